Background: an optimization exercise with open tools, aiming at small area, a short achievable clock period and few clock cycles per item. Do not read the settings as production practice.
Where RTL was checked, it was by simulation tests only, not by an equivalence proof against the original.
Runs are listed by start time; runs that overlapped did not see each other's results, and the first one shown may already differ from the original design.
Not every run is shown, and edits may drop behaviour that the tests do not exercise.
For runs 1 to 11, 15, 17 to 19, 23, 24, 27 to 31, 36 and 37, only the layout was checked, not whether the RTL still works.
Power figures rest on the tool's default switching activity, not on a simulated workload.

`run.sh`:
```
#!/bin/bash
# synth_recipe.tcl (not shown) runs the flow's synth.tcl, then flattens the netlist and writes it again
# the make line also repeats each setting of config.mk as NAME=value (left out here)
make -C /OpenROAD-flow-scripts/flow DESIGN_CONFIG=/design/flow/config.mk WORK_HOME=/design/flow/orfs CLKGATE_MAP_FILE= SYNTH_SCRIPT=/design/flow/synth_recipe.tcl finish
```
`config.mk`:
```
export PLATFORM = sky130hd
export DESIGN_NAME = ad5934_freq_encoder
export DESIGN_NICKNAME = ad5934_freq_encoder
export VERILOG_FILES = /design/flow/design.v
export SDC_FILE = /design/flow/constraint.sdc
export NUM_CORES = 4
export LEC_CHECK = 0
export CAP_MARGIN = 20
export CORE_MARGIN = 2
export CORE_UTILIZATION = 40
export PLACE_DENSITY = 0.6
export SLEW_MARGIN = 20
```
`constraint.sdc`:
```
create_clock -name core_clock -period 5.0 [get_ports {clk}]
set_input_delay 1.0000 -clock core_clock [delete_from_list [all_inputs] [get_ports {clk}]]
set_output_delay 1.0000 -clock core_clock [all_outputs]
set_load 0.01 [all_outputs]
```
`design.v`:
```
module ad5934_freq_encoder (
    input  wire        clk,
    input  wire        rst,         
    input  wire        in_valid,
    output wire        in_ready,
    input  wire [31:0] in_freq,
    input  wire [31:0] in_fclk,
    output reg         out_valid,
    output reg  [23:0] out_code,
    output reg         out_err
);
    localparam [1:0] S_IDLE   = 2'd0,
                     S_DIV    = 2'd1,
                     S_FINISH = 2'd2;
    reg  [1:0]  state;
    reg  [6:0]  count;       
    reg  [64:0] num;         
    reg  [32:0] den;         
    reg  [33:0] rem;         
    reg  [64:0] quo;         
    assign in_ready = (state == S_IDLE);
    wire        accept  = in_valid && in_ready;
    wire [33:0] rem_sh  = {rem[32:0], num[64]};
    wire        rem_ge  = (rem_sh >= {1'b0, den});
    wire [33:0] rem_sub = rem_sh - {1'b0, den};
    always @(posedge clk) begin
        if (rst) begin
            state     <= S_IDLE;
            count     <= 7'd0;
            out_valid <= 1'b0;
            out_err   <= 1'b0;
            out_code  <= 24'd0;
        end else begin
            out_valid <= 1'b0;
            case (state)
                S_IDLE: begin
                    if (accept) begin
                        if (in_fclk == 32'd0) begin
                            out_valid <= 1'b1;
                            out_err   <= 1'b1;
                            out_code  <= 24'd0;
                        end else begin
                            num   <= {1'b0, in_freq, 32'd0} + {33'd0, in_fclk};
                            den   <= {in_fclk, 1'b0};
                            rem   <= 34'd0;
                            quo   <= 65'd0;
                            count <= 7'd65;
                            state <= S_DIV;
                        end
                    end
                end
                S_DIV: begin
                    num <= {num[63:0], 1'b0};
                    if (rem_ge) begin
                        rem <= rem_sub;
                        quo <= {quo[63:0], 1'b1};
                    end else begin
                        rem <= rem_sh;
                        quo <= {quo[63:0], 1'b0};
                    end
                    count <= count - 7'd1;
                    if (count == 7'd1)
                        state <= S_FINISH;
                end
                S_FINISH: begin
                    out_valid <= 1'b1;
                    if (quo[64:24] != 41'd0) begin
                        out_err  <= 1'b1;
                        out_code <= 24'd0;
                    end else begin
                        out_err  <= 1'b0;
                        out_code <= quo[23:0];
                    end
                    state <= S_IDLE;
                end
                default: state <= S_IDLE;
            endcase
        end
    end
endmodule
```
==> results of run 1 <==
layout make-up:
| cell class | count | area [µm²] | share of cell area, % |
|---|---|---|---|
| Sequential cell | 230 | 6560 | 50.4 |
| Tap cell | 341 | 427 | 3.28 |
| Clock inverter | 14 | 168 | 1.29 |
| Inverter | 45 | 169 | 1.30 |
| Timing Repair Buffer | 102 | 1040 | 7.97 |
| Multi-Input combinational cell | 672 | 3970 | 30.6 |
| Clock buffer | 32 | 672 | 5.17 |
| Antenna cell | 1 | 2.50 | 0.0192 |
kinds of logic after synthesis:
kind of cell	count (synthesis)	share of synthesized area [%]
simple gates	437	18.3
flops	230	60.5
compound gates	148	9.28
buf+inv	89	3.37
fa+ha+maj	35	4.11
xor+xnor	31	2.50
mux	21	1.94
registers in the layout, summed over array words and instances, names as in the netlist:
signal and count:
num 65, quo 65, out_valid 1, out_code 24
count 7, rem 33, state 2, out_err 1
den 32
stage by stage:
| step | total power, µW | worst slack (ns) | hold slack [ns] | utilization, % | instance area, µm² |
|---|---|---|---|---|---|
| after global placement | 3100 | 1.28 | 0.447 | 45.3 | 12200 |
| after global routing | 5160 | 0.965 | 0.501 | 48.5 | 13000 |
| after floorplan | 2890 | 0.691 | 0.470 | - | 10800 |
| after CTS | 5000 | 1.18 | 0.467 | 48.5 | 13000 |
| final | 4930 | 1.22 | 0.461 | 48.5 | 13000 |
| after detailed placement | 3110 | 1.23 | 0.451 | 45.4 | 12200 |
power by group:
group / internal, µW / total (µW) / leakage, µW / switching [µW]
Clock: 1120 / 1870 / 0.000417 / 751
Sequential: 2260 / 2330 / 0.00216 / 62.2
Combinational: 305 / 742 / 0.00249 / 437
metal layers:
metal	wire (µm)	share of wire [%]
met4	534	2.3
met3	935	4.1
met5	0	0
met2	10700	47
met1	10800	47
final timing paths:
check | depth (start not counted) | to
worst max-delay path | 11 | rem[4]
worst min register to register | 2 | out_err
worst max register to register | 11 | rem[4]
worst min-delay path | 2 | out_err
worst register-to-register path: stages (launching register included):
cell	delay, ns
edfxtp_1	0.40
ha_1	0.45
nand4_2	0.18
a211oi_2	0.31
o311ai_1	0.17
a31o_1	0.27
a21boi_2	0.21
a2111oi_2	0.11
o31ai_4	0.61
buf_4	0.49
mux2i_1	0.25
nor2_1	0.06
Yosys cell counts (20+ instances only):
cell	number
nand2_1	221
edfxtp_1	195
nor2_1	77
and2_1	67
a21oi_1	45
inv_1	44
dfxtp_1	35
ha_1	34
clkbuf_1	32
a22oi_1	24
mux2i_1	21
xnor2_1	21
nor4_1	20
==> impl_metrics.yaml, run 1 <==
detailed_routing:
  wire_per_inst_um: 16.0
  via_count: 7354
  viasPerCell: 5.12
  drt_pass1_iterations: 5
  drt_iter0_drc: 482
  drcViolationCount: 0
  drt_wl_total_um: 22900
  drtAntennaViolNets: 0
worst_setup_path:
  r2r_slack_ns: 1.22
  worst_setup_path_end_kind: "flip-flop"
  criticalPathCategory: "flip-flop to flip-flop"
  crit_buf_inv: 1
  r2r-start: "rem[8]"
  cp_top_family: "compound AO/OA/AOI/OAI gates"
  required_ns: 5.25
  slowest_stage: "o31ai_4"
  start_kind: "flip-flop"
  path_cells: "ha_1 -> nand4_2 -> a211oi_2 -> o311ai_1 -> a31o_1 -> a21boi_2 -> a2111oi_2 -> o31ai_4 -> buf_4 -> mux2i_1 -> nor2_1"
  cp.arrival_ns: 4.03
  slowest_delay_ns: 0.61
  startpoint: "rem[8]"
  path_max_fanout: 24
placed_design:
  numPortBuffers: 93
  gp_congestion: 0.841
  dp_cells: 1390
  hpwl_um: 15600
logic_synthesis:
  synth-edff-count: 195
  netlist_instances: 991
  synth_area_leaders: "edfxtp_1 (54%), nand2_1 (7.7%), dfxtp_1 (6.5%), ha_1 (3.9%), and2_1 (3.9%)"
  ys_seq_area_share_pct: 60.5
  synth_warnings: 1
  syn-cell-area_mm2: 0.0108
  yosysTopAreaCellShare_pct: 54.0
  syn_area_per_cell_um2: 10.9
  ys_ff_latch: 230
  async_reset_ff_share_pct: 0
  synth_top_area_cell: "edfxtp_1"
  synthFlopType: "edfxtp_1"
  synth_nets: 1093
  ys_types: 58
global_routing:
  grt_max_degree: 99
  track_usage_pct: 16.1
  grtUsageMet2_pct: 25.9
  top_usage_layer: "met2"
  grt_pass1_wl_um: 37200
  grt_pass1_vias: 7208
  antenna_found_initial: 1
  gr-usage-met1_pct: 22.4
  grt_overflow: 0
  met3_usage_pct: 2.55
sta:
  hold_viol: 0
  fmax_mhz: 265
  slew-limit-headroom_pct: 37.4
  tightest_slew_ns: 0.937
  slew_violations: 0
  setup_tns_ns: 0
  rsz0062_at_grt: "false"
  skew_ns: 0.00946
  setup_viol: 0
  finalCritPeriodShare_pct: 75.6
  min_period_ns: 3.78
cts:
  clk_pin_slew_ns: 0.06
  clk_latency_ns: 0.52
  numCtsBuffers: 25
  post_cts_resize_count: 0
  clockBufferDepth: 3
  cts_setup_buffers: 0
  cts_tree: "built"
  cts_max_level: 1
  hold_buffers: 0
  cts.sinks: 230
  cts_root_buffer: "clkbuf_16"
layout:
  fillCellCount: 2403
  area_delta_synth_final_pct: 20.0
  fin_nets: 1178
  drive_above_1_share_pct: 6.67
  mostFrequentLayoutCell: "nand2_1"
  mostFrequentLayoutCells: "nand2_1 (221), edfxtp_1 (195), clkdlybuf4s50_1 (93), nor2_1 (74), and2_1 (67)"
  finalNonFillerCells: 1437
die:
  ios: 94
  coreArea_mm2: 0.0268
  rows: 60
  dieHeight_um: 169
  initial_utilization_pct: 40.4
  die_w_um: 169
  dieArea_mm2: 0.0284
worst_hold_path:
  hp-class: "flip-flop to flip-flop"
  min-delay-start: "out_err"
outcome:
  status: "complete, no violations"
pwr:
  pwr_density_cell_mw_per_mm2: 379
  peakVddDrop_v: 0.000216
  p_leak_uw: 0.00507
run:
  maxCapViolCount: 0
==> run 2: changes to the inputs <==
==> design.v (replaced) <==
module ad5934_freq_encoder (
    input  wire        clk,
    input  wire        rst,         
    input  wire        in_valid,
    output wire        in_ready,
    input  wire [31:0] in_freq,
    input  wire [31:0] in_fclk,
    output reg         out_valid,
    output wire [23:0] out_code,
    output wire        out_err
);
    localparam integer K  = 1;                  
    localparam integer C  = (25 + K - 1) / K;   
    localparam integer S  = C * K;              
    localparam integer CW = (C > 1) ? $clog2(C) : 1;
    reg            busy;        
    reg  [CW-1:0]  cnt;         
    reg            err;         
    reg  [31:0]    rem;         
    reg  [23:0]    qs;          
    assign in_ready = busy && (err || cnt == C - 1);
    assign out_code = err ? 24'd0 : qs;
    assign out_err  = err;
    function automatic [32:0] step(input [31:0] r, input b, input [31:0] d);
        reg [32:0] t, s;
        begin
            t = {r, b};
            s = t - {1'b0, d};
            if (s[32]) step = {1'b0, t[31:0]};
            else       step = {1'b1, s[31:0]};
        end
    endfunction
    reg  [31:0]   f_rem;
    reg  [23:0]   f_qs;
    reg           f_err;
    reg  [31:0]   n_rem;
    reg  [23:0]   n_qs;
    integer j;
    reg [32:0]  st;
    reg [S-1:0] nb;
    always @* begin
        nb    = in_fclk[S:1];
        f_rem = {1'b0, in_freq[S-1:0], in_fclk[31:S+1]};
        f_qs  = nb[S-K-1:0];
        f_err = |in_freq[31:S];
        for (j = 0; j < K; j = j + 1) begin
            st    = step(f_rem, nb[S-1-j], in_fclk);
            f_rem = st[31:0];
            if (j < S - 24) f_err = f_err | st[32];    
            else            f_qs  = {f_qs[22:0], st[32]};
        end
        n_rem = rem;
        n_qs  = qs;
        for (j = 0; j < K; j = j + 1) begin
            st    = step(n_rem, n_qs[23], in_fclk);
            n_rem = st[31:0];
            n_qs  = {n_qs[22:0], st[32]};
        end
    end
    always @(posedge clk) begin
        if (!busy) begin
            rem <= f_rem;
            qs  <= f_qs;
            err <= f_err;
            cnt <= 1;
        end else begin
            rem <= n_rem;
            qs  <= n_qs;
            cnt <= cnt + 1'b1;
        end
        if (rst) begin
            busy      <= 1'b0;
            out_valid <= 1'b0;
        end else begin
            out_valid <= in_ready && in_valid;
            if (!busy)
                busy <= in_valid;
            else if (in_ready && in_valid)
                busy <= 1'b0;
        end
    end
endmodule
==> run 2 against run 1 <==
  * Synthesized cell count is 16% lower
  * Largest cell class is now multi-input gates
  * Combinational power rose to 2.6 times the previous value
  * Core utilization is 1.2 points higher
  * Total power decreased by 33%
  * Non-clock buffer count shrank 1
  * Highest routed layer unchanged
  * Critical path type is now input port to flip-flop
  * Cell area shrank 40%
  * Synthesized area down 42%
  * Maximum frequency shrank 12%
  * Clock skew down 0.0053 ns
  * Routed wire length decreased by 23%
  * Sequential power decreased by about 70%
==> impl_metrics.yaml, run 2 <==
outcome:
  status: "complete, no violations"
sta:
  slew_violations: 0
  skew_ns: 0.00418
  setup_viol: 0
  fmax_mhz: 232
  min_period_ns: 4.32
  slew-limit-headroom_pct: 39.0
  finalCritPeriodShare_pct: 86.4
  tightest_slew_ns: 0.915
  hold_viol: 0
  rsz0062_at_grt: "false"
  setup_tns_ns: 0
cts:
  cts.sinks: 64
  post_cts_resize_count: 0
  cts_root_buffer: "clkbuf_16"
  hold_buffers: 0
  clockBufferDepth: 2
  numCtsBuffers: 9
  clk_latency_ns: 0.35
  clk_pin_slew_ns: 0.06
  cts_max_level: 3
  cts_setup_buffers: 0
  cts_tree: "built"
worst_hold_path:
  min-delay-start: "cnt[0]"
  holdPathEnd: "cnt[0]"
  holdPathStages: 1
  hp-class: "flip-flop to flip-flop"
layout:
  drive_above_1_share_pct: 6.03
  finalNonFillerCells: 1128
  mostFrequentLayoutCell: "clkdlybuf4s50_1"
  area_delta_synth_final_pct: 22.8
  fin_nets: 1042
  reg_top3: "rem (32), qs (24), cnt (5)"
  insertedDiodeCount: 0
  largest_register_ffs: 32
  largest-register: "rem"
  mostFrequentLayoutCells: "clkdlybuf4s50_1 (93), nand2_1 (92), a21oi_1 (73), o21ai_0 (67), ha_1 (66)"
die:
  ios: 94
  die_w_um: 130
  coreArea_mm2: 0.0157
  dieHeight_um: 130
  initial_utilization_pct: 40.5
  dieArea_mm2: 0.0169
  rows: 46
logic_synthesis:
  netlist_instances: 833
  synth_compound_area_share_pct: 29.5
  ys_types: 80
  synth_warnings: 1
  synthMuxAreaShare_pct: 3.81
  syn-cell-area_mm2: 0.00634
  syn_area_per_cell_um2: 7.61
  yosys.area_share.simple_pct: 19.8
  ys_ff_latch: 64
  synth_comb_area_leader: "compound AO/OA/AOI/OAI gates"
  yosys.area_share.xor_xnor_pct: 6.91
  yosysTopAreaCellShare_pct: 19.9
  synthFlopType: "dfxtp_1"
  ys_seq_area_share_pct: 20.4
  synth-edff-count: 1
  synth_nets: 968
  synth.most_common_cell: "nand2_1"
  synth_area_leaders: "dfxtp_1 (20%), ha_1 (13%), a21oi_1 (5.8%), nand2_1 (5.5%), o21ai_0 (5.3%)"
  synthTopCellsByCount: "nand2_1 (92), a21oi_1 (73), o21ai_0 (67), ha_1 (66), dfxtp_1 (63)"
  synth_top_area_cell: "dfxtp_1"
  synth-adder-area-share_pct: 13.7
  async_reset_ff_share_pct: 0
worst_setup_path:
  path_cells: "clkdlybuf4s50_1 -> inv_1 -> ha_1 -> fa_1 -> nor2b_1 -> o31ai_2 -> a2111oi_2 -> o2111ai_1 -> nand2_1 -> o311ai_2 -> a21oi_4 -> inv_1 -> a211oi_1 -> a21oi_1"
  worst_setup_path_end_kind: "flip-flop"
  r2r-end: "rem[1]"
  start_kind: "input port"
  worst_path_most_repeated_cell: "inv_1"
  r2r_cells: 14
  slowest_stage: "clkdlybuf4s50_1"
  cp.arrival_ns: 4.52
  required_ns: 5.20
  r2r_slack_ns: 1.70
  r2r-start: "qs[23]"
  criticalPathCategory: "input port to flip-flop"
  path_max_fanout: 11
  slowest_delay_ns: 0.47
run:
  maxCapViolCount: 0
detailed_routing:
  drt_wl_total_um: 17700
  drcViolationCount: 0
  drt_pass1_iterations: 5
  drt_iter0_drc: 408
  wire_per_inst_um: 15.7
  viasPerCell: 5.46
  drtAntennaViolNets: 0
  via_count: 6155
placed_design:
  hpwl_um: 13700
  dp_cells: 1111
  gp_congestion: 0.904
  numPortBuffers: 93
global_routing:
  grt_pass1_vias: 5885
  grt_max_degree: 94
  grt_overflow: 0
  track_usage_pct: 22.4
  antenna_found_initial: 0
  grt_pass1_wl_um: 29600
pwr:
  pwr_density_cell_mw_per_mm2: 427
  peakVddDrop_v: 0.000192
  p_leak_uw: 0.00333
==> run 2: changes by cell type after synthesis, moves of 15 or more <==
cell      previous run  this run
nor4_1              20         3
edfxtp_1           195         1
nor2b_1              4        30
and2_1              67         8
a21oi_1             45        73
nand2_1            221        92
ha_1                34        66
nor2_1              77        56
a21o_1              12        27
a22oi_1             24         2
o21ai_0             18        67
dfxtp_1             35        63
==> run 2: metrics by stage <==
step,hold slack [ns],instance area [µm²],setup slack [ns],utilization (%),power [µW]
after floorplan,0.388,6340,1.49,-,2170
after global routing,0.444,7780,0.363,49.7,3590
final,0.416,7780,0.681,49.7,3320
after CTS,0.419,7760,0.687,49.6,3320
after global placement,0.404,7430,0.481,47.5,2590
after detailed placement,0.406,7430,0.343,47.5,2590
==> run 2: worst max path at each step <==
stage | startpoint | endpoint | slack, ns | cells past startpoint
after CTS | in_fclk[25] | rem[17] | 0.69 | 14
after floorplan | in_fclk[25] | rem[23] | 1.49 | 14
after global placement | in_fclk[25] | rem[17] | 0.48 | 14
after global routing | in_fclk[25] | rem[14] | 0.36 | 14
after detailed placement | in_fclk[25] | rem[17] | 0.34 | 14
final | in_fclk[25] | rem[17] | 0.68 | 14
==> run 2: power by group <==
part           leakage [µW]  internal, µW  switching (µW)
clock              0.000159           464             252
sequential         0.000537           637            73.3
combinational       0.00263           816            1080
==> run 2: worst max-delay path: cells and delay by family <==
| family | cells | cell delay [ns] |
|---|---|---|
| AOI/OAI and AO/OA | 7 | 1.61 |
| and+or+nand+nor | 2 | 0.42 |
| adders and majority gates | 2 | 0.60 |
| buffers and inverters | 3 | 0.87 |
==> run 2: area by class of cell <==
type,instances,area [µm²]
fillers,1594,7880
multi-input cells,678,4670
flip-flops and latches,64,1290
repair buffers,101,1010
well taps,216,270
clock buffers,12,256
inverters,53,199
clock inverters,4,76.3
==> run 2: kinds of logic after synthesis <==
logic type,after synthesis
simple gates,260
xor+xnor,50
fa+ha+maj,68
compound gates,276
buf+inv,91
flops,64
mux,24
==> run 2: per-layer routing <==
metal | share of wire, % | global-route usage, % | vias to the layer above
li1 | - | - | 3127
met5 | 0 | 0 | -
met4 | 2.5 | 7.53 | 0
met1 | 48 | 29.8 | 2837
met3 | 6.0 | 4.51 | 25
met2 | 44 | 36.4 | 166
==> run 3: changes to the inputs <==
==> design.v (replaced) <==
module ad5934_freq_encoder (
    input  wire        clk,
    input  wire        rst,         
    input  wire        in_valid,
    output wire        in_ready,
    input  wire [31:0] in_freq,
    input  wire [31:0] in_fclk,
    output reg         out_valid,
    output wire [23:0] out_code,
    output wire        out_err
);
    localparam integer K  = 1;                  
    localparam integer C  = (25 + K - 1) / K;   
    localparam integer S  = C * K;              
    localparam integer E  = S - 24;             
    localparam integer CW = (C > 1) ? $clog2(C) : 1;
    reg            busy;        
    reg  [CW-1:0]  cnt;         
    reg            err;         
    reg  [31:0]    rem;         
    reg  [23:0]    qs;          
    assign in_ready = busy && (err || cnt == C - 1);
    assign out_code = err ? 24'd0 : qs;
    assign out_err  = err;
    wire [S-1:0] nb = in_fclk[S:1];
    reg  [31:0]  r;
    reg  [K-1:0] bits;
    reg  [K-1:0] qb;
    reg  [32:0]  t, s;
    integer j;
    always @* begin
        if (busy) begin
            r    = rem;
            bits = qs[23:24-K];
        end else begin
            r    = {1'b0, in_freq[S-1:0], in_fclk[31:S+1]};
            bits = nb[S-1:S-K];
        end
        for (j = 0; j < K; j = j + 1) begin
            t = {r, bits[K-1-j]};
            s = t - {1'b0, in_fclk};
            qb[K-1-j] = ~s[32];
            r = s[32] ? t[31:0] : s[31:0];
        end
    end
    wire [S-1:0] nbq      = {nb[S-K-1:0], {K{1'b0}}};
    wire [K-1:0] qb_low   = qb & ((1 << (K - E)) - 1);
    wire [23:0]  qs_first = nbq[S-1:E] | qb_low;
    wire        err_first = (|in_freq[31:S]) | (|qb[K-1:K-E]);
    always @(posedge clk) begin
        rem <= r;
        if (!busy) begin
            qs  <= qs_first;
            err <= err_first;
            cnt <= 1;
        end else begin
            qs  <= {qs[23-K:0], qb};
            cnt <= cnt + 1'b1;
        end
        if (rst) begin
            busy      <= 1'b0;
            out_valid <= 1'b0;
        end else begin
            out_valid <= in_ready && in_valid;
            if (!busy)
                busy <= in_valid;
            else if (in_ready && in_valid)
                busy <= 1'b0;
        end
    end
endmodule
==> run 3 against run 2 <==
  * Still clean
  * Cell area fell by 24%
  * Die area down 27%
  * Worst setup slack worse by 0.053 ns
  * Final cell count down 32%
  * Critical path depth decreased by 1
  * Clock power down 7.7%
  * Count of clock-buffer cells in the layout is 2 higher
  * Largest power group unchanged
==> impl_metrics.yaml, run 3 <==
sta:
  fmax_mhz: 229
  setup_tns_ns: 0
  min_period_ns: 4.37
  rsz0062_at_grt: "false"
  layout_setup_ws_ns: 0.628
  skew_ns: 0.00818
  slew_violations: 0
  setup_viol: 0
  hold_viol: 0
  finalCritPeriodShare_pct: 87.4
  tightest_slew_ns: 0.668
  slew-limit-headroom_pct: 55.5
worst_setup_path:
  criticalPathCategory: "input port to flip-flop"
  path_cells: "clkdlybuf4s50_1 -> mux2i_1 -> ha_1 -> fa_1 -> nor2b_1 -> o31ai_1 -> a21oi_1 -> a211oi_2 -> o41ai_2 -> a211oi_2 -> xnor2_4 -> buf_4 -> mux2_4"
  required_ns: 5.21
  crit_buf_inv: 2
  start_kind: "input port"
  worst_setup_path_end_kind: "flip-flop"
  cp.arrival_ns: 4.58
  slowest_delay_ns: 0.57
  worst_path_most_repeated_cell: "a211oi_2"
  cp_top_family: "compound AO/OA/AOI/OAI gates"
  slowest_stage: "xnor2_4"
  path_max_fanout: 13
logic_synthesis:
  ys_types: 58
  synth_nets: 622
  syn_area_per_cell_um2: 8.80
  syn-cell-area_mm2: 0.00458
  synth_area_leaders: "dfxtp_1 (28%), ha_1 (9.3%), mux2_4 (8.2%), mux2_2 (7.1%), o21ai_0 (4.5%)"
  async_reset_ff_share_pct: 0
  synth-edff-count: 1
  netlist_instances: 520
  synth_warnings: 1
  ys_seq_area_share_pct: 28.2
  synth_top_area_cell: "dfxtp_1"
  yosysTopAreaCellShare_pct: 27.6
  ys_ff_latch: 64
  synthTopCellsByCount: "dfxtp_1 (63), nand2_1 (52), inv_1 (44), o21ai_0 (41), ha_1 (34)"
  synthFlopType: "dfxtp_1"
  synth.most_common_cell: "dfxtp_1"
layout:
  fillCellCount: 1090
  multi_input_area_mm2: 0.00297
  reg_top3: "rem (32), qs (24), cnt (5)"
  fin_nets: 717
  drive_above_1_share_pct: 14.7
  area_delta_synth_final_pct: 30.0
  mostFrequentLayoutCell: "clkdlybuf4s50_1"
  largest_register_ffs: 32
  insertedDiodeCount: 0
  mostFrequentLayoutCells: "clkdlybuf4s50_1 (93), dfxtp_1 (62), nand2_1 (52), inv_1 (44), o21ai_0 (41)"
  largest-register: "rem"
  seqCellArea_mm2: 0.00129
cts:
  cts.sinks: 64
  cts_tree: "built"
  numCtsBuffers: 9
  cts_max_level: 3
  cts_setup_buffers: 0
  hold_buffers: 0
  clk_latency_ns: 0.33
  cts_root_buffer: "clkbuf_16"
  clk_pin_slew_ns: 0.05
  post_cts_resize_count: 0
  clockBufferDepth: 2
detailed_routing:
  wire_per_inst_um: 13.5
  viasPerCell: 5.03
  drt_wl_total_um: 10300
  dr_wl_met2_um: 4570
  drt_iter0_drc: 140
  drt_pass1_iterations: 4
  drtAntennaViolNets: 0
  via_count: 3840
  wl_met3_um: 435
  top_layer: "met4"
  wl_met1_um: 5070
  drcViolationCount: 0
pwr:
  p_leak_uw: 0.00260
  peakVddDrop_v: 0.000169
  pwr_density_cell_mw_per_mm2: 424
placed_design:
  gp_congestion: 0.857
  numPortBuffers: 93
  pre_cts_ws_ns: 0.228
  hpwl_um: 8070
global_routing:
  grt_max_degree: 27
  antenna_found_initial: 0
  grt_overflow: 0
  grt_pass1_vias: 3876
  track_usage_pct: 17.4
  grt_pass1_wl_um: 17900
die:
  coreArea_mm2: 0.0113
  ios: 94
  initial_utilization_pct: 40.6
  die_w_um: 111
  dieHeight_um: 111
  rows: 39
  dieArea_mm2: 0.0123
run:
  maxCapViolCount: 0
outcome:
  status: "complete, no violations"
worst_hold_path:
  hp-class: "flip-flop to flip-flop"
run 3: cell types whose count changed after synthesis, moves of 14 or more:
cell and delta:
a21oi_1 -50, nand2_1 -40, ha_1 -32, mux2_2 +28, o21ai_0 -26, mux2_4 +25, nor2_1 -23, mux2i_1 -16
a21o_1 -15, nand3_1 -14, xnor2_1 -14
run 3: layout make-up:
type	count	share of cell area (%)
multi-input cells	392	49.9
flip-flops and latches	64	21.7
repair buffers	104	17.2
clock buffers	14	4.77
well taps	143	3.01
inverters	44	2.78
clock inverters	2	0.589
run 3: per-stage QoR:
| stage | instances | area (µm²) | power [µW] | utilization [%] | hold WS, ns |
|---|---|---|---|---|---|
| 5_1_grt | 763 | 5950 | 2710 | 52.8 | 0.445 |
| 4_1_cts | 763 | 5950 | 2550 | 52.8 | 0.419 |
| 6_report | 763 | 5950 | 2520 | 52.8 | 0.414 |
| 2_1_floorplan | 520 | 4580 | 1650 | - | 0.388 |
| 3_3_place_gp | 747 | 5630 | 1860 | 49.9 | 0.400 |
| 3_5_place_dp | 747 | 5630 | 1870 | 49.9 | 0.407 |
run 3: metal layers:
metal | vias to the layer above | global-route usage, %
met3 | 17 | 3.88
met5 | - | 0
met1 | 1740 | 23.2
met4 | 0 | 6.50
li1 | 2005 | -
met2 | 78 | 27.6
run 3: final timing paths:
kind | start | end | slack, ns | cells past startpoint
setup / recovery | in_fclk[25] | rem[15] | 0.63 | 13
hold / removal | cnt[0] | cnt[0] | 0.41 | 1
setup reg to reg | busy | rem[15] | 0.86 | 11
hold reg to reg | cnt[0] | cnt[0] | 0.41 | 1
run 3: where the power goes:
| part | switching (µW) | total [µW] | leakage (µW) | internal (µW) |
|---|---|---|---|---|
| logic | 518 | 1140 | 0.00191 | 621 |
| registers | 48.2 | 725 | 0.000537 | 677 |
| clock network | 221 | 661 | 0.000159 | 439 |
run 3: cell families after synthesis:
logic type                 Yosys count  share of synthesized area, %
DFF                                 64                          28.2
muxes                               61                          16.9
xor gates and xnor gates            25                          4.95
and+or+nand+nor                    148                          15.4
buffers and inverters               64                          7.19
adders and majority gates           35                          9.73
AOI/OAI and AO/OA                  123                          17.6
==> run 4: changes to the inputs <==
--- a/design.v
+++ b/design.v
@@ -10,5 +10,5 @@
     output wire        out_err
 );
-    localparam integer K  = 1;                  
+    localparam integer K  = 2;                  
     localparam integer C  = (25 + K - 1) / K;   
     localparam integer S  = C * K;              
==> run 4 against run 3 <==
  * Die area increased by 43%
  * Synthesized cell count increased by 53%
  * Register-to-register slack got worse by 1.6 ns
  * Critical path depth increased by 13
  * Worst setup slack got worse by 1.5 ns
  * Highest routed layer unchanged
  * Combinational power increased to 5.0 times the previous value
  * Largest power group unchanged
  * Synthesized area increased by 45%
  * The layout now fails its checks (setup timing)
  * Clock skew increased by 0.0042 ns
==> impl_metrics.yaml, run 4 <==
sta:
  fmax_mhz: 171
  layout_setup_ws_ns: -0.855
  slew-limit-headroom_pct: 62.5
  hold_viol: 0
  min_period_ns: 5.85
  setup_viol: 34
  setup_tns_ns: -28.34
  skew_ns: 0.0124
  slew_violations: 0
  rsz0062_at_grt: "true"
  tightest_slew_ns: 0.546
  finalCritPeriodShare_pct: 117
die:
  dieHeight_um: 133
  initial_utilization_pct: 40.5
  dieArea_mm2: 0.0176
  die_w_um: 133
  ios: 94
  rows: 47
  coreArea_mm2: 0.0163
layout:
  area_delta_synth_final_pct: 70.8
  fin_nets: 1321
  seqCellArea_mm2: 0.00127
  fin_util_pct: 69.1
  mostFrequentLayoutCell: "buf_4"
  insertedDiodeCount: 0
  largest_register_ffs: 32
  mostFrequentLayoutCells: "buf_4 (300), nand2_1 (73), clkdlybuf4s50_1 (63), dfxtp_1 (61), a21oi_1 (58)"
  fillCellCount: 1347
  reg_top3: "rem (32), qs (24), cnt (4)"
  final_area_mm2: 0.0113
  largest-register: "rem"
  finalNonFillerCells: 1411
  multi_input_area_mm2: 0.00576
  drive_above_1_share_pct: 45.0
outcome:
  status: "finished with violations"
  so.violations: "setup timing"
cts:
  hold_buffers: 0
  clockBufferDepth: 2
  cts.sinks: 63
  cts_root_buffer: "clkbuf_16"
  cts_max_level: 3
  clk_pin_slew_ns: 0.07
  clk_latency_ns: 0.36
  numCtsBuffers: 9
  cts_tree: "built"
logic_synthesis:
  syn_area_per_cell_um2: 8.33
  async_reset_ff_share_pct: 0
  ys_types: 76
  netlist_instances: 794
  synth_top_area_cell: "dfxtp_1"
  synth_area_leaders: "dfxtp_1 (19%), ha_1 (12%), mux2_2 (7.8%), mux2_4 (6.1%), o21ai_0 (5.3%)"
  yosysTopAreaCellShare_pct: 18.8
  ys_seq_area_share_pct: 19.2
  synth.most_common_cell: "nand2_1"
  syn-cell-area_mm2: 0.00662
  ys_ff_latch: 63
  synthFlopType: "dfxtp_1"
  synthTopCellsByCount: "nand2_1 (76), o21ai_0 (70), ha_1 (66), a21oi_1 (64), dfxtp_1 (62)"
  synth_warnings: 1
  synth-edff-count: 1
  synth_nets: 929
worst_setup_path:
  start_kind: "input port"
  crit_buf_inv: 6
  cp.arrival_ns: 6.10
  slowest_stage: "fa_2"
  cp_top_family: "compound AO/OA/AOI/OAI gates"
  path_max_fanout: 6
  required_ns: 5.24
  criticalPathCategory: "input port to flip-flop"
  slowest_delay_ns: 0.42
  worst_setup_path_end_kind: "flip-flop"
pwr:
  peakVddDrop_v: 0.000385
  p_leak_uw: 0.00523
  pwr_density_cell_mw_per_mm2: 643
placed_design:
  dpl_cell_area_mm2: 0.00975
  dp_cells: 1342
  hpwl_um: 17800
  numPortBuffers: 93
  gp_congestion: 0.929
worst_hold_path:
  hp-class: "flip-flop to flip-flop"
detailed_routing:
  drcViolationCount: 0
  drt_iter0_drc: 434
  viasPerCell: 5.31
  via_count: 7488
  drtAntennaViolNets: 0
  wire_per_inst_um: 17.7
  drt_wl_total_um: 25000
  drt_pass1_iterations: 5
global_routing:
  grt_pass1_wl_um: 38800
  grt_overflow: 0
  grt_max_degree: 38
  grt_pass1_vias: 7713
  antenna_found_initial: 0
  track_usage_pct: 27.8
run:
  maxCapViolCount: 0
run 4: cell count changes in the layout (fill, tap and decap cells not counted), moves of 12 or more:
cell / delta
dlygate4sd2_1: +25
a21oi_1: +35
inv_1: -12
ha_4: +31
xnor2_1: +22
clkdlybuf4s50_1: -30
inv_2: +15
o21ai_0: +14
nand2_1: +21
buf_4: +290
mux2_4: +24
run 4: final cells by class:
| class | instances | share of cell area [%] |
|---|---|---|
| clock buffer | 9 | 1.99 |
| inverter | 47 | 1.56 |
| tap | 220 | 2.44 |
| timing repair buffer | 412 | 30.8 |
| multi-input combinational | 653 | 51.0 |
| sequential | 63 | 11.3 |
| clock inverter | 7 | 0.919 |
run 4: timing repair:
item,CTS,global route
setup endpoints to repair,34,34
setup buffers,42,9
pin swaps,66,32
gates cloned,4,0
resized for setup,165,26
hold endpoints to repair,0,0
run 4: kinds of logic after synthesis:
kind of cell | share of synthesized area (%)
AOI/OAI and AO/OA | 23.4
xor gates and xnor gates | 7.66
buffers and inverters | 6.17
DFF | 19.2
and+or+nand+nor | 15.6
adders and majority gates | 13.1
muxes | 14.9
run 4: worst paths after layout:
check	start	endpoint	slack, ns	cells after the start
max reg2reg	busy	rem[10]	-0.76	26
min reg2reg	cnt[0]	cnt[0]	0.43	1
min	cnt[0]	cnt[0]	0.43	1
max	in_fclk[26]	rem[10]	-0.85	26
run 4: layer usage:
layer / wire length, µm / track usage (%)
met2: 11900 / 47.3
met4: 924 / 11.8
met3: 1260 / 4.02
met5: 0 / 0
met1: 10900 / 35.1
run 4: report_power, final:
| group | switching (µW) | total [µW] | internal (µW) |
|---|---|---|---|
| clock network | 288 | 731 | 443 |
| registers | 75.0 | 780 | 705 |
| logic | 2450 | 5750 | 3310 |
| total | 2810 | 7260 | 4450 |
run 4: metrics by stage:
step	power [µW]	hold WS (ns)	worst slack [ns]
after global placement	5380	0.404	-1.67
after global routing	7690	0.461	-1.05
after detailed placement	5420	0.409	-1.82
final	7260	0.430	-0.855
after CTS	7050	0.425	-0.865
after floorplan	3740	0.388	-0.852
==> run 5: changes to the inputs <==
--- a/design.v
+++ b/design.v
@@ -10,5 +10,5 @@
     output wire        out_err
 );
-    localparam integer K  = 2;                  
+    localparam integer K  = 1;                  
     localparam integer C  = (25 + K - 1) / K;   
     localparam integer S  = C * K;              
--- a/config.mk
+++ b/config.mk
@@ -6,4 +6,5 @@
 export NUM_CORES = 4
 export LEC_CHECK = 0
+export ABC_CLOCK_PERIOD_IN_PS = 2500
 export CAP_MARGIN = 20
 export CORE_MARGIN = 2
==> run 5 against run 4 <==
  * Cell area fell by 47%
  * Highest routed layer unchanged
  * Now clean on timing, DRC and antenna
  * Clock skew fell by 0.0042 ns
  * First-iteration DRC count fell by 68%
  * Largest power group unchanged
  * Global-route usage fell by 10 points
  * Maximum frequency rose by 34%
==> impl_metrics.yaml, run 5 <==
outcome:
  status: "complete, no violations"
detailed_routing:
  viasPerCell: 5.03
  drt_wl_total_um: 10300
  drcViolationCount: 0
  wire_per_inst_um: 13.5
  dr_wl_met2_um: 4570
  via_count: 3840
  top_layer: "met4"
  wl_met3_um: 435
  drtAntennaViolNets: 0
  drt_pass1_iterations: 4
  drt_iter0_drc: 140
  wl_met1_um: 5070
cts:
  post_cts_resize_count: 0
  clockBufferDepth: 2
  clk_latency_ns: 0.33
  cts_tree: "built"
  cts_max_level: 3
  cts_setup_buffers: 0
  cts_root_buffer: "clkbuf_16"
  cts.sinks: 64
  clk_pin_slew_ns: 0.05
  hold_buffers: 0
  numCtsBuffers: 9
sta:
  fmax_mhz: 229
  hold_viol: 0
  rsz0062_at_grt: "false"
  layout_setup_ws_ns: 0.628
  slew_violations: 0
  setup_tns_ns: 0
  finalCritPeriodShare_pct: 87.4
  whs_ns: 0.414
  setup_viol: 0
  slew-limit-headroom_pct: 55.5
  min_period_ns: 4.37
  tightest_slew_ns: 0.668
  skew_ns: 0.00818
pwr:
  power.total_uw: 2520
  p_seq_share_pct: 28.7
  comb_power_share_pct: 45.1
  p_leak_uw: 0.00260
  pwr-share-clk_pct: 26.2
  p_switching_uw: 787
  swShare_pct: 31.2
  pwr_density_cell_mw_per_mm2: 424
  p_int_uw: 1740
  peakVddDrop_v: 0.000169
die:
  initial_utilization_pct: 40.6
  dieArea_mm2: 0.0123
  die_w_um: 111
  coreArea_mm2: 0.0113
  dieHeight_um: 111
  ios: 94
  rows: 39
worst_setup_path:
  slowest_stage: "xnor2_4"
  required_ns: 5.21
  cp.arrival_ns: 4.58
  path_cells: "clkdlybuf4s50_1 -> mux2i_1 -> ha_1 -> fa_1 -> nor2b_1 -> o31ai_1 -> a21oi_1 -> a211oi_2 -> o41ai_2 -> a211oi_2 -> xnor2_4 -> buf_4 -> mux2_4"
  criticalPathCategory: "input port to flip-flop"
  slowest_delay_ns: 0.57
  worst_path_most_repeated_cell: "a211oi_2"
  path_max_fanout: 13
  start_kind: "input port"
  worst_setup_path_end_kind: "flip-flop"
global_routing:
  antenna_found_initial: 0
  grt_max_degree: 27
  grt_pass1_wl_um: 17900
  grt_pass1_vias: 3876
  grt_overflow: 0
  track_usage_pct: 17.4
logic_synthesis:
  synth_top_area_cell: "dfxtp_1"
  synthFlopType: "dfxtp_1"
  synth_warnings: 1
  syn-cell-area_mm2: 0.00458
  ys_ff_latch: 64
  synth.most_common_cell: "dfxtp_1"
  synth_nets: 622
  syn_area_per_cell_um2: 8.80
  yosysTopAreaCellShare_pct: 27.6
  ys_types: 58
  async_reset_ff_share_pct: 0
  netlist_instances: 520
  synthTopCellsByCount: "dfxtp_1 (63), nand2_1 (52), inv_1 (44), o21ai_0 (41), ha_1 (34)"
  ys_seq_area_share_pct: 28.2
  synth-edff-count: 1
  synth_area_leaders: "dfxtp_1 (28%), ha_1 (9.3%), mux2_4 (8.2%), mux2_2 (7.1%), o21ai_0 (4.5%)"
layout:
  multi_input_area_mm2: 0.00297
  fin_nets: 717
  seqCellArea_mm2: 0.00129
  largest-register: "rem"
  fillCellCount: 1090
  mostFrequentLayoutCells: "clkdlybuf4s50_1 (93), dfxtp_1 (62), nand2_1 (52), inv_1 (44), o21ai_0 (41)"
  final_area_mm2: 0.00595
  mostFrequentLayoutCell: "clkdlybuf4s50_1"
  largest_register_ffs: 32
  insertedDiodeCount: 0
  drive_above_1_share_pct: 14.7
  reg_top3: "rem (32), qs (24), cnt (5)"
  area_delta_synth_final_pct: 30.0
run:
  maxCapViolCount: 0
placed_design:
  dpl_cell_area_mm2: 0.00563
  numPortBuffers: 93
  pre_cts_ws_ns: 0.228
  hpwl_um: 8070
  gp_congestion: 0.857
worst_hold_path:
  hp-class: "flip-flop to flip-flop"
-- run 5: changes by cell type in the layout (fill, tap and decap cells not counted), moves of 24 or more --
cell             previous run  this run
mux2_4                     49        25
clkdlybuf4s50_1            63        93
a21oi_1                    58        23
dlygate4sd2_1              25         0
ha_4                       31         0
buf_4                     300        10
-- run 5: area by class of cell --
cell class                 count  area share, %
multi-input combinational    392           49.9
sequential                    64           21.7
timing repair buffer         104           17.2
clock buffer                  14           4.77
tap                          143           3.01
inverter                      44           2.78
clock inverter                 2          0.589
-- run 5: critical path: cells and delay by family --
family	cells	cell delay (ns)
buf+inv	2	0.79
mux	2	0.40
xor+xnor	1	0.57
compound gates	5	0.99
simple gates	1	0.17
fa+ha+maj	2	0.65
-- run 5: worst paths after layout --
check                   start  endpoint  slack (ns)  depth (start not counted)
setup reg to reg         busy   rem[15]        0.86                         11
hold / removal         cnt[0]    cnt[0]        0.41                          1
hold reg to reg        cnt[0]    cnt[0]        0.41                          1
setup / recovery  in_fclk[25]   rem[15]        0.63                         13
-- run 5: per-stage QoR --
| stage | instances | util [%] |
|---|---|---|
| detailed placement | 747 | 49.9 |
| CTS | 763 | 52.8 |
| global placement | 747 | 49.9 |
| finish | 763 | 52.8 |
| floorplan | 520 | - |
| global route | 763 | 52.8 |
-- run 5: kinds of logic (layout without fill, tap and decap cells) --
family,count (synthesis),after routing,synth area share [%]
AND/OR/NAND/NOR,148,148,15.4
flip-flops,64,64,28.2
XOR/XNOR,25,25,4.95
AO/OA/AOI/OAI,123,123,17.6
adder cells (fa/ha/maj),35,35,9.73
multiplexers,61,61,16.9
buffers and inverters,64,164,7.19
-- run 5: layer usage --
metal,vias to the layer above,GRT usage [%]
met4,0,6.50
li1,2005,-
met3,17,3.88
met2,78,27.6
met5,-,0
met1,1740,23.2
-- run 5: power by group through the flow --
stage                     Clock [µW]  Combinational [µW]  Sequential, µW
after global routing             708                1260             742
after detailed placement           0                1140             736
final                            661                1140             725
after global placement             0                1120             734
after CTS                        681                1140             727
after floorplan                    0                 933             715
==> run 6: changes to the inputs <==
==> design.v (replaced) <==
module ad5934_freq_encoder (
    input  wire        clk,
    input  wire        rst,         
    input  wire        in_valid,
    output wire        in_ready,
    input  wire [31:0] in_freq,
    input  wire [31:0] in_fclk,
    output reg         out_valid,
    output wire [23:0] out_code,
    output wire        out_err
);
    reg         busy;        
    reg  [4:0]  cnt;         
    reg         err;         
    reg  [32:0] rem;         
    reg  [23:0] qs;          
    assign in_ready = busy && (err || cnt == 5'd24);
    assign out_code = err ? 24'd0 : qs;
    assign out_err  = err;
    wire [32:0] a    = busy ? {rem[31:0], qs[23]}
                            : {1'b0, in_freq[24:0], in_fclk[31:25]};
    wire        sub  = ~busy | ~rem[32];
    wire [32:0] sum  = a + ({33{sub}} ^ {1'b0, in_fclk}) + {32'd0, sub};
    wire        qbit = ~sum[32];
    always @(posedge clk) begin
        rem <= sum;
        if (!busy) begin
            qs  <= in_fclk[24:1];
            err <= (|in_freq[31:25]) | qbit;
            cnt <= 5'd1;
        end else begin
            qs  <= {qs[22:0], qbit};
            cnt <= cnt + 5'd1;
        end
        if (rst) begin
            busy      <= 1'b0;
            out_valid <= 1'b0;
        end else begin
            out_valid <= in_ready && in_valid;
            if (!busy)
                busy <= in_valid;
            else if (in_ready && in_valid)
                busy <= 1'b0;
        end
    end
endmodule
--- a/config.mk
+++ b/config.mk
@@ -6,5 +6,4 @@
 export NUM_CORES = 4
 export LEC_CHECK = 0
-export ABC_CLOCK_PERIOD_IN_PS = 2500
 export CAP_MARGIN = 20
 export CORE_MARGIN = 2
==> run 6 against run 5 <==
  * Worst setup slack gained 0.63 ns
  * Cell area shrank 4.5%
  * Synthesized cell count shrank 6.2%
  * Critical path depth shrank 2
  * Highest routed layer unchanged
  * Routed wire length grew 10%
  * Critical path type unchanged
  * Final cell count shrank 6.0%
  * Largest power group unchanged
  * Sequential cell count grew 1
  * Non-clock buffer count shrank 6
==> impl_metrics.yaml, run 6 <==
global_routing:
  grt_max_degree: 37
  grt_overflow: 0
  grt_pass1_vias: 3860
  grt_pass1_wl_um: 18600
  antenna_found_initial: 0
  track_usage_pct: 20.0
layout:
  area_delta_synth_final_pct: 27.7
  drive_above_1_share_pct: 14.0
  largest_register_ffs: 33
  largest-register: "rem"
  mostFrequentLayoutCell: "clkdlybuf4s50_1"
  fin_nets: 673
  fin_util_pct: 52.4
  multi_input_area_mm2: 0.00300
  insertedDiodeCount: 0
  mostFrequentLayoutCells: "clkdlybuf4s50_1 (93), dfxtp_1 (63), mux2_2 (54), xor2_1 (46), a21oi_1 (43)"
  final_area_mm2: 0.00568
  reg_top3: "rem (33), qs (24), cnt (5)"
  seqCellArea_mm2: 0.00131
  fillCellCount: 1054
sta:
  hold_viol: 0
  slew_violations: 0
  skew_ns: 0.00480
  tightest_slew_ns: 0.614
  setup_tns_ns: 0
  finalCritPeriodShare_pct: 74.9
  setup_viol: 0
  fmax_mhz: 267
  rsz0062_at_grt: "false"
  slew-limit-headroom_pct: 58.0
  min_period_ns: 3.74
logic_synthesis:
  ys_ff_latch: 65
  yosysTopAreaCellShare_pct: 28.8
  synthMuxAreaShare_pct: 14.1
  synthTopCellsByCount: "dfxtp_1 (64), mux2_2 (54), xor2_1 (46), a21oi_1 (43), nand2_1 (36)"
  ys_seq_area_share_pct: 29.5
  synth_warnings: 1
  ys_types: 51
  synth-adder-area-share_pct: 9.73
  yosys.area_share.xor_xnor_pct: 13.0
  synth_area_leaders: "dfxtp_1 (29%), mux2_2 (14%), ha_1 (9.3%), xor2_1 (9.1%), a21oi_1 (4.8%)"
  synth_compound_area_share_pct: 18.1
  yosys.area_share.simple_pct: 12.4
  netlist_instances: 488
  synth_nets: 589
  syn-cell-area_mm2: 0.00445
  syn_area_per_cell_um2: 9.12
  async_reset_ff_share_pct: 0
  synth.most_common_cell: "dfxtp_1"
  synth_comb_area_leader: "compound AO/OA/AOI/OAI gates"
  synth-edff-count: 1
  synth_top_area_cell: "dfxtp_1"
  synthFlopType: "dfxtp_1"
die:
  die_w_um: 109
  initial_utilization_pct: 41.0
  dieHeight_um: 109
  coreArea_mm2: 0.0108
  dieArea_mm2: 0.0120
  ios: 94
  rows: 38
placed_design:
  gp_congestion: 0.872
  hpwl_um: 8790
  numPortBuffers: 93
  dpl_cell_area_mm2: 0.00551
cts:
  clk_pin_slew_ns: 0.07
  cts.sinks: 65
  numCtsBuffers: 9
  hold_buffers: 0
  clockBufferDepth: 2
  clk_latency_ns: 0.33
  cts_root_buffer: "clkbuf_8"
  cts_max_level: 3
  cts_tree: "built"
  post_cts_resize_count: 0
  cts_setup_buffers: 0
detailed_routing:
  drt_pass1_iterations: 4
  drt_wl_total_um: 11300
  wire_per_inst_um: 15.8
  via_count: 3776
  drt_iter0_drc: 125
  drtAntennaViolNets: 0
  drcViolationCount: 0
  viasPerCell: 5.27
worst_setup_path:
  path_max_fanout: 4
  required_ns: 5.07
  worst_setup_path_end_kind: "flip-flop"
  endpoint: "err"
  startpoint: "in_fclk[0]"
  r2r_cells: 10
  criticalPathCategory: "input port to flip-flop"
  r2r_slack_ns: 1.37
  start_kind: "input port"
  cp.arrival_ns: 3.81
  r2r-start: "busy"
  r2r-end: "rem[29]"
pwr:
  peakVddDrop_v: 0.000179
  pwr_density_cell_mw_per_mm2: 456
  p_leak_uw: 0.00221
run:
  maxCapViolCount: 0
outcome:
  status: "complete, no violations"
worst_hold_path:
  hp-class: "flip-flop to flip-flop"
==> run 6: cell count changes in the layout (fill, tap and decap cells not counted), sizes merged, moves of 5 or more <==
cell,previous run,this run
a21o,13,8
a21oi,23,43
buf,11,5
inv,44,12
mux2i,7,2
nand2,52,36
nor2,33,23
nor2b,29,24
nor3,10,2
o21ai,41,23
xor2,8,46
==> run 6: layer usage <==
metal / GRT usage [%] / vias up / share of wire (%)
li1: - / 1911 / -
met1: 25.1 / 1758 / 46
met2: 34.0 / 92 / 47
met3: 4.27 / 15 / 4.8
met4: 6.51 / 0 / 1.9
met5: 0 / - / 0
==> run 6: area by class of cell <==
| type | count | share of cell area (%) |
|---|---|---|
| clock buffers | 13 | 2.80 |
| clock inverters | 3 | 0.264 |
| inverters | 12 | 0.793 |
| flip-flops and latches | 65 | 23.1 |
| multi-input cells | 386 | 52.7 |
| well taps | 140 | 3.08 |
| repair buffers | 98 | 17.3 |
==> run 6: kinds of logic (layout without fill, tap and decap cells) <==
kind of cell             count (synthesis)  count (layout)
adder cells (fa/ha/maj)                 34              34
buffers and inverters                   37             126
AO/OA/AOI/OAI                          117             117
flip-flops                              65              65
XOR/XNOR                                66              66
AND/OR/NAND/NOR                        113             113
multiplexers                            56              56
==> run 6: worst min path at each step <==
stage	to	depth (start not counted)	slack, ns	start
floorplan	cnt[0]	1	0.39	cnt[0]
global placement	cnt[0]	1	0.40	cnt[0]
detailed placement	cnt[0]	1	0.41	cnt[0]
CTS	cnt[0]	1	0.43	cnt[0]
global route	cnt[0]	1	0.45	cnt[0]
finish	cnt[0]	1	0.42	cnt[0]
==> run 6: where the power goes <==
| group | total (µW) | switching [µW] | leakage (µW) | internal (µW) |
|---|---|---|---|---|
| clock network | 412 | 206 | 0.0000932 | 205 |
| logic | 1430 | 810 | 0.00158 | 621 |
| registers | 749 | 50.6 | 0.000546 | 698 |
| total | 2590 | 1070 | 0.00221 | 1530 |
==> run 6: stage by stage <==
stage	hold WS, ns	cells	total power [µW]	setup slack [ns]
after floorplan	0.388	488	1840	1.47
after global placement	0.398	701	2180	1.01
after detailed placement	0.410	701	2180	0.901
after CTS	0.428	717	2610	1.26
after global routing	0.447	717	2820	1.02
final	0.422	717	2590	1.26
==> run 6: worst max-delay path, stage by stage <==
cell and delay [ns]:
clkdlybuf4s50_1 0.56, or2_1 0.15, a32oi_2 0.18, fa_1 0.46
a211o_1 0.34, a2111oi_2 0.37, nor4_1 0.14, o21ai_1 0.22
a21boi_0 0.13, xor2_1 0.18, nand3_1 0.08
==> run 7: changes to the inputs <==
--- a/config.mk
+++ b/config.mk
@@ -10,3 +10,4 @@
 export CORE_UTILIZATION = 40
 export PLACE_DENSITY = 0.6
+export SETUP_SLACK_MARGIN = 1.6
 export SLEW_MARGIN = 20
==> run 7 against run 6 <==
  * Register-to-register slack gained 0.45 ns
  * Critical endpoint is now rem[31]
  * Maximum frequency is 13% higher
  * Via count is 0.64% lower
  * Count of clock-buffer cells in the layout did not move
  * Sequential power about the same
  * Hold slack got worse by 0.0030 ns
  * Largest cell class unchanged
  * Global-route usage fell by 0.17 points
  * Core utilization increased by 5.1 points
  * Non-clock buffer count up 14
  * First-iteration DRC count fell by 15%
  * Combinational power is 21% higher
==> impl_metrics.yaml, run 7 <==
sta:
  slew_violations: 0
  finalCritPeriodShare_pct: 66.3
  setup_tns_ns: 0
  layout_setup_ws_ns: 1.69
  slew-limit-headroom_pct: 65.6
  min_period_ns: 3.31
  setup_viol: 0
  rsz0062_at_grt: "true"
  hold_viol: 0
  tightest_slew_ns: 0.516
  fmax_mhz: 302
  skew_ns: 0.00897
pwr:
  peakVddDrop_v: 0.000188
  swShare_pct: 40.7
  pwr_density_cell_mw_per_mm2: 471
  p_int_uw: 1740
  p_switching_uw: 1190
  comb_power_share_pct: 59.1
  pwr-share-clk_pct: 15.3
  power.total_uw: 2940
  p_leak_uw: 0.00245
  p_seq_share_pct: 25.6
logic_synthesis:
  synth-edff-count: 1
  syn-cell-area_mm2: 0.00445
  synth_top_area_cell: "dfxtp_1"
  yosysTopAreaCellShare_pct: 28.8
  synth_area_leaders: "dfxtp_1 (29%), mux2_2 (14%), ha_1 (9.3%), xor2_1 (9.1%), a21oi_1 (4.8%)"
  synth_nets: 589
  ys_types: 51
  async_reset_ff_share_pct: 0
  syn_area_per_cell_um2: 9.12
  netlist_instances: 488
  ys_seq_area_share_pct: 29.5
  synth.most_common_cell: "dfxtp_1"
  synth_warnings: 1
  synthTopCellsByCount: "dfxtp_1 (64), mux2_2 (54), xor2_1 (46), a21oi_1 (43), nand2_1 (36)"
  synthFlopType: "dfxtp_1"
  ys_ff_latch: 65
worst_setup_path:
  path_cells: "clkdlybuf4s50_1 -> mux2_2 -> ha_4 -> nand2_4 -> a31o_1 -> or4_4 -> o21ai_4 -> a21oi_4 -> o41ai_4 -> xor2_1"
  start_kind: "input port"
  required_ns: 5.28
  worst_setup_path_end_kind: "flip-flop"
  slowest_stage: "or4_4"
  slowest_delay_ns: 0.50
  path_max_fanout: 4
  cp.arrival_ns: 3.59
  crit_buf_inv: 1
  criticalPathCategory: "input port to flip-flop"
  cp_top_family: "compound AO/OA/AOI/OAI gates"
layout:
  fin_nets: 687
  largest-register: "rem"
  largest_register_ffs: 33
  final_area_mm2: 0.00624
  mostFrequentLayoutCell: "clkdlybuf4s50_1"
  mostFrequentLayoutCells: "clkdlybuf4s50_1 (79), dfxtp_1 (63), mux2_2 (50), xor2_1 (39)"
  area_delta_synth_final_pct: 40.2
  multi_input_area_mm2: 0.00340
  fillCellCount: 990
  drive_above_1_share_pct: 24.4
  insertedDiodeCount: 0
  reg_top3: "rem (33), qs (24), cnt (5)"
  seqCellArea_mm2: 0.00132
detailed_routing:
  drcViolationCount: 0
  drt_pass1_iterations: 4
  drt_iter0_drc: 106
  drt_wl_total_um: 11600
  viasPerCell: 5.13
  via_count: 3752
  wire_per_inst_um: 15.9
  drtAntennaViolNets: 0
run:
  maxCapViolCount: 0
cts:
  clk_pin_slew_ns: 0.08
  hold_buffers: 0
  numCtsBuffers: 9
  cts_max_level: 3
  cts_root_buffer: "clkbuf_8"
  cts.sinks: 65
  clk_latency_ns: 0.35
  clockBufferDepth: 2
  cts_tree: "built"
global_routing:
  grt_max_degree: 39
  antenna_found_initial: 0
  grt_pass1_wl_um: 18500
  track_usage_pct: 19.8
  grt_pass1_vias: 3846
  grt_overflow: 0
die:
  ios: 94
  dieArea_mm2: 0.0120
  initial_utilization_pct: 41.0
  dieHeight_um: 109
  coreArea_mm2: 0.0108
  rows: 38
  die_w_um: 109
placed_design:
  pre_cts_ws_ns: 0.917
  hpwl_um: 8680
  dpl_cell_area_mm2: 0.00551
  gp_congestion: 0.871
  numPortBuffers: 93
outcome:
  status: "complete, no violations"
worst_hold_path:
  hp-class: "flip-flop to flip-flop"
-- run 7: changes by cell type in the layout (fill, tap and decap cells not counted), moves of 5 or more --
| cell | before | now |
|---|---|---|
| ha_1 | 33 | 17 |
| ha_4 | 0 | 11 |
| a21oi_2 | 0 | 8 |
| buf_4 | 4 | 18 |
| a21oi_1 | 43 | 34 |
| xor2_1 | 46 | 39 |
| dlymetal6s2s_1 | 0 | 11 |
| clkdlybuf4s50_1 | 93 | 79 |
| xor2_2 | 0 | 7 |
| ha_2 | 0 | 5 |
-- run 7: kinds of logic after synthesis --
group                    Yosys count  share of synthesized area, %
XOR/XNOR                          66                          13.0
AND/OR/NAND/NOR                  113                          12.4
buffers and inverters             37                          3.21
flip-flops                        65                          29.5
adder cells (fa/ha/maj)           34                          9.73
AO/OA/AOI/OAI                    117                          18.1
multiplexers                      56                          14.1
-- run 7: per-layer routing --
metal | global-route usage, % | vias to the layer above | share of wire, %
met2 | 32.7 | 78 | 47
met1 | 25.5 | 1731 | 47
met5 | 0 | - | 0
li1 | - | 1926 | -
met3 | 4.15 | 17 | 4.3
met4 | 6.96 | 0 | 1.6
-- run 7: metrics by stage --
| step | utilization [%] | instances | hold slack, ns |
|---|---|---|---|
| finish | 57.5 | 731 | 0.419 |
| global route | 57.5 | 731 | 0.459 |
| CTS | 53.8 | 724 | 0.424 |
| detailed placement | 50.8 | 701 | 0.408 |
| global placement | 50.8 | 701 | 0.398 |
| floorplan | - | 488 | 0.388 |
-- run 7: final timing paths --
| check | from | endpoint | slack [ns] | cells after the start |
|---|---|---|---|---|
| worst min register to register | cnt[0] | cnt[0] | 0.42 | 1 |
| worst min-delay path | cnt[0] | cnt[0] | 0.42 | 1 |
| worst max register to register | busy | rem[31] | 1.82 | 10 |
| worst max-delay path | in_freq[6] | rem[31] | 1.69 | 10 |
-- run 7: worst reg2reg max path, stage by stage (launching register included) --
cell and delay (ns):
dfxtp_4 0.51, buf_12 0.28, mux2_2 0.42, ha_4 0.31, nand2_4 0.08, a31o_1 0.19
or4_4 0.50, o21ai_4 0.18, a21oi_4 0.10, o41ai_4 0.36, xor2_1 0.18
-- run 7: power by group through the flow --
stage	clock [µW]	combinational, µW	sequential [µW]
floorplan	0	1100	738
global placement	0	1420	759
detailed placement	0	1410	763
CTS	461	1500	751
global route	485	1900	767
finish	449	1730	752
-- run 7: cell type report --
cell class,instances,area share [%]
Clock buffer,13,2.39
Clock inverter,3,0.642
Inverter,12,0.722
Multi-Input combinational cell,386,54.5
Sequential cell,65,21.1
Tap cell,140,2.81
Timing Repair Buffer,112,17.8
-- run 7: what timing repair did --
action,CTS,global route
pin swaps,8,19
endpoints found under the setup margin,15,14
hold endpoints to repair,0,0
resized for setup,21,71
setup buffers,7,7
==> run 8: changes to the inputs <==
--- a/config.mk
+++ b/config.mk
@@ -9,5 +9,5 @@
 export CORE_MARGIN = 2
 export CORE_UTILIZATION = 40
+export CTS_BUF_LIST = sky130_fd_sc_hd__clkbuf_2 sky130_fd_sc_hd__clkbuf_4
 export PLACE_DENSITY = 0.6
-export SETUP_SLACK_MARGIN = 1.6
 export SLEW_MARGIN = 20
==> run 8 against run 7 <==
  * Maximum frequency shrank 9.4%
  * Non-clock buffer count fell by 14
  * Worst setup slack got worse by 0.34 ns
  * Global-route usage barely moved
  * Still clean on timing, DRC and antenna
==> impl_metrics.yaml, run 8 <==
outcome:
  status: "complete, no violations"
die:
  dieArea_mm2: 0.0120
  initial_utilization_pct: 41.0
  ios: 94
  dieHeight_um: 109
  rows: 38
  die_w_um: 109
  coreArea_mm2: 0.0108
worst_setup_path:
  start_kind: "flip-flop"
  cp.arrival_ns: 3.96
  worst_setup_path_end_kind: "flip-flop"
  path_max_fanout: 36
  criticalPathCategory: "flip-flop to flip-flop"
  required_ns: 5.30
layout:
  drive_above_1_share_pct: 14.0
  fin_nets: 673
  largest_register_ffs: 33
  fillCellCount: 1063
  largest-register: "rem"
  mostFrequentLayoutCell: "clkdlybuf4s50_1"
  mostFrequentLayoutCells: "clkdlybuf4s50_1 (93), dfxtp_1 (63), mux2_2 (54), xor2_1 (46), a21oi_1 (43)"
  final_area_mm2: 0.00561
  reg_top3: "rem (33), qs (24), cnt (5)"
  insertedDiodeCount: 0
  area_delta_synth_final_pct: 26.2
placed_design:
  dpl_cell_area_mm2: 0.00551
  pre_cts_ws_ns: 0.901
  gp_congestion: 0.872
  hpwl_um: 8790
  numPortBuffers: 93
global_routing:
  grt_overflow: 0
  grt_max_degree: 37
  antenna_found_initial: 0
  grt_pass1_vias: 3858
  grt_pass1_wl_um: 18400
  track_usage_pct: 19.8
sta:
  hold_viol: 0
  setup_viol: 0
  slew_violations: 0
  tightest_slew_ns: 0.637
  layout_setup_ws_ns: 1.34
  slew-limit-headroom_pct: 57.1
  skew_ns: 0.00472
  fmax_mhz: 274
  min_period_ns: 3.66
  finalCritPeriodShare_pct: 73.1
  rsz0062_at_grt: "false"
  setup_tns_ns: 0
cts:
  numCtsBuffers: 9
  cts_setup_buffers: 0
  post_cts_resize_count: 0
  hold_buffers: 0
  cts_root_buffer: "clkbuf_4"
  cts.sinks: 65
  cts_max_level: 3
  cts_tree: "built"
  clk_latency_ns: 0.41
  clk_pin_slew_ns: 0.11
  clockBufferDepth: 2
run:
  maxCapViolCount: 0
pwr:
  p_leak_uw: 0.00219
  peakVddDrop_v: 0.000158
  pwr_density_cell_mw_per_mm2: 442
logic_synthesis:
  synth_nets: 589
  ys_ff_latch: 65
  synthTopCellsByCount: "dfxtp_1 (64), mux2_2 (54), xor2_1 (46), a21oi_1 (43), nand2_1 (36)"
  synth.most_common_cell: "dfxtp_1"
  synth_top_area_cell: "dfxtp_1"
  synth-edff-count: 1
  syn_area_per_cell_um2: 9.12
  synthFlopType: "dfxtp_1"
  synth_area_leaders: "dfxtp_1 (29%), mux2_2 (14%), ha_1 (9.3%), xor2_1 (9.1%), a21oi_1 (4.8%)"
  synth_warnings: 1
  async_reset_ff_share_pct: 0
  ys_seq_area_share_pct: 29.5
  ys_types: 51
  syn-cell-area_mm2: 0.00445
  yosysTopAreaCellShare_pct: 28.8
  netlist_instances: 488
detailed_routing:
  drt_iter0_drc: 103
  via_count: 3761
  drt_pass1_iterations: 4
  wire_per_inst_um: 15.8
  viasPerCell: 5.25
  drt_wl_total_um: 11300
  drtAntennaViolNets: 0
  drcViolationCount: 0
worst_hold_path:
  hp-class: "flip-flop to flip-flop"
==> run 8: changes by cell type in the layout (fill, tap and decap cells not counted), moves of 8 or more <==
cell	before	now
dlymetal6s2s_1	11	0
a21oi_2	8	0
ha_4	11	0
buf_4	18	4
ha_1	17	33
a21oi_1	34	43
clkdlybuf4s50_1	79	93
clkbuf_4	0	11
clkbuf_8	10	0
==> run 8: path summary, 6_finish.rpt <==
| kind | from | to | slack (ns) | cells after the start |
|---|---|---|---|---|
| worst max-delay path | busy | rem[29] | 1.34 | 10 |
| worst min register to register | cnt[0] | cnt[0] | 0.43 | 1 |
| worst max register to register | busy | rem[29] | 1.34 | 10 |
| worst min-delay path | cnt[0] | cnt[0] | 0.43 | 1 |
==> run 8: kinds of logic after synthesis <==
group | synth area share (%)
mux | 14.1
xor+xnor | 13.0
simple gates | 12.4
flops | 29.5
fa+ha+maj | 9.73
buf+inv | 3.21
compound gates | 18.1
==> run 8: worst max-delay path, stage by stage (launching register included) <==
cell and delay [ns]:
dfxtp_2 0.67, buf_12 0.28, mux2_2 0.36, ha_1 0.39
a21oi_1 0.33, o21ai_0 0.18, nor3b_1 0.18, or4_1 0.42
a211oi_1 0.45, a311oi_2 0.10, xor2_1 0.15
==> run 8: where the power goes <==
group	switching, µW	internal [µW]	total (µW)
Sequential	51.1	698	749
Clock	195	108	303
Combinational	809	621	1430
Total	1050	1430	2480
==> run 8: stage by stage <==
stage / power (µW) / utilization, % / instances / hold slack [ns]
6_report: 2480 / 51.8 / 717 / 0.431
2_1_floorplan: 1840 / - / 488 / 0.388
5_1_grt: 2700 / 51.8 / 717 / 0.457
4_1_cts: 2500 / 51.8 / 717 / 0.438
3_3_place_gp: 2180 / 50.8 / 701 / 0.398
3_5_place_dp: 2180 / 50.8 / 701 / 0.410
==> run 8: area by class of cell <==
type	instances	area, µm²	area share, %
clock buffer	11	82.6	1.47
clock inverter	5	22.5	0.401
inverter	12	45.0	0.802
multi-input combinational	386	3000	53.4
sequential	65	1310	23.4
tap	140	175	3.12
timing repair buffer	98	981	17.5
==> run 8: metal layers <==
layer | GRT usage [%] | share of wire (%) | up-vias | routed length [µm]
met5 | 0 | 0 | - | 0
met4 | 7.23 | 2.2 | 0 | 252
met3 | 4.51 | 4.6 | 21 | 523
met2 | 33.5 | 46 | 88 | 5260
met1 | 24.6 | 47 | 1743 | 5280
li1 | - | - | 1909 | -
==> run 9: changes to the inputs <==
==> design.v (replaced) <==
module ad5934_freq_encoder (
    input  wire        clk,
    input  wire        rst,         
    input  wire        in_valid,
    output wire        in_ready,
    input  wire [31:0] in_freq,
    input  wire [31:0] in_fclk,
    output reg         out_valid,
    output wire [23:0] out_code,
    output wire        out_err
);
    reg         busy;        
    reg  [4:0]  cnt;         
    reg         err;         
    reg  [31:0] den;         
    reg  [32:0] rem;         
    reg  [24:0] qs;          
    assign in_ready = ~busy;
    assign out_code = err ? 24'd0 : qs[23:0];
    assign out_err  = err;
    wire        sub  = ~rem[32];
    wire [32:0] sum  = {rem[31:0], qs[24]} + ({33{sub}} ^ {1'b0, den}) + {32'd0, sub};
    wire        qbit = ~sum[32];
    wire        last = (cnt == 5'd24) || (cnt == 5'd0 && (err || qbit));
    always @(posedge clk) begin
        if (!busy) begin
            den <= in_fclk;
            rem <= {2'b0, in_freq[24:0], in_fclk[31:26]};
            qs  <= in_fclk[25:1];
            err <= |in_freq[31:25];
            cnt <= 5'd0;
        end else begin
            rem <= sum;
            qs  <= {qs[23:0], qbit};
            if (cnt == 5'd0) err <= err | qbit;
            cnt <= cnt + 5'd1;
        end
        if (rst) begin
            busy      <= 1'b0;
            out_valid <= 1'b0;
        end else begin
            out_valid <= busy && last;
            if (!busy)
                busy <= in_valid;
            else if (last)
                busy <= 1'b0;
        end
    end
endmodule
--- a/config.mk
+++ b/config.mk
@@ -9,5 +9,4 @@
 export CORE_MARGIN = 2
 export CORE_UTILIZATION = 40
-export CTS_BUF_LIST = sky130_fd_sc_hd__clkbuf_2 sky130_fd_sc_hd__clkbuf_4
 export PLACE_DENSITY = 0.6
 export SLEW_MARGIN = 20
==> run 9 against run 8 <==
  * Count of clock-buffer cells in the layout stayed put
  * Largest power group unchanged
  * Hold slack better by 0.035 ns
  * Die area is 25% higher
  * Synthesized cell count is 11% higher
  * Routed wire length is 11% higher
  * First-iteration DRC count is 86% higher
  * Global-route usage is 2.1 points lower
  * Still clean
  * Register-to-register slack better by 0.26 ns
  * Synthesized area is 26% higher
  * Core utilization is 1.0 points lower
  * Critical endpoint is now rem[25]
  * Final cell count is 13% higher
  * Highest routed layer unchanged
  * Total power is 100% higher
==> impl_metrics.yaml, run 9 <==
worst_setup_path:
  r2r_slack_ns: 1.61
  cp.arrival_ns: 3.63
  criticalPathCategory: "flip-flop to flip-flop"
  required_ns: 5.24
  start_kind: "flip-flop"
  r2r-end: "rem[25]"
  path_max_fanout: 25
  worst_setup_path_end_kind: "flip-flop"
  r2r-start: "rem[32]"
  r2r_cells: 10
pwr:
  peakVddDrop_v: 0.000365
  p_leak_uw: 0.00265
  power.total_uw: 4980
  p_seq_share_pct: 24.7
  p_int_uw: 2900
  swShare_pct: 41.7
  pwr-share-clk_pct: 15.2
  pwr_density_cell_mw_per_mm2: 709
  comb_power_share_pct: 60.1
  p_switching_uw: 2080
sta:
  slew_violations: 0
  fmax_mhz: 295
  finalCritPeriodShare_pct: 67.9
  hold_viol: 0
  layout_setup_ws_ns: 1.61
  slew-limit-headroom_pct: 40.4
  setup_viol: 0
  min_period_ns: 3.39
  skew_ns: 0.00814
  rsz0062_at_grt: "false"
  tightest_slew_ns: 0.894
  setup_tns_ns: 0
placed_design:
  gp_congestion: 0.861
  hpwl_um: 9100
  numPortBuffers: 93
  pre_cts_ws_ns: 1.64
layout:
  drive_above_1_share_pct: 14.6
  mostFrequentLayoutCell: "clkdlybuf4s50_1"
  largest-register: "rem"
  fin_nets: 726
  seqCellArea_mm2: 0.00229
  multi_input_area_mm2: 0.00314
  insertedDiodeCount: 0
  fillCellCount: 1264
  mostFrequentLayoutCells: "clkdlybuf4s50_1 (93), dfxtp_1 (63), xnor2_1 (50), mux2_2 (43)"
  reg_top3: "rem (33), den (32), qs (25)"
  area_delta_synth_final_pct: 25.0
  largest_register_ffs: 33
run:
  maxCapViolCount: 0
logic_synthesis:
  synth_nets: 644
  syn-cell-area_mm2: 0.00562
  synth_area_leaders: "dfxtp_1 (23%), edfxtp_1 (18%), mux2_2 (8.6%), xnor2_1 (7.8%), ha_1 (7.3%)"
  ys_seq_area_share_pct: 40.8
  synth_warnings: 1
  synth.most_common_cell: "dfxtp_1"
  synthTopCellsByCount: "dfxtp_1 (65), xnor2_1 (50), mux2_2 (43), a21oi_1 (35), nor2_1 (35)"
  ys_ff_latch: 98
  syn_area_per_cell_um2: 10.3
  ys_types: 75
  synthFlopType: "dfxtp_1"
  netlist_instances: 543
  async_reset_ff_share_pct: 0
  yosysTopAreaCellShare_pct: 23.2
  synth-edff-count: 33
  synth_top_area_cell: "dfxtp_1"
worst_hold_path:
  min-delay-start: "cnt[0]"
  holdPathEnd: "cnt[0]"
  holdPathStages: 1
  hp-class: "flip-flop to flip-flop"
global_routing:
  grt_max_degree: 73
  grt_pass1_vias: 4222
  grt_pass1_wl_um: 20600
  grt_overflow: 0
  antenna_found_initial: 0
  track_usage_pct: 17.7
detailed_routing:
  drt_wl_total_um: 12600
  wire_per_inst_um: 15.5
  drt_iter0_drc: 192
  drt_pass1_iterations: 4
  drcViolationCount: 0
  via_count: 4175
  viasPerCell: 5.15
  drtAntennaViolNets: 0
cts:
  cts_root_buffer: "clkbuf_16"
  post_cts_resize_count: 0
  clockBufferDepth: 2
  numCtsBuffers: 9
  cts_setup_buffers: 0
  clk_pin_slew_ns: 0.07
  cts_tree: "built"
  cts.sinks: 98
  hold_buffers: 0
  clk_latency_ns: 0.35
  cts_max_level: 3
die:
  coreArea_mm2: 0.0138
  initial_utilization_pct: 40.6
  dieHeight_um: 123
  rows: 43
  ios: 94
  die_w_um: 123
  dieArea_mm2: 0.0150
outcome:
  status: "complete, no violations"
[run 9: cell types whose count changed after synthesis, moves of 6 or more]
cell,delta
xnor2_1,+30
buf_1,-8
edfxtp_1,+32
nand2b_1,+6
xor2_1,-38
a21oi_1,-8
nor2_1,+12
nor3_1,+7
nand2_1,-9
mux2_2,-11
[run 9: final cells by class]
cell class | instances | area share [%]
clock buffer | 11 | 3.46
sequential | 98 | 32.7
multi-input combinational | 404 | 44.7
inverter | 15 | 0.802
clock inverter | 5 | 1.21
timing repair buffer | 97 | 14.0
tap | 180 | 3.21
[run 9: layer usage]
layer,GRT usage [%],wire length (µm),part of all wire (%),vias up
met2,29.5,5990,48,95
met3,4.60,569,4.5,11
met1,22.7,5850,47,1951
met5,0,0,0,-
met4,5.03,153,1.2,0
li1,-,-,-,2118
[run 9: how the worst max path moves through the flow]
stage / from / end / cells after the start
6_report: rem[32] / rem[25] / 10
5_1_grt: rem[32] / err / 10
4_1_cts: rem[32] / rem[25] / 10
3_5_place_dp: rem[32] / err / 11
3_3_place_gp: rem[32] / err / 11
2_1_floorplan: rem[32] / rem[25] / 13
[run 9: logic make-up (layout without fill, tap and decap cells)]
family,count (synthesis),count (layout),synth area share (%)
simple gates,149,149,13.8
fa+ha+maj,34,34,7.70
compound gates,117,117,16.0
xor+xnor,58,58,9.04
flops,98,98,40.8
buf+inv,41,128,3.38
mux,46,46,9.24
[run 9: through the flow]
step | utilization, % | instance area [µm²] | cells | hold slack, ns
CTS | 50.6 | 6990 | 809 | 0.473
finish | 50.8 | 7020 | 810 | 0.466
floorplan | - | 5620 | 543 | 0.430
detailed placement | 48.2 | 6670 | 793 | 0.456
global placement | 48.2 | 6670 | 793 | 0.440
global route | 50.8 | 7020 | 810 | 0.492
[run 9: power by group through the flow]
stage               Clock (µW)  Combinational (µW)  Sequential (µW)
CTS                        786                2990             1230
global placement             0                2940             1250
finish                     758                2990             1230
detailed placement           0                2970             1250
floorplan                    0                2460             1190
global route               819                3320             1260
[run 9: critical path, stage by stage, from the launching register on]
cell and delay, ns:
dfxtp_2 0.84, xnor2_1 0.16, ha_1 0.38, a21o_1 0.23
a311oi_2 0.33, nor3_2 0.14, a31oi_4 0.27, a2bb2oi_4 0.26
a21oi_2 0.10, o21a_1 0.18, a2111o_1 0.38
==> run 10: changes to the inputs <==
==> design.v (replaced) <==
module ad5934_freq_encoder (
    input  wire        clk,
    input  wire        rst,         
    input  wire        in_valid,
    output wire        in_ready,
    input  wire [31:0] in_freq,
    input  wire [31:0] in_fclk,
    output reg         out_valid,
    output wire [23:0] out_code,
    output wire        out_err
);
    reg         busy;        
    reg  [4:0]  cnt;         
    reg         err;         
    reg  [32:0] rem;         
    reg  [23:0] qs;          
    assign in_ready = busy && (err || cnt == 5'd24);
    assign out_code = err ? 24'd0 : qs;
    assign out_err  = err;
    wire [32:0] a    = busy ? {rem[31:0], qs[23]}
                            : {1'b0, in_freq[24:0], in_fclk[31:25]};
    wire        sub  = ~busy | ~rem[32];
    wire [32:0] sum  = a + ({33{sub}} ^ {1'b0, in_fclk}) + {32'd0, sub};
    wire        qbit = ~sum[32];
    always @(posedge clk) begin
        rem <= sum;
        if (!busy) begin
            qs  <= in_fclk[24:1];
            err <= (|in_freq[31:25]) | qbit;
            cnt <= 5'd1;
        end else begin
            qs  <= {qs[22:0], qbit};
            cnt <= cnt + 5'd1;
        end
        if (rst) begin
            busy      <= 1'b0;
            out_valid <= 1'b0;
        end else begin
            out_valid <= in_ready && in_valid;
            if (!busy)
                busy <= in_valid;
            else if (in_ready && in_valid)
                busy <= 1'b0;
        end
    end
endmodule
==> flow/run.sh (new file) <==
#!/bin/bash
# The standard layout (standard.sh: standard synthesis, floorplan,
# placement, CTS, routing), with the port buffers that placement inserts on
# every input and output made plain sky130 buffers instead of the default
# delay-buffer cell. Each tool's output is kept in its own log here.
set -euo pipefail
export BUFFER_PORTS_ARGS="-buffer_cell sky130_fd_sc_hd__buf_1"
bash standard.sh > standard_make.log 2>&1
==> standard.sh (new file) <==
#!/bin/bash
# synth_recipe.tcl (not shown) runs the flow's synth.tcl, then flattens the netlist and writes it again
# the make line also repeats each setting of config.mk as NAME=value (left out here)
make -C /OpenROAD-flow-scripts/flow DESIGN_CONFIG=/design/flow/config.mk WORK_HOME=/design/flow/orfs CLKGATE_MAP_FILE= SYNTH_SCRIPT=/design/flow/synth_recipe.tcl "${@:-finish}"
removed: run.sh
==> run 10 against run 9 <==
  * Still clean on timing, DRC and antenna
  * Total power shrank 49%
  * Maximum frequency shrank 8.4%
  * Clock power shrank 49%
  * Sequential share of layout area shrank 6.8 points
  * Critical path depth grew 1
  * Hold slack lost 0.039 ns
  * Die area shrank 20%
  * Critical path type unchanged
==> impl_metrics.yaml, run 10 <==
placed_design:
  gp_congestion: 0.843
  dp_cells: 700
  hpwl_um: 8340
  numPortBuffers: 93
die:
  coreArea_mm2: 0.0108
  dieArea_mm2: 0.0120
  dieHeight_um: 109
  initial_utilization_pct: 41.0
  rows: 38
  ios: 94
  die_w_um: 109
logic_synthesis:
  synthTopCellsByCount: "dfxtp_1 (64), mux2_2 (54), xor2_1 (46), a21oi_1 (43), nand2_1 (36)"
  ys_ff_latch: 65
  syn_area_per_cell_um2: 9.12
  ys_seq_area_share_pct: 29.5
  synth-edff-count: 1
  netlist_instances: 488
  synth_warnings: 1
  syn-cell-area_mm2: 0.00445
  synth_nets: 589
  synth.most_common_cell: "dfxtp_1"
  yosysTopAreaCellShare_pct: 28.8
  synth_top_area_cell: "dfxtp_1"
  synth_area_leaders: "dfxtp_1 (29%), mux2_2 (14%), ha_1 (9.3%), xor2_1 (9.1%), a21oi_1 (4.8%)"
  async_reset_ff_share_pct: 0
  ys_types: 51
  synthFlopType: "dfxtp_1"
layout:
  mostFrequentLayoutCell: "buf_1"
  mostFrequentLayoutCells: "buf_1 (93), dfxtp_1 (63), mux2_2 (54), xor2_1 (46), a21oi_1 (43)"
  insertedDiodeCount: 0
  fin_util_pct: 46.7
  largest_register_ffs: 33
  finalNonFillerCells: 716
  largest-register: "rem"
  reg_top3: "rem (33), qs (24), cnt (5)"
  fin_nets: 672
  drive_above_1_share_pct: 13.2
  area_delta_synth_final_pct: 13.9
cts:
  post_cts_resize_count: 0
  cts_root_buffer: "clkbuf_8"
  clk_latency_ns: 0.35
  cts_max_level: 3
  clockBufferDepth: 2
  cts.sinks: 65
  clk_pin_slew_ns: 0.07
  cts_tree: "built"
  cts_setup_buffers: 0
  numCtsBuffers: 9
  hold_buffers: 0
global_routing:
  grt_pass1_wl_um: 17300
  grt_pass1_vias: 3630
  track_usage_pct: 18.6
  grt_max_degree: 63
  antenna_found_initial: 0
  grt_overflow: 0
outcome:
  status: "complete, no violations"
worst_setup_path:
  startpoint: "rem[32]"
  path_max_fanout: 15
  slowest_stage: "nand2_1"
  endpoint: "rem[31]"
  required_ns: 5.28
  r2r_slack_ns: 1.29
  cp_top_family: "simple AND/OR/NAND/NOR gates"
  path_depth: 11
  r2r_cells: 11
  cp.arrival_ns: 3.99
  start_kind: "flip-flop"
  crit_buf_inv: 1
  slowest_delay_ns: 0.51
  r2r-start: "rem[32]"
  worst_setup_path_end_kind: "flip-flop"
  path_cells: "nand2_1 -> buf_4 -> xor2_1 -> ha_1 -> nand2_1 -> a31o_1 -> or4_1 -> o21ai_1 -> a21oi_1 -> o41ai_2 -> xor2_1"
  criticalPathCategory: "flip-flop to flip-flop"
  r2r-end: "rem[31]"
sta:
  whs_ns: 0.427
  fmax_mhz: 270
  finalCritPeriodShare_pct: 74.1
  slew_violations: 0
  hold_viol: 0
  slew-limit-headroom_pct: 43.6
  setup_viol: 0
  rsz0062_at_grt: "false"
  tightest_slew_ns: 0.844
  skew_ns: 0.00832
  setup_tns_ns: 0
  min_period_ns: 3.71
detailed_routing:
  via_count: 3738
  viasPerCell: 5.22
  drt_pass1_iterations: 4
  drtAntennaViolNets: 0
  drt_wl_total_um: 10700
  drcViolationCount: 0
  wire_per_inst_um: 14.9
  drt_iter0_drc: 191
pwr:
  pwr_density_cell_mw_per_mm2: 497
  p_leak_uw: 0.00195
  peakVddDrop_v: 0.000161
worst_hold_path:
  hp-class: "flip-flop to flip-flop"
run:
  maxCapViolCount: 0
## run 10: cell types whose count changed in the layout (fill, tap and decap cells not counted), sizes merged, moves of 8 or more
cell and change:
buf +93, clkdlybuf4s50 -93, xor2 +38, edfxtp -32, xnor2 -30, nor2 -12, mux2 +10, nor3 -8
## run 10: final cells by class
| class | count | area, µm² |
|---|---|---|
| Sequential cell | 65 | 1310 |
| Multi-Input combinational cell | 386 | 3000 |
| Timing Repair Buffer | 97 | 379 |
| Clock buffer | 16 | 160 |
| Inverter | 12 | 45.0 |
| Fill cell | 1122 | 5770 |
| Tap cell | 140 | 175 |
## run 10: layer usage
layer | global-route usage [%] | vias to the layer above | wire (µm)
li1 | - | 1911 | -
met1 | 23.9 | 1745 | 5070
met2 | 31.0 | 73 | 5050
met3 | 4.74 | 9 | 441
met4 | 5.15 | 0 | 119
met5 | 0 | - | 0
## run 10: report_power, final
part | internal [µW] | switching, µW | leakage [µW]
Combinational | 583 | 806 | 0.00133
Sequential | 699 | 45.3 | 0.000546
Clock | 195 | 192 | 0.0000790
## run 10: cells by family (layout without fill, tap and decap cells)
family,Yosys count,after routing,share of synthesized area (%)
fa+ha+maj,34,34,9.73
flops,65,65,29.5
xor+xnor,66,66,13.0
compound gates,117,117,18.1
buf+inv,37,125,3.21
simple gates,113,113,12.4
mux,56,56,14.1
## run 10: worst reg2reg max path, stage by stage, from the launching register on
cell and delay (ns):
dfxtp_1 0.37, nand2_1 0.51, buf_4 0.45, xor2_1 0.17, ha_1 0.40, nand2_1 0.18
a31o_1 0.21, or4_1 0.44, o21ai_1 0.23, a21oi_1 0.19, o41ai_2 0.32, xor2_1 0.19
## run 10: metrics by stage
step	worst slack [ns]	power, µW	instance area (µm²)
global route	0.906	2750	5070
floorplan	1.47	1840	4450
global placement	1.31	2130	4910
CTS	1.25	2550	5070
detailed placement	1.21	2140	4910
finish	1.29	2520	5070
## run 10: worst min-delay path by stage
stage                     startpoint      to  slack, ns  depth (start not counted)
after detailed placement      cnt[0]  cnt[0]       0.41                          1
after global placement        cnt[0]  cnt[0]       0.40                          1
final                         cnt[0]  cnt[0]       0.43                          1
after CTS                     cnt[0]  cnt[0]       0.43                          1
after global routing          cnt[0]  cnt[0]       0.45                          1
after floorplan               cnt[0]  cnt[0]       0.39                          1
==> run 11: changes to the inputs <==
--- a/config.mk
+++ b/config.mk
@@ -9,4 +9,6 @@
 export CORE_MARGIN = 2
 export CORE_UTILIZATION = 40
+export CTS_BUF_LIST = sky130_fd_sc_hd__clkbuf_2 sky130_fd_sc_hd__clkbuf_4
 export PLACE_DENSITY = 0.6
+export SETUP_SLACK_MARGIN = 1.5
 export SLEW_MARGIN = 20
==> run 11 against run 10 <==
  * Clock power is 5.9% higher
  * Synthesized cell count did not move
  * Routed wire length grew 4.3%
  * Global-route usage rose by 0.23 points
  * Core utilization is 0.62 points higher
  * Die area stayed put
  * Largest cell class unchanged
  * Count of clock-buffer cells in the layout fell by 6
  * Non-clock buffer count unchanged
  * Worst setup slack improved by 0.39 ns
  * First-iteration DRC count down 21%
  * Sequential cell count did not move
==> impl_metrics.yaml, run 11 <==
cts:
  cts_root_buffer: "clkbuf_4"
  cts.sinks: 65
  cts_setup_buffers: 0
  cts_max_level: 3
  clockBufferDepth: 2
  clk_pin_slew_ns: 0.12
  cts_tree: "built"
  numCtsBuffers: 9
  clk_latency_ns: 0.42
logic_synthesis:
  syn_area_per_cell_um2: 9.12
  synth_top_area_cell: "dfxtp_1"
  ys_ff_latch: 65
  syn-cell-area_mm2: 0.00445
  synth-edff-count: 1
  async_reset_ff_share_pct: 0
  netlist_instances: 488
  synth_nets: 589
  yosysTopAreaCellShare_pct: 28.8
  synth_warnings: 1
  synthTopCellsByCount: "dfxtp_1 (64), mux2_2 (54), xor2_1 (46), a21oi_1 (43), nand2_1 (36)"
  ys_seq_area_share_pct: 29.5
  ys_types: 51
  synthFlopType: "dfxtp_1"
  synth.most_common_cell: "dfxtp_1"
  synth_area_leaders: "dfxtp_1 (29%), mux2_2 (14%), ha_1 (9.3%), xor2_1 (9.1%), a21oi_1 (4.8%)"
layout:
  largest_register_ffs: 33
  mostFrequentLayoutCells: "buf_1 (93), dfxtp_1 (63), mux2_2 (54), xor2_1 (46), a21oi_1 (43)"
  mostFrequentLayoutCell: "buf_1"
  final_area_mm2: 0.00513
  drive_above_1_share_pct: 14.4
  fin_nets: 672
  area_delta_synth_final_pct: 15.4
  insertedDiodeCount: 0
  largest-register: "rem"
  reg_top3: "rem (33), qs (24), cnt (5)"
sta:
  fmax_mhz: 302
  setup_viol: 0
  slew-limit-headroom_pct: 56.3
  setup_tns_ns: 0
  rsz0062_at_grt: "false"
  hold_viol: 0
  skew_ns: 0.0193
  slew_violations: 0
  finalCritPeriodShare_pct: 66.3
  tightest_slew_ns: 0.639
  min_period_ns: 3.32
detailed_routing:
  via_count: 3739
  drt_pass1_iterations: 4
  wl_met3_um: 443
  drcViolationCount: 0
  dr_wl_met2_um: 5270
  top_layer: "met4"
  drt_iter0_drc: 151
  wl_met1_um: 5230
  drtAntennaViolNets: 0
  drt_wl_total_um: 11100
  wire_per_inst_um: 15.6
  viasPerCell: 5.22
die:
  die_w_um: 109
  initial_utilization_pct: 41.0
  coreArea_mm2: 0.0108
  dieArea_mm2: 0.0120
  rows: 38
  dieHeight_um: 109
  ios: 94
global_routing:
  antenna_found_initial: 0
  grt_max_degree: 63
  grt_pass1_wl_um: 17400
  grt_pass1_vias: 3641
  track_usage_pct: 18.9
  grt_overflow: 0
worst_setup_path:
  path_max_fanout: 4
  r2r_slack_ns: 1.69
  slowest_delay_ns: 0.46
  cp.arrival_ns: 3.48
  criticalPathCategory: "input port to flip-flop"
  start_kind: "input port"
  slowest_stage: "fa_1"
  required_ns: 5.17
  path_cells: "buf_1 -> or2_1 -> a32oi_2 -> fa_1 -> a211o_1 -> a2111oi_4 -> nor4_2 -> o21ai_1 -> a21boi_0 -> xor2_1 -> nand3_1"
  crit_buf_inv: 1
  worst_setup_path_end_kind: "flip-flop"
  cp_top_family: "compound AO/OA/AOI/OAI gates"
worst_hold_path:
  hp-class: "flip-flop to flip-flop"
pwr:
  peakVddDrop_v: 0.000176
  p_leak_uw: 0.00198
  pwr_density_cell_mw_per_mm2: 502
outcome:
  status: "complete, no violations"
run:
  maxCapViolCount: 0
placed_design:
  gp_congestion: 0.870
  hpwl_um: 8460
  dpl_cell_area_mm2: 0.00490
  numPortBuffers: 93
## run 11: cell counts after synthesis
Identical to the previous run, type by type.
## run 11: per-layer routing
metal,vias up,track usage [%]
met2,76,31.7
li1,1910,-
met1,1739,24.2
met4,0,7.23
met5,-,0
met3,14,3.20
## run 11: metrics by stage
step / cells / hold WS [ns] / utilization (%) / setup WS (ns) / power [µW]
after global placement: 699 / 0.399 / 45.2 / 1.30 / 2130
after global routing: 716 / 0.463 / 47.4 / 1.53 / 2790
final: 716 / 0.435 / 47.4 / 1.68 / 2580
after floorplan: 488 / 0.388 / - / 1.60 / 1840
after CTS: 715 / 0.435 / 46.7 / 1.37 / 2570
after detailed placement: 699 / 0.407 / 45.2 / 1.15 / 2140
## run 11: path summary, 6_finish.rpt
path | start | endpoint | cells past startpoint
setup / recovery | in_fclk[0] | err | 11
hold / removal | cnt[0] | cnt[0] | 1
setup reg to reg | busy | err | 10
hold reg to reg | cnt[0] | cnt[0] | 1
## run 11: layout make-up
| type | count | area (µm²) |
|---|---|---|
| fill | 1107 | 5710 |
| tap | 140 | 175 |
| clock buffer | 10 | 75.1 |
| inverter | 12 | 45.0 |
| timing repair buffer | 97 | 420 |
| sequential | 65 | 1320 |
| clock inverter | 6 | 82.6 |
| multi-input combinational | 386 | 3020 |
## run 11: what timing repair did
action,CTS,global route
setup endpoints to repair,10,11
gates cloned,0,1
hold buffers,0,0
gates resized for setup,2,9
## run 11: cell families after synthesis
family | share of synthesized area, %
DFF | 29.5
and+or+nand+nor | 12.4
adders and majority gates | 9.73
AOI/OAI and AO/OA | 18.1
xor gates and xnor gates | 13.0
buffers and inverters | 3.21
muxes | 14.1
## run 11: power by group
part / switching, µW / internal, µW / total, µW / leakage (µW)
Combinational: 826 / 594 / 1420 / 0.00135
Clock: 204 / 206 / 410 / 0.0000878
Sequential: 49.1 / 697 / 746 / 0.000546
Total: 1080 / 1500 / 2580 / 0.00198
==> run 12: changes to the inputs <==
--- a/design.v
+++ b/design.v
@@ -21,5 +21,27 @@
                             : {1'b0, in_freq[24:0], in_fclk[31:25]};
     wire        sub  = ~busy | ~rem[32];
-    wire [32:0] sum  = a + ({33{sub}} ^ {1'b0, in_fclk}) + {32'd0, sub};
+    wire [32:0] b    = {33{sub}} ^ {1'b0, in_fclk};
+    wire [32:0] p0   = a ^ b;
+    wire [32:0] g0   = (a & b) | {32'd0, p0[0] & sub};
+    wire [32:0] gl [0:6];
+    wire [32:0] pl [0:6];
+    assign gl[0] = g0;
+    assign pl[0] = p0;
+    genvar l, i;
+    generate
+        for (l = 0; l < 6; l = l + 1) begin : lvl
+            for (i = 0; i < 33; i = i + 1) begin : bitl
+                if ((i >> l) & 1) begin : comb
+                    localparam integer J = ((i >> l) << l) - 1;
+                    assign gl[l+1][i] = gl[l][i] | (pl[l][i] & gl[l][J]);
+                    assign pl[l+1][i] = pl[l][i] & pl[l][J];
+                end else begin : pass
+                    assign gl[l+1][i] = gl[l][i];
+                    assign pl[l+1][i] = pl[l][i];
+                end
+            end
+        end
+    endgenerate
+    wire [32:0] sum  = p0 ^ {gl[6][31:0], sub};
     wire        qbit = ~sum[32];
     always @(posedge clk) begin
--- a/config.mk
+++ b/config.mk
@@ -11,4 +11,3 @@
 export CTS_BUF_LIST = sky130_fd_sc_hd__clkbuf_2 sky130_fd_sc_hd__clkbuf_4
 export PLACE_DENSITY = 0.6
-export SETUP_SLACK_MARGIN = 1.5
 export SLEW_MARGIN = 20
==> run 12 against run 11 <==
  * Still clean
  * Global-route usage shrank 2.7 points
  * Count of clock-buffer cells in the layout shrank 1
  * Total power shrank 19%
  * Synthesized area shrank 11%
  * Hold slack gained 0.012 ns
  * Sequential cell count is the same
  * Critical endpoint is now rem[31]
  * Largest cell class unchanged
  * Largest power group unchanged
==> impl_metrics.yaml, run 12 <==
die:
  coreArea_mm2: 0.00968
  rows: 36
  ios: 94
  dieHeight_um: 103
  dieArea_mm2: 0.0107
  die_w_um: 103
  initial_utilization_pct: 40.7
logic_synthesis:
  ys_seq_area_share_pct: 33.2
  synth_top_area_cell: "dfxtp_1"
  syn_area_per_cell_um2: 10.1
  synth-edff-count: 1
  async_reset_ff_share_pct: 0
  syn-cell-area_mm2: 0.00395
  ys_types: 51
  ys_ff_latch: 65
  synth.most_common_cell: "dfxtp_1"
  netlist_instances: 392
  synthFlopType: "dfxtp_1"
  synth_area_leaders: "dfxtp_1 (32%), mux2_2 (15%), xor2_1 (10%), ha_1 (10%), nor2b_1 (4.1%)"
  synthTopCellsByCount: "dfxtp_1 (64), mux2_2 (53), xor2_1 (46), ha_1 (32), inv_1 (28)"
  synth_warnings: 1
  yosysTopAreaCellShare_pct: 32.5
  synth_nets: 496
detailed_routing:
  drt_pass1_iterations: 4
  wire_per_inst_um: 13.1
  drt_wl_total_um: 8150
  via_count: 2960
  drt_iter0_drc: 59
  viasPerCell: 4.74
  drcViolationCount: 0
  drtAntennaViolNets: 0
worst_setup_path:
  start_kind: "flip-flop"
  required_ns: 5.31
  worst_setup_path_end_kind: "flip-flop"
  cp.arrival_ns: 4.16
  criticalPathCategory: "flip-flop to flip-flop"
  path_max_fanout: 31
global_routing:
  antenna_found_initial: 0
  grt_pass1_wl_um: 13300
  grt_pass1_vias: 2952
  track_usage_pct: 16.1
  grt_max_degree: 32
  grt_overflow: 0
sta:
  min_period_ns: 3.85
  hold_viol: 0
  layout_setup_ws_ns: 1.15
  skew_ns: 0.0143
  slew_violations: 0
  finalCritPeriodShare_pct: 77.0
  fmax_mhz: 260
  setup_viol: 0
  rsz0062_at_grt: "false"
  setup_tns_ns: 0
  tightest_slew_ns: 0.925
  slew-limit-headroom_pct: 38.1
pwr:
  swShare_pct: 36.9
  pwr_density_cell_mw_per_mm2: 456
  pwr-share-clk_pct: 17.1
  p_int_uw: 1310
  comb_power_share_pct: 46.8
  peakVddDrop_v: 0.000180
  p_seq_share_pct: 36.1
  p_leak_uw: 0.00183
  p_switching_uw: 770
cts:
  cts.sinks: 65
  clk_latency_ns: 0.42
  cts_root_buffer: "clkbuf_4"
  post_cts_resize_count: 0
  cts_tree: "built"
  cts_setup_buffers: 0
  hold_buffers: 0
  cts_max_level: 3
  clockBufferDepth: 2
  clk_pin_slew_ns: 0.12
  numCtsBuffers: 9
layout:
  largest-register: "rem"
  fin_nets: 590
  mostFrequentLayoutCells: "buf_1 (93), dfxtp_1 (63), mux2_2 (53), xor2_1 (46), ha_1 (32)"
  drive_above_1_share_pct: 17.1
  reg_top3: "rem (33), qs (24), cnt (5)"
  largest_register_ffs: 33
  insertedDiodeCount: 0
  mostFrequentLayoutCell: "buf_1"
  multi_input_area_mm2: 0.00249
  fillCellCount: 959
  area_delta_synth_final_pct: 15.9
  seqCellArea_mm2: 0.00131
  final_area_mm2: 0.00457
placed_design:
  gp_congestion: 0.794
  numPortBuffers: 93
  dpl_cell_area_mm2: 0.00443
  hpwl_um: 6370
  pre_cts_ws_ns: 1.16
run:
  maxCapViolCount: 0
worst_hold_path:
  hp-class: "flip-flop to flip-flop"
outcome:
  status: "complete, no violations"
==> run 12: cell count changes in the layout (fill, tap and decap cells not counted), moves of 5 or more <==
cell | before | now
a21oi_1 | 43 | 18
nand2_1 | 35 | 12
inv_1 | 12 | 28
nor2_1 | 23 | 12
o21ai_0 | 16 | 9
a21o_1 | 8 | 2
nand3_1 | 9 | 3
o21ai_1 | 7 | 1
nand4_1 | 7 | 2
==> run 12: metal layers <==
layer / wire, µm / vias to the layer above / global-route usage [%]
li1: - / 1533 / -
met1: 3720 / 1355 / 19.7
met2: 3890 / 65 / 27.1
met3: 461 / 7 / 5.71
met4: 84 / 0 / 4.25
met5: 0 / - / 0
==> run 12: cells by family (layout without fill, tap and decap cells) <==
| logic type | after synthesis | after routing | synth area share [%] |
|---|---|---|---|
| mux | 56 | 56 | 15.9 |
| flops | 65 | 65 | 33.2 |
| fa+ha+maj | 37 | 37 | 12.7 |
| compound gates | 63 | 63 | 11.0 |
| buf+inv | 40 | 139 | 3.84 |
| simple gates | 68 | 68 | 9.35 |
| xor+xnor | 63 | 63 | 14.0 |
==> run 12: worst paths after layout <==
| path | start | endpoint | slack (ns) | depth (start not counted) |
|---|---|---|---|---|
| max reg2reg | busy | rem[31] | 1.15 | 10 |
| min | cnt[0] | cnt[0] | 0.45 | 1 |
| min reg2reg | cnt[0] | cnt[0] | 0.45 | 1 |
| max | busy | rem[31] | 1.15 | 10 |
==> run 12: critical path: stages (launching register included) <==
cell      delay (ns)
dfxtp_2         0.69
nand2_2         0.67
xor2_1          0.35
fa_1            0.49
a211oi_1        0.33
o211ai_1        0.15
nand4b_1        0.15
nand2_2         0.12
a31oi_2         0.41
o21ai_0         0.21
xnor2_1         0.15
==> run 12: cell type report <==
type | count | area share, %
Clock buffer | 9 | 1.48
Clock inverter | 7 | 1.53
Sequential cell | 65 | 28.7
Multi-Input combinational cell | 287 | 54.4
Inverter | 28 | 2.30
Timing Repair Buffer | 95 | 7.96
Tap cell | 133 | 3.64
==> run 12: power groups by stage <==
stage	Sequential [µW]	Combinational (µW)	Clock, µW
floorplan	741	803	0
global placement	762	956	0
detailed placement	767	978	0
CTS	754	988	372
global route	769	1120	394
finish	753	976	355
==> run 12: metrics by stage <==
step / power [µW] / cells / hold WS, ns / utilization [%]
finish: 2080 / 624 / 0.447 / 47.2
global route: 2280 / 624 / 0.471 / 47.2
CTS: 2110 / 624 / 0.446 / 47.2
detailed placement: 1740 / 608 / 0.415 / 45.8
global placement: 1720 / 608 / 0.413 / 45.8
floorplan: 1540 / 392 / 0.397 / -
Testbench counts for the RTL of run 12, summed over its fixed seeds: cycles 46,148, items 2,048.
==> run 13: changes to the inputs <==
--- a/config.mk
+++ b/config.mk
@@ -6,8 +6,10 @@
 export NUM_CORES = 4
 export LEC_CHECK = 0
+export ABC_CLOCK_PERIOD_IN_PS = 2500
 export CAP_MARGIN = 20
 export CORE_MARGIN = 2
 export CORE_UTILIZATION = 40
-export CTS_BUF_LIST = sky130_fd_sc_hd__clkbuf_2 sky130_fd_sc_hd__clkbuf_4
+export CTS_BUF_LIST = sky130_fd_sc_hd__clkbuf_4 sky130_fd_sc_hd__clkbuf_8
 export PLACE_DENSITY = 0.6
+export SETUP_SLACK_MARGIN = 1.5
 export SLEW_MARGIN = 20
==> run 13 against run 12 <==
  * Global-route usage is 0.17 points lower
  * Clock skew down 0.0062 ns
  * Core utilization increased by 0.88 points
  * Final cell count unchanged
  * Still clean on timing, DRC and antenna
  * Clock power up 25%
  * Via count is 0.27% higher
==> impl_metrics.yaml, run 13 <==
outcome:
  status: "complete, no violations"
layout:
  finalNonFillerCells: 624
  largest_register_ffs: 33
  fin_util_pct: 48.1
  reg_top3: "rem (33), qs (24), cnt (5)"
  final_area_mm2: 0.00466
  area_delta_synth_final_pct: 18.0
  drive_above_1_share_pct: 17.1
  mostFrequentLayoutCell: "buf_1"
  mostFrequentLayoutCells: "buf_1 (93), dfxtp_1 (63), mux2_2 (53), xor2_1 (46), ha_1 (32)"
  fin_nets: 590
  largest-register: "rem"
  insertedDiodeCount: 0
pwr:
  pwr_density_cell_mw_per_mm2: 469
  p_seq_share_pct: 34.7
  p_leak_uw: 0.00185
  pwr-share-clk_pct: 20.3
  p_switching_uw: 787
  peakVddDrop_v: 0.000176
  p_int_uw: 1400
  comb_power_share_pct: 45.0
  swShare_pct: 36.0
sta:
  hold_viol: 0
  finalCritPeriodShare_pct: 65.2
  slew_violations: 0
  tightest_slew_ns: 0.940
  setup_viol: 0
  setup_tns_ns: 0
  slew-limit-headroom_pct: 37.3
  min_period_ns: 3.26
  fmax_mhz: 307
  rsz0062_at_grt: "false"
  skew_ns: 0.00811
global_routing:
  grt_pass1_wl_um: 13300
  antenna_found_initial: 0
  grt_overflow: 0
  grt_max_degree: 32
  track_usage_pct: 16.0
  grt_pass1_vias: 2928
detailed_routing:
  via_count: 2968
  wire_per_inst_um: 13.1
  viasPerCell: 4.76
  drt_iter0_drc: 48
  drcViolationCount: 0
  drt_pass1_iterations: 4
  drt_wl_total_um: 8170
  drtAntennaViolNets: 0
logic_synthesis:
  ys_ff_latch: 65
  yosysTopAreaCellShare_pct: 32.5
  synth.most_common_cell: "dfxtp_1"
  synthTopCellsByCount: "dfxtp_1 (64), mux2_2 (53), xor2_1 (46), ha_1 (32), inv_1 (28)"
  syn-cell-area_mm2: 0.00395
  synthFlopType: "dfxtp_1"
  netlist_instances: 392
  synth_warnings: 1
  synth_area_leaders: "dfxtp_1 (32%), mux2_2 (15%), xor2_1 (10%), ha_1 (10%), nor2b_1 (4.1%)"
  ys_seq_area_share_pct: 33.2
  syn_area_per_cell_um2: 10.1
  synth_nets: 496
  synth-edff-count: 1
  async_reset_ff_share_pct: 0
  synth_top_area_cell: "dfxtp_1"
  ys_types: 51
placed_design:
  gp_congestion: 0.794
  dpl_cell_area_mm2: 0.00443
  dp_cells: 608
  hpwl_um: 6370
  numPortBuffers: 93
die:
  rows: 36
  die_w_um: 103
  coreArea_mm2: 0.00968
  dieHeight_um: 103
  ios: 94
  initial_utilization_pct: 40.7
  dieArea_mm2: 0.0107
cts:
  clk_pin_slew_ns: 0.08
  cts_root_buffer: "clkbuf_8"
  cts_tree: "built"
  hold_buffers: 0
  clk_latency_ns: 0.34
  cts.sinks: 65
  numCtsBuffers: 9
  cts_max_level: 3
  cts_setup_buffers: 0
  clockBufferDepth: 2
worst_setup_path:
  path_max_fanout: 24
  criticalPathCategory: "flip-flop to flip-flop"
  start_kind: "flip-flop"
  worst_setup_path_end_kind: "flip-flop"
  r2r-start: "busy"
  cp.arrival_ns: 3.49
  r2r_slack_ns: 1.74
  startpoint: "busy"
  required_ns: 5.23
worst_hold_path:
  min-delay-start: "cnt[0]"
  hp-class: "flip-flop to flip-flop"
run:
  maxCapViolCount: 0
run 13: changes by cell type in the layout (fill, tap and decap cells not counted):
| cell | change |
|---|---|
| buf_4 | -1 |
| nand2_8 | +1 |
| clkbuf_8 | +9 |
| clkbuf_4 | -9 |
| dfxtp_2 | -1 |
| buf_6 | +1 |
| a31oi_2 | -1 |
| a31oi_4 | +1 |
| dfxtp_4 | +1 |
| nand2_2 | -1 |
run 13: path summary, 6_finish.rpt:
path | to | cells after the start
max reg2reg | rem[15] | 10
min | cnt[0] | 1
max | rem[15] | 10
min reg2reg | cnt[0] | 1
run 13: critical path: stages (launching register included):
cell and delay [ns]:
dfxtp_4 0.58, buf_4 0.35, mux2_2 0.40, ha_1 0.31, a211oi_1 0.35, o211ai_1 0.15, a21bo_2 0.26, a221o_1 0.34
a21oi_2 0.18, o21bai_1 0.09, xor2_1 0.14
run 13: power by group through the flow:
stage          sequential (µW)  clock (µW)  combinational [µW]
2_1_floorplan              741           0                 803
3_3_place_gp               762           0                 956
3_5_place_dp               767           0                 978
4_1_cts                    760         459                 987
5_1_grt                    775         478                1130
6_report                   759         443                 982
run 13: cell type report:
type,instances,area (µm²)
clock inverter,7,70.1
clock buffer,9,124
fill,949,5030
tap,133,166
multi-input combinational,287,2510
timing repair buffer,95,368
sequential,65,1320
inverter,28,105
run 13: per-layer routing:
metal | vias to the layer above | GRT usage (%) | part of all wire [%]
met4 | 0 | 5.16 | 1.2
met1 | 1357 | 19.9 | 47
met3 | 8 | 4.30 | 4.8
met2 | 66 | 26.9 | 47
li1 | 1537 | - | -
met5 | - | 0 | 0
run 13: metrics by stage:
step	hold slack [ns]	worst slack (ns)	power [µW]
after floorplan	0.397	1.80	1540
after global placement	0.413	1.21	1720
after detailed placement	0.415	1.16	1740
after CTS	0.436	1.63	2210
after global routing	0.459	1.51	2380
final	0.437	1.74	2180
run 13: cells by family (layout without fill, tap and decap cells):
kind of cell | Yosys count | in the layout | share of synthesized area [%]
xor+xnor | 63 | 63 | 14.0
fa+ha+maj | 37 | 37 | 12.7
mux | 56 | 56 | 15.9
compound gates | 63 | 63 | 11.0
flops | 65 | 65 | 33.2
simple gates | 68 | 68 | 9.35
buf+inv | 40 | 139 | 3.84
run 13: repair_timing:
item | 4_1_cts | 5_1_grt
pin swaps | 0 | 0
endpoints found under the setup margin | 22 | 9
gates resized for setup | 3 | 2
==> run 14: changes to the inputs <==
--- a/config.mk
+++ b/config.mk
@@ -6,5 +6,4 @@
 export NUM_CORES = 4
 export LEC_CHECK = 0
-export ABC_CLOCK_PERIOD_IN_PS = 2500
 export CAP_MARGIN = 20
 export CORE_MARGIN = 2
@@ -12,4 +11,4 @@
 export CTS_BUF_LIST = sky130_fd_sc_hd__clkbuf_4 sky130_fd_sc_hd__clkbuf_8
 export PLACE_DENSITY = 0.6
-export SETUP_SLACK_MARGIN = 1.5
+export SETUP_SLACK_MARGIN = 2.2
 export SLEW_MARGIN = 20
==> run 14 against run 13 <==
  * Combinational power rose by 34%
  * Core utilization rose by 6.7 points
  * Sequential power rose by 2%
  * Cell area rose by 14%
  * Non-clock buffer count rose by 20
  * Clock skew rose by 0.0015 ns
  * Count of clock-buffer cells in the layout did not move
  * Routed wire length rose by 21%
  * Sequential share of layout area fell by 3.4 points
  * First-iteration DRC count rose by 52%
  * Total power rose by 19%
  * Critical endpoint unchanged
==> impl_metrics.yaml, run 14 <==
outcome:
  status: "complete, no violations"
logic_synthesis:
  syn-cell-area_mm2: 0.00395
  ys_types: 51
  async_reset_ff_share_pct: 0
  synth_top_area_cell: "dfxtp_1"
  synth-edff-count: 1
  yosysTopAreaCellShare_pct: 32.5
  synthTopCellsByCount: "dfxtp_1 (64), mux2_2 (53), xor2_1 (46), ha_1 (32), inv_1 (28)"
  synthFlopType: "dfxtp_1"
  synth_warnings: 1
  ys_ff_latch: 65
  ys_seq_area_share_pct: 33.2
  synth.most_common_cell: "dfxtp_1"
  synth_area_leaders: "dfxtp_1 (32%), mux2_2 (15%), xor2_1 (10%), ha_1 (10%), nor2b_1 (4.1%)"
  netlist_instances: 392
  synth_nets: 496
  syn_area_per_cell_um2: 10.1
cts:
  cts_root_buffer: "clkbuf_8"
  cts.sinks: 65
  cts_tree: "built"
  numCtsBuffers: 9
  cts_max_level: 3
  hold_buffers: 0
  clockBufferDepth: 2
  clk_pin_slew_ns: 0.08
  clk_latency_ns: 0.35
layout:
  fin_nets: 611
  area_delta_synth_final_pct: 34.5
  insertedDiodeCount: 0
  drive_above_1_share_pct: 29.7
  fin_util_pct: 54.8
  seqCellArea_mm2: 0.00132
  reg_top3: "rem (33), qs (24), cnt (5)"
  multi_input_area_mm2: 0.00286
  largest-register: "rem"
  fillCellCount: 889
  largest_register_ffs: 33
  mostFrequentLayoutCells: "buf_1 (88), dfxtp_1 (62), mux2_2 (50), xor2_1 (45), inv_1 (28)"
  mostFrequentLayoutCell: "buf_1"
pwr:
  pwr_density_cell_mw_per_mm2: 490
  swShare_pct: 36.4
  p_seq_share_pct: 29.9
  p_switching_uw: 948
  power.total_uw: 2600
  peakVddDrop_v: 0.000196
  comb_power_share_pct: 50.9
  pwr-share-clk_pct: 19.2
  p_leak_uw: 0.00207
  p_int_uw: 1650
sta:
  tightest_slew_ns: 0.744
  whs_ns: 0.429
  setup_tns_ns: 0
  finalCritPeriodShare_pct: 58.3
  min_period_ns: 2.91
  hold_viol: 0
  setup_viol: 0
  slew_violations: 0
  rsz0062_at_grt: "true"
  fmax_mhz: 343
  skew_ns: 0.00964
  slew-limit-headroom_pct: 50.4
die:
  die_w_um: 103
  coreArea_mm2: 0.00968
  dieArea_mm2: 0.0107
  initial_utilization_pct: 40.7
  dieHeight_um: 103
  rows: 36
  ios: 94
global_routing:
  grt_pass1_vias: 3137
  gr-usage-met1_pct: 22.8
  grt_overflow: 0
  met3_usage_pct: 4.17
  top_usage_layer: "met2"
  grtUsageMet2_pct: 30.7
  antenna_found_initial: 0
  grt_max_degree: 32
  track_usage_pct: 18.2
  grt_pass1_wl_um: 14700
worst_setup_path:
  slowest_stage: "fa_2"
  start_kind: "input port"
  slowest_delay_ns: 0.40
  path_cells: "buf_8 -> a21oi_2 -> a22oi_2 -> fa_2 -> a211oi_4 -> o211ai_1 -> a21bo_2 -> a221o_1 -> a21oi_2 -> o21bai_1 -> xor2_1"
  criticalPathCategory: "input port to flip-flop"
  crit_buf_inv: 1
  worst_path_most_repeated_cell: "a21oi_2"
  path_max_fanout: 4
  cp_top_family: "compound AO/OA/AOI/OAI gates"
  required_ns: 5.23
  cp.arrival_ns: 3.15
  worst_setup_path_end_kind: "flip-flop"
detailed_routing:
  drt_pass1_iterations: 5
  drt_wl_total_um: 9910
  viasPerCell: 4.91
  drt_iter0_drc: 73
  drtAntennaViolNets: 0
  wire_per_inst_um: 15.4
  via_count: 3164
  drcViolationCount: 0
placed_design:
  gp_congestion: 0.783
  hpwl_um: 6400
  numPortBuffers: 93
worst_hold_path:
  hp-class: "flip-flop to flip-flop"
run:
  maxCapViolCount: 0
## run 14: cell counts after synthesis
No cell type changed its count.
## run 14: cell families (layout without fill, tap and decap cells)
family	Yosys count	in the layout	synth area share (%)
AND/OR/NAND/NOR	68	69	9.35
flip-flops	65	65	33.2
AO/OA/AOI/OAI	63	63	11.0
XOR/XNOR	63	63	14.0
multiplexers	56	56	15.9
buffers and inverters	40	159	3.84
adder cells (fa/ha/maj)	37	37	12.7
## run 14: layout make-up
cell class                 instances  share of cell area [%]
clock inverter                     7                    1.79
tap                              133                    3.14
sequential                        65                    24.8
inverter                          28                    1.98
timing repair buffer             115                    12.0
multi-input combinational        288                    53.9
clock buffer                       9                    2.33
## run 14: power by group through the flow
stage | clock (µW) | sequential (µW) | combinational, µW
6_report | 501 | 777 | 1320
5_1_grt | 534 | 791 | 1470
4_1_cts | 514 | 761 | 1160
3_5_place_dp | 0 | 763 | 1060
3_3_place_gp | 0 | 760 | 1030
2_1_floorplan | 0 | 741 | 864
## run 14: metrics by stage
stage               cell area [µm²]  std cells  worst slack (ns)
finish                         5310        645              2.09
detailed placement             4530        607              1.53
global route                   5310        645              2.01
floorplan                      4060        392              1.95
CTS                            4980        633              2.06
global placement               4530        607              1.58
## run 14: path summary, 6_finish.rpt
| path | startpoint | end | slack, ns | cells past startpoint |
|---|---|---|---|---|
| hold reg to reg | cnt[0] | cnt[0] | 0.43 | 1 |
| setup / recovery | in_fclk[0] | rem[15] | 2.09 | 11 |
| hold / removal | cnt[0] | cnt[0] | 0.43 | 1 |
| setup reg to reg | busy | rem[15] | 2.14 | 11 |
## run 14: timing repair
action                                  CTS  global route
cloned                                    2             1
gates resized for setup                  16            52
setup buffers                             8            11
pin swaps                                 8            22
endpoints found under the setup margin   27            25
## run 14: layer usage
| layer | part of all wire [%] | wire length, µm | vias up |
|---|---|---|---|
| li1 | - | - | 1588 |
| met1 | 45 | 4460 | 1484 |
| met2 | 49 | 4870 | 78 |
| met3 | 3.9 | 390 | 14 |
| met4 | 1.8 | 179 | 0 |
| met5 | 0 | 0 | - |
==> run 15: changes to the inputs <==
--- a/design.v
+++ b/design.v
@@ -13,15 +13,16 @@
     reg  [4:0]  cnt;         
     reg         err;         
-    reg  [32:0] rem;         
+    reg  [32:0] tr;          
+    reg         neg;         
     reg  [23:0] qs;          
     assign in_ready = busy && (err || cnt == 5'd24);
     assign out_code = err ? 24'd0 : qs;
     assign out_err  = err;
-    wire [32:0] a    = busy ? {rem[31:0], qs[23]}
+    wire        rneg = tr[32] ^ neg;
+    wire [32:0] a    = busy ? {tr[31:0] ^ {32{tr[32]}}, qs[23] ^ rneg}
                             : {1'b0, in_freq[24:0], in_fclk[31:25]};
-    wire        sub  = ~busy | ~rem[32];
-    wire [32:0] b    = {33{sub}} ^ {1'b0, in_fclk};
+    wire [32:0] b    = ~{1'b0, in_fclk};
     wire [32:0] p0   = a ^ b;
-    wire [32:0] g0   = (a & b) | {32'd0, p0[0] & sub};
+    wire [32:0] g0   = (a & b) | {32'd0, p0[0]};
     wire [32:0] gl [0:6];
     wire [32:0] pl [0:6];
@@ -43,8 +44,10 @@
         end
     endgenerate
-    wire [32:0] sum  = p0 ^ {gl[6][31:0], sub};
-    wire        qbit = ~sum[32];
+    wire [32:0] s    = p0 ^ {gl[6][31:0], 1'b1};
+    wire        nneg = busy & rneg;
+    wire        qbit = ~(s[32] ^ nneg);
     always @(posedge clk) begin
-        rem <= sum;
+        tr  <= s;
+        neg <= nneg;
         if (!busy) begin
             qs  <= in_fclk[24:1];
--- a/config.mk
+++ b/config.mk
@@ -11,4 +11,4 @@
 export CTS_BUF_LIST = sky130_fd_sc_hd__clkbuf_4 sky130_fd_sc_hd__clkbuf_8
 export PLACE_DENSITY = 0.6
-export SETUP_SLACK_MARGIN = 2.2
+export SETUP_SLACK_MARGIN = 1.5
 export SLEW_MARGIN = 20
==> run 15 against run 14 <==
  * Via count up 5.5%
  * Critical path type is now flip-flop to flip-flop
  * First-iteration DRC count up 40%
  * Synthesized cell count up 22%
  * Still clean on timing, DRC and antenna
  * Core utilization down 5.2 points
  * Highest routed layer unchanged
  * Count of clock-buffer cells in the layout unchanged
  * Global-route usage down 0.19 points
  * Critical endpoint is now err
  * Critical path depth up 3
==> impl_metrics.yaml, run 15 <==
detailed_routing:
  wire_per_inst_um: 12.7
  viasPerCell: 4.69
  drt_iter0_drc: 102
  drt_pass1_iterations: 4
  drcViolationCount: 0
  drtAntennaViolNets: 0
  drt_wl_total_um: 9040
  via_count: 3337
sta:
  rsz0062_at_grt: "true"
  finalCritPeriodShare_pct: 69.0
  slew-limit-headroom_pct: 34.4
  setup_tns_ns: 0
  fmax_mhz: 290
  hold_viol: 0
  skew_ns: 0.00894
  setup_viol: 0
  layout_setup_ws_ns: 1.55
  tightest_slew_ns: 0.984
  min_period_ns: 3.45
  slew_violations: 0
layout:
  insertedDiodeCount: 0
  finalNonFillerCells: 711
  fin_util_pct: 49.6
  fin_nets: 678
  reg_top3: "tr (33), qs (24), cnt (5)"
  mostFrequentLayoutCells: "buf_1 (93), dfxtp_1 (62), xnor2_1 (49), nor2_1 (49), a21oi_1 (48)"
  largest_register_ffs: 33
  drive_above_1_share_pct: 7.44
  largest-register: "tr"
  area_delta_synth_final_pct: 21.4
  mostFrequentLayoutCell: "buf_1"
logic_synthesis:
  syn_area_per_cell_um2: 8.28
  async_reset_ff_share_pct: 0
  yosysTopAreaCellShare_pct: 32.9
  ys_ff_latch: 66
  synth_top_area_cell: "dfxtp_1"
  synth-edff-count: 1
  synth_warnings: 1
  netlist_instances: 478
  ys_types: 48
  synthTopCellsByCount: "dfxtp_1 (65), a21oi_1 (49), nor2_1 (49), xnor2_1 (49), inv_1 (45)"
  synth.most_common_cell: "dfxtp_1"
  syn-cell-area_mm2: 0.00396
  synth_area_leaders: "dfxtp_1 (33%), xnor2_1 (11%), ha_1 (10%), a21oi_1 (6.2%), nor2_1 (4.6%)"
  synth_nets: 583
  synthFlopType: "dfxtp_1"
  ys_seq_area_share_pct: 33.6
worst_setup_path:
  r2r_slack_ns: 1.55
  worst_setup_path_end_kind: "flip-flop"
  cp.arrival_ns: 3.57
  path_max_fanout: 5
  required_ns: 5.11
  start_kind: "flip-flop"
  criticalPathCategory: "flip-flop to flip-flop"
die:
  initial_utilization_pct: 40.9
  rows: 36
  die_w_um: 103
  ios: 94
  dieArea_mm2: 0.0107
  dieHeight_um: 103
  coreArea_mm2: 0.00968
cts:
  clockBufferDepth: 2
  cts.sinks: 66
  cts_tree: "built"
  numCtsBuffers: 9
  cts_max_level: 3
  clk_latency_ns: 0.36
  clk_pin_slew_ns: 0.08
  cts_root_buffer: "clkbuf_8"
  hold_buffers: 0
worst_hold_path:
  hp-class: "flip-flop to flip-flop"
placed_design:
  gp_congestion: 0.749
  dp_cells: 688
  numPortBuffers: 93
  pre_cts_ws_ns: 1.14
  hpwl_um: 6660
pwr:
  p_leak_uw: 0.00202
  power.total_uw: 2420
  pwr_density_cell_mw_per_mm2: 504
  peakVddDrop_v: 0.000185
run:
  maxCapViolCount: 0
global_routing:
  grt_overflow: 0
  antenna_found_initial: 0
  track_usage_pct: 18.0
  grt_max_degree: 33
  grt_pass1_vias: 3157
  grt_pass1_wl_um: 14700
outcome:
  status: "complete, no violations"
-- run 15: cell count changes in the layout (fill, tap and decap cells not counted), moves of 24 or more --
cell,before,now
mux2_2,50,0
xnor2_1,16,49
nor2_1,9,49
nand2_1,10,34
o21ai_0,4,30
a21oi_1,13,48
xor2_1,45,13
-- run 15: path summary, 6_finish.rpt --
kind / start / endpoint / depth (start not counted)
min reg2reg: cnt[0] / cnt[0] / 1
max reg2reg: tr[32] / err / 14
min: cnt[0] / cnt[0] / 1
max: tr[32] / err / 14
-- run 15: logic make-up after synthesis --
logic type,count (synthesis),synth area share (%)
fa+ha+maj,38,13.0
compound gates,110,16.8
flops,66,33.6
mux,1,0.253
simple gates,136,16.0
buf+inv,64,6.38
xor+xnor,63,13.9
-- run 15: metrics by stage --
| step | area (µm²) | hold WS [ns] |
|---|---|---|
| 2_1_floorplan | 3970 | 0.397 |
| 3_3_place_gp | 4430 | 0.414 |
| 3_5_place_dp | 4430 | 0.417 |
| 4_1_cts | 4730 | 0.437 |
| 5_1_grt | 4800 | 0.454 |
| 6_report | 4800 | 0.433 |
-- run 15: worst max-delay path: stages (launching register included) --
cell and delay [ns]:
dfxtp_4 0.38, xor2_4 0.19, xor2_1 0.15, mux2i_1 0.14, ha_1 0.16, inv_1 0.05
fa_2 0.37, a211oi_2 0.23, o211ai_1 0.19, nand4_1 0.15, a41oi_2 0.20, a311o_2 0.48
a211oi_4 0.26, xnor2_1 0.10, nand3b_1 0.15
-- run 15: cell type report --
cell class | instances | area (µm²)
tap | 133 | 166
timing repair buffer | 103 | 468
inverter | 45 | 169
fill | 980 | 4880
sequential | 66 | 1340
clock buffer | 9 | 124
clock inverter | 7 | 125
multi-input combinational | 348 | 2410
-- run 15: report_power, final --
part | total (µW) | internal, µW | switching (µW)
combinational | 1050 | 536 | 513
sequential | 795 | 706 | 89.5
clock | 574 | 336 | 238
-- run 15: routing by layer --
| layer | up-vias | GRT usage (%) | wire (µm) | part of all wire [%] |
|---|---|---|---|---|
| li1 | 1767 | - | - | - |
| met1 | 1506 | 22.6 | 4290 | 47 |
| met2 | 54 | 30.0 | 4260 | 47 |
| met3 | 10 | 3.83 | 344 | 3.8 |
| met4 | 0 | 7.29 | 140 | 1.5 |
| met5 | - | 0 | 0 | 0 |
-- run 15: what timing repair did --
action	in CTS	in global routing
cloned	0	0
gates resized for setup	2	11
setup buffers	3	4
setup endpoints to repair	4	5
pin swaps	2	6
==> run 16: changes to the inputs <==
--- a/design.v
+++ b/design.v
@@ -13,16 +13,15 @@
     reg  [4:0]  cnt;         
     reg         err;         
-    reg  [32:0] tr;          
-    reg         neg;         
+    reg  [32:0] rem;         
     reg  [23:0] qs;          
     assign in_ready = busy && (err || cnt == 5'd24);
     assign out_code = err ? 24'd0 : qs;
     assign out_err  = err;
-    wire        rneg = tr[32] ^ neg;
-    wire [32:0] a    = busy ? {tr[31:0] ^ {32{tr[32]}}, qs[23] ^ rneg}
+    wire [32:0] a    = busy ? {rem[31:0], qs[23]}
                             : {1'b0, in_freq[24:0], in_fclk[31:25]};
-    wire [32:0] b    = ~{1'b0, in_fclk};
+    wire        sub  = ~busy | ~rem[32];
+    wire [32:0] b    = {33{sub}} ^ {1'b0, in_fclk};
     wire [32:0] p0   = a ^ b;
-    wire [32:0] g0   = (a & b) | {32'd0, p0[0]};
+    wire [32:0] g0   = (a & b) | {32'd0, p0[0] & sub};
     wire [32:0] gl [0:6];
     wire [32:0] pl [0:6];
@@ -44,10 +43,8 @@
         end
     endgenerate
-    wire [32:0] s    = p0 ^ {gl[6][31:0], 1'b1};
-    wire        nneg = busy & rneg;
-    wire        qbit = ~(s[32] ^ nneg);
+    wire [32:0] sum  = p0 ^ {gl[6][31:0], sub};
+    wire        qbit = ~sum[32];
     always @(posedge clk) begin
-        tr  <= s;
-        neg <= nneg;
+        rem <= sum;
         if (!busy) begin
             qs  <= in_fclk[24:1];
==> run 16 against run 15 <==
  * Still clean
  * Final cell count decreased by 12%
  * Clock power shrank 23%
  * Via count fell by 11%
  * Register-to-register slack gained 0.19 ns
  * Hold slack better by 0.0036 ns
  * Critical path depth shrank 4
  * Sequential power decreased by 4.5%
  * Count of clock-buffer cells in the layout stayed put
  * Routed wire length down 9.7%
  * Die area is 0.31% lower
  * Sequential cell count down 1
  * Core utilization decreased by 1.5 points
==> impl_metrics.yaml, run 16 <==
cts:
  clk_pin_slew_ns: 0.08
  cts_root_buffer: "clkbuf_8"
  cts_max_level: 3
  clk_latency_ns: 0.34
  cts_tree: "built"
  hold_buffers: 0
  cts.sinks: 65
  post_cts_resize_count: 3
  clockBufferDepth: 2
  numCtsBuffers: 9
  cts_setup_buffers: 0
layout:
  drive_above_1_share_pct: 17.1
  area_delta_synth_final_pct: 18.0
  mostFrequentLayoutCell: "buf_1"
  largest_register_ffs: 33
  reg_top3: "rem (33), qs (24), cnt (5)"
  mostFrequentLayoutCells: "buf_1 (93), dfxtp_1 (63), mux2_2 (53), xor2_1 (46), ha_1 (32)"
  multi_input_area_mm2: 0.00251
  fin_nets: 590
  seqCellArea_mm2: 0.00132
  fillCellCount: 949
  largest-register: "rem"
  insertedDiodeCount: 0
detailed_routing:
  drt_iter0_drc: 48
  drt_wl_total_um: 8170
  drtAntennaViolNets: 0
  via_count: 2968
  wire_per_inst_um: 13.1
  drt_pass1_iterations: 4
  drcViolationCount: 0
  viasPerCell: 4.76
sta:
  rsz0062_at_grt: "false"
  finalCritPeriodShare_pct: 65.2
  whs_ns: 0.437
  layout_setup_ws_ns: 1.74
  setup_tns_ns: 0
  slew-limit-headroom_pct: 37.3
  skew_ns: 0.00811
  setup_viol: 0
  slew_violations: 0
  min_period_ns: 3.26
  hold_viol: 0
  tightest_slew_ns: 0.940
  fmax_mhz: 307
pwr:
  p_leak_uw: 0.00185
  swShare_pct: 36.0
  p_seq_share_pct: 34.7
  power.total_uw: 2180
  pwr_density_cell_mw_per_mm2: 469
  peakVddDrop_v: 0.000176
  p_int_uw: 1400
  comb_power_share_pct: 45.0
  pwr-share-clk_pct: 20.3
  p_switching_uw: 787
placed_design:
  numPortBuffers: 93
  hpwl_um: 6370
  gp_congestion: 0.794
  pre_cts_ws_ns: 1.16
logic_synthesis:
  synth_area_leaders: "dfxtp_1 (32%), mux2_2 (15%), xor2_1 (10%), ha_1 (10%), nor2b_1 (4.1%)"
  syn_area_per_cell_um2: 10.1
  ys_types: 51
  synth_nets: 496
  ys_ff_latch: 65
  yosysTopAreaCellShare_pct: 32.5
  netlist_instances: 392
  synthFlopType: "dfxtp_1"
  synthTopCellsByCount: "dfxtp_1 (64), mux2_2 (53), xor2_1 (46), ha_1 (32), inv_1 (28)"
  syn-cell-area_mm2: 0.00395
  synth.most_common_cell: "dfxtp_1"
  synth_warnings: 1
  async_reset_ff_share_pct: 0
  synth_top_area_cell: "dfxtp_1"
  ys_seq_area_share_pct: 33.2
  synth-edff-count: 1
die:
  ios: 94
  die_w_um: 103
  coreArea_mm2: 0.00968
  dieArea_mm2: 0.0107
  initial_utilization_pct: 40.7
  rows: 36
  dieHeight_um: 103
global_routing:
  grt_max_degree: 32
  track_usage_pct: 16.0
  grt_pass1_wl_um: 13300
  grt_pass1_vias: 2928
  antenna_found_initial: 0
  grt_overflow: 0
worst_hold_path:
  hp-class: "flip-flop to flip-flop"
worst_setup_path:
  cp.arrival_ns: 3.49
  required_ns: 5.23
  worst_setup_path_end_kind: "flip-flop"
  start_kind: "flip-flop"
  path_max_fanout: 24
  criticalPathCategory: "flip-flop to flip-flop"
run:
  maxCapViolCount: 0
outcome:
  status: "complete, no violations"
-- run 16: cell types whose count changed in the layout (fill, tap and decap cells not counted), moves of 4 or more --
cell,previous run,this run
xnor2_1,49,17
a21o_1,6,2
o21ai_0,30,9
mux2_2,0,53
nand2_1,34,12
buf_4,5,1
o21bai_1,1,6
xor2_1,13,46
nor2_1,49,12
inv_1,45,28
a21oi_1,48,18
nor3_1,5,1
-- run 16: path summary, 6_finish.rpt --
| kind | startpoint | endpoint | cells after the start | slack, ns |
|---|---|---|---|---|
| worst min register to register | cnt[0] | cnt[0] | 1 | 0.44 |
| worst max register to register | busy | rem[15] | 10 | 1.74 |
| worst max-delay path | busy | rem[15] | 10 | 1.74 |
| worst min-delay path | cnt[0] | cnt[0] | 1 | 0.44 |
-- run 16: metal layers --
metal	vias up	wire [µm]	track usage [%]
li1	1537	-	-
met2	66	3840	26.9
met1	1357	3830	19.9
met3	8	394	4.30
met4	0	99	5.16
met5	-	0	0
-- run 16: power by group through the flow --
stage	logic, µW	registers (µW)	clock network, µW
floorplan	803	741	0
global placement	956	762	0
detailed placement	978	767	0
CTS	987	760	459
global route	1130	775	478
finish	982	759	443
-- run 16: layout make-up --
cell class                      count  share of cell area (%)
Clock buffer                        9                    2.66
Sequential cell                    65                    28.2
Clock inverter                      7                    1.50
Multi-Input combinational cell    287                    53.9
Timing Repair Buffer               95                    7.90
Inverter                           28                    2.26
Tap cell                          133                    3.57
-- run 16: critical path, stage by stage, from the launching register on --
cell	delay (ns)
dfxtp_4	0.58
buf_4	0.35
mux2_2	0.40
ha_1	0.31
a211oi_1	0.35
o211ai_1	0.15
a21bo_2	0.26
a221o_1	0.34
a21oi_2	0.18
o21bai_1	0.09
xor2_1	0.14
-- run 16: metrics by stage --
| step | util (%) | instances | cell area, µm² |
|---|---|---|---|
| after CTS | 48.0 | 624 | 4640 |
| after global placement | 45.8 | 608 | 4430 |
| after detailed placement | 45.8 | 608 | 4430 |
| after global routing | 48.1 | 624 | 4660 |
| final | 48.1 | 624 | 4660 |
| after floorplan | - | 392 | 3950 |
-- run 16: kinds of logic (layout without fill, tap and decap cells) --
logic type	count (synthesis)	count (layout)	share of synthesized area [%]
adder cells (fa/ha/maj)	37	37	12.7
XOR/XNOR	63	63	14.0
multiplexers	56	56	15.9
AND/OR/NAND/NOR	68	68	9.35
AO/OA/AOI/OAI	63	63	11.0
flip-flops	65	65	33.2
buffers and inverters	40	139	3.84
Testbench counts for the RTL of run 16, summed over its fixed seeds: cycles 46,148, items 2,048.
==> run 17: changes to the inputs <==
--- a/design.v
+++ b/design.v
@@ -11,4 +11,5 @@
 );
     reg         busy;        
+    reg         idle;        
     reg  [4:0]  cnt;         
     reg         err;         
@@ -18,7 +19,7 @@
     assign out_code = err ? 24'd0 : qs;
     assign out_err  = err;
-    wire [32:0] a    = busy ? {rem[31:0], qs[23]}
-                            : {1'b0, in_freq[24:0], in_fclk[31:25]};
-    wire        sub  = ~busy | ~rem[32];
+    wire [32:0] a    = idle ? {1'b0, in_freq[24:0], in_fclk[31:25]}
+                            : {rem[31:0], qs[23]};
+    wire        sub  = idle | ~rem[32];
     wire [32:0] b    = {33{sub}} ^ {1'b0, in_fclk};
     wire [32:0] p0   = a ^ b;
@@ -57,11 +58,15 @@
         if (rst) begin
             busy      <= 1'b0;
+            idle      <= 1'b1;
             out_valid <= 1'b0;
         end else begin
             out_valid <= in_ready && in_valid;
-            if (!busy)
+            if (!busy) begin
                 busy <= in_valid;
-            else if (in_ready && in_valid)
+                idle <= ~in_valid;
+            end else if (in_ready && in_valid) begin
                 busy <= 1'b0;
+                idle <= 1'b1;
+            end
         end
     end
==> run 17 against run 16 <==
  * Hold slack gained 0.0025 ns
  * Critical path depth grew 2
  * First-iteration DRC count grew 17%
  * Via count grew 0.94%
  * Register-to-register slack gained 0.03 ns
  * Global-route usage grew 0.47 points
  * Core utilization grew 0.61 points
  * Sequential share of layout area shrank 0.062 points
==> impl_metrics.yaml, run 17 <==
global_routing:
  antenna_found_initial: 0
  grtUsageMet2_pct: 27.1
  grt_max_degree: 31
  grt_pass1_wl_um: 14300
  met3_usage_pct: 4.32
  grt_overflow: 0
  gr-usage-met1_pct: 20.9
  track_usage_pct: 16.4
  grt_pass1_vias: 3022
  top_usage_layer: "met2"
worst_setup_path:
  path_max_fanout: 7
  cp.arrival_ns: 3.35
  r2r-start: "idle"
  startpoint: "in_fclk[0]"
  slowest_delay_ns: 0.42
  path_cells: "buf_1 -> nor2_1 -> a211oi_1 -> a31oi_1 -> fa_1 -> a211oi_1 -> o211ai_2 -> nand4_4 -> a311oi_4 -> a211oi_2 -> xor2_1 -> nand3_1"
  r2r_slack_ns: 1.77
  r2r_cells: 10
  required_ns: 5.09
  start_kind: "input port"
  worst_setup_path_end_kind: "flip-flop"
  slowest_stage: "fa_1"
  worst_path_most_repeated_cell: "a211oi_1"
  criticalPathCategory: "input port to flip-flop"
  endpoint: "err"
  r2r-end: "err"
logic_synthesis:
  synth_top_area_cell: "dfxtp_1"
  synth.most_common_cell: "dfxtp_1"
  netlist_instances: 394
  async_reset_ff_share_pct: 0
  synth_nets: 498
  synth_area_leaders: "dfxtp_1 (33%), mux2_2 (15%), xnor2_1 (10%), ha_1 (10%), nor2b_1 (3.9%)"
  synth-edff-count: 1
  synthTopCellsByCount: "dfxtp_1 (65), mux2_2 (52), xnor2_1 (47), ha_1 (32), inv_1 (26)"
  ys_ff_latch: 66
  syn-cell-area_mm2: 0.00400
  ys_seq_area_share_pct: 33.3
  yosysTopAreaCellShare_pct: 32.5
  syn_area_per_cell_um2: 10.2
  synthFlopType: "dfxtp_1"
  synth_warnings: 1
  ys_types: 47
pwr:
  peakVddDrop_v: 0.000147
  p_leak_uw: 0.00187
  pwr_density_cell_mw_per_mm2: 453
cts:
  clk_latency_ns: 0.35
  clockBufferDepth: 2
  cts.sinks: 66
  hold_buffers: 0
  cts_max_level: 3
  numCtsBuffers: 9
  cts_root_buffer: "clkbuf_8"
  clk_pin_slew_ns: 0.08
  cts_tree: "built"
layout:
  largest_register_ffs: 33
  largest-register: "rem"
  area_delta_synth_final_pct: 18.5
  insertedDiodeCount: 0
  fillCellCount: 989
  mostFrequentLayoutCells: "buf_1 (93), dfxtp_1 (64), mux2_2 (52), xnor2_1 (47), ha_1 (32)"
  drive_above_1_share_pct: 18.6
  mostFrequentLayoutCell: "buf_1"
  fin_nets: 594
  reg_top3: "rem (33), qs (24), cnt (5)"
  fin_util_pct: 48.7
sta:
  setup_viol: 0
  slew_violations: 0
  fmax_mhz: 307
  min_period_ns: 3.25
  finalCritPeriodShare_pct: 65.1
  rsz0062_at_grt: "false"
  setup_tns_ns: 0
  hold_viol: 0
  slew-limit-headroom_pct: 33.5
  tightest_slew_ns: 0.998
  skew_ns: 0.00996
run:
  maxCapViolCount: 0
die:
  rows: 36
  initial_utilization_pct: 41.1
  coreArea_mm2: 0.00973
  dieHeight_um: 104
  dieArea_mm2: 0.0108
  die_w_um: 104
  ios: 94
worst_hold_path:
  hp-class: "flip-flop to flip-flop"
detailed_routing:
  drt_pass1_iterations: 4
  drt_wl_total_um: 8490
  drtAntennaViolNets: 0
  viasPerCell: 4.77
  via_count: 2996
  wire_per_inst_um: 13.5
  drcViolationCount: 0
  drt_iter0_drc: 56
placed_design:
  hpwl_um: 6490
  numPortBuffers: 93
  gp_congestion: 0.835
outcome:
  status: "complete, no violations"
==> run 17: per-stage QoR <==
stage | hold WS (ns) | instances | total power [µW] | worst slack, ns | instance area [µm²]
floorplan | 0.397 | 394 | 1490 | 1.70 | 4000
global placement | 0.416 | 611 | 1650 | 1.36 | 4500
detailed placement | 0.424 | 611 | 1670 | 1.27 | 4500
CTS | 0.440 | 627 | 2170 | 1.57 | 4720
global route | 0.457 | 628 | 2330 | 1.57 | 4740
finish | 0.439 | 628 | 2140 | 1.75 | 4740
==> run 17: logic make-up (layout without fill, tap and decap cells) <==
logic type                 count (synthesis)  in the layout  synth area share (%)
adders and majority gates                 37             37                  12.5
AOI/OAI and AO/OA                         61             61                  11.8
muxes                                     55             55                  15.4
DFF                                       66             66                  33.3
xor gates and xnor gates                  59             59                  12.9
buffers and inverters                     39            140                  3.69
and+or+nand+nor                           77             77                  10.4
==> run 17: report_power, final <==
part / switching [µW] / total, µW / internal, µW
Sequential: 51.1 / 752 / 701
Combinational: 477 / 909 / 432
Clock: 202 / 483 / 282
Total: 730 / 2140 / 1410
==> run 17: worst min path at each step <==
stage,from,slack [ns],end,cells after the start
2_1_floorplan,cnt[0],0.40,cnt[0],1
3_3_place_gp,cnt[0],0.42,cnt[0],1
3_5_place_dp,cnt[0],0.42,cnt[0],1
4_1_cts,cnt[0],0.44,cnt[0],1
5_1_grt,cnt[0],0.46,cnt[0],1
6_report,cnt[0],0.44,cnt[0],1
==> run 17: repair_timing <==
item / 4_1_cts / 5_1_grt
endpoints found under the setup margin: 4 / 2
gates resized for setup: 1 / 1
pin swaps: 0 / 1
hold endpoints to repair: 0 / 0
setup buffers: 0 / 1
==> run 17: area by class of cell <==
class                           instances  area [µm²]  share of cell area, %
Sequential cell                        66        1340                   28.2
Tap cell                              133         166                   3.51
Clock inverter                          2        35.0                  0.739
Inverter                               26        97.6                   2.06
Multi-Input combinational cell        289        2530                   53.5
Clock buffer                           14         180                   3.80
Timing Repair Buffer                   98         390                   8.24
==> run 17: layer usage <==
layer | vias to the layer above | wire [µm]
met5 | - | 0
li1 | 1547 | -
met1 | 1379 | 3990
met4 | 0 | 118
met2 | 59 | 4030
met3 | 11 | 350
==> run 17: critical path: cells and delay by family <==
kind | cells | cell delay, ns
AND/OR/NAND/NOR | 3 | 0.31
AO/OA/AOI/OAI | 6 | 1.22
buffers and inverters | 1 | 0.18
XOR/XNOR | 1 | 0.20
adder cells (fa/ha/maj) | 1 | 0.42
==> run 18: changes to the inputs <==
--- a/design.v
+++ b/design.v
@@ -16,9 +16,10 @@
     reg  [32:0] rem;         
     reg  [23:0] qs;          
-    assign in_ready = busy && (err || cnt == 5'd24);
+    assign in_ready = busy && (err || cnt == 5'd0);
     assign out_code = err ? 24'd0 : qs;
     assign out_err  = err;
+    wire        nbit = in_fclk[cnt + 5'd1];
     wire [32:0] a    = idle ? {1'b0, in_freq[24:0], in_fclk[31:25]}
-                            : {rem[31:0], qs[23]};
+                            : {rem[31:0], nbit};
     wire        sub  = idle | ~rem[32];
     wire [32:0] b    = {33{sub}} ^ {1'b0, in_fclk};
@@ -48,11 +49,10 @@
     always @(posedge clk) begin
         rem <= sum;
+        qs <= {qs[22:0], qbit};
         if (!busy) begin
-            qs  <= in_fclk[24:1];
             err <= (|in_freq[31:25]) | qbit;
-            cnt <= 5'd1;
+            cnt <= 5'd23;
         end else begin
-            qs  <= {qs[22:0], qbit};
-            cnt <= cnt + 5'd1;
+            cnt <= cnt - 5'd1;
         end
         if (rst) begin
==> run 18 against run 17 <==
  * Synthesized area is 0.38% higher
  * Clock skew is essentially flat
  * Worst setup slack got worse by 1.2 ns
  * Synthesized cell count fell by 0.51%
  * Routed wire length is 7.2% higher
  * Total power up 16%
  * Core utilization up 4.6 points
  * Count of clock-buffer cells in the layout fell by 5
  * Die area up 0.37%
  * Final cell count is 3.5% higher
  * Via count grew 6.0%
  * Register-to-register slack got worse by 1.1 ns
  * Critical endpoint is now rem[22]
==> impl_metrics.yaml, run 18 <==
outcome:
  status: "complete, no violations"
die:
  ios: 94
  coreArea_mm2: 0.00977
  dieHeight_um: 104
  die_w_um: 104
  initial_utilization_pct: 41.1
  dieArea_mm2: 0.0109
  rows: 36
global_routing:
  grt_pass1_wl_um: 15000
  track_usage_pct: 17.1
  antenna_found_initial: 0
  grt_pass1_vias: 3149
  grt_overflow: 0
  grt_max_degree: 28
detailed_routing:
  via_count: 3176
  drt_wl_total_um: 9100
  viasPerCell: 4.89
  drt_iter0_drc: 93
  wire_per_inst_um: 14.0
  drt_pass1_iterations: 4
  drcViolationCount: 0
  drtAntennaViolNets: 0
layout:
  fin_nets: 617
  largest_register_ffs: 33
  drive_above_1_share_pct: 26.1
  largest-register: "rem"
  mostFrequentLayoutCell: "buf_1"
  area_delta_synth_final_pct: 29.7
  insertedDiodeCount: 0
  final_area_mm2: 0.00521
  mostFrequentLayoutCells: "buf_1 (83), dfxtp_1 (64), xnor2_1 (45), ha_1 (32), mux2_2 (28)"
  reg_top3: "rem (33), qs (24), cnt (5)"
sta:
  hold_viol: 0
  setup_viol: 0
  rsz0062_at_grt: "true"
  fmax_mhz: 226
  skew_ns: 0.00989
  min_period_ns: 4.42
  slew-limit-headroom_pct: 47.1
  tightest_slew_ns: 0.794
  finalCritPeriodShare_pct: 88.5
  slew_violations: 0
  setup_tns_ns: 0
logic_synthesis:
  syn-cell-area_mm2: 0.00402
  async_reset_ff_share_pct: 0
  ys_types: 53
  synth-edff-count: 1
  synth_nets: 497
  synthTopCellsByCount: "dfxtp_1 (65), xnor2_1 (47), ha_1 (33), mux2_2 (28), nor2b_1 (27)"
  ys_seq_area_share_pct: 33.2
  netlist_instances: 392
  ys_ff_latch: 66
  syn_area_per_cell_um2: 10.2
  synth_top_area_cell: "dfxtp_1"
  synth.most_common_cell: "dfxtp_1"
  yosysTopAreaCellShare_pct: 32.4
  synth_warnings: 1
  synth_area_leaders: "dfxtp_1 (32%), ha_1 (10%), xnor2_1 (10%), mux2_2 (7.9%), mux4_2 (5.0%)"
  synthFlopType: "dfxtp_1"
worst_setup_path:
  worst_setup_path_end_kind: "flip-flop"
  slowest_stage: "mux4_2"
  criticalPathCategory: "input port to flip-flop"
  slowest_delay_ns: 0.51
  start_kind: "input port"
  r2r_slack_ns: 0.67
  path_max_fanout: 4
  path_cells: "buf_1 -> mux4_2 -> mux4_2 -> a22oi_2 -> o21ai_2 -> nor2_1 -> a21oi_2 -> fa_2 -> a211oi_2 -> o211ai_2 -> a311oi_4 -> buf_4 -> buf_6 -> a21o_4 -> a21oi_4 -> or4b_1 -> o2111ai_1"
  worst_path_most_repeated_cell: "mux4_2"
  cp.arrival_ns: 4.69
  required_ns: 5.27
cts:
  cts.sinks: 66
  cts_tree: "built"
  clk_pin_slew_ns: 0.08
  clk_latency_ns: 0.35
  cts_root_buffer: "clkbuf_8"
  hold_buffers: 0
  numCtsBuffers: 9
  cts_max_level: 3
  clockBufferDepth: 2
run:
  maxCapViolCount: 0
placed_design:
  numPortBuffers: 93
  dpl_cell_area_mm2: 0.00454
  hpwl_um: 6780
  gp_congestion: 0.782
worst_hold_path:
  hp-class: "flip-flop to flip-flop"
pwr:
  p_leak_uw: 0.00207
  peakVddDrop_v: 0.000216
  pwr_density_cell_mw_per_mm2: 479
run 18: changes by cell type after synthesis, sizes merged, moves of 3 or more:
cell	change
mux4	+10
o21ai	+3
mux2	-24
and3	+3
o211ai	-3
inv	-9
nor3	+5
nand4	-4
run 18: layout make-up:
type                       instances  area, µm²
fill                             937       4570
timing repair buffer             122        663
clock inverter                     7       75.1
clock buffer                       9        124
inverter                          17       63.8
tap                              133        166
multi-input combinational        296       2780
sequential                        66       1330
run 18: layer usage:
layer,up-vias,part of all wire [%],global-route usage (%)
met5,-,0,0
met4,0,1.4,4.83
met3,9,3.6,4.82
met2,57,51,29.5
met1,1488,44,20.9
li1,1622,-,-
run 18: cell families (layout without fill, tap and decap cells):
family / count (synthesis) / count (layout) / share of synthesized area, %
AO/OA/AOI/OAI: 64 / 64 / 11.4
XOR/XNOR: 59 / 59 / 12.9
adder cells (fa/ha/maj): 38 / 38 / 12.8
buffers and inverters: 30 / 155 / 2.96
flip-flops: 66 / 66 / 33.2
multiplexers: 42 / 42 / 14.6
AND/OR/NAND/NOR: 93 / 93 / 12.2
run 18: through the flow:
stage | setup WS [ns] | utilization, % | instances | hold slack, ns | total power (µW)
4_1_cts | 0.618 | 51.2 | 641 | 0.348 | 2410
3_5_place_dp | 0.102 | 46.5 | 609 | 0.331 | 1810
6_report | 0.577 | 53.3 | 650 | 0.346 | 2490
5_1_grt | 0.458 | 53.3 | 650 | 0.346 | 2690
2_1_floorplan | 0.510 | - | 392 | 0.324 | 1610
3_3_place_gp | 0.205 | 46.5 | 609 | 0.328 | 1790
run 18: report_power, final:
group | leakage [µW] | total (µW) | internal (µW) | switching (µW)
clock | 0.000101 | 457 | 234 | 223
combinational | 0.00141 | 1180 | 619 | 564
sequential | 0.000553 | 854 | 779 | 74.2
run 18: path summary, 6_finish.rpt:
check         startpoint  endpoint  depth (start not counted)
max reg2reg       cnt[0]   rem[22]                         17
min               qs[10]    qs[11]                          0
min reg2reg       qs[10]    qs[11]                          0
max          in_fclk[22]   rem[22]                         17
run 18: what timing repair did:
item,in CTS,in global routing
pin swaps,26,22
gates resized for setup,35,33
setup endpoints to repair,31,31
setup buffers,16,9
run 18: critical path: cells and delay by family:
kind / cells / cell delay [ns]
compound gates: 9 / 1.36
mux: 2 / 1.00
simple gates: 2 / 0.61
fa+ha+maj: 1 / 0.37
buf+inv: 3 / 0.34
==> run 19: changes to the inputs <==
--- a/design.v
+++ b/design.v
@@ -16,10 +16,9 @@
     reg  [32:0] rem;         
     reg  [23:0] qs;          
-    assign in_ready = busy && (err || cnt == 5'd0);
+    assign in_ready = busy && (err || cnt == 5'd24);
     assign out_code = err ? 24'd0 : qs;
     assign out_err  = err;
-    wire        nbit = in_fclk[cnt + 5'd1];
     wire [32:0] a    = idle ? {1'b0, in_freq[24:0], in_fclk[31:25]}
-                            : {rem[31:0], nbit};
+                            : {rem[31:0], qs[23]};
     wire        sub  = idle | ~rem[32];
     wire [32:0] b    = {33{sub}} ^ {1'b0, in_fclk};
@@ -49,10 +48,11 @@
     always @(posedge clk) begin
         rem <= sum;
-        qs <= {qs[22:0], qbit};
         if (!busy) begin
+            qs  <= in_fclk[24:1];
             err <= (|in_freq[31:25]) | qbit;
-            cnt <= 5'd23;
+            cnt <= 5'd1;
         end else begin
-            cnt <= cnt - 5'd1;
+            qs  <= {qs[22:0], qbit};
+            cnt <= cnt + 5'd1;
         end
         if (rst) begin
--- a/config.mk
+++ b/config.mk
@@ -6,4 +6,5 @@
 export NUM_CORES = 4
 export LEC_CHECK = 0
+export ABC_AREA = 1
 export CAP_MARGIN = 20
 export CORE_MARGIN = 2
==> run 19 against run 18 <==
  * First-iteration DRC count up 99%
  * Global-route usage up 0.48 points
  * Count of clock-buffer cells in the layout up 3
  * Clock power up 3%
  * Maximum frequency up 42%
  * Sequential share of layout area up 0.55 points
  * Cell area down 2.2%
  * Critical endpoint is now in_ready
==> impl_metrics.yaml, run 19 <==
outcome:
  status: "complete, no violations"
sta:
  setup_tns_ns: 0
  fmax_mhz: 321
  min_period_ns: 3.12
  layout_setup_ws_ns: 1.88
  rsz0062_at_grt: "false"
  whs_ns: 0.436
  slew-limit-headroom_pct: 40.6
  setup_viol: 0
  finalCritPeriodShare_pct: 62.3
  slew_violations: 0
  skew_ns: 0.0125
  tightest_slew_ns: 0.892
  hold_viol: 0
die:
  die_w_um: 109
  ios: 94
  initial_utilization_pct: 40.7
  dieArea_mm2: 0.0118
  dieHeight_um: 109
  coreArea_mm2: 0.0108
  rows: 38
pwr:
  p_int_uw: 1330
  pwr-share-clk_pct: 21.8
  p_leak_uw: 0.00255
  pwr_density_cell_mw_per_mm2: 425
  peakVddDrop_v: 0.000158
  p_seq_share_pct: 34.7
  power.total_uw: 2160
  swShare_pct: 38.4
  comb_power_share_pct: 43.5
  p_switching_uw: 831
logic_synthesis:
  synth-edff-count: 1
  ys_seq_area_share_pct: 30.3
  ys_ff_latch: 66
  netlist_instances: 609
  yosysTopAreaCellShare_pct: 29.6
  async_reset_ff_share_pct: 0
  synth_top_area_cell: "dfxtp_1"
  syn_area_per_cell_um2: 7.22
  syn-cell-area_mm2: 0.00440
  synth_area_leaders: "dfxtp_1 (30%), nand2_1 (16%), ha_1 (9.1%), inv_1 (7.3%), xnor2_1 (5.8%)"
  synthTopCellsByCount: "nand2_1 (189), inv_1 (85), dfxtp_1 (65), nor2_1 (42), ha_1 (32)"
  synthFlopType: "dfxtp_1"
  synth_warnings: 1
  synth.most_common_cell: "nand2_1"
  ys_types: 36
  synth_nets: 713
layout:
  finalNonFillerCells: 844
  largest_register_ffs: 33
  fin_nets: 803
  fillCellCount: 1112
  mostFrequentLayoutCell: "nand2_1"
  mostFrequentLayoutCells: "nand2_1 (189), buf_1 (93), inv_1 (84), dfxtp_1 (65), nor2_1 (42)"
  area_delta_synth_final_pct: 15.9
  insertedDiodeCount: 0
  drive_above_1_share_pct: 9.09
  reg_top3: "rem (33), qs (24), cnt (5)"
  largest-register: "rem"
worst_setup_path:
  start_kind: "flip-flop"
  path_max_fanout: 20
  slowest_delay_ns: 0.76
  cp_top_family: "flip-flops"
  slowest_stage: "dfxtp_1"
  required_ns: 4.00
  cp.arrival_ns: 2.12
  criticalPathCategory: "flip-flop to output pin"
  crit_buf_inv: 2
  path_cells: "clkinvlp_4 -> a21oi_1 -> buf_1"
  worst_setup_path_end_kind: "output pin"
  r2r_slack_ns: 2.11
placed_design:
  pre_cts_ws_ns: 1.77
  gp_congestion: 0.814
  hpwl_um: 7560
  numPortBuffers: 93
  dp_cells: 824
global_routing:
  grtUsageMet2_pct: 28.8
  grt_pass1_wl_um: 16300
  grt_overflow: 0
  top_usage_layer: "met2"
  met3_usage_pct: 3.83
  antenna_found_initial: 0
  track_usage_pct: 17.6
  gr-usage-met1_pct: 23.1
  grt_pass1_vias: 3625
  grt_max_degree: 41
cts:
  cts.sinks: 66
  clk_latency_ns: 0.36
  hold_buffers: 0
  clk_pin_slew_ns: 0.07
  numCtsBuffers: 9
  cts_root_buffer: "clkbuf_8"
  cts_max_level: 3
  clockBufferDepth: 2
  cts_tree: "built"
detailed_routing:
  drt_iter0_drc: 185
  viasPerCell: 4.53
  drcViolationCount: 0
  drtAntennaViolNets: 0
  wire_per_inst_um: 11.7
  drt_pass1_iterations: 4
  via_count: 3825
  drt_wl_total_um: 9910
worst_hold_path:
  hp-class: "flip-flop to flip-flop"
run:
  maxCapViolCount: 0
==> run 19: cell count changes after synthesis, sizes merged, moves of 14 or more <==
cell | previous run | this run
nand2 | 14 | 201
inv | 17 | 87
mux2 | 28 | 0
nor2 | 19 | 47
nor2b | 27 | 0
xnor2 | 47 | 29
xor2 | 12 | 29
o21ai | 14 | 30
nand3 | 7 | 21
==> run 19: logic make-up after synthesis <==
kind of cell,synth area share (%)
compound gates,8.57
simple gates,27.0
xor+xnor,12.6
fa+ha+maj,11.4
flops,30.3
buf+inv,10.1
==> run 19: path summary, 6_finish.rpt <==
path,start,end,cells after the start
max,busy,in_ready,3
min,cnt[0],cnt[0],1
max reg2reg,idle,rem[17],13
min reg2reg,cnt[0],cnt[0],1
==> run 19: worst reg2reg max path: stages (launching register included) <==
cell,delay (ns)
dfxtp_1,0.42
buf_4,0.39
o21ai_0,0.25
nand2_1,0.09
o21ai_0,0.10
fa_1,0.40
nand2_1,0.07
nand2_1,0.08
nand3_2,0.10
nand2_4,0.07
nand2_4,0.07
nand2_4,0.15
fa_1,0.42
xor2_1,0.17
==> run 19: layer usage <==
layer  routed length (µm)  share of wire, %
met2                 4450                45
met4                  147               1.5
met3                  484               4.9
met1                 4830                49
met5                    0                 0
==> run 19: power by group through the flow <==
stage	combinational, µW	sequential, µW	clock [µW]
after detailed placement	939	762	0
final	940	750	472
after floorplan	781	745	0
after CTS	945	750	486
after global placement	909	760	0
after global routing	1070	766	509
==> run 19: cell type report <==
cell class / count / area [µm²] / share of cell area [%]
Multi-Input combinational cell: 435 / 2620 / 51.5
Sequential cell: 66 / 1330 / 26.1
Timing Repair Buffer: 98 / 407 / 7.98
Inverter: 88 / 348 / 6.83
Tap cell: 140 / 175 / 3.44
Clock buffer: 12 / 153 / 3.00
Clock inverter: 4 / 51.3 / 1.01
Timing Repair inverter: 1 / 5.00 / 0.0983
==> run 19: per-stage QoR <==
step           instance area, µm²  utilization, %
2_1_floorplan                4400               -
3_3_place_gp                 4840            44.8
3_5_place_dp                 4840            44.8
4_1_cts                      5040            46.7
5_1_grt                      5090            47.2
6_report                     5090            47.2
==> run 19: timing repair <==
action | 4_1_cts | 5_1_grt
resized for setup | 0 | 1
endpoints found under the setup margin | 0 | 2
setup buffers | 0 | 2
==> run 20: changes to the inputs <==
--- a/design.v
+++ b/design.v
@@ -11,5 +11,4 @@
 );
     reg         busy;        
-    reg         idle;        
     reg  [4:0]  cnt;         
     reg         err;         
@@ -19,7 +18,7 @@
     assign out_code = err ? 24'd0 : qs;
     assign out_err  = err;
-    wire [32:0] a    = idle ? {1'b0, in_freq[24:0], in_fclk[31:25]}
-                            : {rem[31:0], qs[23]};
-    wire        sub  = idle | ~rem[32];
+    wire [32:0] a    = busy ? {rem[31:0], qs[23]}
+                            : {1'b0, in_freq[24:0], in_fclk[31:25]};
+    wire        sub  = ~busy | ~rem[32];
     wire [32:0] b    = {33{sub}} ^ {1'b0, in_fclk};
     wire [32:0] p0   = a ^ b;
@@ -58,15 +57,11 @@
         if (rst) begin
             busy      <= 1'b0;
-            idle      <= 1'b1;
             out_valid <= 1'b0;
         end else begin
             out_valid <= in_ready && in_valid;
-            if (!busy) begin
+            if (!busy)
                 busy <= in_valid;
-                idle <= ~in_valid;
-            end else if (in_ready && in_valid) begin
+            else if (in_ready && in_valid)
                 busy <= 1'b0;
-                idle <= 1'b1;
-            end
         end
     end
--- a/config.mk
+++ b/config.mk
@@ -6,10 +6,9 @@
 export NUM_CORES = 4
 export LEC_CHECK = 0
-export ABC_AREA = 1
 export CAP_MARGIN = 20
 export CORE_MARGIN = 2
-export CORE_UTILIZATION = 40
+export CORE_UTILIZATION = 60
 export CTS_BUF_LIST = sky130_fd_sc_hd__clkbuf_4 sky130_fd_sc_hd__clkbuf_8
-export PLACE_DENSITY = 0.6
+export PLACE_DENSITY = 0.75
 export SETUP_SLACK_MARGIN = 1.5
 export SLEW_MARGIN = 20
==> run 20 against run 19 <==
  * Core utilization rose by 25 points
  * Final cell count is 33% lower
  * Largest power group unchanged
  * Critical endpoint is now rem[26]
  * Clock power decreased by 2%
  * Largest cell class unchanged
==> impl_metrics.yaml, run 20 <==
outcome:
  status: "complete, no violations"
die:
  dieArea_mm2: 0.00724
  coreArea_mm2: 0.00635
  ios: 94
  initial_utilization_pct: 62.1
  die_w_um: 85.1
  dieHeight_um: 85.1
  rows: 29
layout:
  reg_top3: "rem (33), qs (24), cnt (5)"
  mostFrequentLayoutCell: "buf_1"
  seqCellArea_mm2: 0.00131
  area_delta_synth_final_pct: 16.0
  finalNonFillerCells: 568
  largest_register_ffs: 33
  drive_above_1_share_pct: 17.1
  fin_nets: 590
  multi_input_area_mm2: 0.00249
  insertedDiodeCount: 0
  fillCellCount: 511
  mostFrequentLayoutCells: "buf_1 (93), dfxtp_1 (63), mux2_2 (53), xor2_1 (46), ha_1 (32)"
  largest-register: "rem"
logic_synthesis:
  synth-edff-count: 1
  ys_seq_area_share_pct: 33.2
  netlist_instances: 392
  synth_warnings: 1
  yosysTopAreaCellShare_pct: 32.5
  synth_nets: 496
  synth_compound_area_share_pct: 11.0
  synth_comb_area_leader: "multiplexers"
  synthMuxAreaShare_pct: 15.9
  synthTopCellsByCount: "dfxtp_1 (64), mux2_2 (53), xor2_1 (46), ha_1 (32), inv_1 (28)"
  yosys.area_share.xor_xnor_pct: 14.0
  synth_area_leaders: "dfxtp_1 (32%), mux2_2 (15%), xor2_1 (10%), ha_1 (10%), nor2b_1 (4.1%)"
  syn-cell-area_mm2: 0.00395
  synth-adder-area-share_pct: 12.7
  synthFlopType: "dfxtp_1"
  synth.most_common_cell: "dfxtp_1"
  syn_area_per_cell_um2: 10.1
  synth_top_area_cell: "dfxtp_1"
  ys_types: 51
  ys_ff_latch: 65
  async_reset_ff_share_pct: 0
  yosys.area_share.simple_pct: 9.35
sta:
  slew_violations: 0
  slew-limit-headroom_pct: 34.5
  skew_ns: 0.00768
  fmax_mhz: 307
  min_period_ns: 3.26
  setup_tns_ns: 0
  layout_setup_ws_ns: 1.74
  rsz0062_at_grt: "false"
  finalCritPeriodShare_pct: 65.2
  setup_viol: 0
  tightest_slew_ns: 0.983
  hold_viol: 0
cts:
  cts_tree: "built"
  clk_latency_ns: 0.34
  cts_max_level: 3
  cts_root_buffer: "clkbuf_8"
  clk_pin_slew_ns: 0.07
  hold_buffers: 0
  numCtsBuffers: 9
  cts.sinks: 65
  clockBufferDepth: 2
detailed_routing:
  drt_pass1_iterations: 4
  drtAntennaViolNets: 0
  drt_wl_total_um: 7960
  wire_per_inst_um: 14.0
  drcViolationCount: 0
  via_count: 3051
  drt_iter0_drc: 74
  viasPerCell: 5.37
worst_setup_path:
  criticalPathCategory: "flip-flop to flip-flop"
  required_ns: 5.21
  path_max_fanout: 63
  worst_setup_path_end_kind: "flip-flop"
  start_kind: "flip-flop"
  cp.arrival_ns: 3.47
pwr:
  power.total_uw: 2210
  peakVddDrop_v: 0.000285
  p_leak_uw: 0.00186
  pwr_density_cell_mw_per_mm2: 483
global_routing:
  antenna_found_initial: 0
  grt_overflow: 0
  grt_pass1_wl_um: 13500
  grt_max_degree: 64
  track_usage_pct: 23.3
  grt_pass1_vias: 3058
placed_design:
  dp_cells: 552
  gp_congestion: 0.808
  numPortBuffers: 93
  pre_cts_ws_ns: 1.47
  hpwl_um: 5910
run:
  maxCapViolCount: 0
worst_hold_path:
  hp-class: "flip-flop to flip-flop"
[run 20: power breakdown]
| part | total (µW) | switching [µW] | internal (µW) |
|---|---|---|---|
| registers | 759 | 58.2 | 701 |
| logic | 992 | 526 | 466 |
| clock network | 461 | 193 | 267 |
| total | 2210 | 778 | 1430 |
[run 20: cell families (layout without fill, tap and decap cells)]
kind of cell             after synthesis  in the layout
multiplexers                          56             56
buffers and inverters                 40            139
AO/OA/AOI/OAI                         63             63
flip-flops                            65             65
XOR/XNOR                              63             63
adder cells (fa/ha/maj)               37             37
AND/OR/NAND/NOR                       68             68
[run 20: repair_timing]
item / 4_1_cts / 5_1_grt
hold endpoints to repair: 0 / 0
setup endpoints to repair: 2 / 4
resized for setup: 1 / 2
setup buffers: 0 / 0
[run 20: final timing paths]
check | slack [ns] | to | startpoint | cells past startpoint
setup / recovery | 1.74 | rem[26] | busy | 10
hold / removal | 0.44 | cnt[0] | cnt[0] | 1
setup reg to reg | 1.74 | rem[26] | busy | 10
hold reg to reg | 0.44 | cnt[0] | cnt[0] | 1
[run 20: layout make-up]
cell class | instances | share of cell area [%]
Clock inverter | 3 | 0.875
Tap cell | 77 | 2.10
Clock buffer | 13 | 3.63
Inverter | 28 | 2.30
Multi-Input combinational cell | 287 | 54.3
Sequential cell | 65 | 28.7
Timing Repair Buffer | 95 | 8.12
[run 20: per-layer routing]
metal	up-vias	wire length, µm	GRT usage [%]
li1	1538	-	-
met1	1437	3500	28.0
met2	68	4020	40.8
met3	8	368	5.93
met4	0	67	6.78
met5	-	0	0
[run 20: critical path, stage by stage, from the launching register on]
cell and delay, ns:
dfxtp_2 0.36, buf_8 0.37, mux2_2 0.41, fa_1 0.48
a211oi_1 0.33, o211ai_1 0.15, nand4b_1 0.15, nand2_2 0.13
a31oi_2 0.39, o21ai_0 0.19, xor2_1 0.16
[run 20: per-stage QoR]
| stage | utilization, % | hold WS (ns) | instance area, µm² |
|---|---|---|---|
| after global placement | 68.7 | 0.413 | 4360 |
| final | 72.1 | 0.436 | 4580 |
| after CTS | 72.0 | 0.437 | 4570 |
| after detailed placement | 68.7 | 0.419 | 4360 |
| after floorplan | - | 0.397 | 3950 |
| after global routing | 72.1 | 0.451 | 4580 |
Testbench counts for the RTL of run 20, summed over its fixed seeds: cycles 46,148, items 2,048.
==> run 21: changes to the inputs <==
--- a/config.mk
+++ b/config.mk
@@ -8,7 +8,7 @@
 export CAP_MARGIN = 20
 export CORE_MARGIN = 2
-export CORE_UTILIZATION = 60
+export CORE_UTILIZATION = 40
 export CTS_BUF_LIST = sky130_fd_sc_hd__clkbuf_4 sky130_fd_sc_hd__clkbuf_8
-export PLACE_DENSITY = 0.75
-export SETUP_SLACK_MARGIN = 1.5
+export PLACE_DENSITY = 0.6
+export SETUP_SLACK_MARGIN = 2.0
 export SLEW_MARGIN = 20
==> run 21 against run 20 <==
  * Still clean
  * Count of clock-buffer cells in the layout down 2
  * Sequential power hardly changed
  * Die area is 47% higher
  * Core utilization fell by 22 points
  * Combinational power rose by 12%
  * Critical endpoint is now rem[19]
  * Largest cell class unchanged
==> impl_metrics.yaml, run 21 <==
outcome:
  status: "complete, no violations"
sta:
  rsz0062_at_grt: "true"
  fmax_mhz: 338
  whs_ns: 0.435
  slew_violations: 0
  setup_tns_ns: 0
  min_period_ns: 2.96
  skew_ns: 0.00666
  tightest_slew_ns: 0.644
  slew-limit-headroom_pct: 57.1
  finalCritPeriodShare_pct: 59.2
  layout_setup_ws_ns: 2.04
  hold_viol: 0
  setup_viol: 0
cts:
  numCtsBuffers: 9
  hold_buffers: 0
  clockBufferDepth: 2
  cts_tree: "built"
  clk_latency_ns: 0.34
  cts_root_buffer: "clkbuf_8"
  cts.sinks: 65
  clk_pin_slew_ns: 0.07
  cts_max_level: 3
layout:
  seqCellArea_mm2: 0.00132
  drive_above_1_share_pct: 22.1
  multi_input_area_mm2: 0.00261
  reg_top3: "rem (33), qs (24), cnt (5)"
  largest-register: "rem"
  largest_register_ffs: 33
  mostFrequentLayoutCells: "buf_1 (92), dfxtp_1 (62), mux2_2 (53), xor2_1 (46), ha_1 (31)"
  mostFrequentLayoutCell: "buf_1"
  area_delta_synth_final_pct: 24.0
  insertedDiodeCount: 0
  fin_util_pct: 50.5
  fillCellCount: 964
  finalNonFillerCells: 635
  fin_nets: 601
placed_design:
  pre_cts_ws_ns: 1.59
  hpwl_um: 6200
  gp_congestion: 0.760
  numPortBuffers: 93
  dp_cells: 607
die:
  dieArea_mm2: 0.0107
  initial_utilization_pct: 40.7
  rows: 36
  coreArea_mm2: 0.00968
  dieHeight_um: 103
  ios: 94
  die_w_um: 103
detailed_routing:
  drcViolationCount: 0
  wl_met3_um: 429
  drt_wl_total_um: 9180
  viasPerCell: 4.86
  top_layer: "met4"
  dr_wl_met2_um: 4350
  drt_iter0_drc: 80
  drt_pass1_iterations: 4
  wl_met1_um: 4340
  drtAntennaViolNets: 0
  via_count: 3086
  wire_per_inst_um: 14.5
worst_setup_path:
  r2r-start: "busy"
  cp.arrival_ns: 3.23
  worst_setup_path_end_kind: "flip-flop"
  criticalPathCategory: "input port to flip-flop"
  startpoint: "in_freq[6]"
  start_kind: "input port"
  path_max_fanout: 6
  required_ns: 5.27
logic_synthesis:
  netlist_instances: 392
  synthFlopType: "dfxtp_1"
  synth_area_leaders: "dfxtp_1 (32%), mux2_2 (15%), xor2_1 (10%), ha_1 (10%), nor2b_1 (4.1%)"
  syn_area_per_cell_um2: 10.1
  synth_top_area_cell: "dfxtp_1"
  synth.most_common_cell: "dfxtp_1"
  synth_nets: 496
  syn-cell-area_mm2: 0.00395
  yosysTopAreaCellShare_pct: 32.5
  synth_warnings: 1
  async_reset_ff_share_pct: 0
  ys_seq_area_share_pct: 33.2
  ys_ff_latch: 65
  ys_types: 51
  synthTopCellsByCount: "dfxtp_1 (64), mux2_2 (53), xor2_1 (46), ha_1 (32), inv_1 (28)"
  synth-edff-count: 1
pwr:
  peakVddDrop_v: 0.000202
  p_leak_uw: 0.00195
  p_switching_uw: 848
  swShare_pct: 37.1
  pwr_density_cell_mw_per_mm2: 467
  pwr-share-clk_pct: 18.3
  p_int_uw: 1440
  comb_power_share_pct: 48.6
  p_seq_share_pct: 33.1
run:
  maxCapViolCount: 0
worst_hold_path:
  hp-class: "flip-flop to flip-flop"
  min-delay-start: "cnt[0]"
global_routing:
  grt_overflow: 0
  grt_pass1_vias: 2942
  grt_max_degree: 32
  track_usage_pct: 16.9
  antenna_found_initial: 0
  grt_pass1_wl_um: 13900
-- run 21: worst max-delay path: stages --
cell and delay (ns):
buf_1 0.08, mux2_2 0.27, ha_1 0.37, a21oi_1 0.19, o21bai_1 0.10, a221oi_2 0.39, nand2_4 0.16, a311o_2 0.42
a21oi_2 0.14, xnor2_1 0.12
-- run 21: power groups by stage --
stage | logic (µW) | registers [µW] | clock network, µW
after floorplan | 814 | 741 | 0
after global placement | 982 | 756 | 0
after detailed placement | 996 | 762 | 0
after CTS | 1030 | 755 | 430
after global routing | 1240 | 775 | 452
final | 1110 | 757 | 418
-- run 21: metrics by stage --
stage,area (µm²),power (µW)
floorplan,3970,1550
global placement,4450,1740
detailed placement,4450,1760
CTS,4730,2220
global route,4890,2470
finish,4890,2290
-- run 21: worst paths after layout --
check            end  slack [ns]  depth (start not counted)
min reg2reg   cnt[0]        0.44                          1
max          rem[19]        2.04                         10
min           cnt[0]        0.44                          1
max reg2reg  rem[19]        2.07                          9
-- run 21: logic make-up after synthesis --
kind of cell	after synthesis	share of synthesized area, %
AO/OA/AOI/OAI	63	11.0
XOR/XNOR	63	14.0
adder cells (fa/ha/maj)	37	12.7
buffers and inverters	40	3.84
flip-flops	65	33.2
multiplexers	56	15.9
AND/OR/NAND/NOR	68	9.35
-- run 21: cell type report --
cell class / instances / area share (%)
flip-flops and latches: 65 / 26.9
clock buffers: 11 / 3.09
multi-input cells: 288 / 53.3
inverters: 28 / 2.15
repair buffers: 105 / 10.6
clock inverters: 5 / 0.614
well taps: 133 / 3.40
-- run 21: routing by layer --
metal,up-vias,GRT usage (%)
met4,0,3.95
li1,1564,-
met5,-,0
met2,69,28.2
met1,1448,21.5
met3,5,5.44
-- run 21: timing repair --
item	4_1_cts	5_1_grt
pin swaps	0	14
hold endpoints to repair	0	0
setup buffers	0	9
gates resized for setup	7	23
cloned	2	1
setup endpoints to repair	25	20
==> run 22: changes to the inputs <==
--- a/config.mk
+++ b/config.mk
@@ -10,5 +10,7 @@
 export CORE_UTILIZATION = 40
 export CTS_BUF_LIST = sky130_fd_sc_hd__clkbuf_4 sky130_fd_sc_hd__clkbuf_8
+export CTS_CLUSTER_DIAMETER = 80
+export CTS_CLUSTER_SIZE = 32
 export PLACE_DENSITY = 0.6
-export SETUP_SLACK_MARGIN = 2.0
+export SETUP_SLACK_MARGIN = 1.8
 export SLEW_MARGIN = 20
==> run 22 against run 21 <==
  * Non-clock buffer count shrank 6
  * Still clean on timing, DRC and antenna
  * Highest routed layer unchanged
  * Final cell count fell by 1.1%
  * Critical endpoint is now rem[15]
  * Synthesized area did not move
==> impl_metrics.yaml, run 22 <==
outcome:
  status: "complete, no violations"
cts:
  cts_root_buffer: "clkbuf_8"
  clockBufferDepth: 2
  cts.sinks: 65
  clk_pin_slew_ns: 0.08
  cts_max_level: 3
  numCtsBuffers: 9
  cts_tree: "built"
  clk_latency_ns: 0.34
global_routing:
  grt_pass1_vias: 2936
  grt_pass1_wl_um: 13400
  track_usage_pct: 16.1
  antenna_found_initial: 0
  grt_overflow: 0
  grt_max_degree: 32
layout:
  reg_top3: "rem (33), qs (24), cnt (5)"
  largest_register_ffs: 33
  area_delta_synth_final_pct: 19.3
  finalNonFillerCells: 628
  fin_nets: 594
  mostFrequentLayoutCells: "buf_1 (92), dfxtp_1 (63), mux2_2 (53), xor2_1 (46), ha_1 (32)"
  drive_above_1_share_pct: 18.4
  largest-register: "rem"
  insertedDiodeCount: 0
  mostFrequentLayoutCell: "buf_1"
placed_design:
  dp_cells: 608
  numPortBuffers: 93
  gp_congestion: 0.794
  hpwl_um: 6370
  pre_cts_ws_ns: 1.16
detailed_routing:
  drt_iter0_drc: 52
  drcViolationCount: 0
  drt_pass1_iterations: 4
  viasPerCell: 4.75
  wire_per_inst_um: 13.2
  drtAntennaViolNets: 0
  via_count: 2984
  drt_wl_total_um: 8270
pwr:
  p_leak_uw: 0.00188
  p_seq_share_pct: 34.4
  comb_power_share_pct: 45.4
  peakVddDrop_v: 0.000176
  pwr_density_cell_mw_per_mm2: 466
  pwr-share-clk_pct: 20.2
  p_switching_uw: 791
  power.total_uw: 2200
  p_int_uw: 1400
  swShare_pct: 36.0
logic_synthesis:
  netlist_instances: 392
  synth-edff-count: 1
  synth_nets: 496
  synth_top_area_cell: "dfxtp_1"
  synth.most_common_cell: "dfxtp_1"
  ys_types: 51
  synth_warnings: 1
  async_reset_ff_share_pct: 0
  ys_seq_area_share_pct: 33.2
  synthFlopType: "dfxtp_1"
  syn_area_per_cell_um2: 10.1
  yosysTopAreaCellShare_pct: 32.5
  synthMuxAreaShare_pct: 15.9
  yosys.area_share.xor_xnor_pct: 14.0
  synth_comb_area_leader: "multiplexers"
  syn-cell-area_mm2: 0.00395
  synthTopCellsByCount: "dfxtp_1 (64), mux2_2 (53), xor2_1 (46), ha_1 (32), inv_1 (28)"
  synth-adder-area-share_pct: 12.7
  yosys.area_share.simple_pct: 9.35
  synth_area_leaders: "dfxtp_1 (32%), mux2_2 (15%), xor2_1 (10%), ha_1 (10%), nor2b_1 (4.1%)"
  ys_ff_latch: 65
  synth_compound_area_share_pct: 11.0
worst_setup_path:
  start_kind: "input port"
  cp.arrival_ns: 3.22
  criticalPathCategory: "input port to flip-flop"
  required_ns: 5.23
  worst_setup_path_end_kind: "flip-flop"
  path_max_fanout: 4
sta:
  setup_viol: 0
  min_period_ns: 2.99
  skew_ns: 0.00850
  rsz0062_at_grt: "false"
  fmax_mhz: 334
  setup_tns_ns: 0
  slew_violations: 0
  finalCritPeriodShare_pct: 59.8
  layout_setup_ws_ns: 2.01
  tightest_slew_ns: 0.942
  slew-limit-headroom_pct: 37.2
  hold_viol: 0
die:
  dieHeight_um: 103
  ios: 94
  initial_utilization_pct: 40.7
  coreArea_mm2: 0.00968
  die_w_um: 103
  rows: 36
  dieArea_mm2: 0.0107
worst_hold_path:
  hp-class: "flip-flop to flip-flop"
run:
  maxCapViolCount: 0
-- run 22: cell counts after synthesis --
Identical to the previous run, type by type.
-- run 22: logic make-up (layout without fill, tap and decap cells) --
logic type | Yosys count | count (layout)
simple gates | 68 | 68
xor+xnor | 63 | 63
fa+ha+maj | 37 | 37
mux | 56 | 56
buf+inv | 40 | 143
compound gates | 63 | 63
flops | 65 | 65
-- run 22: cell type report --
class	count	area [µm²]
Clock inverter	7	70.1
Inverter	28	105
Multi-Input combinational cell	287	2520
Sequential cell	65	1320
Tap cell	133	166
Clock buffer	9	124
Fill cell	943	4980
Timing Repair Buffer	99	410
-- run 22: critical path, cell delays in order --
cell      delay [ns]
buf_1           0.09
mux2_2          0.29
fa_2            0.42
a211oi_2        0.27
o211ai_1        0.13
a21bo_2         0.26
a221o_1         0.34
a21oi_2         0.18
o21bai_1        0.09
xor2_1          0.14
-- run 22: path summary, 6_finish.rpt --
kind	cells after the start	to	slack [ns]	startpoint
max	10	rem[15]	2.01	in_fclk[26]
min reg2reg	1	cnt[0]	0.44	cnt[0]
max reg2reg	10	rem[19]	2.04	busy
min	1	cnt[0]	0.44	cnt[0]
-- run 22: stage by stage --
step           hold slack, ns  utilization, %  area, µm²
4_1_cts                 0.436            48.2       4670
6_report                0.436            48.6       4710
2_1_floorplan           0.397               -       3950
3_5_place_dp            0.415            45.8       4430
5_1_grt                 0.459            48.6       4710
3_3_place_gp            0.413            45.8       4430
-- run 22: timing repair --
| action | 4_1_cts | 5_1_grt |
|---|---|---|
| setup endpoints to repair | 28 | 15 |
| pin swaps | 0 | 1 |
| cloned | 0 | 0 |
| setup buffers | 1 | 3 |
| resized for setup | 6 | 5 |
| hold endpoints to repair | 0 | 0 |
| hold buffers | 0 | 0 |
-- run 22: metal layers --
metal	track usage (%)	vias up	routed length, µm
met1	20.2	1363	3890
met3	4.17	8	398
met4	5.16	0	99
li1	-	1545	-
met2	27.2	68	3880
met5	0	-	0
-- run 22: power groups by stage --
stage / Combinational, µW / Sequential, µW / Clock [µW]
global route: 1140 / 770 / 478
CTS: 1000 / 759 / 459
floorplan: 803 / 741 / 0
finish: 996 / 755 / 445
global placement: 956 / 762 / 0
detailed placement: 978 / 767 / 0
==> run 23: changes to the inputs <==
--- a/design.v
+++ b/design.v
@@ -23,25 +23,122 @@
     wire [32:0] b    = {33{sub}} ^ {1'b0, in_fclk};
     wire [32:0] p0   = a ^ b;
-    wire [32:0] g0   = (a & b) | {32'd0, p0[0] & sub};
-    wire [32:0] gl [0:6];
-    wire [32:0] pl [0:6];
-    assign gl[0] = g0;
-    assign pl[0] = p0;
-    genvar l, i;
-    generate
-        for (l = 0; l < 6; l = l + 1) begin : lvl
-            for (i = 0; i < 33; i = i + 1) begin : bitl
-                if ((i >> l) & 1) begin : comb
-                    localparam integer J = ((i >> l) << l) - 1;
-                    assign gl[l+1][i] = gl[l][i] | (pl[l][i] & gl[l][J]);
-                    assign pl[l+1][i] = pl[l][i] & pl[l][J];
-                end else begin : pass
-                    assign gl[l+1][i] = gl[l][i];
-                    assign pl[l+1][i] = pl[l][i];
-                end
-            end
-        end
-    endgenerate
-    wire [32:0] sum  = p0 ^ {gl[6][31:0], sub};
+    wire [31:0] g0   = (a[31:0] & b[31:0]) | {31'd0, p0[0] & sub};
+    wire [31:0] c;
+    wire pg_g0 = g0[1] | (p0[1] & g0[0]);
+    wire pg_g1 = g0[3] | (p0[3] & g0[2]);
+    wire pg_p1 = p0[3] & p0[2];
+    wire pg_g2 = g0[5] | (p0[5] & g0[4]);
+    wire pg_p2 = p0[5] & p0[4];
+    wire pg_g3 = g0[7] | (p0[7] & g0[6]);
+    wire pg_p3 = p0[7] & p0[6];
+    wire pg_g4 = g0[9] | (p0[9] & g0[8]);
+    wire pg_p4 = p0[9] & p0[8];
+    wire pg_g5 = g0[11] | (p0[11] & g0[10]);
+    wire pg_p5 = p0[11] & p0[10];
+    wire pg_g6 = g0[13] | (p0[13] & g0[12]);
+    wire pg_p6 = p0[13] & p0[12];
+    wire pg_g7 = g0[15] | (p0[15] & g0[14]);
+    wire pg_p7 = p0[15] & p0[14];
+    wire pg_g8 = g0[17] | (p0[17] & g0[16]);
+    wire pg_p8 = p0[17] & p0[16];
+    wire pg_g9 = g0[19] | (p0[19] & g0[18]);
+    wire pg_p9 = p0[19] & p0[18];
+    wire pg_g10 = g0[21] | (p0[21] & g0[20]);
+    wire pg_p10 = p0[21] & p0[20];
+    wire pg_g11 = g0[23] | (p0[23] & g0[22]);
+    wire pg_p11 = p0[23] & p0[22];
+    wire pg_g12 = g0[25] | (p0[25] & g0[24]);
+    wire pg_p12 = p0[25] & p0[24];
+    wire pg_g13 = g0[27] | (p0[27] & g0[26]);
+    wire pg_p13 = p0[27] & p0[26];
+    wire pg_g14 = g0[29] | (p0[29] & g0[28]);
+    wire pg_p14 = p0[29] & p0[28];
+    wire pg_g15 = g0[31] | (p0[31] & g0[30]);
+    wire pg_p15 = p0[31] & p0[30];
+    wire pg_g16 = pg_g1 | (pg_p1 & pg_g0);
+    wire pg_g17 = pg_g3 | (pg_p3 & pg_g2);
+    wire pg_p17 = pg_p3 & pg_p2;
+    wire pg_g18 = pg_g5 | (pg_p5 & pg_g4);
+    wire pg_p18 = pg_p5 & pg_p4;
+    wire pg_g19 = pg_g7 | (pg_p7 & pg_g6);
+    wire pg_p19 = pg_p7 & pg_p6;
+    wire pg_g20 = pg_g9 | (pg_p9 & pg_g8);
+    wire pg_p20 = pg_p9 & pg_p8;
+    wire pg_g21 = pg_g11 | (pg_p11 & pg_g10);
+    wire pg_p21 = pg_p11 & pg_p10;
+    wire pg_g22 = pg_g13 | (pg_p13 & pg_g12);
+    wire pg_p22 = pg_p13 & pg_p12;
+    wire pg_g23 = pg_g15 | (pg_p15 & pg_g14);
+    wire pg_p23 = pg_p15 & pg_p14;
+    wire pg_g24 = pg_g17 | (pg_p17 & pg_g16);
+    wire pg_g25 = pg_g19 | (pg_p19 & pg_g18);
+    wire pg_p25 = pg_p19 & pg_p18;
+    wire pg_g26 = pg_g21 | (pg_p21 & pg_g20);
+    wire pg_p26 = pg_p21 & pg_p20;
+    wire pg_g27 = pg_g23 | (pg_p23 & pg_g22);
+    wire pg_p27 = pg_p23 & pg_p22;
+    wire pg_g28 = pg_g25 | (pg_p25 & pg_g24);
+    wire pg_g29 = pg_g27 | (pg_p27 & pg_g26);
+    wire pg_p29 = pg_p27 & pg_p26;
+    wire pg_g30 = pg_g29 | (pg_p29 & pg_g28);
+    wire pg_g31 = pg_g26 | (pg_p26 & pg_g28);
+    wire pg_g32 = pg_g18 | (pg_p18 & pg_g24);
+    wire pg_g33 = pg_g20 | (pg_p20 & pg_g28);
+    wire pg_g34 = pg_g22 | (pg_p22 & pg_g31);
+    wire pg_g35 = pg_g2 | (pg_p2 & pg_g16);
+    wire pg_g36 = pg_g4 | (pg_p4 & pg_g24);
+    wire pg_g37 = pg_g6 | (pg_p6 & pg_g32);
+    wire pg_g38 = pg_g8 | (pg_p8 & pg_g28);
+    wire pg_g39 = pg_g10 | (pg_p10 & pg_g33);
+    wire pg_g40 = pg_g12 | (pg_p12 & pg_g31);
+    wire pg_g41 = pg_g14 | (pg_p14 & pg_g34);
+    wire pg_g42 = g0[2] | (p0[2] & pg_g0);
+    wire pg_g43 = g0[4] | (p0[4] & pg_g16);
+    wire pg_g44 = g0[6] | (p0[6] & pg_g35);
+    wire pg_g45 = g0[8] | (p0[8] & pg_g24);
+    wire pg_g46 = g0[10] | (p0[10] & pg_g36);
+    wire pg_g47 = g0[12] | (p0[12] & pg_g32);
+    wire pg_g48 = g0[14] | (p0[14] & pg_g37);
+    wire pg_g49 = g0[16] | (p0[16] & pg_g28);
+    wire pg_g50 = g0[18] | (p0[18] & pg_g38);
+    wire pg_g51 = g0[20] | (p0[20] & pg_g33);
+    wire pg_g52 = g0[22] | (p0[22] & pg_g39);
+    wire pg_g53 = g0[24] | (p0[24] & pg_g31);
+    wire pg_g54 = g0[26] | (p0[26] & pg_g40);
+    wire pg_g55 = g0[28] | (p0[28] & pg_g34);
+    wire pg_g56 = g0[30] | (p0[30] & pg_g41);
+    assign c[0] = g0[0];
+    assign c[1] = pg_g0;
+    assign c[2] = pg_g42;
+    assign c[3] = pg_g16;
+    assign c[4] = pg_g43;
+    assign c[5] = pg_g35;
+    assign c[6] = pg_g44;
+    assign c[7] = pg_g24;
+    assign c[8] = pg_g45;
+    assign c[9] = pg_g36;
+    assign c[10] = pg_g46;
+    assign c[11] = pg_g32;
+    assign c[12] = pg_g47;
+    assign c[13] = pg_g37;
+    assign c[14] = pg_g48;
+    assign c[15] = pg_g28;
+    assign c[16] = pg_g49;
+    assign c[17] = pg_g38;
+    assign c[18] = pg_g50;
+    assign c[19] = pg_g33;
+    assign c[20] = pg_g51;
+    assign c[21] = pg_g39;
+    assign c[22] = pg_g52;
+    assign c[23] = pg_g31;
+    assign c[24] = pg_g53;
+    assign c[25] = pg_g40;
+    assign c[26] = pg_g54;
+    assign c[27] = pg_g34;
+    assign c[28] = pg_g55;
+    assign c[29] = pg_g41;
+    assign c[30] = pg_g56;
+    assign c[31] = pg_g30;
+    wire [32:0] sum  = p0 ^ {c, sub};
     wire        qbit = ~sum[32];
     always @(posedge clk) begin
--- a/config.mk
+++ b/config.mk
@@ -10,6 +10,4 @@
 export CORE_UTILIZATION = 40
 export CTS_BUF_LIST = sky130_fd_sc_hd__clkbuf_4 sky130_fd_sc_hd__clkbuf_8
-export CTS_CLUSTER_DIAMETER = 80
-export CTS_CLUSTER_SIZE = 32
 export PLACE_DENSITY = 0.6
 export SETUP_SLACK_MARGIN = 1.8
==> run 23 against run 22 <==
  * Still clean on timing, DRC and antenna
  * Register-to-register slack worse by 0.21 ns
  * Maximum frequency is 7.2% lower
  * Die area is 2.3% higher
  * Critical endpoint is now rem[30]
  * Largest power group unchanged
==> impl_metrics.yaml, run 23 <==
outcome:
  status: "complete, no violations"
logic_synthesis:
  synth_nets: 510
  synth_warnings: 1
  synth-adder-area-share_pct: 17.8
  yosys.area_share.xor_xnor_pct: 11.1
  synth.most_common_cell: "dfxtp_1"
  syn-cell-area_mm2: 0.00404
  yosysTopAreaCellShare_pct: 31.7
  synthTopCellsByCount: "dfxtp_1 (64), mux2_2 (49), inv_1 (45), xor2_1 (36), ha_1 (32)"
  netlist_instances: 395
  synth_compound_area_share_pct: 9.45
  synth_top_area_cell: "dfxtp_1"
  ys_seq_area_share_pct: 32.5
  synthMuxAreaShare_pct: 15.1
  syn_area_per_cell_um2: 10.2
  synthFlopType: "dfxtp_1"
  synth_area_leaders: "dfxtp_1 (32%), mux2_2 (14%), ha_1 (9.9%), fa_1 (7.9%), xor2_1 (7.8%)"
  synth-edff-count: 1
  yosys.area_share.simple_pct: 8.67
  ys_types: 42
  async_reset_ff_share_pct: 0
  synth_comb_area_leader: "adder cells"
  ys_ff_latch: 65
layout:
  mostFrequentLayoutCell: "buf_1"
  mostFrequentLayoutCells: "buf_1 (92), dfxtp_1 (62), mux2_2 (48), inv_1 (45), xor2_1 (36)"
  final_area_mm2: 0.00496
  fin_nets: 609
  area_delta_synth_final_pct: 22.7
  largest-register: "rem"
  reg_top3: "rem (33), qs (24), cnt (5)"
  largest_register_ffs: 33
  drive_above_1_share_pct: 20.4
  insertedDiodeCount: 0
  fillCellCount: 945
sta:
  slew_violations: 0
  tightest_slew_ns: 1.00
  setup_tns_ns: 0
  skew_ns: 0.00899
  layout_setup_ws_ns: 1.77
  min_period_ns: 3.23
  rsz0062_at_grt: "true"
  whs_ns: 0.434
  slew-limit-headroom_pct: 33.3
  finalCritPeriodShare_pct: 64.5
  hold_viol: 0
  setup_viol: 0
  fmax_mhz: 310
cts:
  cts_max_level: 3
  cts_root_buffer: "clkbuf_8"
  cts_tree: "built"
  numCtsBuffers: 9
  cts.sinks: 65
  clockBufferDepth: 2
  hold_buffers: 0
  clk_latency_ns: 0.35
  clk_pin_slew_ns: 0.07
detailed_routing:
  wl_met1_um: 4160
  via_count: 2986
  drtAntennaViolNets: 0
  viasPerCell: 4.72
  dr_wl_met2_um: 4270
  drt_iter0_drc: 53
  wl_met3_um: 301
  top_layer: "met4"
  wire_per_inst_um: 14.1
  drt_pass1_iterations: 4
  drt_wl_total_um: 8910
  drcViolationCount: 0
die:
  ios: 94
  rows: 36
  dieHeight_um: 105
  die_w_um: 105
  coreArea_mm2: 0.00977
  initial_utilization_pct: 41.3
  dieArea_mm2: 0.0109
global_routing:
  antenna_found_initial: 0
  grt_max_degree: 32
  grt_pass1_wl_um: 14900
  track_usage_pct: 17.2
  grt_pass1_vias: 3142
  grt_overflow: 0
pwr:
  peakVddDrop_v: 0.000127
  p_leak_uw: 0.00204
  power.total_uw: 2210
  pwr_density_cell_mw_per_mm2: 447
placed_design:
  pre_cts_ws_ns: 1.31
  gp_congestion: 0.838
  numPortBuffers: 93
  hpwl_um: 6520
  dpl_cell_area_mm2: 0.00457
worst_setup_path:
  start_kind: "input port"
  path_max_fanout: 4
  criticalPathCategory: "input port to flip-flop"
  required_ns: 5.25
  worst_setup_path_end_kind: "flip-flop"
  cp.arrival_ns: 3.47
run:
  maxCapViolCount: 0
worst_hold_path:
  hp-class: "flip-flop to flip-flop"
[run 23: cell count changes after synthesis, sizes merged, moves of 5 or more]
| cell | change |
|---|---|
| inv | +17 |
| fa | +11 |
| a21o | +5 |
| xor2 | -10 |
| o21bai | -6 |
[run 23: per-stage QoR]
stage / std cells / utilization [%]
3_3_place_gp: 610 / 46.8
4_1_cts: 628 / 49.7
6_report: 632 / 50.7
3_5_place_dp: 610 / 46.8
5_1_grt: 632 / 50.7
2_1_floorplan: 395 / -
[run 23: metal layers]
layer / track usage, % / up-vias
met5: 0 / -
met4: 7.34 / 0
met3: 3.63 / 15
met1: 21.8 / 1392
met2: 28.3 / 63
li1: - / 1516
[run 23: logic make-up after synthesis]
logic type	Yosys count
fa+ha+maj	48
xor+xnor	51
mux	55
buf+inv	57
simple gates	64
compound gates	55
flops	65
[run 23: power by group]
part | internal [µW] | switching, µW
Sequential | 699 | 59.4
Clock | 201 | 200
Combinational | 502 | 553
[run 23: what timing repair did]
action                                 4_1_cts  5_1_grt
gates cloned                                 2        0
setup endpoints to repair                   22       17
gates resized for setup                      9       20
endpoints found under the hold margin        0        0
pin swaps                                    2       18
setup buffers                                0        4
[run 23: layout make-up]
cell class              count  area [µm²]  area share (%)
clock buffers              12         153            3.08
flip-flops and latches     65        1320            26.6
well taps                 133         166            3.36
multi-input cells         273        2660            53.6
inverters                  45         169            3.41
repair buffers            100         475            9.59
clock inverters             4        20.0           0.404
[run 23: worst max-delay path: stages]
cell	delay (ns)
buf_8	0.11
nor2_4	0.09
a21oi_2	0.04
a22oi_2	0.25
fa_2	0.28
a211oi_2	0.07
o21ai_2	0.24
o2111ai_4	0.18
a21oi_4	0.23
a21oi_4	0.09
o31a_1	0.33
fa_2	0.53
inv_1	0.03
[run 23: worst paths after layout]
path,startpoint,to,slack (ns),depth (start not counted)
worst max-delay path,in_fclk[0],rem[30],1.77,13
worst min-delay path,cnt[0],cnt[0],0.43,1
worst max register to register,busy,rem[30],1.83,11
worst min register to register,cnt[0],cnt[0],0.43,1
==> run 24: changes to the inputs <==
==> design.v (replaced) <==
module ad5934_freq_encoder (
    input  wire        clk,
    input  wire        rst,         
    input  wire        in_valid,
    output wire        in_ready,
    input  wire [31:0] in_freq,
    input  wire [31:0] in_fclk,
    output reg         out_valid,
    output wire [23:0] out_code,
    output wire        out_err
);
    reg         busy;        
    reg  [4:0]  cnt;         
    reg         err;         
    reg  [32:0] rem;         
    reg  [23:0] qs;          
    assign in_ready = busy && (err || cnt == 5'd24);
    assign out_code = err ? 24'd0 : qs;
    assign out_err  = err;
    wire [32:0] a    = busy ? {rem[31:0], qs[23]}
                            : {1'b0, in_freq[24:0], in_fclk[31:25]};
    wire        sub  = ~busy | ~rem[32];
    wire [32:0] b    = {33{sub}} ^ {1'b0, in_fclk};
    wire [32:0] p0   = a ^ b;
    wire [31:0] g0   = (a[31:0] & b[31:0]) | {31'd0, p0[0] & sub};
    wire [31:0] c;
    wire pg_g0 = g0[1] | (p0[1] & g0[0]);
    wire pg_g1 = g0[3] | (p0[3] & g0[2]);
    wire pg_p1 = p0[3] & p0[2];
    wire pg_g2 = g0[5] | (p0[5] & g0[4]);
    wire pg_p2 = p0[5] & p0[4];
    wire pg_g3 = g0[7] | (p0[7] & g0[6]);
    wire pg_p3 = p0[7] & p0[6];
    wire pg_g4 = g0[9] | (p0[9] & g0[8]);
    wire pg_p4 = p0[9] & p0[8];
    wire pg_g5 = g0[11] | (p0[11] & g0[10]);
    wire pg_p5 = p0[11] & p0[10];
    wire pg_g6 = g0[13] | (p0[13] & g0[12]);
    wire pg_p6 = p0[13] & p0[12];
    wire pg_g7 = g0[15] | (p0[15] & g0[14]);
    wire pg_p7 = p0[15] & p0[14];
    wire pg_g8 = g0[17] | (p0[17] & g0[16]);
    wire pg_p8 = p0[17] & p0[16];
    wire pg_g9 = g0[19] | (p0[19] & g0[18]);
    wire pg_p9 = p0[19] & p0[18];
    wire pg_g10 = g0[21] | (p0[21] & g0[20]);
    wire pg_p10 = p0[21] & p0[20];
    wire pg_g11 = g0[23] | (p0[23] & g0[22]);
    wire pg_p11 = p0[23] & p0[22];
    wire pg_g12 = g0[25] | (p0[25] & g0[24]);
    wire pg_p12 = p0[25] & p0[24];
    wire pg_g13 = g0[27] | (p0[27] & g0[26]);
    wire pg_p13 = p0[27] & p0[26];
    wire pg_g14 = g0[29] | (p0[29] & g0[28]);
    wire pg_p14 = p0[29] & p0[28];
    wire pg_g15 = g0[31] | (p0[31] & g0[30]);
    wire pg_p15 = p0[31] & p0[30];
    wire pg_g16 = g0[2] | (p0[2] & pg_g0);
    wire pg_g17 = pg_g1 | (pg_p1 & pg_g0);
    wire pg_g18 = g0[6] | (p0[6] & pg_g2);
    wire pg_p18 = p0[6] & pg_p2;
    wire pg_g19 = pg_g3 | (pg_p3 & pg_g2);
    wire pg_p19 = pg_p3 & pg_p2;
    wire pg_g20 = g0[10] | (p0[10] & pg_g4);
    wire pg_p20 = p0[10] & pg_p4;
    wire pg_g21 = pg_g5 | (pg_p5 & pg_g4);
    wire pg_p21 = pg_p5 & pg_p4;
    wire pg_g22 = g0[14] | (p0[14] & pg_g6);
    wire pg_p22 = p0[14] & pg_p6;
    wire pg_g23 = pg_g7 | (pg_p7 & pg_g6);
    wire pg_p23 = pg_p7 & pg_p6;
    wire pg_g24 = g0[18] | (p0[18] & pg_g8);
    wire pg_p24 = p0[18] & pg_p8;
    wire pg_g25 = pg_g9 | (pg_p9 & pg_g8);
    wire pg_p25 = pg_p9 & pg_p8;
    wire pg_g26 = g0[22] | (p0[22] & pg_g10);
    wire pg_p26 = p0[22] & pg_p10;
    wire pg_g27 = pg_g11 | (pg_p11 & pg_g10);
    wire pg_p27 = pg_p11 & pg_p10;
    wire pg_g28 = g0[26] | (p0[26] & pg_g12);
    wire pg_p28 = p0[26] & pg_p12;
    wire pg_g29 = pg_g13 | (pg_p13 & pg_g12);
    wire pg_p29 = pg_p13 & pg_p12;
    wire pg_g30 = g0[30] | (p0[30] & pg_g14);
    wire pg_p30 = p0[30] & pg_p14;
    wire pg_g31 = pg_g15 | (pg_p15 & pg_g14);
    wire pg_p31 = pg_p15 & pg_p14;
    wire pg_g32 = g0[4] | (p0[4] & pg_g17);
    wire pg_g33 = pg_g2 | (pg_p2 & pg_g17);
    wire pg_g34 = pg_g18 | (pg_p18 & pg_g17);
    wire pg_g35 = pg_g19 | (pg_p19 & pg_g17);
    wire pg_g36 = g0[12] | (p0[12] & pg_g21);
    wire pg_p36 = p0[12] & pg_p21;
    wire pg_g37 = pg_g6 | (pg_p6 & pg_g21);
    wire pg_p37 = pg_p6 & pg_p21;
    wire pg_g38 = pg_g22 | (pg_p22 & pg_g21);
    wire pg_p38 = pg_p22 & pg_p21;
    wire pg_g39 = pg_g23 | (pg_p23 & pg_g21);
    wire pg_p39 = pg_p23 & pg_p21;
    wire pg_g40 = g0[20] | (p0[20] & pg_g25);
    wire pg_p40 = p0[20] & pg_p25;
    wire pg_g41 = pg_g10 | (pg_p10 & pg_g25);
    wire pg_p41 = pg_p10 & pg_p25;
    wire pg_g42 = pg_g26 | (pg_p26 & pg_g25);
    wire pg_p42 = pg_p26 & pg_p25;
    wire pg_g43 = pg_g27 | (pg_p27 & pg_g25);
    wire pg_p43 = pg_p27 & pg_p25;
    wire pg_g44 = g0[28] | (p0[28] & pg_g29);
    wire pg_p44 = p0[28] & pg_p29;
    wire pg_g45 = pg_g14 | (pg_p14 & pg_g29);
    wire pg_p45 = pg_p14 & pg_p29;
    wire pg_g46 = pg_g30 | (pg_p30 & pg_g29);
    wire pg_p46 = pg_p30 & pg_p29;
    wire pg_g47 = pg_g31 | (pg_p31 & pg_g29);
    wire pg_p47 = pg_p31 & pg_p29;
    wire pg_g48 = g0[8] | (p0[8] & pg_g35);
    wire pg_g49 = pg_g4 | (pg_p4 & pg_g35);
    wire pg_g50 = pg_g20 | (pg_p20 & pg_g35);
    wire pg_g51 = pg_g21 | (pg_p21 & pg_g35);
    wire pg_g52 = pg_g36 | (pg_p36 & pg_g35);
    wire pg_g53 = pg_g37 | (pg_p37 & pg_g35);
    wire pg_g54 = pg_g38 | (pg_p38 & pg_g35);
    wire pg_g55 = pg_g39 | (pg_p39 & pg_g35);
    wire pg_g56 = g0[24] | (p0[24] & pg_g43);
    wire pg_p56 = p0[24] & pg_p43;
    wire pg_g57 = pg_g12 | (pg_p12 & pg_g43);
    wire pg_p57 = pg_p12 & pg_p43;
    wire pg_g58 = pg_g28 | (pg_p28 & pg_g43);
    wire pg_p58 = pg_p28 & pg_p43;
    wire pg_g59 = pg_g29 | (pg_p29 & pg_g43);
    wire pg_p59 = pg_p29 & pg_p43;
    wire pg_g60 = pg_g44 | (pg_p44 & pg_g43);
    wire pg_p60 = pg_p44 & pg_p43;
    wire pg_g61 = pg_g45 | (pg_p45 & pg_g43);
    wire pg_p61 = pg_p45 & pg_p43;
    wire pg_g62 = pg_g46 | (pg_p46 & pg_g43);
    wire pg_p62 = pg_p46 & pg_p43;
    wire pg_g63 = pg_g47 | (pg_p47 & pg_g43);
    wire pg_p63 = pg_p47 & pg_p43;
    wire pg_g64 = g0[16] | (p0[16] & pg_g55);
    wire pg_g65 = pg_g8 | (pg_p8 & pg_g55);
    wire pg_g66 = pg_g24 | (pg_p24 & pg_g55);
    wire pg_g67 = pg_g25 | (pg_p25 & pg_g55);
    wire pg_g68 = pg_g40 | (pg_p40 & pg_g55);
    wire pg_g69 = pg_g41 | (pg_p41 & pg_g55);
    wire pg_g70 = pg_g42 | (pg_p42 & pg_g55);
    wire pg_g71 = pg_g43 | (pg_p43 & pg_g55);
    wire pg_g72 = pg_g56 | (pg_p56 & pg_g55);
    wire pg_g73 = pg_g57 | (pg_p57 & pg_g55);
    wire pg_g74 = pg_g58 | (pg_p58 & pg_g55);
    wire pg_g75 = pg_g59 | (pg_p59 & pg_g55);
    wire pg_g76 = pg_g60 | (pg_p60 & pg_g55);
    wire pg_g77 = pg_g61 | (pg_p61 & pg_g55);
    wire pg_g78 = pg_g62 | (pg_p62 & pg_g55);
    wire pg_g79 = pg_g63 | (pg_p63 & pg_g55);
    assign c[0] = g0[0];
    assign c[1] = pg_g0;
    assign c[2] = pg_g16;
    assign c[3] = pg_g17;
    assign c[4] = pg_g32;
    assign c[5] = pg_g33;
    assign c[6] = pg_g34;
    assign c[7] = pg_g35;
    assign c[8] = pg_g48;
    assign c[9] = pg_g49;
    assign c[10] = pg_g50;
    assign c[11] = pg_g51;
    assign c[12] = pg_g52;
    assign c[13] = pg_g53;
    assign c[14] = pg_g54;
    assign c[15] = pg_g55;
    assign c[16] = pg_g64;
    assign c[17] = pg_g65;
    assign c[18] = pg_g66;
    assign c[19] = pg_g67;
    assign c[20] = pg_g68;
    assign c[21] = pg_g69;
    assign c[22] = pg_g70;
    assign c[23] = pg_g71;
    assign c[24] = pg_g72;
    assign c[25] = pg_g73;
    assign c[26] = pg_g74;
    assign c[27] = pg_g75;
    assign c[28] = pg_g76;
    assign c[29] = pg_g77;
    assign c[30] = pg_g78;
    assign c[31] = pg_g79;
    wire [32:0] sum  = p0 ^ {c, sub};
    wire        qbit = ~sum[32];
    always @(posedge clk) begin
        rem <= sum;
        if (!busy) begin
            qs  <= in_fclk[24:1];
            err <= (|in_freq[31:25]) | qbit;
            cnt <= 5'd1;
        end else begin
            qs  <= {qs[22:0], qbit};
            cnt <= cnt + 5'd1;
        end
        if (rst) begin
            busy      <= 1'b0;
            out_valid <= 1'b0;
        end else begin
            out_valid <= in_ready && in_valid;
            if (!busy)
                busy <= in_valid;
            else if (in_ready && in_valid)
                busy <= 1'b0;
        end
    end
endmodule
==> run 24 against run 23 <==
  * Clock skew shrank 0.0025 ns
  * Final cell count down 0.32%
  * Core utilization shrank 1.2 points
  * Clock power grew 38%
  * Maximum frequency grew 5.9%
  * First-iteration DRC count rose by 60%
  * Cell area fell by 3.2%
  * Global-route usage is 1.3 points lower
==> impl_metrics.yaml, run 24 <==
outcome:
  status: "complete, no violations"
sta:
  fmax_mhz: 328
  slew_violations: 0
  hold_viol: 0
  tightest_slew_ns: 0.948
  min_period_ns: 3.05
  slew-limit-headroom_pct: 36.8
  rsz0062_at_grt: "false"
  setup_viol: 0
  finalCritPeriodShare_pct: 60.9
  layout_setup_ws_ns: 1.95
  skew_ns: 0.00654
  setup_tns_ns: 0
global_routing:
  grt_max_degree: 38
  track_usage_pct: 15.9
  antenna_found_initial: 0
  grt_overflow: 0
  grt_pass1_vias: 3097
  grt_pass1_wl_um: 14000
detailed_routing:
  drt_iter0_drc: 85
  drtAntennaViolNets: 0
  drt_wl_total_um: 8390
  wire_per_inst_um: 13.3
  drcViolationCount: 0
  via_count: 3028
  drt_pass1_iterations: 4
  viasPerCell: 4.81
layout:
  largest_register_ffs: 33
  seqCellArea_mm2: 0.00132
  fin_nets: 596
  mostFrequentLayoutCell: "buf_1"
  drive_above_1_share_pct: 18.1
  reg_top3: "rem (33), qs (24), cnt (5)"
  fillCellCount: 935
  largest-register: "rem"
  mostFrequentLayoutCells: "buf_1 (92), dfxtp_1 (63), mux2_2 (52), xor2_1 (46), ha_1 (32)"
  multi_input_area_mm2: 0.00255
  area_delta_synth_final_pct: 21.0
  finalNonFillerCells: 630
  insertedDiodeCount: 0
logic_synthesis:
  synth_top_area_cell: "dfxtp_1"
  synth_nets: 499
  synth_warnings: 1
  ys_types: 50
  syn-cell-area_mm2: 0.00397
  synthFlopType: "dfxtp_1"
  syn_area_per_cell_um2: 10.0
  synthTopCellsByCount: "dfxtp_1 (64), mux2_2 (52), xor2_1 (46), ha_1 (32), inv_1 (28)"
  synth_area_leaders: "dfxtp_1 (32%), mux2_2 (15%), xor2_1 (10%), ha_1 (10%), nor2b_1 (3.9%)"
  ys_ff_latch: 65
  synth.most_common_cell: "dfxtp_1"
  async_reset_ff_share_pct: 0
  netlist_instances: 395
  synth-edff-count: 1
  yosysTopAreaCellShare_pct: 32.3
  ys_seq_area_share_pct: 33.1
placed_design:
  pre_cts_ws_ns: 1.45
  numPortBuffers: 93
  hpwl_um: 6060
  gp_congestion: 0.746
  dp_cells: 611
worst_setup_path:
  required_ns: 5.23
  criticalPathCategory: "input port to flip-flop"
  cp.arrival_ns: 3.28
  start_kind: "input port"
  path_max_fanout: 4
  worst_setup_path_end_kind: "flip-flop"
die:
  die_w_um: 104
  rows: 36
  coreArea_mm2: 0.00968
  dieArea_mm2: 0.0107
  dieHeight_um: 104
  initial_utilization_pct: 41.0
  ios: 94
cts:
  clockBufferDepth: 2
  clk_latency_ns: 0.35
  cts_tree: "built"
  cts_root_buffer: "clkbuf_8"
  clk_pin_slew_ns: 0.07
  numCtsBuffers: 9
  cts_max_level: 3
  cts.sinks: 65
pwr:
  pwr_density_cell_mw_per_mm2: 489
  peakVddDrop_v: 0.000174
  p_leak_uw: 0.00194
worst_hold_path:
  hp-class: "flip-flop to flip-flop"
run:
  maxCapViolCount: 0
-- run 24: area by class of cell --
cell class / count / area share (%)
repair buffers: 97 / 8.63
inverters: 28 / 2.19
well taps: 133 / 3.47
clock inverters: 6 / 2.19
multi-input cells: 291 / 53.2
clock buffers: 10 / 2.87
flip-flops and latches: 65 / 27.4
-- run 24: final timing paths --
path         slack, ns  cells past startpoint  startpoint  endpoint
max               1.95                     12  in_fclk[0]   rem[15]
min               0.44                      1      cnt[0]    cnt[0]
max reg2reg       2.01                     10        busy   rem[15]
min reg2reg       0.44                      1      cnt[0]    cnt[0]
-- run 24: power breakdown --
part	switching [µW]	internal, µW	leakage (µW)	total [µW]
Clock	210	342	0.000126	553
Combinational	559	483	0.00126	1040
Sequential	53.2	698	0.000546	751
Total	822	1520	0.00194	2350
-- run 24: logic make-up after synthesis --
logic type	Yosys count	synth area share [%]
DFF	65	33.1
xor gates and xnor gates	63	13.9
and+or+nand+nor	71	9.84
buffers and inverters	40	3.82
adders and majority gates	37	12.6
muxes	55	15.5
AOI/OAI and AO/OA	64	11.2
-- run 24: per-layer routing --
layer	GRT usage, %	wire (µm)
met2	26.7	3860
met4	5.69	174
met1	19.5	3930
met3	4.66	421
met5	0	0
-- run 24: critical path: stages --
cell      delay, ns
clkbuf_2       0.12
nor2_1         0.05
a21oi_1        0.11
a22oi_1        0.13
fa_2           0.45
a211oi_4       0.26
o211ai_2       0.12
a21bo_2        0.26
a221o_1        0.35
a21oi_2        0.19
o21bai_1       0.09
xor2_1         0.14
-- run 24: what timing repair did --
| action | 4_1_cts | 5_1_grt |
|---|---|---|
| setup endpoints to repair | 18 | 18 |
| gates cloned | 0 | 2 |
| resized for setup | 2 | 13 |
| hold buffers | 0 | 0 |
| pin swaps | 0 | 3 |
| setup buffers | 0 | 1 |
-- run 24: metrics by stage --
stage	total power [µW]	hold slack, ns	cell area (µm²)	utilization (%)
2_1_floorplan	1560	0.397	3970	-
3_3_place_gp	1730	0.409	4450	46.0
3_5_place_dp	1750	0.422	4450	46.0
4_1_cts	2320	0.440	4710	48.6
5_1_grt	2540	0.458	4800	49.5
6_report	2350	0.437	4800	49.5
==> run 25: changes to the inputs <==
==> design.v (replaced) <==
module ad5934_freq_encoder (
    input  wire        clk,
    input  wire        rst,         
    input  wire        in_valid,
    output wire        in_ready,
    input  wire [31:0] in_freq,
    input  wire [31:0] in_fclk,
    output reg         out_valid,
    output wire [23:0] out_code,
    output wire        out_err
);
    reg         busy;        
    reg  [4:0]  cnt;         
    reg         err;         
    reg  [32:0] rem;         
    reg  [23:0] qs;          
    assign in_ready = busy && (err || cnt == 5'd24);
    assign out_code = err ? 24'd0 : qs;
    assign out_err  = err;
    wire [32:0] a    = busy ? {rem[31:0], qs[23]}
                            : {1'b0, in_freq[24:0], in_fclk[31:25]};
    wire        sub  = ~busy | ~rem[32];
    wire [32:0] b    = {33{sub}} ^ {1'b0, in_fclk};
    wire [32:0] p0   = a ^ b;
    wire [32:0] g0   = (a & b) | {32'd0, p0[0] & sub};
    wire [32:0] gl [0:6];
    wire [32:0] pl [0:6];
    assign gl[0] = g0;
    assign pl[0] = p0;
    genvar l, i;
    generate
        for (l = 0; l < 6; l = l + 1) begin : lvl
            for (i = 0; i < 33; i = i + 1) begin : bitl
                if ((i >> l) & 1) begin : comb
                    localparam integer J = ((i >> l) << l) - 1;
                    assign gl[l+1][i] = gl[l][i] | (pl[l][i] & gl[l][J]);
                    assign pl[l+1][i] = pl[l][i] & pl[l][J];
                end else begin : pass
                    assign gl[l+1][i] = gl[l][i];
                    assign pl[l+1][i] = pl[l][i];
                end
            end
        end
    endgenerate
    wire [32:0] sum  = p0 ^ {gl[6][31:0], sub};
    wire        qbit = ~sum[32];
    always @(posedge clk) begin
        rem <= sum;
        if (!busy) begin
            qs  <= in_fclk[24:1];
            err <= (|in_freq[31:25]) | qbit;
            cnt <= 5'd1;
        end else begin
            qs  <= {qs[22:0], qbit};
            cnt <= cnt + 5'd1;
        end
        if (rst) begin
            busy      <= 1'b0;
            out_valid <= 1'b0;
        end else begin
            out_valid <= in_ready && in_valid;
            if (!busy)
                busy <= in_valid;
            else if (in_ready && in_valid)
                busy <= 1'b0;
        end
    end
endmodule
==> run 25 against run 24 <==
  * Still clean on timing, DRC and antenna
  * Core utilization decreased by 0.94 points
  * Non-clock buffer count is 2 higher
  * Maximum frequency is 1.8% higher
  * Largest cell class unchanged
==> impl_metrics.yaml, run 25 <==
cts:
  clockBufferDepth: 2
  cts_max_level: 3
  clk_latency_ns: 0.34
  cts_root_buffer: "clkbuf_8"
  cts_tree: "built"
  numCtsBuffers: 9
  cts.sinks: 65
  clk_pin_slew_ns: 0.08
pwr:
  p_switching_uw: 791
  p_seq_share_pct: 34.4
  peakVddDrop_v: 0.000176
  swShare_pct: 36.0
  pwr-share-clk_pct: 20.2
  pwr_density_cell_mw_per_mm2: 466
  p_int_uw: 1400
  p_leak_uw: 0.00188
  comb_power_share_pct: 45.4
worst_hold_path:
  hp-class: "flip-flop to flip-flop"
logic_synthesis:
  yosys.area_share.xor_xnor_pct: 14.0
  synth_comb_area_leader: "multiplexers"
  synth-adder-area-share_pct: 12.7
  synth_warnings: 1
  yosysTopAreaCellShare_pct: 32.5
  synth_nets: 496
  ys_types: 51
  synthMuxAreaShare_pct: 15.9
  ys_seq_area_share_pct: 33.2
  synth-edff-count: 1
  syn_area_per_cell_um2: 10.1
  async_reset_ff_share_pct: 0
  netlist_instances: 392
  synth_compound_area_share_pct: 11.0
  synth_area_leaders: "dfxtp_1 (32%), mux2_2 (15%), xor2_1 (10%), ha_1 (10%), nor2b_1 (4.1%)"
  ys_ff_latch: 65
  synthFlopType: "dfxtp_1"
  yosys.area_share.simple_pct: 9.35
  syn-cell-area_mm2: 0.00395
  synth_top_area_cell: "dfxtp_1"
  synthTopCellsByCount: "dfxtp_1 (64), mux2_2 (53), xor2_1 (46), ha_1 (32), inv_1 (28)"
  synth.most_common_cell: "dfxtp_1"
worst_setup_path:
  path_max_fanout: 4
  slowest_stage: "fa_2"
  crit_buf_inv: 1
  required_ns: 5.23
  cp_top_family: "compound AO/OA/AOI/OAI gates"
  worst_setup_path_end_kind: "flip-flop"
  criticalPathCategory: "input port to flip-flop"
  slowest_delay_ns: 0.42
  cp.arrival_ns: 3.22
  path_cells: "buf_1 -> mux2_2 -> fa_2 -> a211oi_2 -> o211ai_1 -> a21bo_2 -> a221o_1 -> a21oi_2 -> o21bai_1 -> xor2_1"
  start_kind: "input port"
detailed_routing:
  drt_wl_total_um: 8270
  drtAntennaViolNets: 0
  viasPerCell: 4.75
  wire_per_inst_um: 13.2
  via_count: 2984
  drt_pass1_iterations: 4
  drcViolationCount: 0
  drt_iter0_drc: 52
die:
  dieHeight_um: 103
  initial_utilization_pct: 40.7
  die_w_um: 103
  coreArea_mm2: 0.00968
  rows: 36
  dieArea_mm2: 0.0107
  ios: 94
placed_design:
  hpwl_um: 6370
  gp_congestion: 0.794
  dp_cells: 608
  numPortBuffers: 93
global_routing:
  antenna_found_initial: 0
  grt_pass1_wl_um: 13400
  track_usage_pct: 16.1
  grt_pass1_vias: 2936
  grt_max_degree: 32
  grt_overflow: 0
layout:
  insertedDiodeCount: 0
  drive_above_1_share_pct: 18.4
  reg_top3: "rem (33), qs (24), cnt (5)"
  largest_register_ffs: 33
  seqCellArea_mm2: 0.00132
  fin_util_pct: 48.6
  largest-register: "rem"
  multi_input_area_mm2: 0.00252
  mostFrequentLayoutCell: "buf_1"
  mostFrequentLayoutCells: "buf_1 (92), dfxtp_1 (63), mux2_2 (53), xor2_1 (46), ha_1 (32)"
  area_delta_synth_final_pct: 19.3
  finalNonFillerCells: 628
  fillCellCount: 943
  fin_nets: 594
run:
  maxCapViolCount: 0
sta:
  slew-limit-headroom_pct: 37.2
  fmax_mhz: 334
  slew_violations: 0
  min_period_ns: 2.99
  finalCritPeriodShare_pct: 59.8
  setup_tns_ns: 0
  tightest_slew_ns: 0.942
  rsz0062_at_grt: "false"
  setup_viol: 0
  hold_viol: 0
  skew_ns: 0.00850
outcome:
  status: "complete, no violations"
==> run 25: what timing repair did <==
item / CTS / global route
setup buffers: 1 / 3
hold buffers: 0 / 0
pin swaps: 0 / 1
gates resized for setup: 6 / 5
endpoints found under the setup margin: 28 / 15
hold endpoints to repair: 0 / 0
==> run 25: per-layer routing <==
metal  up-vias  track usage [%]  wire length (µm)
met4         0             5.16                99
met2        68             27.2              3880
met1      1363             20.2              3890
met3         8             4.17               398
met5         -                0                 0
li1       1545                -                 -
==> run 25: through the flow <==
stage	setup slack [ns]	total power, µW	hold WS [ns]	cell area [µm²]
after CTS	1.88	2220	0.436	4670
after global placement	1.21	1720	0.413	4430
after global routing	1.81	2390	0.459	4710
after detailed placement	1.16	1740	0.415	4430
after floorplan	1.80	1540	0.397	3950
final	2.01	2200	0.436	4710
==> run 25: worst paths after layout <==
| kind | startpoint | to | slack, ns | depth (start not counted) |
|---|---|---|---|---|
| setup / recovery | in_fclk[26] | rem[15] | 2.01 | 10 |
| setup reg to reg | busy | rem[19] | 2.04 | 10 |
| hold reg to reg | cnt[0] | cnt[0] | 0.44 | 1 |
| hold / removal | cnt[0] | cnt[0] | 0.44 | 1 |
==> run 25: cell type report <==
class                           instances  area share, %
Multi-Input combinational cell        287           53.5
Sequential cell                        65           27.9
Timing Repair Buffer                   99           8.72
Tap cell                              133           3.54
Clock buffer                            9           2.63
Inverter                               28           2.23
Clock inverter                          7           1.49
==> run 25: worst register-to-register path, cell delays in order, from the launching register on <==
cell	delay [ns]
dfxtp_4	0.43
buf_8	0.22
mux2_2	0.38
ha_1	0.34
a21oi_1	0.18
o21ai_1	0.10
a221oi_2	0.34
nand2_2	0.17
a311o_2	0.45
a21oi_2	0.15
xnor2_1	0.12
==> run 25: logic make-up (layout without fill, tap and decap cells) <==
logic type / count (synthesis) / in the layout
DFF: 65 / 65
AOI/OAI and AO/OA: 63 / 63
muxes: 56 / 56
adders and majority gates: 37 / 37
and+or+nand+nor: 68 / 68
buffers and inverters: 40 / 143
xor gates and xnor gates: 63 / 63
==> run 25: power groups by stage <==
stage                     clock network (µW)  registers [µW]  logic [µW]
final                                    445             755         996
after global placement                     0             762         956
after detailed placement                   0             767         978
after floorplan                            0             741         803
after global routing                     478             770        1140
after CTS                                459             759        1000
Testbench counts for the RTL of run 25, summed over its fixed seeds: cycles 46,148, items 2,048.
==> run 26: changes to the inputs <==
--- a/config.mk
+++ b/config.mk
@@ -9,5 +9,5 @@
 export CORE_MARGIN = 2
 export CORE_UTILIZATION = 40
-export CTS_BUF_LIST = sky130_fd_sc_hd__clkbuf_4 sky130_fd_sc_hd__clkbuf_8
+export CTS_BUF_LIST = sky130_fd_sc_hd__clkbuf_4
 export PLACE_DENSITY = 0.6
 export SETUP_SLACK_MARGIN = 1.8
==> run 26 against run 25 <==
  * Sequential power about the same
  * Core utilization is 0.68 points lower
  * Via count rose by 0.20%
  * Synthesized cell count did not move
  * Global-route usage rose by 0.30 points
  * Clock power is about 20% lower
  * First-iteration DRC count down 3.8%
  * Routed wire length increased by 0.45%
  * Die area did not move
  * Critical path depth is 2 higher
  * Count of clock-buffer cells in the layout stayed put
  * Sequential share of layout area rose by 0.43 points
  * Critical endpoint unchanged
  * Highest routed layer unchanged
==> impl_metrics.yaml, run 26 <==
global_routing:
  track_usage_pct: 16.4
  antenna_found_initial: 0
  grt_pass1_vias: 2974
  grt_pass1_wl_um: 13500
  grt_overflow: 0
  grt_max_degree: 32
cts:
  cts_root_buffer: "clkbuf_4"
  clk_latency_ns: 0.42
  numCtsBuffers: 9
  cts_tree: "built"
  cts_max_level: 3
  clk_pin_slew_ns: 0.12
  cts.sinks: 65
  clockBufferDepth: 2
layout:
  fin_util_pct: 47.9
  reg_top3: "rem (33), qs (24), cnt (5)"
  mostFrequentLayoutCells: "buf_1 (93), dfxtp_1 (62), mux2_2 (53), xor2_1 (46), ha_1 (32)"
  multi_input_area_mm2: 0.00251
  mostFrequentLayoutCell: "buf_1"
  finalNonFillerCells: 627
  largest_register_ffs: 33
  fin_nets: 593
  largest-register: "rem"
  seqCellArea_mm2: 0.00132
  final_area_mm2: 0.00464
  fillCellCount: 951
  insertedDiodeCount: 0
  area_delta_synth_final_pct: 17.6
  drive_above_1_share_pct: 18.0
logic_synthesis:
  syn_area_per_cell_um2: 10.1
  synthFlopType: "dfxtp_1"
  synth_area_leaders: "dfxtp_1 (32%), mux2_2 (15%), xor2_1 (10%), ha_1 (10%), nor2b_1 (4.1%)"
  synth_top_area_cell: "dfxtp_1"
  synth_warnings: 1
  synthTopCellsByCount: "dfxtp_1 (64), mux2_2 (53), xor2_1 (46), ha_1 (32), inv_1 (28)"
  ys_types: 51
  synth-edff-count: 1
  syn-cell-area_mm2: 0.00395
  yosysTopAreaCellShare_pct: 32.5
  ys_ff_latch: 65
  synth_nets: 496
  async_reset_ff_share_pct: 0
  ys_seq_area_share_pct: 33.2
  synth.most_common_cell: "dfxtp_1"
  netlist_instances: 392
worst_setup_path:
  cp.arrival_ns: 3.26
  r2r-end: "err"
  criticalPathCategory: "input port to flip-flop"
  r2r_slack_ns: 2.04
  r2r_cells: 10
  start_kind: "input port"
  required_ns: 5.30
  path_max_fanout: 4
  worst_setup_path_end_kind: "flip-flop"
  r2r-start: "busy"
die:
  dieArea_mm2: 0.0107
  ios: 94
  die_w_um: 103
  initial_utilization_pct: 40.7
  coreArea_mm2: 0.00968
  rows: 36
  dieHeight_um: 103
sta:
  hold_viol: 0
  fmax_mhz: 338
  slew_violations: 0
  finalCritPeriodShare_pct: 59.2
  setup_viol: 0
  skew_ns: 0.0122
  tightest_slew_ns: 0.936
  rsz0062_at_grt: "false"
  slew-limit-headroom_pct: 37.6
  setup_tns_ns: 0
  min_period_ns: 2.96
detailed_routing:
  viasPerCell: 4.77
  drt_wl_total_um: 8300
  via_count: 2990
  drcViolationCount: 0
  drtAntennaViolNets: 0
  drt_iter0_drc: 50
  wire_per_inst_um: 13.2
  drt_pass1_iterations: 4
placed_design:
  numPortBuffers: 93
  dpl_cell_area_mm2: 0.00443
  dp_cells: 608
  gp_congestion: 0.794
  hpwl_um: 6370
worst_hold_path:
  min-delay-start: "cnt[0]"
  hp-class: "flip-flop to flip-flop"
  holdPathStages: 1
  holdPathEnd: "cnt[0]"
pwr:
  peakVddDrop_v: 0.000180
  p_leak_uw: 0.00185
  pwr_density_cell_mw_per_mm2: 455
run:
  maxCapViolCount: 0
outcome:
  status: "complete, no violations"
-- run 26: changes by cell type in the layout (fill, tap and decap cells not counted), sizes merged --
cell / previous run / this run
clkbuf: 10 / 9
-- run 26: critical path: stages --
cell and delay (ns):
buf_1 0.16, nor2_1 0.06, a21oi_1 0.11, a22oi_1 0.11
fa_1 0.44, a211oi_2 0.25, o211ai_1 0.13, a21bo_2 0.26
a221o_1 0.34, a21oi_2 0.18, o21bai_1 0.09, xor2_1 0.14
-- run 26: where the power goes --
part / switching (µW) / internal [µW]
Combinational: 524 / 475
Sequential: 55.1 / 700
Clock: 204 / 152
-- run 26: worst max-delay path by stage --
stage                from      end  slack [ns]
2_1_floorplan        busy  rem[15]        1.80
3_3_place_gp         busy  rem[26]        1.21
3_5_place_dp         busy  rem[26]        1.16
4_1_cts              busy  rem[15]        1.81
5_1_grt              busy  rem[19]        1.81
6_report       in_fclk[0]  rem[15]        2.04
-- run 26: cell type report --
cell class,instances,share of cell area [%]
multi-input combinational,287,54.2
tap,133,3.59
clock inverter,7,1.51
timing repair buffer,98,8.65
clock buffer,9,1.46
inverter,28,2.26
sequential,65,28.4
-- run 26: repair_timing --
item,4_1_cts,5_1_grt
hold buffers,0,0
resized for setup,5,5
setup buffers,1,2
endpoints found under the setup margin,28,16
pin swaps,0,2
cloned,0,0
-- run 26: cell families after synthesis --
| family | synth area share (%) |
|---|---|
| AOI/OAI and AO/OA | 11.0 |
| xor gates and xnor gates | 14.0 |
| adders and majority gates | 12.7 |
| buffers and inverters | 3.84 |
| DFF | 33.2 |
| muxes | 15.9 |
| and+or+nand+nor | 9.35 |
-- run 26: through the flow --
step           setup WS [ns]  power [µW]  hold slack (ns)
2_1_floorplan           1.80        1540            0.397
3_3_place_gp            1.21        1720            0.413
3_5_place_dp            1.16        1740            0.415
4_1_cts                 1.81        2130            0.446
5_1_grt                 1.81        2310            0.471
6_report                2.04        2110            0.445
-- run 26: routing by layer --
metal,GRT usage [%],up-vias,wire length [µm]
li1,-,1543,-
met1,20.3,1370,3830
met2,27.5,73,3950
met3,5.65,4,461
met4,4.25,0,67
met5,0,-,0
==> run 27: changes to the inputs <==
--- a/design.v
+++ b/design.v
@@ -16,5 +16,5 @@
     reg  [23:0] qs;          
     assign in_ready = busy && (err || cnt == 5'd24);
-    assign out_code = err ? 24'd0 : qs;
+    assign out_code = qs;
     assign out_err  = err;
     wire [32:0] a    = busy ? {rem[31:0], qs[23]}
@@ -52,5 +52,5 @@
             cnt <= 5'd1;
         end else begin
-            qs  <= {qs[22:0], qbit};
+            qs  <= err ? 24'd0 : {qs[22:0], qbit};
             cnt <= cnt + 5'd1;
         end
--- a/config.mk
+++ b/config.mk
@@ -9,5 +9,5 @@
 export CORE_MARGIN = 2
 export CORE_UTILIZATION = 40
-export CTS_BUF_LIST = sky130_fd_sc_hd__clkbuf_4
+export CTS_BUF_LIST = sky130_fd_sc_hd__clkbuf_4 sky130_fd_sc_hd__clkbuf_8
 export PLACE_DENSITY = 0.6
 export SETUP_SLACK_MARGIN = 1.8
==> run 27 against run 26 <==
  * Sequential power about the same
  * Count of clock-buffer cells in the layout increased by 3
  * Maximum frequency decreased by 7.1%
  * Cell area increased by 8.5%
  * Hold slack got worse by 0.021 ns
  * Via count increased by 6.7%
  * Still clean
  * Sequential share of layout area decreased by 2.2 points
  * Worst setup slack got worse by 0.23 ns
  * Synthesized area decreased by 2.1%
  * Core utilization increased by 6.3 points
  * Critical path depth decreased by 2
==> impl_metrics.yaml, run 27 <==
die:
  initial_utilization_pct: 41.6
  die_w_um: 102
  rows: 35
  coreArea_mm2: 0.00928
  dieHeight_um: 102
  ios: 94
  dieArea_mm2: 0.0105
layout:
  multi_input_area_mm2: 0.00270
  final_area_mm2: 0.00504
  fin_nets: 626
  mostFrequentLayoutCell: "buf_1"
  seqCellArea_mm2: 0.00132
  largest-register: "rem"
  mostFrequentLayoutCells: "buf_1 (89), dfxtp_1 (62), inv_1 (35), xnor2_1 (31), nand2_1 (30)"
  fillCellCount: 916
  area_delta_synth_final_pct: 30.4
  reg_top3: "rem (33), qs (24), cnt (5)"
  finalNonFillerCells: 656
  drive_above_1_share_pct: 21.6
  largest_register_ffs: 33
  insertedDiodeCount: 0
logic_synthesis:
  ys_seq_area_share_pct: 33.9
  syn_area_per_cell_um2: 9.33
  synth_warnings: 1
  synth_nets: 518
  synth_area_leaders: "dfxtp_1 (33%), ha_1 (10%), xnor2_1 (8.8%), mux2_2 (8.5%), xor2_1 (4.5%)"
  yosysTopAreaCellShare_pct: 33.2
  netlist_instances: 414
  synthFlopType: "dfxtp_1"
  synth_top_area_cell: "dfxtp_1"
  async_reset_ff_share_pct: 0
  synth-edff-count: 1
  ys_types: 58
  synthTopCellsByCount: "dfxtp_1 (64), xnor2_1 (39), inv_1 (35), nand2_1 (34), ha_1 (32)"
  synth.most_common_cell: "dfxtp_1"
  ys_ff_latch: 65
  syn-cell-area_mm2: 0.00386
worst_setup_path:
  path_max_fanout: 3
  start_kind: "input port"
  required_ns: 5.09
  path_cells: "buf_1 -> mux2_4 -> ha_4 -> and3_4 -> and2_4 -> a221o_1 -> a221o_1 -> a22oi_4 -> o21a_4 -> mux2_4"
  cp.arrival_ns: 3.28
  crit_buf_inv: 1
  worst_setup_path_end_kind: "flip-flop"
  criticalPathCategory: "input port to flip-flop"
  slowest_stage: "a221o_1"
  cp_top_family: "compound AO/OA/AOI/OAI gates"
  slowest_delay_ns: 0.39
detailed_routing:
  via_count: 3191
  drt_wl_total_um: 9320
  drt_pass1_iterations: 4
  wl_met1_um: 4450
  drcViolationCount: 0
  drt_iter0_drc: 66
  dr_wl_met2_um: 4400
  wire_per_inst_um: 14.2
  drtAntennaViolNets: 0
  wl_met3_um: 340
  viasPerCell: 4.86
  top_layer: "met4"
global_routing:
  grt_pass1_vias: 3090
  grt_pass1_wl_um: 14400
  antenna_found_initial: 0
  grt_max_degree: 32
  grt_overflow: 0
  track_usage_pct: 17.9
sta:
  setup_viol: 0
  slew_violations: 0
  setup_tns_ns: 0
  tightest_slew_ns: 0.845
  skew_ns: 0.00940
  hold_viol: 0
  finalCritPeriodShare_pct: 63.7
  slew-limit-headroom_pct: 43.5
  layout_setup_ws_ns: 1.81
  fmax_mhz: 314
  rsz0062_at_grt: "true"
  min_period_ns: 3.19
cts:
  numCtsBuffers: 9
  cts_max_level: 3
  clk_pin_slew_ns: 0.07
  clockBufferDepth: 2
  cts.sinks: 65
  cts_tree: "built"
  clk_latency_ns: 0.34
  cts_root_buffer: "clkbuf_8"
  hold_buffers: 0
pwr:
  p_leak_uw: 0.00208
  pwr_density_cell_mw_per_mm2: 473
  peakVddDrop_v: 0.000200
  power.total_uw: 2380
placed_design:
  hpwl_um: 6600
  dp_cells: 627
  dpl_cell_area_mm2: 0.00455
  pre_cts_ws_ns: 1.29
  numPortBuffers: 93
  gp_congestion: 0.732
outcome:
  status: "complete, no violations"
run:
  maxCapViolCount: 0
worst_hold_path:
  hp-class: "flip-flop to flip-flop"
==> run 27: power breakdown <==
part / total (µW) / internal, µW / switching, µW
Sequential: 752 / 692 / 59.4
Combinational: 1210 / 612 / 595
Clock: 422 / 212 / 210
Total: 2380 / 1520 / 864
==> run 27: timing repair <==
action                                 in CTS  in global routing
setup endpoints to repair                  15                  4
pin swaps                                   8                 18
gates cloned                                2                  1
setup buffers                               2                  8
endpoints found under the hold margin       0                  0
resized for setup                          10                 25
==> run 27: path summary, 6_finish.rpt <==
path | from | end | slack [ns] | cells past startpoint
hold reg to reg | cnt[0] | cnt[0] | 0.42 | 1
hold / removal | cnt[0] | cnt[0] | 0.42 | 1
setup reg to reg | busy | err | 1.86 | 10
setup / recovery | in_freq[13] | err | 1.81 | 10
==> run 27: through the flow <==
step / utilization, % / hold slack, ns
2_1_floorplan: - / 0.397
3_3_place_gp: 49.0 / 0.412
3_5_place_dp: 49.0 / 0.413
4_1_cts: 52.2 / 0.432
5_1_grt: 54.2 / 0.452
6_report: 54.2 / 0.424
==> run 27: worst register-to-register path, stage by stage (launching register included) <==
cell and delay (ns):
dfxtp_4 0.41, buf_12 0.19, mux2_2 0.38, ha_4 0.24, a21oi_2 0.15, o21ai_1 0.10, a221o_1 0.37, a221o_1 0.39
a22oi_4 0.20, o21a_4 0.17, mux2_4 0.29
==> run 27: per-layer routing <==
metal  track usage, %  vias to the layer above
li1                 -                     1638
met1             23.2                     1472
met2             29.8                       73
met3             3.01                        8
met4             6.77                        0
met5                0                        -
==> run 27: logic make-up (layout without fill, tap and decap cells) <==
kind of cell    after synthesis  count (layout)  synth area share (%)
fa+ha+maj                    37              37                  13.0
xor+xnor                     59              59                  13.4
simple gates                 91              92                  11.2
compound gates               81              81                  14.2
buf+inv                      48             160                  4.66
mux                          33              33                  9.62
flops                        65              65                  33.9
==> run 27: final cells by class <==
class,count,area share (%)
multi-input combinational,302,53.5
inverter,36,2.68
sequential,65,26.2
clock inverter,4,0.522
timing repair buffer,108,10.7
tap,129,3.20
clock buffer,12,3.16
==> run 28: changes to the inputs <==
--- a/config.mk
+++ b/config.mk
@@ -11,4 +11,4 @@
 export CTS_BUF_LIST = sky130_fd_sc_hd__clkbuf_4 sky130_fd_sc_hd__clkbuf_8
 export PLACE_DENSITY = 0.6
-export SETUP_SLACK_MARGIN = 1.8
+export SETUP_SLACK_MARGIN = 1.5
 export SLEW_MARGIN = 20
==> run 28 against run 27 <==
  * Still clean on timing, DRC and antenna
  * Sequential share of layout area rose by 1.6 points
  * Clock power rose by 23%
  * Worst setup slack got worse by 0.15 ns
  * Non-clock buffer count fell by 7
  * Count of clock-buffer cells in the layout fell by 2
  * Core utilization fell by 3.2 points
  * Critical path type is now flip-flop to flip-flop
  * Largest power group unchanged
==> impl_metrics.yaml, run 28 <==
global_routing:
  grt_pass1_vias: 2923
  grt_pass1_wl_um: 13800
  met3_usage_pct: 2.94
  grt_overflow: 0
  top_usage_layer: "met2"
  antenna_found_initial: 0
  gr-usage-met1_pct: 24.3
  track_usage_pct: 17.0
  grt_max_degree: 64
  grtUsageMet2_pct: 25.8
detailed_routing:
  wire_per_inst_um: 13.6
  drt_iter0_drc: 85
  drcViolationCount: 0
  viasPerCell: 4.76
  drtAntennaViolNets: 0
  via_count: 3084
  drt_wl_total_um: 8790
  drt_pass1_iterations: 4
sta:
  slew-limit-headroom_pct: 69.0
  setup_tns_ns: 0
  finalCritPeriodShare_pct: 66.8
  skew_ns: 0.0123
  tightest_slew_ns: 0.462
  hold_viol: 0
  setup_viol: 0
  rsz0062_at_grt: "true"
  fmax_mhz: 299
  whs_ns: 0.430
  slew_violations: 0
  min_period_ns: 3.34
outcome:
  status: "complete, no violations"
logic_synthesis:
  synthTopCellsByCount: "dfxtp_1 (64), xnor2_1 (39), inv_1 (35), nand2_1 (34), ha_1 (32)"
  synth_warnings: 1
  synth.most_common_cell: "dfxtp_1"
  ys_ff_latch: 65
  yosysTopAreaCellShare_pct: 33.2
  ys_seq_area_share_pct: 33.9
  netlist_instances: 414
  synthFlopType: "dfxtp_1"
  async_reset_ff_share_pct: 0
  synth_nets: 518
  synth_top_area_cell: "dfxtp_1"
  ys_types: 58
  synth_area_leaders: "dfxtp_1 (33%), ha_1 (10%), xnor2_1 (8.8%), mux2_2 (8.5%), xor2_1 (4.5%)"
  synth-edff-count: 1
  syn-cell-area_mm2: 0.00386
  syn_area_per_cell_um2: 9.33
pwr:
  p_seq_share_pct: 32.3
  peakVddDrop_v: 0.000189
  swShare_pct: 35.1
  p_switching_uw: 804
  pwr-share-clk_pct: 22.6
  comb_power_share_pct: 45.1
  pwr_density_cell_mw_per_mm2: 484
  p_int_uw: 1490
  p_leak_uw: 0.00198
  power.total_uw: 2290
cts:
  cts_tree: "built"
  cts.sinks: 65
  numCtsBuffers: 9
  clockBufferDepth: 2
  cts_root_buffer: "clkbuf_8"
  clk_pin_slew_ns: 0.08
  clk_latency_ns: 0.35
  cts_max_level: 3
  hold_buffers: 0
layout:
  area_delta_synth_final_pct: 22.7
  drive_above_1_share_pct: 13.5
  fin_util_pct: 51.0
  largest-register: "rem"
  insertedDiodeCount: 0
  final_area_mm2: 0.00474
  fillCellCount: 920
  largest_register_ffs: 33
  reg_top3: "rem (33), qs (24), cnt (5)"
  fin_nets: 618
  mostFrequentLayoutCell: "buf_1"
  mostFrequentLayoutCells: "buf_1 (92), dfxtp_1 (63), xnor2_1 (39), inv_1 (35), nand2_1 (33)"
  seqCellArea_mm2: 0.00132
  multi_input_area_mm2: 0.00244
worst_setup_path:
  cp.arrival_ns: 3.45
  slowest_stage: "dfxtp_4"
  path_depth: 11
  r2r_slack_ns: 1.66
  path_cells: "nand2_4 -> buf_6 -> xor2_1 -> ha_4 -> and3_1 -> and2_4 -> a221o_1 -> a221o_1 -> a22oi_4 -> o21a_4 -> mux2_4"
  worst_setup_path_end_kind: "flip-flop"
  r2r_cells: 11
  r2r-end: "err"
  endpoint: "err"
  cp_top_family: "compound AO/OA/AOI/OAI gates"
  criticalPathCategory: "flip-flop to flip-flop"
  worst_path_most_repeated_cell: "a221o_1"
  start_kind: "flip-flop"
  path_max_fanout: 12
  slowest_delay_ns: 0.40
  crit_buf_inv: 1
  r2r-start: "busy"
  startpoint: "busy"
  required_ns: 5.11
die:
  coreArea_mm2: 0.00928
  initial_utilization_pct: 41.6
  dieHeight_um: 102
  die_w_um: 102
  ios: 94
  rows: 35
  dieArea_mm2: 0.0105
run:
  maxCapViolCount: 0
placed_design:
  dpl_cell_area_mm2: 0.00440
  numPortBuffers: 93
  gp_congestion: 0.781
  hpwl_um: 6550
worst_hold_path:
  hp-class: "flip-flop to flip-flop"
==> run 28: cell count changes in the layout (fill, tap and decap cells not counted), sizes merged <==
cell and delta:
clkbuf -2, nand2 -1, clkinvlp -1, buf -6, bufinv +2, bufbuf -1, clkinv +1
==> run 28: power by group through the flow <==
stage	Clock, µW	Sequential, µW	Combinational (µW)
final	518	740	1030
after global routing	551	751	1180
after CTS	530	740	1020
after detailed placement	0	749	1010
after global placement	0	744	1000
after floorplan	0	739	820
==> run 28: how the worst min path moves through the flow <==
| stage | from | to | cells past startpoint |
|---|---|---|---|
| floorplan | cnt[0] | cnt[0] | 1 |
| global placement | cnt[0] | cnt[0] | 1 |
| detailed placement | cnt[0] | cnt[0] | 1 |
| CTS | cnt[0] | cnt[0] | 1 |
| global route | cnt[0] | cnt[0] | 1 |
| finish | cnt[0] | cnt[0] | 1 |
==> run 28: cell type report <==
cell class / instances / share of cell area [%]
multi-input cells: 301 / 51.4
flip-flops and latches: 65 / 27.8
repair buffers: 101 / 9.74
well taps: 129 / 3.41
clock buffers: 10 / 2.90
inverters: 36 / 2.85
clock inverters: 6 / 1.90
==> run 28: routing by layer <==
layer / share of wire, % / vias to the layer above
met5: 0 / -
met4: 1.5 / 0
met3: 4.4 / 13
met2: 44 / 64
met1: 50 / 1386
li1: - / 1621
==> run 28: through the flow <==
step                      instances  setup slack (ns)
final                           648              1.66
after global routing            648              1.49
after CTS                       644              1.49
after detailed placement        628              1.16
after global placement          628              1.23
after floorplan                 414              1.51
==> run 28: kinds of logic (layout without fill, tap and decap cells) <==
kind of cell / after synthesis / in the layout / share of synthesized area, %
AOI/OAI and AO/OA: 81 / 81 / 14.2
xor gates and xnor gates: 59 / 59 / 13.4
adders and majority gates: 37 / 37 / 13.0
buffers and inverters: 48 / 153 / 4.66
DFF: 65 / 65 / 33.9
muxes: 33 / 33 / 9.62
and+or+nand+nor: 91 / 91 / 11.2
==> run 28: worst register-to-register path: cells and delay by family (launching register included) <==
family / cells / cell delay [ns]
muxes: 1 / 0.29
xor gates and xnor gates: 1 / 0.27
AOI/OAI and AO/OA: 4 / 1.17
and+or+nand+nor: 3 / 0.50
buffers and inverters: 1 / 0.22
adders and majority gates: 1 / 0.26
DFF: 1 / 0.40
==> run 28: timing repair <==
item	in CTS	in global routing
cloned	0	2
setup endpoints to repair	3	3
resized for setup	4	8
hold endpoints to repair	0	0
setup buffers	0	2
pin swaps	0	2
==> run 29: changes to the inputs <==
--- a/config.mk
+++ b/config.mk
@@ -11,4 +11,4 @@
 export CTS_BUF_LIST = sky130_fd_sc_hd__clkbuf_4 sky130_fd_sc_hd__clkbuf_8
 export PLACE_DENSITY = 0.6
-export SETUP_SLACK_MARGIN = 1.5
+export SETUP_SLACK_MARGIN = 2.0
 export SLEW_MARGIN = 20
==> run 29 against run 28 <==
  * Clock skew is 0.0041 ns lower
  * Sequential power up 2%
  * Combinational power grew 27%
  * Hold slack worse by 0.0056 ns
  * Cell area rose by 11%
  * Still clean on timing, DRC and antenna
  * Maximum frequency increased by 6.7%
  * Count of clock-buffer cells in the layout up 5
  * Core utilization rose by 5.7 points
  * Die area did not move
==> impl_metrics.yaml, run 29 <==
logic_synthesis:
  yosysTopAreaCellShare_pct: 33.2
  synth_area_leaders: "dfxtp_1 (33%), ha_1 (10%), xnor2_1 (8.8%), mux2_2 (8.5%), xor2_1 (4.5%)"
  synthTopCellsByCount: "dfxtp_1 (64), xnor2_1 (39), inv_1 (35), nand2_1 (34), ha_1 (32)"
  netlist_instances: 414
  synth_warnings: 1
  synth_top_area_cell: "dfxtp_1"
  synth.most_common_cell: "dfxtp_1"
  synthFlopType: "dfxtp_1"
  synth-edff-count: 1
  ys_ff_latch: 65
  syn_area_per_cell_um2: 9.33
  ys_types: 58
  synth_nets: 518
  async_reset_ff_share_pct: 0
  syn-cell-area_mm2: 0.00386
  ys_seq_area_share_pct: 33.9
die:
  coreArea_mm2: 0.00928
  rows: 35
  dieArea_mm2: 0.0105
  die_w_um: 102
  initial_utilization_pct: 41.6
  dieHeight_um: 102
  ios: 94
layout:
  largest-register: "rem"
  finalNonFillerCells: 666
  fin_nets: 636
  mostFrequentLayoutCells: "buf_1 (88), dfxtp_1 (62), inv_1 (35), xnor2_1 (32), nand2_1 (29)"
  mostFrequentLayoutCell: "buf_1"
  drive_above_1_share_pct: 25.0
  largest_register_ffs: 33
  insertedDiodeCount: 0
  reg_top3: "rem (33), qs (24), cnt (5)"
  area_delta_synth_final_pct: 36.4
placed_design:
  gp_congestion: 0.817
  pre_cts_ws_ns: 0.913
  hpwl_um: 6770
  numPortBuffers: 93
  dp_cells: 626
cts:
  hold_buffers: 0
  clk_pin_slew_ns: 0.07
  cts_root_buffer: "clkbuf_8"
  clockBufferDepth: 2
  cts_tree: "built"
  cts.sinks: 65
  cts_max_level: 3
  clk_latency_ns: 0.35
  numCtsBuffers: 9
sta:
  setup_tns_ns: 0
  setup_viol: 0
  slew_violations: 0
  tightest_slew_ns: 0.939
  rsz0062_at_grt: "true"
  fmax_mhz: 319
  layout_setup_ws_ns: 1.87
  hold_viol: 0
  skew_ns: 0.00819
  finalCritPeriodShare_pct: 62.6
  min_period_ns: 3.13
  slew-limit-headroom_pct: 37.2
worst_setup_path:
  path_max_fanout: 4
  r2r_cells: 12
  r2r_slack_ns: 1.90
  cp.arrival_ns: 3.23
  criticalPathCategory: "input port to flip-flop"
  path_cells: "buf_1 -> mux2_4 -> ha_4 -> and3_4 -> and2_4 -> a221o_1 -> a221o_1 -> a22oi_4 -> o21a_4 -> mux2_4"
  required_ns: 5.10
  start_kind: "input port"
  worst_setup_path_end_kind: "flip-flop"
  r2r-start: "busy"
  slowest_delay_ns: 0.38
  slowest_stage: "a221o_1"
  r2r-end: "rem[17]"
detailed_routing:
  drt_iter0_drc: 92
  drt_wl_total_um: 9960
  drtAntennaViolNets: 0
  drcViolationCount: 0
  via_count: 3309
  viasPerCell: 4.97
  wire_per_inst_um: 15.0
  drt_pass1_iterations: 4
worst_hold_path:
  holdPathStages: 1
  hp-class: "flip-flop to flip-flop"
  min-delay-start: "cnt[0]"
  holdPathEnd: "cnt[0]"
global_routing:
  grt_pass1_wl_um: 15200
  grt_overflow: 0
  grt_max_degree: 22
  grt_pass1_vias: 3105
  track_usage_pct: 19.3
  antenna_found_initial: 0
pwr:
  p_leak_uw: 0.00218
  pwr_density_cell_mw_per_mm2: 481
  peakVddDrop_v: 0.000266
run:
  maxCapViolCount: 0
outcome:
  status: "complete, no violations"
-- run 29: cell count changes in the layout (fill, tap and decap cells not counted), moves of 5 or more --
cell | previous run | this run
clkbuf_8 | 10 | 15
xnor2_1 | 39 | 32
xnor2_2 | 0 | 7
buf_4 | 4 | 17
ha_4 | 3 | 13
ha_1 | 29 | 19
-- run 29: where the power goes --
| group | switching (µW) | internal [µW] | leakage [µW] |
|---|---|---|---|
| clock network | 204 | 261 | 0.000112 |
| registers | 65.6 | 692 | 0.000546 |
| logic | 644 | 668 | 0.00152 |
-- run 29: layout make-up --
class	count	area (µm²)
repair buffers	117	633
flip-flops and latches	65	1320
multi-input cells	303	2800
fillers	845	4020
clock inverters	1	5.00
well taps	129	161
clock buffers	15	206
inverters	36	139
-- run 29: per-stage QoR --
step                      hold WS [ns]  util, %  cell area [µm²]  power (µW)
after floorplan                  0.397        -             4060        1630
after global placement           0.413     48.9             4540        1830
after detailed placement         0.413     48.9             4540        1860
after CTS                        0.429     54.2             5030        2430
after global routing             0.466     56.7             5270        2720
final                            0.425     56.7             5270        2530
-- run 29: worst max path at each step --
stage | from | to | slack, ns | cells past startpoint
3_3_place_gp | busy | err | 1.01 | 10
3_5_place_dp | busy | err | 0.91 | 10
5_1_grt | busy | rem[17] | 1.79 | 13
2_1_floorplan | in_freq[14] | err | 1.59 | 9
6_report | in_freq[15] | err | 1.87 | 10
4_1_cts | in_freq[14] | err | 1.86 | 10
-- run 29: metal layers --
metal | GRT usage (%) | share of wire, % | up-vias
li1 | - | - | 1659
met1 | 24.9 | 45 | 1547
met5 | 0 | 0 | -
met4 | 5.85 | 1.3 | 0
met2 | 31.4 | 48 | 93
met3 | 5.61 | 5.1 | 10
-- run 29: logic make-up (layout without fill, tap and decap cells) --
| kind of cell | Yosys count | in the layout | synth area share [%] |
|---|---|---|---|
| buf+inv | 48 | 169 | 4.66 |
| fa+ha+maj | 37 | 37 | 13.0 |
| flops | 65 | 65 | 33.9 |
| compound gates | 81 | 81 | 14.2 |
| xor+xnor | 59 | 59 | 13.4 |
| simple gates | 91 | 93 | 11.2 |
| mux | 33 | 33 | 9.62 |
-- run 29: timing repair --
action                                  CTS  global route
setup buffers                            14             6
pin swaps                                12            14
cloned                                    3             1
endpoints found under the setup margin   40            16
hold endpoints to repair                  0             0
gates resized for setup                  22            36
-- run 29: critical path, delay by kind of cell --
family / cells / cell delay (ns)
and+or+nand+nor: 2 / 0.30
adders and majority gates: 1 / 0.23
buffers and inverters: 1 / 0.07
AOI/OAI and AO/OA: 4 / 1.07
muxes: 2 / 0.57
==> run 30: changes to the inputs <==
--- a/design.v
+++ b/design.v
@@ -16,5 +16,5 @@
     reg  [23:0] qs;          
     assign in_ready = busy && (err || cnt == 5'd24);
-    assign out_code = qs;
+    assign out_code = err ? 24'd0 : qs;
     assign out_err  = err;
     wire [32:0] a    = busy ? {rem[31:0], qs[23]}
@@ -22,6 +22,37 @@
     wire        sub  = ~busy | ~rem[32];
     wire [32:0] b    = {33{sub}} ^ {1'b0, in_fclk};
+    wire [32:0] sum;
+    ad5934_freq_encoder_add33 add (.a(a), .b(b), .cin(sub), .sum(sum));
+    wire        qbit = ~sum[32];
+    always @(posedge clk) begin
+        rem <= sum;
+        if (!busy) begin
+            qs  <= in_fclk[24:1];
+            err <= (|in_freq[31:25]) | qbit;
+            cnt <= 5'd1;
+        end else begin
+            qs  <= {qs[22:0], qbit};
+            cnt <= cnt + 5'd1;
+        end
+        if (rst) begin
+            busy      <= 1'b0;
+            out_valid <= 1'b0;
+        end else begin
+            out_valid <= in_ready && in_valid;
+            if (!busy)
+                busy <= in_valid;
+            else if (in_ready && in_valid)
+                busy <= 1'b0;
+        end
+    end
+endmodule
+module ad5934_freq_encoder_add33 (
+    input  wire [32:0] a,
+    input  wire [32:0] b,
+    input  wire        cin,
+    output wire [32:0] sum
+);
     wire [32:0] p0   = a ^ b;
-    wire [32:0] g0   = (a & b) | {32'd0, p0[0] & sub};
+    wire [32:0] g0   = (a & b) | {32'd0, p0[0] & cin};
     wire [32:0] gl [0:6];
     wire [32:0] pl [0:6];
@@ -43,26 +74,4 @@
         end
     endgenerate
-    wire [32:0] sum  = p0 ^ {gl[6][31:0], sub};
-    wire        qbit = ~sum[32];
-    always @(posedge clk) begin
-        rem <= sum;
-        if (!busy) begin
-            qs  <= in_fclk[24:1];
-            err <= (|in_freq[31:25]) | qbit;
-            cnt <= 5'd1;
-        end else begin
-            qs  <= err ? 24'd0 : {qs[22:0], qbit};
-            cnt <= cnt + 5'd1;
-        end
-        if (rst) begin
-            busy      <= 1'b0;
-            out_valid <= 1'b0;
-        end else begin
-            out_valid <= in_ready && in_valid;
-            if (!busy)
-                busy <= in_valid;
-            else if (in_ready && in_valid)
-                busy <= 1'b0;
-        end
-    end
+    assign sum = p0 ^ {gl[6][31:0], cin};
 endmodule
--- a/config.mk
+++ b/config.mk
@@ -11,4 +11,5 @@
 export CTS_BUF_LIST = sky130_fd_sc_hd__clkbuf_4 sky130_fd_sc_hd__clkbuf_8
 export PLACE_DENSITY = 0.6
-export SETUP_SLACK_MARGIN = 2.0
+export SETUP_SLACK_MARGIN = 1.8
 export SLEW_MARGIN = 20
+export SYNTH_HIERARCHICAL = 1
==> run 30 against run 29 <==
  * Count of clock-buffer cells in the layout increased by 1
  * Clock power down 7.5%
  * Sequential share of layout area grew 0.34 points
  * Die area up 10%
  * Routed wire length fell by 9.1%
  * Final cell count shrank 4.1%
  * Critical path depth is 7 higher
  * Global-route usage shrank 2.2 points
  * Synthesized area grew 10%
  * Largest cell class unchanged
==> impl_metrics.yaml, run 30 <==
outcome:
  status: "complete, no violations"
worst_hold_path:
  min-delay-start: "cnt[0]"
  holdPathStages: 1
  holdPathEnd: "cnt[0]"
  hp-class: "flip-flop to flip-flop"
layout:
  fillCellCount: 977
  insertedDiodeCount: 0
  drive_above_1_share_pct: 24.5
  finalNonFillerCells: 639
  fin_util_pct: 50.2
  mostFrequentLayoutCell: "buf_1"
  largest-register: "rem"
  largest_register_ffs: 33
  fin_nets: 603
  area_delta_synth_final_pct: 21.6
  reg_top3: "rem (33), qs (24), cnt (5)"
  mostFrequentLayoutCells: "buf_1 (91), dfxtp_1 (62), mux2_4 (55), xor2_1 (43), ha_1 (31)"
sta:
  finalCritPeriodShare_pct: 68.8
  tightest_slew_ns: 0.922
  slew_violations: 0
  min_period_ns: 3.44
  whs_ns: 0.432
  setup_tns_ns: 0
  slew-limit-headroom_pct: 38.6
  fmax_mhz: 291
  setup_viol: 0
  skew_ns: 0.0156
  rsz0062_at_grt: "true"
  hold_viol: 0
cts:
  cts_root_buffer: "clkbuf_8"
  clk_latency_ns: 0.35
  cts_max_level: 3
  clk_pin_slew_ns: 0.08
  numCtsBuffers: 9
  hold_buffers: 0
  cts.sinks: 65
  cts_tree: "built"
  clockBufferDepth: 2
worst_setup_path:
  r2r_cells: 18
  r2r-start: "busy"
  r2r_slack_ns: 1.61
  start_kind: "input port"
  worst_setup_path_end_kind: "flip-flop"
  cp.arrival_ns: 3.55
  path_max_fanout: 3
  required_ns: 5.11
  criticalPathCategory: "input port to flip-flop"
  r2r-end: "err"
global_routing:
  antenna_found_initial: 0
  track_usage_pct: 17.1
  grt_pass1_vias: 3161
  grt_overflow: 0
  grt_pass1_wl_um: 15100
  grt_max_degree: 27
pwr:
  pwr_density_cell_mw_per_mm2: 450
  p_leak_uw: 0.00232
  peakVddDrop_v: 0.000194
  power.total_uw: 2330
detailed_routing:
  drt_pass1_iterations: 4
  drtAntennaViolNets: 0
  viasPerCell: 4.75
  drt_iter0_drc: 71
  via_count: 3036
  drt_wl_total_um: 9050
  wire_per_inst_um: 14.2
  drcViolationCount: 0
logic_synthesis:
  ys_seq_area_share_pct: 30.7
  syn-cell-area_mm2: 0.00427
  synth_warnings: 8
  netlist_instances: 384
  synthFlopType: "dfxtp_1"
  ys_ff_latch: 65
  synth-edff-count: 1
  synthTopCellsByCount: "dfxtp_1 (64), mux2_4 (55), xor2_1 (43), ha_1 (32), inv_1 (24)"
  yosysTopAreaCellShare_pct: 30.0
  synth_area_leaders: "dfxtp_1 (30%), mux2_4 (19%), ha_1 (9.4%), xor2_1 (8.8%), xnor2_1 (2.9%)"
  synth_top_area_cell: "dfxtp_1"
  syn_area_per_cell_um2: 11.1
  synth.most_common_cell: "dfxtp_1"
  async_reset_ff_share_pct: 0
  ys_types: 51
  synth_nets: 489
placed_design:
  dp_cells: 602
  gp_congestion: 0.815
  hpwl_um: 6130
  numPortBuffers: 93
run:
  maxCapViolCount: 0
die:
  die_w_um: 107
  initial_utilization_pct: 41.3
  coreArea_mm2: 0.0103
  ios: 94
  dieArea_mm2: 0.0115
  dieHeight_um: 107
  rows: 37
## run 30: changes by cell type after synthesis, sizes merged, moves of 4 or more
cell and change:
clkbuf -5, xnor2 -24, xor2 +23, inv -11, o21ai -20, nor3 +4
nand2 -22, buf +5, mux2 +25, nor2b +9, and2b +11, nor2 -5
## run 30: layer usage
layer | global-route usage, % | share of wire (%) | vias up
met5 | 0 | 0 | -
met4 | 8.44 | 1.8 | 0
li1 | - | - | 1552
met3 | 3.03 | 4.2 | 12
met1 | 22.7 | 49 | 1400
met2 | 26.6 | 45 | 72
## run 30: how the worst max path moves through the flow
stage	from	endpoint	cells past startpoint
2_1_floorplan	in_fclk[25]	err	16
3_3_place_gp	in_fclk[0]	err	17
3_5_place_dp	in_fclk[0]	err	17
4_1_cts	in_fclk[0]	err	17
5_1_grt	in_fclk[25]	err	17
6_report	in_fclk[25]	err	17
## run 30: metrics by stage
stage               setup slack (ns)  instance area (µm²)
CTS                             1.46                 5070
detailed placement             0.801                 4650
floorplan                       1.29                 4280
global placement               0.872                 4650
global route                    1.37                 5190
finish                          1.56                 5190
## run 30: layout make-up
class	instances	area (µm²)	area share (%)
Clock buffer	16	183	3.52
Inverter	24	92.6	1.79
Multi-Input combinational cell	284	2800	54.0
Sequential cell	65	1320	25.4
Tap cell	136	170	3.28
Timing Repair Buffer	114	623	12.0
## run 30: worst max-delay path: stages
cell	delay, ns
buf_6	0.09
mux2_4	0.28
inv_4	0.06
fa_2	0.18
inv_2	0.04
fa_2	0.33
a21o_1	0.18
and4_4	0.15
o21ai_2	0.11
nand2_2	0.09
nor2_4	0.12
o31ai_4	0.07
o211ai_1	0.23
o211a_1	0.20
xnor2_2	0.13
nor4b_4	0.21
nand2_1	0.07
## run 30: where the power goes
group | internal [µW] | total (µW) | switching (µW)
registers | 702 | 764 | 61.3
clock network | 228 | 430 | 202
logic | 596 | 1140 | 545
total | 1530 | 2330 | 808
## run 30: per-module statistics from Yosys (local to each module, per instance)
module	cells	copies in the design	flops+latches	cell area (µm²)
ad5934_freq_encoder	218	1	65	2960
ad5934_freq_encoder_add33	166	1	0	1310
## run 30: timing repair
action / CTS / global route
setup buffers: 12 / 6
gates resized for setup: 9 / 18
cloned: 3 / 0
pin swaps: 16 / 14
endpoints found under the setup margin: 23 / 18
## run 30: cell families (layout without fill, tap and decap cells)
kind of cell               after synthesis  after routing  synth area share [%]
xor gates and xnor gates                58             58                  12.1
and+or+nand+nor                         80             81                  11.0
AOI/OAI and AO/OA                       51             51                  8.24
adders and majority gates               38             38                  12.2
muxes                                   56             56                  19.6
buffers and inverters                   36            154                  6.16
DFF                                     65             65                  30.7
==> run 31: changes to the inputs <==
--- a/design.v
+++ b/design.v
@@ -16,5 +16,5 @@
     reg  [23:0] qs;          
     assign in_ready = busy && (err || cnt == 5'd24);
-    assign out_code = err ? 24'd0 : qs;
+    assign out_code = qs;
     assign out_err  = err;
     wire [32:0] a    = busy ? {rem[31:0], qs[23]}
@@ -32,5 +32,5 @@
             cnt <= 5'd1;
         end else begin
-            qs  <= {qs[22:0], qbit};
+            qs  <= err ? 24'd0 : {qs[22:0], qbit};
             cnt <= cnt + 5'd1;
         end
==> run 31 against run 30 <==
  * Via count up 2.7%
  * Cell area down 7.4%
  * Core utilization up 1.5 points
  * Count of clock-buffer cells in the layout down 4
  * Register-to-register slack worse by 0.06 ns
  * Total power down 0.69%
  * Die area down 9.1%
  * First-iteration DRC count down 20%
  * Critical path type unchanged
  * Critical endpoint unchanged
  * Largest cell class unchanged
==> impl_metrics.yaml, run 31 <==
layout:
  insertedDiodeCount: 0
  multi_input_area_mm2: 0.00237
  seqCellArea_mm2: 0.00132
  fin_nets: 622
  largest-register: "rem"
  fillCellCount: 915
  largest_register_ffs: 33
  reg_top3: "rem (33), qs (24), cnt (5)"
  finalNonFillerCells: 650
  mostFrequentLayoutCells: "buf_1 (92), dfxtp_1 (63), inv_1 (45), xnor2_1 (36)"
  mostFrequentLayoutCell: "buf_1"
  drive_above_1_share_pct: 18.0
  area_delta_synth_final_pct: 24.3
logic_synthesis:
  async_reset_ff_share_pct: 0
  synth_warnings: 8
  synth_top_area_cell: "dfxtp_1"
  synthTopCellsByCount: "dfxtp_1 (64), inv_1 (47), xnor2_1 (37), ha_1 (32), mux2_2 (32)"
  ys_ff_latch: 65
  synth.most_common_cell: "dfxtp_1"
  ys_seq_area_share_pct: 33.9
  synth-edff-count: 1
  ys_types: 52
  synth_area_leaders: "dfxtp_1 (33%), ha_1 (10%), mux2_2 (9.3%), xnor2_1 (8.4%), xor2_1 (4.8%)"
  syn-cell-area_mm2: 0.00386
  netlist_instances: 406
  syn_area_per_cell_um2: 9.51
  yosysTopAreaCellShare_pct: 33.2
  synth_nets: 511
  synthFlopType: "dfxtp_1"
pwr:
  peakVddDrop_v: 0.000170
  pwr_density_cell_mw_per_mm2: 483
  power.total_uw: 2320
  p_leak_uw: 0.00204
global_routing:
  antenna_found_initial: 0
  grt_overflow: 0
  grt_pass1_vias: 3162
  grt_pass1_wl_um: 14500
  track_usage_pct: 17.9
  grt_max_degree: 33
worst_setup_path:
  criticalPathCategory: "input port to flip-flop"
  path_max_fanout: 2
  worst_setup_path_end_kind: "flip-flop"
  slowest_delay_ns: 0.33
  slowest_stage: "fa_2"
  cp_top_family: "compound AO/OA/AOI/OAI gates"
  required_ns: 5.09
  r2r_slack_ns: 1.55
  cp.arrival_ns: 3.63
  r2r-start: "busy"
  path_cells: "buf_6 -> mux2_4 -> inv_2 -> fa_2 -> inv_2 -> fa_2 -> a21o_1 -> and4_4 -> o21ai_2 -> nand2_2 -> nor2_4 -> o31ai_4 -> o211ai_1 -> o211a_1 -> xnor2_2 -> nor4b_4 -> nand2_1"
  r2r_cells: 17
  start_kind: "input port"
  crit_buf_inv: 3
  r2r-end: "err"
die:
  initial_utilization_pct: 41.6
  die_w_um: 102
  dieHeight_um: 102
  coreArea_mm2: 0.00928
  ios: 94
  dieArea_mm2: 0.0105
  rows: 35
cts:
  cts_max_level: 3
  hold_buffers: 0
  cts_root_buffer: "clkbuf_8"
  cts.sinks: 65
  clk_pin_slew_ns: 0.07
  clockBufferDepth: 2
  cts_tree: "built"
  clk_latency_ns: 0.34
  numCtsBuffers: 9
placed_design:
  gp_congestion: 0.744
  hpwl_um: 6270
  dp_cells: 619
  numPortBuffers: 93
sta:
  skew_ns: 0.00596
  fmax_mhz: 283
  rsz0062_at_grt: "true"
  min_period_ns: 3.54
  slew_violations: 0
  slew-limit-headroom_pct: 68.6
  setup_viol: 0
  hold_viol: 0
  finalCritPeriodShare_pct: 70.7
  setup_tns_ns: 0
  tightest_slew_ns: 0.465
worst_hold_path:
  holdPathEnd: "cnt[0]"
  min-delay-start: "cnt[0]"
  holdPathStages: 1
  hp-class: "flip-flop to flip-flop"
detailed_routing:
  drt_pass1_iterations: 4
  drt_iter0_drc: 57
  wire_per_inst_um: 13.6
  drtAntennaViolNets: 0
  via_count: 3117
  viasPerCell: 4.80
  drcViolationCount: 0
  drt_wl_total_um: 8850
outcome:
  status: "complete, no violations"
run:
  maxCapViolCount: 0
==> run 31: cell count changes after synthesis, moves of 17 or more <==
| cell | before | now |
|---|---|---|
| mux2_2 | 0 | 32 |
| o21ai_0 | 2 | 19 |
| inv_1 | 24 | 47 |
| mux2_4 | 55 | 0 |
| xor2_1 | 43 | 21 |
| xnor2_1 | 14 | 37 |
| nand2_1 | 11 | 31 |
==> run 31: cell families after synthesis <==
| logic type | Yosys count | synth area share, % |
|---|---|---|
| flops | 65 | 33.9 |
| xor+xnor | 58 | 13.2 |
| mux | 32 | 9.33 |
| fa+ha+maj | 38 | 13.5 |
| compound gates | 75 | 12.3 |
| buf+inv | 59 | 7.61 |
| simple gates | 79 | 10.1 |
==> run 31: final cells by class <==
cell class | instances | area share (%)
inverters | 47 | 3.67
repair buffers | 112 | 12.0
flip-flops and latches | 65 | 27.4
clock buffers | 12 | 3.31
multi-input cells | 282 | 49.4
clock inverters | 3 | 0.834
well taps | 129 | 3.36
==> run 31: metrics by stage <==
stage / cell area (µm²) / utilization (%) / hold WS, ns / worst slack [ns]
after CTS: 4710 / 50.7 / 0.436 / 1.41
after detailed placement: 4310 / 46.4 / 0.419 / 0.741
after global placement: 4310 / 46.4 / 0.414 / 0.908
after floorplan: 3880 / - / 0.396 / 1.29
after global routing: 4800 / 51.7 / 0.463 / 1.35
final: 4800 / 51.7 / 0.433 / 1.46
==> run 31: what timing repair did <==
item | in CTS | in global routing
setup buffers | 10 | 4
gates cloned | 2 | 0
endpoints found under the setup margin | 16 | 17
resized for setup | 13 | 12
pin swaps | 17 | 16
hold endpoints to repair | 0 | 0
==> run 31: per-module statistics from Yosys, one instance, submodules excluded <==
module,cells inside,flops+latches,times used
ad5934_freq_encoder,240,65,1
ad5934_freq_encoder_add33,166,0,1
==> run 31: power breakdown <==
| group | switching (µW) | internal, µW | leakage (µW) | total, µW |
|---|---|---|---|---|
| Clock | 202 | 259 | 0.000106 | 461 |
| Sequential | 49.8 | 692 | 0.000545 | 742 |
| Combinational | 551 | 564 | 0.00139 | 1110 |
| Total | 803 | 1520 | 0.00204 | 2320 |
==> run 31: layer usage <==
| metal | vias up | global-route usage, % | share of wire, % |
|---|---|---|---|
| met5 | - | 0 | 0 |
| met4 | 0 | 8.21 | 2.0 |
| met3 | 16 | 3.15 | 3.5 |
| met2 | 71 | 29.9 | 48 |
| met1 | 1449 | 22.7 | 46 |
| li1 | 1581 | - | - |
==> run 31: how the worst max path moves through the flow <==
stage,endpoint,cells after the start,startpoint
after detailed placement,err,17,in_fclk[0]
after floorplan,err,16,in_fclk[25]
after global placement,err,17,in_fclk[0]
after CTS,err,17,in_fclk[25]
final,err,17,in_fclk[25]
after global routing,err,17,in_fclk[0]
==> run 32: changes to the inputs <==
==> design.v (replaced) <==
module ad5934_freq_encoder (
    input  wire        clk,
    input  wire        rst,         
    input  wire        in_valid,
    output wire        in_ready,
    input  wire [31:0] in_freq,
    input  wire [31:0] in_fclk,
    output reg         out_valid,
    output wire [23:0] out_code,
    output wire        out_err
);
    reg         busy;        
    reg  [4:0]  cnt;         
    reg         err;         
    reg  [32:0] rem;         
    reg  [23:0] qs;          
    assign in_ready = busy && (err || cnt == 5'd24);
    assign out_code = err ? 24'd0 : qs;
    assign out_err  = err;
    wire [32:0] a    = busy ? {rem[31:0], qs[23]}
                            : {1'b0, in_freq[24:0], in_fclk[31:25]};
    wire        sub  = ~busy | ~rem[32];
    wire [32:0] b    = {33{sub}} ^ {1'b0, in_fclk};
    wire [32:0] p0   = a ^ b;
    wire [32:0] g0   = (a & b) | {32'd0, p0[0] & sub};
    wire [32:0] gl [0:6];
    wire [32:0] pl [0:6];
    assign gl[0] = g0;
    assign pl[0] = p0;
    genvar l, i;
    generate
        for (l = 0; l < 6; l = l + 1) begin : lvl
            for (i = 0; i < 33; i = i + 1) begin : bitl
                if ((i >> l) & 1) begin : comb
                    localparam integer J = ((i >> l) << l) - 1;
                    assign gl[l+1][i] = gl[l][i] | (pl[l][i] & gl[l][J]);
                    assign pl[l+1][i] = pl[l][i] & pl[l][J];
                end else begin : pass
                    assign gl[l+1][i] = gl[l][i];
                    assign pl[l+1][i] = pl[l][i];
                end
            end
        end
    endgenerate
    wire [32:0] sum  = p0 ^ {gl[6][31:0], sub};
    wire        qbit = ~sum[32];
    always @(posedge clk) begin
        rem <= sum;
        if (!busy) begin
            qs  <= in_fclk[24:1];
            err <= (|in_freq[31:25]) | qbit;
            cnt <= 5'd1;
        end else begin
            qs  <= {qs[22:0], qbit};
            cnt <= cnt + 5'd1;
        end
        if (rst) begin
            busy      <= 1'b0;
            out_valid <= 1'b0;
        end else begin
            out_valid <= in_ready && in_valid;
            if (!busy)
                busy <= in_valid;
            else if (in_ready && in_valid)
                busy <= 1'b0;
        end
    end
endmodule
==> flow/run.sh (replaced) <==
#!/bin/bash
# The standard layout (standard.sh: standard synthesis, floorplan,
# placement, CTS, routing), with two changes:
# - the port buffers that placement inserts on every input and output are
#   plain sky130 buffers instead of the default delay-buffer cell;
# - after global routing, ORFS's power recovery downsizes gates on paths
#   with positive slack (RECOVER_POWER percent of them).
# Each tool's output is kept in its own log here.
set -euo pipefail
export BUFFER_PORTS_ARGS="-buffer_cell sky130_fd_sc_hd__buf_1"
export RECOVER_POWER=100
bash standard.sh > standard_make.log 2>&1
--- a/config.mk
+++ b/config.mk
@@ -13,3 +13,2 @@
 export SETUP_SLACK_MARGIN = 1.8
 export SLEW_MARGIN = 20
-export SYNTH_HIERARCHICAL = 1
==> run 32 against run 31 <==
  * Critical path depth down 7
  * Sequential share of layout area rose by 0.79 points
  * Combinational power decreased by 12%
  * Critical path type is now flip-flop to flip-flop
  * Count of clock-buffer cells in the layout down 3
  * First-iteration DRC count is 21% lower
  * Synthesized area rose by 2.2%
  * Global-route usage shrank 1.8 points
  * Die area is 2.1% higher
  * Sequential power rose by 2%
==> impl_metrics.yaml, run 32 <==
layout:
  reg_top3: "rem (33), qs (24), cnt (5)"
  area_delta_synth_final_pct: 18.3
  largest-register: "rem"
  mostFrequentLayoutCell: "buf_1"
  drive_above_1_share_pct: 16.6
  mostFrequentLayoutCells: "buf_1 (92), dfxtp_1 (63), mux2_2 (52), xor2_1 (46), ha_1 (32)"
  fin_util_pct: 48.2
  insertedDiodeCount: 0
  largest_register_ffs: 33
  fin_nets: 594
logic_synthesis:
  ys_types: 51
  synth-edff-count: 1
  synth_top_area_cell: "dfxtp_1"
  syn-cell-area_mm2: 0.00395
  netlist_instances: 392
  syn_area_per_cell_um2: 10.1
  ys_ff_latch: 65
  async_reset_ff_share_pct: 0
  synthTopCellsByCount: "dfxtp_1 (64), mux2_2 (53), xor2_1 (46), ha_1 (32), inv_1 (28)"
  synth_area_leaders: "dfxtp_1 (32%), mux2_2 (15%), xor2_1 (10%), ha_1 (10%), nor2b_1 (4.1%)"
  synthFlopType: "dfxtp_1"
  yosysTopAreaCellShare_pct: 32.5
  synth.most_common_cell: "dfxtp_1"
  synth_nets: 496
  synth_warnings: 1
  ys_seq_area_share_pct: 33.2
sta:
  finalCritPeriodShare_pct: 74.7
  min_period_ns: 3.74
  hold_viol: 0
  setup_tns_ns: 0
  slew_violations: 0
  tightest_slew_ns: 1.18
  whs_ns: 0.437
  skew_ns: 0.00838
  rsz0062_at_grt: "false"
  setup_viol: 0
  fmax_mhz: 268
  slew-limit-headroom_pct: 21.6
cts:
  numCtsBuffers: 9
  cts_tree: "built"
  cts.sinks: 65
  cts_root_buffer: "clkbuf_8"
  clockBufferDepth: 2
  clk_latency_ns: 0.34
  clk_pin_slew_ns: 0.08
  cts_max_level: 3
global_routing:
  track_usage_pct: 16.1
  grt_pass1_vias: 2936
  antenna_found_initial: 0
  grt_overflow: 0
  grt_max_degree: 32
  grt_pass1_wl_um: 13400
detailed_routing:
  wire_per_inst_um: 13.1
  drt_iter0_drc: 45
  viasPerCell: 4.76
  drt_pass1_iterations: 4
  drt_wl_total_um: 8250
  via_count: 2987
  drtAntennaViolNets: 0
  drcViolationCount: 0
worst_setup_path:
  required_ns: 5.27
  criticalPathCategory: "flip-flop to flip-flop"
  cp.arrival_ns: 4.01
  worst_setup_path_end_kind: "flip-flop"
  path_max_fanout: 22
  start_kind: "flip-flop"
pwr:
  p_switching_uw: 785
  swShare_pct: 36.0
  p_seq_share_pct: 34.6
  peakVddDrop_v: 0.000176
  comb_power_share_pct: 45.0
  pwr_density_cell_mw_per_mm2: 467
  p_int_uw: 1390
  pwr-share-clk_pct: 20.4
  p_leak_uw: 0.00187
die:
  initial_utilization_pct: 40.7
  ios: 94
  rows: 36
  dieHeight_um: 103
  dieArea_mm2: 0.0107
  die_w_um: 103
  coreArea_mm2: 0.00968
placed_design:
  hpwl_um: 6370
  numPortBuffers: 93
  gp_congestion: 0.794
worst_hold_path:
  hp-class: "flip-flop to flip-flop"
outcome:
  status: "complete, no violations"
run:
  maxCapViolCount: 0
run 32: what timing repair did:
action | 4_1_cts | 5_1_grt
setup buffers | 1 | 3
resized for setup | 6 | 5
hold buffers | 0 | 0
endpoints found under the setup margin | 28 | 15
pin swaps | 0 | 1
run 32: area by class of cell:
class                   count  area [µm²]
repair buffers             99         384
clock inverters             7        70.1
flip-flops and latches     65        1320
clock buffers               9         124
inverters                  28         105
well taps                 133         166
fillers                   951        5020
multi-input cells         287        2500
run 32: logic make-up (layout without fill, tap and decap cells):
family                   after synthesis  after routing  share of synthesized area, %
buffers and inverters                 40            143                          3.84
multiplexers                          56             56                          15.9
flip-flops                            65             65                          33.2
XOR/XNOR                              63             63                          14.0
adder cells (fa/ha/maj)               37             37                          12.7
AND/OR/NAND/NOR                       68             68                          9.35
AO/OA/AOI/OAI                         63             63                          11.0
run 32: path summary, 6_finish.rpt:
| check | start | end | slack (ns) | cells after the start |
|---|---|---|---|---|
| setup / recovery | busy | rem[19] | 1.26 | 10 |
| hold / removal | cnt[0] | cnt[0] | 0.44 | 1 |
| setup reg to reg | busy | rem[19] | 1.26 | 10 |
| hold reg to reg | cnt[0] | cnt[0] | 0.44 | 1 |
run 32: routing by layer:
| metal | vias up | track usage [%] | wire (µm) |
|---|---|---|---|
| met2 | 68 | 27.2 | 3880 |
| met5 | - | 0 | 0 |
| met1 | 1365 | 20.2 | 3870 |
| li1 | 1546 | - | - |
| met4 | 0 | 5.16 | 99 |
| met3 | 8 | 4.17 | 401 |
run 32: power by group through the flow:
stage / combinational (µW) / sequential (µW) / clock [µW]
2_1_floorplan: 803 / 741 / 0
3_3_place_gp: 956 / 762 / 0
3_5_place_dp: 978 / 767 / 0
4_1_cts: 1000 / 759 / 459
5_1_grt: 1130 / 770 / 478
6_report: 981 / 754 / 444
run 32: critical path, stage by stage (launching register included):
cell      delay (ns)
dfxtp_4         0.42
clkbuf_1        0.88
mux2_2          0.44
ha_1            0.34
a21oi_1         0.19
o21ai_1         0.10
a221oi_2        0.31
nand2_1         0.23
a311o_2         0.47
a21oi_2         0.15
xnor2_1         0.12
run 32: metrics by stage:
step	cell area, µm²	total power [µW]	setup WS [ns]	cells
after global placement	4430	1720	1.21	608
after global routing	4670	2380	0.913	628
final	4670	2180	1.26	628
after detailed placement	4430	1740	1.16	608
after CTS	4670	2220	1.88	625
after floorplan	3950	1540	1.80	392
Testbench counts for the RTL of run 32, summed over its fixed seeds: cycles 46,148, items 2,048.
==> run 33: changes to the inputs <==
--- a/flow/run.sh
+++ b/flow/run.sh
@@ -9,4 +9,4 @@
 set -euo pipefail
 export BUFFER_PORTS_ARGS="-buffer_cell sky130_fd_sc_hd__buf_1"
-export RECOVER_POWER=100
+export RECOVER_POWER=50
 bash standard.sh > standard_make.log 2>&1
==> run 33 against run 32 <==
  * Clock power barely moved
  * Register-to-register slack improved by 0.05 ns
  * Via count increased by 0.17%
  * Maximum frequency is 1.5% higher
  * Sequential share of layout area is essentially flat
  * Core utilization up 0.065 points
  * Highest routed layer unchanged
  * Non-clock buffer count stayed put
  * Hold slack stayed put
  * Count of clock-buffer cells in the layout is the same
  * Sequential cell count is the same
  * Total power up 0.27%
==> impl_metrics.yaml, run 33 <==
sta:
  tightest_slew_ns: 1.18
  setup_tns_ns: 0
  fmax_mhz: 272
  layout_setup_ws_ns: 1.32
  skew_ns: 0.00838
  min_period_ns: 3.68
  hold_viol: 0
  setup_viol: 0
  slew-limit-headroom_pct: 21.6
  slew_violations: 0
  rsz0062_at_grt: "false"
  finalCritPeriodShare_pct: 73.6
cts:
  cts_max_level: 3
  cts.sinks: 65
  clockBufferDepth: 2
  cts_root_buffer: "clkbuf_8"
  clk_pin_slew_ns: 0.08
  hold_buffers: 0
  cts_tree: "built"
  numCtsBuffers: 9
  clk_latency_ns: 0.34
die:
  dieHeight_um: 103
  coreArea_mm2: 0.00968
  rows: 36
  dieArea_mm2: 0.0107
  initial_utilization_pct: 40.7
  die_w_um: 103
  ios: 94
placed_design:
  gp_congestion: 0.794
  hpwl_um: 6370
  pre_cts_ws_ns: 1.16
  numPortBuffers: 93
global_routing:
  grt_pass1_wl_um: 13400
  grt_overflow: 0
  grt_pass1_vias: 2936
  gr-usage-met1_pct: 20.2
  grtUsageMet2_pct: 27.2
  antenna_found_initial: 0
  grt_max_degree: 32
  top_usage_layer: "met2"
  met3_usage_pct: 4.17
  track_usage_pct: 16.1
pwr:
  p_leak_uw: 0.00187
  pwr_density_cell_mw_per_mm2: 468
  peakVddDrop_v: 0.000176
detailed_routing:
  drcViolationCount: 0
  wire_per_inst_um: 13.1
  drtAntennaViolNets: 0
  drt_pass1_iterations: 4
  drt_iter0_drc: 48
  viasPerCell: 4.76
  via_count: 2992
  drt_wl_total_um: 8260
layout:
  fin_nets: 594
  reg_top3: "rem (33), qs (24), cnt (5)"
  mostFrequentLayoutCells: "buf_1 (92), dfxtp_1 (63), mux2_2 (52), xor2_1 (46), ha_1 (32)"
  area_delta_synth_final_pct: 18.4
  largest-register: "rem"
  mostFrequentLayoutCell: "buf_1"
  drive_above_1_share_pct: 17.0
  fillCellCount: 949
  insertedDiodeCount: 0
  largest_register_ffs: 33
logic_synthesis:
  synth_warnings: 1
  synth-edff-count: 1
  ys_ff_latch: 65
  synthTopCellsByCount: "dfxtp_1 (64), mux2_2 (53), xor2_1 (46), ha_1 (32), inv_1 (28)"
  syn-cell-area_mm2: 0.00395
  yosysTopAreaCellShare_pct: 32.5
  syn_area_per_cell_um2: 10.1
  ys_seq_area_share_pct: 33.2
  synth_area_leaders: "dfxtp_1 (32%), mux2_2 (15%), xor2_1 (10%), ha_1 (10%), nor2b_1 (4.1%)"
  synthFlopType: "dfxtp_1"
  netlist_instances: 392
  ys_types: 51
  synth.most_common_cell: "dfxtp_1"
  async_reset_ff_share_pct: 0
  synth_top_area_cell: "dfxtp_1"
  synth_nets: 496
worst_setup_path:
  r2r-end: "rem[19]"
  worst_setup_path_end_kind: "flip-flop"
  endpoint: "rem[19]"
  required_ns: 5.27
  r2r_cells: 10
  startpoint: "busy"
  criticalPathCategory: "flip-flop to flip-flop"
  cp.arrival_ns: 3.95
  start_kind: "flip-flop"
  r2r-start: "busy"
  r2r_slack_ns: 1.32
  path_max_fanout: 22
outcome:
  status: "complete, no violations"
run:
  maxCapViolCount: 0
worst_hold_path:
  hp-class: "flip-flop to flip-flop"
-- run 33: cell counts after synthesis --
No cell type changed its count.
-- run 33: cells by family (layout without fill, tap and decap cells) --
logic type	count (synthesis)	in the layout	share of synthesized area [%]
fa+ha+maj	37	37	12.7
mux	56	56	15.9
compound gates	63	63	11.0
buf+inv	40	143	3.84
flops	65	65	33.2
simple gates	68	68	9.35
xor+xnor	63	63	14.0
-- run 33: how the worst min path moves through the flow --
stage / start / to / slack, ns / cells past startpoint
finish: cnt[0] / cnt[0] / 0.44 / 1
global route: cnt[0] / cnt[0] / 0.46 / 1
CTS: cnt[0] / cnt[0] / 0.44 / 1
detailed placement: cnt[0] / cnt[0] / 0.42 / 1
global placement: cnt[0] / cnt[0] / 0.41 / 1
floorplan: cnt[0] / cnt[0] / 0.40 / 1
-- run 33: timing repair --
item | in CTS | in global routing
setup buffers | 1 | 3
cloned | 0 | 0
pin swaps | 0 | 1
resized for setup | 6 | 5
endpoints found under the setup margin | 28 | 15
-- run 33: stage by stage --
stage | instances | util [%] | area (µm²) | hold slack (ns) | power, µW
after global placement | 608 | 45.8 | 4430 | 0.413 | 1720
final | 628 | 48.3 | 4670 | 0.437 | 2190
after floorplan | 392 | - | 3950 | 0.397 | 1540
after detailed placement | 608 | 45.8 | 4430 | 0.415 | 1740
after CTS | 625 | 48.2 | 4670 | 0.436 | 2220
after global routing | 628 | 48.3 | 4670 | 0.460 | 2380
-- run 33: cell type report --
class                      count  area (µm²)  area share [%]
inverter                      28         105            2.25
timing repair buffer          99         384            8.22
clock buffer                   9         124            2.65
clock inverter                 7        70.1            1.50
multi-input combinational    287        2510            53.7
sequential                    65        1320            28.1
tap                          133         166            3.56
-- run 33: per-layer routing --
layer  vias to the layer above  wire length [µm]
met5                         -                 0
met4                         0                99
met3                         8               441
met2                        70              3880
met1                      1368              3840
li1                       1546                 -
-- run 33: report_power, final --
part / total [µW] / switching (µW) / internal, µW
logic: 987 / 519 / 468
clock network: 444 / 214 / 230
registers: 755 / 55.1 / 700
total: 2190 / 789 / 1400
-- run 33: worst max-delay path, stage by stage (launching register included) --
cell and delay [ns]:
dfxtp_4 0.42, clkbuf_1 0.88, mux2_2 0.44, ha_1 0.34, a21oi_1 0.19, o21ai_1 0.10
a221oi_2 0.34, nand2_2 0.17, a311o_2 0.45, a21oi_2 0.15, xnor2_1 0.12
==> run 34: changes to the inputs <==
==> flow/run.sh (replaced) <==
#!/bin/bash
# The standard layout (standard.sh: standard synthesis, floorplan,
# placement, CTS, routing), with the port buffers that placement inserts on
# every input and output made plain sky130 buffers instead of the default
# delay-buffer cell. Each tool's output is kept in its own log here.
set -euo pipefail
export BUFFER_PORTS_ARGS="-buffer_cell sky130_fd_sc_hd__buf_1"
bash standard.sh > standard_make.log 2>&1
--- a/config.mk
+++ b/config.mk
@@ -11,4 +11,4 @@
 export CTS_BUF_LIST = sky130_fd_sc_hd__clkbuf_4 sky130_fd_sc_hd__clkbuf_8
 export PLACE_DENSITY = 0.6
-export SETUP_SLACK_MARGIN = 1.8
+export SETUP_SLACK_MARGIN = 1.7
 export SLEW_MARGIN = 20
==> run 34 against run 33 <==
  * Largest cell class unchanged
  * Critical path depth stayed put
  * Highest routed layer unchanged
  * Global-route usage is 0.15 points lower
  * Critical endpoint unchanged
  * Die area stayed put
  * Core utilization is 0.078 points higher
==> impl_metrics.yaml, run 34 <==
sta:
  slew_violations: 0
  skew_ns: 0.00775
  slew-limit-headroom_pct: 37.6
  whs_ns: 0.436
  setup_tns_ns: 0
  setup_viol: 0
  min_period_ns: 3.07
  fmax_mhz: 326
  tightest_slew_ns: 0.936
  finalCritPeriodShare_pct: 61.4
  layout_setup_ws_ns: 1.93
  hold_viol: 0
  rsz0062_at_grt: "false"
worst_setup_path:
  r2r-end: "rem[19]"
  slowest_stage: "dfxtp_4"
  path_cells: "buf_8 -> mux2_2 -> ha_1 -> a21oi_1 -> o21ai_1 -> a221oi_2 -> nand2_2 -> a311o_2 -> a21oi_2 -> xnor2_1"
  r2r-start: "busy"
  cp_top_family: "compound AO/OA/AOI/OAI gates"
  criticalPathCategory: "flip-flop to flip-flop"
  path_max_fanout: 22
  r2r_slack_ns: 1.93
  r2r_cells: 10
  worst_setup_path_end_kind: "flip-flop"
  required_ns: 5.27
  slowest_delay_ns: 0.52
  cp.arrival_ns: 3.34
  start_kind: "flip-flop"
  crit_buf_inv: 1
die:
  coreArea_mm2: 0.00968
  ios: 94
  die_w_um: 103
  rows: 36
  initial_utilization_pct: 40.7
  dieArea_mm2: 0.0107
  dieHeight_um: 103
layout:
  drive_above_1_share_pct: 17.5
  multi_input_area_mm2: 0.00251
  insertedDiodeCount: 0
  largest-register: "rem"
  fillCellCount: 947
  mostFrequentLayoutCell: "buf_1"
  fin_nets: 591
  mostFrequentLayoutCells: "buf_1 (93), dfxtp_1 (63), mux2_2 (53), xor2_1 (46), ha_1 (32)"
  largest_register_ffs: 33
  reg_top3: "rem (33), qs (24), cnt (5)"
  finalNonFillerCells: 625
  seqCellArea_mm2: 0.00132
  area_delta_synth_final_pct: 18.6
detailed_routing:
  via_count: 2987
  drt_iter0_drc: 49
  wire_per_inst_um: 13.2
  drt_wl_total_um: 8260
  drtAntennaViolNets: 0
  drcViolationCount: 0
  viasPerCell: 4.78
  drt_pass1_iterations: 4
placed_design:
  hpwl_um: 6370
  gp_congestion: 0.794
  pre_cts_ws_ns: 1.16
  numPortBuffers: 93
  dp_cells: 608
outcome:
  status: "complete, no violations"
cts:
  clk_latency_ns: 0.35
  numCtsBuffers: 9
  cts.sinks: 65
  cts_tree: "built"
  hold_buffers: 0
  cts_root_buffer: "clkbuf_8"
  clockBufferDepth: 2
  clk_pin_slew_ns: 0.08
  cts_max_level: 3
run:
  maxCapViolCount: 0
pwr:
  p_leak_uw: 0.00186
  p_int_uw: 1400
  swShare_pct: 36.1
  comb_power_share_pct: 45.2
  pwr_density_cell_mw_per_mm2: 469
  pwr-share-clk_pct: 20.3
  peakVddDrop_v: 0.000176
  p_switching_uw: 792
  p_seq_share_pct: 34.5
logic_synthesis:
  ys_ff_latch: 65
  netlist_instances: 392
  async_reset_ff_share_pct: 0
  synthMuxAreaShare_pct: 15.9
  synth_area_leaders: "dfxtp_1 (32%), mux2_2 (15%), xor2_1 (10%), ha_1 (10%), nor2b_1 (4.1%)"
  ys_seq_area_share_pct: 33.2
  syn-cell-area_mm2: 0.00395
  ys_types: 51
  synthFlopType: "dfxtp_1"
  synth_top_area_cell: "dfxtp_1"
  yosys.area_share.xor_xnor_pct: 14.0
  synth_compound_area_share_pct: 11.0
  synthTopCellsByCount: "dfxtp_1 (64), mux2_2 (53), xor2_1 (46), ha_1 (32), inv_1 (28)"
  synth.most_common_cell: "dfxtp_1"
  synth-edff-count: 1
  synth_nets: 496
  synth-adder-area-share_pct: 12.7
  synth_comb_area_leader: "multiplexers"
  synth_warnings: 1
  yosys.area_share.simple_pct: 9.35
  yosysTopAreaCellShare_pct: 32.5
  syn_area_per_cell_um2: 10.1
global_routing:
  track_usage_pct: 16.0
  grt_overflow: 0
  antenna_found_initial: 0
  grt_pass1_wl_um: 13300
  grt_pass1_vias: 2927
  grt_max_degree: 32
worst_hold_path:
  holdPathStages: 1
  hp-class: "flip-flop to flip-flop"
  holdPathEnd: "cnt[0]"
  min-delay-start: "cnt[0]"
[run 34: worst max-delay path by stage]
stage | start | endpoint | slack, ns | cells past startpoint
6_report | busy | rem[19] | 1.93 | 10
5_1_grt | busy | rem[19] | 1.70 | 10
4_1_cts | busy | rem[19] | 1.70 | 10
3_5_place_dp | busy | rem[26] | 1.16 | 10
3_3_place_gp | busy | rem[26] | 1.21 | 10
2_1_floorplan | busy | rem[15] | 1.80 | 11
[run 34: power by group through the flow]
stage | combinational [µW] | clock [µW] | sequential, µW
floorplan | 803 | 0 | 741
global placement | 956 | 0 | 762
detailed placement | 978 | 0 | 767
CTS | 994 | 459 | 760
global route | 1140 | 478 | 773
finish | 991 | 446 | 757
[run 34: timing repair]
item / in CTS / in global routing
setup buffers: 0 / 1
gates resized for setup: 4 / 6
endpoints found under the setup margin: 26 / 20
[run 34: cell type report]
cell class / count / share of cell area [%]
Multi-Input combinational cell: 287 / 53.7
Sequential cell: 65 / 28.1
Timing Repair Buffer: 96 / 8.26
Tap cell: 133 / 3.56
Clock buffer: 9 / 2.65
Inverter: 28 / 2.25
Clock inverter: 7 / 1.50
[run 34: metal layers]
layer	track usage, %	up-vias	wire length (µm)	part of all wire [%]
li1	-	1541	-	-
met1	19.9	1372	3870	47
met2	26.9	66	3900	47
met3	4.30	8	383	4.6
met4	5.16	0	99	1.2
met5	0	-	0	0
[run 34: logic make-up (layout without fill, tap and decap cells)]
family          after synthesis  in the layout
xor+xnor                     63             63
buf+inv                      40            140
flops                        65             65
mux                          56             56
compound gates               63             63
fa+ha+maj                    37             37
simple gates                 68             68
[run 34: stage by stage]
stage	util [%]	power, µW	cell area [µm²]
CTS	48.0	2210	4650
floorplan	-	1540	3950
global route	48.3	2390	4680
finish	48.3	2190	4680
global placement	45.8	1720	4430
detailed placement	45.8	1740	4430
==> run 35: changes to the inputs <==
--- a/config.mk
+++ b/config.mk
@@ -11,4 +11,4 @@
 export CTS_BUF_LIST = sky130_fd_sc_hd__clkbuf_4 sky130_fd_sc_hd__clkbuf_8
 export PLACE_DENSITY = 0.6
-export SETUP_SLACK_MARGIN = 1.7
+export SETUP_SLACK_MARGIN = 1.9
 export SLEW_MARGIN = 20
==> run 35 against run 34 <==
  * Worst setup slack better by 0.12 ns
  * Cell area up 1.7%
  * Core utilization up 0.84 points
  * Via count down 0.37%
  * Hold slack worse by 0.0045 ns
  * Largest cell class unchanged
  * Combinational power about the same
  * Highest routed layer unchanged
==> impl_metrics.yaml, run 35 <==
detailed_routing:
  via_count: 2976
  drcViolationCount: 0
  wire_per_inst_um: 13.7
  drt_iter0_drc: 47
  drt_pass1_iterations: 4
  viasPerCell: 4.75
  drtAntennaViolNets: 0
  drt_wl_total_um: 8550
placed_design:
  numPortBuffers: 93
  dpl_cell_area_mm2: 0.00443
  gp_congestion: 0.811
  hpwl_um: 6030
die:
  ios: 94
  dieArea_mm2: 0.0107
  rows: 36
  initial_utilization_pct: 40.7
  dieHeight_um: 103
  die_w_um: 103
  coreArea_mm2: 0.00968
layout:
  largest_register_ffs: 33
  multi_input_area_mm2: 0.00252
  fin_nets: 592
  fillCellCount: 927
  mostFrequentLayoutCells: "buf_1 (92), dfxtp_1 (63), mux2_2 (53), xor2_1 (46), ha_1 (31)"
  seqCellArea_mm2: 0.00132
  fin_util_pct: 49.2
  drive_above_1_share_pct: 18.5
  largest-register: "rem"
  reg_top3: "rem (33), qs (24), cnt (5)"
  final_area_mm2: 0.00476
  insertedDiodeCount: 0
  area_delta_synth_final_pct: 20.7
  mostFrequentLayoutCell: "buf_1"
cts:
  cts.sinks: 65
  clk_latency_ns: 0.34
  numCtsBuffers: 9
  clk_pin_slew_ns: 0.07
  cts_tree: "built"
  cts_root_buffer: "clkbuf_8"
  hold_buffers: 0
  cts_max_level: 3
  clockBufferDepth: 2
global_routing:
  track_usage_pct: 16.0
  grt_overflow: 0
  antenna_found_initial: 0
  grt_pass1_wl_um: 13300
  grt_max_degree: 64
  grt_pass1_vias: 2922
logic_synthesis:
  synth_top_area_cell: "dfxtp_1"
  synthFlopType: "dfxtp_1"
  syn_area_per_cell_um2: 10.1
  syn-cell-area_mm2: 0.00395
  synth_warnings: 1
  netlist_instances: 392
  synth_area_leaders: "dfxtp_1 (32%), mux2_2 (15%), xor2_1 (10%), ha_1 (10%), nor2b_1 (4.1%)"
  async_reset_ff_share_pct: 0
  yosysTopAreaCellShare_pct: 32.5
  synth-edff-count: 1
  ys_ff_latch: 65
  synth_nets: 496
  ys_seq_area_share_pct: 33.2
  synth.most_common_cell: "dfxtp_1"
  synthTopCellsByCount: "dfxtp_1 (64), mux2_2 (53), xor2_1 (46), ha_1 (32), inv_1 (28)"
  ys_types: 51
worst_setup_path:
  crit_buf_inv: 1
  start_kind: "input port"
  cp_top_family: "compound AO/OA/AOI/OAI gates"
  worst_setup_path_end_kind: "flip-flop"
  cp.arrival_ns: 3.19
  required_ns: 5.24
  path_cells: "buf_1 -> mux2_2 -> fa_2 -> a211oi_2 -> o211ai_1 -> a21bo_2 -> a221o_1 -> a21oi_2 -> o21bai_1 -> xor2_1"
  slowest_delay_ns: 0.42
  criticalPathCategory: "input port to flip-flop"
  path_max_fanout: 4
  slowest_stage: "fa_2"
pwr:
  p_leak_uw: 0.00190
  peakVddDrop_v: 0.000193
  pwr_density_cell_mw_per_mm2: 475
sta:
  min_period_ns: 2.95
  skew_ns: 0.00788
  slew_violations: 0
  tightest_slew_ns: 0.944
  setup_viol: 0
  fmax_mhz: 339
  rsz0062_at_grt: "false"
  slew-limit-headroom_pct: 37.1
  setup_tns_ns: 0
  hold_viol: 0
  finalCritPeriodShare_pct: 59.0
worst_hold_path:
  hp-class: "flip-flop to flip-flop"
run:
  maxCapViolCount: 0
outcome:
  status: "complete, no violations"
==> run 35: cell count changes in the layout (fill, tap and decap cells not counted), moves of 2 or more <==
cell       before  now
buf_6           2    0
clkbuf_4        0    2
clkbuf_8        9   12
clkbuf_16       0    2
clkinv_2        3    1
==> run 35: logic make-up (layout without fill, tap and decap cells) <==
group | count (synthesis) | in the layout | synth area share (%)
simple gates | 68 | 68 | 9.35
flops | 65 | 65 | 33.2
compound gates | 63 | 63 | 11.0
xor+xnor | 63 | 63 | 14.0
mux | 56 | 56 | 15.9
buf+inv | 40 | 141 | 3.84
fa+ha+maj | 37 | 37 | 12.7
==> run 35: per-stage QoR <==
step	hold WS (ns)	total power (µW)	setup WS (ns)	cells
after floorplan	0.397	1550	1.93	392
after global placement	0.409	1730	1.58	607
after detailed placement	0.416	1750	1.57	607
after CTS	0.433	2260	1.91	623
after global routing	0.466	2450	1.90	626
final	0.432	2260	2.05	626
==> run 35: where the power goes <==
group / internal (µW) / switching (µW) / leakage, µW / total [µW]
logic: 486 / 537 / 0.00124 / 1020
registers: 700 / 55.4 / 0.000546 / 755
clock network: 282 / 204 / 0.000114 / 486
total: 1470 / 796 / 0.00190 / 2260
==> run 35: layer usage <==
metal  vias up  global-route usage, %  wire length, µm
li1       1545                      -                -
met1      1355                   19.8             3980
met2        69                   27.0             4080
met3         7                   5.24              405
met4         0                   4.25               87
met5         -                      0                0
==> run 35: timing repair <==
action                                  CTS  global route
gates cloned                              0             2
setup buffers                             0             1
endpoints found under the setup margin   21            14
pin swaps                                 0             2
gates resized for setup                   5             7
==> run 35: final timing paths <==
| check | cells after the start | slack, ns | to | startpoint |
|---|---|---|---|---|
| setup / recovery | 10 | 2.05 | rem[15] | in_fclk[26] |
| hold / removal | 1 | 0.43 | cnt[0] | cnt[0] |
| setup reg to reg | 10 | 2.07 | rem[19] | busy |
| hold reg to reg | 1 | 0.43 | cnt[0] | cnt[0] |
==> run 35: final cells by class <==
cell class,instances,area share (%)
Tap cell,133,3.49
Timing Repair Buffer,97,9.14
Sequential cell,65,27.6
Clock inverter,2,0.736
Inverter,28,2.21
Clock buffer,14,3.78
Multi-Input combinational cell,287,53.0
==> run 36: changes to the inputs <==
--- a/design.v
+++ b/design.v
@@ -16,5 +16,5 @@
     reg  [23:0] qs;          
     assign in_ready = busy && (err || cnt == 5'd24);
-    assign out_code = err ? 24'd0 : qs;
+    assign out_code = qs;
     assign out_err  = err;
     wire [32:0] a    = busy ? {rem[31:0], qs[23]}
@@ -52,5 +52,5 @@
             cnt <= 5'd1;
         end else begin
-            qs  <= {qs[22:0], qbit};
+            qs  <= err ? 24'd0 : {qs[22:0], qbit};
             cnt <= cnt + 5'd1;
         end
==> run 36 against run 35 <==
  * Worst setup slack lost 0.22 ns
  * Total power grew 4.9%
  * Highest routed layer unchanged
  * Die area shrank 2.0%
  * Cell area grew 6.1%
  * Largest cell class unchanged
  * Non-clock buffer count grew 16
==> impl_metrics.yaml, run 36 <==
outcome:
  status: "complete, no violations"
worst_setup_path:
  slowest_stage: "a221o_1"
  worst_setup_path_end_kind: "flip-flop"
  path_max_fanout: 4
  r2r_slack_ns: 1.88
  r2r-end: "err"
  cp_top_family: "compound AO/OA/AOI/OAI gates"
  required_ns: 5.09
  criticalPathCategory: "input port to flip-flop"
  cp.arrival_ns: 3.27
  start_kind: "input port"
  crit_buf_inv: 1
  r2r-start: "busy"
  r2r_cells: 11
  slowest_delay_ns: 0.39
  path_cells: "buf_1 -> mux2_4 -> ha_4 -> and3_4 -> and2_4 -> a221o_1 -> a221o_1 -> a22oi_4 -> o21a_4 -> mux2_4"
detailed_routing:
  drtAntennaViolNets: 0
  viasPerCell: 4.87
  drt_wl_total_um: 9590
  via_count: 3222
  drt_iter0_drc: 76
  drcViolationCount: 0
  drt_pass1_iterations: 4
  wire_per_inst_um: 14.5
logic_synthesis:
  synth_area_leaders: "dfxtp_1 (33%), ha_1 (10%), xnor2_1 (8.8%), mux2_2 (8.5%), xor2_1 (4.5%)"
  yosysTopAreaCellShare_pct: 33.2
  async_reset_ff_share_pct: 0
  ys_seq_area_share_pct: 33.9
  syn_area_per_cell_um2: 9.33
  syn-cell-area_mm2: 0.00386
  synth_warnings: 1
  synth.most_common_cell: "dfxtp_1"
  synth_nets: 518
  ys_ff_latch: 65
  ys_types: 58
  synth-edff-count: 1
  synth_top_area_cell: "dfxtp_1"
  synthTopCellsByCount: "dfxtp_1 (64), xnor2_1 (39), inv_1 (35), nand2_1 (34), ha_1 (32)"
  synthFlopType: "dfxtp_1"
  netlist_instances: 414
pwr:
  p_seq_share_pct: 31.6
  pwr-share-clk_pct: 16.7
  power.total_uw: 2370
  peakVddDrop_v: 0.000166
  p_switching_uw: 869
  pwr_density_cell_mw_per_mm2: 470
  p_leak_uw: 0.00209
  p_int_uw: 1510
  swShare_pct: 36.6
  comb_power_share_pct: 51.7
layout:
  mostFrequentLayoutCells: "buf_1 (88), dfxtp_1 (62), xnor2_1 (36), inv_1 (35), nand2_1 (30)"
  fillCellCount: 907
  mostFrequentLayoutCell: "buf_1"
  reg_top3: "rem (33), qs (24), cnt (5)"
  drive_above_1_share_pct: 21.6
  largest-register: "rem"
  insertedDiodeCount: 0
  largest_register_ffs: 33
  area_delta_synth_final_pct: 30.8
  finalNonFillerCells: 662
  fin_nets: 632
global_routing:
  grt_max_degree: 32
  grt_overflow: 0
  track_usage_pct: 18.6
  top_usage_layer: "met2"
  gr-usage-met1_pct: 24.5
  met3_usage_pct: 4.31
  antenna_found_initial: 0
  grt_pass1_vias: 3111
  grtUsageMet2_pct: 30.3
  grt_pass1_wl_um: 15000
cts:
  clockBufferDepth: 2
  cts.sinks: 65
  hold_buffers: 0
  cts_max_level: 3
  cts_root_buffer: "clkbuf_8"
  cts_tree: "built"
  numCtsBuffers: 9
  clk_latency_ns: 0.34
  clk_pin_slew_ns: 0.07
sta:
  finalCritPeriodShare_pct: 63.5
  setup_viol: 0
  slew_violations: 0
  fmax_mhz: 315
  layout_setup_ws_ns: 1.83
  hold_viol: 0
  slew-limit-headroom_pct: 52.6
  tightest_slew_ns: 0.710
  min_period_ns: 3.17
  rsz0062_at_grt: "true"
  setup_tns_ns: 0
  skew_ns: 0.0106
die:
  dieArea_mm2: 0.0105
  dieHeight_um: 102
  coreArea_mm2: 0.00928
  die_w_um: 102
  initial_utilization_pct: 41.6
  rows: 35
  ios: 94
worst_hold_path:
  holdPathEnd: "cnt[0]"
  min-delay-start: "cnt[0]"
  holdPathStages: 1
  hp-class: "flip-flop to flip-flop"
placed_design:
  hpwl_um: 6510
  numPortBuffers: 93
  gp_congestion: 0.791
  pre_cts_ws_ns: 1.23
  dp_cells: 626
run:
  maxCapViolCount: 0
[run 36: cells by family after synthesis]
group / after synthesis / synth area share [%]
fa+ha+maj: 37 / 13.0
simple gates: 91 / 11.2
compound gates: 81 / 14.2
xor+xnor: 59 / 13.4
mux: 33 / 9.62
buf+inv: 48 / 4.66
flops: 65 / 33.9
[run 36: what timing repair did]
action	4_1_cts	5_1_grt
gates resized for setup	19	10
setup endpoints to repair	27	9
setup buffers	6	9
pin swaps	13	10
cloned	3	2
[run 36: worst max path at each step]
stage	to	slack [ns]	startpoint	cells after the start
after floorplan	err	1.59	in_freq[14]	9
after global placement	err	1.31	rem[32]	10
after CTS	err	1.85	in_freq[13]	10
after detailed placement	err	1.23	rem[32]	10
after global routing	err	1.78	busy	11
final	err	1.83	in_freq[13]	10
[run 36: per-layer routing]
layer  share of wire [%]  wire length, µm
met1                  49             4670
met2                  46             4410
met3                 4.0              385
met4                 1.4              131
met5                   0                0
[run 36: final cells by class]
class / count / area, µm² / area share (%)
Sequential cell: 65 / 1320 / 26.0
Multi-Input combinational cell: 303 / 2680 / 53.0
Clock inverter: 4 / 20.0 / 0.396
Tap cell: 129 / 161 / 3.19
Timing Repair Buffer: 113 / 597 / 11.8
Inverter: 36 / 135 / 2.67
Clock buffer: 12 / 146 / 2.90
[run 36: power by group through the flow]
stage | Clock (µW) | Combinational, µW | Sequential (µW)
2_1_floorplan | 0 | 894 | 740
3_3_place_gp | 0 | 1090 | 741
3_5_place_dp | 0 | 1110 | 745
4_1_cts | 412 | 1180 | 745
5_1_grt | 432 | 1370 | 767
6_report | 396 | 1230 | 750
[run 36: metrics by stage]
stage | cell area (µm²) | hold WS (ns) | util, %
floorplan | 4060 | 0.397 | -
global placement | 4540 | 0.408 | 48.9
detailed placement | 4540 | 0.412 | 48.9
CTS | 4910 | 0.428 | 52.9
global route | 5050 | 0.458 | 54.4
finish | 5050 | 0.430 | 54.4
==> run 37: changes to the inputs <==
--- a/design.v
+++ b/design.v
@@ -15,6 +15,6 @@
     reg  [32:0] rem;         
     reg  [23:0] qs;          
-    assign in_ready = busy && (err || cnt == 5'd24);
-    assign out_code = qs;
+    assign in_ready = busy && (err || cnt == 5'd14);
+    assign out_code = err ? 24'd0 : qs;
     assign out_err  = err;
     wire [32:0] a    = busy ? {rem[31:0], qs[23]}
@@ -52,6 +52,6 @@
             cnt <= 5'd1;
         end else begin
-            qs  <= err ? 24'd0 : {qs[22:0], qbit};
-            cnt <= cnt + 5'd1;
+            qs  <= {qs[22:0], qbit};
+            cnt <= {cnt[3:0], cnt[4] ^ cnt[2]};
         end
         if (rst) begin
--- a/config.mk
+++ b/config.mk
@@ -11,4 +11,4 @@
 export CTS_BUF_LIST = sky130_fd_sc_hd__clkbuf_4 sky130_fd_sc_hd__clkbuf_8
 export PLACE_DENSITY = 0.6
-export SETUP_SLACK_MARGIN = 1.9
+export SETUP_SLACK_MARGIN = 1.8
 export SLEW_MARGIN = 20
==> run 37 against run 36 <==
  * Synthesized area rose by 1.4%
  * Count of clock-buffer cells in the layout unchanged
  * Critical path depth is 1 higher
  * First-iteration DRC count fell by 22%
  * Worst setup slack lost 0.0022 ns
  * Hold slack improved by 0.034 ns
  * Largest cell class unchanged
  * Combinational power shrank 12%
  * Largest power group unchanged
==> impl_metrics.yaml, run 37 <==
logic_synthesis:
  synth_nets: 488
  yosysTopAreaCellShare_pct: 32.7
  ys_seq_area_share_pct: 33.5
  synth-edff-count: 1
  synthFlopType: "dfxtp_1"
  syn-cell-area_mm2: 0.00392
  synth_warnings: 1
  ys_types: 45
  synth_area_leaders: "dfxtp_1 (33%), mux2_2 (15%), xor2_1 (9.8%), ha_1 (9.6%), nor2b_1 (4.0%)"
  synthTopCellsByCount: "dfxtp_1 (64), mux2_2 (52), xor2_1 (44), ha_1 (30), nor2b_1 (25)"
  netlist_instances: 386
  async_reset_ff_share_pct: 0
  synth.most_common_cell: "dfxtp_1"
  syn_area_per_cell_um2: 10.1
  ys_ff_latch: 65
  synth_top_area_cell: "dfxtp_1"
global_routing:
  grt_pass1_vias: 2953
  antenna_found_initial: 0
  grt_pass1_wl_um: 14200
  track_usage_pct: 17.6
  grt_max_degree: 36
  grt_overflow: 0
die:
  dieHeight_um: 103
  dieArea_mm2: 0.0106
  coreArea_mm2: 0.00964
  die_w_um: 103
  initial_utilization_pct: 40.6
  ios: 94
  rows: 36
sta:
  skew_ns: 0.00724
  rsz0062_at_grt: "true"
  slew_violations: 0
  finalCritPeriodShare_pct: 63.5
  slew-limit-headroom_pct: 33.8
  setup_viol: 0
  tightest_slew_ns: 0.993
  min_period_ns: 3.18
  hold_viol: 0
  layout_setup_ws_ns: 1.82
  fmax_mhz: 315
  setup_tns_ns: 0
layout:
  area_delta_synth_final_pct: 23.9
  fillCellCount: 935
  reg_top3: "rem (33), qs (24), cnt (5)"
  mostFrequentLayoutCell: "buf_1"
  mostFrequentLayoutCells: "buf_1 (92), dfxtp_1 (62), mux2_2 (51), xor2_1 (44), nor2b_1 (25)"
  final_area_mm2: 0.00485
  largest_register_ffs: 33
  fin_nets: 590
  insertedDiodeCount: 0
  largest-register: "rem"
  drive_above_1_share_pct: 21.2
cts:
  clk_pin_slew_ns: 0.06
  numCtsBuffers: 9
  cts.sinks: 65
  clk_latency_ns: 0.34
  cts_root_buffer: "clkbuf_8"
  cts_max_level: 3
  cts_tree: "built"
  clockBufferDepth: 2
pwr:
  pwr_density_cell_mw_per_mm2: 460
  power.total_uw: 2230
  peakVddDrop_v: 0.000156
  p_leak_uw: 0.00191
detailed_routing:
  wire_per_inst_um: 14.4
  drt_wl_total_um: 8980
  via_count: 3053
  drcViolationCount: 0
  drtAntennaViolNets: 0
  viasPerCell: 4.90
  drt_iter0_drc: 59
  drt_pass1_iterations: 4
placed_design:
  pre_cts_ws_ns: 1.29
  numPortBuffers: 93
  gp_congestion: 0.779
  dpl_cell_area_mm2: 0.00443
  hpwl_um: 6220
worst_setup_path:
  criticalPathCategory: "input port to flip-flop"
  r2r_slack_ns: 1.87
  startpoint: "in_fclk[28]"
  start_kind: "input port"
  r2r-start: "busy"
  cp.arrival_ns: 3.43
  path_max_fanout: 4
  worst_setup_path_end_kind: "flip-flop"
  required_ns: 5.26
worst_hold_path:
  hp-class: "flip-flop to flip-flop"
  min-delay-start: "cnt[3]"
outcome:
  status: "complete, no violations"
run:
  maxCapViolCount: 0
## run 37: worst paths after layout
| path | cells past startpoint | endpoint |
|---|---|---|
| min reg2reg | 1 | cnt[4] |
| min | 1 | cnt[4] |
| max reg2reg | 10 | qs[0] |
| max | 11 | qs[0] |
## run 37: logic make-up after synthesis
family / count (synthesis) / synth area share [%]
XOR/XNOR: 60 / 13.4
buffers and inverters: 29 / 2.78
AND/OR/NAND/NOR: 77 / 11.0
multiplexers: 56 / 16.0
adder cells (fa/ha/maj): 35 / 12.1
flip-flops: 65 / 33.5
AO/OA/AOI/OAI: 64 / 11.2
## run 37: per-layer routing
| metal | share of wire, % | global-route usage (%) |
|---|---|---|
| met4 | 1.2 | 5.77 |
| met3 | 5.0 | 4.14 |
| met5 | 0 | 0 |
| met2 | 46 | 27.8 |
| met1 | 48 | 23.7 |
## run 37: report_power, final
part / switching [µW] / internal [µW] / total (µW)
Clock: 198 / 196 / 393
Combinational: 550 / 529 / 1080
Sequential: 61.0 / 699 / 760
## run 37: stage by stage
step | hold slack (ns) | util [%] | cells
floorplan | 0.426 | - | 386
global placement | 0.440 | 46.0 | 600
detailed placement | 0.453 | 46.0 | 600
CTS | 0.469 | 48.7 | 616
global route | 0.491 | 50.4 | 623
finish | 0.464 | 50.4 | 623
## run 37: critical path: stages
cell and delay [ns]:
buf_1 0.11, mux2_4 0.30, ha_4 0.28, o211ai_1 0.12
o211ai_1 0.23, nand4_1 0.28, a211oi_4 0.34, o211ai_1 0.19
buf_4 0.18, and4_1 0.20, a211oi_2 0.20
## run 37: cell type report
type	instances	area [µm²]	share of cell area [%]
multi-input cells	292	2650	54.6
flip-flops and latches	65	1320	27.1
repair buffers	104	505	10.4
well taps	133	166	3.43
clock buffers	12	153	3.15
inverters	16	60.1	1.24
clock inverters	1	5.00	0.103
## run 37: repair_timing
| item | 4_1_cts | 5_1_grt |
|---|---|---|
| gates resized for setup | 8 | 23 |
| setup endpoints to repair | 25 | 12 |
| gates cloned | 2 | 0 |
| hold buffers | 0 | 0 |
| pin swaps | 1 | 11 |
| setup buffers | 1 | 7 |
==> run 38: changes to the inputs <==
--- a/design.v
+++ b/design.v
@@ -15,5 +15,5 @@
     reg  [32:0] rem;         
     reg  [23:0] qs;          
-    assign in_ready = busy && (err || cnt == 5'd14);
+    assign in_ready = busy && (err || cnt == 5'd24);
     assign out_code = err ? 24'd0 : qs;
     assign out_err  = err;
@@ -53,5 +53,5 @@
         end else begin
             qs  <= {qs[22:0], qbit};
-            cnt <= {cnt[3:0], cnt[4] ^ cnt[2]};
+            cnt <= cnt + 5'd1;
         end
         if (rst) begin
==> flow/run.sh (replaced) <==
#!/bin/bash
# The standard layout (standard.sh: standard synthesis, floorplan,
# placement, CTS, routing), with two changes:
# - the port buffers that placement inserts on every input and output are
#   plain sky130 buffers instead of the default delay-buffer cell;
# - clock tree synthesis without dummy loads, sinks clustered in groups of up to 24.
# Each tool's output is kept in its own log here.
set -euo pipefail
export BUFFER_PORTS_ARGS="-buffer_cell sky130_fd_sc_hd__buf_1"
export CTS_ARGS="-sink_clustering_enable -repair_clock_nets -buf_list {sky130_fd_sc_hd__clkbuf_4 sky130_fd_sc_hd__clkbuf_8} -dont_use_dummy_load -sink_clustering_size 24 -sink_clustering_max_diameter 150 -sink_clustering_levels 1"
bash standard.sh > standard_make.log 2>&1
==> run 38 against run 37 <==
  * Register-to-register slack better by 0.17 ns
  * Synthesized area up 0.77%
  * Via count is 2.8% lower
  * Non-clock buffer count down 5
  * Hold slack worse by 0.028 ns
  * Clock skew grew 0.020 ns
  * Combinational power decreased by 8%
  * Critical endpoint is now rem[15]
==> impl_metrics.yaml, run 38 <==
sta:
  slew_violations: 0
  skew_ns: 0.0270
  finalCritPeriodShare_pct: 60.2
  setup_tns_ns: 0
  tightest_slew_ns: 0.941
  fmax_mhz: 332
  min_period_ns: 3.01
  layout_setup_ws_ns: 1.99
  setup_viol: 0
  slew-limit-headroom_pct: 37.3
  rsz0062_at_grt: "false"
  hold_viol: 0
cts:
  numCtsBuffers: 9
  clockBufferDepth: 2
  cts.sinks: 65
  cts_max_level: 3
  cts_root_buffer: "clkbuf_8"
  clk_latency_ns: 0.34
  cts_tree: "built"
  clk_pin_slew_ns: 0.08
worst_hold_path:
  hp-class: "flip-flop to flip-flop"
  min-delay-start: "cnt[0]"
pwr:
  peakVddDrop_v: 0.000167
  pwr_density_cell_mw_per_mm2: 450
  p_leak_uw: 0.00185
detailed_routing:
  drt_iter0_drc: 63
  drt_pass1_iterations: 4
  drtAntennaViolNets: 0
  via_count: 2967
  drt_wl_total_um: 8210
  viasPerCell: 4.78
  wire_per_inst_um: 13.2
  drcViolationCount: 0
logic_synthesis:
  synth_nets: 496
  async_reset_ff_share_pct: 0
  ys_types: 51
  synth_top_area_cell: "dfxtp_1"
  syn_area_per_cell_um2: 10.1
  ys_ff_latch: 65
  yosysTopAreaCellShare_pct: 32.5
  synthFlopType: "dfxtp_1"
  syn-cell-area_mm2: 0.00395
  synth.most_common_cell: "dfxtp_1"
  synth_area_leaders: "dfxtp_1 (32%), mux2_2 (15%), xor2_1 (10%), ha_1 (10%), nor2b_1 (4.1%)"
  netlist_instances: 392
  synth_warnings: 1
  synth-edff-count: 1
  ys_seq_area_share_pct: 33.2
  synthTopCellsByCount: "dfxtp_1 (64), mux2_2 (53), xor2_1 (46), ha_1 (32), inv_1 (28)"
global_routing:
  track_usage_pct: 16.1
  grt_pass1_vias: 2928
  grt_max_degree: 32
  antenna_found_initial: 0
  grt_pass1_wl_um: 13300
  grt_overflow: 0
die:
  rows: 36
  initial_utilization_pct: 40.7
  coreArea_mm2: 0.00968
  dieArea_mm2: 0.0107
  dieHeight_um: 103
  ios: 94
  die_w_um: 103
layout:
  drive_above_1_share_pct: 17.2
  fin_nets: 594
  insertedDiodeCount: 0
  mostFrequentLayoutCell: "buf_1"
  mostFrequentLayoutCells: "buf_1 (92), dfxtp_1 (63), mux2_2 (53), xor2_1 (46), ha_1 (32)"
  reg_top3: "rem (33), qs (24), cnt (5)"
  largest_register_ffs: 33
  area_delta_synth_final_pct: 17.5
  largest-register: "rem"
placed_design:
  hpwl_um: 6370
  pre_cts_ws_ns: 1.16
  numPortBuffers: 93
  gp_congestion: 0.794
worst_setup_path:
  path_max_fanout: 4
  worst_setup_path_end_kind: "flip-flop"
  start_kind: "input port"
  startpoint: "in_fclk[26]"
  criticalPathCategory: "input port to flip-flop"
  r2r-start: "busy"
  required_ns: 5.21
  cp.arrival_ns: 3.22
outcome:
  status: "complete, no violations"
run:
  maxCapViolCount: 0
[run 38: cell count changes after synthesis, moves of 3 or more]
cell     before  now
nor3_1        6    1
a21oi_2       0    3
inv_1        16   28
a21o_1        8    2
and2_1        6    2
[run 38: cell type report]
| class | count | area [µm²] |
|---|---|---|
| clock buffer | 9 | 124 |
| fill | 949 | 5050 |
| inverter | 28 | 105 |
| multi-input combinational | 287 | 2520 |
| sequential | 65 | 1320 |
| tap | 133 | 166 |
| timing repair buffer | 99 | 410 |
[run 38: timing repair]
item                                   CTS  global route
gates resized for setup                  6             4
setup buffers                            1             3
endpoints found under the hold margin    0             0
setup endpoints to repair               28            16
pin swaps                                0             2
hold buffers                             0             0
[run 38: logic make-up after synthesis]
kind of cell / count (synthesis) / synth area share [%]
compound gates: 63 / 11.0
buf+inv: 40 / 3.84
mux: 56 / 15.9
xor+xnor: 63 / 14.0
fa+ha+maj: 37 / 12.7
flops: 65 / 33.2
simple gates: 68 / 9.35
[run 38: worst paths after layout]
check / end / slack [ns] / depth (start not counted)
min: cnt[0] / 0.44 / 1
max reg2reg: rem[19] / 2.04 / 10
min reg2reg: cnt[0] / 0.44 / 1
max: rem[15] / 1.99 / 10
[run 38: power by group]
part / leakage, µW / switching, µW / total (µW) / internal [µW]
Clock: 0.0000647 / 174 / 334 / 160
Sequential: 0.000546 / 55.4 / 756 / 700
Combinational: 0.00123 / 520 / 995 / 475
[run 38: critical path: stages]
cell      delay [ns]
buf_1           0.09
mux2_2          0.29
fa_2            0.42
a211oi_2        0.27
o211ai_1        0.13
a21bo_2         0.26
a221o_1         0.34
a21oi_2         0.18
o21bai_1        0.09
xor2_1          0.14
[run 38: layer usage]
| metal | GRT usage (%) | up-vias | routed length [µm] |
|---|---|---|---|
| met5 | 0 | - | 0 |
| met1 | 19.9 | 1353 | 3810 |
| li1 | - | 1538 | - |
| met3 | 4.30 | 8 | 437 |
| met2 | 27.2 | 68 | 3870 |
| met4 | 5.16 | 0 | 98 |
[run 38: metrics by stage]
stage / util (%) / cells / hold slack, ns / cell area [µm²] / total power (µW)
after floorplan: - / 392 / 0.397 / 3950 / 1540
final: 47.9 / 621 / 0.436 / 4640 / 2080
after detailed placement: 45.8 / 608 / 0.415 / 4430 / 1740
after global routing: 47.9 / 621 / 0.459 / 4640 / 2280
after global placement: 45.8 / 608 / 0.413 / 4430 / 1720
after CTS: 47.5 / 618 / 0.436 / 4600 / 2110
Testbench counts for the RTL of run 38, summed over its fixed seeds: cycles 46,148, items 2,048.
==> run 39: changes to the inputs <==
==> flow/run.sh (replaced) <==
#!/bin/bash
# The standard layout (standard.sh: standard synthesis, floorplan,
# placement, CTS, routing), with two changes:
# - the port buffers that placement inserts on every input and output are
#   plain sky130 buffers instead of the default delay-buffer cell;
# - clock tree synthesis without dummy loads.
# Each tool's output is kept in its own log here.
set -euo pipefail
export BUFFER_PORTS_ARGS="-buffer_cell sky130_fd_sc_hd__buf_1"
export CTS_ARGS="-sink_clustering_enable -repair_clock_nets -buf_list {sky130_fd_sc_hd__clkbuf_4 sky130_fd_sc_hd__clkbuf_8} -dont_use_dummy_load"
bash standard.sh > standard_make.log 2>&1
==> run 39 against run 38 <==
  * Synthesized area unchanged
  * Critical endpoint unchanged
  * Largest power group unchanged
  * Maximum frequency did not move
  * Total power unchanged
==> impl_metrics.yaml, run 39 <==
worst_setup_path:
  r2r_slack_ns: 2.04
  path_cells: "buf_1 -> mux2_2 -> fa_2 -> a211oi_2 -> o211ai_1 -> a21bo_2 -> a221o_1 -> a21oi_2 -> o21bai_1 -> xor2_1"
  r2r_cells: 10
  cp_top_family: "compound AO/OA/AOI/OAI gates"
  slowest_stage: "fa_2"
  required_ns: 5.21
  path_max_fanout: 4
  worst_setup_path_end_kind: "flip-flop"
  criticalPathCategory: "input port to flip-flop"
  crit_buf_inv: 1
  path_depth: 10
  start_kind: "input port"
  cp.arrival_ns: 3.22
  slowest_delay_ns: 0.42
run:
  maxCapViolCount: 0
layout:
  drive_above_1_share_pct: 17.2
  largest-register: "rem"
  fillCellCount: 949
  area_delta_synth_final_pct: 17.5
  mostFrequentLayoutCells: "buf_1 (92), dfxtp_1 (63), mux2_2 (53), xor2_1 (46), ha_1 (32)"
  mostFrequentLayoutCell: "buf_1"
  reg_top3: "rem (33), qs (24), cnt (5)"
  fin_nets: 594
  largest_register_ffs: 33
  insertedDiodeCount: 0
logic_synthesis:
  async_reset_ff_share_pct: 0
  ys_ff_latch: 65
  synth_top_area_cell: "dfxtp_1"
  synthTopCellsByCount: "dfxtp_1 (64), mux2_2 (53), xor2_1 (46), ha_1 (32), inv_1 (28)"
  yosysTopAreaCellShare_pct: 32.5
  ys_types: 51
  synth.most_common_cell: "dfxtp_1"
  synth-edff-count: 1
  synth_area_leaders: "dfxtp_1 (32%), mux2_2 (15%), xor2_1 (10%), ha_1 (10%), nor2b_1 (4.1%)"
  synth_nets: 496
  netlist_instances: 392
  syn-cell-area_mm2: 0.00395
  ys_seq_area_share_pct: 33.2
  syn_area_per_cell_um2: 10.1
  synthFlopType: "dfxtp_1"
  synth_warnings: 1
global_routing:
  grt_pass1_wl_um: 13300
  grt_pass1_vias: 2928
  grt_overflow: 0
  antenna_found_initial: 0
  track_usage_pct: 16.1
  grt_max_degree: 32
outcome:
  status: "complete, no violations"
detailed_routing:
  via_count: 2967
  wire_per_inst_um: 13.2
  drt_iter0_drc: 63
  viasPerCell: 4.78
  drt_wl_total_um: 8210
  drcViolationCount: 0
  drt_pass1_iterations: 4
  drtAntennaViolNets: 0
pwr:
  p_switching_uw: 750
  p_leak_uw: 0.00185
  swShare_pct: 36.0
  comb_power_share_pct: 47.7
  pwr-share-clk_pct: 16.0
  p_seq_share_pct: 36.2
  p_int_uw: 1340
  peakVddDrop_v: 0.000167
  pwr_density_cell_mw_per_mm2: 450
sta:
  slew-limit-headroom_pct: 37.3
  min_period_ns: 3.01
  slew_violations: 0
  whs_ns: 0.436
  setup_viol: 0
  fmax_mhz: 332
  skew_ns: 0.0270
  hold_viol: 0
  tightest_slew_ns: 0.941
  finalCritPeriodShare_pct: 60.2
  rsz0062_at_grt: "false"
  setup_tns_ns: 0
placed_design:
  hpwl_um: 6370
  numPortBuffers: 93
  gp_congestion: 0.794
cts:
  cts_max_level: 3
  clk_pin_slew_ns: 0.08
  clk_latency_ns: 0.34
  clockBufferDepth: 2
  numCtsBuffers: 9
  cts_root_buffer: "clkbuf_8"
  cts.sinks: 65
  cts_tree: "built"
die:
  initial_utilization_pct: 40.7
  coreArea_mm2: 0.00968
  rows: 36
  dieArea_mm2: 0.0107
  dieHeight_um: 103
  ios: 94
  die_w_um: 103
worst_hold_path:
  holdPathStages: 1
  hp-class: "flip-flop to flip-flop"
-- run 39: final cells by class --
type | count | area [µm²] | share of cell area [%]
tap | 133 | 166 | 3.59
clock buffer | 9 | 124 | 2.67
multi-input combinational | 287 | 2520 | 54.3
sequential | 65 | 1320 | 28.4
inverter | 28 | 105 | 2.27
timing repair buffer | 99 | 410 | 8.85
-- run 39: per-layer routing --
| metal | global-route usage, % | vias up | share of wire, % |
|---|---|---|---|
| met5 | 0 | - | 0 |
| li1 | - | 1538 | - |
| met1 | 19.9 | 1353 | 46 |
| met4 | 5.16 | 0 | 1.2 |
| met2 | 27.2 | 68 | 47 |
| met3 | 4.30 | 8 | 5.3 |
-- run 39: power groups by stage --
| stage | Clock [µW] | Sequential, µW | Combinational [µW] |
|---|---|---|---|
| after floorplan | 0 | 741 | 803 |
| after global placement | 0 | 762 | 956 |
| after detailed placement | 0 | 767 | 978 |
| after CTS | 350 | 759 | 998 |
| after global routing | 368 | 771 | 1140 |
| final | 334 | 756 | 995 |
-- run 39: cells by family after synthesis --
kind of cell | after synthesis | synth area share (%)
fa+ha+maj | 37 | 12.7
compound gates | 63 | 11.0
flops | 65 | 33.2
mux | 56 | 15.9
xor+xnor | 63 | 14.0
buf+inv | 40 | 3.84
simple gates | 68 | 9.35
-- run 39: timing repair --
action / in CTS / in global routing
endpoints found under the setup margin: 28 / 16
pin swaps: 0 / 2
resized for setup: 6 / 4
hold buffers: 0 / 0
setup buffers: 1 / 3
-- run 39: worst paths after layout --
kind | from | to
hold / removal | cnt[0] | cnt[0]
setup / recovery | in_fclk[26] | rem[15]
setup reg to reg | busy | rem[19]
hold reg to reg | cnt[0] | cnt[0]
-- run 39: per-stage QoR --
stage / instances / worst slack, ns / total power, µW / area, µm² / utilization [%]
after global routing: 621 / 1.80 / 2280 / 4640 / 47.9
after CTS: 618 / 1.87 / 2110 / 4600 / 47.5
after global placement: 608 / 1.21 / 1720 / 4430 / 45.8
final: 621 / 1.99 / 2080 / 4640 / 47.9
after detailed placement: 608 / 1.16 / 1740 / 4430 / 45.8
after floorplan: 392 / 1.80 / 1540 / 3950 / -
-- run 39: worst register-to-register path: cells and delay by family (launching register included) --
family | cells | cell delay [ns]
simple gates | 1 | 0.17
mux | 1 | 0.38
fa+ha+maj | 1 | 0.34
buf+inv | 1 | 0.22
compound gates | 5 | 1.22
xor+xnor | 1 | 0.12
flops | 1 | 0.43
==> run 40: changes to the inputs <==
--- a/config.mk
+++ b/config.mk
@@ -10,4 +10,5 @@
 export CORE_UTILIZATION = 40
 export CTS_BUF_LIST = sky130_fd_sc_hd__clkbuf_4 sky130_fd_sc_hd__clkbuf_8
+export GPL_TIMING_DRIVEN = 0
 export PLACE_DENSITY = 0.6
 export SETUP_SLACK_MARGIN = 1.8
==> run 40 against run 39 <==
  * Still clean on timing, DRC and antenna
  * Global-route usage is 0.55 points higher
  * Clock power is 2% higher
  * Non-clock buffer count is 6 higher
  * Sequential share of layout area is 0.41 points lower
  * Register-to-register slack worse by 0.09 ns
  * Hold slack better by 0.013 ns
  * Combinational power is 4% higher
  * Critical endpoint is now rem[19]
==> impl_metrics.yaml, run 40 <==
detailed_routing:
  viasPerCell: 4.78
  wire_per_inst_um: 13.5
  drt_pass1_iterations: 4
  drcViolationCount: 0
  via_count: 2996
  drtAntennaViolNets: 0
  drt_wl_total_um: 8490
  drt_iter0_drc: 51
sta:
  slew-limit-headroom_pct: 60.3
  setup_viol: 0
  finalCritPeriodShare_pct: 61.0
  hold_viol: 0
  slew_violations: 0
  skew_ns: 0.0230
  min_period_ns: 3.05
  tightest_slew_ns: 0.596
  fmax_mhz: 328
  rsz0062_at_grt: "false"
  whs_ns: 0.450
  setup_tns_ns: 0
worst_setup_path:
  crit_buf_inv: 2
  path_cells: "buf_6 -> clkbuf_8 -> mux2_2 -> ha_1 -> a21oi_2 -> o21ai_1 -> a221oi_2 -> nand2_2 -> a311o_2 -> a21oi_2 -> xnor2_1"
  required_ns: 5.26
  cp.arrival_ns: 3.31
  slowest_stage: "a311o_2"
  worst_path_most_repeated_cell: "a21oi_2"
  criticalPathCategory: "flip-flop to flip-flop"
  slowest_delay_ns: 0.45
  start_kind: "flip-flop"
  worst_setup_path_end_kind: "flip-flop"
  cp_top_family: "compound AO/OA/AOI/OAI gates"
  path_max_fanout: 10
layout:
  finalNonFillerCells: 627
  largest-register: "rem"
  insertedDiodeCount: 0
  multi_input_area_mm2: 0.00252
  area_delta_synth_final_pct: 18.9
  drive_above_1_share_pct: 18.0
  largest_register_ffs: 33
  fillCellCount: 980
  reg_top3: "rem (33), qs (24), cnt (5)"
  mostFrequentLayoutCell: "buf_1"
  seqCellArea_mm2: 0.00131
  fin_nets: 600
  mostFrequentLayoutCells: "buf_1 (92), dfxtp_1 (64), mux2_2 (53), xor2_1 (46), ha_1 (32)"
  fin_util_pct: 48.4
  final_area_mm2: 0.00469
cts:
  clk_pin_slew_ns: 0.08
  cts_tree: "built"
  cts_setup_buffers: 0
  cts.sinks: 65
  clockBufferDepth: 2
  clk_latency_ns: 0.35
  cts_root_buffer: "clkbuf_8"
  numCtsBuffers: 9
  hold_buffers: 0
  cts_max_level: 3
logic_synthesis:
  synth_top_area_cell: "dfxtp_1"
  synth.most_common_cell: "dfxtp_1"
  syn_area_per_cell_um2: 10.1
  synth_area_leaders: "dfxtp_1 (32%), mux2_2 (15%), xor2_1 (10%), ha_1 (10%), nor2b_1 (4.1%)"
  synth_nets: 496
  netlist_instances: 392
  synthTopCellsByCount: "dfxtp_1 (64), mux2_2 (53), xor2_1 (46), ha_1 (32), inv_1 (28)"
  yosysTopAreaCellShare_pct: 32.5
  synthFlopType: "dfxtp_1"
  synth-edff-count: 1
  ys_seq_area_share_pct: 33.2
  ys_ff_latch: 65
  async_reset_ff_share_pct: 0
  ys_types: 51
  syn-cell-area_mm2: 0.00395
  synth_warnings: 1
placed_design:
  gp_congestion: 0.826
  dp_cells: 618
  hpwl_um: 6640
  numPortBuffers: 93
  dpl_cell_area_mm2: 0.00446
global_routing:
  grt_overflow: 0
  antenna_found_initial: 0
  grt_max_degree: 13
  track_usage_pct: 16.6
  grt_pass1_vias: 2906
  grt_pass1_wl_um: 13500
pwr:
  peakVddDrop_v: 0.000215
  pwr-share-clk_pct: 16.1
  p_seq_share_pct: 35.3
  swShare_pct: 36.4
  p_int_uw: 1340
  pwr_density_cell_mw_per_mm2: 450
  p_leak_uw: 0.00187
  comb_power_share_pct: 48.6
  p_switching_uw: 768
die:
  rows: 36
  dieHeight_um: 103
  die_w_um: 103
  dieArea_mm2: 0.0107
  initial_utilization_pct: 40.7
  ios: 94
  coreArea_mm2: 0.00968
run:
  maxCapViolCount: 0
worst_hold_path:
  hp-class: "flip-flop to flip-flop"
outcome:
  status: "complete, no violations"
run 40: cell count changes in the layout (fill, tap and decap cells not counted), moves of 2 or more:
| cell | previous run | this run |
|---|---|---|
| clkbuf_1 | 0 | 3 |
| clkbuf_4 | 0 | 3 |
| buf_4 | 3 | 1 |
| clkbuf_8 | 9 | 11 |
run 40: layout make-up:
cell class / count / share of cell area (%)
plain buffers: 12 / 2.37
repair buffers: 93 / 7.47
flip-flops and latches: 65 / 27.9
multi-input cells: 287 / 53.8
inverters: 28 / 2.24
clock buffers: 9 / 2.64
well taps: 133 / 3.55
run 40: kinds of logic (layout without fill, tap and decap cells):
group	count (synthesis)	after routing	share of synthesized area [%]
flops	65	65	33.2
simple gates	68	68	9.35
compound gates	63	63	11.0
buf+inv	40	142	3.84
fa+ha+maj	37	37	12.7
xor+xnor	63	63	14.0
mux	56	56	15.9
run 40: metal layers:
layer / track usage (%) / share of wire (%) / vias up
met2: 27.3 / 46 / 70
met3: 5.17 / 5.1 / 8
met5: 0 / 0 / -
met4: 4.55 / 1.0 / 0
met1: 21.1 / 48 / 1367
li1: - / - / 1551
run 40: what timing repair did:
item                       4_1_cts  5_1_grt
hold endpoints to repair         0        0
setup endpoints to repair       28       15
pin swaps                        0        2
gates resized for setup         17       22
run 40: worst paths after layout:
check | start | end | slack (ns) | depth (start not counted)
worst max-delay path | busy | rem[19] | 1.95 | 11
worst min-delay path | cnt[0] | cnt[0] | 0.45 | 1
worst max register to register | busy | rem[19] | 1.95 | 11
worst min register to register | cnt[0] | cnt[0] | 0.45 | 1
run 40: power groups by stage:
| stage | Sequential [µW] | Combinational [µW] | Clock (µW) |
|---|---|---|---|
| final | 746 | 1030 | 340 |
| after global routing | 762 | 1160 | 374 |
| after CTS | 746 | 1020 | 356 |
| after detailed placement | 756 | 991 | 0 |
| after global placement | 752 | 970 | 0 |
| after floorplan | 741 | 803 | 0 |
run 40: stage by stage:
step | setup WS, ns | power, µW
2_1_floorplan | 1.80 | 1540
3_3_place_gp | 1.13 | 1720
3_5_place_dp | 1.11 | 1750
4_1_cts | 1.81 | 2120
5_1_grt | 1.80 | 2290
6_report | 1.95 | 2110
==> run 41: changes to the inputs <==
--- a/config.mk
+++ b/config.mk
@@ -8,8 +8,7 @@
 export CAP_MARGIN = 20
 export CORE_MARGIN = 2
-export CORE_UTILIZATION = 40
+export CORE_UTILIZATION = 55
 export CTS_BUF_LIST = sky130_fd_sc_hd__clkbuf_4 sky130_fd_sc_hd__clkbuf_8
-export GPL_TIMING_DRIVEN = 0
-export PLACE_DENSITY = 0.6
+export PLACE_DENSITY = 0.7
 export SETUP_SLACK_MARGIN = 1.8
 export SLEW_MARGIN = 20
==> run 41 against run 40 <==
  * Hold slack worse by 0.0032 ns
  * Clock power about the same
  * Maximum frequency down 1.7%
  * Non-clock buffer count down 9
  * Critical endpoint is now rem[15]
  * Largest cell class unchanged
==> impl_metrics.yaml, run 41 <==
cts:
  clockBufferDepth: 2
  numCtsBuffers: 9
  cts_root_buffer: "clkbuf_8"
  cts_tree: "built"
  cts.sinks: 65
  clk_latency_ns: 0.34
  clk_pin_slew_ns: 0.07
  cts_max_level: 3
  cts_setup_buffers: 0
worst_setup_path:
  r2r_cells: 10
  r2r-end: "rem[15]"
  r2r-start: "busy"
  r2r_slack_ns: 1.90
  required_ns: 5.22
  cp.arrival_ns: 3.32
  worst_setup_path_end_kind: "flip-flop"
  start_kind: "input port"
  criticalPathCategory: "input port to flip-flop"
  path_max_fanout: 4
logic_synthesis:
  synth.most_common_cell: "dfxtp_1"
  synth-edff-count: 1
  synth_warnings: 1
  ys_seq_area_share_pct: 33.2
  async_reset_ff_share_pct: 0
  synth_top_area_cell: "dfxtp_1"
  synth_nets: 496
  ys_types: 51
  synthTopCellsByCount: "dfxtp_1 (64), mux2_2 (53), xor2_1 (46), ha_1 (32), inv_1 (28)"
  syn_area_per_cell_um2: 10.1
  netlist_instances: 392
  synthFlopType: "dfxtp_1"
  ys_ff_latch: 65
  synth_area_leaders: "dfxtp_1 (32%), mux2_2 (15%), xor2_1 (10%), ha_1 (10%), nor2b_1 (4.1%)"
  yosysTopAreaCellShare_pct: 32.5
  syn-cell-area_mm2: 0.00395
layout:
  mostFrequentLayoutCell: "buf_1"
  reg_top3: "rem (33), qs (24), cnt (5)"
  mostFrequentLayoutCells: "buf_1 (93), dfxtp_1 (63), mux2_2 (53), xor2_1 (46), ha_1 (32)"
  drive_above_1_share_pct: 16.7
  fin_nets: 591
  insertedDiodeCount: 0
  area_delta_synth_final_pct: 16.5
  largest_register_ffs: 33
  finalNonFillerCells: 581
  largest-register: "rem"
global_routing:
  grt_max_degree: 38
  grt_pass1_wl_um: 13000
  grt_pass1_vias: 2987
  antenna_found_initial: 0
  grt_overflow: 0
  track_usage_pct: 21.2
run:
  maxCapViolCount: 0
placed_design:
  dp_cells: 571
  hpwl_um: 5880
  numPortBuffers: 93
  gp_congestion: 0.781
worst_hold_path:
  holdPathEnd: "cnt[0]"
  min-delay-start: "cnt[0]"
  holdPathStages: 1
  hp-class: "flip-flop to flip-flop"
die:
  dieHeight_um: 88.7
  dieArea_mm2: 0.00787
  die_w_um: 88.7
  initial_utilization_pct: 57.4
  rows: 30
  coreArea_mm2: 0.00687
  ios: 94
outcome:
  status: "complete, no violations"
sta:
  finalCritPeriodShare_pct: 62.1
  slew_violations: 0
  rsz0062_at_grt: "true"
  min_period_ns: 3.10
  setup_tns_ns: 0
  tightest_slew_ns: 0.970
  skew_ns: 0.0141
  setup_viol: 0
  fmax_mhz: 322
  slew-limit-headroom_pct: 35.3
  whs_ns: 0.447
  hold_viol: 0
detailed_routing:
  drcViolationCount: 0
  viasPerCell: 5.12
  drt_iter0_drc: 63
  wire_per_inst_um: 13.7
  drt_wl_total_um: 7950
  drtAntennaViolNets: 0
  drt_pass1_iterations: 4
  via_count: 2975
pwr:
  pwr_density_cell_mw_per_mm2: 457
  p_leak_uw: 0.00184
  peakVddDrop_v: 0.000234
run 41: changes by cell type in the layout (fill, tap and decap cells not counted), moves of 2 or more:
cell,change
clkbuf_1,-3
clkbuf_4,-3
buf_6,-2
clkbuf_8,-2
run 41: cell families after synthesis:
| kind of cell | Yosys count | synth area share, % |
|---|---|---|
| AND/OR/NAND/NOR | 68 | 9.35 |
| buffers and inverters | 40 | 3.84 |
| adder cells (fa/ha/maj) | 37 | 12.7 |
| flip-flops | 65 | 33.2 |
| multiplexers | 56 | 15.9 |
| XOR/XNOR | 63 | 14.0 |
| AO/OA/AOI/OAI | 63 | 11.0 |
run 41: area by class of cell:
type | instances | area, µm²
Fill cell | 588 | 2270
Timing Repair Buffer | 96 | 409
Clock buffer | 9 | 124
Sequential cell | 65 | 1320
Inverter | 28 | 105
Multi-Input combinational cell | 287 | 2520
Tap cell | 96 | 120
run 41: how the worst max path moves through the flow:
stage / from / end / depth (start not counted)
3_5_place_dp: in_fclk[0] / rem[15] / 12
2_1_floorplan: busy / rem[15] / 11
5_1_grt: busy / err / 10
3_3_place_gp: in_fclk[0] / rem[15] / 12
4_1_cts: busy / rem[15] / 10
6_report: in_fclk[0] / rem[15] / 12
run 41: timing repair:
item	CTS	global route
hold buffers	0	0
endpoints found under the setup margin	16	11
gates resized for setup	3	12
gates cloned	0	1
run 41: stage by stage:
step           total power (µW)  setup slack [ns]  utilization [%]  instance area [µm²]
5_1_grt                    2280              1.78             66.9                 4600
3_5_place_dp               1740              1.49             63.9                 4390
6_report                   2100              1.90             66.9                 4600
3_3_place_gp               1720              1.56             63.9                 4390
4_1_cts                    2090              1.84             65.9                 4520
2_1_floorplan              1540              1.80                -                 3950
run 41: routing by layer:
layer,global-route usage [%],up-vias,share of wire (%)
li1,-,1537,-
met1,25.4,1369,46
met3,6.25,7,4.2
met2,36.4,62,49
met5,0,-,0
met4,6.47,0,1.2
run 41: critical path: stages:
cell and delay [ns]:
buf_1 0.17, nor2_1 0.06, a21oi_1 0.13, a22oi_1 0.11, fa_1 0.45, a211oi_2 0.24, o211ai_1 0.13, a21bo_2 0.26
a221o_1 0.34, a21oi_2 0.19, o21bai_1 0.09, xor2_1 0.14
run 41: where the power goes:
group	switching, µW	internal [µW]
registers	56.2	700
clock network	178	160
logic	529	476
total	763	1340
==> run 42: changes to the inputs <==
--- a/config.mk
+++ b/config.mk
@@ -6,9 +6,9 @@
 export NUM_CORES = 4
 export LEC_CHECK = 0
-export CAP_MARGIN = 20
+export CAP_MARGIN = 5
 export CORE_MARGIN = 2
-export CORE_UTILIZATION = 55
+export CORE_UTILIZATION = 40
 export CTS_BUF_LIST = sky130_fd_sc_hd__clkbuf_4 sky130_fd_sc_hd__clkbuf_8
-export PLACE_DENSITY = 0.7
+export PLACE_DENSITY = 0.6
 export SETUP_SLACK_MARGIN = 1.8
-export SLEW_MARGIN = 20
+export SLEW_MARGIN = 5
==> run 42 against run 41 <==
  * Still clean on timing, DRC and antenna
  * Clock power decreased by 1%
  * Critical path depth decreased by 2
  * Combinational power about the same
  * First-iteration DRC count unchanged
  * Via count decreased by 0.27%
  * Clock skew increased by 0.013 ns
  * Synthesized cell count unchanged
  * Worst setup slack improved by 0.091 ns
  * Core utilization decreased by 19 points
  * Highest routed layer unchanged
==> impl_metrics.yaml, run 42 <==
die:
  coreArea_mm2: 0.00968
  initial_utilization_pct: 40.7
  ios: 94
  dieHeight_um: 103
  die_w_um: 103
  dieArea_mm2: 0.0107
  rows: 36
sta:
  rsz0062_at_grt: "false"
  finalCritPeriodShare_pct: 60.2
  setup_viol: 0
  slew-limit-headroom_pct: 37.3
  hold_viol: 0
  skew_ns: 0.0270
  min_period_ns: 3.01
  slew_violations: 0
  layout_setup_ws_ns: 1.99
  tightest_slew_ns: 0.941
  setup_tns_ns: 0
  fmax_mhz: 332
logic_synthesis:
  syn-cell-area_mm2: 0.00395
  async_reset_ff_share_pct: 0
  synth_area_leaders: "dfxtp_1 (32%), mux2_2 (15%), xor2_1 (10%), ha_1 (10%), nor2b_1 (4.1%)"
  synth_top_area_cell: "dfxtp_1"
  netlist_instances: 392
  synth_warnings: 1
  ys_seq_area_share_pct: 33.2
  synth.most_common_cell: "dfxtp_1"
  yosysTopAreaCellShare_pct: 32.5
  ys_ff_latch: 65
  synthTopCellsByCount: "dfxtp_1 (64), mux2_2 (53), xor2_1 (46), ha_1 (32), inv_1 (28)"
  synthFlopType: "dfxtp_1"
  ys_types: 51
  synth_nets: 496
  syn_area_per_cell_um2: 10.1
  synth-edff-count: 1
layout:
  finalNonFillerCells: 621
  reg_top3: "rem (33), qs (24), cnt (5)"
  fin_util_pct: 47.9
  largest-register: "rem"
  fillCellCount: 949
  largest_register_ffs: 33
  area_delta_synth_final_pct: 17.5
  fin_nets: 594
  drive_above_1_share_pct: 17.2
  insertedDiodeCount: 0
  mostFrequentLayoutCell: "buf_1"
  mostFrequentLayoutCells: "buf_1 (92), dfxtp_1 (63), mux2_2 (53), xor2_1 (46), ha_1 (32)"
cts:
  cts_tree: "built"
  cts_root_buffer: "clkbuf_8"
  clk_latency_ns: 0.34
  clockBufferDepth: 2
  numCtsBuffers: 9
  cts.sinks: 65
  cts_max_level: 3
  hold_buffers: 0
  clk_pin_slew_ns: 0.08
pwr:
  pwr_density_cell_mw_per_mm2: 450
  peakVddDrop_v: 0.000167
  power.total_uw: 2080
  p_leak_uw: 0.00185
worst_setup_path:
  startpoint: "in_fclk[26]"
  worst_setup_path_end_kind: "flip-flop"
  endpoint: "rem[15]"
  r2r-end: "rem[19]"
  r2r_slack_ns: 2.04
  start_kind: "input port"
  cp.arrival_ns: 3.22
  r2r-start: "busy"
  path_max_fanout: 4
  criticalPathCategory: "input port to flip-flop"
  r2r_cells: 10
  required_ns: 5.21
global_routing:
  antenna_found_initial: 0
  grt_pass1_vias: 2928
  grt_max_degree: 32
  grt_overflow: 0
  grt_pass1_wl_um: 13300
  track_usage_pct: 16.1
detailed_routing:
  wire_per_inst_um: 13.2
  via_count: 2967
  drt_wl_total_um: 8210
  drtAntennaViolNets: 0
  viasPerCell: 4.78
  drt_iter0_drc: 63
  drt_pass1_iterations: 4
  drcViolationCount: 0
run:
  maxCapViolCount: 0
placed_design:
  hpwl_um: 6370
  numPortBuffers: 93
  gp_congestion: 0.794
  pre_cts_ws_ns: 1.16
  dp_cells: 608
worst_hold_path:
  hp-class: "flip-flop to flip-flop"
outcome:
  status: "complete, no violations"
## run 42: cell count changes in the layout (fill, tap and decap cells not counted), sizes merged
cell / previous run / this run
buf: 95 / 98
## run 42: report_power, final
part	total (µW)	switching [µW]	internal [µW]	leakage [µW]
registers	756	55.4	700	0.000546
clock network	334	174	160	0.0000647
logic	995	520	475	0.00123
total	2080	750	1340	0.00185
## run 42: final cells by class
| cell class | instances | area (µm²) | area share [%] |
|---|---|---|---|
| Tap cell | 133 | 166 | 3.59 |
| Timing Repair Buffer | 99 | 410 | 8.85 |
| Sequential cell | 65 | 1320 | 28.4 |
| Multi-Input combinational cell | 287 | 2520 | 54.3 |
| Clock buffer | 9 | 124 | 2.67 |
| Inverter | 28 | 105 | 2.27 |
## run 42: how the worst min path moves through the flow
stage,start,cells after the start,slack [ns],endpoint
global route,cnt[0],1,0.46,cnt[0]
finish,cnt[0],1,0.44,cnt[0]
floorplan,cnt[0],1,0.40,cnt[0]
CTS,cnt[0],1,0.44,cnt[0]
detailed placement,cnt[0],1,0.42,cnt[0]
global placement,cnt[0],1,0.41,cnt[0]
## run 42: cell families after synthesis
group / share of synthesized area (%)
XOR/XNOR: 14.0
AO/OA/AOI/OAI: 11.0
multiplexers: 15.9
adder cells (fa/ha/maj): 12.7
flip-flops: 33.2
AND/OR/NAND/NOR: 9.35
buffers and inverters: 3.84
## run 42: what timing repair did
action	4_1_cts	5_1_grt
setup endpoints to repair	28	16
setup buffers	1	3
pin swaps	0	2
gates resized for setup	6	4
hold endpoints to repair	0	0
## run 42: stage by stage
step                      area, µm²  hold WS [ns]
after floorplan                3950         0.397
after global placement         4430         0.413
after detailed placement       4430         0.415
after CTS                      4600         0.436
after global routing           4640         0.459
final                          4640         0.436
## run 42: worst max-delay path: stages
cell and delay [ns]:
buf_1 0.09, mux2_2 0.29, fa_2 0.42, a211oi_2 0.27, o211ai_1 0.13, a21bo_2 0.26, a221o_1 0.34, a21oi_2 0.18
o21bai_1 0.09, xor2_1 0.14
## run 42: routing by layer
metal / GRT usage, % / vias to the layer above / routed length [µm]
met2: 27.2 / 68 / 3870
met1: 19.9 / 1353 / 3810
met3: 4.30 / 8 / 437
li1: - / 1538 / -
met5: 0 / - / 0
met4: 5.16 / 0 / 98
==> run 43: changes to the inputs <==
==> flow/run.sh (replaced) <==
#!/bin/bash
# The standard layout (standard.sh: standard synthesis, floorplan,
# placement, CTS, routing), with two changes:
# - the port buffers that placement inserts on every input and output are
#   plain sky130 buffers instead of the default delay-buffer cell;
# - clock tree synthesis without dummy loads, with a clkbuf_8 at the root
#   and clkbuf_4 below it.
# Each tool's output is kept in its own log here.
set -euo pipefail
export BUFFER_PORTS_ARGS="-buffer_cell sky130_fd_sc_hd__buf_1"
export CTS_ARGS="-sink_clustering_enable -repair_clock_nets -buf_list {sky130_fd_sc_hd__clkbuf_4} -root_buf sky130_fd_sc_hd__clkbuf_8 -dont_use_dummy_load"
bash standard.sh > standard_make.log 2>&1
--- a/config.mk
+++ b/config.mk
@@ -6,5 +6,5 @@
 export NUM_CORES = 4
 export LEC_CHECK = 0
-export CAP_MARGIN = 5
+export CAP_MARGIN = 20
 export CORE_MARGIN = 2
 export CORE_UTILIZATION = 40
@@ -12,3 +12,3 @@
 export PLACE_DENSITY = 0.6
 export SETUP_SLACK_MARGIN = 1.8
-export SLEW_MARGIN = 5
+export SLEW_MARGIN = 20
==> run 43 against run 42 <==
  * Maximum frequency unchanged
  * Hold slack unchanged
  * Final cell count unchanged
  * Largest power group unchanged
  * Sequential cell count unchanged
  * Sequential share of layout area unchanged
  * Core utilization unchanged
  * Cell area unchanged
  * Clock power about the same
  * Critical path type unchanged
  * Via count unchanged
  * Largest cell class unchanged
  * First-iteration DRC count unchanged
==> impl_metrics.yaml, run 43 <==
die:
  dieArea_mm2: 0.0107
  initial_utilization_pct: 40.7
  die_w_um: 103
  coreArea_mm2: 0.00968
  rows: 36
  ios: 94
  dieHeight_um: 103
sta:
  slew_violations: 0
  hold_viol: 0
  slew-limit-headroom_pct: 37.3
  finalCritPeriodShare_pct: 60.2
  min_period_ns: 3.01
  rsz0062_at_grt: "false"
  tightest_slew_ns: 0.941
  layout_setup_ws_ns: 1.99
  skew_ns: 0.0270
  fmax_mhz: 332
  setup_tns_ns: 0
  setup_viol: 0
logic_synthesis:
  synthTopCellsByCount: "dfxtp_1 (64), mux2_2 (53), xor2_1 (46), ha_1 (32), inv_1 (28)"
  synthMuxAreaShare_pct: 15.9
  synth.most_common_cell: "dfxtp_1"
  yosysTopAreaCellShare_pct: 32.5
  synth-edff-count: 1
  ys_types: 51
  async_reset_ff_share_pct: 0
  synth_compound_area_share_pct: 11.0
  synthFlopType: "dfxtp_1"
  ys_ff_latch: 65
  syn_area_per_cell_um2: 10.1
  synth-adder-area-share_pct: 12.7
  synth_top_area_cell: "dfxtp_1"
  yosys.area_share.xor_xnor_pct: 14.0
  synth_comb_area_leader: "multiplexers"
  syn-cell-area_mm2: 0.00395
  synth_nets: 496
  synth_area_leaders: "dfxtp_1 (32%), mux2_2 (15%), xor2_1 (10%), ha_1 (10%), nor2b_1 (4.1%)"
  netlist_instances: 392
  ys_seq_area_share_pct: 33.2
  synth_warnings: 1
  yosys.area_share.simple_pct: 9.35
layout:
  mostFrequentLayoutCells: "buf_1 (92), dfxtp_1 (63), mux2_2 (53), xor2_1 (46), ha_1 (32)"
  reg_top3: "rem (33), qs (24), cnt (5)"
  area_delta_synth_final_pct: 17.5
  insertedDiodeCount: 0
  largest-register: "rem"
  largest_register_ffs: 33
  drive_above_1_share_pct: 17.2
  fin_nets: 594
  mostFrequentLayoutCell: "buf_1"
  finalNonFillerCells: 621
worst_setup_path:
  r2r-start: "busy"
  slowest_delay_ns: 0.42
  criticalPathCategory: "input port to flip-flop"
  path_cells: "buf_1 -> mux2_2 -> fa_2 -> a211oi_2 -> o211ai_1 -> a21bo_2 -> a221o_1 -> a21oi_2 -> o21bai_1 -> xor2_1"
  slowest_stage: "fa_2"
  path_max_fanout: 4
  required_ns: 5.21
  start_kind: "input port"
  r2r_slack_ns: 2.04
  endpoint: "rem[15]"
  worst_setup_path_end_kind: "flip-flop"
  r2r-end: "rem[19]"
  startpoint: "in_fclk[26]"
  r2r_cells: 10
  cp.arrival_ns: 3.22
cts:
  clk_pin_slew_ns: 0.08
  cts_max_level: 3
  clockBufferDepth: 2
  cts.sinks: 65
  clk_latency_ns: 0.34
  numCtsBuffers: 9
  hold_buffers: 0
  cts_tree: "built"
  cts_root_buffer: "clkbuf_8"
pwr:
  swShare_pct: 36.0
  p_switching_uw: 750
  comb_power_share_pct: 47.7
  p_int_uw: 1340
  p_seq_share_pct: 36.2
  p_leak_uw: 0.00185
  pwr-share-clk_pct: 16.0
  pwr_density_cell_mw_per_mm2: 450
  peakVddDrop_v: 0.000167
detailed_routing:
  drcViolationCount: 0
  drt_wl_total_um: 8210
  drt_pass1_iterations: 4
  drtAntennaViolNets: 0
  wire_per_inst_um: 13.2
  viasPerCell: 4.78
  drt_iter0_drc: 63
  via_count: 2967
global_routing:
  track_usage_pct: 16.1
  antenna_found_initial: 0
  grt_overflow: 0
  grt_max_degree: 32
  grt_pass1_vias: 2928
  grt_pass1_wl_um: 13300
placed_design:
  hpwl_um: 6370
  numPortBuffers: 93
  dp_cells: 608
  gp_congestion: 0.794
  pre_cts_ws_ns: 1.16
outcome:
  status: "complete, no violations"
worst_hold_path:
  hp-class: "flip-flop to flip-flop"
run:
  maxCapViolCount: 0
[run 43: cell counts after synthesis]
No cell type changed its count.
[run 43: worst min path at each step]
stage / start / slack, ns / cells past startpoint / endpoint
floorplan: cnt[0] / 0.40 / 1 / cnt[0]
global placement: cnt[0] / 0.41 / 1 / cnt[0]
detailed placement: cnt[0] / 0.42 / 1 / cnt[0]
CTS: cnt[0] / 0.44 / 1 / cnt[0]
global route: cnt[0] / 0.46 / 1 / cnt[0]
finish: cnt[0] / 0.44 / 1 / cnt[0]
[run 43: cells by family after synthesis]
logic type               after synthesis
buffers and inverters                 40
XOR/XNOR                              63
flip-flops                            65
adder cells (fa/ha/maj)               37
AO/OA/AOI/OAI                         63
AND/OR/NAND/NOR                       68
multiplexers                          56
[run 43: per-layer routing]
layer	global-route usage (%)	vias to the layer above	share of wire, %
met2	27.2	68	47
li1	-	1538	-
met4	5.16	0	1.2
met5	0	-	0
met3	4.30	8	5.3
met1	19.9	1353	46
[run 43: worst max-delay path: cells and delay by family]
family,cells,cell delay (ns)
compound gates,6,1.27
fa+ha+maj,1,0.42
mux,1,0.29
xor+xnor,1,0.14
buf+inv,1,0.09
[run 43: repair_timing]
| action | 4_1_cts | 5_1_grt |
|---|---|---|
| pin swaps | 0 | 2 |
| setup buffers | 1 | 3 |
| endpoints found under the setup margin | 28 | 16 |
| hold endpoints to repair | 0 | 0 |
| resized for setup | 6 | 4 |
[run 43: power groups by stage]
stage	Sequential, µW	Clock (µW)	Combinational (µW)
3_5_place_dp	767	0	978
5_1_grt	771	368	1140
6_report	756	334	995
2_1_floorplan	741	0	803
4_1_cts	759	350	998
3_3_place_gp	762	0	956
[run 43: stage by stage]
stage          cell area [µm²]  hold WS (ns)  utilization (%)  total power [µW]
4_1_cts                   4600         0.436             47.5              2110
3_3_place_gp              4430         0.413             45.8              1720
3_5_place_dp              4430         0.415             45.8              1740
5_1_grt                   4640         0.459             47.9              2280
6_report                  4640         0.436             47.9              2080
2_1_floorplan             3950         0.397                -              1540
[run 43: area by class of cell]
| cell class | count | area, µm² |
|---|---|---|
| flip-flops and latches | 65 | 1320 |
| well taps | 133 | 166 |
| repair buffers | 99 | 410 |
| multi-input cells | 287 | 2520 |
| inverters | 28 | 105 |
| fillers | 949 | 5050 |
| clock buffers | 9 | 124 |

==> re-timing with driven ports <==
The results above use ideal ports. As a check the final layouts listed here were re-extracted and re-timed, cells and wires unchanged.
Step 1 (the two cells are an assumption about what drives the block):
set clk [get_ports {clk}]
set_driving_cell -lib_cell sky130_fd_sc_hd__clkbuf_16 $clk
set_driving_cell -lib_cell sky130_fd_sc_hd__buf_2 [delete_from_list [all_inputs] $clk]
Step 2, shift: input delay + t, output delay - t, t = (earliest + latest rising clock arrival at the registers) / 2. This alone moves slack from input paths to output paths.
Three values: no drivers, after step 1, after step 2; two values: the first two.
run | t, ns | slack for setup (ns) | worst hold slack (ns) | clock arrival spread, ns | worst data-port slew with drivers (ns)
run 1 | 0.565 | 1.221 / 1.221 / 1.221 | 0.461 / 0.461 / 0.461 | 0.010 / 0.010 | 0.09
run 2 | 0.395 | 0.681 / 0.704 / 0.309 | 0.416 / 0.416 / 0.416 | 0.004 / 0.004 | 0.05
run 3 | 0.362 | 0.628 / 0.639 / 0.277 | 0.414 / 0.414 / 0.414 | 0.009 / 0.008 | 0.04
run 4 | 0.392 | -0.855 / -0.863 / -1.254 | 0.430 / 0.430 / 0.430 | 0.013 / 0.013 | 0.06
run 5 | 0.362 | 0.628 / 0.639 / 0.277 | 0.414 / 0.414 / 0.414 | 0.009 / 0.008 | 0.04
run 6 | 0.364 | 1.256 / 1.249 / 0.884 | 0.422 / 0.422 / 0.422 | 0.004 / 0.005 | 0.05
run 7 | 0.378 | 1.687 / 1.697 / 1.320 | 0.419 / 0.419 / 0.419 | 0.009 / 0.009 | 0.05
run 8 | 0.434 | 1.344 / 1.341 / 0.907 | 0.431 / 0.431 / 0.431 | 0.005 / 0.005 | 0.05
run 9 | 0.390 | 1.605 / 1.605 / 1.605 | 0.466 / 0.466 / 0.466 | 0.009 / 0.009 | 0.04
run 10 | 0.384 | 1.294 / 1.294 / 1.195 | 0.427 / 0.427 / 0.427 | 0.009 / 0.009 | 0.04
run 11 | 0.444 | 1.685 / 1.672 / 1.228 | 0.435 / 0.435 / 0.435 | 0.019 / 0.020 | 0.05
run 12 | 0.440 | 1.150 / 1.150 / 1.150 | 0.447 / 0.447 / 0.447 | 0.014 / 0.014 | 0.05
run 13 | 0.371 | 1.739 / 1.739 / 1.489 | 0.437 / 0.437 / 0.437 | 0.008 / 0.008 | 0.05
run 14 | 0.375 | 2.086 / 2.067 / 1.692 | 0.429 / 0.429 / 0.429 | 0.010 / 0.010 | 0.05
run 15 | 0.389 | 1.549 / 1.549 / 1.189 | 0.433 / 0.433 / 0.433 | 0.010 / 0.009 | 0.04
run 16 | 0.371 | 1.739 / 1.739 / 1.489 | 0.437 / 0.437 / 0.437 | 0.008 / 0.008 | 0.05
run 17 | 0.375 | 1.745 / 1.757 / 1.382 | 0.439 / 0.439 / 0.439 | 0.010 / 0.010 | 0.04
run 18 | 0.375 | 0.577 / 0.581 / 0.206 | 0.346 / 0.346 / 0.346 | 0.010 / 0.010 | 0.06
run 19 | 0.382 | 1.883 / 1.851 / 1.827 | 0.436 / 0.436 / 0.436 | 0.012 / 0.013 | 0.03
run 20 | 0.365 | 1.741 / 1.741 / 1.436 | 0.436 / 0.436 / 0.436 | 0.008 / 0.008 | 0.04
run 21 | 0.373 | 2.041 / 2.038 / 1.665 | 0.435 / 0.435 / 0.435 | 0.006 / 0.007 | 0.05
run 22 | 0.371 | 2.008 / 2.016 / 1.644 | 0.436 / 0.436 / 0.436 | 0.009 / 0.009 | 0.05
run 23 | 0.373 | 1.775 / 1.767 / 1.393 | 0.434 / 0.434 / 0.434 | 0.009 / 0.009 | 0.05
run 24 | 0.371 | 1.954 / 1.959 / 1.587 | 0.437 / 0.437 / 0.437 | 0.007 / 0.007 | 0.04
run 25 | 0.371 | 2.008 / 2.016 / 1.644 | 0.436 / 0.436 / 0.436 | 0.009 / 0.009 | 0.05
run 26 | 0.439 | 2.039 / 2.036 / 1.597 | 0.445 / 0.445 / 0.445 | 0.012 / 0.012 | 0.05
run 27 | 0.370 | 1.813 / 1.819 / 1.449 | 0.424 / 0.424 / 0.424 | 0.010 / 0.010 | 0.04
run 28 | 0.372 | 1.659 / 1.659 / 1.296 | 0.430 / 0.430 / 0.430 | 0.012 / 0.012 | 0.04
run 29 | 0.383 | 1.868 / 1.879 / 1.497 | 0.425 / 0.425 / 0.425 | 0.009 / 0.009 | 0.05
run 30 | 0.378 | 1.559 / 1.552 / 1.174 | 0.432 / 0.432 / 0.432 | 0.015 / 0.015 | 0.05
run 31 | 0.368 | 1.463 / 1.461 / 1.093 | 0.433 / 0.433 / 0.433 | 0.006 / 0.007 | 0.04
run 32 | 0.372 | 1.265 / 1.265 / 1.265 | 0.437 / 0.437 / 0.437 | 0.008 / 0.008 | 0.05
run 33 | 0.371 | 1.319 / 1.319 / 1.319 | 0.437 / 0.437 / 0.437 | 0.009 / 0.009 | 0.05
run 34 | 0.372 | 1.932 / 1.932 / 1.588 | 0.436 / 0.436 / 0.436 | 0.007 / 0.007 | 0.05
run 35 | 0.373 | 2.048 / 2.061 / 1.688 | 0.432 / 0.432 / 0.432 | 0.008 / 0.008 | 0.04
run 36 | 0.368 | 1.826 / 1.832 / 1.464 | 0.430 / 0.430 / 0.430 | 0.011 / 0.010 | 0.05
run 37 | 0.370 | 1.824 / 1.828 / 1.458 | 0.464 / 0.464 / 0.464 | 0.008 / 0.007 | 0.06
run 38 | 0.361 | 1.988 / 1.996 / 1.634 | 0.436 / 0.436 / 0.436 | 0.027 / 0.027 | 0.05
run 39 | 0.361 | 1.988 / 1.996 / 1.634 | 0.436 / 0.436 / 0.436 | 0.027 / 0.027 | 0.05
run 40 | 0.371 | 1.949 / 1.949 / 1.589 | 0.450 / 0.450 / 0.450 | 0.023 / 0.023 | 0.05
run 41 | 0.365 | 1.897 / 1.904 / 1.539 | 0.447 / 0.447 / 0.447 | 0.015 / 0.014 | 0.04
run 42 | 0.361 | 1.988 / 1.996 / 1.634 | 0.436 / 0.436 / 0.436 | 0.027 / 0.027 | 0.05
run 43 | 0.361 | 1.988 / 1.996 / 1.634 | 0.436 / 0.436 / 0.436 | 0.027 / 0.027 | 0.05
The setup slack of run 11, which loses most, moves by -0.013 ns with the drivers and by -0.457 ns with both steps.
